Context: an optimization exercise on an open-source flow, tuned for small area, a short achievable clock period and few clock cycles. The choices shown serve that exercise and are no tape-out recipe.
At most, simulation tests tie the RTL to the original design; equivalence was not proved.
Order is by start time. A run may have started before the one above it ended, and the first run may already hold edits.
Not every run is shown, and edits may drop behaviour that the tests do not exercise.
Only the layout flow was run in runs 2 to 14, 17 and 23; the RTL was not checked for function there.
Power figures rest on the tool's default switching activity, not on a simulated workload.

==> flow/design.v <==
module dbc3_comp (
    input  wire        clk,
    input  wire        rst,
    input  wire        cfg_we,
    input  wire [5:0]  cfg_addr,
    input  wire [15:0] cfg_data,
    input  wire        start,
    output wire        ready,
    output reg         done,
    output reg  [1:0]  prio_oor,
    output wire        mem_req,
    output wire [2:0]  mem_layer,
    output wire [17:0] mem_addr,
    input  wire        mem_gnt,
    input  wire [7:0]  mem_rdata,
    output wire        fb_valid,
    input  wire        fb_ready,
    output wire [8:0]  fb_x,
    output wire [8:0]  fb_y,
    output wire [15:0] fb_data
);
    reg [8:0]  scroll     [0:15];    
    reg [15:0] pal_base   [0:7];
    reg [7:0]  pal_mask   [0:7];
    reg [7:0]  trans_pen  [0:7];
    reg [7:0]  trans_mask [0:7];
    reg [7:0]  layer_en;
    reg [7:0]  priority0, priority1;
    reg [15:0] bg_color;
    reg [8:0]  fb_w_m1, fb_h_m1;
    always @(posedge clk) begin
        if (cfg_we) begin
            case (cfg_addr[5:3])
                3'd0, 3'd1: scroll[cfg_addr[3:0]] <= cfg_data[8:0];
                3'd2: pal_base[cfg_addr[2:0]]   <= cfg_data;
                3'd3: pal_mask[cfg_addr[2:0]]   <= cfg_data[7:0];
                3'd4: trans_pen[cfg_addr[2:0]]  <= cfg_data[7:0];
                3'd5: trans_mask[cfg_addr[2:0]] <= cfg_data[7:0];
                3'd6: begin
                    case (cfg_addr[2:0])
                        3'd0: layer_en  <= cfg_data[7:0];
                        3'd1: priority0 <= cfg_data[7:0];
                        3'd2: priority1 <= cfg_data[7:0];
                        3'd3: bg_color  <= cfg_data;
                        3'd4: fb_w_m1   <= cfg_data[8:0];
                        3'd5: fb_h_m1   <= cfg_data[8:0];
                        default: ;
                    endcase
                end
                default: ;
            endcase
        end
    end
    function [7:0] pri_row;       
        input [4:0] p;
        begin
            case (p)
                5'd0:  pri_row = {2'd3, 2'd2, 2'd1, 2'd0};
                5'd1:  pri_row = {2'd2, 2'd3, 2'd1, 2'd0};
                5'd2:  pri_row = {2'd3, 2'd1, 2'd2, 2'd0};
                5'd3:  pri_row = {2'd1, 2'd3, 2'd2, 2'd0};
                5'd4:  pri_row = {2'd2, 2'd1, 2'd3, 2'd0};
                5'd5:  pri_row = {2'd1, 2'd2, 2'd3, 2'd0};
                5'd6:  pri_row = {2'd3, 2'd2, 2'd0, 2'd1};
                5'd7:  pri_row = {2'd2, 2'd3, 2'd0, 2'd1};
                5'd8:  pri_row = {2'd3, 2'd0, 2'd2, 2'd1};
                5'd9:  pri_row = {2'd0, 2'd3, 2'd2, 2'd1};
                5'd10: pri_row = {2'd2, 2'd0, 2'd3, 2'd1};
                5'd11: pri_row = {2'd0, 2'd2, 2'd3, 2'd1};
                5'd12: pri_row = {2'd3, 2'd1, 2'd0, 2'd2};
                5'd13: pri_row = {2'd1, 2'd3, 2'd0, 2'd2};
                5'd14: pri_row = {2'd3, 2'd0, 2'd1, 2'd2};
                5'd15: pri_row = {2'd0, 2'd3, 2'd1, 2'd2};
                5'd16: pri_row = {2'd1, 2'd0, 2'd3, 2'd2};
                5'd17: pri_row = {2'd0, 2'd1, 2'd3, 2'd2};
                5'd18: pri_row = {2'd2, 2'd1, 2'd0, 2'd3};
                5'd19: pri_row = {2'd1, 2'd2, 2'd0, 2'd3};
                5'd20: pri_row = {2'd2, 2'd0, 2'd1, 2'd3};
                5'd21: pri_row = {2'd0, 2'd2, 2'd1, 2'd3};
                5'd22: pri_row = {2'd1, 2'd0, 2'd2, 2'd3};
                default: pri_row = {2'd0, 2'd1, 2'd2, 2'd3};
            endcase
        end
    endfunction
    localparam [2:0] S_IDLE  = 3'd0,
                     S_LAYER = 3'd1,    
                     S_REQ   = 3'd2,    
                     S_WAIT  = 3'd3,    
                     S_OUT   = 3'd4;    
    reg [2:0]  state;
    reg [7:0]  order0, order1;    
    reg [8:0]  x, y;
    reg        grp;               
    reg [1:0]  k;                 
    reg [15:0] pix;               
    wire [1:0] sub    = grp ? (k == 2'd0 ? order1[7:6] : k == 2'd1 ? order1[5:4] :
                               k == 2'd2 ? order1[3:2] : order1[1:0])
                            : (k == 2'd0 ? order0[7:6] : k == 2'd1 ? order0[5:4] :
                               k == 2'd2 ? order0[3:2] : order0[1:0]);
    wire [2:0] layer  = {grp, sub};
    wire [3:0] sx_idx = {grp, 1'b0, sub};
    wire [3:0] sy_idx = {grp, 1'b1, sub};
    wire [8:0] lx     = x + scroll[sx_idx];
    wire [8:0] ly     = y + scroll[sy_idx];
    assign ready     = (state == S_IDLE);
    assign mem_req   = (state == S_REQ);
    assign mem_layer = layer;
    assign mem_addr  = {ly, lx};
    assign fb_valid  = (state == S_OUT);
    assign fb_x      = x;
    assign fb_y      = y;
    assign fb_data   = pix;
    wire       last_layer = grp && (k == 2'd3);
    wire       visible    = (mem_rdata & trans_mask[layer]) != trans_pen[layer];
    always @(posedge clk) begin
        if (rst) begin
            state <= S_IDLE;
            done  <= 1'b0;
        end else begin
            done <= 1'b0;
            case (state)
                S_IDLE: begin
                    if (start) begin
                        order0   <= pri_row(priority0 > 8'd23 ? 5'd0 : priority0[4:0]);
                        order1   <= pri_row(priority1 > 8'd23 ? 5'd0 : priority1[4:0]);
                        prio_oor <= {priority1 > 8'd23, priority0 > 8'd23};
                        x        <= 9'd0;
                        y        <= 9'd0;
                        grp      <= 1'b0;
                        k        <= 2'd0;
                        pix      <= bg_color;
                        state    <= S_LAYER;
                    end
                end
                S_LAYER: begin
                    if (layer_en[layer]) begin
                        state <= S_REQ;
                    end else if (last_layer) begin
                        state <= S_OUT;
                    end else begin
                        {grp, k} <= {grp, k} + 3'd1;
                    end
                end
                S_REQ: begin
                    if (mem_gnt)
                        state <= S_WAIT;
                end
                S_WAIT: begin
                    if (visible)
                        pix <= {8'd0, mem_rdata & pal_mask[layer]} | pal_base[layer];
                    if (last_layer) begin
                        state <= S_OUT;
                    end else begin
                        {grp, k} <= {grp, k} + 3'd1;
                        state    <= S_LAYER;
                    end
                end
                S_OUT: begin
                    if (fb_ready) begin
                        grp <= 1'b0;
                        k   <= 2'd0;
                        pix <= bg_color;
                        if (x == fb_w_m1) begin
                            x <= 9'd0;
                            if (y == fb_h_m1) begin
                                done  <= 1'b1;
                                state <= S_IDLE;
                            end else begin
                                y     <= y + 9'd1;
                                state <= S_LAYER;
                            end
                        end else begin
                            x     <= x + 9'd1;
                            state <= S_LAYER;
                        end
                    end
                end
                default: state <= S_IDLE;
            endcase
        end
    end
endmodule
==> flow/run.sh <==
#!/bin/bash
# synth_recipe.tcl (not shown) runs the flow's synth.tcl, then flattens the netlist and writes it again
# the make line also repeats each setting of config.mk as NAME=value (left out here)
make -C /OpenROAD-flow-scripts/flow DESIGN_CONFIG=/design/flow/config.mk WORK_HOME=/design/flow/orfs CLKGATE_MAP_FILE= SYNTH_SCRIPT=/design/flow/synth_recipe.tcl finish
==> flow/config.mk <==
export PLATFORM = sky130hd
export DESIGN_NAME = dbc3_comp
export DESIGN_NICKNAME = dbc3_comp
export VERILOG_FILES = /design/flow/design.v
export SDC_FILE = /design/flow/constraint.sdc
export NUM_CORES = 4
export LEC_CHECK = 0
export CAP_MARGIN = 20
export CORE_MARGIN = 2
export CORE_UTILIZATION = 40
export PLACE_DENSITY = 0.6
export SLEW_MARGIN = 20
==> flow/constraint.sdc <==
create_clock -name core_clock -period 8.0 [get_ports {clk}]
set_input_delay 1.6000 -clock core_clock [delete_from_list [all_inputs] [get_ports {clk}]]
set_output_delay 1.6000 -clock core_clock [all_outputs]
set_load 0.01 [all_outputs]
==> results of run 1 <==
worst reg2reg max path, delay by kind of cell, from the launching register on:
| family | cells | cell delay [ps] |
|---|---|---|
| buffers and inverters | 6 | 2410 |
| AOI/OAI and AO/OA | 4 | 690 |
| adders and majority gates | 1 | 280 |
| and+or+nand+nor | 2 | 430 |
| DFF | 1 | 450 |
| muxes | 2 | 870 |
state kept, by name (all words and copies together) (netlist names):
name	count
trans_pen	64
fb_h_m1	9
priority1	8
done	1
scroll	144
y	9
order1	8
order0	8
priority0	8
k	2
pal_mask	64
trans_mask	64
pal_base	128
grp	1
pix	16
layer_en	8
fb_w_m1	9
prio_oor	2
x	9
state	3
bg_color	16
layout make-up:
type,instances,area [um2]
inverters,48,190
flip-flops and latches,581,17400
multi-input cells,790,6450
fillers,5079,32100
clock inverters,41,392
well taps,782,978
repair buffers,124,1150
clock buffers,71,1540
per-stage QoR:
step | setup WS, ps | hold slack, ps | cells | utilization [%]
after floorplan | 1800 | 495 | 1484 | -
after global routing | 430 | 562 | 2437 | 46.7
after detailed placement | 1370 | 514 | 2324 | 43.4
final | 745 | 523 | 2437 | 46.7
after global placement | 1530 | 503 | 2324 | 43.4
after CTS | 691 | 527 | 2436 | 46.6
worst max path at each step:
stage	depth (start not counted)	end	from
after floorplan	21	mem_addr[17]	k[0]
after global placement	18	mem_addr[8]	k[0]
after detailed placement	18	mem_addr[8]	k[0]
after CTS	18	mem_addr[8]	k[0]
after global routing	18	mem_addr[8]	k[0]
final	18	mem_addr[8]	k[0]
cell usage in the layout (no fill, tap or decap), types with 4 or more instances in the layout:
| cell type | synthesis | final |
|---|---|---|
| nand4_1 | 8 | 8 |
| o22ai_1 | 5 | 5 |
| buf_2 | 17 | 6 |
| a21oi_1 | 35 | 34 |
| clkbuf_16 | 0 | 60 |
| clkinv_1 | 1 | 17 |
| nor3_1 | 9 | 9 |
| nand3_1 | 52 | 52 |
| o31ai_1 | 8 | 8 |
| inv_1 | 45 | 44 |
| xor2_1 | 27 | 27 |
| buf_4 | 7 | 30 |
| ha_1 | 40 | 40 |
| mux2_2 | 9 | 9 |
| o21ai_0 | 24 | 24 |
| a31oi_1 | 6 | 6 |
| mux4_2 | 70 | 70 |
| nand2_1 | 131 | 131 |
| mux2i_1 | 120 | 120 |
| nand2b_1 | 9 | 9 |
| clkinv_2 | 1 | 12 |
| xnor2_1 | 33 | 33 |
| nor4_1 | 4 | 4 |
| nor2_1 | 113 | 110 |
| and3_1 | 7 | 7 |
| bufinv_16 | 0 | 6 |
| dfxtp_1 | 4 | 4 |
| clkbuf_1 | 35 | 11 |
| edfxtp_1 | 577 | 577 |
| nor2b_1 | 10 | 10 |
| clkdlybuf4s50_1 | 0 | 87 |
| a311oi_1 | 16 | 16 |
| o21bai_1 | 7 | 7 |
kinds of logic (layout without fill, tap and decap cells):
logic type / count (synthesis) / in the layout / synth area share (%)
flip-flops: 581 / 581 / 71.6
AND/OR/NAND/NOR: 356 / 356 / 6.45
multiplexers: 200 / 200 / 11.9
AO/OA/AOI/OAI: 132 / 132 / 3.68
buffers and inverters: 113 / 284 / 2.02
XOR/XNOR: 60 / 60 / 2.16
adder cells (fa/ha/maj): 42 / 42 / 2.22
routing by layer:
metal / routed length [um] / vias to the layer above
li1: - / 5945
met1: 24400 / 6740
met2: 26600 / 377
met3: 2720 / 69
met4: 1230 / 0
met5: 0 / -
power breakdown:
group	switching, W	internal (W)	leakage (nW)	total [W]
combinational	0.00117	0.00105	3.36	0.00223
sequential	0.0000476	0.00341	5.23	0.00346
clock	0.00117	0.00157	0.943	0.00274
total	0.00239	0.00604	9.54	0.00843
==> results_tabular.tex, run 1 <==
\begin{tabular}{lr}
\hline
Metric & Value \\
\hline
\multicolumn{2}{l}{\textbf{Pwr}} \\
\quad Peak ir drop on the vdd network & 0.196 mV \\
\quad Leakage power summed over all cells & 9.54 nW \\
\quad Final Power & 0.00843 W \\
\quad Ratio of total power to cell area & 300 nW/um2 \\
\multicolumn{2}{l}{\textbf{Global routing}} \\
\quad Global route hottest layer & met2 \\
\quad GRT Total Usage & 17.6\% \\
\quad First-pass GRT wire length & around 83000 um \\
\quad Global-route track usage on met1 & 23.9\% \\
\quad Global routing met3 resource utilization & between 2 and 3\% \\
\quad Number of global-route vias before repair & 13400 \\
\quad Global Route met2 Usage & 29.3\% \\
\quad Final global-route overflow total & 0 \\
\quad Initial antenna violation count & 0 \\
\quad Pin count of the biggest net entering global routing & 55 \\
\multicolumn{2}{l}{\textbf{Place}} \\
\quad Placer Congestion & 0.782 \\
\quad Number of buffer cells added on primary ports & 96 \\
\quad Dpl hpwl & 32800 um \\
\quad Placed cell area & approximately 26000 um2 \\
\multicolumn{2}{l}{\textbf{Synthesis}} \\
\quad Leading post-synthesis cells by instance count & edfxtp\_1, nand2\_1, mux2i\_1 \\
\quad Count of distinct cell types in the synthesized netlist & 61 \\
\quad Net count after synthesis & 1562 \\
\quad Async set or reset register ratio after synthesis & 0\% \\
\quad Warnings, synthesis & 1 \\
\quad Largest cells by area after synthesis & edfxtp\_1, mux4\_2, mux2i\_1 \\
\quad Ys flop type & edfxtp\_1 \\
\quad Leading area contributor after synthesis & edfxtp\_1 \\
\quad Most frequently used cell type in the post-synthesis netlist & edfxtp\_1 \\
\quad Per-instance average area after synthesis & 16.4 um2 \\
\quad Post-synthesis instance area & 24300 um2 \\
\quad Number of synthesized register bits & 581 \\
\quad Register area share after synthesis & between 70\% and 80\% \\
\quad Number of enable flip-flop cells after synthesis & 577 \\
\quad Area share of the largest cell type after synthesis & 71.3\% \\
\quad Synthesized instance count & 1484 \\
\multicolumn{2}{l}{\textbf{Timing}} \\
\quad Post-route setup TNS & 0 ps \\
\quad Rel. slew slack & 26.7\% \\
\quad Period utilisation layout & 90.7\% \\
\quad Slew @ Worst Pin & 1100 ps \\
\quad Pins over their slew limit & 0 \\
\quad Final Hold Viols & 0 \\
\quad Time the final worst path needs with I/O delays and setup & 7260 ps \\
\quad \# setup viols final & 0 \\
\quad Achievable clock frequency & 0.138 GHz \\
\quad RSZ-0062 raised after global routing & no \\
\quad Final clock skew & approximately 29 ps \\
\multicolumn{2}{l}{\textbf{Critical path}} \\
\quad Top delay family on crit path & buffers and inverters \\
\quad Most numerous cell on the critical path & inv\_1 \\
\quad Cell type of the slowest stage on the worst timing path & buf\_4 \\
\quad Critical path required time & between 6000 and 7000 ps \\
\quad Largest fanout on the critical path & 48 \\
\quad Slack of the worst reg-to-reg path & between 2000 and 3000 ps \\
\quad FF-to-FF path depth & 15 \\
\quad Delay of the slowest cell on the worst path & 740 ps \\
\quad Cell-by-cell listing of the critical path & inv\_1, ha\_1, mux2i\_1, a211o\_1, and3\_1, inv\_8, buf\_4, mux2i\_1, mux4\_2, inv\_1, ha\_1, inv\_1, o21bai\_1, a21oi\_1, o21bai\_1, a21oi\_1, xnor2\_1, clkdlybuf4s50\_1 \\
\quad Setup CP Type & reg -> out \\
\quad Data arrival time of the worst path & around 5700 ps \\
\quad Kind of launch point of the worst setup path & flop \\
\quad Capture point of the worst reg-to-reg path & pix[14] \\
\quad Source of the worst register-to-register timing path & k[0] \\
\quad Endpoint class of the critical path & primary output \\
\quad Worst path bufs/invs & 6 \\
\multicolumn{2}{l}{\textbf{Status}} \\
\quad Run status & timing/DRC/antenna clean \\
\multicolumn{2}{l}{\textbf{Clock tree}} \\
\quad Quantity of hold-fixing buffers added after cts & 0 \\
\quad CTS resizes & 0 \\
\quad Clk\_lat worst skew & 640 ps \\
\quad Post-CTS clock slew at the launch and capture registers of the worst setup and hold paths & 60 ps \\
\quad Clock buffer depth & 3 \\
\quad Clock sinks & approximately 580 \\
\quad CTS H-tree lvls & 2 \\
\quad CTS tree & done \\
\quad Number of setup buffers added after CTS & 0 \\
\quad Clock root buffer & clkbuf\_16 \\
\quad CTS buffer count & $\sim$60 \\
\multicolumn{2}{l}{\textbf{Routing}} \\
\quad Drt initial violations & 1133 \\
\quad Routed via count & 13100 \\
\quad Detailed-route wire length & 54900 um \\
\quad Residual DRC count & 0 \\
\quad Remaining number of nets flagged by the antenna check after routing & 0 \\
\quad Post-detailed-route wirelength per cell & 22.5 um \\
\quad Number of vias per cell after detailed routing & 5.39 \\
\quad Length of the first detailed-routing pass in iterations & 5 \\
\multicolumn{2}{l}{\textbf{Worst hold path}} \\
\quad Number of cells on the worst hold path & 2 \\
\quad Hold worst-path end & pix[11] \\
\quad Hold wc startpoint & bg\_color[11] \\
\quad Path class of the lowest-slack min-delay path & reg -> reg \\
\multicolumn{2}{l}{\textbf{Cells and area}} \\
\quad Area growth from synthesis to final layout & 15.6\% \\
\quad Fraction of final layout cells with drive strength greater than 1 & 13.1\% \\
\quad Number of nets in the final layout & 1682 \\
\quad Fin area & 28100 um2 \\
\quad Diodes inserted & 0 \\
\multicolumn{2}{l}{\textbf{Floorplan}} \\
\quad Number of top-level pins & 97 \\
\quad Overall die area & 62800 um2 \\
\quad Chip Height & approximately 250 um \\
\quad Initial Utilization & approximately two fifths \\
\quad Core area & 60200 um2 \\
\quad Number of rows in the core area & 90 \\
\quad Die width & 251 um \\
\multicolumn{2}{l}{\textbf{Run}} \\
\quad Number of violations of the max-capacitance limit & 0 \\
\hline
\end{tabular}
Testbench counts, summed over its fixed seeds: cycles 1,146,904.
==> inputs of run 2 (changes only) <==
==> flow/design.v (replaced) <==
module dbc3_comp (
    input  wire        clk,
    input  wire        rst,
    input  wire        cfg_we,
    input  wire [5:0]  cfg_addr,
    input  wire [15:0] cfg_data,
    input  wire        start,
    output wire        ready,
    output reg         done,
    output reg  [1:0]  prio_oor,
    output wire        mem_req,
    output wire [2:0]  mem_layer,
    output wire [17:0] mem_addr,
    input  wire        mem_gnt,
    input  wire [7:0]  mem_rdata,
    output wire        fb_valid,
    input  wire        fb_ready,
    output wire [8:0]  fb_x,
    output wire [8:0]  fb_y,
    output wire [15:0] fb_data
);
    localparam RB = 3;                
    localparam NR = 1 << RB;
    reg [8:0]  scroll     [0:15];    
    reg [15:0] pal_base   [0:7];
    reg [7:0]  pal_mask   [0:7];
    reg [7:0]  trans_pen  [0:7];
    reg [7:0]  trans_mask [0:7];
    reg [7:0]  layer_en;
    reg [7:0]  priority0, priority1;
    reg [15:0] bg_color;
    reg [8:0]  fb_w_m1, fb_h_m1;
    always @(posedge clk) begin
        if (cfg_we) begin
            case (cfg_addr[5:3])
                3'd0, 3'd1: scroll[cfg_addr[3:0]] <= cfg_data[8:0];
                3'd2: pal_base[cfg_addr[2:0]]   <= cfg_data;
                3'd3: pal_mask[cfg_addr[2:0]]   <= cfg_data[7:0];
                3'd4: trans_pen[cfg_addr[2:0]]  <= cfg_data[7:0];
                3'd5: trans_mask[cfg_addr[2:0]] <= cfg_data[7:0];
                3'd6: begin
                    case (cfg_addr[2:0])
                        3'd0: layer_en  <= cfg_data[7:0];
                        3'd1: priority0 <= cfg_data[7:0];
                        3'd2: priority1 <= cfg_data[7:0];
                        3'd3: bg_color  <= cfg_data;
                        3'd4: fb_w_m1   <= cfg_data[8:0];
                        3'd5: fb_h_m1   <= cfg_data[8:0];
                        default: ;
                    endcase
                end
                default: ;
            endcase
        end
    end
    function [7:0] pri_row;       
        input [4:0] p;
        begin
            case (p)
                5'd0:  pri_row = {2'd3, 2'd2, 2'd1, 2'd0};
                5'd1:  pri_row = {2'd2, 2'd3, 2'd1, 2'd0};
                5'd2:  pri_row = {2'd3, 2'd1, 2'd2, 2'd0};
                5'd3:  pri_row = {2'd1, 2'd3, 2'd2, 2'd0};
                5'd4:  pri_row = {2'd2, 2'd1, 2'd3, 2'd0};
                5'd5:  pri_row = {2'd1, 2'd2, 2'd3, 2'd0};
                5'd6:  pri_row = {2'd3, 2'd2, 2'd0, 2'd1};
                5'd7:  pri_row = {2'd2, 2'd3, 2'd0, 2'd1};
                5'd8:  pri_row = {2'd3, 2'd0, 2'd2, 2'd1};
                5'd9:  pri_row = {2'd0, 2'd3, 2'd2, 2'd1};
                5'd10: pri_row = {2'd2, 2'd0, 2'd3, 2'd1};
                5'd11: pri_row = {2'd0, 2'd2, 2'd3, 2'd1};
                5'd12: pri_row = {2'd3, 2'd1, 2'd0, 2'd2};
                5'd13: pri_row = {2'd1, 2'd3, 2'd0, 2'd2};
                5'd14: pri_row = {2'd3, 2'd0, 2'd1, 2'd2};
                5'd15: pri_row = {2'd0, 2'd3, 2'd1, 2'd2};
                5'd16: pri_row = {2'd1, 2'd0, 2'd3, 2'd2};
                5'd17: pri_row = {2'd0, 2'd1, 2'd3, 2'd2};
                5'd18: pri_row = {2'd2, 2'd1, 2'd0, 2'd3};
                5'd19: pri_row = {2'd1, 2'd2, 2'd0, 2'd3};
                5'd20: pri_row = {2'd2, 2'd0, 2'd1, 2'd3};
                5'd21: pri_row = {2'd0, 2'd2, 2'd1, 2'd3};
                5'd22: pri_row = {2'd1, 2'd0, 2'd2, 2'd3};
                default: pri_row = {2'd0, 2'd1, 2'd2, 2'd3};
            endcase
        end
    endfunction
    wire oor0 = priority0 > 8'd23;
    wire oor1 = priority1 > 8'd23;
    reg        running;           
    reg        building;          
    reg        go;                
    reg        list_ok;           
    reg [2:0]  bpos;              
    reg [3:0]  ncnt;              
    reg [2:0]  list [0:7];
    reg [8:0]  sx0, sy0;          
    assign ready = !running;
    wire       b_grp  = ~bpos[2];
    wire [7:0] b_row  = b_grp ? pri_row(oor1 ? 5'd0 : priority1[4:0])
                              : pri_row(oor0 ? 5'd0 : priority0[4:0]);
    wire [1:0] b_sub  = b_row >> {bpos[1:0], 1'b0};
    wire [2:0] b_lay  = {b_grp, b_sub};
    wire [2:0] nm1    = ncnt[2:0] - 3'd1;
    wire       any_en = (ncnt != 4'd0);
    reg [8:0]    cx, cy;
    reg [RB-1:0] ctag;
    reg          call;            
    reg          vi;
    reg [8:0]    xi, yi;
    reg [RB-1:0] ti;
    reg [2:0]    ji, li;
    reg [17:0]   ai;
    reg          vd, gd;
    reg [8:0]    xd, yd;
    reg [RB-1:0] td;
    reg [2:0]    jd, ld;
    assign mem_req   = vi;
    assign mem_layer = li;
    assign mem_addr  = ai;
    reg [NR-1:0] busy, fin;
    reg [11:0]   rob [0:NR-1];
    reg [RB-1:0] otag;
    wire       vis   = ((mem_rdata & trans_mask[ld]) != trans_pen[ld]) && any_en;
    wire       last  = (jd == nm1);
    wire       dfin  = vd && gd && (vis || last);
    wire       free  = !vd || dfin;
    wire       claim = free && go && !call && !busy[ctag];
    wire [2:0] jn    = gd ? jd + 3'd1 : jd;
    wire [2:0] ln    = list[jn];
    wire [8:0] cax   = xd + scroll[{ln[2], 1'b0, ln[1:0]}];
    wire [8:0] cay   = yd + scroll[{ln[2], 1'b1, ln[1:0]}];
    reg        fbv;
    reg [15:0] fbd;
    reg [8:0]  ox, oy;
    assign fb_valid = fbv;
    assign fb_data  = fbd;
    assign fb_x     = ox;
    assign fb_y     = oy;
    wire [11:0] head  = rob[otag];
    wire        xfer  = fbv && fb_ready;
    wire        load  = fin[otag] && (!fbv || fb_ready);
    wire        lastp = (ox == fb_w_m1) && (oy == fb_h_m1);
    always @(posedge clk) begin
        if (cfg_we)
            list_ok <= 1'b0;
        if (rst) begin
            running <= 1'b0;
            building <= 1'b0;
            go      <= 1'b0;
            list_ok <= 1'b0;
            done    <= 1'b0;
            vi      <= 1'b0;
            vd      <= 1'b0;
            fbv     <= 1'b0;
            busy    <= {NR{1'b0}};
            fin     <= {NR{1'b0}};
        end else begin
            done <= 1'b0;
            if (!running) begin
                if (start) begin
                    running  <= 1'b1;
                    prio_oor <= {oor1, oor0};
                    building <= !list_ok;
                    go       <= list_ok;
                    bpos     <= 3'd0;
                    if (!list_ok)
                        ncnt <= 4'd0;
                    cx       <= 9'd0;
                    cy       <= 9'd0;
                    ctag     <= {RB{1'b0}};
                    call     <= 1'b0;
                    otag     <= {RB{1'b0}};
                    ox       <= 9'd0;
                    oy       <= 9'd0;
                end
            end
            if (building) begin
                if (layer_en[b_lay]) begin
                    list[ncnt[2:0]] <= b_lay;
                    ncnt <= ncnt + 4'd1;
                    if (ncnt == 4'd0) begin
                        sx0 <= scroll[{b_grp, 1'b0, b_sub}];
                        sy0 <= scroll[{b_grp, 1'b1, b_sub}];
                    end
                end
                bpos <= bpos + 3'd1;
                if (bpos == 3'd7) begin
                    building <= 1'b0;
                    list_ok  <= 1'b1;
                    go       <= 1'b1;
                end
            end
            vd <= vi;
            gd <= mem_gnt;
            xd <= xi;
            yd <= yi;
            td <= ti;
            jd <= ji;
            ld <= li;
            if (free) begin
                vi <= claim;
                xi <= cx;
                yi <= cy;
                ti <= ctag;
                ji <= 3'd0;
                li <= list[0];
                ai <= {cy + sy0, cx + sx0};
            end else begin
                vi <= 1'b1;
                xi <= xd;
                yi <= yd;
                ti <= td;
                ji <= jn;
                li <= ln;
                ai <= {cay, cax};
            end
            if (dfin) begin
                rob[td] <= {vis, ld, mem_rdata};
                fin[td] <= 1'b1;
            end
            if (claim) begin
                busy[ctag] <= 1'b1;
                ctag <= ctag + 1'b1;
                if (cx == fb_w_m1) begin
                    cx <= 9'd0;
                    cy <= cy + 9'd1;
                    if (cy == fb_h_m1)
                        call <= 1'b1;
                end else begin
                    cx <= cx + 9'd1;
                end
            end
            if (xfer) begin
                if (ox == fb_w_m1) begin
                    ox <= 9'd0;
                    oy <= oy + 9'd1;
                end else begin
                    ox <= ox + 9'd1;
                end
            end
            if (load) begin
                fbv <= 1'b1;
                fbd <= head[11] ? ({8'd0, head[7:0] & pal_mask[head[10:8]]} | pal_base[head[10:8]])
                                : bg_color;
                busy[otag] <= 1'b0;
                fin[otag]  <= 1'b0;
                otag <= otag + 1'b1;
            end else if (xfer) begin
                fbv <= 1'b0;
            end
            if (xfer && lastp) begin
                done    <= 1'b1;
                running <= 1'b0;
                go      <= 1'b0;
            end
        end
    end
endmodule
==> results_tabular.tex, run 2 <==
\begin{tabular}{lr}
\hline
Metric & Value \\
\hline
\multicolumn{2}{l}{\textbf{Global routing}} \\
\quad Global-route track usage on met1 & 25.9\% (was 23.9\%) \\
\quad Number of global-route vias before repair & 22400 (was 13400) \\
\quad GRT Total Usage & 19.0\% (was 17.6\%) \\
\quad First-pass GRT wire length & 137000 um (was 83000 um) \\
\quad Final global-route overflow total & 0 (unchanged) \\
\quad Global routing met3 resource utilization & 2.95\% (about the same) \\
\quad Global Route met2 Usage & 31.9\% (was 29.3\%) \\
\quad Initial antenna violation count & 8 (was 0) \\
\quad Pin count of the biggest net entering global routing & 81 (was 55) \\
\quad Global route hottest layer & met2 (unchanged) \\
\multicolumn{2}{l}{\textbf{Cells and area}} \\
\quad Highest-count cells in the layout ignoring fill and taps & edfxtp\_1, nand2\_1, a21oi\_1, a211oi\_1, nor2\_1 (was edfxtp\_1, nand2\_1, mux2i\_1, nor2\_1, clkdlybuf4s50\_1) \\
\quad Flip-flop count of the largest register after layout & 144 (unchanged) \\
\quad Fraction of final layout cells with drive strength greater than 1 & 13.1\% (about the same) \\
\quad Number of nets in the final layout & 2896 (was 1682) \\
\quad Fill cell count & 7936 (was 5079) \\
\quad Area growth from synthesis to final layout & 15.1\% (was 15.6\%) \\
\quad Non-filler instance count after layout & 4110 (was 2437) \\
\quad Fin area & 43000 um2 (was 28100 um2) \\
\quad Most frequent standard cell in the layout excluding fill and tap cells & edfxtp\_1 (unchanged) \\
\multicolumn{2}{l}{\textbf{Synthesis}} \\
\quad Ys flop type & edfxtp\_1 (unchanged) \\
\quad Count of distinct cell types in the synthesized netlist & 89 (was 61) \\
\quad Number of synthesized register bits & 831 (was 581) \\
\quad Async set or reset register ratio after synthesis & 0\% (unchanged) \\
\quad Warnings, synthesis & 1 (unchanged) \\
\quad Post-synthesis instance area & 37300 um2 (was 24300 um2) \\
\quad Leading post-synthesis cells by instance count & edfxtp\_1, nand2\_1, a21oi\_1 (was edfxtp\_1, nand2\_1, mux2i\_1) \\
\quad Largest cells by area after synthesis & edfxtp\_1, mux4\_2, mux2i\_1 (unchanged) \\
\quad Area share of the largest cell type after synthesis & 64.4\% (was 71.3\%) \\
\quad Net count after synthesis & 2777 (was 1562) \\
\quad Register area share after synthesis & 66.0\% (was 71.6\%) \\
\quad Synthesized instance count & 2663 (was 1484) \\
\quad Number of enable flip-flop cells after synthesis & 801 (was 577) \\
\quad Most frequently used cell type in the post-synthesis netlist & edfxtp\_1 (unchanged) \\
\quad Leading area contributor after synthesis & edfxtp\_1 (unchanged) \\
\quad Per-instance average area after synthesis & 14.0 um2 (was 16.4 um2) \\
\multicolumn{2}{l}{\textbf{Routing}} \\
\quad Number of vias per cell after detailed routing & 5.47 (was 5.39) \\
\quad Remaining number of nets flagged by the antenna check after routing & 0 (unchanged) \\
\quad Routed via count & 22500 (was 13100) \\
\quad Residual DRC count & 0 (unchanged) \\
\quad Detailed-route wire length & 91000 um (was 54900 um) \\
\quad Length of the first detailed-routing pass in iterations & 5 (unchanged) \\
\quad Drt initial violations & 2021 (was 1133) \\
\quad Post-detailed-route wirelength per cell & 22.1 um (was 22.5 um) \\
\multicolumn{2}{l}{\textbf{Floorplan}} \\
\quad Number of rows in the core area & 112 (was 90) \\
\quad Initial Utilization & 40.2\% (was 40.4\%) \\
\quad Overall die area & 95800 um2 (was 62800 um2) \\
\quad Chip Height & 310 um (was 251 um) \\
\quad Die width & 310 um (was 251 um) \\
\quad Number of top-level pins & 97 (unchanged) \\
\quad Core area & 92900 um2 (was 60200 um2) \\
\multicolumn{2}{l}{\textbf{Timing}} \\
\quad Setup ws final & 2180 ps (was 745 ps) \\
\quad Time the final worst path needs with I/O delays and setup & 5820 ps (was 7260 ps) \\
\quad Pins over their slew limit & 0 (unchanged) \\
\quad Achievable clock frequency & 0.172 GHz (was 0.138 GHz) \\
\quad Rel. slew slack & 25.1\% (was 26.7\%) \\
\quad \# setup viols final & 0 (unchanged) \\
\quad Final Hold Viols & 0 (unchanged) \\
\quad RSZ-0062 raised after global routing & no (unchanged) \\
\quad Final clock skew & 38.8 ps (was 29.2 ps) \\
\quad Period utilisation layout & 72.7\% (was 90.7\%) \\
\quad Post-route setup TNS & 0 ps (unchanged) \\
\quad Slew @ Worst Pin & 1120 ps (was 1100 ps) \\
\multicolumn{2}{l}{\textbf{Critical path}} \\
\quad Setup CP Type & reg -> reg (was reg -> out) \\
\quad Kind of launch point of the worst setup path & flop (unchanged) \\
\quad Cell-by-cell listing of the critical path & ha\_1, mux2i\_1, mux4\_2, mux2\_2, nand2\_1, nand3\_1, o21ai\_0, o21ai\_0, ha\_1, inv\_1, fa\_1, inv\_1, a21oi\_1, o21ai\_0, a21oi\_1, o21bai\_1, a21o\_1, a21oi\_1, xnor3\_1, mux2i\_1 (was inv\_1, ha\_1, mux2i\_1, a211o\_1, and3\_1, inv\_8, buf\_4, mux2i\_1, mux4\_2, inv\_1, ha\_1, inv\_1, o21bai\_1, a21oi\_1, o21bai\_1, a21oi\_1, xnor2\_1, clkdlybuf4s50\_1) \\
\quad Critical path required time & 8490 ps (was 6400 ps) \\
\quad Endpoint class of the critical path & flop (was primary output) \\
\quad Delay of the slowest cell on the worst path & 820 ps (was 740 ps) \\
\quad Data arrival time of the worst path & 6310 ps (was 5660 ps) \\
\quad Top delay family on crit path & multiplexers (was buffers and inverters) \\
\quad Largest fanout on the critical path & 46 (was 48) \\
\quad Cell type of the slowest stage on the worst timing path & mux2\_2 (was buf\_4) \\
\quad Worst path bufs/invs & 2 (was 6) \\
\multicolumn{2}{l}{\textbf{Clock tree}} \\
\quad CTS buffer count & 88 (was 59) \\
\quad Post-CTS clock slew at the launch and capture registers of the worst setup and hold paths & 60 ps (about the same) \\
\quad CTS H-tree lvls & 3 (was 2) \\
\quad CTS tree & done (unchanged) \\
\quad Clock sinks & 831 (was 581) \\
\quad Clock buffer depth & 3 (unchanged) \\
\quad Quantity of hold-fixing buffers added after cts & 0 (unchanged) \\
\quad Clock root buffer & clkbuf\_16 (unchanged) \\
\quad Number of setup buffers added after CTS & 0 (unchanged) \\
\quad CTS resizes & 0 (unchanged) \\
\quad Clk\_lat worst skew & 670 ps (was 640 ps) \\
\multicolumn{2}{l}{\textbf{Pwr}} \\
\quad Clock share of power & 42.8\% (was 32.5\%) \\
\quad Comb pwr share & 9.0\% (was 26.4\%) \\
\quad Net switching share of the total power & 23.0\% (was 28.3\%) \\
\quad Peak ir drop on the vdd network & 0.157 mV (was 0.196 mV) \\
\quad Ratio of total power to cell area & 237 nW/um2 (was 300 nW/um2) \\
\quad Sw power & 0.00235 W (was 0.00239 W) \\
\quad Final Power & 0.0102 W (was 0.00843 W) \\
\quad Leakage power summed over all cells & 14.6 nW (was 9.54 nW) \\
\quad Cell internal power dissipation & 0.00785 W (was 0.00604 W) \\
\quad Sequential Power Share & 48.2\% (was 41.1\%) \\
\multicolumn{2}{l}{\textbf{Worst hold path}} \\
\quad Path class of the lowest-slack min-delay path & reg -> reg (unchanged) \\
\multicolumn{2}{l}{\textbf{Place}} \\
\quad Worst slack at placement & 1880 ps (was 1370 ps) \\
\quad Dpl hpwl & 56600 um (was 32800 um) \\
\quad Placer Congestion & 0.832 (was 0.782) \\
\quad Placed Instances & 3944 (was 2324) \\
\quad Number of buffer cells added on primary ports & 96 (unchanged) \\
\quad Placed cell area & 39800 um2 (was 26100 um2) \\
\multicolumn{2}{l}{\textbf{Run}} \\
\quad Number of violations of the max-capacitance limit & 0 (unchanged) \\
\multicolumn{2}{l}{\textbf{Status}} \\
\quad Run status & timing/DRC/antenna clean (unchanged) \\
\hline
\end{tabular}
## run 2: final cells by class
class / instances / area, um2 / area share [%]
antenna: 1 / 2.50 / 0.00582
clock buffer: 113 / 2390 / 5.56
clock inverter: 50 / 743 / 1.73
inverter: 85 / 322 / 0.748
multi-input combinational: 1612 / 11800 / 27.6
sequential: 831 / 24700 / 57.4
tap: 1254 / 1570 / 3.65
timing repair buffer: 164 / 1440 / 3.35
## run 2: path summary, 6_finish.rpt
check | start | endpoint | slack (ps) | depth (start not counted)
setup reg to reg | jd[0] | ai[17] | 2180 | 20
hold reg to reg | ti[0] | td[0] | 410 | 0
setup / recovery | jd[0] | ai[17] | 2180 | 20
hold / removal | ti[0] | td[0] | 410 | 0
## run 2: metal layers
metal / wire length, um / up-vias / part of all wire, %
met5: 37 / - / 0.041
met4: 2030 / 6 / 2.2
met3: 5300 / 140 / 5.8
met2: 43700 / 707 / 48
met1: 39900 / 11200 / 44
li1: - / 10400 / -
## run 2: per-stage QoR
stage | util [%] | hold slack (ps)
final | 46.2 | 411
after global routing | 46.2 | 424
after CTS | 46.2 | 412
after detailed placement | 42.9 | 405
after global placement | 42.8 | 401
after floorplan | - | 400
## run 2: power groups by stage
stage	combinational (W)	clock (W)	sequential, W
after floorplan	0.000625	0	0.00497
after detailed placement	0.000920	0	0.00500
final	0.000917	0.00437	0.00491
after CTS	0.000923	0.00443	0.00491
after global placement	0.000899	0	0.00500
after global routing	0.00101	0.00460	0.00492
## run 2: kinds of logic after synthesis
logic type	count (synthesis)	synth area share, %
AOI/OAI and AO/OA	562	9.67
adders and majority gates	78	2.69
muxes	219	8.29
DFF	831	66.0
buffers and inverters	220	2.69
xor gates and xnor gates	93	2.27
and+or+nand+nor	660	8.37
==> inputs of run 3 (changes only) <==
--- a/flow/design.v
+++ b/flow/design.v
@@ -109,13 +109,18 @@
     reg [8:0]    xi, yi;
     reg [RB-1:0] ti;
-    reg [2:0]    ji, li;
+    reg [2:0]    ji, li, ni;      
     reg [17:0]   ai;
     reg          vd, gd;
     reg [8:0]    xd, yd;
     reg [RB-1:0] td;
-    reg [2:0]    jd, ld;
+    reg [2:0]    jd, ld, nd;
+    reg [17:0]   ad;              
+    reg [17:0]   cd;              
     assign mem_req   = vi;
     assign mem_layer = li;
     assign mem_addr  = ai;
+    wire [2:0] sl    = building ? b_lay : ni;
+    wire [8:0] ssx   = scroll[{sl[2], 1'b0, sl[1:0]}];
+    wire [8:0] ssy   = scroll[{sl[2], 1'b1, sl[1:0]}];
     reg [NR-1:0] busy, fin;
     reg [11:0]   rob [0:NR-1];
@@ -126,8 +131,5 @@
     wire       free  = !vd || dfin;
     wire       claim = free && go && !call && !busy[ctag];
-    wire [2:0] jn    = gd ? jd + 3'd1 : jd;
-    wire [2:0] ln    = list[jn];
-    wire [8:0] cax   = xd + scroll[{ln[2], 1'b0, ln[1:0]}];
-    wire [8:0] cay   = yd + scroll[{ln[2], 1'b1, ln[1:0]}];
+    wire [2:0] jd2   = jd + 3'd2;
     reg        fbv;
     reg [15:0] fbd;
@@ -180,6 +182,6 @@
                     ncnt <= ncnt + 4'd1;
                     if (ncnt == 4'd0) begin
-                        sx0 <= scroll[{b_grp, 1'b0, b_sub}];
-                        sy0 <= scroll[{b_grp, 1'b1, b_sub}];
+                        sx0 <= ssx;
+                        sy0 <= ssy;
                     end
                 end
@@ -198,4 +200,7 @@
             jd <= ji;
             ld <= li;
+            nd <= ni;
+            ad <= ai;
+            cd <= {yi + ssy, xi + ssx};
             if (free) begin
                 vi <= claim;
@@ -205,5 +210,15 @@
                 ji <= 3'd0;
                 li <= list[0];
+                ni <= list[1];
                 ai <= {cy + sy0, cx + sx0};
+            end else if (gd) begin
+                vi <= 1'b1;
+                xi <= xd;
+                yi <= yd;
+                ti <= td;
+                ji <= jd + 3'd1;
+                li <= nd;
+                ni <= list[jd2];
+                ai <= cd;
             end else begin
                 vi <= 1'b1;
@@ -211,7 +226,8 @@
                 yi <= yd;
                 ti <= td;
-                ji <= jn;
-                li <= ln;
-                ai <= {cay, cax};
+                ji <= jd;
+                li <= ld;
+                ni <= nd;
+                ai <= ad;
             end
             if (dfin) begin
--- a/flow/config.mk
+++ b/flow/config.mk
@@ -6,4 +6,5 @@
 export NUM_CORES = 4
 export LEC_CHECK = 0
+export ABC_CLOCK_PERIOD_IN_PS = 3000
 export CAP_MARGIN = 20
 export CORE_MARGIN = 2
==> results_tabular.tex, run 3 <==
\begin{tabular}{lr}
\hline
Metric & Value \\
\hline
\multicolumn{2}{l}{\textbf{Synthesis}} \\
\quad Warnings, synthesis & 1 (unchanged) \\
\quad Leading area contributor after synthesis & edfxtp\_1 (unchanged) \\
\quad Synthesized instance count & 2448 (was 2663) \\
\quad Post-synthesis instance area & 37500 um2 (was 37300 um2) \\
\quad Most frequently used cell type in the post-synthesis netlist & edfxtp\_1 (unchanged) \\
\quad Share of synthesized cell area in full adder, half adder and majority cells & 2.68\% (was 2.69\%) \\
\quad Main combinational cell family by area after synthesis & compound AO/OA/AOI/OAI gates (unchanged) \\
\quad Xor/xnor share of the synthesized area & 2.24\% (was 2.27\%) \\
\quad Area share of the largest cell type after synthesis & 67.5\% (was 64.4\%) \\
\quad Async set or reset register ratio after synthesis & 0\% (unchanged) \\
\quad Number of synthesized register bits & 873 (was 831) \\
\quad Per-instance average area after synthesis & 15.3 um2 (was 14.0 um2) \\
\quad Register area share after synthesis & 69.1\% (was 66.0\%) \\
\quad Share of cell area taken by muxes after synthesis & 7.64\% (was 8.29\%) \\
\quad Net count after synthesis & 2562 (was 2777) \\
\quad Count of distinct cell types in the synthesized netlist & 100 (was 89) \\
\quad Leading post-synthesis cells by instance count & edfxtp\_1, nand2\_1, a211oi\_1 (was edfxtp\_1, nand2\_1, a21oi\_1) \\
\quad Fraction of the mapped netlist area in compound gates & 9.29\% (was 9.67\%) \\
\quad Ys flop type & edfxtp\_1 (unchanged) \\
\quad Number of enable flip-flop cells after synthesis & 843 (was 801) \\
\quad Share of synthesized cell area in and, or, nand and nor gates & 6.76\% (was 8.37\%) \\
\quad Largest cells by area after synthesis & edfxtp\_1, mux4\_2, a211oi\_1 (was edfxtp\_1, mux4\_2, mux2i\_1) \\
\multicolumn{2}{l}{\textbf{Global routing}} \\
\quad Number of global-route vias before repair & 21200 (was 22400) \\
\quad Initial antenna violation count & 3 (was 8) \\
\quad Final global-route overflow total & 0 (unchanged) \\
\quad Pin count of the biggest net entering global routing & 81 (unchanged) \\
\quad GRT Total Usage & 18.4\% (was 19.0\%) \\
\quad First-pass GRT wire length & 133000 um (was 137000 um) \\
\multicolumn{2}{l}{\textbf{Critical path}} \\
\quad Setup CP Type & reg -> reg (unchanged) \\
\quad Data arrival time of the worst path & 7290 ps (was 6310 ps) \\
\quad Critical path required time & 8400 ps (was 8490 ps) \\
\quad Endpoint class of the critical path & flop (unchanged) \\
\quad Largest fanout on the critical path & 17 (was 46) \\
\quad Kind of launch point of the worst setup path & flop (unchanged) \\
\multicolumn{2}{l}{\textbf{Cells and area}} \\
\quad Diodes inserted & 0 (was 1) \\
\quad Non-filler instance count after layout & 3894 (was 4110) \\
\quad Most frequent standard cell in the layout excluding fill and tap cells & edfxtp\_1 (unchanged) \\
\quad Number of nets in the final layout & 2682 (was 2896) \\
\quad Highest-count cells in the layout ignoring fill and taps & edfxtp\_1, nand2\_1, a211oi\_1, nor2\_1, a21oi\_1 (was edfxtp\_1, nand2\_1, a21oi\_1, a211oi\_1, nor2\_1) \\
\quad Area growth from synthesis to final layout & 14.0\% (was 15.1\%) \\
\quad Flip-flop count of the largest register after layout & 144 (unchanged) \\
\quad Fraction of final layout cells with drive strength greater than 1 & 13.1\% (about the same) \\
\multicolumn{2}{l}{\textbf{Floorplan}} \\
\quad Chip Height & 310 um (about the same) \\
\quad Number of rows in the core area & 112 (unchanged) \\
\quad Initial Utilization & 40.3\% (was 40.2\%) \\
\quad Number of top-level pins & 97 (unchanged) \\
\quad Die width & 310 um (about the same) \\
\quad Overall die area & 96200 um2 (was 95800 um2) \\
\quad Core area & 93000 um2 (was 92900 um2) \\
\multicolumn{2}{l}{\textbf{Clock tree}} \\
\quad Number of setup buffers added after CTS & 0 (unchanged) \\
\quad Clock buffer depth & 3 (unchanged) \\
\quad CTS resizes & 0 (unchanged) \\
\quad CTS tree & done (unchanged) \\
\quad Post-CTS clock slew at the launch and capture registers of the worst setup and hold paths & 70 ps (was 60 ps) \\
\quad CTS buffer count & 92 (was 88) \\
\quad CTS H-tree lvls & 3 (unchanged) \\
\quad Clock root buffer & clkbuf\_16 (unchanged) \\
\quad Clk\_lat worst skew & 660 ps (was 670 ps) \\
\quad Quantity of hold-fixing buffers added after cts & 0 (unchanged) \\
\quad Clock sinks & 873 (was 831) \\
\multicolumn{2}{l}{\textbf{Routing}} \\
\quad Met2 layer wire length in the routed design & 42400 um (was 43700 um) \\
\quad Routed metal-1 wire length & 39000 um (was 39900 um) \\
\quad Post-detailed-route wirelength per cell & 22.9 um (was 22.1 um) \\
\quad Length of the first detailed-routing pass in iterations & 7 (was 5) \\
\quad Detailed-route wire length & 89000 um (was 91000 um) \\
\quad Residual DRC count & 0 (unchanged) \\
\quad Drt initial violations & 1971 (was 2021) \\
\quad Highest metal layer with signal wires & met5 (unchanged) \\
\quad Number of vias per cell after detailed routing & 5.50 (was 5.47) \\
\quad Remaining number of nets flagged by the antenna check after routing & 0 (unchanged) \\
\quad Length of routed met3 wiring & 5420 um (was 5300 um) \\
\quad Routed via count & 21400 (was 22500) \\
\multicolumn{2}{l}{\textbf{Timing}} \\
\quad Pins over their slew limit & 0 (unchanged) \\
\quad Final clock skew & 25.7 ps (was 38.8 ps) \\
\quad Hold slack final & 415 ps (was 411 ps) \\
\quad Achievable clock frequency & 0.145 GHz (was 0.172 GHz) \\
\quad Final Hold Viols & 0 (unchanged) \\
\quad \# setup viols final & 0 (unchanged) \\
\quad Post-route setup TNS & 0 ps (unchanged) \\
\quad RSZ-0062 raised after global routing & no (unchanged) \\
\quad Period utilisation layout & 86.2\% (was 72.7\%) \\
\quad Rel. slew slack & 22.1\% (was 25.1\%) \\
\quad Time the final worst path needs with I/O delays and setup & 6890 ps (was 5820 ps) \\
\quad Setup ws final & 1110 ps (was 2180 ps) \\
\quad Slew @ Worst Pin & 1170 ps (was 1120 ps) \\
\multicolumn{2}{l}{\textbf{Status}} \\
\quad Run status & timing/DRC/antenna clean (unchanged) \\
\multicolumn{2}{l}{\textbf{Pwr}} \\
\quad Leakage power summed over all cells & 14.2 nW (was 14.6 nW) \\
\quad Final Power & 0.00990 W (was 0.0102 W) \\
\quad Peak ir drop on the vdd network & 0.178 mV (was 0.157 mV) \\
\quad Ratio of total power to cell area & 232 nW/um2 (was 237 nW/um2) \\
\multicolumn{2}{l}{\textbf{Worst hold path}} \\
\quad Path class of the lowest-slack min-delay path & reg -> reg (unchanged) \\
\multicolumn{2}{l}{\textbf{Place}} \\
\quad Worst slack at placement & 1160 ps (was 1880 ps) \\
\quad Placer Congestion & 0.902 (was 0.832) \\
\quad Placed Instances & 3726 (was 3944) \\
\quad Dpl hpwl & 55500 um (was 56600 um) \\
\quad Number of buffer cells added on primary ports & 96 (unchanged) \\
\multicolumn{2}{l}{\textbf{Run}} \\
\quad Number of violations of the max-capacitance limit & 0 (unchanged) \\
\hline
\end{tabular}
[run 3: cell types whose count changed in the layout (fill, tap and decap cells not counted), moves of 11 or more]
cell,before,now
buf_4,66,43
bufinv_16,16,3
a311oi_1,3,14
nand3_1,87,42
nor2_1,112,123
o21ai_0,82,67
clkinv_1,10,23
mux2i_1,105,49
a21oi_1,175,119
nand2_1,268,148
edfxtp_1,801,843
o21ai_1,23,7
nor3_1,23,7
[run 3: cell type report]
cell class	instances	area [um2]
clock inverter	58	439
sequential	873	25900
inverter	92	350
tap	1254	1570
fill	8054	50300
timing repair buffer	140	1250
clock buffer	108	2400
multi-input combinational	1369	10800
[run 3: worst max-delay path, stage by stage (launching register included)]
cell and delay, ps:
edfxtp_1 580, a2111oi_2 540, and2_1 360, inv_1 160, ha_1 240, mux2_1 290, a221oi_1 350, o2111ai_1 300
a31oi_4 880, buf_4 320, mux4_2 510, mux2_2 300, ha_1 310, nand2_1 80, nor2_1 50, a211oi_1 360
o21ai_0 140, a21o_1 220, a21o_1 180, a21oi_1 170, xor2_1 180, xnor2_1 90
[run 3: final timing paths]
path	to	start	slack, ps	cells past startpoint
min	jd[0]	ji[0]	410	0
max reg2reg	cd[17]	priority1[3]	1110	21
max	cd[17]	priority1[3]	1110	21
min reg2reg	jd[0]	ji[0]	410	0
[run 3: per-stage QoR]
step	instance area [um2]	util, %
2_1_floorplan	37500	-
3_3_place_gp	39900	42.9
3_5_place_dp	39900	42.9
4_1_cts	42700	45.9
5_1_grt	42700	45.9
6_report	42700	45.9
[run 3: logic make-up (layout without fill, tap and decap cells)]
kind of cell | Yosys count | count (layout)
flip-flops | 873 | 873
AO/OA/AOI/OAI | 510 | 510
AND/OR/NAND/NOR | 504 | 504
buffers and inverters | 206 | 398
multiplexers | 181 | 181
XOR/XNOR | 96 | 96
adder cells (fa/ha/maj) | 78 | 78
[run 3: metal layers]
metal / GRT usage (%) / vias up
met3: 3.16 / 147
met4: 5.34 / 2
met2: 30.3 / 712
li1: - / 9809
met1: 25.1 / 10700
met5: 0 / -
[run 3: where the power goes]
group	switching (W)	internal [W]
clock network	0.00177	0.00226
registers	0.0000747	0.00512
logic	0.000409	0.000266
==> inputs of run 4 (changes only) <==
--- a/flow/config.mk
+++ b/flow/config.mk
@@ -6,5 +6,4 @@
 export NUM_CORES = 4
 export LEC_CHECK = 0
-export ABC_CLOCK_PERIOD_IN_PS = 3000
 export CAP_MARGIN = 20
 export CORE_MARGIN = 2
==> results_tabular.tex, run 4 <==
\begin{tabular}{lr}
\hline
Metric & Value \\
\hline
\multicolumn{2}{l}{\textbf{Timing}} \\
\quad RSZ-0062 raised after global routing & no (unchanged) \\
\quad Slew @ Worst Pin & 1170 ps (unchanged) \\
\quad Final Hold Viols & 0 (unchanged) \\
\quad Time the final worst path needs with I/O delays and setup & 6890 ps (unchanged) \\
\quad Final clock skew & 25.7 ps (unchanged) \\
\quad Rel. slew slack & 22.1\% (unchanged) \\
\quad Pins over their slew limit & 0 (unchanged) \\
\quad Post-route setup TNS & 0 ps (unchanged) \\
\quad Period utilisation layout & 86.2\% (unchanged) \\
\quad \# setup viols final & 0 (unchanged) \\
\quad Achievable clock frequency & 0.145 GHz (unchanged) \\
\multicolumn{2}{l}{\textbf{Synthesis}} \\
\quad Most frequently used cell type in the post-synthesis netlist & edfxtp\_1 (unchanged) \\
\quad Ys flop type & edfxtp\_1 (unchanged) \\
\quad Async set or reset register ratio after synthesis & 0\% (unchanged) \\
\quad Post-synthesis instance area & 37500 um2 (unchanged) \\
\quad Leading area contributor after synthesis & edfxtp\_1 (unchanged) \\
\quad Synthesized instance count & 2448 (unchanged) \\
\quad Register area share after synthesis & 69.1\% (unchanged) \\
\quad Count of distinct cell types in the synthesized netlist & 100 (unchanged) \\
\quad Number of enable flip-flop cells after synthesis & 843 (unchanged) \\
\quad Leading post-synthesis cells by instance count & edfxtp\_1, nand2\_1, a211oi\_1 (unchanged) \\
\quad Net count after synthesis & 2562 (unchanged) \\
\quad Warnings, synthesis & 1 (unchanged) \\
\quad Number of synthesized register bits & 873 (unchanged) \\
\quad Largest cells by area after synthesis & edfxtp\_1, mux4\_2, a211oi\_1 (unchanged) \\
\quad Area share of the largest cell type after synthesis & 67.5\% (unchanged) \\
\quad Per-instance average area after synthesis & 15.3 um2 (unchanged) \\
\multicolumn{2}{l}{\textbf{Global routing}} \\
\quad GRT Total Usage & 18.4\% (unchanged) \\
\quad Pin count of the biggest net entering global routing & 81 (unchanged) \\
\quad Number of global-route vias before repair & 21200 (unchanged) \\
\quad Initial antenna violation count & 3 (unchanged) \\
\quad First-pass GRT wire length & 133000 um (unchanged) \\
\quad Final global-route overflow total & 0 (unchanged) \\
\multicolumn{2}{l}{\textbf{Worst hold path}} \\
\quad Path class of the lowest-slack min-delay path & reg -> reg (unchanged) \\
\multicolumn{2}{l}{\textbf{Critical path}} \\
\quad Source of the worst register-to-register timing path & priority1[3] (unchanged) \\
\quad Worst path bufs/invs & 2 (unchanged) \\
\quad Critical path required time & 8400 ps (about the same) \\
\quad Kind of launch point of the worst setup path & flop (unchanged) \\
\quad Setup CP Type & reg -> reg (unchanged) \\
\quad Start point of the critical path & priority1[3] (unchanged) \\
\quad Cell type of the slowest stage on the worst timing path & a31oi\_4 (unchanged) \\
\quad Endpoint class of the critical path & flop (unchanged) \\
\quad Levels on crit path & 21 (unchanged) \\
\quad Delay of the slowest cell on the worst path & 880 ps (about the same) \\
\quad Capture point of the worst reg-to-reg path & cd[17] (unchanged) \\
\quad Slack of the worst reg-to-reg path & 1110 ps (about the same) \\
\quad Cell-by-cell listing of the critical path & a2111oi\_2, and2\_1, inv\_1, ha\_1, mux2\_1, a221oi\_1, o2111ai\_1, a31oi\_4, buf\_4, mux4\_2, mux2\_2, ha\_1, nand2\_1, nor2\_1, a211oi\_1, o21ai\_0, a21o\_1, a21o\_1, a21oi\_1, xor2\_1, xnor2\_1 (unchanged) \\
\quad FF-to-FF path depth & 21 (unchanged) \\
\quad Largest fanout on the critical path & 17 (unchanged) \\
\quad Top delay family on crit path & compound AO/OA/AOI/OAI gates (unchanged) \\
\quad Capture point of the worst path & cd[17] (unchanged) \\
\quad Data arrival time of the worst path & 7290 ps (about the same) \\
\multicolumn{2}{l}{\textbf{Routing}} \\
\quad Remaining number of nets flagged by the antenna check after routing & 0 (unchanged) \\
\quad Post-detailed-route wirelength per cell & 22.9 um (unchanged) \\
\quad Number of vias per cell after detailed routing & 5.50 (unchanged) \\
\quad Drt initial violations & 1971 (unchanged) \\
\quad Length of the first detailed-routing pass in iterations & 7 (unchanged) \\
\quad Routed via count & 21400 (unchanged) \\
\quad Residual DRC count & 0 (unchanged) \\
\quad Detailed-route wire length & 89000 um (unchanged) \\
\multicolumn{2}{l}{\textbf{Pwr}} \\
\quad Net switching share of the total power & 22.8\% (unchanged) \\
\quad Sequential Power Share & 52.5\% (about the same) \\
\quad Comb pwr share & 6.8\% (about the same) \\
\quad Leakage power summed over all cells & 14.2 nW (unchanged) \\
\quad Clock share of power & 40.7\% (about the same) \\
\quad Peak ir drop on the vdd network & 0.178 mV (unchanged) \\
\quad Cell internal power dissipation & 0.00765 W (unchanged) \\
\quad Ratio of total power to cell area & 232 nW/um2 (unchanged) \\
\quad Sw power & 0.00225 W (unchanged) \\
\multicolumn{2}{l}{\textbf{Run}} \\
\quad Number of violations of the max-capacitance limit & 0 (unchanged) \\
\multicolumn{2}{l}{\textbf{Cells and area}} \\
\quad Register area & 25900 um2 (unchanged) \\
\quad Area of the multi-input gates & 10800 um2 (unchanged) \\
\quad Number of nets in the final layout & 2682 (unchanged) \\
\quad Non-filler instance count after layout & 3894 (unchanged) \\
\quad Fill cell count & 8054 (unchanged) \\
\quad Most frequent standard cell in the layout excluding fill and tap cells & edfxtp\_1 (unchanged) \\
\quad Highest-count cells in the layout ignoring fill and taps & edfxtp\_1, nand2\_1, a211oi\_1, nor2\_1, a21oi\_1 (unchanged) \\
\quad Fraction of final layout cells with drive strength greater than 1 & 13.1\% (unchanged) \\
\quad Diodes inserted & 0 (unchanged) \\
\quad Flip-flop count of the largest register after layout & 144 (unchanged) \\
\quad Area growth from synthesis to final layout & 14.0\% (unchanged) \\
\multicolumn{2}{l}{\textbf{Floorplan}} \\
\quad Chip Height & 310 um (unchanged) \\
\quad Number of top-level pins & 97 (unchanged) \\
\quad Die width & 310 um (unchanged) \\
\quad Number of rows in the core area & 112 (unchanged) \\
\quad Core area & 93000 um2 (unchanged) \\
\quad Initial Utilization & 40.3\% (unchanged) \\
\quad Overall die area & 96200 um2 (unchanged) \\
\multicolumn{2}{l}{\textbf{Clock tree}} \\
\quad CTS resizes & 0 (unchanged) \\
\quad Post-CTS clock slew at the launch and capture registers of the worst setup and hold paths & 70 ps (about the same) \\
\quad Clk\_lat worst skew & 660 ps (about the same) \\
\quad CTS tree & done (unchanged) \\
\quad CTS buffer count & 92 (unchanged) \\
\quad Number of setup buffers added after CTS & 0 (unchanged) \\
\quad Clock sinks & 873 (unchanged) \\
\quad Clock root buffer & clkbuf\_16 (unchanged) \\
\quad Quantity of hold-fixing buffers added after cts & 0 (unchanged) \\
\quad Clock buffer depth & 3 (unchanged) \\
\quad CTS H-tree lvls & 3 (unchanged) \\
\multicolumn{2}{l}{\textbf{Status}} \\
\quad Run status & timing/DRC/antenna clean (unchanged) \\
\multicolumn{2}{l}{\textbf{Place}} \\
\quad Placed Instances & 3726 (unchanged) \\
\quad Number of buffer cells added on primary ports & 96 (unchanged) \\
\quad Dpl hpwl & 55500 um (unchanged) \\
\quad Placer Congestion & 0.902 (unchanged) \\
\hline
\end{tabular}
[run 4: logic make-up (layout without fill, tap and decap cells)]
group	after synthesis	after routing	share of synthesized area, %
multiplexers	181	181	7.64
AO/OA/AOI/OAI	510	510	9.29
buffers and inverters	206	398	2.28
AND/OR/NAND/NOR	504	504	6.76
flip-flops	873	873	69.1
XOR/XNOR	96	96	2.24
adder cells (fa/ha/maj)	78	78	2.68
[run 4: power groups by stage]
| stage | logic (W) | registers (W) | clock network [W] |
|---|---|---|---|
| 6_report | 0.000674 | 0.00520 | 0.00403 |
| 3_5_place_dp | 0.000675 | 0.00529 | 0 |
| 4_1_cts | 0.000678 | 0.00520 | 0.00412 |
| 3_3_place_gp | 0.000662 | 0.00529 | 0 |
| 2_1_floorplan | 0.000433 | 0.00526 | 0 |
| 5_1_grt | 0.000741 | 0.00521 | 0.00429 |
[run 4: final cells by class]
cell class / count / share of cell area, %
Tap cell: 1254 / 3.67
Timing Repair Buffer: 140 / 2.92
Clock inverter: 58 / 1.03
Inverter: 92 / 0.820
Clock buffer: 108 / 5.63
Multi-Input combinational cell: 1369 / 25.3
Sequential cell: 873 / 60.6
[run 4: per-layer routing]
layer | track usage [%] | wire (um) | up-vias
met5 | 0 | 12 | -
met4 | 5.34 | 2170 | 2
met3 | 3.16 | 5420 | 147
met2 | 30.3 | 42400 | 712
met1 | 25.1 | 39000 | 10700
li1 | - | - | 9809
[run 4: worst min-delay path by stage]
stage	startpoint	end	slack [ps]	cells past startpoint
detailed placement	ji[2]	jd[2]	410	0
floorplan	ji[0]	jd[0]	400	0
finish	ji[0]	jd[0]	410	0
global route	ji[0]	jd[0]	420	0
CTS	ji[0]	jd[0]	420	0
global placement	ji[0]	jd[0]	410	0
[run 4: stage by stage]
step                      instance area (um2)  total power, W  setup WS, ps  util (%)  hold WS (ps)
final                                   42700         0.00990          1110      45.9           415
after global routing                    42700          0.0102           599      45.9           420
after CTS                               42700          0.0100          1120      45.9           416
after detailed placement                39900         0.00597          1160      42.9           410
after global placement                  39900         0.00595          1380      42.9           405
after floorplan                         37500         0.00570          2200         -           400
==> inputs of run 5 (changes only) <==
--- a/flow/design.v
+++ b/flow/design.v
@@ -21,5 +21,5 @@
 );
     localparam RB = 3;                
-    localparam NR = 1 << RB;
+    localparam NR = 8;                
     reg [8:0]  scroll     [0:15];    
     reg [15:0] pal_base   [0:7];
@@ -91,5 +91,6 @@
     reg        go;                
     reg        list_ok;           
-    reg [2:0]  bpos;              
+    reg [3:0]  bpos;              
+    reg        bfirst;            
     reg [3:0]  ncnt;              
     reg [2:0]  list [0:7];
@@ -97,4 +98,5 @@
     assign ready = !running;
     wire       b_grp  = ~bpos[2];
+    wire       b_en   = layer_en[b_lay] && !bpos[3];
     wire [7:0] b_row  = b_grp ? pri_row(oor1 ? 5'd0 : priority1[4:0])
                               : pri_row(oor0 ? 5'd0 : priority0[4:0]);
@@ -106,21 +108,19 @@
     reg [RB-1:0] ctag;
     reg          call;            
-    reg          vi;
+    reg          vi, qi;          
     reg [8:0]    xi, yi;
     reg [RB-1:0] ti;
     reg [2:0]    ji, li, ni;      
     reg [17:0]   ai;
-    reg          vd, gd;
+    reg          vd, qd, gd;
     reg [8:0]    xd, yd;
     reg [RB-1:0] td;
     reg [2:0]    jd, ld, nd;
-    reg [17:0]   ad;              
     reg [17:0]   cd;              
-    assign mem_req   = vi;
+    assign mem_req   = vi && qi;
     assign mem_layer = li;
     assign mem_addr  = ai;
-    wire [2:0] sl    = building ? b_lay : ni;
-    wire [8:0] ssx   = scroll[{sl[2], 1'b0, sl[1:0]}];
-    wire [8:0] ssy   = scroll[{sl[2], 1'b1, sl[1:0]}];
+    wire [8:0] ssx   = scroll[{ni[2], 1'b0, ni[1:0]}];
+    wire [8:0] ssy   = scroll[{ni[2], 1'b1, ni[1:0]}];
     reg [NR-1:0] busy, fin;
     reg [11:0]   rob [0:NR-1];
@@ -128,5 +128,5 @@
     wire       vis   = ((mem_rdata & trans_mask[ld]) != trans_pen[ld]) && any_en;
     wire       last  = (jd == nm1);
-    wire       dfin  = vd && gd && (vis || last);
+    wire       dfin  = vd && qd && gd && (vis || last);
     wire       free  = !vd || dfin;
     wire       claim = free && go && !call && !busy[ctag];
@@ -141,5 +141,5 @@
     wire [11:0] head  = rob[otag];
     wire        xfer  = fbv && fb_ready;
-    wire        load  = fin[otag] && (!fbv || fb_ready);
+    wire        load  = running && fin[otag] && (!fbv || fb_ready);
     wire        lastp = (ox == fb_w_m1) && (oy == fb_h_m1);
     always @(posedge clk) begin
@@ -165,5 +165,5 @@
                     building <= !list_ok;
                     go       <= list_ok;
-                    bpos     <= 3'd0;
+                    bpos     <= 4'd0;
                     if (!list_ok)
                         ncnt <= 4'd0;
@@ -177,15 +177,16 @@
                 end
             end
+            bfirst <= building && b_en && (ncnt == 4'd0);
+            if (bfirst) begin
+                sx0 <= ssx;
+                sy0 <= ssy;
+            end
             if (building) begin
-                if (layer_en[b_lay]) begin
+                if (b_en) begin
                     list[ncnt[2:0]] <= b_lay;
                     ncnt <= ncnt + 4'd1;
-                    if (ncnt == 4'd0) begin
-                        sx0 <= ssx;
-                        sy0 <= ssy;
-                    end
-                end
-                bpos <= bpos + 3'd1;
-                if (bpos == 3'd7) begin
+                end
+                bpos <= bpos + 4'd1;
+                if (bpos[3]) begin
                     building <= 1'b0;
                     list_ok  <= 1'b1;
@@ -193,42 +194,9 @@
                 end
             end
+            if (free)
+                vi <= claim;
+            else
+                vi <= 1'b1;
             vd <= vi;
-            gd <= mem_gnt;
-            xd <= xi;
-            yd <= yi;
-            td <= ti;
-            jd <= ji;
-            ld <= li;
-            nd <= ni;
-            ad <= ai;
-            cd <= {yi + ssy, xi + ssx};
-            if (free) begin
-                vi <= claim;
-                xi <= cx;
-                yi <= cy;
-                ti <= ctag;
-                ji <= 3'd0;
-                li <= list[0];
-                ni <= list[1];
-                ai <= {cy + sy0, cx + sx0};
-            end else if (gd) begin
-                vi <= 1'b1;
-                xi <= xd;
-                yi <= yd;
-                ti <= td;
-                ji <= jd + 3'd1;
-                li <= nd;
-                ni <= list[jd2];
-                ai <= cd;
-            end else begin
-                vi <= 1'b1;
-                xi <= xd;
-                yi <= yd;
-                ti <= td;
-                ji <= jd;
-                li <= ld;
-                ni <= nd;
-                ai <= ad;
-            end
             if (dfin) begin
                 rob[td] <= {vis, ld, mem_rdata};
@@ -237,5 +205,5 @@
             if (claim) begin
                 busy[ctag] <= 1'b1;
-                ctag <= ctag + 1'b1;
+                ctag <= (ctag == NR - 1) ? {RB{1'b0}} : ctag + 1'b1;
                 if (cx == fb_w_m1) begin
                     cx <= 9'd0;
@@ -261,5 +229,5 @@
                 busy[otag] <= 1'b0;
                 fin[otag]  <= 1'b0;
-                otag <= otag + 1'b1;
+                otag <= (otag == NR - 1) ? {RB{1'b0}} : otag + 1'b1;
             end else if (xfer) begin
                 fbv <= 1'b0;
@@ -272,3 +240,42 @@
         end
     end
+    always @(posedge clk) begin
+        gd <= mem_gnt;
+        xd <= xi;
+        yd <= yi;
+        td <= ti;
+        jd <= ji;
+        ld <= li;
+        nd <= ni;
+        cd <= {yi + ssy, xi + ssx};
+        qd <= qi;
+        if (free) begin
+            qi <= 1'b1;
+            xi <= cx;
+            yi <= cy;
+            ti <= ctag;
+            ji <= 3'd0;
+            li <= list[0];
+            ni <= building ? b_lay : list[1];
+            ai <= {cy + sy0, cx + sx0};
+        end else if (gd || !qd) begin
+            qi <= 1'b1;
+            xi <= xd;
+            yi <= yd;
+            ti <= td;
+            ji <= jd + 3'd1;
+            li <= nd;
+            ni <= list[jd2];
+            ai <= cd;
+        end else begin
+            qi <= 1'b0;
+            xi <= xd;
+            yi <= yd;
+            ti <= td;
+            ji <= jd - 3'd1;
+            li <= nd;
+            ni <= ld;
+            ai <= cd;
+        end
+    end
 endmodule
--- a/flow/config.mk
+++ b/flow/config.mk
@@ -10,3 +10,4 @@
 export CORE_UTILIZATION = 40
 export PLACE_DENSITY = 0.6
+export SETUP_SLACK_MARGIN = 4.0
 export SLEW_MARGIN = 20
==> results_tabular.tex, run 5 <==
\begin{tabular}{lr}
\hline
Metric & Value \\
\hline
\multicolumn{2}{l}{\textbf{Clock tree}} \\
\quad CTS H-tree lvls & 3 (unchanged) \\
\quad Clock sinks & 856 (was 873) \\
\quad CTS tree & done (unchanged) \\
\quad CTS buffer count & 91 (was 92) \\
\quad Quantity of hold-fixing buffers added after cts & 0 (unchanged) \\
\quad Clock root buffer & clkbuf\_16 (unchanged) \\
\quad Post-CTS clock slew at the launch and capture registers of the worst setup and hold paths & 60 ps (was 70 ps) \\
\quad Clock buffer depth & 3 (unchanged) \\
\quad Clk\_lat worst skew & 650 ps (was 660 ps) \\
\multicolumn{2}{l}{\textbf{Floorplan}} \\
\quad Initial Utilization & 40.3\% (about the same) \\
\quad Number of rows in the core area & 109 (was 112) \\
\quad Chip Height & 302 um (was 310 um) \\
\quad Die width & 302 um (was 310 um) \\
\quad Overall die area & 91400 um2 (was 96200 um2) \\
\quad Number of top-level pins & 97 (unchanged) \\
\quad Core area & 88200 um2 (was 93000 um2) \\
\multicolumn{2}{l}{\textbf{Critical path}} \\
\quad Largest fanout on the critical path & 4 (was 17) \\
\quad Slack of the worst reg-to-reg path & 3970 ps (was 1110 ps) \\
\quad Worst path bufs/invs & 5 (was 2) \\
\quad Cell-by-cell listing of the critical path & or3\_4, a21oi\_4, buf\_6, buf\_6, and2\_4, inv\_4, ha\_4, and3\_4, o21ai\_2, o221ai\_2, a211oi\_2, a311oi\_2, buf\_4, inv\_8, a2111o\_1, nand4\_1, or3\_4, nor3\_4 (was a2111oi\_2, and2\_1, inv\_1, ha\_1, mux2\_1, a221oi\_1, o2111ai\_1, a31oi\_4, buf\_4, mux4\_2, mux2\_2, ha\_1, nand2\_1, nor2\_1, a211oi\_1, o21ai\_0, a21o\_1, a21o\_1, a21oi\_1, xor2\_1, xnor2\_1) \\
\quad Source of the worst register-to-register timing path & priority0[7] (was priority1[3]) \\
\quad Critical path required time & 8320 ps (was 8400 ps) \\
\quad Levels on crit path & 18 (was 21) \\
\quad Setup CP Type & reg -> reg (unchanged) \\
\quad Endpoint class of the critical path & flop (unchanged) \\
\quad Delay of the slowest cell on the worst path & 420 ps (was 880 ps) \\
\quad Kind of launch point of the worst setup path & flop (unchanged) \\
\quad Top delay family on crit path & simple AND/OR/NAND/NOR gates (was compound AO/OA/AOI/OAI gates) \\
\quad Cell type of the slowest stage on the worst timing path & or3\_4 (was a31oi\_4) \\
\quad FF-to-FF path depth & 18 (was 21) \\
\quad Data arrival time of the worst path & 4350 ps (was 7290 ps) \\
\quad Capture point of the worst reg-to-reg path & list[1][0] (was cd[17]) \\
\multicolumn{2}{l}{\textbf{Synthesis}} \\
\quad Net count after synthesis & 2536 (was 2562) \\
\quad Area share of the largest cell type after synthesis & 61.6\% (was 67.5\%) \\
\quad Warnings, synthesis & 1 (unchanged) \\
\quad Register area share after synthesis & 68.7\% (was 69.1\%) \\
\quad Number of enable flip-flop cells after synthesis & 730 (was 843) \\
\quad Most frequently used cell type in the post-synthesis netlist & edfxtp\_1 (unchanged) \\
\quad Per-instance average area after synthesis & 14.7 um2 (was 15.3 um2) \\
\quad Synthesized instance count & 2422 (was 2448) \\
\quad Leading post-synthesis cells by instance count & edfxtp\_1, a21oi\_1, nand2\_1 (was edfxtp\_1, nand2\_1, a211oi\_1) \\
\quad Number of synthesized register bits & 856 (was 873) \\
\quad Leading area contributor after synthesis & edfxtp\_1 (unchanged) \\
\quad Async set or reset register ratio after synthesis & 0\% (unchanged) \\
\quad Ys flop type & edfxtp\_1 (unchanged) \\
\quad Post-synthesis instance area & 35600 um2 (was 37500 um2) \\
\quad Count of distinct cell types in the synthesized netlist & 78 (was 100) \\
\quad Largest cells by area after synthesis & edfxtp\_1, dfxtp\_1, mux4\_2 (was edfxtp\_1, mux4\_2, a211oi\_1) \\
\multicolumn{2}{l}{\textbf{Global routing}} \\
\quad First-pass GRT wire length & 128000 um (was 133000 um) \\
\quad Number of global-route vias before repair & 21100 (was 21200) \\
\quad Initial antenna violation count & 7 (was 3) \\
\quad GRT Total Usage & 18.7\% (was 18.4\%) \\
\quad Final global-route overflow total & 0 (unchanged) \\
\quad Pin count of the biggest net entering global routing & 81 (unchanged) \\
\multicolumn{2}{l}{\textbf{Cells and area}} \\
\quad Diodes inserted & 0 (unchanged) \\
\quad Flip-flop count of the largest register after layout & 144 (unchanged) \\
\quad Highest-count cells in the layout ignoring fill and taps & edfxtp\_1, a21oi\_1, nand2\_1, nor2\_1, dfxtp\_1 (was edfxtp\_1, nand2\_1, a211oi\_1, nor2\_1, a21oi\_1) \\
\quad Area growth from synthesis to final layout & 17.9\% (was 14.0\%) \\
\quad Final core occ & 47.6\% (was 45.9\%) \\
\quad Most frequent standard cell in the layout excluding fill and tap cells & edfxtp\_1 (unchanged) \\
\quad Non-filler instance count after layout & 3843 (was 3894) \\
\quad Fraction of final layout cells with drive strength greater than 1 & 17.7\% (was 13.1\%) \\
\quad Number of nets in the final layout & 2714 (was 2682) \\
\multicolumn{2}{l}{\textbf{Worst hold path}} \\
\quad Number of cells on the worst hold path & 0 (unchanged) \\
\quad Hold wc startpoint & ti[1] (was ji[0]) \\
\quad Hold worst-path end & td[1] (was jd[0]) \\
\quad Path class of the lowest-slack min-delay path & reg -> reg (unchanged) \\
\multicolumn{2}{l}{\textbf{Timing}} \\
\quad Time the final worst path needs with I/O delays and setup & 4030 ps (was 6890 ps) \\
\quad Achievable clock frequency & 0.248 GHz (was 0.145 GHz) \\
\quad Final clock skew & 27.7 ps (was 25.7 ps) \\
\quad RSZ-0062 raised after global routing & yes (was no) \\
\quad Rel. slew slack & 23.3\% (was 22.1\%) \\
\quad \# setup viols final & 0 (unchanged) \\
\quad Final Hold Viols & 0 (unchanged) \\
\quad Period utilisation layout & 50.4\% (was 86.2\%) \\
\quad Setup ws final & 3970 ps (was 1110 ps) \\
\quad Slew @ Worst Pin & 1150 ps (was 1170 ps) \\
\quad Pins over their slew limit & 0 (unchanged) \\
\quad Post-route setup TNS & 0 ps (unchanged) \\
\multicolumn{2}{l}{\textbf{Routing}} \\
\quad Post-detailed-route wirelength per cell & 22.1 um (was 22.9 um) \\
\quad Length of the first detailed-routing pass in iterations & 6 (was 7) \\
\quad Number of vias per cell after detailed routing & 5.45 (was 5.50) \\
\quad Drt initial violations & 1786 (was 1971) \\
\quad Highest metal layer with signal wires & met5 (unchanged) \\
\quad Remaining number of nets flagged by the antenna check after routing & 0 (unchanged) \\
\quad Length of routed met3 wiring & 4720 um (was 5420 um) \\
\quad Routed via count & 20900 (was 21400) \\
\quad Residual DRC count & 0 (unchanged) \\
\quad Routed metal-1 wire length & 36800 um (was 39000 um) \\
\quad Met2 layer wire length in the routed design & 41200 um (was 42400 um) \\
\quad Detailed-route wire length & 85100 um (was 89000 um) \\
\multicolumn{2}{l}{\textbf{Run}} \\
\quad Number of violations of the max-capacitance limit & 0 (unchanged) \\
\multicolumn{2}{l}{\textbf{Place}} \\
\quad Placer Congestion & 0.817 (was 0.902) \\
\quad Placed Instances & 3625 (was 3726) \\
\quad Dpl hpwl & 52200 um (was 55500 um) \\
\quad Number of buffer cells added on primary ports & 96 (unchanged) \\
\quad Worst slack at placement & 2360 ps (was 1160 ps) \\
\multicolumn{2}{l}{\textbf{Status}} \\
\quad Run status & timing/DRC/antenna clean (unchanged) \\
\multicolumn{2}{l}{\textbf{Pwr}} \\
\quad Peak ir drop on the vdd network & 0.163 mV (was 0.178 mV) \\
\quad Leakage power summed over all cells & 14.3 nW (was 14.2 nW) \\
\quad Ratio of total power to cell area & 240 nW/um2 (was 232 nW/um2) \\
\hline
\end{tabular}
-- run 5: cell types whose count changed after synthesis, sizes merged, moves of 14 or more --
cell and change:
nand3 +16, mux2 -14, o21ai -14, edfxtp -113, mux2i -22, nor2 +23, a21oi +93, a211oi -23
dfxtp +96
-- run 5: layer usage --
metal / GRT usage (%) / vias to the layer above
li1: - / 9621
met5: 0 / -
met3: 3.69 / 146
met2: 31.2 / 586
met4: 5.56 / 12
met1: 24.8 / 10600
-- run 5: final cells by class --
type | instances | area (um2)
sequential | 856 | 24500
clock buffer | 103 | 2450
timing repair buffer | 189 | 1700
fill | 7465 | 46300
tap | 1165 | 1460
multi-input combinational | 1374 | 10800
inverter | 88 | 343
clock inverter | 68 | 736
-- run 5: through the flow --
step	total power (W)	cell area, um2	hold WS [ps]
finish	0.0101	42000	327
global route	0.0104	42000	331
CTS	0.0102	41900	326
detailed placement	0.00575	38100	312
global placement	0.00573	38100	311
floorplan	0.00548	35800	310
-- run 5: cells by family (layout without fill, tap and decap cells) --
kind of cell	after synthesis	after routing	share of synthesized area (%)
XOR/XNOR	96	96	2.44
multiplexers	155	155	7.52
flip-flops	856	856	68.7
buffers and inverters	193	448	2.22
adder cells (fa/ha/maj)	78	78	2.85
AO/OA/AOI/OAI	511	512	9.16
AND/OR/NAND/NOR	533	533	7.14
-- run 5: repair_timing --
item	CTS	global route
setup buffers	35	10
gates cloned	1	0
endpoints found under the setup margin	223	200
resized for setup	70	31
pin swaps	34	19
-- run 5: where the power goes --
group / switching, W / leakage (nW) / internal, W
clock network: 0.00178 / 1.57 / 0.00261
registers: 0.0000752 / 7.66 / 0.00495
logic: 0.000372 / 5.03 / 0.000266
-- run 5: worst max-delay path by stage --
stage / startpoint / slack (ps) / endpoint
2_1_floorplan: mem_rdata[4] / 3830 / rob[2][0]
3_3_place_gp: mem_rdata[4] / 2520 / rob[2][0]
3_5_place_dp: mem_rdata[4] / 2360 / cx[7]
4_1_cts: priority0[5] / 3950 / list[0][2]
5_1_grt: priority0[7] / 3760 / list[1][0]
6_report: priority0[7] / 3970 / list[1][0]
==> inputs of run 6 (changes only) <==
--- a/flow/config.mk
+++ b/flow/config.mk
@@ -10,4 +10,3 @@
 export CORE_UTILIZATION = 40
 export PLACE_DENSITY = 0.6
-export SETUP_SLACK_MARGIN = 4.0
 export SLEW_MARGIN = 20
==> results_tabular.tex, run 6 <==
\begin{tabular}{lr}
\hline
Metric & Value \\
\hline
\multicolumn{2}{l}{\textbf{Clock tree}} \\
\quad CTS tree & done (unchanged) \\
\quad CTS H-tree lvls & 3 (unchanged) \\
\quad CTS resizes & 0 (was 70) \\
\quad CTS buffer count & 89 (was 91) \\
\quad Post-CTS clock slew at the launch and capture registers of the worst setup and hold paths & 60 ps (about the same) \\
\quad Quantity of hold-fixing buffers added after cts & 0 (unchanged) \\
\quad Number of setup buffers added after CTS & 0 (was 35) \\
\quad Clock sinks & 856 (unchanged) \\
\quad Clk\_lat worst skew & 650 ps (about the same) \\
\quad Clock root buffer & clkbuf\_16 (unchanged) \\
\quad Clock buffer depth & 3 (unchanged) \\
\multicolumn{2}{l}{\textbf{Synthesis}} \\
\quad Async set or reset register ratio after synthesis & 0\% (unchanged) \\
\quad Area share of the largest cell type after synthesis & 61.6\% (unchanged) \\
\quad Warnings, synthesis & 1 (unchanged) \\
\quad Synthesized instance count & 2422 (unchanged) \\
\quad Register area share after synthesis & 68.7\% (unchanged) \\
\quad Net count after synthesis & 2536 (unchanged) \\
\quad Post-synthesis instance area & 35600 um2 (unchanged) \\
\quad Largest cells by area after synthesis & edfxtp\_1, dfxtp\_1, mux4\_2 (unchanged) \\
\quad Number of enable flip-flop cells after synthesis & 730 (unchanged) \\
\quad Ys flop type & edfxtp\_1 (unchanged) \\
\quad Leading post-synthesis cells by instance count & edfxtp\_1, a21oi\_1, nand2\_1 (unchanged) \\
\quad Per-instance average area after synthesis & 14.7 um2 (unchanged) \\
\quad Leading area contributor after synthesis & edfxtp\_1 (unchanged) \\
\quad Number of synthesized register bits & 856 (unchanged) \\
\quad Count of distinct cell types in the synthesized netlist & 78 (unchanged) \\
\quad Most frequently used cell type in the post-synthesis netlist & edfxtp\_1 (unchanged) \\
\multicolumn{2}{l}{\textbf{Timing}} \\
\quad RSZ-0062 raised after global routing & no (was yes) \\
\quad Period utilisation layout & 67.8\% (was 50.4\%) \\
\quad Time the final worst path needs with I/O delays and setup & 5420 ps (was 4030 ps) \\
\quad Setup ws final & 2580 ps (was 3970 ps) \\
\quad \# setup viols final & 0 (unchanged) \\
\quad Rel. slew slack & 28.4\% (was 23.3\%) \\
\quad Final clock skew & 61.8 ps (was 27.7 ps) \\
\quad Post-route setup TNS & 0 ps (unchanged) \\
\quad Pins over their slew limit & 0 (unchanged) \\
\quad Slew @ Worst Pin & 1070 ps (was 1150 ps) \\
\quad Final Hold Viols & 0 (unchanged) \\
\quad Hold slack final & 319 ps (was 327 ps) \\
\quad Achievable clock frequency & 0.184 GHz (was 0.248 GHz) \\
\multicolumn{2}{l}{\textbf{Critical path}} \\
\quad Source of the worst register-to-register timing path & priority0[6] (was priority0[7]) \\
\quad FF-to-FF path depth & 15 (was 18) \\
\quad Capture point of the worst reg-to-reg path & list[0][1] (was list[1][0]) \\
\quad Data arrival time of the worst path & 5660 ps (was 4350 ps) \\
\quad Largest fanout on the critical path & 11 (was 4) \\
\quad Kind of launch point of the worst setup path & flop (unchanged) \\
\quad Critical path required time & 8240 ps (was 8320 ps) \\
\quad Setup CP Type & reg -> reg (unchanged) \\
\quad Endpoint class of the critical path & flop (unchanged) \\
\quad Start point of the critical path & priority0[6] (was priority0[7]) \\
\quad Slack of the worst reg-to-reg path & 2580 ps (was 3970 ps) \\
\multicolumn{2}{l}{\textbf{Pwr}} \\
\quad Peak ir drop on the vdd network & 0.193 mV (was 0.163 mV) \\
\quad Leakage power summed over all cells & 13.9 nW (was 14.3 nW) \\
\quad Ratio of total power to cell area & 241 nW/um2 (was 240 nW/um2) \\
\quad Net switching share of the total power & 21.9\% (was 22.1\%) \\
\quad Sw power & 0.00217 W (was 0.00222 W) \\
\quad Comb pwr share & 6.2\% (was 6.3\%) \\
\quad Cell internal power dissipation & 0.00774 W (was 0.00783 W) \\
\quad Sequential Power Share & 50.7\% (was 50.0\%) \\
\quad Clock share of power & 43.0\% (was 43.6\%) \\
\multicolumn{2}{l}{\textbf{Global routing}} \\
\quad Pin count of the biggest net entering global routing & 89 (was 81) \\
\quad GRT Total Usage & 18.3\% (was 18.7\%) \\
\quad Number of global-route vias before repair & 21000 (was 21100) \\
\quad First-pass GRT wire length & 126000 um (was 128000 um) \\
\quad Initial antenna violation count & 10 (was 7) \\
\quad Final global-route overflow total & 0 (unchanged) \\
\multicolumn{2}{l}{\textbf{Routing}} \\
\quad Post-detailed-route wirelength per cell & 21.9 um (was 22.1 um) \\
\quad Remaining number of nets flagged by the antenna check after routing & 0 (unchanged) \\
\quad Routed metal-1 wire length & 36700 um (was 36800 um) \\
\quad Length of routed met3 wiring & 4300 um (was 4720 um) \\
\quad Met2 layer wire length in the routed design & 40300 um (was 41200 um) \\
\quad Highest metal layer with signal wires & met5 (unchanged) \\
\quad Routed via count & 20500 (was 20900) \\
\quad Detailed-route wire length & 83200 um (was 85100 um) \\
\quad Number of vias per cell after detailed routing & 5.39 (was 5.45) \\
\quad Residual DRC count & 0 (unchanged) \\
\quad Drt initial violations & 1727 (was 1786) \\
\quad Length of the first detailed-routing pass in iterations & 5 (was 6) \\
\multicolumn{2}{l}{\textbf{Floorplan}} \\
\quad Chip Height & 302 um (unchanged) \\
\quad Number of rows in the core area & 109 (unchanged) \\
\quad Number of top-level pins & 97 (unchanged) \\
\quad Initial Utilization & 40.3\% (unchanged) \\
\quad Overall die area & 91400 um2 (unchanged) \\
\quad Core area & 88200 um2 (unchanged) \\
\quad Die width & 302 um (unchanged) \\
\multicolumn{2}{l}{\textbf{Cells and area}} \\
\quad Fraction of final layout cells with drive strength greater than 1 & 14.0\% (was 17.7\%) \\
\quad Area of the multi-input gates & 10500 um2 (was 10800 um2) \\
\quad Highest-count cells in the layout ignoring fill and taps & edfxtp\_1, a21oi\_1, nand2\_1, nor2\_1, dfxtp\_1 (unchanged) \\
\quad Area growth from synthesis to final layout & 15.5\% (was 17.9\%) \\
\quad Most frequent standard cell in the layout excluding fill and tap cells & edfxtp\_1 (unchanged) \\
\quad Flip-flop count of the largest register after layout & 144 (unchanged) \\
\quad Fin area & 41100 um2 (was 42000 um2) \\
\quad Register area & 24400 um2 (was 24500 um2) \\
\quad Fill cell count & 7589 (was 7465) \\
\quad Number of nets in the final layout & 2673 (was 2714) \\
\multicolumn{2}{l}{\textbf{Place}} \\
\quad Dpl hpwl & 51900 um (was 52200 um) \\
\quad Placed cell area & 38000 um2 (was 38100 um2) \\
\quad Number of buffer cells added on primary ports & 96 (unchanged) \\
\quad Worst slack at placement & 2240 ps (was 2360 ps) \\
\quad Placer Congestion & 0.818 (was 0.817) \\
\multicolumn{2}{l}{\textbf{Worst hold path}} \\
\quad Hold wc startpoint & ti[1] (unchanged) \\
\quad Path class of the lowest-slack min-delay path & reg -> reg (unchanged) \\
\quad Hold worst-path end & td[1] (unchanged) \\
\quad Number of cells on the worst hold path & 0 (unchanged) \\
\multicolumn{2}{l}{\textbf{Run}} \\
\quad Number of violations of the max-capacitance limit & 0 (unchanged) \\
\multicolumn{2}{l}{\textbf{Status}} \\
\quad Run status & timing/DRC/antenna clean (unchanged) \\
\hline
\end{tabular}
[run 6: cell counts after synthesis]
Identical to the previous run, type by type.
[run 6: cell families (layout without fill, tap and decap cells)]
logic type | count (synthesis) | in the layout | synth area share (%)
flops | 856 | 856 | 68.7
simple gates | 533 | 533 | 7.14
compound gates | 511 | 511 | 9.16
buf+inv | 193 | 405 | 2.22
mux | 155 | 155 | 7.52
xor+xnor | 96 | 96 | 2.44
fa+ha+maj | 78 | 78 | 2.85
other cells | 0 | 1 | 0
[run 6: power by group through the flow]
stage                     Combinational (W)  Clock [W]  Sequential, W
after floorplan                    0.000380          0        0.00510
final                              0.000615    0.00427        0.00503
after detailed placement           0.000620          0        0.00513
after global placement             0.000607          0        0.00512
after global routing               0.000682    0.00452        0.00504
after CTS                          0.000624    0.00435        0.00503
[run 6: how the worst max path moves through the flow]
stage,end,cells past startpoint
floorplan,rob[2][0],9
global placement,cx[5],9
detailed placement,cy[1],11
CTS,list[0][1],15
global route,list[0][1],16
finish,list[0][1],15
[run 6: per-layer routing]
layer  GRT usage [%]  vias up
li1                -     9512
met2            31.1      505
met1            24.5    10300
met4            5.17        8
met3            2.97      124
met5               0        -
[run 6: area by class of cell]
| cell class | count | area share, % |
|---|---|---|
| Tap cell | 1165 | 3.55 |
| Sequential cell | 856 | 59.5 |
| Timing Repair Buffer | 151 | 3.24 |
| Multi-Input combinational cell | 1373 | 25.4 |
| Antenna cell | 1 | 0.00609 |
| Clock buffer | 105 | 5.76 |
| Inverter | 88 | 0.803 |
| Clock inverter | 61 | 1.72 |
[run 6: metrics by stage]
| stage | utilization (%) | cells | power (W) |
|---|---|---|---|
| 4_1_cts | 46.6 | 3798 | 0.0100 |
| 2_1_floorplan | - | 2422 | 0.00548 |
| 6_report | 46.6 | 3800 | 0.00991 |
| 3_5_place_dp | 43.1 | 3632 | 0.00575 |
| 5_1_grt | 46.6 | 3799 | 0.0102 |
| 3_3_place_gp | 43.1 | 3632 | 0.00573 |
[run 6: critical path: stages, from the launching register on]
cell,delay [ps]
edfxtp_1,400
or3_1,550
a21oi_1,470
nand2_1,250
ha_1,310
nor4bb_1,330
nor4_1,80
o22ai_1,160
nand3_1,140
a211o_1,390
and3_2,270
inv_2,140
a311o_1,190
nand4_1,400
or3_1,530
nor3_1,440
==> inputs of run 7 (changes only) <==
--- a/flow/design.v
+++ b/flow/design.v
@@ -28,5 +28,6 @@
     reg [7:0]  trans_mask [0:7];
     reg [7:0]  layer_en;
-    reg [7:0]  priority0, priority1;
+    reg [4:0]  pri0, pri1;           
+    reg        oor0, oor1;           
     reg [15:0] bg_color;
     reg [8:0]  fb_w_m1, fb_h_m1;
@@ -42,6 +43,12 @@
                     case (cfg_addr[2:0])
                         3'd0: layer_en  <= cfg_data[7:0];
-                        3'd1: priority0 <= cfg_data[7:0];
-                        3'd2: priority1 <= cfg_data[7:0];
+                        3'd1: begin
+                            oor0 <= cfg_data[7:0] > 8'd23;
+                            pri0 <= (cfg_data[7:0] > 8'd23) ? 5'd0 : cfg_data[4:0];
+                        end
+                        3'd2: begin
+                            oor1 <= cfg_data[7:0] > 8'd23;
+                            pri1 <= (cfg_data[7:0] > 8'd23) ? 5'd0 : cfg_data[4:0];
+                        end
                         3'd3: bg_color  <= cfg_data;
                         3'd4: fb_w_m1   <= cfg_data[8:0];
@@ -85,6 +92,4 @@
         end
     endfunction
-    wire oor0 = priority0 > 8'd23;
-    wire oor1 = priority1 > 8'd23;
     reg        running;           
     reg        building;          
@@ -92,5 +97,7 @@
     reg        list_ok;           
     reg [3:0]  bpos;              
-    reg        bfirst;            
+    reg        bf1, bf2;          
+    reg [2:0]  bl;                
+    reg        bv;                
     reg [3:0]  ncnt;              
     reg [2:0]  list [0:7];
@@ -98,7 +105,6 @@
     assign ready = !running;
     wire       b_grp  = ~bpos[2];
-    wire       b_en   = layer_en[b_lay] && !bpos[3];
-    wire [7:0] b_row  = b_grp ? pri_row(oor1 ? 5'd0 : priority1[4:0])
-                              : pri_row(oor0 ? 5'd0 : priority0[4:0]);
+    wire       b_en   = layer_en[bl] && bv;
+    wire [7:0] b_row  = b_grp ? pri_row(pri1) : pri_row(pri0);
     wire [1:0] b_sub  = b_row >> {bpos[1:0], 1'b0};
     wire [2:0] b_lay  = {b_grp, b_sub};
@@ -108,9 +114,13 @@
     reg [RB-1:0] ctag;
     reg          call;            
-    reg          vi, qi;          
+    reg          vi, qi;
     reg [8:0]    xi, yi;
     reg [RB-1:0] ti;
     reg [2:0]    ji, li, ni;      
     reg [17:0]   ai;
+    reg          va, qa, ga;
+    reg [8:0]    xa, ya;
+    reg [RB-1:0] ta;
+    reg [2:0]    ja, la, na;
     reg          vd, qd, gd;
     reg [8:0]    xd, yd;
@@ -118,15 +128,17 @@
     reg [2:0]    jd, ld, nd;
     reg [17:0]   cd;              
+    reg          visd;            
+    reg [7:0]    rd;              
     assign mem_req   = vi && qi;
     assign mem_layer = li;
     assign mem_addr  = ai;
-    wire [8:0] ssx   = scroll[{ni[2], 1'b0, ni[1:0]}];
-    wire [8:0] ssy   = scroll[{ni[2], 1'b1, ni[1:0]}];
+    wire [8:0] ssx   = scroll[{na[2], 1'b0, na[1:0]}];
+    wire [8:0] ssy   = scroll[{na[2], 1'b1, na[1:0]}];
     reg [NR-1:0] busy, fin;
     reg [11:0]   rob [0:NR-1];
     reg [RB-1:0] otag;
-    wire       vis   = ((mem_rdata & trans_mask[ld]) != trans_pen[ld]) && any_en;
+    wire       vis   = ((mem_rdata & trans_mask[la]) != trans_pen[la]) && any_en;
     wire       last  = (jd == nm1);
-    wire       dfin  = vd && qd && gd && (vis || last);
+    wire       dfin  = vd && qd && gd && (visd || last);
     wire       free  = !vd || dfin;
     wire       claim = free && go && !call && !busy[ctag];
@@ -149,8 +161,10 @@
             running <= 1'b0;
             building <= 1'b0;
+            bv      <= 1'b0;
             go      <= 1'b0;
             list_ok <= 1'b0;
             done    <= 1'b0;
             vi      <= 1'b0;
+            va      <= 1'b0;
             vd      <= 1'b0;
             fbv     <= 1'b0;
@@ -177,16 +191,19 @@
                 end
             end
-            bfirst <= building && b_en && (ncnt == 4'd0);
-            if (bfirst) begin
+            bl  <= b_lay;
+            bv  <= building && !bpos[3];
+            bf1 <= b_en && (ncnt == 4'd0);
+            bf2 <= bf1;
+            if (bf2) begin
                 sx0 <= ssx;
                 sy0 <= ssy;
             end
+            if (b_en) begin
+                list[ncnt[2:0]] <= bl;
+                ncnt <= ncnt + 4'd1;
+            end
             if (building) begin
-                if (b_en) begin
-                    list[ncnt[2:0]] <= b_lay;
-                    ncnt <= ncnt + 4'd1;
-                end
                 bpos <= bpos + 4'd1;
-                if (bpos[3]) begin
+                if (bpos == 4'd10) begin
                     building <= 1'b0;
                     list_ok  <= 1'b1;
@@ -198,7 +215,8 @@
             else
                 vi <= 1'b1;
-            vd <= vi;
+            va <= vi;
+            vd <= va;
             if (dfin) begin
-                rob[td] <= {vis, ld, mem_rdata};
+                rob[td] <= {visd, ld, rd};
                 fin[td] <= 1'b1;
             end
@@ -241,13 +259,23 @@
     end
     always @(posedge clk) begin
-        gd <= mem_gnt;
-        xd <= xi;
-        yd <= yi;
-        td <= ti;
-        jd <= ji;
-        ld <= li;
-        nd <= ni;
-        cd <= {yi + ssy, xi + ssx};
-        qd <= qi;
+        qa <= qi;
+        ga <= mem_gnt;
+        xa <= xi;
+        ya <= yi;
+        ta <= ti;
+        ja <= ji;
+        la <= li;
+        na <= ni;
+        qd <= qa;
+        gd <= ga;
+        xd <= xa;
+        yd <= ya;
+        td <= ta;
+        jd <= ja;
+        ld <= la;
+        nd <= na;
+        cd <= {ya + ssy, xa + ssx};
+        visd <= vis;
+        rd <= mem_rdata;
         if (free) begin
             qi <= 1'b1;
@@ -257,5 +285,5 @@
             ji <= 3'd0;
             li <= list[0];
-            ni <= building ? b_lay : list[1];
+            ni <= building ? bl : list[1];
             ai <= {cy + sy0, cx + sx0};
         end else if (gd || !qd) begin
--- a/flow/config.mk
+++ b/flow/config.mk
@@ -10,3 +10,4 @@
 export CORE_UTILIZATION = 40
 export PLACE_DENSITY = 0.6
+export SETUP_SLACK_MARGIN = 5.0
 export SLEW_MARGIN = 20
==> results_tabular.tex, run 7 <==
\begin{tabular}{lr}
\hline
Metric & Value \\
\hline
\multicolumn{2}{l}{\textbf{Synthesis}} \\
\quad Ys flop type & edfxtp\_1 (unchanged) \\
\quad Leading post-synthesis cells by instance count & edfxtp\_1, dfxtp\_1, nand2\_1 (was edfxtp\_1, a21oi\_1, nand2\_1) \\
\quad Count of distinct cell types in the synthesized netlist & 63 (was 78) \\
\quad Largest cells by area after synthesis & edfxtp\_1, dfxtp\_1, mux4\_2 (unchanged) \\
\quad Net count after synthesis & 2378 (was 2536) \\
\quad Synthesized instance count & 2263 (was 2422) \\
\quad Warnings, synthesis & 1 (unchanged) \\
\quad Async set or reset register ratio after synthesis & 0\% (unchanged) \\
\quad Number of enable flip-flop cells after synthesis & 730 (unchanged) \\
\quad Area share of the largest cell type after synthesis & 60.7\% (was 61.6\%) \\
\quad Post-synthesis instance area & 36100 um2 (was 35600 um2) \\
\quad Per-instance average area after synthesis & 15.9 um2 (was 14.7 um2) \\
\quad Register area share after synthesis & 71.0\% (was 68.7\%) \\
\quad Most frequently used cell type in the post-synthesis netlist & edfxtp\_1 (unchanged) \\
\quad Leading area contributor after synthesis & edfxtp\_1 (unchanged) \\
\quad Number of synthesized register bits & 915 (was 856) \\
\multicolumn{2}{l}{\textbf{Timing}} \\
\quad Post-route setup TNS & 0 ps (unchanged) \\
\quad Achievable clock frequency & 0.327 GHz (was 0.184 GHz) \\
\quad Time the final worst path needs with I/O delays and setup & 3060 ps (was 5420 ps) \\
\quad Pins over their slew limit & 0 (unchanged) \\
\quad \# setup viols final & 0 (unchanged) \\
\quad Final clock skew & 46.4 ps (was 61.8 ps) \\
\quad Hold slack final & 325 ps (was 319 ps) \\
\quad Rel. slew slack & 32.4\% (was 28.4\%) \\
\quad Slew @ Worst Pin & 1010 ps (was 1070 ps) \\
\quad Setup ws final & 4940 ps (was 2580 ps) \\
\quad RSZ-0062 raised after global routing & yes (was no) \\
\quad Period utilisation layout & 38.2\% (was 67.8\%) \\
\quad Final Hold Viols & 0 (unchanged) \\
\multicolumn{2}{l}{\textbf{Critical path}} \\
\quad Endpoint class of the critical path & flop (unchanged) \\
\quad Levels on crit path & 9 (was 15) \\
\quad Largest fanout on the critical path & 8 (was 11) \\
\quad Cell-by-cell listing of the critical path & buf\_6, or3b\_4, nor2\_4, mux2\_4, inv\_2, ha\_1, inv\_1, mux4\_2, o22ai\_2 (was or3\_1, a21oi\_1, nand2\_1, ha\_1, nor4bb\_1, nor4\_1, o22ai\_1, nand3\_1, a211o\_1, and3\_2, inv\_2, a311o\_1, nand4\_1, or3\_1, nor3\_1) \\
\quad Source of the worst register-to-register timing path & na[0] (was priority0[6]) \\
\quad Cell type of the slowest stage on the worst timing path & mux4\_2 (was or3\_1) \\
\quad Data arrival time of the worst path & 3650 ps (was 5660 ps) \\
\quad Critical path required time & 8590 ps (was 8240 ps) \\
\quad Top delay family on crit path & multiplexers (was simple AND/OR/NAND/NOR gates) \\
\quad FF-to-FF path depth & 13 (was 15) \\
\quad Capture point of the worst reg-to-reg path & cd[15] (was list[0][1]) \\
\quad Delay of the slowest cell on the worst path & 480 ps (was 550 ps) \\
\quad Start point of the critical path & cfg\_addr[2] (was priority0[6]) \\
\quad Kind of launch point of the worst setup path & primary input (was flop) \\
\quad Slack of the worst reg-to-reg path & 5030 ps (was 2580 ps) \\
\quad Setup CP Type & in -> reg (was reg -> reg) \\
\quad Worst path bufs/invs & 3 (was 1) \\
\multicolumn{2}{l}{\textbf{Floorplan}} \\
\quad Die width & 304 um (was 302 um) \\
\quad Number of top-level pins & 97 (unchanged) \\
\quad Number of rows in the core area & 110 (was 109) \\
\quad Chip Height & 304 um (was 302 um) \\
\quad Overall die area & 92600 um2 (was 91400 um2) \\
\quad Initial Utilization & 40.2\% (was 40.3\%) \\
\quad Core area & 89700 um2 (was 88200 um2) \\
\multicolumn{2}{l}{\textbf{Place}} \\
\quad Number of buffer cells added on primary ports & 96 (unchanged) \\
\quad Worst slack at placement & 2980 ps (was 2240 ps) \\
\quad Placer Congestion & 0.805 (was 0.818) \\
\quad Dpl hpwl & 52400 um (was 51900 um) \\
\multicolumn{2}{l}{\textbf{Run}} \\
\quad Number of violations of the max-capacitance limit & 0 (unchanged) \\
\multicolumn{2}{l}{\textbf{Global routing}} \\
\quad Final global-route overflow total & 0 (unchanged) \\
\quad Initial antenna violation count & 5 (was 10) \\
\quad First-pass GRT wire length & 131000 um (was 126000 um) \\
\quad Pin count of the biggest net entering global routing & 66 (was 89) \\
\quad GRT Total Usage & 18.9\% (was 18.3\%) \\
\quad Number of global-route vias before repair & 20500 (was 21000) \\
\multicolumn{2}{l}{\textbf{Routing}} \\
\quad Routed via count & 20300 (was 20500) \\
\quad Remaining number of nets flagged by the antenna check after routing & 0 (unchanged) \\
\quad Number of vias per cell after detailed routing & 5.35 (was 5.39) \\
\quad Detailed-route wire length & 89500 um (was 83200 um) \\
\quad Residual DRC count & 0 (unchanged) \\
\quad Post-detailed-route wirelength per cell & 23.7 um (was 21.9 um) \\
\quad Length of the first detailed-routing pass in iterations & 6 (was 5) \\
\quad Drt initial violations & 1711 (was 1727) \\
\multicolumn{2}{l}{\textbf{Worst hold path}} \\
\quad Path class of the lowest-slack min-delay path & reg -> reg (unchanged) \\
\multicolumn{2}{l}{\textbf{Clock tree}} \\
\quad CTS H-tree lvls & 3 (unchanged) \\
\quad Post-CTS clock slew at the launch and capture registers of the worst setup and hold paths & 60 ps (about the same) \\
\quad Clk\_lat worst skew & 680 ps (was 650 ps) \\
\quad Quantity of hold-fixing buffers added after cts & 0 (unchanged) \\
\quad CTS tree & done (unchanged) \\
\quad Clock root buffer & clkbuf\_16 (unchanged) \\
\quad Clock buffer depth & 3 (unchanged) \\
\quad Clock sinks & 915 (was 856) \\
\quad CTS buffer count & 95 (was 89) \\
\multicolumn{2}{l}{\textbf{Cells and area}} \\
\quad Flip-flop count of the largest register after layout & 144 (unchanged) \\
\quad Fraction of final layout cells with drive strength greater than 1 & 23.5\% (was 14.0\%) \\
\quad Final core occ & 48.9\% (was 46.6\%) \\
\quad Area growth from synthesis to final layout & 21.5\% (was 15.5\%) \\
\quad Register area & 25600 um2 (was 24400 um2) \\
\quad Area of the multi-input gates & 10700 um2 (was 10500 um2) \\
\quad Most frequent standard cell in the layout excluding fill and tap cells & edfxtp\_1 (unchanged) \\
\quad Highest-count cells in the layout ignoring fill and taps & edfxtp\_1, dfxtp\_1, nand2\_1, buf\_4, mux4\_2 (was edfxtp\_1, a21oi\_1, nand2\_1, nor2\_1, dfxtp\_1) \\
\quad Fill cell count & 7516 (was 7589) \\
\quad Number of nets in the final layout & 2641 (was 2673) \\
\multicolumn{2}{l}{\textbf{Pwr}} \\
\quad Ratio of total power to cell area & 234 nW/um2 (was 241 nW/um2) \\
\quad Leakage power summed over all cells & 15.3 nW (was 13.9 nW) \\
\quad Peak ir drop on the vdd network & 0.164 mV (was 0.193 mV) \\
\quad Final Power & 0.0103 W (was 0.00991 W) \\
\multicolumn{2}{l}{\textbf{Status}} \\
\quad Run status & timing/DRC/antenna clean (unchanged) \\
\hline
\end{tabular}
-- run 7: changes by cell type after synthesis, moves of 10 or more --
cell      previous run  this run
mux2_2              37        47
dfxtp_1            126       185
nor2b_1             43        30
nand2_1            155       180
a21oi_1            214        99
clkbuf_1            67        45
o21ai_0             59        48
nand3_1             60        33
o22ai_1              1        14
mux4_2              86       100
a211oi_1           122        33
inv_1               87        53
mux2i_1             31       108
-- run 7: layer usage --
| layer | share of wire [%] | wire (um) | vias up | track usage (%) |
|---|---|---|---|---|
| met5 | 0 | 0 | - | 0 |
| met1 | 44 | 39200 | 10400 | 26.3 |
| met2 | 49 | 43600 | 594 | 31.2 |
| met3 | 6.0 | 5330 | 102 | 2.80 |
| li1 | - | - | 9169 | - |
| met4 | 1.6 | 1420 | 0 | 4.86 |
-- run 7: how the worst min path moves through the flow --
stage,depth (start not counted),startpoint,to
floorplan,0,ga,gd
global placement,0,qa,qd
detailed placement,0,yi[7],ya[7]
CTS,0,ti[2],ta[2]
global route,0,yi[0],ya[0]
finish,0,yi[0],ya[0]
-- run 7: kinds of logic after synthesis --
kind of cell               count (synthesis)  share of synthesized area, %
DFF                                      915                          71.0
buffers and inverters                    136                          1.61
xor gates and xnor gates                  96                          2.45
and+or+nand+nor                          482                          6.09
AOI/OAI and AO/OA                        296                          5.18
adders and majority gates                 79                          2.84
muxes                                    259                          10.8
-- run 7: power by group --
group          internal [W]  switching (W)  leakage (nW)
clock network       0.00248        0.00185          1.50
registers           0.00523      0.0000642          8.15
logic              0.000287       0.000360          5.70
-- run 7: stage by stage --
stage,instances,cell area [um2]
2_1_floorplan,2263,36300
3_3_place_gp,3481,38500
3_5_place_dp,3481,38500
4_1_cts,3750,43200
5_1_grt,3784,43900
6_report,3786,43900
-- run 7: repair_timing --
item                                    in CTS  in global routing
cloned                                      15                  3
gates resized for setup                    270                 84
endpoints found under the setup margin     703                342
pin swaps                                   21                 29
endpoints found under the hold margin        0                  0
setup buffers                               76                 30
-- run 7: final cells by class --
| class | count | area share (%) |
|---|---|---|
| timing repair buffer | 247 | 6.21 |
| inverter | 53 | 0.473 |
| clock buffer | 131 | 5.91 |
| timing repair inverter | 1 | 0.0171 |
| multi-input combinational | 1213 | 24.5 |
| clock inverter | 47 | 1.09 |
| tap | 1176 | 3.35 |
| antenna | 3 | 0.0171 |
| sequential | 915 | 58.5 |
==> inputs of run 8 (changes only) <==
--- a/flow/design.v
+++ b/flow/design.v
@@ -21,5 +21,5 @@
 );
     localparam RB = 3;                
-    localparam NR = 8;                
+    localparam NR = 5;                
     reg [8:0]  scroll     [0:15];    
     reg [15:0] pal_base   [0:7];
@@ -97,5 +97,5 @@
     reg        list_ok;           
     reg [3:0]  bpos;              
-    reg        bf1, bf2;          
+    reg        bfirst;            
     reg [2:0]  bl;                
     reg        bv;                
@@ -114,13 +114,9 @@
     reg [RB-1:0] ctag;
     reg          call;            
-    reg          vi, qi;
+    reg          vi, qi;          
     reg [8:0]    xi, yi;
     reg [RB-1:0] ti;
     reg [2:0]    ji, li, ni;      
     reg [17:0]   ai;
-    reg          va, qa, ga;
-    reg [8:0]    xa, ya;
-    reg [RB-1:0] ta;
-    reg [2:0]    ja, la, na;
     reg          vd, qd, gd;
     reg [8:0]    xd, yd;
@@ -128,17 +124,15 @@
     reg [2:0]    jd, ld, nd;
     reg [17:0]   cd;              
-    reg          visd;            
-    reg [7:0]    rd;              
     assign mem_req   = vi && qi;
     assign mem_layer = li;
     assign mem_addr  = ai;
-    wire [8:0] ssx   = scroll[{na[2], 1'b0, na[1:0]}];
-    wire [8:0] ssy   = scroll[{na[2], 1'b1, na[1:0]}];
+    wire [8:0] ssx   = scroll[{ni[2], 1'b0, ni[1:0]}];
+    wire [8:0] ssy   = scroll[{ni[2], 1'b1, ni[1:0]}];
     reg [NR-1:0] busy, fin;
     reg [11:0]   rob [0:NR-1];
     reg [RB-1:0] otag;
-    wire       vis   = ((mem_rdata & trans_mask[la]) != trans_pen[la]) && any_en;
+    wire       vis   = ((mem_rdata & trans_mask[ld]) != trans_pen[ld]) && any_en;
     wire       last  = (jd == nm1);
-    wire       dfin  = vd && qd && gd && (visd || last);
+    wire       dfin  = vd && qd && gd && (vis || last);
     wire       free  = !vd || dfin;
     wire       claim = free && go && !call && !busy[ctag];
@@ -166,5 +160,4 @@
             done    <= 1'b0;
             vi      <= 1'b0;
-            va      <= 1'b0;
             vd      <= 1'b0;
             fbv     <= 1'b0;
@@ -193,7 +186,6 @@
             bl  <= b_lay;
             bv  <= building && !bpos[3];
-            bf1 <= b_en && (ncnt == 4'd0);
-            bf2 <= bf1;
-            if (bf2) begin
+            bfirst <= b_en && (ncnt == 4'd0);
+            if (bfirst) begin
                 sx0 <= ssx;
                 sy0 <= ssy;
@@ -205,5 +197,5 @@
             if (building) begin
                 bpos <= bpos + 4'd1;
-                if (bpos == 4'd10) begin
+                if (bpos == 4'd9) begin
                     building <= 1'b0;
                     list_ok  <= 1'b1;
@@ -215,8 +207,7 @@
             else
                 vi <= 1'b1;
-            va <= vi;
-            vd <= va;
+            vd <= vi;
             if (dfin) begin
-                rob[td] <= {visd, ld, rd};
+                rob[td] <= {vis, ld, mem_rdata};
                 fin[td] <= 1'b1;
             end
@@ -259,23 +250,13 @@
     end
     always @(posedge clk) begin
-        qa <= qi;
-        ga <= mem_gnt;
-        xa <= xi;
-        ya <= yi;
-        ta <= ti;
-        ja <= ji;
-        la <= li;
-        na <= ni;
-        qd <= qa;
-        gd <= ga;
-        xd <= xa;
-        yd <= ya;
-        td <= ta;
-        jd <= ja;
-        ld <= la;
-        nd <= na;
-        cd <= {ya + ssy, xa + ssx};
-        visd <= vis;
-        rd <= mem_rdata;
+        gd <= mem_gnt;
+        xd <= xi;
+        yd <= yi;
+        td <= ti;
+        jd <= ji;
+        ld <= li;
+        nd <= ni;
+        cd <= {yi + ssy, xi + ssx};
+        qd <= qi;
         if (free) begin
             qi <= 1'b1;
==> results_tabular.tex, run 8 <==
\begin{tabular}{lr}
\hline
Metric & Value \\
\hline
\multicolumn{2}{l}{\textbf{Run}} \\
\quad Number of violations of the max-capacitance limit & 0 (unchanged) \\
\multicolumn{2}{l}{\textbf{Synthesis}} \\
\quad Share of cell area taken by muxes after synthesis & 10.9\% (was 10.8\%) \\
\quad Register area share after synthesis & 70.5\% (was 71.0\%) \\
\quad Main combinational cell family by area after synthesis & multiplexers (unchanged) \\
\quad Per-instance average area after synthesis & 16.3 um2 (was 15.9 um2) \\
\quad Net count after synthesis & 2165 (was 2378) \\
\quad Warnings, synthesis & 1 (unchanged) \\
\quad Fraction of the mapped netlist area in compound gates & 5.77\% (was 5.18\%) \\
\quad Post-synthesis instance area & 33400 um2 (was 36100 um2) \\
\quad Number of synthesized register bits & 830 (was 915) \\
\quad Xor/xnor share of the synthesized area & 2.81\% (was 2.45\%) \\
\quad Largest cells by area after synthesis & edfxtp\_1, dfxtp\_1, mux4\_2 (unchanged) \\
\quad Share of synthesized cell area in and, or, nand and nor gates & 5.31\% (was 6.09\%) \\
\quad Ys flop type & edfxtp\_1 (unchanged) \\
\quad Most frequently used cell type in the post-synthesis netlist & edfxtp\_1 (unchanged) \\
\quad Area share of the largest cell type after synthesis & 62.3\% (was 60.7\%) \\
\quad Leading post-synthesis cells by instance count & edfxtp\_1, dfxtp\_1, nor2\_1 (was edfxtp\_1, dfxtp\_1, nand2\_1) \\
\quad Async set or reset register ratio after synthesis & 0\% (unchanged) \\
\quad Number of enable flip-flop cells after synthesis & 693 (was 730) \\
\quad Count of distinct cell types in the synthesized netlist & 62 (was 63) \\
\quad Share of synthesized cell area in full adder, half adder and majority cells & 2.99\% (was 2.84\%) \\
\quad Synthesized instance count & 2052 (was 2263) \\
\quad Leading area contributor after synthesis & edfxtp\_1 (unchanged) \\
\multicolumn{2}{l}{\textbf{Cells and area}} \\
\quad Flip-flop count of the largest register after layout & 144 (unchanged) \\
\quad Most frequent standard cell in the layout excluding fill and tap cells & edfxtp\_1 (unchanged) \\
\quad Fraction of final layout cells with drive strength greater than 1 & 29.7\% (was 23.5\%) \\
\quad Number of nets in the final layout & 2467 (was 2641) \\
\quad Highest-count cells in the layout ignoring fill and taps & edfxtp\_1, dfxtp\_1, buf\_4, mux4\_2, a21oi\_1 (was edfxtp\_1, dfxtp\_1, nand2\_1, buf\_4, mux4\_2) \\
\quad Area growth from synthesis to final layout & 24.6\% (was 21.5\%) \\
\multicolumn{2}{l}{\textbf{Global routing}} \\
\quad Pin count of the biggest net entering global routing & 61 (was 66) \\
\quad Final global-route overflow total & 0 (unchanged) \\
\quad First-pass GRT wire length & 123000 um (was 131000 um) \\
\quad Initial antenna violation count & 7 (was 5) \\
\quad Number of global-route vias before repair & 19300 (was 20500) \\
\quad GRT Total Usage & 19.4\% (was 18.9\%) \\
\multicolumn{2}{l}{\textbf{Floorplan}} \\
\quad Number of top-level pins & 97 (unchanged) \\
\quad Core area & 83200 um2 (was 89700 um2) \\
\quad Overall die area & 85900 um2 (was 92600 um2) \\
\quad Die width & 293 um (was 304 um) \\
\quad Number of rows in the core area & 106 (was 110) \\
\quad Initial Utilization & 40.2\% (about the same) \\
\quad Chip Height & 293 um (was 304 um) \\
\multicolumn{2}{l}{\textbf{Status}} \\
\quad Run status & timing/DRC/antenna clean (unchanged) \\
\multicolumn{2}{l}{\textbf{Clock tree}} \\
\quad Clock root buffer & clkbuf\_16 (unchanged) \\
\quad CTS buffer count & 86 (was 95) \\
\quad Clk\_lat worst skew & 660 ps (was 680 ps) \\
\quad Clock sinks & 830 (was 915) \\
\quad Clock buffer depth & 3 (unchanged) \\
\quad Post-CTS clock slew at the launch and capture registers of the worst setup and hold paths & 60 ps (about the same) \\
\quad CTS tree & done (unchanged) \\
\quad CTS H-tree lvls & 3 (unchanged) \\
\multicolumn{2}{l}{\textbf{Critical path}} \\
\quad Critical path required time & 8280 ps (was 8590 ps) \\
\quad Source of the worst register-to-register timing path & ld[0] (was na[0]) \\
\quad Setup CP Type & in -> reg (unchanged) \\
\quad Data arrival time of the worst path & 3400 ps (was 3650 ps) \\
\quad Start point of the critical path & cfg\_we (was cfg\_addr[2]) \\
\quad Largest fanout on the critical path & 9 (was 8) \\
\quad Endpoint class of the critical path & flop (unchanged) \\
\quad Kind of launch point of the worst setup path & primary input (unchanged) \\
\quad Slack of the worst reg-to-reg path & 4880 ps (was 5030 ps) \\
\multicolumn{2}{l}{\textbf{Routing}} \\
\quad Detailed-route wire length & 84200 um (was 89500 um) \\
\quad Remaining number of nets flagged by the antenna check after routing & 0 (unchanged) \\
\quad Length of the first detailed-routing pass in iterations & 7 (was 6) \\
\quad Residual DRC count & 0 (unchanged) \\
\quad Routed via count & 19000 (was 20300) \\
\quad Post-detailed-route wirelength per cell & 24.0 um (was 23.7 um) \\
\quad Number of vias per cell after detailed routing & 5.43 (was 5.35) \\
\quad Drt initial violations & 1595 (was 1711) \\
\multicolumn{2}{l}{\textbf{Pwr}} \\
\quad Final Power & 0.00951 W (was 0.0103 W) \\
\quad Leakage power summed over all cells & 14.2 nW (was 15.3 nW) \\
\quad Peak ir drop on the vdd network & 0.184 mV (was 0.164 mV) \\
\quad Ratio of total power to cell area & 228 nW/um2 (was 234 nW/um2) \\
\multicolumn{2}{l}{\textbf{Timing}} \\
\quad Post-route setup TNS & 0 ps (unchanged) \\
\quad Final Hold Viols & 0 (unchanged) \\
\quad Final clock skew & 38.1 ps (was 46.4 ps) \\
\quad Time the final worst path needs with I/O delays and setup & 3120 ps (was 3060 ps) \\
\quad Slew @ Worst Pin & 1170 ps (was 1010 ps) \\
\quad Rel. slew slack & 21.7\% (was 32.4\%) \\
\quad RSZ-0062 raised after global routing & yes (unchanged) \\
\quad Pins over their slew limit & 0 (unchanged) \\
\quad Achievable clock frequency & 0.320 GHz (was 0.327 GHz) \\
\quad \# setup viols final & 0 (unchanged) \\
\quad Period utilisation layout & 39.0\% (was 38.2\%) \\
\multicolumn{2}{l}{\textbf{Place}} \\
\quad Dpl hpwl & 49800 um (was 52400 um) \\
\quad Number of buffer cells added on primary ports & 96 (unchanged) \\
\quad Placer Congestion & 0.830 (was 0.805) \\
\multicolumn{2}{l}{\textbf{Worst hold path}} \\
\quad Path class of the lowest-slack min-delay path & reg -> reg (unchanged) \\
\quad Hold wc startpoint & ti[1] (was yi[0]) \\
\hline
\end{tabular}
## run 8: cells by family after synthesis
kind of cell | count (synthesis)
AO/OA/AOI/OAI | 310
XOR/XNOR | 104
adder cells (fa/ha/maj) | 77
buffers and inverters | 133
flip-flops | 830
multiplexers | 224
AND/OR/NAND/NOR | 374
## run 8: critical path, cell delays in order
cell	delay, ps
buf_2	130
inv_1	160
nor2_1	340
nand2_1	520
nor2_2	650
## run 8: area by class of cell
type | count | area, um2
timing repair inverter | 1 | 7.51
sequential | 830 | 23600
timing repair buffer | 281 | 2960
clock inverter | 49 | 524
clock buffer | 110 | 2330
antenna | 1 | 2.50
tap | 1080 | 1350
multi-input combinational | 1092 | 10600
fill | 6759 | 41500
inverter | 62 | 246
## run 8: final timing paths
check | to | cells after the start
worst max-delay path | scroll[8][2] | 5
worst max register to register | ai[13] | 10
worst min-delay path | td[1] | 0
worst min register to register | td[1] | 0
## run 8: repair_timing
action | CTS | global route
setup buffers | 112 | 29
hold endpoints to repair | 0 | 0
pin swaps | 41 | 54
endpoints found under the setup margin | 730 | 460
cloned | 14 | 3
gates resized for setup | 297 | 109
hold buffers | 0 | 0
## run 8: where the power goes
group	leakage [nW]	internal (W)	switching (W)
Sequential	7.41	0.00477	0.0000624
Combinational	5.40	0.000279	0.000345
Clock	1.38	0.00238	0.00167
## run 8: stage by stage
| step | instance area [um2] | setup slack (ps) | hold WS, ps | instances | util, % |
|---|---|---|---|---|---|
| 6_report | 41600 | 4880 | 309 | 3506 | 50.1 |
| 5_1_grt | 41600 | 4810 | 316 | 3506 | 50.1 |
| 4_1_cts | 40900 | 4790 | 306 | 3473 | 49.2 |
| 3_5_place_dp | 36100 | 2960 | 314 | 3188 | 43.5 |
| 3_3_place_gp | 36200 | 3080 | 314 | 3188 | 43.5 |
| 2_1_floorplan | 34000 | 4380 | 310 | 2052 | - |
## run 8: layer usage
metal / GRT usage, % / share of wire (%) / vias up
li1: - / - / 8558
met1: 25.7 / 43 / 9809
met2: 32.1 / 49 / 572
met3: 3.96 / 6.1 / 101
met4: 6.67 / 2.4 / 6
met5: 0 / 0.049 / -
==> inputs of run 9 (changes only) <==
==> flow/design.v: back to that of run 7 <==
--- a/flow/config.mk
+++ b/flow/config.mk
@@ -9,4 +9,5 @@
 export CORE_MARGIN = 2
 export CORE_UTILIZATION = 40
+export CTS_BUF_LIST = sky130_fd_sc_hd__clkbuf_4 sky130_fd_sc_hd__clkbuf_8
 export PLACE_DENSITY = 0.6
 export SETUP_SLACK_MARGIN = 5.0
==> results_tabular.tex, run 9 <==
\begin{tabular}{lr}
\hline
Metric & Value \\
\hline
\multicolumn{2}{l}{\textbf{Synthesis}} \\
\quad Ys flop type & edfxtp\_1 (unchanged) \\
\quad Register area share after synthesis & 71.0\% (was 70.5\%) \\
\quad Most frequently used cell type in the post-synthesis netlist & edfxtp\_1 (unchanged) \\
\quad Number of synthesized register bits & 915 (was 830) \\
\quad Async set or reset register ratio after synthesis & 0\% (unchanged) \\
\quad Number of enable flip-flop cells after synthesis & 730 (was 693) \\
\quad Largest cells by area after synthesis & edfxtp\_1, dfxtp\_1, mux4\_2 (unchanged) \\
\quad Count of distinct cell types in the synthesized netlist & 63 (was 62) \\
\quad Per-instance average area after synthesis & 15.9 um2 (was 16.3 um2) \\
\quad Leading area contributor after synthesis & edfxtp\_1 (unchanged) \\
\quad Synthesized instance count & 2263 (was 2052) \\
\quad Warnings, synthesis & 1 (unchanged) \\
\quad Leading post-synthesis cells by instance count & edfxtp\_1, dfxtp\_1, nand2\_1 (was edfxtp\_1, dfxtp\_1, nor2\_1) \\
\quad Net count after synthesis & 2378 (was 2165) \\
\quad Area share of the largest cell type after synthesis & 60.7\% (was 62.3\%) \\
\quad Post-synthesis instance area & 36100 um2 (was 33400 um2) \\
\multicolumn{2}{l}{\textbf{Clock tree}} \\
\quad Post-CTS clock slew at the launch and capture registers of the worst setup and hold paths & 50 ps (was 60 ps) \\
\quad CTS H-tree lvls & 4 (was 3) \\
\quad CTS tree & done (unchanged) \\
\quad CTS buffer count & 149 (was 86) \\
\quad Clock buffer depth & 3 (unchanged) \\
\quad Quantity of hold-fixing buffers added after cts & 0 (unchanged) \\
\quad Clock root buffer & clkbuf\_8 (was clkbuf\_16) \\
\quad Clk\_lat worst skew & 820 ps (was 660 ps) \\
\quad Clock sinks & 915 (was 830) \\
\multicolumn{2}{l}{\textbf{Floorplan}} \\
\quad Overall die area & 92600 um2 (was 85900 um2) \\
\quad Initial Utilization & 40.2\% (about the same) \\
\quad Chip Height & 304 um (was 293 um) \\
\quad Number of rows in the core area & 110 (was 106) \\
\quad Die width & 304 um (was 293 um) \\
\quad Core area & 89700 um2 (was 83200 um2) \\
\quad Number of top-level pins & 97 (unchanged) \\
\multicolumn{2}{l}{\textbf{Global routing}} \\
\quad First-pass GRT wire length & 128000 um (was 123000 um) \\
\quad Initial antenna violation count & 4 (was 7) \\
\quad Final global-route overflow total & 0 (unchanged) \\
\quad GRT Total Usage & 18.6\% (was 19.4\%) \\
\quad Number of global-route vias before repair & 20700 (was 19300) \\
\quad Pin count of the biggest net entering global routing & 66 (was 61) \\
\multicolumn{2}{l}{\textbf{Cells and area}} \\
\quad Area growth from synthesis to final layout & 19.5\% (was 24.6\%) \\
\quad Flip-flop count of the largest register after layout & 144 (unchanged) \\
\quad Non-filler instance count after layout & 3862 (was 3506) \\
\quad Fraction of final layout cells with drive strength greater than 1 & 27.1\% (was 29.7\%) \\
\quad Most frequent standard cell in the layout excluding fill and tap cells & edfxtp\_1 (unchanged) \\
\quad Number of nets in the final layout & 2674 (was 2467) \\
\quad Highest-count cells in the layout ignoring fill and taps & edfxtp\_1, nand2\_1, dfxtp\_1, clkbuf\_8, mux2i\_1 (was edfxtp\_1, dfxtp\_1, buf\_4, mux4\_2, a21oi\_1) \\
\multicolumn{2}{l}{\textbf{Pwr}} \\
\quad Ratio of total power to cell area & 233 nW/um2 (was 228 nW/um2) \\
\quad Peak ir drop on the vdd network & 0.158 mV (was 0.184 mV) \\
\quad Leakage power summed over all cells & 15.2 nW (was 14.2 nW) \\
\multicolumn{2}{l}{\textbf{Timing}} \\
\quad Achievable clock frequency & 0.311 GHz (was 0.320 GHz) \\
\quad Period utilisation layout & 40.2\% (was 39.0\%) \\
\quad Final Hold Viols & 0 (unchanged) \\
\quad Time the final worst path needs with I/O delays and setup & 3210 ps (was 3120 ps) \\
\quad Rel. slew slack & 21.0\% (was 21.7\%) \\
\quad Final clock skew & 44.8 ps (was 38.1 ps) \\
\quad Slew @ Worst Pin & 1180 ps (was 1170 ps) \\
\quad RSZ-0062 raised after global routing & yes (unchanged) \\
\quad Pins over their slew limit & 0 (unchanged) \\
\quad Post-route setup TNS & 0 ps (unchanged) \\
\quad \# setup viols final & 0 (unchanged) \\
\multicolumn{2}{l}{\textbf{Routing}} \\
\quad Detailed-route wire length & 89000 um (was 84200 um) \\
\quad Length of the first detailed-routing pass in iterations & 5 (was 7) \\
\quad Remaining number of nets flagged by the antenna check after routing & 0 (unchanged) \\
\quad Residual DRC count & 0 (unchanged) \\
\quad Post-detailed-route wirelength per cell & 23.0 um (was 24.0 um) \\
\quad Routed via count & 20400 (was 19000) \\
\quad Number of vias per cell after detailed routing & 5.29 (was 5.43) \\
\quad Drt initial violations & 1803 (was 1595) \\
\multicolumn{2}{l}{\textbf{Place}} \\
\quad Placed Instances & 3481 (was 3188) \\
\quad Dpl hpwl & 52400 um (was 49800 um) \\
\quad Number of buffer cells added on primary ports & 96 (unchanged) \\
\quad Placer Congestion & 0.805 (was 0.830) \\
\multicolumn{2}{l}{\textbf{Status}} \\
\quad Run status & timing/DRC/antenna clean (unchanged) \\
\multicolumn{2}{l}{\textbf{Run}} \\
\quad Number of violations of the max-capacitance limit & 0 (unchanged) \\
\multicolumn{2}{l}{\textbf{Critical path}} \\
\quad Kind of launch point of the worst setup path & primary input (unchanged) \\
\quad Endpoint class of the critical path & flop (unchanged) \\
\quad Data arrival time of the worst path & 3600 ps (was 3400 ps) \\
\quad Setup CP Type & in -> reg (unchanged) \\
\quad Largest fanout on the critical path & 8 (was 9) \\
\quad Critical path required time & 8390 ps (was 8280 ps) \\
\multicolumn{2}{l}{\textbf{Worst hold path}} \\
\quad Path class of the lowest-slack min-delay path & reg -> reg (unchanged) \\
\hline
\end{tabular}
==> run 9: where the power goes <==
part           internal, W  switching, W
Sequential         0.00524     0.0000631
Combinational     0.000268      0.000354
Clock              0.00224       0.00189
==> run 9: logic make-up (layout without fill, tap and decap cells) <==
kind of cell	after synthesis	after routing	share of synthesized area [%]
flops	915	915	71.0
simple gates	482	482	6.09
compound gates	296	297	5.18
mux	259	259	10.8
buf+inv	136	555	1.61
xor+xnor	96	96	2.45
fa+ha+maj	79	79	2.84
other cells	0	3	0
==> run 9: path summary, 6_finish.rpt <==
kind	end	startpoint	slack, ps	cells past startpoint
worst max-delay path	pal_mask[6][7]	cfg_addr[5]	4790	4
worst min-delay path	ya[0]	yi[0]	310	0
worst max register to register	fbd[6]	flop	5030	5
worst min register to register	ya[0]	yi[0]	310	0
==> run 9: per-stage QoR <==
step | setup WS, ps | power, W | instance area (um2) | hold WS (ps) | util, %
6_report | 4790 | 0.0101 | 43100 | 308 | 48.0
5_1_grt | 4810 | 0.0104 | 43100 | 320 | 48.0
4_1_cts | 4880 | 0.0101 | 42300 | 319 | 47.2
3_5_place_dp | 2980 | 0.00594 | 38500 | 312 | 43.0
3_3_place_gp | 3100 | 0.00593 | 38500 | 311 | 42.9
2_1_floorplan | 4300 | 0.00570 | 36300 | 310 | -
==> run 9: timing repair <==
item,4_1_cts,5_1_grt
endpoints found under the hold margin,0,0
gates cloned,7,9
setup endpoints to repair,632,471
resized for setup,339,74
setup buffers,51,36
pin swaps,14,24
==> run 9: layout make-up <==
cell class                 instances  area [um2]
clock buffer                     224        2730
timing repair buffer             226        2250
antenna                            3        7.51
fill                            7668       46600
timing repair inverter             1        7.51
sequential                       915       25600
tap                             1176        1470
inverter                          53         210
clock inverter                    51         368
multi-input combinational       1213       10400
==> run 9: metal layers <==
layer  part of all wire [%]  wire, um  vias to the layer above  GRT usage [%]
met2                     47     42200                      717           29.7
li1                       -         -                     9243              -
met4                    2.0      1760                        2           5.79
met1                     43     38300                    10300           25.2
met5                  0.015        13                        -              0
met3                    7.5      6720                      131           4.22
==> run 9: critical path: stages <==
cell and delay (ps):
dlygate4sd2_1 280, nor2b_1 170, nand3_1 460, nor2_1 1080
==> inputs of run 10 (changes only) <==
--- a/flow/design.v
+++ b/flow/design.v
@@ -21,5 +21,5 @@
 );
     localparam RB = 3;                
-    localparam NR = 8;                
+    localparam NR = 5;                
     reg [8:0]  scroll     [0:15];    
     reg [15:0] pal_base   [0:7];
@@ -106,5 +106,5 @@
     wire       b_grp  = ~bpos[2];
     wire       b_en   = layer_en[bl] && bv;
-    wire [7:0] b_row  = b_grp ? pri_row(pri1) : pri_row(pri0);
+    wire [7:0] b_row  = pri_row(b_grp ? pri1 : pri0);
     wire [1:0] b_sub  = b_row >> {bpos[1:0], 1'b0};
     wire [2:0] b_lay  = {b_grp, b_sub};
@@ -114,33 +114,28 @@
     reg [RB-1:0] ctag;
     reg          call;            
-    reg          vi, qi;
+    reg          vi, qi;          
     reg [8:0]    xi, yi;
     reg [RB-1:0] ti;
     reg [2:0]    ji, li, ni;      
     reg [17:0]   ai;
-    reg          va, qa, ga;
-    reg [8:0]    xa, ya;
-    reg [RB-1:0] ta;
-    reg [2:0]    ja, la, na;
     reg          vd, qd, gd;
     reg [8:0]    xd, yd;
     reg [RB-1:0] td;
     reg [2:0]    jd, ld, nd;
-    reg [17:0]   cd;              
-    reg          visd;            
-    reg [7:0]    rd;              
     assign mem_req   = vi && qi;
     assign mem_layer = li;
     assign mem_addr  = ai;
-    wire [8:0] ssx   = scroll[{na[2], 1'b0, na[1:0]}];
-    wire [8:0] ssy   = scroll[{na[2], 1'b1, na[1:0]}];
-    reg [NR-1:0] busy, fin;
+    wire [8:0] ssx   = scroll[{nd[2], 1'b0, nd[1:0]}];
+    wire [8:0] ssy   = scroll[{nd[2], 1'b1, nd[1:0]}];
+    wire [17:0] cd   = {yd + ssy, xd + ssx};    
+    reg [NR-1:0] fin;
+    reg [RB:0]   nfl;             
     reg [11:0]   rob [0:NR-1];
     reg [RB-1:0] otag;
-    wire       vis   = ((mem_rdata & trans_mask[la]) != trans_pen[la]) && any_en;
+    wire       vis   = ((mem_rdata & trans_mask[ld]) != trans_pen[ld]) && any_en;
     wire       last  = (jd == nm1);
-    wire       dfin  = vd && qd && gd && (visd || last);
+    wire       dfin  = vd && qd && gd && (vis || last);
     wire       free  = !vd || dfin;
-    wire       claim = free && go && !call && !busy[ctag];
+    wire       claim = free && go && !call && (nfl != NR);
     wire [2:0] jd2   = jd + 3'd2;
     reg        fbv;
@@ -166,8 +161,7 @@
             done    <= 1'b0;
             vi      <= 1'b0;
-            va      <= 1'b0;
             vd      <= 1'b0;
             fbv     <= 1'b0;
-            busy    <= {NR{1'b0}};
+            nfl     <= {(RB+1){1'b0}};
             fin     <= {NR{1'b0}};
         end else begin
@@ -215,12 +209,10 @@
             else
                 vi <= 1'b1;
-            va <= vi;
-            vd <= va;
+            vd <= vi;
             if (dfin) begin
-                rob[td] <= {visd, ld, rd};
+                rob[td] <= {vis, ld, mem_rdata};
                 fin[td] <= 1'b1;
             end
             if (claim) begin
-                busy[ctag] <= 1'b1;
                 ctag <= (ctag == NR - 1) ? {RB{1'b0}} : ctag + 1'b1;
                 if (cx == fb_w_m1) begin
@@ -245,5 +237,4 @@
                 fbd <= head[11] ? ({8'd0, head[7:0] & pal_mask[head[10:8]]} | pal_base[head[10:8]])
                                 : bg_color;
-                busy[otag] <= 1'b0;
                 fin[otag]  <= 1'b0;
                 otag <= (otag == NR - 1) ? {RB{1'b0}} : otag + 1'b1;
@@ -251,4 +242,8 @@
                 fbv <= 1'b0;
             end
+            if (claim && !load)
+                nfl <= nfl + 1'b1;
+            else if (load && !claim)
+                nfl <= nfl - 1'b1;
             if (xfer && lastp) begin
                 done    <= 1'b1;
@@ -259,23 +254,12 @@
     end
     always @(posedge clk) begin
-        qa <= qi;
-        ga <= mem_gnt;
-        xa <= xi;
-        ya <= yi;
-        ta <= ti;
-        ja <= ji;
-        la <= li;
-        na <= ni;
-        qd <= qa;
-        gd <= ga;
-        xd <= xa;
-        yd <= ya;
-        td <= ta;
-        jd <= ja;
-        ld <= la;
-        nd <= na;
-        cd <= {ya + ssy, xa + ssx};
-        visd <= vis;
-        rd <= mem_rdata;
+        gd <= mem_gnt;
+        xd <= xi;
+        yd <= yi;
+        td <= ti;
+        jd <= ji;
+        ld <= li;
+        nd <= ni;
+        qd <= qi;
         if (free) begin
             qi <= 1'b1;
--- a/flow/config.mk
+++ b/flow/config.mk
@@ -9,5 +9,4 @@
 export CORE_MARGIN = 2
 export CORE_UTILIZATION = 40
-export CTS_BUF_LIST = sky130_fd_sc_hd__clkbuf_4 sky130_fd_sc_hd__clkbuf_8
 export PLACE_DENSITY = 0.6
 export SETUP_SLACK_MARGIN = 5.0
==> results_tabular.tex, run 10 <==
\begin{tabular}{lr}
\hline
Metric & Value \\
\hline
\multicolumn{2}{l}{\textbf{Synthesis}} \\
\quad Fraction of the mapped netlist area in compound gates & 5.74\% (was 5.18\%) \\
\quad Net count after synthesis & 2027 (was 2378) \\
\quad Main combinational cell family by area after synthesis & multiplexers (unchanged) \\
\quad Async set or reset register ratio after synthesis & 0\% (unchanged) \\
\quad Share of synthesized cell area in and, or, nand and nor gates & 5.51\% (was 6.09\%) \\
\quad Register area share after synthesis & 71.4\% (was 71.0\%) \\
\quad Share of synthesized cell area in full adder, half adder and majority cells & 2.80\% (was 2.84\%) \\
\quad Number of synthesized register bits & 796 (was 915) \\
\quad Count of distinct cell types in the synthesized netlist & 59 (was 63) \\
\quad Ys flop type & edfxtp\_1 (unchanged) \\
\quad Warnings, synthesis & 1 (unchanged) \\
\quad Largest cells by area after synthesis & edfxtp\_1, mux4\_2, dfxtp\_1 (was edfxtp\_1, dfxtp\_1, mux4\_2) \\
\quad Post-synthesis instance area & 32100 um2 (was 36100 um2) \\
\quad Area share of the largest cell type after synthesis & 65.0\% (was 60.7\%) \\
\quad Per-instance average area after synthesis & 16.7 um2 (was 15.9 um2) \\
\quad Number of enable flip-flop cells after synthesis & 694 (was 730) \\
\quad Share of cell area taken by muxes after synthesis & 10.6\% (was 10.8\%) \\
\quad Xor/xnor share of the synthesized area & 2.50\% (was 2.45\%) \\
\quad Leading post-synthesis cells by instance count & edfxtp\_1, nor2\_1, a21oi\_1, mux4\_2, dfxtp\_1 (was edfxtp\_1, dfxtp\_1, nand2\_1) \\
\quad Synthesized instance count & 1923 (was 2263) \\
\quad Most frequently used cell type in the post-synthesis netlist & edfxtp\_1 (unchanged) \\
\quad Leading area contributor after synthesis & edfxtp\_1 (unchanged) \\
\multicolumn{2}{l}{\textbf{Timing}} \\
\quad Period utilisation layout & 54.2\% (was 40.2\%) \\
\quad Final clock skew & 39.4 ps (was 44.8 ps) \\
\quad \# setup viols final & 0 (unchanged) \\
\quad Final Hold Viols & 0 (unchanged) \\
\quad Pins over their slew limit & 0 (unchanged) \\
\quad RSZ-0062 raised after global routing & yes (unchanged) \\
\quad Time the final worst path needs with I/O delays and setup & 4340 ps (was 3210 ps) \\
\quad Achievable clock frequency & 0.231 GHz (was 0.311 GHz) \\
\quad Slew @ Worst Pin & 1100 ps (was 1180 ps) \\
\quad Rel. slew slack & 26.5\% (was 21.0\%) \\
\quad Post-route setup TNS & 0 ps (unchanged) \\
\multicolumn{2}{l}{\textbf{Pwr}} \\
\quad Peak ir drop on the vdd network & 0.176 mV (was 0.158 mV) \\
\quad Ratio of total power to cell area & 230 nW/um2 (was 233 nW/um2) \\
\quad Leakage power summed over all cells & 13.7 nW (was 15.2 nW) \\
\multicolumn{2}{l}{\textbf{Cells and area}} \\
\quad Most frequent standard cell in the layout excluding fill and tap cells & edfxtp\_1 (unchanged) \\
\quad Final core occ & 50.5\% (was 48.0\%) \\
\quad Fin area & 39900 um2 (was 43100 um2) \\
\quad Area of the multi-input gates & 9660 um2 (was 10400 um2) \\
\quad Flip-flop count of the largest register after layout & 144 (unchanged) \\
\quad Register area & 22900 um2 (was 25600 um2) \\
\quad Area growth from synthesis to final layout & 24.6\% (was 19.5\%) \\
\quad Fraction of final layout cells with drive strength greater than 1 & 27.3\% (was 27.1\%) \\
\quad Highest-count cells in the layout ignoring fill and taps & edfxtp\_1, mux4\_2, a21oi\_1, dfxtp\_1, clkbuf\_16 (was edfxtp\_1, nand2\_1, dfxtp\_1, clkbuf\_8, mux2i\_1) \\
\quad Fill cell count & 6469 (was 7668) \\
\quad Number of nets in the final layout & 2305 (was 2674) \\
\multicolumn{2}{l}{\textbf{Critical path}} \\
\quad Largest fanout on the critical path & 5 (was 8) \\
\quad Kind of launch point of the worst setup path & flop (was primary input) \\
\quad Cell type of the slowest stage on the worst timing path & mux4\_2 (was nor2\_1) \\
\quad Cell-by-cell listing of the critical path & buf\_12, buf\_6, mux4\_2, mux2\_4, and3\_4, or4\_4, nor4\_4, o32ai\_2, a21bo\_4, nand2b\_4, inv\_4, ha\_4, inv\_4, ha\_1, a21o\_1, a21oi\_2, xnor2\_1, or3\_1, a21oi\_2 (was dlygate4sd2\_1, nor2b\_1, nand3\_1, nor2\_1) \\
\quad Endpoint class of the critical path & flop (unchanged) \\
\quad Data arrival time of the worst path & 4900 ps (was 3600 ps) \\
\quad Critical path required time & 8560 ps (was 8390 ps) \\
\quad Delay of the slowest cell on the worst path & 490 ps (was 1080 ps) \\
\quad Setup CP Type & reg -> reg (was in -> reg) \\
\multicolumn{2}{l}{\textbf{Global routing}} \\
\quad Number of global-route vias before repair & 18000 (was 20700) \\
\quad Global Route met2 Usage & 30.5\% (was 29.7\%) \\
\quad Global routing met3 resource utilization & 3.27\% (was 4.22\%) \\
\quad Pin count of the biggest net entering global routing & 65 (was 66) \\
\quad GRT Total Usage & 18.3\% (was 18.6\%) \\
\quad First-pass GRT wire length & 113000 um (was 128000 um) \\
\quad Global-route track usage on met1 & 24.7\% (was 25.2\%) \\
\quad Initial antenna violation count & 5 (was 4) \\
\quad Global route hottest layer & met2 (unchanged) \\
\quad Final global-route overflow total & 0 (unchanged) \\
\multicolumn{2}{l}{\textbf{Clock tree}} \\
\quad CTS buffer count & 85 (was 149) \\
\quad Clock root buffer & clkbuf\_16 (was clkbuf\_8) \\
\quad CTS tree & done (unchanged) \\
\quad CTS H-tree lvls & 3 (was 4) \\
\quad Clock sinks & 796 (was 915) \\
\quad Clk\_lat worst skew & 650 ps (was 820 ps) \\
\quad Clock buffer depth & 3 (unchanged) \\
\quad Post-CTS clock slew at the launch and capture registers of the worst setup and hold paths & 60 ps (was 50 ps) \\
\quad Quantity of hold-fixing buffers added after cts & 0 (unchanged) \\
\multicolumn{2}{l}{\textbf{Routing}} \\
\quad Detailed-route wire length & 77400 um (was 89000 um) \\
\quad Drt initial violations & 1466 (was 1803) \\
\quad Remaining number of nets flagged by the antenna check after routing & 0 (unchanged) \\
\quad Post-detailed-route wirelength per cell & 23.3 um (was 23.0 um) \\
\quad Routed via count & 17900 (was 20400) \\
\quad Length of the first detailed-routing pass in iterations & 5 (unchanged) \\
\quad Number of vias per cell after detailed routing & 5.40 (was 5.29) \\
\quad Residual DRC count & 0 (unchanged) \\
\multicolumn{2}{l}{\textbf{Run}} \\
\quad Number of violations of the max-capacitance limit & 0 (unchanged) \\
\multicolumn{2}{l}{\textbf{Place}} \\
\quad Placed cell area & 34500 um2 (was 38500 um2) \\
\quad Placer Congestion & 0.787 (was 0.805) \\
\quad Number of buffer cells added on primary ports & 96 (unchanged) \\
\quad Dpl hpwl & 44200 um (was 52400 um) \\
\multicolumn{2}{l}{\textbf{Status}} \\
\quad Run status & timing/DRC/antenna clean (unchanged) \\
\multicolumn{2}{l}{\textbf{Floorplan}} \\
\quad Die width & 287 um (was 304 um) \\
\quad Core area & 79100 um2 (was 89700 um2) \\
\quad Chip Height & 287 um (was 304 um) \\
\quad Overall die area & 82400 um2 (was 92600 um2) \\
\quad Number of top-level pins & 97 (unchanged) \\
\quad Number of rows in the core area & 103 (was 110) \\
\quad Initial Utilization & 40.5\% (was 40.2\%) \\
\multicolumn{2}{l}{\textbf{Worst hold path}} \\
\quad Path class of the lowest-slack min-delay path & reg -> reg (unchanged) \\
\hline
\end{tabular}
-- run 10: changes by cell type after synthesis, moves of 11 or more --
cell | before | now
nand2_1 | 180 | 75
dfxtp_1 | 185 | 102
mux2i_1 | 108 | 39
a211oi_1 | 33 | 70
edfxtp_1 | 730 | 694
buf_2 | 31 | 8
nor2b_1 | 30 | 15
o22ai_1 | 14 | 0
ha_1 | 74 | 62
mux2_2 | 47 | 58
-- run 10: path summary, 6_finish.rpt --
check	start	to	slack, ps	cells past startpoint
setup reg to reg	ld[1]	nfl[3]	3660	19
setup / recovery	ld[1]	nfl[3]	3660	19
hold reg to reg	xi[5]	xd[5]	320	0
hold / removal	xi[5]	xd[5]	320	0
-- run 10: where the power goes --
| group | leakage, nW | internal, W | switching [W] |
|---|---|---|---|
| Sequential | 7.13 | 0.00458 | 0.0000470 |
| Clock | 1.39 | 0.00238 | 0.00162 |
| Combinational | 5.14 | 0.000234 | 0.000321 |
-- run 10: worst max-delay path, delay by kind of cell (launching register included) --
| kind | cells | cell delay (ps) |
|---|---|---|
| buffers and inverters | 4 | 330 |
| XOR/XNOR | 1 | 80 |
| multiplexers | 2 | 790 |
| AND/OR/NAND/NOR | 5 | 1440 |
| AO/OA/AOI/OAI | 5 | 850 |
| flip-flops | 1 | 410 |
| adder cells (fa/ha/maj) | 2 | 380 |
-- run 10: repair_timing --
action | in CTS | in global routing
pin swaps | 43 | 27
resized for setup | 229 | 98
endpoints found under the setup margin | 772 | 543
hold endpoints to repair | 0 | 0
cloned | 6 | 7
setup buffers | 78 | 37
-- run 10: area by class of cell --
cell class	instances	share of cell area [%]
flip-flops and latches	796	57.4
clock inverters	49	1.42
diodes	1	0.00627
clock buffers	106	5.76
multi-input cells	1018	24.2
inverters	44	0.426
repair buffers	256	7.53
well taps	1050	3.29
-- run 10: kinds of logic (layout without fill, tap and decap cells) --
| family | after synthesis | after routing |
|---|---|---|
| flip-flops | 796 | 796 |
| AND/OR/NAND/NOR | 367 | 367 |
| AO/OA/AOI/OAI | 293 | 293 |
| multiplexers | 202 | 202 |
| buffers and inverters | 109 | 455 |
| XOR/XNOR | 88 | 88 |
| adder cells (fa/ha/maj) | 68 | 68 |
| other | 0 | 1 |
-- run 10: stage by stage --
stage          cells  setup WS, ps  total power (W)  hold slack, ps
4_1_cts         3275          3660          0.00923             322
3_5_place_dp    3036          2700          0.00523             312
6_report        3320          3660          0.00918             320
5_1_grt         3319          3530          0.00947             327
2_1_floorplan   1923          3690          0.00500             310
3_3_place_gp    3035          2710          0.00522             311
-- run 10: per-layer routing --
| metal | share of wire (%) | up-vias |
|---|---|---|
| met4 | 2.2 | 6 |
| li1 | - | 8060 |
| met3 | 5.4 | 122 |
| met5 | 0.050 | - |
| met2 | 49 | 536 |
| met1 | 43 | 9214 |
==> inputs of run 11 (changes only) <==
--- a/flow/design.v
+++ b/flow/design.v
@@ -97,5 +97,5 @@
     reg        list_ok;           
     reg [3:0]  bpos;              
-    reg        bf1, bf2;          
+    reg        bfirst;            
     reg [2:0]  bl;                
     reg        bv;                
@@ -123,10 +123,10 @@
     reg [RB-1:0] td;
     reg [2:0]    jd, ld, nd;
+    reg [17:0]   cd;              
     assign mem_req   = vi && qi;
     assign mem_layer = li;
     assign mem_addr  = ai;
-    wire [8:0] ssx   = scroll[{nd[2], 1'b0, nd[1:0]}];
-    wire [8:0] ssy   = scroll[{nd[2], 1'b1, nd[1:0]}];
-    wire [17:0] cd   = {yd + ssy, xd + ssx};    
+    wire [8:0] ssx   = scroll[{ni[2], 1'b0, ni[1:0]}];
+    wire [8:0] ssy   = scroll[{ni[2], 1'b1, ni[1:0]}];
     reg [NR-1:0] fin;
     reg [RB:0]   nfl;             
@@ -187,7 +187,6 @@
             bl  <= b_lay;
             bv  <= building && !bpos[3];
-            bf1 <= b_en && (ncnt == 4'd0);
-            bf2 <= bf1;
-            if (bf2) begin
+            bfirst <= b_en && (ncnt == 4'd0);
+            if (bfirst) begin
                 sx0 <= ssx;
                 sy0 <= ssy;
@@ -199,5 +198,5 @@
             if (building) begin
                 bpos <= bpos + 4'd1;
-                if (bpos == 4'd10) begin
+                if (bpos == 4'd9) begin
                     building <= 1'b0;
                     list_ok  <= 1'b1;
@@ -261,4 +260,5 @@
         ld <= li;
         nd <= ni;
+        cd <= {yi + ssy, xi + ssx};
         qd <= qi;
         if (free) begin
==> results_tabular.tex, run 11 <==
\begin{tabular}{lr}
\hline
Metric & Value \\
\hline
\multicolumn{2}{l}{\textbf{Routing}} \\
\quad Post-detailed-route wirelength per cell & 23.3 um (about the same) \\
\quad Residual DRC count & 0 (unchanged) \\
\quad Number of vias per cell after detailed routing & 5.39 (was 5.40) \\
\quad Highest metal layer with signal wires & met5 (unchanged) \\
\quad Routed metal-1 wire length & 33500 um (about the same) \\
\quad Remaining number of nets flagged by the antenna check after routing & 0 (unchanged) \\
\quad Detailed-route wire length & 78900 um (was 77400 um) \\
\quad Met2 layer wire length in the routed design & 38100 um (was 38000 um) \\
\quad Routed via count & 18200 (was 17900) \\
\quad Length of routed met3 wiring & 5200 um (was 4210 um) \\
\quad Drt initial violations & 1553 (was 1466) \\
\quad Length of the first detailed-routing pass in iterations & 6 (was 5) \\
\multicolumn{2}{l}{\textbf{Floorplan}} \\
\quad Initial Utilization & 40.4\% (was 40.5\%) \\
\quad Chip Height & 289 um (was 287 um) \\
\quad Overall die area & 83700 um2 (was 82400 um2) \\
\quad Die width & 289 um (was 287 um) \\
\quad Number of top-level pins & 97 (unchanged) \\
\quad Number of rows in the core area & 104 (was 103) \\
\quad Core area & 80500 um2 (was 79100 um2) \\
\multicolumn{2}{l}{\textbf{Place}} \\
\quad Placer Congestion & 0.794 (was 0.787) \\
\quad Worst slack at placement & 2460 ps (was 2700 ps) \\
\quad Dpl hpwl & 45700 um (was 44200 um) \\
\quad Number of buffer cells added on primary ports & 96 (unchanged) \\
\multicolumn{2}{l}{\textbf{Clock tree}} \\
\quad Clk\_lat worst skew & 650 ps (about the same) \\
\quad Clock sinks & 813 (was 796) \\
\quad Quantity of hold-fixing buffers added after cts & 0 (unchanged) \\
\quad CTS H-tree lvls & 3 (unchanged) \\
\quad Post-CTS clock slew at the launch and capture registers of the worst setup and hold paths & 60 ps (about the same) \\
\quad CTS buffer count & 87 (was 85) \\
\quad Clock root buffer & clkbuf\_16 (unchanged) \\
\quad CTS tree & done (unchanged) \\
\quad Clock buffer depth & 3 (unchanged) \\
\multicolumn{2}{l}{\textbf{Critical path}} \\
\quad Data arrival time of the worst path & 4750 ps (was 4900 ps) \\
\quad Start point of the critical path & ld[1] (unchanged) \\
\quad FF-to-FF path depth & 18 (was 19) \\
\quad Kind of launch point of the worst setup path & flop (unchanged) \\
\quad Capture point of the worst reg-to-reg path & nfl[3] (unchanged) \\
\quad Cell type of the slowest stage on the worst timing path & or4\_4 (was mux4\_2) \\
\quad Endpoint class of the critical path & flop (unchanged) \\
\quad Largest fanout on the critical path & 4 (was 5) \\
\quad Source of the worst register-to-register timing path & ld[1] (unchanged) \\
\quad Setup CP Type & reg -> reg (unchanged) \\
\quad Cell-by-cell listing of the critical path & buf\_12, mux4\_2, mux2\_4, and3\_4, or4\_4, nor4\_4, buf\_6, o211ai\_4, nand3\_4, inv\_4, ha\_4, inv\_4, ha\_4, a21o\_1, a21oi\_2, xnor2\_2, or3\_1, a21oi\_1 (was buf\_12, buf\_6, mux4\_2, mux2\_4, and3\_4, or4\_4, nor4\_4, o32ai\_2, a21bo\_4, nand2b\_4, inv\_4, ha\_4, inv\_4, ha\_1, a21o\_1, a21oi\_2, xnor2\_1, or3\_1, a21oi\_2) \\
\quad Delay of the slowest cell on the worst path & 530 ps (was 490 ps) \\
\quad Critical path required time & 8560 ps (about the same) \\
\quad Slack of the worst reg-to-reg path & 3810 ps (was 3660 ps) \\
\quad Capture point of the worst path & nfl[3] (unchanged) \\
\multicolumn{2}{l}{\textbf{Timing}} \\
\quad Final Hold Viols & 0 (unchanged) \\
\quad Rel. slew slack & 34.9\% (was 26.5\%) \\
\quad Final clock skew & 25.3 ps (was 39.4 ps) \\
\quad Period utilisation layout & 52.4\% (was 54.2\%) \\
\quad Achievable clock frequency & 0.239 GHz (was 0.231 GHz) \\
\quad Time the final worst path needs with I/O delays and setup & 4190 ps (was 4340 ps) \\
\quad Setup ws final & 3810 ps (was 3660 ps) \\
\quad Post-route setup TNS & 0 ps (unchanged) \\
\quad \# setup viols final & 0 (unchanged) \\
\quad Slew @ Worst Pin & 971 ps (was 1100 ps) \\
\quad Pins over their slew limit & 0 (unchanged) \\
\quad RSZ-0062 raised after global routing & yes (unchanged) \\
\quad Hold slack final & 326 ps (was 320 ps) \\
\multicolumn{2}{l}{\textbf{Synthesis}} \\
\quad Post-synthesis instance area & 32600 um2 (was 32100 um2) \\
\quad Warnings, synthesis & 1 (unchanged) \\
\quad Number of synthesized register bits & 813 (was 796) \\
\quad Most frequently used cell type in the post-synthesis netlist & edfxtp\_1 (unchanged) \\
\quad Ys flop type & edfxtp\_1 (unchanged) \\
\quad Per-instance average area after synthesis & 16.7 um2 (about the same) \\
\quad Area share of the largest cell type after synthesis & 63.9\% (was 65.0\%) \\
\quad Net count after synthesis & 2057 (was 2027) \\
\quad Number of enable flip-flop cells after synthesis & 693 (was 694) \\
\quad Synthesized instance count & 1952 (was 1923) \\
\quad Register area share after synthesis & 71.3\% (was 71.4\%) \\
\quad Count of distinct cell types in the synthesized netlist & 62 (was 59) \\
\quad Leading post-synthesis cells by instance count & edfxtp\_1, nor2\_1, dfxtp\_1 (was edfxtp\_1, nor2\_1, a21oi\_1, mux4\_2, dfxtp\_1) \\
\quad Largest cells by area after synthesis & edfxtp\_1, dfxtp\_1, mux4\_2 (was edfxtp\_1, mux4\_2, dfxtp\_1) \\
\quad Leading area contributor after synthesis & edfxtp\_1 (unchanged) \\
\quad Async set or reset register ratio after synthesis & 0\% (unchanged) \\
\multicolumn{2}{l}{\textbf{Global routing}} \\
\quad Initial antenna violation count & 10 (was 5) \\
\quad Number of global-route vias before repair & 18700 (was 18000) \\
\quad GRT Total Usage & 18.8\% (was 18.3\%) \\
\quad Final global-route overflow total & 0 (unchanged) \\
\quad First-pass GRT wire length & 116000 um (was 113000 um) \\
\quad Pin count of the biggest net entering global routing & 61 (was 65) \\
\multicolumn{2}{l}{\textbf{Cells and area}} \\
\quad Fill cell count & 6531 (was 6469) \\
\quad Most frequent standard cell in the layout excluding fill and tap cells & edfxtp\_1 (unchanged) \\
\quad Number of nets in the final layout & 2351 (was 2305) \\
\quad Area growth from synthesis to final layout & 24.5\% (was 24.6\%) \\
\quad Flip-flop count of the largest register after layout & 144 (unchanged) \\
\quad Highest-count cells in the layout ignoring fill and taps & edfxtp\_1, dfxtp\_1, buf\_4, mux4\_2, a21oi\_1 (was edfxtp\_1, mux4\_2, a21oi\_1, dfxtp\_1, clkbuf\_16) \\
\quad Fraction of final layout cells with drive strength greater than 1 & 28.1\% (was 27.3\%) \\
\multicolumn{2}{l}{\textbf{Status}} \\
\quad Run status & timing/DRC/antenna clean (unchanged) \\
\multicolumn{2}{l}{\textbf{Pwr}} \\
\quad Peak ir drop on the vdd network & 0.175 mV (was 0.176 mV) \\
\quad Ratio of total power to cell area & 236 nW/um2 (was 230 nW/um2) \\
\quad Leakage power summed over all cells & 13.8 nW (was 13.7 nW) \\
\multicolumn{2}{l}{\textbf{Worst hold path}} \\
\quad Path class of the lowest-slack min-delay path & reg -> reg (unchanged) \\
\multicolumn{2}{l}{\textbf{Run}} \\
\quad Number of violations of the max-capacitance limit & 0 (unchanged) \\
\hline
\end{tabular}
==> run 11: through the flow <==
step	power (W)	util, %	cells	area (um2)
floorplan	0.00512	-	1952	32800
global placement	0.00534	43.4	3076	35000
detailed placement	0.00535	43.4	3076	35000
CTS	0.00961	49.6	3351	39900
global route	0.00986	50.3	3380	40500
finish	0.00956	50.3	3382	40500
==> run 11: kinds of logic after synthesis <==
group                      Yosys count  share of synthesized area (%)
xor gates and xnor gates            88                           2.45
buffers and inverters              132                           1.71
and+or+nand+nor                    354                           5.24
adders and majority gates           69                           2.79
muxes                              217                           11.2
DFF                                813                           71.3
AOI/OAI and AO/OA                  279                           5.31
==> run 11: what timing repair did <==
item	in CTS	in global routing
setup buffers	108	27
gates cloned	4	2
pin swaps	64	34
gates resized for setup	254	82
setup endpoints to repair	759	587
==> run 11: metal layers <==
layer	GRT usage [%]	vias up
met5	0	-
met3	3.89	124
met2	30.8	587
met4	6.06	4
li1	-	8197
met1	25.2	9332
==> run 11: worst min path at each step <==
stage	start	endpoint	slack [ps]	depth (start not counted)
after CTS	ji[1]	jd[1]	330	0
after floorplan	ji[0]	jd[0]	310	0
after detailed placement	ji[0]	jd[0]	310	0
final	ji[1]	jd[1]	330	0
after global placement	ji[1]	jd[1]	310	0
after global routing	ti[1]	td[1]	340	0
==> run 11: critical path: cells and delay by family, from the launching register on <==
family	cells	cell delay, ps
simple gates	5	1440
compound gates	4	590
flops	1	410
xor+xnor	1	80
buf+inv	4	410
fa+ha+maj	2	340
mux	2	820
==> run 11: cell type report <==
class,count,area (um2),area share (%)
antenna,2,5.00,0.0123
clock buffer,108,2300,5.67
clock inverter,55,739,1.82
inverter,62,238,0.586
multi-input combinational,1009,9810,24.2
sequential,813,23200,57.3
tap,1060,1330,3.27
timing repair buffer,273,2900,7.16
==> run 11: power breakdown <==
group / total [W] / internal [W] / switching [W]
registers: 0.00474 / 0.00469 / 0.0000526
logic: 0.000580 / 0.000256 / 0.000324
clock network: 0.00424 / 0.00252 / 0.00171
==> inputs of run 12 (changes only) <==
--- a/flow/design.v
+++ b/flow/design.v
@@ -150,4 +150,6 @@
     wire        load  = running && fin[otag] && (!fbv || fb_ready);
     wire        lastp = (ox == fb_w_m1) && (oy == fb_h_m1);
+    wire [RB:0] nfl_c = load ? nfl : nfl + 1'b1;
+    wire [RB:0] nfl_n = load ? nfl - 1'b1 : nfl;
     always @(posedge clk) begin
         if (cfg_we)
@@ -241,8 +243,5 @@
                 fbv <= 1'b0;
             end
-            if (claim && !load)
-                nfl <= nfl + 1'b1;
-            else if (load && !claim)
-                nfl <= nfl - 1'b1;
+            nfl <= claim ? nfl_c : nfl_n;
             if (xfer && lastp) begin
                 done    <= 1'b1;
==> results_tabular.tex, run 12 <==
\begin{tabular}{lr}
\hline
Metric & Value \\
\hline
\multicolumn{2}{l}{\textbf{Status}} \\
\quad Run status & timing/DRC/antenna clean (unchanged) \\
\multicolumn{2}{l}{\textbf{Cells and area}} \\
\quad Highest-count cells in the layout ignoring fill and taps & edfxtp\_1, dfxtp\_1, buf\_4, mux4\_2, a21oi\_1 (unchanged) \\
\quad Fraction of final layout cells with drive strength greater than 1 & 27.7\% (was 28.1\%) \\
\quad Area growth from synthesis to final layout & 24.9\% (was 24.5\%) \\
\quad Flip-flop count of the largest register after layout & 144 (unchanged) \\
\quad Area of the multi-input gates & 9850 um2 (was 9810 um2) \\
\quad Most frequent standard cell in the layout excluding fill and tap cells & edfxtp\_1 (unchanged) \\
\quad Fill cell count & 6566 (was 6531) \\
\quad Register area & 23200 um2 (about the same) \\
\quad Number of nets in the final layout & 2358 (was 2351) \\
\multicolumn{2}{l}{\textbf{Place}} \\
\quad Number of buffer cells added on primary ports & 96 (unchanged) \\
\quad Placer Congestion & 0.785 (was 0.794) \\
\quad Dpl hpwl & 45200 um (was 45700 um) \\
\quad Worst slack at placement & 3280 ps (was 2460 ps) \\
\multicolumn{2}{l}{\textbf{Global routing}} \\
\quad Pin count of the biggest net entering global routing & 65 (was 61) \\
\quad Initial antenna violation count & 3 (was 10) \\
\quad GRT Total Usage & 18.3\% (was 18.8\%) \\
\quad First-pass GRT wire length & 113000 um (was 116000 um) \\
\quad Final global-route overflow total & 0 (unchanged) \\
\quad Number of global-route vias before repair & 18300 (was 18700) \\
\multicolumn{2}{l}{\textbf{Timing}} \\
\quad RSZ-0062 raised after global routing & yes (unchanged) \\
\quad Period utilisation layout & 46.1\% (was 52.4\%) \\
\quad Final clock skew & 24.0 ps (was 25.3 ps) \\
\quad Post-route setup TNS & 0 ps (unchanged) \\
\quad Achievable clock frequency & 0.271 GHz (was 0.239 GHz) \\
\quad \# setup viols final & 0 (unchanged) \\
\quad Final Hold Viols & 0 (unchanged) \\
\quad Time the final worst path needs with I/O delays and setup & 3690 ps (was 4190 ps) \\
\quad Rel. slew slack & 39.1\% (was 34.9\%) \\
\quad Hold slack final & 329 ps (was 326 ps) \\
\quad Pins over their slew limit & 0 (unchanged) \\
\quad Slew @ Worst Pin & 912 ps (was 971 ps) \\
\quad Setup ws final & 4310 ps (was 3810 ps) \\
\multicolumn{2}{l}{\textbf{Clock tree}} \\
\quad Post-CTS clock slew at the launch and capture registers of the worst setup and hold paths & 60 ps (about the same) \\
\quad Clock root buffer & clkbuf\_16 (unchanged) \\
\quad Clock sinks & 813 (unchanged) \\
\quad CTS H-tree lvls & 3 (unchanged) \\
\quad Quantity of hold-fixing buffers added after cts & 0 (unchanged) \\
\quad CTS buffer count & 84 (was 87) \\
\quad Clock buffer depth & 3 (unchanged) \\
\quad Clk\_lat worst skew & 640 ps (was 650 ps) \\
\quad CTS tree & done (unchanged) \\
\multicolumn{2}{l}{\textbf{Critical path}} \\
\quad Worst path bufs/invs & 5 (was 4) \\
\quad Delay of the slowest cell on the worst path & 490 ps (was 530 ps) \\
\quad Cell-by-cell listing of the critical path & buf\_12, buf\_12, buf\_4, mux4\_2, mux2\_4, a21oi\_2, nor4b\_4, nand4\_4, buf\_6, a21oi\_4, or3b\_4, or3\_4, nor3b\_4, buf\_6 (was buf\_12, mux4\_2, mux2\_4, and3\_4, or4\_4, nor4\_4, buf\_6, o211ai\_4, nand3\_4, inv\_4, ha\_4, inv\_4, ha\_4, a21o\_1, a21oi\_2, xnor2\_2, or3\_1, a21oi\_1) \\
\quad Cell type of the slowest stage on the worst timing path & mux4\_2 (was or4\_4) \\
\quad Data arrival time of the worst path & 4040 ps (was 4750 ps) \\
\quad Kind of launch point of the worst setup path & flop (unchanged) \\
\quad Endpoint class of the critical path & flop (unchanged) \\
\quad Setup CP Type & reg -> reg (unchanged) \\
\quad Largest fanout on the critical path & 7 (was 4) \\
\quad Top delay family on crit path & simple AND/OR/NAND/NOR gates (unchanged) \\
\quad Critical path required time & 8350 ps (was 8560 ps) \\
\multicolumn{2}{l}{\textbf{Synthesis}} \\
\quad Post-synthesis instance area & 32400 um2 (was 32600 um2) \\
\quad Net count after synthesis & 2050 (was 2057) \\
\quad Async set or reset register ratio after synthesis & 0\% (unchanged) \\
\quad Most frequently used cell type in the post-synthesis netlist & edfxtp\_1 (unchanged) \\
\quad Leading post-synthesis cells by instance count & edfxtp\_1, nor2\_1, a21oi\_1 (was edfxtp\_1, nor2\_1, dfxtp\_1) \\
\quad Number of synthesized register bits & 813 (unchanged) \\
\quad Register area share after synthesis & 71.6\% (was 71.3\%) \\
\quad Synthesized instance count & 1947 (was 1952) \\
\quad Warnings, synthesis & 1 (unchanged) \\
\quad Per-instance average area after synthesis & 16.6 um2 (was 16.7 um2) \\
\quad Count of distinct cell types in the synthesized netlist & 69 (was 62) \\
\quad Number of enable flip-flop cells after synthesis & 693 (unchanged) \\
\quad Leading area contributor after synthesis & edfxtp\_1 (unchanged) \\
\quad Area share of the largest cell type after synthesis & 64.2\% (was 63.9\%) \\
\quad Ys flop type & edfxtp\_1 (unchanged) \\
\quad Largest cells by area after synthesis & edfxtp\_1, dfxtp\_1, mux4\_2 (unchanged) \\
\multicolumn{2}{l}{\textbf{Floorplan}} \\
\quad Number of rows in the core area & 104 (unchanged) \\
\quad Die width & 289 um (about the same) \\
\quad Number of top-level pins & 97 (unchanged) \\
\quad Core area & 80400 um2 (was 80500 um2) \\
\quad Chip Height & 289 um (about the same) \\
\quad Initial Utilization & 40.3\% (was 40.4\%) \\
\quad Overall die area & 83300 um2 (was 83700 um2) \\
\multicolumn{2}{l}{\textbf{Pwr}} \\
\quad Sw power & 0.00196 W (was 0.00209 W) \\
\quad Comb pwr share & 6.0\% (was 6.1\%) \\
\quad Sequential Power Share & 51.6\% (was 49.6\%) \\
\quad Leakage power summed over all cells & 13.8 nW (about the same) \\
\quad Ratio of total power to cell area & 227 nW/um2 (was 236 nW/um2) \\
\quad Net switching share of the total power & 21.4\% (was 21.9\%) \\
\quad Peak ir drop on the vdd network & 0.141 mV (was 0.175 mV) \\
\quad Cell internal power dissipation & 0.00722 W (was 0.00747 W) \\
\quad Clock share of power & 42.3\% (was 44.3\%) \\
\multicolumn{2}{l}{\textbf{Routing}} \\
\quad Drt initial violations & 1365 (was 1553) \\
\quad Remaining number of nets flagged by the antenna check after routing & 0 (unchanged) \\
\quad Length of the first detailed-routing pass in iterations & 5 (was 6) \\
\quad Routed via count & 18100 (was 18200) \\
\quad Residual DRC count & 0 (unchanged) \\
\quad Post-detailed-route wirelength per cell & 23.2 um (was 23.3 um) \\
\quad Detailed-route wire length & 78700 um (was 78900 um) \\
\quad Number of vias per cell after detailed routing & 5.35 (was 5.39) \\
\multicolumn{2}{l}{\textbf{Run}} \\
\quad Number of violations of the max-capacitance limit & 0 (unchanged) \\
\multicolumn{2}{l}{\textbf{Worst hold path}} \\
\quad Path class of the lowest-slack min-delay path & reg -> reg (unchanged) \\
\hline
\end{tabular}
## run 12: cell families after synthesis
family / Yosys count / share of synthesized area, %
flip-flops: 813 / 71.6
multiplexers: 200 / 10.5
adder cells (fa/ha/maj): 67 / 2.70
AO/OA/AOI/OAI: 300 / 5.77
XOR/XNOR: 95 / 2.65
AND/OR/NAND/NOR: 353 / 5.21
buffers and inverters: 119 / 1.50
## run 12: through the flow
stage               utilization, %  power [W]  std cells  area (um2)
floorplan                        -    0.00509       1947       32800
global placement              43.4    0.00530       3064       34900
detailed placement            43.4    0.00531       3066       34900
CTS                           49.2    0.00922       3326       39500
global route                  50.3    0.00947       3383       40500
finish                        50.3    0.00918       3384       40500
## run 12: worst paths after layout
check | start | endpoint | slack [ps] | depth (start not counted)
min | ji[1] | jd[1] | 330 | 0
max | ld[1] | rob[4][6] | 4310 | 14
min reg2reg | ji[1] | jd[1] | 330 | 0
max reg2reg | ld[1] | rob[4][6] | 4310 | 14
## run 12: cell type report
cell class	count	area share [%]
Tap cell	1060	3.28
Multi-Input combinational cell	1018	24.3
Sequential cell	813	57.4
Clock inverter	39	1.03
Antenna cell	1	0.00618
Timing Repair Buffer	283	7.70
Clock buffer	115	5.72
Inverter	55	0.519
## run 12: power groups by stage
stage	registers, W	logic, W	clock network [W]
after CTS	0.00474	0.000530	0.00395
final	0.00474	0.000554	0.00388
after global routing	0.00475	0.000600	0.00412
after floorplan	0.00482	0.000273	0
after detailed placement	0.00484	0.000472	0
after global placement	0.00483	0.000464	0
## run 12: metal layers
| layer | vias up | track usage (%) | share of wire [%] |
|---|---|---|---|
| li1 | 8202 | - | - |
| met1 | 9181 | 24.1 | 41 |
| met2 | 604 | 30.8 | 49 |
| met3 | 114 | 3.44 | 7.1 |
| met4 | 2 | 6.24 | 2.5 |
| met5 | - | 0 | 0.015 |
## run 12: what timing repair did
item,CTS,global route
setup buffers,102,47
cloned,4,10
pin swaps,55,41
gates resized for setup,252,79
endpoints found under the setup margin,789,649
==> inputs of run 13 (changes only) <==
--- a/flow/design.v
+++ b/flow/design.v
@@ -122,4 +122,6 @@
     reg [8:0]    xd, yd;
     reg [RB-1:0] td;
+    reg [NR-1:0] tdh;             
+    reg [7:0]    tmd, tpd;        
     reg [2:0]    jd, ld, nd;
     reg [17:0]   cd;              
@@ -130,8 +132,9 @@
     wire [8:0] ssy   = scroll[{ni[2], 1'b1, ni[1:0]}];
     reg [NR-1:0] fin;
+    integer      k;
     reg [RB:0]   nfl;             
     reg [11:0]   rob [0:NR-1];
     reg [RB-1:0] otag;
-    wire       vis   = ((mem_rdata & trans_mask[ld]) != trans_pen[ld]) && any_en;
+    wire       vis   = ((mem_rdata & tmd) != tpd) && any_en;
     wire       last  = (jd == nm1);
     wire       dfin  = vd && qd && gd && (vis || last);
@@ -212,6 +215,9 @@
             vd <= vi;
             if (dfin) begin
-                rob[td] <= {vis, ld, mem_rdata};
-                fin[td] <= 1'b1;
+                for (k = 0; k < NR; k = k + 1)
+                    if (tdh[k]) begin
+                        rob[k] <= {vis, ld, mem_rdata};
+                        fin[k] <= 1'b1;
+                    end
             end
             if (claim) begin
@@ -256,4 +262,7 @@
         yd <= yi;
         td <= ti;
+        tdh <= {{(NR-1){1'b0}}, 1'b1} << ti;
+        tmd <= trans_mask[li];
+        tpd <= trans_pen[li];
         jd <= ji;
         ld <= li;
==> results_tabular.tex, run 13 <==
\begin{tabular}{lr}
\hline
Metric & Value \\
\hline
\multicolumn{2}{l}{\textbf{Synthesis}} \\
\quad Fraction of the mapped netlist area in compound gates & 5.78\% (was 5.77\%) \\
\quad Share of cell area taken by muxes after synthesis & 7.98\% (was 10.5\%) \\
\quad Net count after synthesis & 2261 (was 2050) \\
\quad Async set or reset register ratio after synthesis & 0\% (unchanged) \\
\quad Share of synthesized cell area in and, or, nand and nor gates & 8.21\% (was 5.21\%) \\
\quad Number of enable flip-flop cells after synthesis & 693 (unchanged) \\
\quad Warnings, synthesis & 2 (was 1) \\
\quad Ys flop type & edfxtp\_1 (unchanged) \\
\quad Most frequently used cell type in the post-synthesis netlist & edfxtp\_1 (unchanged) \\
\quad Area share of the largest cell type after synthesis & 62.8\% (was 64.2\%) \\
\quad Share of synthesized cell area in full adder, half adder and majority cells & 2.68\% (was 2.70\%) \\
\quad Number of synthesized register bits & 831 (was 813) \\
\quad Count of distinct cell types in the synthesized netlist & 72 (was 69) \\
\quad Leading area contributor after synthesis & edfxtp\_1 (unchanged) \\
\quad Synthesized instance count & 2157 (was 1947) \\
\quad Post-synthesis instance area & 33100 um2 (was 32400 um2) \\
\quad Per-instance average area after synthesis & 15.4 um2 (was 16.6 um2) \\
\quad Largest cells by area after synthesis & edfxtp\_1, dfxtp\_1, mux4\_2 (unchanged) \\
\quad Leading post-synthesis cells by instance count & edfxtp\_1, nand2\_1, dfxtp\_1 (was edfxtp\_1, nor2\_1, a21oi\_1) \\
\quad Register area share after synthesis & 71.2\% (was 71.6\%) \\
\quad Xor/xnor share of the synthesized area & 2.46\% (was 2.65\%) \\
\quad Main combinational cell family by area after synthesis & simple AND/OR/NAND/NOR gates (was multiplexers) \\
\multicolumn{2}{l}{\textbf{Routing}} \\
\quad Detailed-route wire length & 83500 um (was 78700 um) \\
\quad Number of vias per cell after detailed routing & 5.43 (was 5.35) \\
\quad Routed via count & 19600 (was 18100) \\
\quad Length of the first detailed-routing pass in iterations & 5 (unchanged) \\
\quad Remaining number of nets flagged by the antenna check after routing & 0 (unchanged) \\
\quad Residual DRC count & 0 (unchanged) \\
\quad Post-detailed-route wirelength per cell & 23.1 um (was 23.2 um) \\
\quad Drt initial violations & 1937 (was 1365) \\
\multicolumn{2}{l}{\textbf{Global routing}} \\
\quad Final global-route overflow total & 0 (unchanged) \\
\quad First-pass GRT wire length & 122000 um (was 113000 um) \\
\quad GRT Total Usage & 18.9\% (was 18.3\%) \\
\quad Initial antenna violation count & 7 (was 3) \\
\quad Pin count of the biggest net entering global routing & 59 (was 65) \\
\quad Number of global-route vias before repair & 19500 (was 18300) \\
\multicolumn{2}{l}{\textbf{Floorplan}} \\
\quad Number of rows in the core area & 105 (was 104) \\
\quad Chip Height & 292 um (was 289 um) \\
\quad Core area & 82000 um2 (was 80400 um2) \\
\quad Overall die area & 85100 um2 (was 83300 um2) \\
\quad Die width & 292 um (was 289 um) \\
\quad Number of top-level pins & 97 (unchanged) \\
\quad Initial Utilization & 40.4\% (was 40.3\%) \\
\multicolumn{2}{l}{\textbf{Clock tree}} \\
\quad Quantity of hold-fixing buffers added after cts & 0 (unchanged) \\
\quad CTS H-tree lvls & 3 (unchanged) \\
\quad Clock root buffer & clkbuf\_16 (unchanged) \\
\quad Post-CTS clock slew at the launch and capture registers of the worst setup and hold paths & 60 ps (about the same) \\
\quad Clock buffer depth & 3 (unchanged) \\
\quad CTS tree & done (unchanged) \\
\quad Clk\_lat worst skew & 650 ps (was 640 ps) \\
\quad Clock sinks & 831 (was 813) \\
\quad CTS buffer count & 85 (was 84) \\
\multicolumn{2}{l}{\textbf{Cells and area}} \\
\quad Flip-flop count of the largest register after layout & 144 (unchanged) \\
\quad Fraction of final layout cells with drive strength greater than 1 & 26.5\% (was 27.7\%) \\
\quad Highest-count cells in the layout ignoring fill and taps & edfxtp\_1, nand2\_1, buf\_4, dfxtp\_1, clkbuf\_16 (was edfxtp\_1, dfxtp\_1, buf\_4, mux4\_2, a21oi\_1) \\
\quad Fill cell count & 6745 (was 6566) \\
\quad Number of nets in the final layout & 2573 (was 2358) \\
\quad Most frequent standard cell in the layout excluding fill and tap cells & edfxtp\_1 (unchanged) \\
\quad Diodes inserted & 0 (was 1) \\
\quad Area growth from synthesis to final layout & 24.6\% (was 24.9\%) \\
\multicolumn{2}{l}{\textbf{Critical path}} \\
\quad Data arrival time of the worst path & 3610 ps (was 4040 ps) \\
\quad Largest fanout on the critical path & 6 (was 7) \\
\quad Source of the worst register-to-register timing path & ncnt[1] (was ld[1]) \\
\quad Endpoint class of the critical path & flop (unchanged) \\
\quad Start point of the critical path & mem\_rdata[0] (was ld[1]) \\
\quad Setup CP Type & in -> reg (was reg -> reg) \\
\quad Kind of launch point of the worst setup path & primary input (was flop) \\
\quad Critical path required time & 8530 ps (was 8350 ps) \\
\multicolumn{2}{l}{\textbf{Worst hold path}} \\
\quad Path class of the lowest-slack min-delay path & reg -> reg (unchanged) \\
\quad Hold wc startpoint & ji[0] (was ji[1]) \\
\multicolumn{2}{l}{\textbf{Timing}} \\
\quad Final Hold Viols & 0 (unchanged) \\
\quad Final clock skew & 31.2 ps (was 24.0 ps) \\
\quad \# setup viols final & 0 (unchanged) \\
\quad Rel. slew slack & 31.7\% (was 39.1\%) \\
\quad Hold slack final & 326 ps (was 329 ps) \\
\quad Period utilisation layout & 38.5\% (was 46.1\%) \\
\quad Time the final worst path needs with I/O delays and setup & 3080 ps (was 3690 ps) \\
\quad RSZ-0062 raised after global routing & yes (unchanged) \\
\quad Achievable clock frequency & 0.325 GHz (was 0.271 GHz) \\
\quad Slew @ Worst Pin & 1020 ps (was 912 ps) \\
\quad Pins over their slew limit & 0 (unchanged) \\
\quad Post-route setup TNS & 0 ps (unchanged) \\
\multicolumn{2}{l}{\textbf{Pwr}} \\
\quad Net switching share of the total power & 21.8\% (was 21.4\%) \\
\quad Sw power & 0.00204 W (was 0.00196 W) \\
\quad Comb pwr share & 6.0\% (about the same) \\
\quad Clock share of power & 42.4\% (was 42.3\%) \\
\quad Leakage power summed over all cells & 14.4 nW (was 13.8 nW) \\
\quad Ratio of total power to cell area & 227 nW/um2 (about the same) \\
\quad Cell internal power dissipation & 0.00732 W (was 0.00722 W) \\
\quad Peak ir drop on the vdd network & 0.180 mV (was 0.141 mV) \\
\quad Sequential Power Share & 51.6\% (about the same) \\
\multicolumn{2}{l}{\textbf{Run}} \\
\quad Number of violations of the max-capacitance limit & 0 (unchanged) \\
\multicolumn{2}{l}{\textbf{Status}} \\
\quad Run status & timing/DRC/antenna clean (unchanged) \\
\multicolumn{2}{l}{\textbf{Place}} \\
\quad Dpl hpwl & 47000 um (was 45200 um) \\
\quad Number of buffer cells added on primary ports & 96 (unchanged) \\
\quad Placer Congestion & 0.800 (was 0.785) \\
\hline
\end{tabular}
==> run 13: cell count changes after synthesis, moves of 16 or more <==
cell,change
nand2_1,+206
a21oi_1,-41
nor2_1,-16
a211oi_1,-39
a22oi_1,+23
nand3_1,+26
and3_1,+23
mux4_2,-29
dfxtp_1,+18
==> run 13: routing by layer <==
metal  part of all wire [%]  global-route usage (%)  vias up
li1                       -                       -     8812
met1                     42                    25.3    10000
met2                     50                    31.9      673
met3                    6.2                    3.04      129
met4                    2.2                    5.15       10
met5                  0.068                       0        -
==> run 13: repair_timing <==
action	4_1_cts	5_1_grt
setup buffers	103	61
pin swaps	39	40
cloned	8	6
gates resized for setup	293	84
endpoints found under the hold margin	0	0
setup endpoints to repair	751	572
==> run 13: path summary, 6_finish.rpt <==
check	cells past startpoint	slack, ps	endpoint
worst max register to register	13	5040	nfl[3]
worst min register to register	0	330	jd[0]
worst max-delay path	13	4920	nfl[3]
worst min-delay path	0	330	jd[0]
==> run 13: power by group through the flow <==
stage / combinational (W) / sequential [W] / clock (W)
after global placement: 0.000449 / 0.00493 / 0
final: 0.000561 / 0.00483 / 0.00397
after global routing: 0.000605 / 0.00483 / 0.00421
after floorplan: 0.000263 / 0.00491 / 0
after detailed placement: 0.000460 / 0.00493 / 0
after CTS: 0.000519 / 0.00483 / 0.00403
==> run 13: stage by stage <==
step | instance area, um2 | utilization [%] | total power (W) | instances | setup WS (ps)
6_report | 41300 | 50.4 | 0.00936 | 3611 | 4920
5_1_grt | 41300 | 50.4 | 0.00965 | 3611 | 4820
4_1_cts | 40300 | 49.1 | 0.00938 | 3544 | 4900
3_5_place_dp | 35400 | 43.2 | 0.00539 | 3274 | 3310
3_3_place_gp | 35400 | 43.2 | 0.00537 | 3273 | 2340
2_1_floorplan | 33300 | - | 0.00517 | 2157 | 4510
==> run 13: critical path, cell delays in order <==
cell,delay [ps]
buf_8,100
and3b_1,180
nor4_2,280
nand4_1,130
buf_6,170
nand2_8,80
nand2_8,70
inv_6,60
ha_4,200
inv_4,70
nor2_4,30
o32ai_2,300
mux2_4,330
==> run 13: logic make-up (layout without fill, tap and decap cells) <==
family                     Yosys count  in the layout
DFF                                831            831
and+or+nand+nor                    602            602
AOI/OAI and AO/OA                  282            282
muxes                              157            159
buffers and inverters              129            511
xor gates and xnor gates            88             88
adders and majority gates           68             68
==> run 13: area by class of cell <==
cell class	instances	area, um2	share of cell area, %
sequential	831	23600	57.1
multi-input combinational	1199	10000	24.3
timing repair buffer	304	3330	8.06
clock buffer	117	2450	5.94
tap	1070	1340	3.24
clock inverter	42	373	0.903
inverter	48	188	0.455
==> inputs of run 14 (changes only) <==
--- a/flow/config.mk
+++ b/flow/config.mk
@@ -8,6 +8,6 @@
 export CAP_MARGIN = 20
 export CORE_MARGIN = 2
-export CORE_UTILIZATION = 40
-export PLACE_DENSITY = 0.6
+export CORE_UTILIZATION = 55
+export PLACE_DENSITY = 0.7
 export SETUP_SLACK_MARGIN = 5.0
 export SLEW_MARGIN = 20
==> results_tabular.tex, run 14 <==
\begin{tabular}{lr}
\hline
Metric & Value \\
\hline
\multicolumn{2}{l}{\textbf{Cells and area}} \\
\quad Fill cell count & 3733 (was 6745) \\
\quad Highest-count cells in the layout ignoring fill and taps & edfxtp\_1, nand2\_1, dfxtp\_1, buf\_4, clkbuf\_16 (was edfxtp\_1, nand2\_1, buf\_4, dfxtp\_1, clkbuf\_16) \\
\quad Area growth from synthesis to final layout & 23.6\% (was 24.6\%) \\
\quad Flip-flop count of the largest register after layout & 144 (unchanged) \\
\quad Fraction of final layout cells with drive strength greater than 1 & 28.1\% (was 26.5\%) \\
\quad Most frequent standard cell in the layout excluding fill and tap cells & edfxtp\_1 (unchanged) \\
\quad Non-filler instance count after layout & 3304 (was 3611) \\
\quad Number of nets in the final layout & 2573 (unchanged) \\
\quad Diodes inserted & 0 (unchanged) \\
\multicolumn{2}{l}{\textbf{Pwr}} \\
\quad Final Power & 0.00904 W (was 0.00936 W) \\
\quad Leakage power summed over all cells & 14.3 nW (was 14.4 nW) \\
\quad Peak ir drop on the vdd network & 0.216 mV (was 0.180 mV) \\
\quad Ratio of total power to cell area & 221 nW/um2 (was 227 nW/um2) \\
\multicolumn{2}{l}{\textbf{Clock tree}} \\
\quad CTS H-tree lvls & 3 (unchanged) \\
\quad Clock root buffer & clkbuf\_16 (unchanged) \\
\quad Clock buffer depth & 3 (unchanged) \\
\quad Clock sinks & 831 (unchanged) \\
\quad CTS buffer count & 82 (was 85) \\
\quad Quantity of hold-fixing buffers added after cts & 0 (unchanged) \\
\quad Post-CTS clock slew at the launch and capture registers of the worst setup and hold paths & 60 ps (about the same) \\
\quad CTS tree & done (unchanged) \\
\quad Clk\_lat worst skew & 630 ps (was 650 ps) \\
\multicolumn{2}{l}{\textbf{Global routing}} \\
\quad Pin count of the biggest net entering global routing & 55 (was 59) \\
\quad Number of global-route vias before repair & 20000 (was 19500) \\
\quad Final global-route overflow total & 0 (unchanged) \\
\quad Initial antenna violation count & 0 (was 7) \\
\quad First-pass GRT wire length & 123000 um (was 122000 um) \\
\quad GRT Total Usage & 26.3\% (was 18.9\%) \\
\multicolumn{2}{l}{\textbf{Critical path}} \\
\quad Kind of launch point of the worst setup path & primary input (unchanged) \\
\quad Start point of the critical path & mem\_rdata[0] (unchanged) \\
\quad Source of the worst register-to-register timing path & otag[0] (was ncnt[1]) \\
\quad Cell-by-cell listing of the critical path & buf\_8, and3b\_1, nor4\_2, nand4\_1, buf\_6, nand2\_8, nand2\_8, inv\_4, ha\_4, inv\_2, nor2\_2, o32ai\_2, mux2\_4 (was buf\_8, and3b\_1, nor4\_2, nand4\_1, buf\_6, nand2\_8, nand2\_8, inv\_6, ha\_4, inv\_4, nor2\_4, o32ai\_2, mux2\_4) \\
\quad Delay of the slowest cell on the worst path & 330 ps (about the same) \\
\quad Top delay family on crit path & simple AND/OR/NAND/NOR gates (unchanged) \\
\quad Setup CP Type & in -> reg (unchanged) \\
\quad Data arrival time of the worst path & 3590 ps (was 3610 ps) \\
\quad Worst path bufs/invs & 4 (unchanged) \\
\quad Cell type of the slowest stage on the worst timing path & mux2\_4 (unchanged) \\
\quad Endpoint class of the critical path & flop (unchanged) \\
\quad Most numerous cell on the critical path & nand2\_8 (unchanged) \\
\quad Critical path required time & 8500 ps (was 8530 ps) \\
\quad Largest fanout on the critical path & 4 (was 6) \\
\multicolumn{2}{l}{\textbf{Synthesis}} \\
\quad Ys flop type & edfxtp\_1 (unchanged) \\
\quad Number of synthesized register bits & 831 (unchanged) \\
\quad Most frequently used cell type in the post-synthesis netlist & edfxtp\_1 (unchanged) \\
\quad Per-instance average area after synthesis & 15.4 um2 (unchanged) \\
\quad Count of distinct cell types in the synthesized netlist & 72 (unchanged) \\
\quad Synthesized instance count & 2157 (unchanged) \\
\quad Warnings, synthesis & 2 (unchanged) \\
\quad Register area share after synthesis & 71.2\% (unchanged) \\
\quad Area share of the largest cell type after synthesis & 62.8\% (unchanged) \\
\quad Net count after synthesis & 2261 (unchanged) \\
\quad Number of enable flip-flop cells after synthesis & 693 (unchanged) \\
\quad Post-synthesis instance area & 33100 um2 (unchanged) \\
\quad Async set or reset register ratio after synthesis & 0\% (unchanged) \\
\quad Leading post-synthesis cells by instance count & edfxtp\_1, nand2\_1, dfxtp\_1 (unchanged) \\
\quad Leading area contributor after synthesis & edfxtp\_1 (unchanged) \\
\quad Largest cells by area after synthesis & edfxtp\_1, dfxtp\_1, mux4\_2 (unchanged) \\
\multicolumn{2}{l}{\textbf{Routing}} \\
\quad Detailed-route wire length & 85600 um (was 83500 um) \\
\quad Length of the first detailed-routing pass in iterations & 7 (was 5) \\
\quad Remaining number of nets flagged by the antenna check after routing & 0 (unchanged) \\
\quad Drt initial violations & 1890 (was 1937) \\
\quad Post-detailed-route wirelength per cell & 25.9 um (was 23.1 um) \\
\quad Number of vias per cell after detailed routing & 6.17 (was 5.43) \\
\quad Routed via count & 20400 (was 19600) \\
\quad Residual DRC count & 0 (unchanged) \\
\multicolumn{2}{l}{\textbf{Floorplan}} \\
\quad Chip Height & 249 um (was 292 um) \\
\quad Number of top-level pins & 97 (unchanged) \\
\quad Number of rows in the core area & 89 (was 105) \\
\quad Initial Utilization & 55.9\% (was 40.4\%) \\
\quad Core area & 59200 um2 (was 82000 um2) \\
\quad Die width & 249 um (was 292 um) \\
\quad Overall die area & 62200 um2 (was 85100 um2) \\
\multicolumn{2}{l}{\textbf{Status}} \\
\quad Run status & timing/DRC/antenna clean (unchanged) \\
\multicolumn{2}{l}{\textbf{Timing}} \\
\quad Slew @ Worst Pin & 899 ps (was 1020 ps) \\
\quad Achievable clock frequency & 0.324 GHz (was 0.325 GHz) \\
\quad Period utilisation layout & 38.6\% (was 38.5\%) \\
\quad RSZ-0062 raised after global routing & yes (unchanged) \\
\quad Final clock skew & 17.2 ps (was 31.2 ps) \\
\quad Time the final worst path needs with I/O delays and setup & 3080 ps (about the same) \\
\quad \# setup viols final & 0 (unchanged) \\
\quad Rel. slew slack & 39.9\% (was 31.7\%) \\
\quad Final Hold Viols & 0 (unchanged) \\
\quad Pins over their slew limit & 0 (unchanged) \\
\quad Post-route setup TNS & 0 ps (unchanged) \\
\quad Hold slack final & 332 ps (was 326 ps) \\
\multicolumn{2}{l}{\textbf{Place}} \\
\quad Placer Congestion & 0.812 (was 0.800) \\
\quad Placed Instances & 2969 (was 3274) \\
\quad Dpl hpwl & 44800 um (was 47000 um) \\
\quad Number of buffer cells added on primary ports & 96 (unchanged) \\
\multicolumn{2}{l}{\textbf{Run}} \\
\quad Number of violations of the max-capacitance limit & 0 (unchanged) \\
\multicolumn{2}{l}{\textbf{Worst hold path}} \\
\quad Hold wc startpoint & ji[0] (unchanged) \\
\quad Path class of the lowest-slack min-delay path & reg -> reg (unchanged) \\
\hline
\end{tabular}
run 14: cell types whose count changed in the layout (fill, tap and decap cells not counted), sizes merged, moves of 3 or more:
cell and delta:
o21ai +3, clkinv -4, clkdlybuf4s15 -6, dlygate4sd2 +4, inv -5, o21a +6, buf -13, and3 +5
run 14: layout make-up:
cell class / count / area (um2) / area share [%]
Sequential cell: 831 / 23600 / 57.6
Clock buffer: 115 / 2280 / 5.56
Timing Repair Buffer: 289 / 3150 / 7.69
Clock inverter: 31 / 209 / 0.510
Multi-Input combinational cell: 1217 / 10600 / 25.8
Inverter: 48 / 186 / 0.455
Tap cell: 773 / 967 / 2.36
run 14: kinds of logic after synthesis:
logic type	share of synthesized area, %
AOI/OAI and AO/OA	5.78
and+or+nand+nor	8.21
muxes	7.98
buffers and inverters	1.74
adders and majority gates	2.68
xor gates and xnor gates	2.46
DFF	71.2
run 14: what timing repair did:
item	4_1_cts	5_1_grt
hold endpoints to repair	0	0
gates cloned	13	15
setup buffers	101	60
gates resized for setup	302	182
pin swaps	33	87
setup endpoints to repair	802	615
run 14: worst paths after layout:
kind | to | slack, ps | depth (start not counted)
max | nfl[3] | 4920 | 13
min | jd[0] | 330 | 0
max reg2reg | fbd[1] | 4940 | 12
min reg2reg | jd[0] | 330 | 0
run 14: stage by stage:
| stage | setup WS, ps | area (um2) | utilization (%) |
|---|---|---|---|
| after CTS | 4870 | 39400 | 66.5 |
| after detailed placement | 3120 | 35000 | 59.1 |
| after floorplan | 4510 | 33300 | - |
| after global routing | 4830 | 41000 | 69.1 |
| final | 4920 | 41000 | 69.1 |
| after global placement | 3150 | 35000 | 59.0 |
run 14: layer usage:
metal	vias up	global-route usage, %	part of all wire (%)
met2	1058	43.3	48
met1	10300	36.5	40
li1	8849	-	-
met4	2	7.02	2.9
met3	176	4.65	8.8
met5	-	0	0.051
run 14: power breakdown:
| part | total, W | switching, W | internal (W) |
|---|---|---|---|
| clock | 0.00363 | 0.00159 | 0.00205 |
| sequential | 0.00484 | 0.0000607 | 0.00478 |
| combinational | 0.000565 | 0.000322 | 0.000242 |
| total | 0.00904 | 0.00197 | 0.00707 |
==> inputs of run 15 (changes only) <==
--- a/flow/design.v
+++ b/flow/design.v
@@ -21,5 +21,5 @@
 );
     localparam RB = 3;                
-    localparam NR = 5;                
+    localparam NR = 6;                
     reg [8:0]  scroll     [0:15];    
     reg [15:0] pal_base   [0:7];
@@ -97,5 +97,5 @@
     reg        list_ok;           
     reg [3:0]  bpos;              
-    reg        bfirst;            
+    reg        bf1, bf2;          
     reg [2:0]  bl;                
     reg        bv;                
@@ -125,10 +125,10 @@
     reg [7:0]    tmd, tpd;        
     reg [2:0]    jd, ld, nd;
-    reg [17:0]   cd;              
     assign mem_req   = vi && qi;
     assign mem_layer = li;
     assign mem_addr  = ai;
-    wire [8:0] ssx   = scroll[{ni[2], 1'b0, ni[1:0]}];
-    wire [8:0] ssy   = scroll[{ni[2], 1'b1, ni[1:0]}];
+    wire [8:0] ssx   = scroll[{nd[2], 1'b0, nd[1:0]}];
+    wire [8:0] ssy   = scroll[{nd[2], 1'b1, nd[1:0]}];
+    wire [17:0] cd   = {yd + ssy, xd + ssx};    
     reg [NR-1:0] fin;
     integer      k;
@@ -137,5 +137,5 @@
     reg [RB-1:0] otag;
     wire       vis   = ((mem_rdata & tmd) != tpd) && any_en;
-    wire       last  = (jd == nm1);
+    wire       last  = (jd == nm1) || !any_en;
     wire       dfin  = vd && qd && gd && (vis || last);
     wire       free  = !vd || dfin;
@@ -192,6 +192,7 @@
             bl  <= b_lay;
             bv  <= building && !bpos[3];
-            bfirst <= b_en && (ncnt == 4'd0);
-            if (bfirst) begin
+            bf1 <= b_en && (ncnt == 4'd0);
+            bf2 <= bf1;
+            if (bf2) begin
                 sx0 <= ssx;
                 sy0 <= ssy;
@@ -203,5 +204,5 @@
             if (building) begin
                 bpos <= bpos + 4'd1;
-                if (bpos == 4'd9) begin
+                if (bpos == 4'd10) begin
                     building <= 1'b0;
                     list_ok  <= 1'b1;
@@ -268,5 +269,4 @@
         ld <= li;
         nd <= ni;
-        cd <= {yi + ssy, xi + ssx};
         qd <= qi;
         if (free) begin
--- a/flow/config.mk
+++ b/flow/config.mk
@@ -8,6 +8,8 @@
 export CAP_MARGIN = 20
 export CORE_MARGIN = 2
-export CORE_UTILIZATION = 55
-export PLACE_DENSITY = 0.7
+export CORE_UTILIZATION = 40
+export CTS_CLUSTER_DIAMETER = 90
+export CTS_CLUSTER_SIZE = 25
+export PLACE_DENSITY = 0.6
 export SETUP_SLACK_MARGIN = 5.0
 export SLEW_MARGIN = 20
==> results_tabular.tex, run 15 <==
\begin{tabular}{lr}
\hline
Metric & Value \\
\hline
\multicolumn{2}{l}{\textbf{Status}} \\
\quad Run status & timing/DRC/antenna clean (unchanged) \\
\multicolumn{2}{l}{\textbf{Clock tree}} \\
\quad CTS H-tree lvls & 2 (was 3) \\
\quad Clock root buffer & clkbuf\_16 (unchanged) \\
\quad Clock buffer depth & 3 (unchanged) \\
\quad Quantity of hold-fixing buffers added after cts & 0 (unchanged) \\
\quad Post-CTS clock slew at the launch and capture registers of the worst setup and hold paths & 100 ps (was 60 ps) \\
\quad CTS tree & done (unchanged) \\
\quad Clk\_lat worst skew & 620 ps (was 630 ps) \\
\quad CTS buffer count & 42 (was 82) \\
\quad Clock sinks & 828 (was 831) \\
\multicolumn{2}{l}{\textbf{Critical path}} \\
\quad Cell type of the slowest stage on the worst timing path & or4\_4 (was mux2\_4) \\
\quad Kind of launch point of the worst setup path & flop (was primary input) \\
\quad Cell-by-cell listing of the critical path & inv\_2, ha\_4, ha\_4, buf\_12, or4\_4, buf\_4, o21ai\_2, buf\_8, and2\_4, a22oi\_2, a31oi\_4, o31ai\_2 (was buf\_8, and3b\_1, nor4\_2, nand4\_1, buf\_6, nand2\_8, nand2\_8, inv\_4, ha\_4, inv\_2, nor2\_2, o32ai\_2, mux2\_4) \\
\quad FF-to-FF path depth & 12 (unchanged) \\
\quad Setup CP Type & reg -> reg (was in -> reg) \\
\quad Data arrival time of the worst path & 3470 ps (was 3590 ps) \\
\quad Delay of the slowest cell on the worst path & 500 ps (was 330 ps) \\
\quad Endpoint class of the critical path & flop (unchanged) \\
\quad Most numerous cell on the critical path & ha\_4 (was nand2\_8) \\
\quad Levels on crit path & 12 (was 13) \\
\quad Critical path required time & 8350 ps (was 8500 ps) \\
\quad Largest fanout on the critical path & 28 (was 4) \\
\quad Worst path bufs/invs & 4 (unchanged) \\
\quad Top delay family on crit path & simple AND/OR/NAND/NOR gates (unchanged) \\
\multicolumn{2}{l}{\textbf{Floorplan}} \\
\quad Core area & 82000 um2 (was 59200 um2) \\
\quad Initial Utilization & 40.4\% (was 55.9\%) \\
\quad Number of top-level pins & 97 (unchanged) \\
\quad Die width & 292 um (was 249 um) \\
\quad Chip Height & 292 um (was 249 um) \\
\quad Overall die area & 85000 um2 (was 62200 um2) \\
\quad Number of rows in the core area & 105 (was 89) \\
\multicolumn{2}{l}{\textbf{Routing}} \\
\quad Detailed-route wire length & 83500 um (was 85600 um) \\
\quad Residual DRC count & 0 (unchanged) \\
\quad Post-detailed-route wirelength per cell & 24.1 um (was 25.9 um) \\
\quad Drt initial violations & 1679 (was 1890) \\
\quad Routed via count & 19100 (was 20400) \\
\quad Length of the first detailed-routing pass in iterations & 5 (was 7) \\
\quad Remaining number of nets flagged by the antenna check after routing & 0 (unchanged) \\
\quad Number of vias per cell after detailed routing & 5.52 (was 6.17) \\
\multicolumn{2}{l}{\textbf{Timing}} \\
\quad RSZ-0062 raised after global routing & yes (unchanged) \\
\quad Slew @ Worst Pin & 1050 ps (was 899 ps) \\
\quad Final Hold Viols & 0 (unchanged) \\
\quad Post-route setup TNS & 0 ps (unchanged) \\
\quad Time the final worst path needs with I/O delays and setup & 3120 ps (was 3080 ps) \\
\quad Achievable clock frequency & 0.320 GHz (was 0.324 GHz) \\
\quad Pins over their slew limit & 0 (unchanged) \\
\quad Period utilisation layout & 39.0\% (was 38.6\%) \\
\quad \# setup viols final & 0 (unchanged) \\
\quad Rel. slew slack & 29.8\% (was 39.9\%) \\
\quad Final clock skew & 34.2 ps (was 17.2 ps) \\
\multicolumn{2}{l}{\textbf{Synthesis}} \\
\quad Ys flop type & edfxtp\_1 (unchanged) \\
\quad Number of enable flip-flop cells after synthesis & 706 (was 693) \\
\quad Async set or reset register ratio after synthesis & 0\% (unchanged) \\
\quad Area share of the largest cell type after synthesis & 64.1\% (was 62.8\%) \\
\quad Number of synthesized register bits & 828 (was 831) \\
\quad Synthesized instance count & 2075 (was 2157) \\
\quad Register area share after synthesis & 71.5\% (was 71.2\%) \\
\quad Post-synthesis instance area & 33100 um2 (about the same) \\
\quad Largest cells by area after synthesis & edfxtp\_1, dfxtp\_1, mux4\_2 (unchanged) \\
\quad Count of distinct cell types in the synthesized netlist & 68 (was 72) \\
\quad Leading area contributor after synthesis & edfxtp\_1 (unchanged) \\
\quad Per-instance average area after synthesis & 15.9 um2 (was 15.4 um2) \\
\quad Warnings, synthesis & 2 (unchanged) \\
\quad Most frequently used cell type in the post-synthesis netlist & edfxtp\_1 (unchanged) \\
\quad Leading post-synthesis cells by instance count & edfxtp\_1, nor2\_1, nand2\_1 (was edfxtp\_1, nand2\_1, dfxtp\_1) \\
\quad Net count after synthesis & 2179 (was 2261) \\
\multicolumn{2}{l}{\textbf{Pwr}} \\
\quad Cell internal power dissipation & 0.00609 W (was 0.00707 W) \\
\quad Comb pwr share & 7.9\% (was 6.3\%) \\
\quad Sequential Power Share & 60.9\% (was 53.5\%) \\
\quad Net switching share of the total power & 22.5\% (was 21.8\%) \\
\quad Peak ir drop on the vdd network & 0.191 mV (was 0.216 mV) \\
\quad Clock share of power & 31.3\% (was 40.2\%) \\
\quad Sw power & 0.00177 W (was 0.00197 W) \\
\quad Ratio of total power to cell area & 195 nW/um2 (was 221 nW/um2) \\
\quad Leakage power summed over all cells & 13.7 nW (was 14.3 nW) \\
\multicolumn{2}{l}{\textbf{Place}} \\
\quad Placer Congestion & 0.765 (was 0.812) \\
\quad Placed cell area & 35400 um2 (was 35000 um2) \\
\quad Number of buffer cells added on primary ports & 96 (unchanged) \\
\quad Dpl hpwl & 46800 um (was 44800 um) \\
\multicolumn{2}{l}{\textbf{Cells and area}} \\
\quad Diodes inserted & 0 (unchanged) \\
\quad Fin area & 40400 um2 (was 41000 um2) \\
\quad Number of nets in the final layout & 2465 (was 2573) \\
\quad Fraction of final layout cells with drive strength greater than 1 & 27.9\% (was 28.1\%) \\
\quad Flip-flop count of the largest register after layout & 144 (unchanged) \\
\quad Highest-count cells in the layout ignoring fill and taps & edfxtp\_1, buf\_4, nand2\_1, dfxtp\_1, a21oi\_1 (was edfxtp\_1, nand2\_1, dfxtp\_1, buf\_4, clkbuf\_16) \\
\quad Final core occ & 49.3\% (was 69.1\%) \\
\quad Area growth from synthesis to final layout & 22.2\% (was 23.6\%) \\
\quad Most frequent standard cell in the layout excluding fill and tap cells & edfxtp\_1 (unchanged) \\
\multicolumn{2}{l}{\textbf{Run}} \\
\quad Number of violations of the max-capacitance limit & 0 (unchanged) \\
\multicolumn{2}{l}{\textbf{Worst hold path}} \\
\quad Path class of the lowest-slack min-delay path & reg -> reg (unchanged) \\
\quad Number of cells on the worst hold path & 0 (unchanged) \\
\multicolumn{2}{l}{\textbf{Global routing}} \\
\quad First-pass GRT wire length & 123000 um (about the same) \\
\quad Final global-route overflow total & 0 (unchanged) \\
\quad Number of global-route vias before repair & 19100 (was 20000) \\
\quad GRT Total Usage & 19.1\% (was 26.3\%) \\
\quad Pin count of the biggest net entering global routing & 54 (was 55) \\
\quad Initial antenna violation count & 6 (was 0) \\
\hline
\end{tabular}
## run 15: cell types whose count changed after synthesis, moves of 11 or more
cell      before  now
and3_1        38   20
and2_1        17   35
nand2_1      272  137
o21ai_1        3   16
nor3_1        21    8
nand3_1       51   23
mux2_2        53   66
a21oi_1       84  105
edfxtp_1     693  706
dfxtp_1      138  122
xor2_1        36   48
a31oi_1        5   24
clkbuf_1      43   54
mux2i_1       18   49
## run 15: worst paths after layout
kind / start / end / slack, ps
max: otag[1] / fbd[3] / 4880
min: xi[5] / xd[5] / 330
max reg2reg: otag[1] / fbd[3] / 4880
min reg2reg: xi[5] / xd[5] / 330
## run 15: power groups by stage
stage / sequential (W) / combinational, W / clock, W
after floorplan: 0.00488 / 0.000272 / 0
after global placement: 0.00489 / 0.000471 / 0
after detailed placement: 0.00489 / 0.000480 / 0
after CTS: 0.00479 / 0.000575 / 0.00252
after global routing: 0.00480 / 0.000668 / 0.00266
final: 0.00479 / 0.000618 / 0.00246
## run 15: area by class of cell
type	instances	area [um2]
timing repair buffer	315	3610
multi-input combinational	1126	10300
sequential	828	23700
clock inverter	10	115
fill	6814	41600
inverter	48	180
tap	1070	1340
clock buffer	65	1200
## run 15: stage by stage
step	power (W)	hold WS [ps]	cells	setup slack, ps
finish	0.00786	328	3462	4880
global route	0.00813	331	3462	4770
CTS	0.00789	335	3422	4850
detailed placement	0.00537	313	3190	3340
global placement	0.00536	313	3187	2250
floorplan	0.00515	310	2075	4720
## run 15: cell families after synthesis
logic type | Yosys count | share of synthesized area [%]
compound gates | 333 | 6.48
xor+xnor | 92 | 2.56
fa+ha+maj | 68 | 2.69
buf+inv | 132 | 1.62
flops | 828 | 71.5
mux | 196 | 9.21
simple gates | 426 | 5.96
## run 15: what timing repair did
| item | 4_1_cts | 5_1_grt |
|---|---|---|
| resized for setup | 362 | 97 |
| setup endpoints to repair | 760 | 598 |
| pin swaps | 67 | 59 |
| setup buffers | 131 | 32 |
| gates cloned | 26 | 8 |
## run 15: layer usage
layer / vias to the layer above / track usage [%] / routed length, um
met1: 9842 / 25.6 / 34600
met4: 4 / 4.58 / 1770
met5: - / 0 / 33
met3: 93 / 2.63 / 4960
li1: 8550 / - / -
met2: 606 / 33.1 / 42100
## run 15: worst reg2reg max path, delay by kind of cell (launching register included)
kind	cells	cell delay [ps]
compound gates	4	580
fa+ha+maj	2	360
buf+inv	4	700
flops	1	470
simple gates	2	770
Testbench counts for the RTL of run 15, summed over its fixed seeds: cycles 80,464.
==> inputs of run 16 (changes only) <==
--- a/flow/config.mk
+++ b/flow/config.mk
@@ -9,6 +9,6 @@
 export CORE_MARGIN = 2
 export CORE_UTILIZATION = 40
-export CTS_CLUSTER_DIAMETER = 90
-export CTS_CLUSTER_SIZE = 25
+export CTS_CLUSTER_DIAMETER = 80
+export CTS_CLUSTER_SIZE = 20
 export PLACE_DENSITY = 0.6
 export SETUP_SLACK_MARGIN = 5.0
==> results_tabular.tex, run 16 <==
\begin{tabular}{lr}
\hline
Metric & Value \\
\hline
\multicolumn{2}{l}{\textbf{Status}} \\
\quad Run status & timing/DRC/antenna clean (unchanged) \\
\multicolumn{2}{l}{\textbf{Floorplan}} \\
\quad Number of top-level pins & 97 (unchanged) \\
\quad Die width & 292 um (unchanged) \\
\quad Number of rows in the core area & 105 (unchanged) \\
\quad Overall die area & 85000 um2 (unchanged) \\
\quad Chip Height & 292 um (unchanged) \\
\quad Initial Utilization & 40.4\% (unchanged) \\
\quad Core area & 82000 um2 (unchanged) \\
\multicolumn{2}{l}{\textbf{Pwr}} \\
\quad Cell internal power dissipation & 0.00622 W (was 0.00609 W) \\
\quad Peak ir drop on the vdd network & 0.173 mV (was 0.191 mV) \\
\quad Clock share of power & 32.8\% (was 31.3\%) \\
\quad Net switching share of the total power & 22.2\% (was 22.5\%) \\
\quad Ratio of total power to cell area & 200 nW/um2 (was 195 nW/um2) \\
\quad Leakage power summed over all cells & 13.5 nW (was 13.7 nW) \\
\quad Sequential Power Share & 59.8\% (was 60.9\%) \\
\quad Comb pwr share & 7.4\% (was 7.9\%) \\
\quad Final Power & 0.00800 W (was 0.00786 W) \\
\quad Sw power & 0.00177 W (about the same) \\
\multicolumn{2}{l}{\textbf{Synthesis}} \\
\quad Count of distinct cell types in the synthesized netlist & 68 (unchanged) \\
\quad Area share of the largest cell type after synthesis & 64.1\% (unchanged) \\
\quad Ys flop type & edfxtp\_1 (unchanged) \\
\quad Synthesized instance count & 2075 (unchanged) \\
\quad Leading post-synthesis cells by instance count & edfxtp\_1, nor2\_1, nand2\_1 (unchanged) \\
\quad Largest cells by area after synthesis & edfxtp\_1, dfxtp\_1, mux4\_2 (unchanged) \\
\quad Net count after synthesis & 2179 (unchanged) \\
\quad Number of synthesized register bits & 828 (unchanged) \\
\quad Leading area contributor after synthesis & edfxtp\_1 (unchanged) \\
\quad Most frequently used cell type in the post-synthesis netlist & edfxtp\_1 (unchanged) \\
\quad Number of enable flip-flop cells after synthesis & 706 (unchanged) \\
\quad Async set or reset register ratio after synthesis & 0\% (unchanged) \\
\quad Per-instance average area after synthesis & 15.9 um2 (unchanged) \\
\quad Register area share after synthesis & 71.5\% (unchanged) \\
\quad Post-synthesis instance area & 33100 um2 (unchanged) \\
\quad Warnings, synthesis & 2 (unchanged) \\
\multicolumn{2}{l}{\textbf{Worst hold path}} \\
\quad Path class of the lowest-slack min-delay path & reg -> reg (unchanged) \\
\quad Hold wc startpoint & ni[0] (was xi[5]) \\
\multicolumn{2}{l}{\textbf{Clock tree}} \\
\quad Post-CTS clock slew at the launch and capture registers of the worst setup and hold paths & 80 ps (was 100 ps) \\
\quad Clock root buffer & clkbuf\_16 (unchanged) \\
\quad Clock sinks & 828 (unchanged) \\
\quad CTS buffer count & 50 (was 42) \\
\quad Clk\_lat worst skew & 620 ps (about the same) \\
\quad CTS tree & done (unchanged) \\
\quad Clock buffer depth & 3 (unchanged) \\
\quad CTS H-tree lvls & 2 (unchanged) \\
\multicolumn{2}{l}{\textbf{Critical path}} \\
\quad Kind of launch point of the worst setup path & flop (unchanged) \\
\quad Cell type of the slowest stage on the worst timing path & or4\_4 (unchanged) \\
\quad Endpoint class of the critical path & flop (unchanged) \\
\quad Cell-by-cell listing of the critical path & inv\_2, ha\_4, ha\_4, or4\_4, mux2i\_4, buf\_6, buf\_12, buf\_6, mux2i\_2, nand2\_1, a31oi\_4, o31ai\_2 (was inv\_2, ha\_4, ha\_4, buf\_12, or4\_4, buf\_4, o21ai\_2, buf\_8, and2\_4, a22oi\_2, a31oi\_4, o31ai\_2) \\
\quad Top delay family on crit path & simple AND/OR/NAND/NOR gates (unchanged) \\
\quad Delay of the slowest cell on the worst path & 650 ps (was 500 ps) \\
\quad Worst path bufs/invs & 4 (unchanged) \\
\quad Data arrival time of the worst path & 3540 ps (was 3470 ps) \\
\quad Start point of the critical path & otag[0] (was otag[1]) \\
\quad Critical path required time & 8360 ps (was 8350 ps) \\
\quad Source of the worst register-to-register timing path & otag[0] (was otag[1]) \\
\quad Slack of the worst reg-to-reg path & 4830 ps (was 4880 ps) \\
\quad Setup CP Type & reg -> reg (unchanged) \\
\quad Largest fanout on the critical path & 8 (was 28) \\
\multicolumn{2}{l}{\textbf{Routing}} \\
\quad Routed via count & 18800 (was 19100) \\
\quad Length of the first detailed-routing pass in iterations & 5 (unchanged) \\
\quad Drt initial violations & 1594 (was 1679) \\
\quad Remaining number of nets flagged by the antenna check after routing & 0 (unchanged) \\
\quad Residual DRC count & 0 (unchanged) \\
\quad Number of vias per cell after detailed routing & 5.47 (was 5.52) \\
\quad Post-detailed-route wirelength per cell & 23.4 um (was 24.1 um) \\
\quad Detailed-route wire length & 80200 um (was 83500 um) \\
\multicolumn{2}{l}{\textbf{Timing}} \\
\quad Final Hold Viols & 0 (unchanged) \\
\quad Final clock skew & 28.5 ps (was 34.2 ps) \\
\quad RSZ-0062 raised after global routing & yes (unchanged) \\
\quad Time the final worst path needs with I/O delays and setup & 3170 ps (was 3120 ps) \\
\quad Period utilisation layout & 39.7\% (was 39.0\%) \\
\quad Achievable clock frequency & 0.315 GHz (was 0.320 GHz) \\
\quad Pins over their slew limit & 0 (unchanged) \\
\quad Post-route setup TNS & 0 ps (unchanged) \\
\quad Rel. slew slack & 30.6\% (was 29.8\%) \\
\quad Slew @ Worst Pin & 1040 ps (was 1050 ps) \\
\quad \# setup viols final & 0 (unchanged) \\
\quad Setup ws final & 4830 ps (was 4880 ps) \\
\multicolumn{2}{l}{\textbf{Global routing}} \\
\quad Initial antenna violation count & 6 (unchanged) \\
\quad Number of global-route vias before repair & 19000 (was 19100) \\
\quad First-pass GRT wire length & 120000 um (was 123000 um) \\
\quad GRT Total Usage & 18.6\% (was 19.1\%) \\
\quad Final global-route overflow total & 0 (unchanged) \\
\quad Pin count of the biggest net entering global routing & 67 (was 54) \\
\multicolumn{2}{l}{\textbf{Place}} \\
\quad Worst slack at placement & 3340 ps (unchanged) \\
\quad Placed Instances & 3190 (unchanged) \\
\quad Dpl hpwl & 46800 um (unchanged) \\
\quad Number of buffer cells added on primary ports & 96 (unchanged) \\
\quad Placer Congestion & 0.765 (unchanged) \\
\multicolumn{2}{l}{\textbf{Cells and area}} \\
\quad Register area & 23700 um2 (about the same) \\
\quad Area of the multi-input gates & 10200 um2 (was 10300 um2) \\
\quad Diodes inserted & 0 (unchanged) \\
\quad Area growth from synthesis to final layout & 20.9\% (was 22.2\%) \\
\quad Number of nets in the final layout & 2436 (was 2465) \\
\quad Non-filler instance count after layout & 3434 (was 3462) \\
\quad Flip-flop count of the largest register after layout & 144 (unchanged) \\
\quad Fraction of final layout cells with drive strength greater than 1 & 26.4\% (was 27.9\%) \\
\quad Fill cell count & 6874 (was 6814) \\
\quad Most frequent standard cell in the layout excluding fill and tap cells & edfxtp\_1 (unchanged) \\
\quad Highest-count cells in the layout ignoring fill and taps & edfxtp\_1, nand2\_1, dfxtp\_1, buf\_4, a21oi\_1 (was edfxtp\_1, buf\_4, nand2\_1, dfxtp\_1, a21oi\_1) \\
\multicolumn{2}{l}{\textbf{Run}} \\
\quad Number of violations of the max-capacitance limit & 0 (unchanged) \\
\hline
\end{tabular}
run 16: kinds of logic after synthesis:
family                   count (synthesis)  share of synthesized area (%)
adder cells (fa/ha/maj)                 68                           2.69
AO/OA/AOI/OAI                          333                           6.48
XOR/XNOR                                92                           2.56
AND/OR/NAND/NOR                        426                           5.96
buffers and inverters                  132                           1.62
flip-flops                             828                           71.5
multiplexers                           196                           9.21
run 16: cell type report:
cell class | instances | share of cell area [%]
clock inverters | 11 | 0.250
well taps | 1070 | 3.35
repair buffers | 286 | 7.96
clock buffers | 73 | 3.47
multi-input cells | 1118 | 25.4
flip-flops and latches | 828 | 59.1
inverters | 48 | 0.450
run 16: routing by layer:
layer | vias to the layer above | wire, um | track usage [%]
met3 | 103 | 4610 | 2.77
met2 | 574 | 39700 | 31.9
met4 | 8 | 1820 | 4.68
li1 | 8468 | - | -
met5 | - | 49 | 0
met1 | 9648 | 34000 | 25.0
run 16: final timing paths:
check | cells after the start | to
setup / recovery | 12 | fbd[7]
hold reg to reg | 0 | nd[0]
setup reg to reg | 12 | fbd[7]
hold / removal | 0 | nd[0]
run 16: metrics by stage:
stage	hold WS [ps]	utilization [%]	area, um2
after floorplan	310	-	33400
after global placement	313	43.2	35400
after detailed placement	313	43.2	35400
after CTS	334	48.1	39400
after global routing	337	48.8	40000
final	330	48.8	40000
run 16: repair_timing:
action	CTS	global route
hold buffers	0	0
setup buffers	120	23
endpoints found under the setup margin	760	619
pin swaps	52	52
gates resized for setup	346	77
hold endpoints to repair	0	0
cloned	14	3
run 16: power by group through the flow:
stage	logic [W]	clock network (W)	registers, W
final	0.000588	0.00262	0.00479
after global routing	0.000639	0.00285	0.00479
after CTS	0.000566	0.00269	0.00479
after detailed placement	0.000480	0	0.00489
after global placement	0.000471	0	0.00489
after floorplan	0.000272	0	0.00488
==> inputs of run 17 (changes only) <==
--- a/flow/design.v
+++ b/flow/design.v
@@ -112,15 +112,14 @@
     wire       any_en = (ncnt != 4'd0);
     reg [8:0]    cx, cy;
-    reg [RB-1:0] ctag;
+    reg [NR-1:0] ctag;            
     reg          call;            
     reg          vi, qi;          
     reg [8:0]    xi, yi;
-    reg [RB-1:0] ti;
+    reg [NR-1:0] ti;
     reg [2:0]    ji, li, ni;      
     reg [17:0]   ai;
     reg          vd, qd, gd;
     reg [8:0]    xd, yd;
-    reg [RB-1:0] td;
-    reg [NR-1:0] tdh;             
+    reg [NR-1:0] td;
     reg [7:0]    tmd, tpd;        
     reg [2:0]    jd, ld, nd;
@@ -135,5 +134,6 @@
     reg [RB:0]   nfl;             
     reg [11:0]   rob [0:NR-1];
-    reg [RB-1:0] otag;
+    reg [NR-1:0] otag;
+    reg [11:0]   head;
     wire       vis   = ((mem_rdata & tmd) != tpd) && any_en;
     wire       last  = (jd == nm1) || !any_en;
@@ -149,7 +149,11 @@
     assign fb_x     = ox;
     assign fb_y     = oy;
-    wire [11:0] head  = rob[otag];
+    always @(*) begin
+        head = 12'd0;
+        for (k = 0; k < NR; k = k + 1)
+            head = head | (rob[k] & {12{otag[k]}});
+    end
     wire        xfer  = fbv && fb_ready;
-    wire        load  = running && fin[otag] && (!fbv || fb_ready);
+    wire        load  = running && |(fin & otag) && (!fbv || fb_ready);
     wire        lastp = (ox == fb_w_m1) && (oy == fb_h_m1);
     wire [RB:0] nfl_c = load ? nfl : nfl + 1'b1;
@@ -183,7 +187,7 @@
                     cx       <= 9'd0;
                     cy       <= 9'd0;
-                    ctag     <= {RB{1'b0}};
+                    ctag     <= {{(NR-1){1'b0}}, 1'b1};
                     call     <= 1'b0;
-                    otag     <= {RB{1'b0}};
+                    otag     <= {{(NR-1){1'b0}}, 1'b1};
                     ox       <= 9'd0;
                     oy       <= 9'd0;
@@ -217,5 +221,5 @@
             if (dfin) begin
                 for (k = 0; k < NR; k = k + 1)
-                    if (tdh[k]) begin
+                    if (td[k]) begin
                         rob[k] <= {vis, ld, mem_rdata};
                         fin[k] <= 1'b1;
@@ -223,5 +227,5 @@
             end
             if (claim) begin
-                ctag <= (ctag == NR - 1) ? {RB{1'b0}} : ctag + 1'b1;
+                ctag <= {ctag[NR-2:0], ctag[NR-1]};
                 if (cx == fb_w_m1) begin
                     cx <= 9'd0;
@@ -245,6 +249,8 @@
                 fbd <= head[11] ? ({8'd0, head[7:0] & pal_mask[head[10:8]]} | pal_base[head[10:8]])
                                 : bg_color;
-                fin[otag]  <= 1'b0;
-                otag <= (otag == NR - 1) ? {RB{1'b0}} : otag + 1'b1;
+                for (k = 0; k < NR; k = k + 1)
+                    if (otag[k])
+                        fin[k] <= 1'b0;
+                otag <= {otag[NR-2:0], otag[NR-1]};
             end else if (xfer) begin
                 fbv <= 1'b0;
@@ -263,5 +269,4 @@
         yd <= yi;
         td <= ti;
-        tdh <= {{(NR-1){1'b0}}, 1'b1} << ti;
         tmd <= trans_mask[li];
         tpd <= trans_pen[li];
==> results_tabular.tex, run 17 <==
\begin{tabular}{lr}
\hline
Metric & Value \\
\hline
\multicolumn{2}{l}{\textbf{Status}} \\
\quad Run status & timing/DRC/antenna clean (unchanged) \\
\multicolumn{2}{l}{\textbf{Floorplan}} \\
\quad Core area & 82200 um2 (was 82000 um2) \\
\quad Chip Height & 292 um (about the same) \\
\quad Overall die area & 85500 um2 (was 85000 um2) \\
\quad Die width & 292 um (about the same) \\
\quad Number of top-level pins & 97 (unchanged) \\
\quad Number of rows in the core area & 105 (unchanged) \\
\quad Initial Utilization & 40.4\% (about the same) \\
\multicolumn{2}{l}{\textbf{Place}} \\
\quad Placer Congestion & 0.767 (was 0.765) \\
\quad Dpl hpwl & 47900 um (was 46800 um) \\
\quad Number of buffer cells added on primary ports & 96 (unchanged) \\
\quad Worst slack at placement & 3280 ps (was 3340 ps) \\
\multicolumn{2}{l}{\textbf{Global routing}} \\
\quad First-pass GRT wire length & 122000 um (was 120000 um) \\
\quad Pin count of the biggest net entering global routing & 73 (was 67) \\
\quad Final global-route overflow total & 0 (unchanged) \\
\quad Number of global-route vias before repair & 19200 (was 19000) \\
\quad Initial antenna violation count & 4 (was 6) \\
\quad GRT Total Usage & 19.0\% (was 18.6\%) \\
\multicolumn{2}{l}{\textbf{Routing}} \\
\quad Detailed-route wire length & 82800 um (was 80200 um) \\
\quad Number of vias per cell after detailed routing & 5.46 (was 5.47) \\
\quad Drt initial violations & 1983 (was 1594) \\
\quad Remaining number of nets flagged by the antenna check after routing & 0 (unchanged) \\
\quad Residual DRC count & 0 (unchanged) \\
\quad Routed via count & 19300 (was 18800) \\
\quad Length of the first detailed-routing pass in iterations & 8 (was 5) \\
\quad Post-detailed-route wirelength per cell & 23.5 um (was 23.4 um) \\
\multicolumn{2}{l}{\textbf{Synthesis}} \\
\quad Synthesized instance count & 2185 (was 2075) \\
\quad Net count after synthesis & 2278 (was 2179) \\
\quad Ys flop type & edfxtp\_1 (unchanged) \\
\quad Area share of the largest cell type after synthesis & 64.3\% (was 64.1\%) \\
\quad Warnings, synthesis & 2 (unchanged) \\
\quad Number of enable flip-flop cells after synthesis & 712 (was 706) \\
\quad Leading area contributor after synthesis & edfxtp\_1 (unchanged) \\
\quad Number of synthesized register bits & 834 (was 828) \\
\quad Count of distinct cell types in the synthesized netlist & 75 (was 68) \\
\quad Per-instance average area after synthesis & 15.2 um2 (was 15.9 um2) \\
\quad Async set or reset register ratio after synthesis & 0\% (unchanged) \\
\quad Register area share after synthesis & 71.6\% (was 71.5\%) \\
\quad Leading post-synthesis cells by instance count & edfxtp\_1, nand2\_1, nor2\_1 (was edfxtp\_1, nor2\_1, nand2\_1) \\
\quad Post-synthesis instance area & 33300 um2 (was 33100 um2) \\
\quad Most frequently used cell type in the post-synthesis netlist & edfxtp\_1 (unchanged) \\
\quad Largest cells by area after synthesis & edfxtp\_1, dfxtp\_1, mux4\_2 (unchanged) \\
\multicolumn{2}{l}{\textbf{Clock tree}} \\
\quad Clk\_lat worst skew & 620 ps (about the same) \\
\quad CTS buffer count & 51 (was 50) \\
\quad CTS tree & done (unchanged) \\
\quad CTS H-tree lvls & 2 (unchanged) \\
\quad Quantity of hold-fixing buffers added after cts & 0 (unchanged) \\
\quad Post-CTS clock slew at the launch and capture registers of the worst setup and hold paths & 80 ps (about the same) \\
\quad Clock root buffer & clkbuf\_16 (unchanged) \\
\quad Clock buffer depth & 3 (unchanged) \\
\quad Clock sinks & 834 (was 828) \\
\multicolumn{2}{l}{\textbf{Cells and area}} \\
\quad Highest-count cells in the layout ignoring fill and taps & edfxtp\_1, nand2\_1, nand3\_1, dfxtp\_1, buf\_4 (was edfxtp\_1, nand2\_1, dfxtp\_1, buf\_4, a21oi\_1) \\
\quad Most frequent standard cell in the layout excluding fill and tap cells & edfxtp\_1 (unchanged) \\
\quad Diodes inserted & 0 (unchanged) \\
\quad Fraction of final layout cells with drive strength greater than 1 & 22.5\% (was 26.4\%) \\
\quad Area growth from synthesis to final layout & 19.4\% (was 20.9\%) \\
\quad Flip-flop count of the largest register after layout & 144 (unchanged) \\
\quad Number of nets in the final layout & 2510 (was 2436) \\
\multicolumn{2}{l}{\textbf{Timing}} \\
\quad \# setup viols final & 0 (unchanged) \\
\quad Achievable clock frequency & 0.314 GHz (was 0.315 GHz) \\
\quad Time the final worst path needs with I/O delays and setup & 3180 ps (was 3170 ps) \\
\quad Pins over their slew limit & 0 (unchanged) \\
\quad RSZ-0062 raised after global routing & yes (unchanged) \\
\quad Final clock skew & 28.8 ps (was 28.5 ps) \\
\quad Slew @ Worst Pin & 1090 ps (was 1040 ps) \\
\quad Rel. slew slack & 26.9\% (was 30.6\%) \\
\quad Period utilisation layout & 39.8\% (was 39.7\%) \\
\quad Setup ws final & 4820 ps (was 4830 ps) \\
\quad Final Hold Viols & 0 (unchanged) \\
\quad Post-route setup TNS & 0 ps (unchanged) \\
\multicolumn{2}{l}{\textbf{Critical path}} \\
\quad Top delay family on crit path & simple AND/OR/NAND/NOR gates (unchanged) \\
\quad FF-to-FF path depth & 11 (was 12) \\
\quad Cell-by-cell listing of the critical path & clkdlybuf4s50\_1, nor2b\_1, nand3\_2, nor2\_4, buf\_12 (was inv\_2, ha\_4, ha\_4, or4\_4, mux2i\_4, buf\_6, buf\_12, buf\_6, mux2i\_2, nand2\_1, a31oi\_4, o31ai\_2) \\
\quad Largest fanout on the critical path & 16 (was 8) \\
\quad Kind of launch point of the worst setup path & primary input (was flop) \\
\quad Levels on crit path & 5 (was 12) \\
\quad Delay of the slowest cell on the worst path & 630 ps (was 650 ps) \\
\quad Setup CP Type & in -> reg (was reg -> reg) \\
\quad Critical path required time & 8320 ps (was 8360 ps) \\
\quad Endpoint class of the critical path & flop (unchanged) \\
\quad Data arrival time of the worst path & 3500 ps (was 3540 ps) \\
\quad Cell type of the slowest stage on the worst timing path & clkdlybuf4s50\_1 (was or4\_4) \\
\quad Worst path bufs/invs & 2 (was 4) \\
\multicolumn{2}{l}{\textbf{Worst hold path}} \\
\quad Number of cells on the worst hold path & 0 (unchanged) \\
\quad Path class of the lowest-slack min-delay path & reg -> reg (unchanged) \\
\multicolumn{2}{l}{\textbf{Pwr}} \\
\quad Sequential Power Share & 60.0\% (was 59.8\%) \\
\quad Net switching share of the total power & 21.8\% (was 22.2\%) \\
\quad Comb pwr share & 6.3\% (was 7.4\%) \\
\quad Clock share of power & 33.7\% (was 32.8\%) \\
\quad Sw power & 0.00176 W (was 0.00177 W) \\
\quad Cell internal power dissipation & 0.00629 W (was 0.00622 W) \\
\quad Peak ir drop on the vdd network & 0.166 mV (was 0.173 mV) \\
\quad Ratio of total power to cell area & 203 nW/um2 (was 200 nW/um2) \\
\quad Leakage power summed over all cells & 13.7 nW (was 13.5 nW) \\
\multicolumn{2}{l}{\textbf{Run}} \\
\quad Number of violations of the max-capacitance limit & 0 (unchanged) \\
\hline
\end{tabular}
[run 17: cell types whose count changed in the layout (fill, tap and decap cells not counted), moves of 18 or more]
| cell | delta |
|---|---|
| nand3_1 | +108 |
| a22oi_1 | +25 |
| nand2_1 | +110 |
| mux2i_1 | -18 |
| mux2_2 | -20 |
| o21ai_1 | -20 |
| a21oi_1 | -41 |
[run 17: power groups by stage]
stage / sequential, W / combinational, W / clock [W]
after floorplan: 0.00492 / 0.000238 / 0
after global placement: 0.00494 / 0.000421 / 0
after detailed placement: 0.00494 / 0.000429 / 0
after CTS: 0.00483 / 0.000469 / 0.00277
after global routing: 0.00484 / 0.000546 / 0.00293
final: 0.00483 / 0.000503 / 0.00271
[run 17: what timing repair did]
| item | 4_1_cts | 5_1_grt |
|---|---|---|
| setup buffers | 81 | 53 |
| pin swaps | 24 | 51 |
| setup endpoints to repair | 785 | 682 |
| resized for setup | 222 | 117 |
| hold endpoints to repair | 0 | 0 |
| gates cloned | 12 | 1 |
[run 17: cell families (layout without fill, tap and decap cells)]
| logic type | after synthesis | after routing | share of synthesized area (%) |
|---|---|---|---|
| mux | 159 | 159 | 7.92 |
| fa+ha+maj | 57 | 57 | 2.26 |
| xor+xnor | 92 | 92 | 2.55 |
| flops | 834 | 834 | 71.6 |
| buf+inv | 129 | 394 | 1.59 |
| simple gates | 683 | 691 | 9.40 |
| compound gates | 231 | 231 | 4.67 |
[run 17: path summary, 6_finish.rpt]
path	start	end	slack (ps)
setup / recovery	cfg_addr[4]	bg_color[14]	4820
hold / removal	yi[4]	yd[4]	330
setup reg to reg	nd[0]	ai[8]	4910
hold reg to reg	yi[4]	yd[4]	330
[run 17: cell type report]
class,instances,area [um2]
clock buffer,85,1490
clock inverter,9,92.6
fill,6997,42500
inverter,40,156
multi-input combinational,1230,9990
sequential,834,23800
tap,1070,1340
timing repair buffer,260,2820
[run 17: routing by layer]
metal	wire length, um	global-route usage, %	vias to the layer above
li1	-	-	8712
met1	35200	25.9	9819
met2	40300	31.6	610
met3	5180	3.07	116
met4	2140	5.55	2
met5	11	0	-
[run 17: metrics by stage]
step | hold WS, ps | total power [W] | std cells | util (%) | cell area (um2)
after global routing | 339 | 0.00831 | 3528 | 48.3 | 39700
after global placement | 312 | 0.00536 | 3287 | 43.2 | 35600
after detailed placement | 312 | 0.00537 | 3287 | 43.2 | 35600
after CTS | 328 | 0.00807 | 3474 | 46.9 | 38600
final | 328 | 0.00805 | 3528 | 48.3 | 39700
after floorplan | 310 | 0.00516 | 2185 | - | 33600
==> inputs of run 18 (changes only) <==
--- a/flow/design.v
+++ b/flow/design.v
@@ -112,14 +112,15 @@
     wire       any_en = (ncnt != 4'd0);
     reg [8:0]    cx, cy;
-    reg [NR-1:0] ctag;            
+    reg [RB-1:0] ctag;
     reg          call;            
     reg          vi, qi;          
     reg [8:0]    xi, yi;
-    reg [NR-1:0] ti;
+    reg [RB-1:0] ti;
     reg [2:0]    ji, li, ni;      
     reg [17:0]   ai;
     reg          vd, qd, gd;
     reg [8:0]    xd, yd;
-    reg [NR-1:0] td;
+    reg [RB-1:0] td;
+    reg [NR-1:0] tdh;             
     reg [7:0]    tmd, tpd;        
     reg [2:0]    jd, ld, nd;
@@ -134,6 +135,5 @@
     reg [RB:0]   nfl;             
     reg [11:0]   rob [0:NR-1];
-    reg [NR-1:0] otag;
-    reg [11:0]   head;
+    reg [RB-1:0] otag;
     wire       vis   = ((mem_rdata & tmd) != tpd) && any_en;
     wire       last  = (jd == nm1) || !any_en;
@@ -142,4 +142,6 @@
     wire       claim = free && go && !call && (nfl != NR);
     wire [2:0] jd2   = jd + 3'd2;
+    reg        hv;                
+    reg [11:0] h;
     reg        fbv;
     reg [15:0] fbd;
@@ -149,11 +151,8 @@
     assign fb_x     = ox;
     assign fb_y     = oy;
-    always @(*) begin
-        head = 12'd0;
-        for (k = 0; k < NR; k = k + 1)
-            head = head | (rob[k] & {12{otag[k]}});
-    end
+    wire [11:0] head  = rob[otag];
     wire        xfer  = fbv && fb_ready;
-    wire        load  = running && |(fin & otag) && (!fbv || fb_ready);
+    wire        hgo   = hv && (!fbv || fb_ready);         
+    wire        load  = running && fin[otag] && (!hv || hgo);    
     wire        lastp = (ox == fb_w_m1) && (oy == fb_h_m1);
     wire [RB:0] nfl_c = load ? nfl : nfl + 1'b1;
@@ -171,4 +170,5 @@
             vi      <= 1'b0;
             vd      <= 1'b0;
+            hv      <= 1'b0;
             fbv     <= 1'b0;
             nfl     <= {(RB+1){1'b0}};
@@ -187,7 +187,7 @@
                     cx       <= 9'd0;
                     cy       <= 9'd0;
-                    ctag     <= {{(NR-1){1'b0}}, 1'b1};
+                    ctag     <= {RB{1'b0}};
                     call     <= 1'b0;
-                    otag     <= {{(NR-1){1'b0}}, 1'b1};
+                    otag     <= {RB{1'b0}};
                     ox       <= 9'd0;
                     oy       <= 9'd0;
@@ -221,5 +221,5 @@
             if (dfin) begin
                 for (k = 0; k < NR; k = k + 1)
-                    if (td[k]) begin
+                    if (tdh[k]) begin
                         rob[k] <= {vis, ld, mem_rdata};
                         fin[k] <= 1'b1;
@@ -227,5 +227,5 @@
             end
             if (claim) begin
-                ctag <= {ctag[NR-2:0], ctag[NR-1]};
+                ctag <= (ctag == NR - 1) ? {RB{1'b0}} : ctag + 1'b1;
                 if (cx == fb_w_m1) begin
                     cx <= 9'd0;
@@ -246,11 +246,15 @@
             end
             if (load) begin
+                hv <= 1'b1;
+                h  <= head;
+                fin[otag]  <= 1'b0;
+                otag <= (otag == NR - 1) ? {RB{1'b0}} : otag + 1'b1;
+            end else if (hgo) begin
+                hv <= 1'b0;
+            end
+            if (hgo) begin
                 fbv <= 1'b1;
-                fbd <= head[11] ? ({8'd0, head[7:0] & pal_mask[head[10:8]]} | pal_base[head[10:8]])
-                                : bg_color;
-                for (k = 0; k < NR; k = k + 1)
-                    if (otag[k])
-                        fin[k] <= 1'b0;
-                otag <= {otag[NR-2:0], otag[NR-1]};
+                fbd <= h[11] ? ({8'd0, h[7:0] & pal_mask[h[10:8]]} | pal_base[h[10:8]])
+                             : bg_color;
             end else if (xfer) begin
                 fbv <= 1'b0;
@@ -269,4 +273,5 @@
         yd <= yi;
         td <= ti;
+        tdh <= {{(NR-1){1'b0}}, 1'b1} << ti;
         tmd <= trans_mask[li];
         tpd <= trans_pen[li];
==> results_tabular.tex, run 18 <==
\begin{tabular}{lr}
\hline
Metric & Value \\
\hline
\multicolumn{2}{l}{\textbf{Floorplan}} \\
\quad Overall die area & 86000 um2 (was 85500 um2) \\
\quad Number of top-level pins & 97 (unchanged) \\
\quad Initial Utilization & 40.2\% (was 40.4\%) \\
\quad Core area & 83300 um2 (was 82200 um2) \\
\quad Die width & 293 um (was 292 um) \\
\quad Chip Height & 293 um (was 292 um) \\
\quad Number of rows in the core area & 106 (was 105) \\
\multicolumn{2}{l}{\textbf{Critical path}} \\
\quad Data arrival time of the worst path & 3290 ps (was 3500 ps) \\
\quad Kind of launch point of the worst setup path & primary input (unchanged) \\
\quad Critical path required time & 8300 ps (was 8320 ps) \\
\quad Endpoint class of the critical path & flop (unchanged) \\
\quad Setup CP Type & in -> reg (unchanged) \\
\quad Largest fanout on the critical path & 8 (was 16) \\
\multicolumn{2}{l}{\textbf{Place}} \\
\quad Dpl hpwl & 47700 um (was 47900 um) \\
\quad Placed cell area & 35700 um2 (was 35600 um2) \\
\quad Number of buffer cells added on primary ports & 96 (unchanged) \\
\quad Placer Congestion & 0.807 (was 0.767) \\
\multicolumn{2}{l}{\textbf{Timing}} \\
\quad Period utilisation layout & 37.4\% (was 39.8\%) \\
\quad Final Hold Viols & 0 (unchanged) \\
\quad Pins over their slew limit & 0 (unchanged) \\
\quad Slew @ Worst Pin & 796 ps (was 1090 ps) \\
\quad RSZ-0062 raised after global routing & yes (unchanged) \\
\quad \# setup viols final & 0 (unchanged) \\
\quad Achievable clock frequency & 0.334 GHz (was 0.314 GHz) \\
\quad Final clock skew & 21.7 ps (was 28.8 ps) \\
\quad Rel. slew slack & 46.8\% (was 26.9\%) \\
\quad Time the final worst path needs with I/O delays and setup & 2990 ps (was 3180 ps) \\
\quad Post-route setup TNS & 0 ps (unchanged) \\
\multicolumn{2}{l}{\textbf{Cells and area}} \\
\quad Area growth from synthesis to final layout & 17.6\% (was 19.4\%) \\
\quad Highest-count cells in the layout ignoring fill and taps & edfxtp\_1, mux4\_2, dfxtp\_1, nor2\_1, buf\_4 (was edfxtp\_1, nand2\_1, nand3\_1, dfxtp\_1, buf\_4) \\
\quad Number of nets in the final layout & 2252 (was 2510) \\
\quad Fin area & 39400 um2 (was 39700 um2) \\
\quad Flip-flop count of the largest register after layout & 144 (unchanged) \\
\quad Most frequent standard cell in the layout excluding fill and tap cells & edfxtp\_1 (unchanged) \\
\quad Fraction of final layout cells with drive strength greater than 1 & 25.7\% (was 22.5\%) \\
\multicolumn{2}{l}{\textbf{Worst hold path}} \\
\quad Path class of the lowest-slack min-delay path & reg -> reg (unchanged) \\
\multicolumn{2}{l}{\textbf{Run}} \\
\quad Number of violations of the max-capacitance limit & 0 (unchanged) \\
\multicolumn{2}{l}{\textbf{Synthesis}} \\
\quad Per-instance average area after synthesis & 17.2 um2 (was 15.2 um2) \\
\quad Number of enable flip-flop cells after synthesis & 718 (was 712) \\
\quad Net count after synthesis & 2045 (was 2278) \\
\quad Register area share after synthesis & 72.0\% (was 71.6\%) \\
\quad Warnings, synthesis & 2 (unchanged) \\
\quad Area share of the largest cell type after synthesis & 64.4\% (was 64.3\%) \\
\quad Number of synthesized register bits & 844 (was 834) \\
\quad Largest cells by area after synthesis & edfxtp\_1, mux4\_2, dfxtp\_1 (was edfxtp\_1, dfxtp\_1, mux4\_2) \\
\quad Count of distinct cell types in the synthesized netlist & 63 (was 75) \\
\quad Synthesized instance count & 1943 (was 2185) \\
\quad Most frequently used cell type in the post-synthesis netlist & edfxtp\_1 (unchanged) \\
\quad Async set or reset register ratio after synthesis & 0\% (unchanged) \\
\quad Post-synthesis instance area & 33500 um2 (was 33300 um2) \\
\quad Leading area contributor after synthesis & edfxtp\_1 (unchanged) \\
\quad Ys flop type & edfxtp\_1 (unchanged) \\
\quad Leading post-synthesis cells by instance count & edfxtp\_1, nor2\_1, mux4\_2 (was edfxtp\_1, nand2\_1, nor2\_1) \\
\multicolumn{2}{l}{\textbf{Routing}} \\
\quad Number of vias per cell after detailed routing & 5.42 (was 5.46) \\
\quad Residual DRC count & 0 (unchanged) \\
\quad Remaining number of nets flagged by the antenna check after routing & 0 (unchanged) \\
\quad Post-detailed-route wirelength per cell & 23.9 um (was 23.5 um) \\
\quad Detailed-route wire length & 78300 um (was 82800 um) \\
\quad Drt initial violations & 1395 (was 1983) \\
\quad Length of the first detailed-routing pass in iterations & 5 (was 8) \\
\quad Routed via count & 17800 (was 19300) \\
\multicolumn{2}{l}{\textbf{Pwr}} \\
\quad Peak ir drop on the vdd network & 0.170 mV (was 0.166 mV) \\
\quad Leakage power summed over all cells & 13.1 nW (was 13.7 nW) \\
\quad Ratio of total power to cell area & 202 nW/um2 (was 203 nW/um2) \\
\multicolumn{2}{l}{\textbf{Clock tree}} \\
\quad CTS tree & done (unchanged) \\
\quad CTS buffer count & 49 (was 51) \\
\quad Post-CTS clock slew at the launch and capture registers of the worst setup and hold paths & 80 ps (about the same) \\
\quad CTS H-tree lvls & 2 (unchanged) \\
\quad Clock root buffer & clkbuf\_16 (unchanged) \\
\quad Clock buffer depth & 3 (unchanged) \\
\quad Clock sinks & 844 (was 834) \\
\quad Clk\_lat worst skew & 620 ps (about the same) \\
\quad Quantity of hold-fixing buffers added after cts & 0 (unchanged) \\
\multicolumn{2}{l}{\textbf{Status}} \\
\quad Run status & timing/DRC/antenna clean (unchanged) \\
\multicolumn{2}{l}{\textbf{Global routing}} \\
\quad Number of global-route vias before repair & 17800 (was 19200) \\
\quad First-pass GRT wire length & 115000 um (was 122000 um) \\
\quad Final global-route overflow total & 0 (unchanged) \\
\quad Initial antenna violation count & 2 (was 4) \\
\quad GRT Total Usage & 18.0\% (was 19.0\%) \\
\quad Pin count of the biggest net entering global routing & 67 (was 73) \\
\hline
\end{tabular}
[run 18: report_power, final]
group	internal (W)	switching (W)
clock	0.00122	0.00141
combinational	0.000200	0.000263
sequential	0.00483	0.0000470
total	0.00625	0.00172
[run 18: logic make-up (layout without fill, tap and decap cells)]
logic type	Yosys count	after routing	synth area share, %
flip-flops	844	844	72.0
AND/OR/NAND/NOR	345	348	4.89
AO/OA/AOI/OAI	242	242	4.55
multiplexers	224	224	11.8
buffers and inverters	128	372	1.67
XOR/XNOR	94	94	2.61
adder cells (fa/ha/maj)	66	66	2.58
other	0	2	0
[run 18: path summary, 6_finish.rpt]
check	from	endpoint	slack, ps	cells after the start
max reg2reg	nd[0]	ai[17]	5020	13
min reg2reg	ni[0]	nd[0]	330	0
max	cfg_we	pal_mask[6][2]	5010	5
min	ni[0]	nd[0]	330	0
[run 18: per-layer routing]
layer | wire length (um) | share of wire (%) | vias up | track usage, %
met5 | 0 | 0 | - | 0
met1 | 33900 | 43 | 9194 | 25.1
li1 | - | - | 7948 | -
met3 | 4830 | 6.2 | 84 | 3.13
met4 | 1410 | 1.8 | 0 | 4.24
met2 | 38100 | 49 | 524 | 29.4
[run 18: cell type report]
class,instances,area (um2)
flip-flops and latches,844,24100
repair inverters,1,7.51
well taps,1080,1350
clock inverters,5,48.8
fillers,7027,43900
clock buffers,86,1420
inverters,51,198
diodes,2,5.00
repair buffers,229,2490
multi-input cells,974,9720
[run 18: critical path: stages]
cell and delay, ps:
clkdlybuf4s50_1 660, inv_1 150, nor2_4 240, nand3_4 280, nor2_4 350
[run 18: through the flow]
| step | worst slack [ps] | power (W) | util [%] | hold slack (ps) | std cells |
|---|---|---|---|---|---|
| after floorplan | 4730 | 0.00519 | - | 310 | 1943 |
| after detailed placement | 3300 | 0.00539 | 42.9 | 312 | 3068 |
| final | 5010 | 0.00796 | 47.2 | 329 | 3272 |
| after global placement | 3330 | 0.00538 | 42.9 | 311 | 3068 |
| after global routing | 4880 | 0.00823 | 47.2 | 332 | 3270 |
| after CTS | 4710 | 0.00802 | 46.1 | 327 | 3226 |
[run 18: repair_timing]
action                     4_1_cts  5_1_grt
gates cloned                     7        3
setup buffers                   60       40
setup endpoints to repair      793      674
pin swaps                       22       46
gates resized for setup        239      108
Testbench counts for the RTL of run 18, summed over its fixed seeds: cycles 80,488.
==> inputs of run 19 (changes only) <==
--- a/flow/config.mk
+++ b/flow/config.mk
@@ -8,8 +8,8 @@
 export CAP_MARGIN = 20
 export CORE_MARGIN = 2
-export CORE_UTILIZATION = 40
+export CORE_UTILIZATION = 50
 export CTS_CLUSTER_DIAMETER = 80
 export CTS_CLUSTER_SIZE = 20
-export PLACE_DENSITY = 0.6
+export PLACE_DENSITY = 0.7
 export SETUP_SLACK_MARGIN = 5.0
 export SLEW_MARGIN = 20
==> results_tabular.tex, run 19 <==
\begin{tabular}{lr}
\hline
Metric & Value \\
\hline
\multicolumn{2}{l}{\textbf{Status}} \\
\quad Run status & timing/DRC/antenna clean (unchanged) \\
\multicolumn{2}{l}{\textbf{Floorplan}} \\
\quad Overall die area & 69000 um2 (was 86000 um2) \\
\quad Number of rows in the core area & 94 (was 106) \\
\quad Chip Height & 263 um (was 293 um) \\
\quad Number of top-level pins & 97 (unchanged) \\
\quad Initial Utilization & 50.7\% (was 40.2\%) \\
\quad Die width & 263 um (was 293 um) \\
\quad Core area & 66000 um2 (was 83300 um2) \\
\multicolumn{2}{l}{\textbf{Worst hold path}} \\
\quad Number of cells on the worst hold path & 0 (unchanged) \\
\quad Hold wc startpoint & ni[1] (was ni[0]) \\
\quad Path class of the lowest-slack min-delay path & reg -> reg (unchanged) \\
\quad Hold worst-path end & nd[1] (was nd[0]) \\
\multicolumn{2}{l}{\textbf{Timing}} \\
\quad Rel. slew slack & 33.2\% (was 46.8\%) \\
\quad RSZ-0062 raised after global routing & yes (unchanged) \\
\quad Period utilisation layout & 37.7\% (was 37.4\%) \\
\quad Post-route setup TNS & 0 ps (unchanged) \\
\quad Final clock skew & 35.0 ps (was 21.7 ps) \\
\quad Time the final worst path needs with I/O delays and setup & 3020 ps (was 2990 ps) \\
\quad Final Hold Viols & 0 (unchanged) \\
\quad Slew @ Worst Pin & 1000 ps (was 796 ps) \\
\quad Achievable clock frequency & 0.331 GHz (was 0.334 GHz) \\
\quad \# setup viols final & 0 (unchanged) \\
\quad Pins over their slew limit & 0 (unchanged) \\
\multicolumn{2}{l}{\textbf{Critical path}} \\
\quad Endpoint class of the critical path & flop (unchanged) \\
\quad Slack of the worst reg-to-reg path & 4980 ps (was 5020 ps) \\
\quad FF-to-FF path depth & 15 (was 13) \\
\quad Source of the worst register-to-register timing path & nd[0] (unchanged) \\
\quad Data arrival time of the worst path & 3500 ps (was 3290 ps) \\
\quad Largest fanout on the critical path & 8 (unchanged) \\
\quad Critical path required time & 8490 ps (was 8300 ps) \\
\quad Capture point of the worst reg-to-reg path & ai[8] (was ai[17]) \\
\quad Setup CP Type & reg -> reg (was in -> reg) \\
\quad Kind of launch point of the worst setup path & flop (was primary input) \\
\multicolumn{2}{l}{\textbf{Cells and area}} \\
\quad Fill cell count & 4791 (was 7027) \\
\quad Highest-count cells in the layout ignoring fill and taps & edfxtp\_1, mux4\_2, dfxtp\_1, nor2\_1, buf\_4 (unchanged) \\
\quad Area growth from synthesis to final layout & 16.1\% (was 17.6\%) \\
\quad Fin area & 38900 um2 (was 39400 um2) \\
\quad Number of nets in the final layout & 2242 (was 2252) \\
\quad Fraction of final layout cells with drive strength greater than 1 & 25.4\% (was 25.7\%) \\
\quad Most frequent standard cell in the layout excluding fill and tap cells & edfxtp\_1 (unchanged) \\
\quad Flip-flop count of the largest register after layout & 144 (unchanged) \\
\quad Area of the multi-input gates & 9690 um2 (was 9720 um2) \\
\quad Register area & 24100 um2 (about the same) \\
\multicolumn{2}{l}{\textbf{Routing}} \\
\quad Drt initial violations & 1769 (was 1395) \\
\quad Residual DRC count & 0 (unchanged) \\
\quad Length of routed met3 wiring & 5220 um (was 4830 um) \\
\quad Post-detailed-route wirelength per cell & 24.8 um (was 23.9 um) \\
\quad Routed metal-1 wire length & 31800 um (was 33900 um) \\
\quad Met2 layer wire length in the routed design & 37000 um (was 38100 um) \\
\quad Length of the first detailed-routing pass in iterations & 6 (was 5) \\
\quad Detailed-route wire length & 75400 um (was 78300 um) \\
\quad Routed via count & 17700 (was 17800) \\
\quad Highest metal layer with signal wires & met5 (was met4) \\
\quad Number of vias per cell after detailed routing & 5.83 (was 5.42) \\
\quad Remaining number of nets flagged by the antenna check after routing & 0 (unchanged) \\
\multicolumn{2}{l}{\textbf{Place}} \\
\quad Placed cell area & 35400 um2 (was 35700 um2) \\
\quad Number of buffer cells added on primary ports & 96 (unchanged) \\
\quad Dpl hpwl & 45200 um (was 47700 um) \\
\quad Placer Congestion & 0.817 (was 0.807) \\
\multicolumn{2}{l}{\textbf{Clock tree}} \\
\quad Clk\_lat worst skew & 630 ps (was 620 ps) \\
\quad Clock root buffer & clkbuf\_16 (unchanged) \\
\quad CTS buffer count & 49 (unchanged) \\
\quad CTS tree & done (unchanged) \\
\quad Clock buffer depth & 3 (unchanged) \\
\quad Clock sinks & 844 (unchanged) \\
\quad CTS H-tree lvls & 2 (unchanged) \\
\quad Post-CTS clock slew at the launch and capture registers of the worst setup and hold paths & 80 ps (about the same) \\
\multicolumn{2}{l}{\textbf{Synthesis}} \\
\quad Async set or reset register ratio after synthesis & 0\% (unchanged) \\
\quad Synthesized instance count & 1943 (unchanged) \\
\quad Register area share after synthesis & 72.0\% (unchanged) \\
\quad Area share of the largest cell type after synthesis & 64.4\% (unchanged) \\
\quad Count of distinct cell types in the synthesized netlist & 63 (unchanged) \\
\quad Post-synthesis instance area & 33500 um2 (unchanged) \\
\quad Largest cells by area after synthesis & edfxtp\_1, mux4\_2, dfxtp\_1 (unchanged) \\
\quad Warnings, synthesis & 2 (unchanged) \\
\quad Ys flop type & edfxtp\_1 (unchanged) \\
\quad Most frequently used cell type in the post-synthesis netlist & edfxtp\_1 (unchanged) \\
\quad Number of synthesized register bits & 844 (unchanged) \\
\quad Number of enable flip-flop cells after synthesis & 718 (unchanged) \\
\quad Leading post-synthesis cells by instance count & edfxtp\_1, nor2\_1, mux4\_2 (unchanged) \\
\quad Leading area contributor after synthesis & edfxtp\_1 (unchanged) \\
\quad Net count after synthesis & 2045 (unchanged) \\
\quad Per-instance average area after synthesis & 17.2 um2 (unchanged) \\
\multicolumn{2}{l}{\textbf{Pwr}} \\
\quad Leakage power summed over all cells & 13.0 nW (was 13.1 nW) \\
\quad Ratio of total power to cell area & 205 nW/um2 (was 202 nW/um2) \\
\quad Peak ir drop on the vdd network & 0.180 mV (was 0.170 mV) \\
\multicolumn{2}{l}{\textbf{Global routing}} \\
\quad Initial antenna violation count & 3 (was 2) \\
\quad First-pass GRT wire length & 111000 um (was 115000 um) \\
\quad Final global-route overflow total & 0 (unchanged) \\
\quad GRT Total Usage & 21.5\% (was 18.0\%) \\
\quad Pin count of the biggest net entering global routing & 67 (unchanged) \\
\quad Number of global-route vias before repair & 17700 (was 17800) \\
\multicolumn{2}{l}{\textbf{Run}} \\
\quad Number of violations of the max-capacitance limit & 0 (unchanged) \\
\hline
\end{tabular}
==> run 19: per-stage QoR <==
stage / total power (W) / hold WS [ps] / std cells / setup slack, ps / util, %
3_5_place_dp: 0.00539 / 314 / 2844 / 3340 / 53.7
4_1_cts: 0.00798 / 332 / 2997 / 4580 / 57.5
6_report: 0.00797 / 326 / 3045 / 4980 / 58.9
2_1_floorplan: 0.00519 / 310 / 1943 / 4730 / -
3_3_place_gp: 0.00537 / 311 / 2843 / 3160 / 53.6
5_1_grt: 0.00821 / 332 / 3045 / 4880 / 58.9
==> run 19: final cells by class <==
class / instances / share of cell area (%)
Antenna cell: 1 / 0.00644
Sequential cell: 844 / 62.0
Multi-Input combinational cell: 973 / 24.9
Timing Repair Buffer: 220 / 5.92
Tap cell: 864 / 2.78
Clock inverter: 5 / 0.122
Inverter: 51 / 0.502
Clock buffer: 86 / 3.68
Timing Repair inverter: 1 / 0.0193
==> run 19: cells by family after synthesis <==
group | count (synthesis) | share of synthesized area [%]
mux | 224 | 11.8
simple gates | 345 | 4.89
fa+ha+maj | 66 | 2.58
xor+xnor | 94 | 2.61
compound gates | 242 | 4.55
flops | 844 | 72.0
buf+inv | 128 | 1.67
==> run 19: repair_timing <==
item | 4_1_cts | 5_1_grt
setup buffers | 56 | 45
gates cloned | 6 | 2
hold buffers | 0 | 0
hold endpoints to repair | 0 | 0
endpoints found under the setup margin | 806 | 661
pin swaps | 26 | 45
resized for setup | 219 | 107
==> run 19: metal layers <==
layer	GRT usage [%]	up-vias
met5	0	-
met1	30.6	9083
met4	4.97	2
met2	35.0	650
met3	3.49	88
li1	-	7921
==> run 19: report_power, final <==
group	internal, W	total, W	switching, W
registers	0.00483	0.00487	0.0000452
logic	0.000203	0.000471	0.000268
clock network	0.00123	0.00262	0.00140
==> run 19: how the worst max path moves through the flow <==
stage / from / to / slack, ps
detailed placement: mem_rdata[6] / cy[8] / 3340
CTS: cfg_we / scroll[12][2] / 4580
finish: nd[0] / ai[8] / 4980
global placement: cfg_data[6] / oor0 / 3160
global route: nd[0] / ai[8] / 4880
floorplan: mem_rdata[6] / nfl[3] / 4730
==> run 19: critical path, cell delays in order (launching register included) <==
cell      delay [ps]
dfxtp_4          370
buf_12           130
buf_6            100
mux4_2           530
mux2_4           320
ha_4             180
inv_2             50
fa_2             210
inv_2             40
a21oi_2          130
o21bai_1          90
a21o_1           180
a21oi_2          210
o21ai_2           80
xnor3_1          190
mux2i_1           60
==> inputs of run 20 (changes only) <==
--- a/flow/config.mk
+++ b/flow/config.mk
@@ -6,5 +6,5 @@
 export NUM_CORES = 4
 export LEC_CHECK = 0
-export CAP_MARGIN = 20
+export CAP_MARGIN = 5
 export CORE_MARGIN = 2
 export CORE_UTILIZATION = 50
@@ -13,3 +13,3 @@
 export PLACE_DENSITY = 0.7
 export SETUP_SLACK_MARGIN = 5.0
-export SLEW_MARGIN = 20
+export SLEW_MARGIN = 5
==> results_tabular.tex, run 20 <==
\begin{tabular}{lr}
\hline
Metric & Value \\
\hline
\multicolumn{2}{l}{\textbf{Cells and area}} \\
\quad Area growth from synthesis to final layout & 16.0\% (was 16.1\%) \\
\quad Number of nets in the final layout & 2242 (unchanged) \\
\quad Highest-count cells in the layout ignoring fill and taps & edfxtp\_1, mux4\_2, dfxtp\_1, nor2\_1, buf\_4 (unchanged) \\
\quad Flip-flop count of the largest register after layout & 144 (unchanged) \\
\quad Register area & 24100 um2 (unchanged) \\
\quad Fin area & 38800 um2 (was 38900 um2) \\
\quad Fill cell count & 4802 (was 4791) \\
\quad Most frequent standard cell in the layout excluding fill and tap cells & edfxtp\_1 (unchanged) \\
\quad Fraction of final layout cells with drive strength greater than 1 & 25.5\% (was 25.4\%) \\
\quad Non-filler instance count after layout & 3048 (was 3045) \\
\quad Area of the multi-input gates & 9680 um2 (was 9690 um2) \\
\multicolumn{2}{l}{\textbf{Synthesis}} \\
\quad Number of synthesized register bits & 844 (unchanged) \\
\quad Async set or reset register ratio after synthesis & 0\% (unchanged) \\
\quad Share of synthesized cell area in full adder, half adder and majority cells & 2.58\% (unchanged) \\
\quad Ys flop type & edfxtp\_1 (unchanged) \\
\quad Main combinational cell family by area after synthesis & multiplexers (unchanged) \\
\quad Share of synthesized cell area in and, or, nand and nor gates & 4.89\% (unchanged) \\
\quad Xor/xnor share of the synthesized area & 2.61\% (unchanged) \\
\quad Warnings, synthesis & 2 (unchanged) \\
\quad Net count after synthesis & 2045 (unchanged) \\
\quad Leading area contributor after synthesis & edfxtp\_1 (unchanged) \\
\quad Most frequently used cell type in the post-synthesis netlist & edfxtp\_1 (unchanged) \\
\quad Per-instance average area after synthesis & 17.2 um2 (unchanged) \\
\quad Post-synthesis instance area & 33500 um2 (unchanged) \\
\quad Synthesized instance count & 1943 (unchanged) \\
\quad Share of cell area taken by muxes after synthesis & 11.8\% (unchanged) \\
\quad Leading post-synthesis cells by instance count & edfxtp\_1, nor2\_1, mux4\_2 (unchanged) \\
\quad Area share of the largest cell type after synthesis & 64.4\% (unchanged) \\
\quad Fraction of the mapped netlist area in compound gates & 4.55\% (unchanged) \\
\quad Number of enable flip-flop cells after synthesis & 718 (unchanged) \\
\quad Count of distinct cell types in the synthesized netlist & 63 (unchanged) \\
\quad Largest cells by area after synthesis & edfxtp\_1, mux4\_2, dfxtp\_1 (unchanged) \\
\quad Register area share after synthesis & 72.0\% (unchanged) \\
\multicolumn{2}{l}{\textbf{Critical path}} \\
\quad Endpoint class of the critical path & flop (unchanged) \\
\quad Worst path bufs/invs & 2 (was 4) \\
\quad Capture point of the worst reg-to-reg path & ai[8] (unchanged) \\
\quad Source of the worst register-to-register timing path & nd[0] (unchanged) \\
\quad Slack of the worst reg-to-reg path & 4990 ps (was 4980 ps) \\
\quad Cell type of the slowest stage on the worst timing path & clkdlybuf4s50\_1 (was mux4\_2) \\
\quad Most numerous cell on the critical path & nor2\_4 \\
\quad Data arrival time of the worst path & 3340 ps (was 3500 ps) \\
\quad Setup CP Type & in -> reg (was reg -> reg) \\
\quad Top delay family on crit path & simple AND/OR/NAND/NOR gates (was multiplexers) \\
\quad Critical path required time & 8290 ps (was 8490 ps) \\
\quad Largest fanout on the critical path & 9 (was 8) \\
\quad FF-to-FF path depth & 15 (unchanged) \\
\quad Kind of launch point of the worst setup path & primary input (was flop) \\
\quad Cell-by-cell listing of the critical path & clkdlybuf4s50\_1, inv\_1, nor2\_4, nand2\_2, nor2\_4 (was buf\_12, buf\_6, mux4\_2, mux2\_4, ha\_4, inv\_2, fa\_2, inv\_2, a21oi\_2, o21bai\_1, a21o\_1, a21oi\_2, o21ai\_2, xnor3\_1, mux2i\_1) \\
\quad Delay of the slowest cell on the worst path & 650 ps (was 530 ps) \\
\multicolumn{2}{l}{\textbf{Clock tree}} \\
\quad Clk\_lat worst skew & 630 ps (about the same) \\
\quad CTS buffer count & 49 (unchanged) \\
\quad CTS tree & done (unchanged) \\
\quad Clock sinks & 844 (unchanged) \\
\quad CTS H-tree lvls & 2 (unchanged) \\
\quad Clock root buffer & clkbuf\_16 (unchanged) \\
\quad Post-CTS clock slew at the launch and capture registers of the worst setup and hold paths & 80 ps (about the same) \\
\quad Quantity of hold-fixing buffers added after cts & 0 (unchanged) \\
\quad Clock buffer depth & 3 (unchanged) \\
\multicolumn{2}{l}{\textbf{Timing}} \\
\quad Final clock skew & 27.5 ps (was 35.0 ps) \\
\quad Slew @ Worst Pin & 1200 ps (was 1000 ps) \\
\quad Period utilisation layout & 38.1\% (was 37.7\%) \\
\quad Rel. slew slack & 20.3\% (was 33.2\%) \\
\quad Time the final worst path needs with I/O delays and setup & 3050 ps (was 3020 ps) \\
\quad RSZ-0062 raised after global routing & yes (unchanged) \\
\quad Final Hold Viols & 0 (unchanged) \\
\quad Pins over their slew limit & 0 (unchanged) \\
\quad Setup ws final & 4950 ps (was 4980 ps) \\
\quad Achievable clock frequency & 0.328 GHz (was 0.331 GHz) \\
\quad \# setup viols final & 0 (unchanged) \\
\quad Post-route setup TNS & 0 ps (unchanged) \\
\multicolumn{2}{l}{\textbf{Global routing}} \\
\quad Global-route track usage on met1 & 30.3\% (was 30.6\%) \\
\quad Final global-route overflow total & 0 (unchanged) \\
\quad Global routing met3 resource utilization & 3.75\% (was 3.49\%) \\
\quad GRT Total Usage & 21.4\% (was 21.5\%) \\
\quad Pin count of the biggest net entering global routing & 67 (unchanged) \\
\quad Global Route met2 Usage & 34.8\% (was 35.0\%) \\
\quad Global route hottest layer & met2 (unchanged) \\
\quad Number of global-route vias before repair & 17700 (about the same) \\
\quad First-pass GRT wire length & 111000 um (about the same) \\
\quad Initial antenna violation count & 3 (unchanged) \\
\multicolumn{2}{l}{\textbf{Place}} \\
\quad Worst slack at placement & 3330 ps (was 3340 ps) \\
\quad Placer Congestion & 0.817 (unchanged) \\
\quad Placed cell area & 35400 um2 (about the same) \\
\quad Placed Instances & 2844 (unchanged) \\
\quad Number of buffer cells added on primary ports & 96 (unchanged) \\
\quad Dpl hpwl & 45300 um (was 45200 um) \\
\multicolumn{2}{l}{\textbf{Worst hold path}} \\
\quad Number of cells on the worst hold path & 0 (unchanged) \\
\quad Hold worst-path end & nd[1] (unchanged) \\
\quad Path class of the lowest-slack min-delay path & reg -> reg (unchanged) \\
\quad Hold wc startpoint & ni[1] (unchanged) \\
\multicolumn{2}{l}{\textbf{Routing}} \\
\quad Routed via count & 17700 (about the same) \\
\quad Detailed-route wire length & 74900 um (was 75400 um) \\
\quad Post-detailed-route wirelength per cell & 24.6 um (was 24.8 um) \\
\quad Drt initial violations & 1934 (was 1769) \\
\quad Remaining number of nets flagged by the antenna check after routing & 0 (unchanged) \\
\quad Number of vias per cell after detailed routing & 5.81 (was 5.83) \\
\quad Residual DRC count & 0 (unchanged) \\
\quad Length of the first detailed-routing pass in iterations & 5 (was 6) \\
\multicolumn{2}{l}{\textbf{Floorplan}} \\
\quad Chip Height & 263 um (unchanged) \\
\quad Initial Utilization & 50.7\% (unchanged) \\
\quad Die width & 263 um (unchanged) \\
\quad Number of top-level pins & 97 (unchanged) \\
\quad Number of rows in the core area & 94 (unchanged) \\
\quad Overall die area & 69000 um2 (unchanged) \\
\quad Core area & 66000 um2 (unchanged) \\
\multicolumn{2}{l}{\textbf{Pwr}} \\
\quad Leakage power summed over all cells & 12.9 nW (was 13.0 nW) \\
\quad Ratio of total power to cell area & 204 nW/um2 (was 205 nW/um2) \\
\quad Peak ir drop on the vdd network & 0.211 mV (was 0.180 mV) \\
\quad Final Power & 0.00794 W (was 0.00797 W) \\
\multicolumn{2}{l}{\textbf{Run}} \\
\quad Number of violations of the max-capacitance limit & 0 (unchanged) \\
\multicolumn{2}{l}{\textbf{Status}} \\
\quad Run status & timing/DRC/antenna clean (unchanged) \\
\hline
\end{tabular}
-- run 20: report_power, final --
| group | switching, W | internal, W | total [W] |
|---|---|---|---|
| Clock | 0.00141 | 0.00119 | 0.00259 |
| Sequential | 0.0000452 | 0.00483 | 0.00487 |
| Combinational | 0.000267 | 0.000205 | 0.000472 |
| Total | 0.00172 | 0.00622 | 0.00794 |
-- run 20: final cells by class --
cell class,instances,share of cell area (%)
inverter,51,0.503
antenna,3,0.0193
multi-input combinational,972,24.9
tap,864,2.78
timing repair buffer,221,5.94
sequential,844,62.1
clock buffer,85,3.53
clock inverter,7,0.206
timing repair inverter,1,0.0193
-- run 20: repair_timing --
item / CTS / global route
endpoints found under the setup margin: 827 / 626
resized for setup: 222 / 107
pin swaps: 25 / 41
gates cloned: 6 / 1
setup buffers: 55 / 47
-- run 20: worst max-delay path by stage --
| stage | startpoint | endpoint | cells after the start |
|---|---|---|---|
| 2_1_floorplan | mem_rdata[6] | nfl[3] | 11 |
| 4_1_cts | cfg_addr[2] | scroll[1][5] | 4 |
| 3_5_place_dp | mem_rdata[6] | cy[8] | 10 |
| 3_3_place_gp | cfg_data[6] | oor0 | 4 |
| 5_1_grt | cfg_we | scroll[11][0] | 5 |
| 6_report | cfg_we | scroll[11][4] | 5 |
-- run 20: per-layer routing --
| metal | share of wire, % | up-vias |
|---|---|---|
| met5 | 0 | - |
| met4 | 2.8 | 0 |
| met3 | 6.9 | 105 |
| met2 | 48 | 628 |
| met1 | 42 | 9064 |
| li1 | - | 7923 |
-- run 20: through the flow --
stage	hold slack, ps	util, %
2_1_floorplan	310	-
3_3_place_gp	311	53.6
3_5_place_dp	314	53.7
4_1_cts	322	57.5
5_1_grt	324	58.9
6_report	324	58.9
-- run 20: cells by family (layout without fill, tap and decap cells) --
| group | after synthesis | in the layout |
|---|---|---|
| DFF | 844 | 844 |
| and+or+nand+nor | 345 | 346 |
| AOI/OAI and AO/OA | 242 | 242 |
| muxes | 224 | 224 |
| buffers and inverters | 128 | 365 |
| xor gates and xnor gates | 94 | 94 |
| adders and majority gates | 66 | 66 |
| other | 0 | 3 |
==> inputs of run 21 (changes only) <==
--- a/flow/config.mk
+++ b/flow/config.mk
@@ -6,10 +6,10 @@
 export NUM_CORES = 4
 export LEC_CHECK = 0
-export CAP_MARGIN = 5
+export CAP_MARGIN = 20
 export CORE_MARGIN = 2
-export CORE_UTILIZATION = 50
+export CORE_UTILIZATION = 60
 export CTS_CLUSTER_DIAMETER = 80
 export CTS_CLUSTER_SIZE = 20
-export PLACE_DENSITY = 0.7
+export PLACE_DENSITY = 0.8
 export SETUP_SLACK_MARGIN = 5.0
-export SLEW_MARGIN = 5
+export SLEW_MARGIN = 20
==> results_tabular.tex, run 21 <==
\begin{tabular}{lr}
\hline
Metric & Value \\
\hline
\multicolumn{2}{l}{\textbf{Status}} \\
\quad Run status & timing/DRC/antenna clean (unchanged) \\
\multicolumn{2}{l}{\textbf{Synthesis}} \\
\quad Number of enable flip-flop cells after synthesis & 718 (unchanged) \\
\quad Area share of the largest cell type after synthesis & 64.4\% (unchanged) \\
\quad Warnings, synthesis & 2 (unchanged) \\
\quad Number of synthesized register bits & 844 (unchanged) \\
\quad Async set or reset register ratio after synthesis & 0\% (unchanged) \\
\quad Per-instance average area after synthesis & 17.2 um2 (unchanged) \\
\quad Count of distinct cell types in the synthesized netlist & 63 (unchanged) \\
\quad Leading area contributor after synthesis & edfxtp\_1 (unchanged) \\
\quad Most frequently used cell type in the post-synthesis netlist & edfxtp\_1 (unchanged) \\
\quad Largest cells by area after synthesis & edfxtp\_1, mux4\_2, dfxtp\_1 (unchanged) \\
\quad Synthesized instance count & 1943 (unchanged) \\
\quad Net count after synthesis & 2045 (unchanged) \\
\quad Register area share after synthesis & 72.0\% (unchanged) \\
\quad Post-synthesis instance area & 33500 um2 (unchanged) \\
\quad Leading post-synthesis cells by instance count & edfxtp\_1, nor2\_1, mux4\_2 (unchanged) \\
\quad Ys flop type & edfxtp\_1 (unchanged) \\
\multicolumn{2}{l}{\textbf{Pwr}} \\
\quad Sw power & 0.00166 W (was 0.00172 W) \\
\quad Net switching share of the total power & 21.1\% (was 21.6\%) \\
\quad Cell internal power dissipation & 0.00621 W (was 0.00622 W) \\
\quad Peak ir drop on the vdd network & 0.210 mV (was 0.211 mV) \\
\quad Ratio of total power to cell area & 205 nW/um2 (was 204 nW/um2) \\
\quad Sequential Power Share & 61.9\% (was 61.4\%) \\
\quad Leakage power summed over all cells & 12.9 nW (about the same) \\
\quad Comb pwr share & 6.0\% (was 5.9\%) \\
\quad Clock share of power & 32.1\% (was 32.7\%) \\
\multicolumn{2}{l}{\textbf{Cells and area}} \\
\quad Fraction of final layout cells with drive strength greater than 1 & 25.4\% (was 25.5\%) \\
\quad Non-filler instance count after layout & 2915 (was 3048) \\
\quad Number of nets in the final layout & 2227 (was 2242) \\
\quad Area growth from synthesis to final layout & 15.0\% (was 16.0\%) \\
\quad Highest-count cells in the layout ignoring fill and taps & edfxtp\_1, mux4\_2, dfxtp\_1, nor2\_1, buf\_4 (unchanged) \\
\quad Flip-flop count of the largest register after layout & 144 (unchanged) \\
\quad Most frequent standard cell in the layout excluding fill and tap cells & edfxtp\_1 (unchanged) \\
\quad Fill cell count & 3392 (was 4802) \\
\multicolumn{2}{l}{\textbf{Timing}} \\
\quad \# setup viols final & 0 (unchanged) \\
\quad Achievable clock frequency & 0.318 GHz (was 0.328 GHz) \\
\quad Post-route setup TNS & 0 ps (unchanged) \\
\quad Slew @ Worst Pin & 979 ps (was 1200 ps) \\
\quad Final clock skew & 22.7 ps (was 27.5 ps) \\
\quad Period utilisation layout & 39.4\% (was 38.1\%) \\
\quad Final Hold Viols & 0 (unchanged) \\
\quad Rel. slew slack & 34.7\% (was 20.3\%) \\
\quad Time the final worst path needs with I/O delays and setup & 3150 ps (was 3050 ps) \\
\quad Pins over their slew limit & 0 (unchanged) \\
\quad RSZ-0062 raised after global routing & yes (unchanged) \\
\multicolumn{2}{l}{\textbf{Place}} \\
\quad Number of buffer cells added on primary ports & 96 (unchanged) \\
\quad Placer Congestion & 0.838 (was 0.817) \\
\quad Placed Instances & 2730 (was 2844) \\
\quad Dpl hpwl & 44200 um (was 45300 um) \\
\multicolumn{2}{l}{\textbf{Global routing}} \\
\quad Pin count of the biggest net entering global routing & 57 (was 67) \\
\quad Final global-route overflow total & 0 (unchanged) \\
\quad GRT Total Usage & 26.2\% (was 21.4\%) \\
\quad Number of global-route vias before repair & 18100 (was 17700) \\
\quad Initial antenna violation count & 7 (was 3) \\
\quad First-pass GRT wire length & 110000 um (was 111000 um) \\
\multicolumn{2}{l}{\textbf{Routing}} \\
\quad Residual DRC count & 0 (unchanged) \\
\quad Detailed-route wire length & 74800 um (was 74900 um) \\
\quad Post-detailed-route wirelength per cell & 25.7 um (was 24.6 um) \\
\quad Length of the first detailed-routing pass in iterations & 6 (was 5) \\
\quad Routed via count & 18100 (was 17700) \\
\quad Number of vias per cell after detailed routing & 6.23 (was 5.81) \\
\quad Drt initial violations & 2261 (was 1934) \\
\quad Remaining number of nets flagged by the antenna check after routing & 0 (unchanged) \\
\multicolumn{2}{l}{\textbf{Floorplan}} \\
\quad Overall die area & 57700 um2 (was 69000 um2) \\
\quad Initial Utilization & 60.8\% (was 50.7\%) \\
\quad Number of rows in the core area & 86 (was 94) \\
\quad Die width & 240 um (was 263 um) \\
\quad Number of top-level pins & 97 (unchanged) \\
\quad Core area & 55100 um2 (was 66000 um2) \\
\quad Chip Height & 240 um (was 263 um) \\
\multicolumn{2}{l}{\textbf{Worst hold path}} \\
\quad Hold wc startpoint & ji[0] (was ni[1]) \\
\quad Hold worst-path end & jd[0] (was nd[1]) \\
\quad Number of cells on the worst hold path & 0 (unchanged) \\
\quad Path class of the lowest-slack min-delay path & reg -> reg (unchanged) \\
\multicolumn{2}{l}{\textbf{Critical path}} \\
\quad Cell-by-cell listing of the critical path & buf\_8, and3\_4, o22a\_1, nand4\_1, buf\_6, o21ai\_4, buf\_6, buf\_12, buf\_12, or2\_4, and2\_4, o21ai\_2, o31ai\_1 (was clkdlybuf4s50\_1, inv\_1, nor2\_4, nand2\_2, nor2\_4) \\
\quad Setup CP Type & in -> reg (unchanged) \\
\quad Cell type of the slowest stage on the worst timing path & or2\_4 (was clkdlybuf4s50\_1) \\
\quad Delay of the slowest cell on the worst path & 290 ps (was 650 ps) \\
\quad FF-to-FF path depth & 16 (was 15) \\
\quad Worst path bufs/invs & 5 (was 2) \\
\quad Critical path required time & 8360 ps (was 8290 ps) \\
\quad Largest fanout on the critical path & 8 (was 9) \\
\quad Endpoint class of the critical path & flop (unchanged) \\
\quad Capture point of the worst reg-to-reg path & ai[15] (was ai[8]) \\
\quad Top delay family on crit path & simple AND/OR/NAND/NOR gates (unchanged) \\
\quad Source of the worst register-to-register timing path & nd[0] (unchanged) \\
\quad Slack of the worst reg-to-reg path & 5000 ps (was 4990 ps) \\
\quad Kind of launch point of the worst setup path & primary input (unchanged) \\
\quad Data arrival time of the worst path & 3510 ps (was 3340 ps) \\
\multicolumn{2}{l}{\textbf{Clock tree}} \\
\quad Clk\_lat worst skew & 620 ps (was 630 ps) \\
\quad CTS H-tree lvls & 2 (unchanged) \\
\quad CTS tree & done (unchanged) \\
\quad Clock root buffer & clkbuf\_16 (unchanged) \\
\quad Post-CTS clock slew at the launch and capture registers of the worst setup and hold paths & 80 ps (about the same) \\
\quad CTS buffer count & 48 (was 49) \\
\quad Clock sinks & 844 (unchanged) \\
\quad Clock buffer depth & 3 (unchanged) \\
\multicolumn{2}{l}{\textbf{Run}} \\
\quad Number of violations of the max-capacitance limit & 0 (unchanged) \\
\hline
\end{tabular}
[run 21: cell types whose count changed in the layout (fill, tap and decap cells not counted), moves of 3 or more]
cell / previous run / this run
dfxtp_2: 3 / 6
o21bai_1: 5 / 2
buf_2: 16 / 13
o21ai_1: 15 / 7
inv_6: 3 / 0
clkdlybuf4s15_1: 4 / 0
o21bai_2: 0 / 3
o21ai_2: 6 / 12
dlygate4sd2_1: 51 / 58
buf_12: 33 / 23
[run 21: metrics by stage]
stage          setup slack, ps  power (W)  instance area, um2  hold WS, ps  utilization, %
2_1_floorplan             4730    0.00519               33700          310               -
3_3_place_gp              3020    0.00537               35300          310            64.0
3_5_place_dp              3340    0.00538               35300          313            64.0
4_1_cts                   4600    0.00787               37800          315            68.7
5_1_grt                   4760    0.00809               38500          321            69.8
6_report                  4850    0.00788               38500          321            69.8
[run 21: worst max path at each step]
| stage | from | endpoint | slack [ps] | depth (start not counted) |
|---|---|---|---|---|
| final | mem_rdata[2] | cy[7] | 4850 | 13 |
| after global routing | mem_rdata[6] | nfl[3] | 4760 | 14 |
| after CTS | cfg_we | pal_mask[6][4] | 4600 | 5 |
| after detailed placement | mem_rdata[6] | cy[5] | 3340 | 10 |
| after global placement | cfg_data[3] | oor0 | 3020 | 4 |
| after floorplan | mem_rdata[6] | nfl[3] | 4730 | 11 |
[run 21: layout make-up]
cell class	instances	area (um2)	share of cell area (%)
clock inverter	2	15.0	0.0390
timing repair buffer	207	2070	5.39
tap	748	936	2.43
sequential	844	24100	62.7
clock buffer	86	1390	3.61
multi-input combinational	973	9750	25.3
antenna	4	10.0	0.0260
inverter	51	195	0.507
[run 21: logic make-up (layout without fill, tap and decap cells)]
family | count (synthesis) | count (layout) | share of synthesized area (%)
flops | 844 | 844 | 72.0
simple gates | 345 | 347 | 4.89
compound gates | 242 | 242 | 4.55
mux | 224 | 224 | 11.8
buf+inv | 128 | 346 | 1.67
xor+xnor | 94 | 94 | 2.61
fa+ha+maj | 66 | 66 | 2.58
other cells | 0 | 4 | 0
[run 21: power groups by stage]
stage               Sequential (W)  Clock [W]  Combinational, W
finish                     0.00487    0.00253          0.000473
global route               0.00488    0.00270          0.000509
CTS                        0.00487    0.00256          0.000441
detailed placement         0.00498          0          0.000403
global placement           0.00498          0          0.000389
floorplan                  0.00497          0          0.000221
[run 21: layer usage]
layer	track usage (%)	up-vias	share of wire, %
li1	-	7887	-
met1	35.6	9284	39
met2	42.8	828	49
met3	5.45	147	8.3
met4	8.96	0	3.2
met5	0	-	0
[run 21: repair_timing]
item / CTS / global route
setup buffers: 65 / 22
gates resized for setup: 245 / 99
cloned: 5 / 1
hold buffers: 0 / 0
endpoints found under the hold margin: 0 / 0
setup endpoints to repair: 782 / 581
pin swaps: 29 / 41
==> inputs of run 22 (changes only) <==
--- a/flow/config.mk
+++ b/flow/config.mk
@@ -8,8 +8,8 @@
 export CAP_MARGIN = 20
 export CORE_MARGIN = 2
-export CORE_UTILIZATION = 60
+export CORE_UTILIZATION = 70
 export CTS_CLUSTER_DIAMETER = 80
 export CTS_CLUSTER_SIZE = 20
-export PLACE_DENSITY = 0.8
+export PLACE_DENSITY = 0.85
 export SETUP_SLACK_MARGIN = 5.0
 export SLEW_MARGIN = 20
==> results_tabular.tex, run 22 <==
\begin{tabular}{lr}
\hline
Metric & Value \\
\hline
\multicolumn{2}{l}{\textbf{Cells and area}} \\
\quad Area growth from synthesis to final layout & 14.9\% (was 15.0\%) \\
\quad Fraction of final layout cells with drive strength greater than 1 & 25.1\% (was 25.4\%) \\
\quad Most frequent standard cell in the layout excluding fill and tap cells & edfxtp\_1 (unchanged) \\
\quad Fill cell count & 2221 (was 3392) \\
\quad Highest-count cells in the layout ignoring fill and taps & edfxtp\_1, mux4\_2, dfxtp\_1, nor2\_1, buf\_4 (unchanged) \\
\quad Register area & 24100 um2 (about the same) \\
\quad Area of the multi-input gates & 9740 um2 (was 9750 um2) \\
\quad Flip-flop count of the largest register after layout & 144 (unchanged) \\
\quad Number of nets in the final layout & 2231 (was 2227) \\
\multicolumn{2}{l}{\textbf{Critical path}} \\
\quad Worst path bufs/invs & 5 (unchanged) \\
\quad Slack of the worst reg-to-reg path & 4970 ps (was 5000 ps) \\
\quad Top delay family on crit path & compound AO/OA/AOI/OAI gates (was simple AND/OR/NAND/NOR gates) \\
\quad Cell-by-cell listing of the critical path & buf\_2, a21oi\_1, o22a\_1, nand4\_1, buf\_6, o21ai\_2, buf\_6, buf\_4, or2\_4, buf\_4, nor2\_1, o21ai\_2, o21ai\_1 (was buf\_8, and3\_4, o22a\_1, nand4\_1, buf\_6, o21ai\_4, buf\_6, buf\_12, buf\_12, or2\_4, and2\_4, o21ai\_2, o31ai\_1) \\
\quad Kind of launch point of the worst setup path & primary input (unchanged) \\
\quad Cell type of the slowest stage on the worst timing path & a21oi\_1 (was or2\_4) \\
\quad Largest fanout on the critical path & 8 (unchanged) \\
\quad Setup CP Type & in -> reg (unchanged) \\
\quad Endpoint class of the critical path & flop (unchanged) \\
\quad Source of the worst register-to-register timing path & nd[0] (unchanged) \\
\quad Delay of the slowest cell on the worst path & 220 ps (was 290 ps) \\
\quad FF-to-FF path depth & 13 (was 16) \\
\quad Critical path required time & 8360 ps (about the same) \\
\quad Data arrival time of the worst path & 3510 ps (about the same) \\
\quad Capture point of the worst reg-to-reg path & ai[17] (was ai[15]) \\
\multicolumn{2}{l}{\textbf{Clock tree}} \\
\quad Clock root buffer & clkbuf\_16 (unchanged) \\
\quad CTS H-tree lvls & 2 (unchanged) \\
\quad Post-CTS clock slew at the launch and capture registers of the worst setup and hold paths & 90 ps (was 80 ps) \\
\quad Clock sinks & 844 (unchanged) \\
\quad Quantity of hold-fixing buffers added after cts & 0 (unchanged) \\
\quad Clk\_lat worst skew & 630 ps (was 620 ps) \\
\quad CTS tree & done (unchanged) \\
\quad Clock buffer depth & 3 (unchanged) \\
\quad CTS buffer count & 48 (unchanged) \\
\multicolumn{2}{l}{\textbf{Floorplan}} \\
\quad Core area & 47400 um2 (was 55100 um2) \\
\quad Number of rows in the core area & 80 (was 86) \\
\quad Chip Height & 223 um (was 240 um) \\
\quad Overall die area & 49600 um2 (was 57700 um2) \\
\quad Initial Utilization & 70.5\% (was 60.8\%) \\
\quad Number of top-level pins & 97 (unchanged) \\
\quad Die width & 223 um (was 240 um) \\
\multicolumn{2}{l}{\textbf{Global routing}} \\
\quad Pin count of the biggest net entering global routing & 55 (was 57) \\
\quad Global routing met3 resource utilization & 5.34\% (was 5.45\%) \\
\quad Initial antenna violation count & 3 (was 7) \\
\quad GRT Total Usage & 31.8\% (was 26.2\%) \\
\quad First-pass GRT wire length & 116000 um (was 110000 um) \\
\quad Global route hottest layer & met2 (unchanged) \\
\quad Final global-route overflow total & 0 (unchanged) \\
\quad Global Route met2 Usage & 52.6\% (was 42.8\%) \\
\quad Number of global-route vias before repair & 18600 (was 18100) \\
\quad Global-route track usage on met1 & 43.2\% (was 35.6\%) \\
\multicolumn{2}{l}{\textbf{Synthesis}} \\
\quad Net count after synthesis & 2045 (unchanged) \\
\quad Register area share after synthesis & 72.0\% (unchanged) \\
\quad Ys flop type & edfxtp\_1 (unchanged) \\
\quad Number of enable flip-flop cells after synthesis & 718 (unchanged) \\
\quad Leading area contributor after synthesis & edfxtp\_1 (unchanged) \\
\quad Per-instance average area after synthesis & 17.2 um2 (unchanged) \\
\quad Number of synthesized register bits & 844 (unchanged) \\
\quad Area share of the largest cell type after synthesis & 64.4\% (unchanged) \\
\quad Leading post-synthesis cells by instance count & edfxtp\_1, nor2\_1, mux4\_2 (unchanged) \\
\quad Most frequently used cell type in the post-synthesis netlist & edfxtp\_1 (unchanged) \\
\quad Largest cells by area after synthesis & edfxtp\_1, mux4\_2, dfxtp\_1 (unchanged) \\
\quad Synthesized instance count & 1943 (unchanged) \\
\quad Async set or reset register ratio after synthesis & 0\% (unchanged) \\
\quad Warnings, synthesis & 2 (unchanged) \\
\quad Count of distinct cell types in the synthesized netlist & 63 (unchanged) \\
\quad Post-synthesis instance area & 33500 um2 (unchanged) \\
\multicolumn{2}{l}{\textbf{Pwr}} \\
\quad Leakage power summed over all cells & 12.9 nW (about the same) \\
\quad Ratio of total power to cell area & 207 nW/um2 (was 205 nW/um2) \\
\quad Peak ir drop on the vdd network & 0.208 mV (was 0.210 mV) \\
\quad Final Power & 0.00797 W (was 0.00788 W) \\
\multicolumn{2}{l}{\textbf{Routing}} \\
\quad Length of the first detailed-routing pass in iterations & 8 (was 6) \\
\quad Drt initial violations & 2897 (was 2261) \\
\quad Detailed-route wire length & 83200 um (was 74800 um) \\
\quad Routed via count & 19200 (was 18100) \\
\quad Remaining number of nets flagged by the antenna check after routing & 0 (unchanged) \\
\quad Post-detailed-route wirelength per cell & 29.9 um (was 25.7 um) \\
\quad Number of vias per cell after detailed routing & 6.89 (was 6.23) \\
\quad Residual DRC count & 0 (unchanged) \\
\multicolumn{2}{l}{\textbf{Place}} \\
\quad Dpl hpwl & 43300 um (was 44200 um) \\
\quad Number of buffer cells added on primary ports & 96 (unchanged) \\
\quad Placer Congestion & 0.852 (was 0.838) \\
\multicolumn{2}{l}{\textbf{Timing}} \\
\quad Period utilisation layout & 39.4\% (about the same) \\
\quad Slew @ Worst Pin & 1090 ps (was 979 ps) \\
\quad Time the final worst path needs with I/O delays and setup & 3150 ps (about the same) \\
\quad RSZ-0062 raised after global routing & yes (unchanged) \\
\quad Achievable clock frequency & 0.317 GHz (was 0.318 GHz) \\
\quad \# setup viols final & 0 (unchanged) \\
\quad Rel. slew slack & 27.4\% (was 34.7\%) \\
\quad Final clock skew & 30.4 ps (was 22.7 ps) \\
\quad Final Hold Viols & 0 (unchanged) \\
\quad Pins over their slew limit & 0 (unchanged) \\
\quad Post-route setup TNS & 0 ps (unchanged) \\
\multicolumn{2}{l}{\textbf{Status}} \\
\quad Run status & timing/DRC/antenna clean (unchanged) \\
\multicolumn{2}{l}{\textbf{Worst hold path}} \\
\quad Number of cells on the worst hold path & 0 (unchanged) \\
\quad Path class of the lowest-slack min-delay path & reg -> reg (unchanged) \\
\quad Hold wc startpoint & ji[0] (unchanged) \\
\quad Hold worst-path end & jd[0] (unchanged) \\
\multicolumn{2}{l}{\textbf{Run}} \\
\quad Number of violations of the max-capacitance limit & 0 (unchanged) \\
\hline
\end{tabular}
-- run 22: cell counts after synthesis --
No cell type changed its count.
-- run 22: cell families (layout without fill, tap and decap cells) --
group	Yosys count	count (layout)	synth area share, %
other	0	2	0
multiplexers	224	224	11.8
XOR/XNOR	94	94	2.61
buffers and inverters	128	351	1.67
adder cells (fa/ha/maj)	66	66	2.58
flip-flops	844	844	72.0
AND/OR/NAND/NOR	345	346	4.89
AO/OA/AOI/OAI	242	242	4.55
-- run 22: power breakdown --
| part | leakage [nW] | total, W | switching, W | internal [W] |
|---|---|---|---|---|
| combinational | 4.71 | 0.000483 | 0.000277 | 0.000206 |
| sequential | 7.55 | 0.00488 | 0.0000516 | 0.00483 |
| clock | 0.668 | 0.00260 | 0.00141 | 0.00120 |
-- run 22: area by class of cell --
type / count / area share [%]
clock buffers: 86 / 3.55
well taps: 615 / 2.00
clock inverters: 2 / 0.107
diodes: 2 / 0.0130
flip-flops and latches: 844 / 62.7
multi-input cells: 972 / 25.3
inverters: 51 / 0.508
repair buffers: 212 / 5.80
-- run 22: metal layers --
layer / vias up / routed length, um
met5: - / 0
met4: 0 / 3710
met3: 259 / 8250
met2: 1384 / 41700
met1: 9657 / 29600
li1: 7884 / -
-- run 22: how the worst max path moves through the flow --
stage                            start              end  slack [ps]  depth (start not counted)
after global placement    mem_rdata[6]            cy[5]        3520                         10
after floorplan           mem_rdata[6]           nfl[3]        4730                         11
after CTS                  cfg_addr[3]  trans_pen[2][0]        4800                          4
after detailed placement  mem_rdata[7]            cy[3]        3370                         10
final                     mem_rdata[1]            cy[3]        4850                         13
after global routing      mem_rdata[0]           nfl[3]        4780                         13
-- run 22: repair_timing --
item / CTS / global route
setup buffers: 73 / 21
pin swaps: 27 / 41
cloned: 5 / 1
setup endpoints to repair: 767 / 629
gates resized for setup: 262 / 79
-- run 22: stage by stage --
step	hold WS, ps	area (um2)	util (%)	instances	worst slack [ps]
after detailed placement	313	35100	73.9	2594	3370
final	329	38500	81.1	2784	4850
after global routing	334	38500	81.0	2782	4780
after floorplan	310	33700	-	1943	4730
after CTS	330	37800	79.8	2760	4800
after global placement	311	35100	73.9	2594	3520
==> inputs of run 23 (changes only) <==
--- a/flow/design.v
+++ b/flow/design.v
@@ -21,5 +21,5 @@
 );
     localparam RB = 3;                
-    localparam NR = 6;                
+    localparam NR = 5;                
     reg [8:0]  scroll     [0:15];    
     reg [15:0] pal_base   [0:7];
--- a/flow/config.mk
+++ b/flow/config.mk
@@ -8,8 +8,8 @@
 export CAP_MARGIN = 20
 export CORE_MARGIN = 2
-export CORE_UTILIZATION = 70
+export CORE_UTILIZATION = 50
 export CTS_CLUSTER_DIAMETER = 80
 export CTS_CLUSTER_SIZE = 20
-export PLACE_DENSITY = 0.85
+export PLACE_DENSITY = 0.7
 export SETUP_SLACK_MARGIN = 5.0
 export SLEW_MARGIN = 20
==> results_tabular.tex, run 23 <==
\begin{tabular}{lr}
\hline
Metric & Value \\
\hline
\multicolumn{2}{l}{\textbf{Floorplan}} \\
\quad Chip Height & 260 um (was 223 um) \\
\quad Number of rows in the core area & 93 (was 80) \\
\quad Number of top-level pins & 97 (unchanged) \\
\quad Initial Utilization & 50.8\% (was 70.5\%) \\
\quad Die width & 260 um (was 223 um) \\
\quad Core area & 64700 um2 (was 47400 um2) \\
\quad Overall die area & 67800 um2 (was 49600 um2) \\
\multicolumn{2}{l}{\textbf{Critical path}} \\
\quad Critical path required time & 8270 ps (was 8360 ps) \\
\quad Largest fanout on the critical path & 9 (was 8) \\
\quad Delay of the slowest cell on the worst path & 820 ps (was 220 ps) \\
\quad FF-to-FF path depth & 15 (was 13) \\
\quad Levels on crit path & 3 (was 13) \\
\quad Cell-by-cell listing of the critical path & clkdlybuf4s50\_1, or3\_2, nor2\_4 (was buf\_2, a21oi\_1, o22a\_1, nand4\_1, buf\_6, o21ai\_2, buf\_6, buf\_4, or2\_4, buf\_4, nor2\_1, o21ai\_2, o21ai\_1) \\
\quad Data arrival time of the worst path & 3430 ps (was 3510 ps) \\
\quad Worst path bufs/invs & 1 (was 5) \\
\quad Endpoint class of the critical path & flop (unchanged) \\
\quad Kind of launch point of the worst setup path & primary input (unchanged) \\
\quad Setup CP Type & in -> reg (unchanged) \\
\quad Cell type of the slowest stage on the worst timing path & or3\_2 (was a21oi\_1) \\
\quad Top delay family on crit path & simple AND/OR/NAND/NOR gates (was compound AO/OA/AOI/OAI gates) \\
\multicolumn{2}{l}{\textbf{Clock tree}} \\
\quad Post-CTS clock slew at the launch and capture registers of the worst setup and hold paths & 90 ps (about the same) \\
\quad Clk\_lat worst skew & 620 ps (was 630 ps) \\
\quad CTS buffer count & 49 (was 48) \\
\quad Quantity of hold-fixing buffers added after cts & 0 (unchanged) \\
\quad CTS H-tree lvls & 2 (unchanged) \\
\quad Clock buffer depth & 3 (unchanged) \\
\quad Clock root buffer & clkbuf\_16 (unchanged) \\
\quad Clock sinks & 830 (was 844) \\
\quad CTS tree & done (unchanged) \\
\multicolumn{2}{l}{\textbf{Timing}} \\
\quad Final Hold Viols & 0 (unchanged) \\
\quad Final clock skew & 32.7 ps (was 30.4 ps) \\
\quad Slew @ Worst Pin & 1070 ps (was 1090 ps) \\
\quad Achievable clock frequency & 0.317 GHz (about the same) \\
\quad Period utilisation layout & 39.5\% (was 39.4\%) \\
\quad \# setup viols final & 0 (unchanged) \\
\quad RSZ-0062 raised after global routing & yes (unchanged) \\
\quad Pins over their slew limit & 0 (unchanged) \\
\quad Post-route setup TNS & 0 ps (unchanged) \\
\quad Hold slack final & 326 ps (was 329 ps) \\
\quad Rel. slew slack & 28.6\% (was 27.4\%) \\
\quad Time the final worst path needs with I/O delays and setup & 3160 ps (was 3150 ps) \\
\multicolumn{2}{l}{\textbf{Cells and area}} \\
\quad Fill cell count & 4708 (was 2221) \\
\quad Most frequent standard cell in the layout excluding fill and tap cells & edfxtp\_1 (unchanged) \\
\quad Flip-flop count of the largest register after layout & 144 (unchanged) \\
\quad Fraction of final layout cells with drive strength greater than 1 & 25.7\% (was 25.1\%) \\
\quad Fin area & 38500 um2 (about the same) \\
\quad Diodes inserted & 0 (was 2) \\
\quad Number of nets in the final layout & 2234 (was 2231) \\
\quad Register area & 23700 um2 (was 24100 um2) \\
\quad Area of the multi-input gates & 9590 um2 (was 9740 um2) \\
\quad Non-filler instance count after layout & 3026 (was 2784) \\
\quad Highest-count cells in the layout ignoring fill and taps & edfxtp\_1, mux4\_2, dfxtp\_1, nor2\_1, buf\_4 (unchanged) \\
\quad Area growth from synthesis to final layout & 17.2\% (was 14.9\%) \\
\multicolumn{2}{l}{\textbf{Worst hold path}} \\
\quad Path class of the lowest-slack min-delay path & reg -> reg (unchanged) \\
\quad Number of cells on the worst hold path & 0 (unchanged) \\
\multicolumn{2}{l}{\textbf{Status}} \\
\quad Run status & timing/DRC/antenna clean (unchanged) \\
\multicolumn{2}{l}{\textbf{Synthesis}} \\
\quad Per-instance average area after synthesis & 17.1 um2 (was 17.2 um2) \\
\quad Async set or reset register ratio after synthesis & 0\% (unchanged) \\
\quad Ys flop type & edfxtp\_1 (unchanged) \\
\quad Count of distinct cell types in the synthesized netlist & 59 (was 63) \\
\quad Register area share after synthesis & 72.1\% (was 72.0\%) \\
\quad Post-synthesis instance area & 32900 um2 (was 33500 um2) \\
\quad Area share of the largest cell type after synthesis & 64.5\% (was 64.4\%) \\
\quad Largest cells by area after synthesis & edfxtp\_1, mux4\_2, dfxtp\_1 (unchanged) \\
\quad Number of enable flip-flop cells after synthesis & 706 (was 718) \\
\quad Leading post-synthesis cells by instance count & edfxtp\_1, nor2\_1, mux4\_2 (unchanged) \\
\quad Synthesized instance count & 1920 (was 1943) \\
\quad Leading area contributor after synthesis & edfxtp\_1 (unchanged) \\
\quad Most frequently used cell type in the post-synthesis netlist & edfxtp\_1 (unchanged) \\
\quad Number of synthesized register bits & 830 (was 844) \\
\quad Warnings, synthesis & 2 (unchanged) \\
\quad Net count after synthesis & 2024 (was 2045) \\
\multicolumn{2}{l}{\textbf{Routing}} \\
\quad Length of the first detailed-routing pass in iterations & 7 (was 8) \\
\quad Drt initial violations & 1678 (was 2897) \\
\quad Residual DRC count & 0 (unchanged) \\
\quad Detailed-route wire length & 73200 um (was 83200 um) \\
\quad Post-detailed-route wirelength per cell & 24.2 um (was 29.9 um) \\
\quad Number of vias per cell after detailed routing & 5.83 (was 6.89) \\
\quad Remaining number of nets flagged by the antenna check after routing & 0 (unchanged) \\
\quad Routed via count & 17600 (was 19200) \\
\multicolumn{2}{l}{\textbf{Pwr}} \\
\quad Leakage power summed over all cells & 12.9 nW (about the same) \\
\quad Ratio of total power to cell area & 206 nW/um2 (was 207 nW/um2) \\
\quad Final Power & 0.00792 W (was 0.00797 W) \\
\quad Peak ir drop on the vdd network & 0.203 mV (was 0.208 mV) \\
\multicolumn{2}{l}{\textbf{Global routing}} \\
\quad Number of global-route vias before repair & 17600 (was 18600) \\
\quad Pin count of the biggest net entering global routing & 55 (unchanged) \\
\quad Initial antenna violation count & 0 (was 3) \\
\quad Final global-route overflow total & 0 (unchanged) \\
\quad GRT Total Usage & 21.4\% (was 31.8\%) \\
\quad First-pass GRT wire length & 108000 um (was 116000 um) \\
\multicolumn{2}{l}{\textbf{Place}} \\
\quad Placer Congestion & 0.813 (was 0.852) \\
\quad Placed cell area & 34800 um2 (was 35100 um2) \\
\quad Placed Instances & 2820 (was 2594) \\
\quad Dpl hpwl & 42900 um (was 43300 um) \\
\quad Number of buffer cells added on primary ports & 96 (unchanged) \\
\multicolumn{2}{l}{\textbf{Run}} \\
\quad Number of violations of the max-capacitance limit & 0 (unchanged) \\
\hline
\end{tabular}
==> run 23: layer usage <==
metal	track usage, %	wire [um]	vias up
li1	-	-	7828
met1	31.4	31800	9091
met2	34.2	34900	626
met3	2.69	4670	99
met4	5.41	1730	0
met5	0	0	-
==> run 23: timing repair <==
action	4_1_cts	5_1_grt
gates resized for setup	243	101
pin swaps	26	55
endpoints found under the setup margin	772	638
gates cloned	6	1
setup buffers	71	34
==> run 23: kinds of logic (layout without fill, tap and decap cells) <==
family                     count (synthesis)  count (layout)  share of synthesized area [%]
adders and majority gates                 68              68                           2.70
muxes                                    218             218                           11.7
xor gates and xnor gates                  94              94                           2.65
DFF                                      830             830                           72.1
AOI/OAI and AO/OA                        227             227                           4.19
and+or+nand+nor                          361             363                           5.12
buffers and inverters                    122             371                           1.58
==> run 23: metrics by stage <==
step                      setup slack (ps)  util [%]
after floorplan                       4760         -
after global placement                3040      53.8
after detailed placement              2880      53.8
after CTS                             4570      58.1
after global routing                  4790      59.5
final                                 4840      59.5
==> run 23: area by class of cell <==
class	count	share of cell area, %
repair inverters	1	0.0195
clock inverters	6	0.237
clock buffers	86	3.71
flip-flops and latches	830	61.6
multi-input cells	970	24.9
repair buffers	229	6.29
well taps	855	2.78
inverters	49	0.487
==> run 23: power by group <==
part           internal [W]  leakage [nW]  switching, W
combinational      0.000204          4.78      0.000267
clock               0.00127         0.724       0.00139
sequential          0.00475          7.42     0.0000451
==> run 23: path summary, 6_finish.rpt <==
path | start | slack [ps] | end
worst max-delay path | cfg_addr[0] | 4840 | scroll[0][8]
worst min-delay path | yi[1] | 330 | yd[1]
worst max register to register | nd[0] | 4980 | ai[17]
worst min register to register | yi[1] | 330 | yd[1]
==> run 23: worst reg2reg max path: cells and delay by family (launching register included) <==
family          cells  cell delay [ps]
xor+xnor            1              210
compound gates      5              660
fa+ha+maj           2              380
flops               1              360
buf+inv             4              370
mux                 3              910

[static timing again, ports no longer ideal]
In the flow no input, the clock included, has a driving cell. The finished layouts below were timed again as built, in two steps.
Step 1 (the two cells are an assumption about what drives the block):
set clk [get_ports {clk}]
set_driving_cell -lib_cell sky130_fd_sc_hd__clkbuf_16 $clk
set_driving_cell -lib_cell sky130_fd_sc_hd__buf_2 [delete_from_list [all_inputs] $clk]
Step 2 also shifts input and output timing later by t, the mid clock arrival at the registers, as if the neighbouring blocks saw the same clock.
Three values: no drivers, after step 1, after step 2; two values: the first two.
run | t, ns | slack for setup (ns) | worst setup path at the end | clock arrival spread, ns
run 1 | 0.683 | 0.745 / 0.686 / 1.369 | register to output | 0.036 / 0.036
run 2 | 0.708 | 2.183 / 2.183 / 1.958 | input to register | 0.039 / 0.039
run 3 | 0.714 | 1.108 / 1.108 / 1.108 | register to register | 0.026 / 0.026
run 4 | 0.714 | 1.108 / 1.108 / 1.108 | register to register | 0.026 / 0.026
run 5 | 0.698 | 3.971 / 3.971 / 3.431 | input to register | 0.028 / 0.028
run 6 | 0.688 | 2.577 / 2.577 / 2.217 | input to register | 0.062 / 0.062
run 7 | 0.716 | 4.941 / 4.965 / 4.249 | input to register | 0.053 / 0.053
run 8 | 0.701 | 4.880 / 4.841 / 4.140 | input to register | 0.039 / 0.038
run 9 | 0.860 | 4.787 / 4.830 / 3.970 | input to register | 0.054 / 0.054
run 10 | 0.692 | 3.663 / 3.663 / 3.057 | input to register | 0.041 / 0.041
run 11 | 0.701 | 3.810 / 3.810 / 3.214 | input to register | 0.030 / 0.030
run 12 | 0.685 | 4.312 / 4.312 / 3.789 | input to register | 0.026 / 0.026
run 13 | 0.695 | 4.920 / 4.942 / 4.247 | input to register | 0.032 / 0.032
run 14 | 0.678 | 4.916 / 4.925 / 4.247 | input to register | 0.020 / 0.020
run 15 | 0.669 | 4.880 / 4.880 / 4.324 | input to register | 0.040 / 0.040
run 16 | 0.677 | 4.828 / 4.828 / 4.360 | input to register | 0.031 / 0.030
run 17 | 0.667 | 4.820 / 4.860 / 4.194 | input to register | 0.037 / 0.037
run 18 | 0.677 | 5.008 / 4.985 / 4.309 | input to register | 0.022 / 0.022
run 19 | 0.674 | 4.983 / 4.970 / 4.372 | input to register | 0.037 / 0.037
run 20 | 0.682 | 4.951 / 4.942 / 4.260 | input to register | 0.029 / 0.030
run 21 | 0.663 | 4.850 / 4.869 / 4.206 | input to register | 0.029 / 0.029
run 22 | 0.667 | 4.847 / 4.854 / 4.187 | input to register | 0.031 / 0.031
run 23 | 0.666 | 4.843 / 4.846 / 4.180 | input to register | 0.036 / 0.036
After both steps every run listed still meets setup and hold. For run 9, which loses most, drivers alone change the setup slack by +0.043 ns; drivers and shift together by -0.817 ns.
